Background: an optimization exercise with open tools, aiming at small area, a short achievable clock period and few clock cycles per item. Do not read the settings as production practice.
At most, simulation tests tie the RTL to the original design; equivalence was not proved.
The runs stand in the order in which they began. Some may have run side by side, so a run need not build on the results above it, and the first need not be the original design.
The series may have gaps, and a smaller design here may also do less where the tests do not look.
For runs 3 to 10, 13 to 17, 24 and 31, only the layout was checked, not whether the RTL still works.
Power and IR drop assume default switching activity.

==> flow/design.v <==
module ubc_enc (
    input  wire        clk,
    input  wire        rst,
    input  wire        start,
    input  wire        in_valid,
    input  wire        in_end,
    input  wire [7:0]  in_data,
    output wire        in_ready,
    output wire        out_valid,
    output wire [20:0] out_data,
    input  wire        out_ready,
    output wire [1:0]  phase,
    output wire [31:0] in_count,
    output wire [31:0] out_count
);
    localparam [1:0] IDLE = 2'd0, BUSY = 2'd1, DONE = 2'd2;
    localparam [20:0] U8_BASE  = 21'h000400;
    localparam [20:0] U12_BASE = 21'h004E00;
    localparam [20:0] A_BASE   = 21'h005E00;
    reg [1:0]  phase_r;
    reg        run_mode;      
    reg [1:0]  wcnt;          
    reg [7:0]  w0, w1;
    reg [7:0]  rb;            
    reg [11:0] rc;            
    reg [31:0] in_cnt, out_cnt;
    reg        ending;        
    reg        ov, pv2;
    reg [20:0] od, pd2;
    assign in_ready  = (phase_r == BUSY) && !ending && !ov && !pv2;
    assign out_valid = ov;
    assign out_data  = od;
    assign phase     = phase_r;
    assign in_count  = in_cnt;
    assign out_count = out_cnt;
    function [20:0] to_u8(input [7:0] b);
        to_u8 = U8_BASE + {13'd0, b};
    endfunction
    function [20:0] to_u12(input [11:0] n);
        to_u12 = U12_BASE + {9'd0, n};
    endfunction
    function [20:0] apack(input [7:0] a, input [7:0] b);
        apack = A_BASE + {7'd0, a[6], b[6], a[5:0], b[5:0]};
    endfunction
    reg [1:0]  n_emit;
    reg [20:0] s0, s1;
    reg        nx_run;
    reg [1:0]  nx_wcnt;
    reg [7:0]  nx_w0, nx_w1, nx_rb;
    reg [11:0] nx_rc;
    always @(*) begin
        n_emit  = 2'd0;
        s0      = 21'd0;
        s1      = 21'd0;
        nx_run  = run_mode;
        nx_wcnt = wcnt;
        nx_w0   = w0;
        nx_w1   = w1;
        nx_rb   = rb;
        nx_rc   = rc;
        if (in_end) begin
            if (run_mode) begin
                n_emit = 2'd2;
                s0     = to_u8(rb);
                s1     = to_u12(rc);
                nx_run = 1'b0;
            end else if (wcnt == 2'd1) begin
                n_emit = 2'd1;
                s0     = to_u8(w0);
            end else if (wcnt == 2'd2) begin
                if (!w0[7] && !w1[7]) begin
                    n_emit = 2'd1;
                    s0     = apack(w0, w1);
                end else begin
                    n_emit = 2'd2;
                    s0     = to_u8(w0);
                    s1     = to_u8(w1);
                end
            end
            nx_wcnt = 2'd0;
        end else if (run_mode) begin
            if (in_data == rb && rc != 12'd4095) begin
                nx_rc = rc + 12'd1;
            end else begin
                n_emit  = 2'd2;
                s0      = to_u8(rb);
                s1      = to_u12(rc);
                nx_run  = 1'b0;
                nx_w0   = in_data;
                nx_wcnt = 2'd1;
            end
        end else if (wcnt == 2'd0) begin
            nx_w0   = in_data;
            nx_wcnt = 2'd1;
        end else if (wcnt == 2'd1) begin
            nx_w1   = in_data;
            nx_wcnt = 2'd2;
        end else begin
            if (w0 == w1 && w1 == in_data) begin
                nx_run  = 1'b1;
                nx_rb   = w0;
                nx_rc   = 12'd3;
                nx_wcnt = 2'd0;
            end else if (!w0[7] && !w1[7]) begin
                n_emit  = 2'd1;
                s0      = apack(w0, w1);
                nx_w0   = in_data;
                nx_wcnt = 2'd1;
            end else begin
                n_emit  = 2'd2;
                s0      = to_u12({w0, w1[7:4]});
                s1      = to_u12({w1[3:0], in_data});
                nx_wcnt = 2'd0;
            end
        end
    end
    always @(posedge clk) begin
        if (rst) begin
            phase_r  <= IDLE;
            run_mode <= 1'b0;
            wcnt     <= 2'd0;
            w0       <= 8'd0;
            w1       <= 8'd0;
            rb       <= 8'd0;
            rc       <= 12'd0;
            in_cnt   <= 32'd0;
            out_cnt  <= 32'd0;
            ending   <= 1'b0;
            ov       <= 1'b0;
            pv2      <= 1'b0;
            od       <= 21'd0;
            pd2      <= 21'd0;
        end else begin
            if (ov && out_ready) begin
                if (pv2) begin
                    od  <= pd2;
                    pv2 <= 1'b0;
                end else begin
                    ov <= 1'b0;
                end
            end
            if (start && phase_r != BUSY) begin
                phase_r  <= BUSY;
                run_mode <= 1'b0;
                wcnt     <= 2'd0;
                rb       <= 8'd0;
                rc       <= 12'd0;
                in_cnt   <= 32'd0;
                out_cnt  <= 32'd0;
                ending   <= 1'b0;
            end else if (in_valid && in_ready) begin
                run_mode <= nx_run;
                wcnt     <= nx_wcnt;
                w0       <= nx_w0;
                w1       <= nx_w1;
                rb       <= nx_rb;
                rc       <= nx_rc;
                out_cnt  <= out_cnt + {30'd0, n_emit};
                if (in_end)
                    ending <= 1'b1;
                else
                    in_cnt <= in_cnt + 32'd1;
                if (n_emit != 2'd0) begin
                    ov  <= 1'b1;
                    od  <= s0;
                    pv2 <= (n_emit == 2'd2);
                    pd2 <= s1;
                end
            end else if (ending && !ov) begin
                ending  <= 1'b0;
                phase_r <= DONE;
            end
        end
    end
endmodule
module ubc_dec (
    input  wire        clk,
    input  wire        rst,
    input  wire        start,
    input  wire        mode,         
    input  wire        in_valid,
    input  wire        in_end,
    input  wire [20:0] in_data,
    output wire        in_ready,
    output wire        out_valid,
    output wire [7:0]  out_data,
    input  wire        out_ready,
    output wire [1:0]  phase,
    output wire [31:0] idx,
    output wire [31:0] out_count,
    output wire [1:0]  err_kind,
    output wire [31:0] err_idx,
    output wire [6:0]  err_sel
);
    localparam [1:0] IDLE = 2'd0, BUSY = 2'd1, DRAIN = 2'd2, DONE = 2'd3;
    localparam [1:0] K_NONE = 2'd0, K_PAIR = 2'd1, K_LONE = 2'd2;
    localparam [20:0] U8_BASE  = 21'h000400;
    localparam [20:0] U12_BASE = 21'h004E00;
    localparam [20:0] A_BASE   = 21'h005E00;
    function [2:0] cls(input [20:0] s);
        reg [20:0] d;
        begin
            d = s - A_BASE;
            if (s >= 21'h000400 && s <= 21'h0004FF)
                cls = 3'd1;
            else if (s >= 21'h004E00 && s <= 21'h005DFF)
                cls = 3'd2;
            else if (s >= 21'h005E00 && s <= 21'h009DFF)
                cls = {1'b1, d[13:12]};
            else if (s == 21'h00000A || s == 21'h00000D)
                cls = 3'd3;
            else
                cls = 3'd0;
        end
    endfunction
    reg [1:0]  phase_r;
    reg        cmode;
    reg        pv;
    reg [20:0] p;
    reg [2:0]  pc;
    reg [31:0] pidx;
    reg [31:0] idx_r;
    reg [31:0] out_cnt;
    reg [1:0]  kind_r;
    reg [31:0] eidx_r;
    reg [6:0]  esel_r;
    reg        ending;
    reg [1:0]  qn;
    reg [7:0]  q0, q1, q2;
    reg [11:0] rleft;
    reg [7:0]  rbyte;
    wire out_busy = (qn != 2'd0) || (rleft != 12'd0);
    assign in_ready  = (phase_r == BUSY || phase_r == DRAIN) && !ending && !out_busy;
    assign out_valid = out_busy;
    assign out_data  = (qn != 2'd0) ? q0 : rbyte;
    assign phase     = phase_r;
    assign idx       = idx_r;
    assign out_count = out_cnt;
    assign err_kind  = kind_r;
    assign err_idx   = eidx_r;
    assign err_sel   = esel_r;
    wire [2:0]  c    = cls(in_data);
    wire [6:0]  sel  = {1'b1, c, pc};
    wire [20:0] ds   = in_data - A_BASE;
    wire [20:0] p8   = p - U8_BASE;
    wire [20:0] p12  = p - U12_BASE;
    wire [20:0] s8   = in_data - U8_BASE;
    wire [20:0] s12  = in_data - U12_BASE;
    reg [1:0]  n_q;           
    reg [7:0]  b0, b1, b2;
    reg [11:0] n_run;         
    reg        do_err;
    reg [1:0]  e_kind;
    reg [6:0]  e_sel;
    reg        nx_pv;
    reg        do_hold;
    always @(*) begin
        n_q     = 2'd0;
        b0      = 8'd0;
        b1      = 8'd0;
        b2      = 8'd0;
        n_run   = 12'd0;
        do_err  = 1'b0;
        e_kind  = K_NONE;
        e_sel   = 7'd0;
        nx_pv   = pv;
        do_hold = 1'b0;
        if (in_end) begin
            if (phase_r == BUSY && pv) begin
                nx_pv = 1'b0;
                if (pc == 3'd1) begin
                    n_q = 2'd1;
                    b0  = p8[7:0];
                end else begin
                    do_err = 1'b1;
                    e_kind = K_LONE;
                    e_sel  = {4'b0000, pc};
                end
            end
        end else if (c != 3'd3) begin
            if (!pv) begin
                if (c[2]) begin
                    n_q = 2'd2;
                    b0  = {1'b0, ds[13], ds[11:6]};
                    b1  = {1'b0, ds[12], ds[5:0]};
                end else begin
                    do_hold = 1'b1;
                    nx_pv   = 1'b1;
                end
            end else begin
                nx_pv = 1'b0;
                if (sel == 7'b1010010) begin
                    n_q = 2'd3;
                    b0  = p12[11:4];
                    b1  = {p12[3:0], s12[11:8]};
                    b2  = s12[7:0];
                end else if (sel == 7'b1010001) begin
                    n_run = s12[11:0];
                end else if (sel == 7'b1001001) begin
                    n_q = 2'd2;
                    b0  = p8[7:0];
                    b1  = s8[7:0];
                end else begin
                    do_err = 1'b1;
                    e_kind = K_PAIR;
                    e_sel  = sel;
                end
            end
        end
    end
    always @(posedge clk) begin
        if (rst) begin
            phase_r <= IDLE;
            cmode   <= 1'b0;
            pv      <= 1'b0;
            p       <= 21'd0;
            pc      <= 3'd0;
            pidx    <= 32'd0;
            idx_r   <= 32'd0;
            out_cnt <= 32'd0;
            kind_r  <= K_NONE;
            eidx_r  <= 32'd0;
            esel_r  <= 7'd0;
            ending  <= 1'b0;
            qn      <= 2'd0;
            q0      <= 8'd0;
            q1      <= 8'd0;
            q2      <= 8'd0;
            rleft   <= 12'd0;
            rbyte   <= 8'd0;
        end else begin
            if (out_busy && out_ready) begin
                if (qn != 2'd0) begin
                    q0 <= q1;
                    q1 <= q2;
                    qn <= qn - 2'd1;
                end else begin
                    rleft <= rleft - 12'd1;
                end
            end
            if (start && (phase_r == IDLE || phase_r == DONE)) begin
                phase_r <= BUSY;
                cmode   <= mode;
                pv      <= 1'b0;
                idx_r   <= 32'd0;
                out_cnt <= 32'd0;
                kind_r  <= K_NONE;
                eidx_r  <= 32'd0;
                esel_r  <= 7'd0;
                ending  <= 1'b0;
            end else if (in_valid && in_ready) begin
                if (in_end) begin
                    pv     <= 1'b0;
                    ending <= 1'b1;
                end
                if (phase_r == BUSY) begin
                    if (!in_end && c != 3'd3)
                        idx_r <= idx_r + 32'd1;
                    pv <= nx_pv;
                    if (do_hold) begin
                        p    <= in_data;
                        pc   <= c;
                        pidx <= idx_r;
                    end
                    out_cnt <= out_cnt + {30'd0, n_q} + {20'd0, n_run};
                    if (!cmode) begin
                        qn    <= n_q;
                        q0    <= b0;
                        q1    <= b1;
                        q2    <= b2;
                        rleft <= n_run;
                        rbyte <= p8[7:0];
                    end
                    if (do_err) begin
                        kind_r  <= e_kind;
                        eidx_r  <= pidx;
                        esel_r  <= e_sel;
                        if (!in_end)
                            phase_r <= DRAIN;
                    end
                end
            end else if (ending && !out_busy) begin
                ending  <= 1'b0;
                phase_r <= DONE;
            end
        end
    end
endmodule
module ubc_codec (
    input  wire        clk,
    input  wire        rst,
    input  wire        enc_start,
    input  wire        enc_in_valid,
    input  wire        enc_in_end,
    input  wire [7:0]  enc_in_data,
    output wire        enc_in_ready,
    output wire        enc_out_valid,
    output wire [20:0] enc_out_data,
    input  wire        enc_out_ready,
    output wire [1:0]  enc_phase,
    output wire [31:0] enc_in_count,
    output wire [31:0] enc_out_count,
    input  wire        dec_start,
    input  wire        dec_mode,
    input  wire        dec_in_valid,
    input  wire        dec_in_end,
    input  wire [20:0] dec_in_data,
    output wire        dec_in_ready,
    output wire        dec_out_valid,
    output wire [7:0]  dec_out_data,
    input  wire        dec_out_ready,
    output wire [1:0]  dec_phase,
    output wire [31:0] dec_idx,
    output wire [31:0] dec_out_count,
    output wire [1:0]  dec_err_kind,
    output wire [31:0] dec_err_idx,
    output wire [6:0]  dec_err_sel
);
    ubc_enc u_enc (
        .clk       (clk),
        .rst       (rst),
        .start     (enc_start),
        .in_valid  (enc_in_valid),
        .in_end    (enc_in_end),
        .in_data   (enc_in_data),
        .in_ready  (enc_in_ready),
        .out_valid (enc_out_valid),
        .out_data  (enc_out_data),
        .out_ready (enc_out_ready),
        .phase     (enc_phase),
        .in_count  (enc_in_count),
        .out_count (enc_out_count)
    );
    ubc_dec u_dec (
        .clk       (clk),
        .rst       (rst),
        .start     (dec_start),
        .mode      (dec_mode),
        .in_valid  (dec_in_valid),
        .in_end    (dec_in_end),
        .in_data   (dec_in_data),
        .in_ready  (dec_in_ready),
        .out_valid (dec_out_valid),
        .out_data  (dec_out_data),
        .out_ready (dec_out_ready),
        .phase     (dec_phase),
        .idx       (dec_idx),
        .out_count (dec_out_count),
        .err_kind  (dec_err_kind),
        .err_idx   (dec_err_idx),
        .err_sel   (dec_err_sel)
    );
endmodule
==> flow/run.sh <==
#!/bin/bash
# synth_recipe.tcl (not shown) runs the flow's synth.tcl, then flattens the netlist and writes it again
# the make line also repeats each setting of config.mk as NAME=value (left out here)
make -C /OpenROAD-flow-scripts/flow DESIGN_CONFIG=/design/flow/config.mk WORK_HOME=/design/flow/orfs CLKGATE_MAP_FILE= SYNTH_SCRIPT=/design/flow/synth_recipe.tcl finish
==> flow/config.mk <==
export PLATFORM = sky130hd
export DESIGN_NAME = ubc_codec
export DESIGN_NICKNAME = ubc_codec
export VERILOG_FILES = /design/flow/design.v
export SDC_FILE = /design/flow/constraint.sdc
export NUM_CORES = 4
export LEC_CHECK = 0
export CAP_MARGIN = 20
export CORE_MARGIN = 2
export CORE_UTILIZATION = 40
export SLEW_MARGIN = 20
==> flow/constraint.sdc <==
create_clock -name core_clock -period 6.0 [get_ports {clk}]
set_input_delay 1.2000 -clock core_clock [delete_from_list [all_inputs] [get_ports {clk}]]
set_output_delay 1.2000 -clock core_clock [all_outputs]
set_load 0.01 [all_outputs]
==> impl_metrics.csv, run 1 <==
group,metric,value,unit
route,firstDrtPassIters,5,
grt,grt_first_pass_wirelength,80000,um
critical_path,worstPathCellList,"clkdlybuf4s50_1 > nand4_1 > or4_4 > a21oi_1 > nand2_1 > nor2_1 > nand2_1 > fa_1 > inv_1 > ha_1 > fa_1 > a21o_1 > a21oi_1 > o21ai_0 > a41o_1 > nand3b_4 > or4_1 > a21oi_1",
power_and_ir_drop,combPwrFrac,8.9,%
critical_path,endpoint_kind,"register",
clock_tree,clockRootBuffer,"clkbuf_16",
timing,relSlewSlack,24.1,%
yosys,ys_seq_area_share,41.5,%
power_and_ir_drop,p_sw,1.31,mW
die,die_y,208,um
clock_tree,cts_max_path_buffers,3,
critical_path,max_stage_delay,0.59,ns
grt,track_usage,22.5,%
die,fp.dieW,208,um
timing,max_freq,0.182,GHz
yosys,synth_area,16600,sq um
route,wire_per_inst,18.1,um
finish,multi_input_area,9110,sq um
finish,drive_gt1_share,8.22,%
power_and_ir_drop,p_sw_share,24.7,%
clock_tree,cts_hold_buf,0,
yosys,synth_edf_count,0,
yosys,async_flop_share,0,%
critical_path,crit_arrival,5.95,ns
timing,slew_violations,0,
grt,grt_max_degree,75,
clock_tree,cts_setup_buffers,0,
yosys,yosysUniqueCellTypes,83,
power_and_ir_drop,clockPowerShare,46.4,%
power_and_ir_drop,p_per_area,251,nW/um^2
placement,port_buffers,245,
route,drt_iter0_drc,1082,
finish,diodes,0,
clock_tree,clk_latency,0.55,ns
clock_tree,clock-sinks,345,
finish,layout.nets,2282,
power_and_ir_drop,p_int,3.99,mW
job,maxCapViolations,0,
timing,fin_crit_sh,91.5,%
critical_path,cp-start-kind,"input port",
yosys,netlist_instances,1961,
outcome,status,"timing/DRC/antenna clean",
timing,tns,0,ns
clock_tree,cts_tree,"built",
route,viasPerCell,5.45,
timing,tightestPinTransition,1.13,ns
timing,skew,0.0152,ns
clock_tree,htree_levels,2,
placement,gp_congestion,0.891,
die,row_count,74,
grt,grt_pass1_vias,14417,
die,die-area,43200,sq um
power_and_ir_drop,ir_worst_vdd,0.194,mV
critical_path,cp.required,6.46,ns
timing,setup_violations,0,
placement,hpwlAfterDp,35100,um
yosys,yosysWarnings,2,
route,drc,0,
yosys,synth_seq_cells,345,
critical_path,cp_max_fo,11,
timing,holdWs,0.451,ns
finish,nFillCells,3873,
route,routed-via-count,15019,
finish,seq_area,6910,sq um
critical_path,setup.worst_path.class,"in -> reg",
clock_tree,numCtsBuffers,40,
yosys,ys.flop_type,"dfxtp_1",
critical_path,cp_slowest_cell,"or4_4",
grt,antenna_found_initial,1,
power_and_ir_drop,power_frac_seq,44.7,%
power_and_ir_drop,cellLeakagePower,7.36,nW
finish,area_growth,27.0,%
die,start_util,40.6,%
timing,rsz0062_at_grt,"false",
die,core_area,40900,sq um
clock_tree,ctsResizeCount,0,
timing,finalHoldViolations,0,
timing,period_needed,5.49,ns
clock_tree,path_clk_slew,0.06,ns
route,totalWireLength,49900,um
die,ioPinCount,246,
critical_path,crit_top_cell,"a21oi_1",
yosys,syn_avg_cell_area,8.48,sq um
hold_path,hold_class,"reg -> reg",
route,ant_nets,0,
grt,globalRouteOverflowTotal,0,
cells by family after synthesis:
family | after synthesis | share of synthesized area [%]
flip-flops | 345 | 41.5
XOR/XNOR | 123 | 6.48
multiplexers | 89 | 5.47
AO/OA/AOI/OAI | 383 | 14.7
buffers and inverters | 167 | 3.95
adder cells (fa/ha/maj) | 44 | 3.49
AND/OR/NAND/NOR | 810 | 24.4
placed cells by master (no fill, tap or decap), drive strengths merged, types with 46 or more instances in the layout:
cell and instances:
buf 61, a21oi 159, o21ai 47, nor3 46, inv 59, nand3 66
a211oi 47, nor2 228, clkdlybuf4s50 244, xnor2 62, dfxtp 345, mux2i 74
nand2 240, clkbuf 60, xor2 61
final timing paths:
path	start	end	slack, ns	cells past startpoint
setup / recovery	dec_in_data[7]	u_dec.out_cnt[31]	0.51	18
hold / removal	u_dec.rbyte[6]	u_dec.rbyte[6]	0.45	2
setup reg to reg	u_dec.pv	u_dec.out_cnt[31]	1.38	15
hold reg to reg	u_dec.rbyte[6]	u_dec.rbyte[6]	0.45	2
power groups by stage:
stage	logic, mW	clock network (mW)	registers [mW]
floorplan	0.313	0	2.41
global placement	0.464	0	2.42
detailed placement	0.471	0	2.42
CTS	0.474	2.53	2.37
global route	0.528	2.61	2.37
finish	0.472	2.46	2.37
synth_stat cells, types with 6 or more instances:
cell type / n / area share, %
or4_1: 13 / 0.59
nor2b_1: 9 / 0.34
dfxtp_1: 345 / 42
xor2_1: 61 / 3.2
a221oi_1: 11 / 0.58
o31ai_1: 17 / 0.77
buf_2: 11 / 0.33
o21a_1: 6 / 0.27
nand2b_1: 19 / 0.71
and3_1: 25 / 0.94
nand3_1: 66 / 2.0
a222oi_1: 13 / 0.78
or2_2: 6 / 0.23
nor3b_1: 8 / 0.36
a21o_1: 6 / 0.27
ha_1: 40 / 3.0
nor3_1: 41 / 1.2
nor2_1: 225 / 5.1
mux2_2: 15 / 1.0
xnor2_1: 62 / 3.3
clkbuf_1: 94 / 2.1
a211oi_1: 46 / 2.1
inv_1: 57 / 1.3
o21ai_0: 43 / 1.3
mux2i_1: 74 / 4.5
a31oi_1: 7 / 0.26
o22ai_1: 10 / 0.38
or3_1: 31 / 1.2
and4_1: 19 / 1.0
a22oi_1: 21 / 0.95
and2_1: 21 / 0.79
nand4_1: 20 / 0.75
a21oi_1: 159 / 4.8
nand2_1: 240 / 5.4
nor4_1: 22 / 0.83
per-layer routing:
layer  vias up  routed length (um)  global-route usage (%)  part of all wire (%)
met1      7161               22900                    30.5                    46
met5         -                  16                       0                 0.032
met2       378               22600                    35.6                    45
li1       7404                   -                       -                     -
met4         2                1110                    6.51                   2.2
met3        74                3240                    5.21                   6.5
critical path: cells and delay by family:
family | cells | cell delay (ns)
AOI/OAI and AO/OA | 6 | 1.14
adders and majority gates | 3 | 0.91
buffers and inverters | 2 | 0.57
and+or+nand+nor | 7 | 2.12
area by class of cell:
class / count / area share [%]
Sequential cell: 345 / 32.7
Multi-Input combinational cell: 1449 / 43.1
Clock buffer: 60 / 5.72
Clock inverter: 9 / 0.527
Tap cell: 532 / 3.15
Inverter: 57 / 1.01
Timing Repair Buffer: 305 / 13.7
sequential cells by signal, summed over array words and instances, names as in the netlist, 12 cells and up:
register / cells
u_enc.pd2: 14
u_dec.out_cnt: 32
u_enc.in_cnt: 32
u_dec.eidx_r: 32
u_dec.pidx: 32
u_dec.idx_r: 32
u_enc.out_cnt: 32
u_enc.rc: 12
u_dec.rleft: 12
u_dec.p: 12
u_enc.od: 21
stage by stage:
stage	utilization [%]	area [sq um]	worst slack, ns	power (mW)	instances
2_1_floorplan	-	16600	0.686	2.72	1961
3_3_place_gp	48.3	19800	0.0949	2.88	2688
3_5_place_dp	48.3	19800	0.0191	2.89	2688
4_1_cts	51.6	21100	0.564	5.37	2757
5_1_grt	51.6	21100	0.140	5.51	2757
6_report	51.6	21100	0.511	5.30	2757
Testbench counts, summed over its fixed seeds: cycles 48,924, items 65,871.
==> inputs of run 2 (changes only) <==
==> flow/design.v (replaced) <==
module ubc_enc (
    input  wire        clk,
    input  wire        rst,
    input  wire        start,
    input  wire        in_valid,
    input  wire        in_end,
    input  wire [7:0]  in_data,
    output wire        in_ready,
    output wire        out_valid,
    output wire [20:0] out_data,
    input  wire        out_ready,
    output wire [1:0]  phase,
    output wire [31:0] in_count,
    output wire [31:0] out_count
);
    reg        busy, done;
    reg        ending;        
    reg [1:0]  wcnt;          
    reg        tail;          
    reg        run;           
    reg [7:0]  w0, w1;
    reg [11:0] rc;
    reg        ov;
    reg [15:0] od;
    reg [31:0] in_cnt, out_cnt;
    function [15:0] u8(input [7:0] b);
        u8 = {8'h04, b};
    endfunction
    function [15:0] u12(input [11:0] n);
        u12 = {8'h4E + {4'd0, n[11:8]}, n[7:0]};
    endfunction
    function [15:0] apack(input [7:0] a, input [7:0] b);
        apack = {8'h5E + {2'd0, a[6], b[6], a[5:2]}, a[1:0], b[5:0]};
    endfunction
    wire oflow   = !ov || out_ready;                  
    wire fin     = busy && ending && wcnt == 2'd0 && !ov;
    wire take    = in_valid && in_ready;
    wire flush   = busy && ending && wcnt != 2'd0 && oflow;
    assign in_ready  = busy && !ending && oflow;
    assign out_valid = ov;
    assign out_data  = {5'd0, od};
    assign phase     = (fin || done) ? 2'd2 : (busy ? 2'd1 : 2'd0);
    assign in_count  = in_cnt;
    assign out_count = out_cnt;
    wire same1  = (in_data == w0);
    wire same01 = (w0 == w1);
    wire asc    = !w0[7] && !w1[7];
    reg        emit;
    reg [15:0] s;
    always @(*) begin
        emit = 1'b0;
        s    = u8(w0);
        if (in_end || flush) begin
            if (run) begin
                emit = 1'b1;
                s    = u12(rc);
            end else if (tail) begin
                emit = 1'b1;
                s    = u12({w0[3:0], w1});
            end else if (wcnt == 2'd2 && asc) begin
                emit = 1'b1;
                s    = apack(w0, w1);
            end else if (wcnt != 2'd0) begin
                emit = 1'b1;
                s    = u8(w0);
            end
        end else if (run) begin
            if (!(same1 && rc != 12'd4095)) begin
                emit = 1'b1;
                s    = u12(rc);
            end
        end else if (tail) begin
            emit = 1'b1;
            s    = u12({w0[3:0], w1});
        end else if (wcnt == 2'd2) begin
            emit = 1'b1;
            if (same01 && in_data == w1)
                s = u8(w0);
            else if (asc)
                s = apack(w0, w1);
            else
                s = u12({w0, w1[7:4]});
        end
    end
    always @(posedge clk) begin
        if (rst) begin
            busy <= 1'b0;
            done <= 1'b0;
            ov   <= 1'b0;
        end else begin
            if (ov && out_ready)
                ov <= 1'b0;
            if (start && (!busy || fin)) begin
                busy    <= 1'b1;
                done    <= 1'b0;
                ending  <= 1'b0;
                wcnt    <= 2'd0;
                tail    <= 1'b0;
                run     <= 1'b0;
                in_cnt  <= 32'd0;
                out_cnt <= 32'd0;
            end else begin
                if (fin) begin
                    busy <= 1'b0;
                    done <= 1'b1;
                end
                if (take || flush) begin
                    if (emit) begin
                        ov      <= 1'b1;
                        od      <= s;
                        out_cnt <= out_cnt + 32'd1;
                    end
                    if (in_end || flush) begin
                        ending <= 1'b1;
                        run    <= 1'b0;
                        tail   <= 1'b0;
                        if (!run && !tail && wcnt == 2'd2 && !asc) begin
                            w0   <= w1;
                            wcnt <= 2'd1;
                        end else begin
                            wcnt <= 2'd0;
                        end
                    end else begin
                        in_cnt <= in_cnt + 32'd1;
                        if (run) begin
                            if (same1 && rc != 12'd4095) begin
                                rc <= rc + 12'd1;
                            end else begin
                                run  <= 1'b0;
                                w0   <= in_data;
                                wcnt <= 2'd1;
                            end
                        end else if (tail) begin
                            tail <= 1'b0;
                            w0   <= in_data;
                            wcnt <= 2'd1;
                        end else if (wcnt == 2'd0) begin
                            w0   <= in_data;
                            wcnt <= 2'd1;
                        end else if (wcnt == 2'd1) begin
                            w1   <= in_data;
                            wcnt <= 2'd2;
                        end else if (same01 && in_data == w1) begin
                            run  <= 1'b1;
                            rc   <= 12'd3;
                            wcnt <= 2'd0;
                        end else if (asc) begin
                            w0   <= in_data;
                            wcnt <= 2'd1;
                        end else begin
                            tail <= 1'b1;
                            w0   <= w1;
                            w1   <= in_data;
                        end
                    end
                end
            end
        end
    end
endmodule
module ubc_dec (
    input  wire        clk,
    input  wire        rst,
    input  wire        start,
    input  wire        mode,         
    input  wire        in_valid,
    input  wire        in_end,
    input  wire [20:0] in_data,
    output wire        in_ready,
    output wire        out_valid,
    output wire [7:0]  out_data,
    input  wire        out_ready,
    output wire [1:0]  phase,
    output wire [31:0] idx,
    output wire [31:0] out_count,
    output wire [1:0]  err_kind,
    output wire [31:0] err_idx,
    output wire [6:0]  err_sel
);
    localparam [1:0] IDLE = 2'd0, BUSY = 2'd1, DRAIN = 2'd2, DONE = 2'd3;
    reg [1:0]  st;
    reg        cmode;
    reg        ending;
    reg        pv;           
    reg [1:0]  pc;           
    reg [11:0] P;            
    reg [11:0] S;            
    reg        em;           
    reg        isrun;        
    reg        isp2;         
    reg [1:0]  k;            
    reg        addp;         
    reg [31:0] idx_r, ocnt;
    reg [1:0]  kind;
    reg [2:0]  c1;
    wire hi0   = (in_data[20:16] == 5'd0);
    wire [6:0] t = in_data[15:9];
    wire is8   = hi0 && in_data[15:8] == 8'h04;
    wire is12  = hi0 && t >= 7'h27 && t <= 7'h2E;
    wire isA   = hi0 && t >= 7'h2F && t <= 7'h4E;
    wire isLB  = hi0 && (in_data[15:0] == 16'h000A || in_data[15:0] == 16'h000D);
    wire [11:0] n12 = {in_data[11:9] + 3'd1, in_data[8:0]};
    wire [4:0]  dA  = in_data[13:9] + 5'd17;    
    wire [2:0]  c   = isA ? {1'b1, dA[4:3]} : {1'b0, is12, is8};
    wire act   = (st == BUSY);
    wire take  = in_valid && in_ready;
    wire dat   = take && !in_end && !isLB && act;
    wire sz    = (S == 12'd0);
    wire xfer  = out_valid && out_ready;
    wire plast = isrun ? (S == 12'd1) : (k == 2'd2);
    assign in_ready  = (st == BUSY || st == DRAIN) && !ending && !em;
    assign out_valid = em && !(isrun && sz);
    assign out_data  = isrun ? P[11:4] : (k == 2'd0 ? P[11:4] : (k == 2'd1 ? {P[3:0], S[11:8]} : S[7:0]));
    assign phase     = st;
    assign idx       = idx_r;
    assign out_count = ocnt;
    assign err_kind  = kind;
    assign err_idx   = (kind == 2'd0) ? 32'd0 : idx_r - {30'd0, kind == 2'd1, kind == 2'd2};
    assign err_sel   = (kind == 2'd1) ? {1'b1, c1, 1'b0, pc} : (kind == 2'd2 ? {5'd0, pc} : 7'd0);
    wire pair_t3 = pc == 2'd2 && is12;
    wire pair_rn = pc == 2'd1 && is12;
    wire pair_p2 = pc == 2'd1 && is8;
    always @(posedge clk) begin
        if (rst) begin
            st <= IDLE;
            em <= 1'b0;
        end else begin
            if (addp)
                ocnt <= ocnt + (isrun ? {20'd0, S} : (isp2 ? 32'd2 : 32'd3));
            addp <= 1'b0;
            if (xfer) begin
                if (isrun)
                    S <= S - 12'd1;
                k <= (isp2 && k == 2'd0) ? 2'd2 : k + 2'd1;
                if (plast)
                    em <= 1'b0;
            end else if (em && isrun && sz) begin
                em <= 1'b0;
            end
            if (start && (st == IDLE || st == DONE)) begin
                st     <= BUSY;
                cmode  <= mode;
                ending <= 1'b0;
                pv     <= 1'b0;
                em     <= 1'b0;
                addp   <= 1'b0;
                idx_r  <= 32'd0;
                ocnt   <= 32'd0;
                kind   <= 2'd0;
            end else if (ending) begin
                if (!em && !addp)
                    st <= DONE;
            end else if (take && in_end) begin
                ending <= 1'b1;
                pv     <= 1'b0;
                if (act && pv) begin
                    if (pc == 2'd1) begin
                        S     <= 12'd1;
                        isrun <= 1'b1;
                        addp  <= 1'b1;
                        em    <= !cmode;
                    end else begin
                        kind <= 2'd2;
                    end
                end
            end else if (dat) begin
                idx_r <= idx_r + 32'd1;
                k     <= 2'd0;
                if (!pv) begin
                    if (isA) begin
                        P[11:4] <= {1'b0, dA[4], dA[2:0], in_data[8:6]};
                        S[7:0]  <= {1'b0, dA[3], in_data[5:0]};
                        isrun   <= 1'b0;
                        isp2    <= 1'b1;
                        addp    <= 1'b1;
                        em      <= !cmode;
                    end else begin
                        pv <= 1'b1;
                        pc <= {is12, is8};
                        P  <= is8 ? {in_data[7:0], 4'd0} : n12;
                    end
                end else begin
                    pv <= 1'b0;
                    S  <= is8 ? {4'd0, in_data[7:0]} : n12;
                    if (pair_t3 || pair_rn || pair_p2) begin
                        isrun <= pair_rn;
                        isp2  <= pair_p2;
                        addp  <= 1'b1;
                        em    <= !cmode;
                    end else begin
                        kind <= 2'd1;
                        c1   <= c;
                        st   <= DRAIN;
                    end
                end
            end
        end
    end
endmodule
module ubc_codec (
    input  wire        clk,
    input  wire        rst,
    input  wire        enc_start,
    input  wire        enc_in_valid,
    input  wire        enc_in_end,
    input  wire [7:0]  enc_in_data,
    output wire        enc_in_ready,
    output wire        enc_out_valid,
    output wire [20:0] enc_out_data,
    input  wire        enc_out_ready,
    output wire [1:0]  enc_phase,
    output wire [31:0] enc_in_count,
    output wire [31:0] enc_out_count,
    input  wire        dec_start,
    input  wire        dec_mode,
    input  wire        dec_in_valid,
    input  wire        dec_in_end,
    input  wire [20:0] dec_in_data,
    output wire        dec_in_ready,
    output wire        dec_out_valid,
    output wire [7:0]  dec_out_data,
    input  wire        dec_out_ready,
    output wire [1:0]  dec_phase,
    output wire [31:0] dec_idx,
    output wire [31:0] dec_out_count,
    output wire [1:0]  dec_err_kind,
    output wire [31:0] dec_err_idx,
    output wire [6:0]  dec_err_sel
);
    ubc_enc u_enc (
        .clk       (clk),
        .rst       (rst),
        .start     (enc_start),
        .in_valid  (enc_in_valid),
        .in_end    (enc_in_end),
        .in_data   (enc_in_data),
        .in_ready  (enc_in_ready),
        .out_valid (enc_out_valid),
        .out_data  (enc_out_data),
        .out_ready (enc_out_ready),
        .phase     (enc_phase),
        .in_count  (enc_in_count),
        .out_count (enc_out_count)
    );
    ubc_dec u_dec (
        .clk       (clk),
        .rst       (rst),
        .start     (dec_start),
        .mode      (dec_mode),
        .in_valid  (dec_in_valid),
        .in_end    (dec_in_end),
        .in_data   (dec_in_data),
        .in_ready  (dec_in_ready),
        .out_valid (dec_out_valid),
        .out_data  (dec_out_data),
        .out_ready (dec_out_ready),
        .phase     (dec_phase),
        .idx       (dec_idx),
        .out_count (dec_out_count),
        .err_kind  (dec_err_kind),
        .err_idx   (dec_err_idx),
        .err_sel   (dec_err_sel)
    );
endmodule
==> impl_metrics.csv, run 2 <==
group,metric,value,unit
timing,period_needed,5.57,ns
critical_path,r2r-start,"u_enc.w1[6]",
critical_path,cp-start-kind,"register",
clock_tree,cts_setup_buffers,0,
hold_path,hold_class,"reg -> reg",
yosys,async_flop_share,0,%
die,die_y,193,um
finish,drive_gt1_share,5.71,%
clock_tree,cts_tree,"built",
yosys,syn_avg_cell_area,9.64,sq um
grt,track_usage,20.3,%
route,ant_nets,0,
route,firstDrtPassIters,5,
grt,grt_max_degree,66,
yosys,yosys.area.top_type,"edfxtp_1",
timing,fin_crit_sh,92.8,%
route,totalWireLength,39000,um
hold_path,min_path_cells,1,
yosys,yosysMostFrequentCell,"edfxtp_1",
die,die-area,37200,sq um
yosys,synth_seq_cells,222,
route,wl_met3,2450,um
route,wl_met1,17900,um
critical_path,cp_slowest_cell,"or4_4",
timing,tightestPinTransition,0.863,ns
clock_tree,cts_hold_buf,0,
clock_tree,ctsResizeCount,0,
hold_path,worstHoldStart,"u_dec.st[0]",
critical_path,cp_max_fo,6,
yosys,yosysWarnings,2,
power_and_ir_drop,cellLeakagePower,6.23,nW
route,viasPerCell,5.52,
timing,finalHoldViolations,0,
grt,globalRouteOverflowTotal,0,
clock_tree,cts_max_path_buffers,3,
timing,relSlewSlack,42.3,%
hold_path,holdPathEnd,"u_dec.st[0]",
critical_path,r2r_end,"u_enc.rc[2]",
yosys,ys_seq_area_share,46.3,%
placement,placedCellCount,2111,
critical_path,ff2ff_setup_slack,2.58,ns
finish,instances_no_fill,2161,
yosys,synth.area.top_cells,"edfxtp_1 (45%), nor2_1 (5.5%), xnor2_1 (4.8%)",
placement,gp_congestion,0.861,
route,routed-via-count,11919,
timing,holdWs,0.545,ns
clock_tree,clockRootBuffer,"clkbuf_16",
placement,port_buffers,239,
critical_path,setup.worst_path.class,"reg -> out",
die,core_area,35400,sq um
grt,antenna_found_initial,0,
timing,rsz0062_at_grt,"false",
die,fp.dieW,193,um
route,drt_iter0_drc,736,
finish,most-common-layout-cells,"clkdlybuf4s50_1 (239), edfxtp_1 (216), nor2_1 (207)",
critical_path,cp.required,4.80,ns
clock_tree,htree_levels,1,
timing,tns,0,ns
outcome,status,"timing/DRC/antenna clean",
timing,skew,0.0162,ns
yosys,synth_top_area_share,45.4,%
route,drc,0,
placement,hpwlAfterDp,28200,um
finish,layout.nets,1757,
critical_path,r2r_cells,8,
route,dr.max_layer_used,"met4",
clock_tree,numCtsBuffers,26,
critical_path,worstPathCellList,"nor2b_1 > inv_1 > fa_1 > or4_4 > nand2b_1 > nor4_1 > nand3b_1 > xnor2_1 > nor2_1 > clkdlybuf4s50_1",
critical_path,max_stage_delay,0.58,ns
yosys,synthTopCellsByCount,"edfxtp_1 (216), nor2_1 (209), nand2_1 (120)",
clock_tree,clk_latency,0.53,ns
yosys,synth_edf_count,216,
finish,final_common_cell,"clkdlybuf4s50_1",
route,routed-wl-met2,17700,um
yosys,netlist_instances,1481,
grt,grt_first_pass_wirelength,60600,um
grt,grt_pass1_vias,11069,
finish,area_growth,25.3,%
clock_tree,path_clk_slew,0.06,ns
die,row_count,69,
job,maxCapViolations,0,
yosys,synth_area,14300,sq um
finish,diodes,0,
power_and_ir_drop,p_per_area,249,nW/um^2
critical_path,crit_arrival,4.37,ns
yosys,ys.flop_type,"edfxtp_1",
clock_tree,clock-sinks,222,
die,start_util,40.4,%
critical_path,endpoint_kind,"output pin",
die,ioPinCount,246,
timing,slew_violations,0,
timing,max_freq,0.180,GHz
yosys,yosysUniqueCellTypes,78,
route,wire_per_inst,18.0,um
power_and_ir_drop,ir_worst_vdd,0.196,mV
timing,setup_violations,0,
==> run 2: changes by cell type in the layout (fill, tap and decap cells not counted), sizes merged, moves of 50 or more <==
cell,before,now
a21oi,159,64
buf,61,11
dfxtp,345,6
edfxtp,0,216
mux2i,74,17
nand2,240,120
==> run 2: layer usage <==
metal | GRT usage (%) | vias to the layer above
met5 | 0 | -
met4 | 5.48 | 0
met3 | 3.28 | 57
met2 | 32.3 | 360
met1 | 28.7 | 5746
li1 | - | 5756
==> run 2: worst max path at each step <==
| stage | startpoint | end | slack (ns) | depth (start not counted) |
|---|---|---|---|---|
| 4_1_cts | u_dec.kind[0] | dec_err_idx[26] | 0.37 | 10 |
| 3_3_place_gp | u_dec.kind[1] | dec_err_idx[26] | 1.10 | 10 |
| 3_5_place_dp | u_dec.kind[0] | dec_err_idx[26] | 0.97 | 10 |
| 6_report | u_dec.kind[0] | dec_err_idx[26] | 0.43 | 10 |
| 2_1_floorplan | u_dec.kind[1] | dec_err_idx[20] | 1.74 | 8 |
| 5_1_grt | u_dec.kind[0] | dec_err_idx[26] | 0.16 | 10 |
==> run 2: worst max-delay path: cells and delay by family, from the launching register on <==
kind,cells,cell delay (ns)
simple gates,6,2.03
buf+inv,2,0.70
fa+ha+maj,1,0.51
flops,1,0.43
xor+xnor,1,0.15
==> run 2: logic make-up (layout without fill, tap and decap cells) <==
family / after synthesis / count (layout) / share of synthesized area, %
muxes: 26 / 26 / 1.90
AOI/OAI and AO/OA: 238 / 238 / 10.9
DFF: 222 / 222 / 46.3
other: 1 / 6 / 0.0263
xor gates and xnor gates: 153 / 153 / 9.38
adders and majority gates: 37 / 37 / 3.35
and+or+nand+nor: 673 / 673 / 24.3
buffers and inverters: 131 / 345 / 3.94
==> run 2: area by class of cell <==
class | instances | area (sq um)
Fill cell | 3283 | 17500
Timing Repair Buffer | 250 | 2510
Clock inverter | 17 | 155
Tap cell | 461 | 577
Sequential cell | 222 | 6610
Inverter | 47 | 176
Multi-Input combinational cell | 1133 | 7180
Clock buffer | 31 | 691
==> run 2: power by group <==
part / switching [mW] / leakage [nW] / total, mW / internal (mW)
Sequential: 0.146 / 2.09 / 2.00 / 1.86
Combinational: 0.448 / 3.73 / 0.865 / 0.417
Clock: 0.642 / 0.408 / 1.59 / 0.944
Total: 1.24 / 6.23 / 4.45 / 3.22
==> run 2: metrics by stage <==
step	util, %	cell area [sq um]	setup WS (ns)	power, mW
2_1_floorplan	-	14300	1.74	2.47
3_3_place_gp	48.0	17000	1.10	2.88
3_5_place_dp	48.0	17000	0.968	2.89
4_1_cts	50.4	17800	0.372	4.50
5_1_grt	50.6	17900	0.159	4.65
6_report	50.6	17900	0.434	4.45
Testbench counts for the RTL of run 2, summed over its fixed seeds: cycles 35,277, items 65,871.
==> inputs of run 3 (changes only) <==
--- a/flow/design.v
+++ b/flow/design.v
@@ -24,2 +24,4 @@
     reg [15:0] od;
+    reg        hv, he;        
+    reg [7:0]  hd;
     reg [31:0] in_cnt, out_cnt;
@@ -35,6 +37,10 @@
     wire oflow   = !ov || out_ready;                  
-    wire fin     = busy && ending && wcnt == 2'd0 && !ov;
+    wire fin     = busy && ending && !hv && wcnt == 2'd0 && !ov;
     wire take    = in_valid && in_ready;
-    wire flush   = busy && ending && wcnt != 2'd0 && oflow;
-    assign in_ready  = busy && !ending && oflow;
+    wire xv      = hv || take;                        
+    wire xe      = hv ? he : in_end;
+    wire [7:0] xd = hv ? hd : in_data;
+    wire step    = xv && oflow;
+    wire flush   = busy && ending && !hv && wcnt != 2'd0 && oflow;
+    assign in_ready  = busy && !ending && !hv;
     assign out_valid = ov;
@@ -44,3 +50,3 @@
     assign out_count = out_cnt;
-    wire same1  = (in_data == w0);
+    wire same1  = (xd == w0);
     wire same01 = (w0 == w1);
@@ -52,3 +58,3 @@
         s    = u8(w0);
-        if (in_end || flush) begin
+        if (xe || flush) begin
             if (run) begin
@@ -76,3 +82,3 @@
             emit = 1'b1;
-            if (same01 && in_data == w1)
+            if (same01 && xd == w1)
                 s = u8(w0);
@@ -89,2 +95,3 @@
             ov   <= 1'b0;
+            hv   <= 1'b0;
         end else begin
@@ -101,3 +108,13 @@
                 out_cnt <= 32'd0;
+                hv      <= 1'b0;
             end else begin
+                if (take && in_end)
+                    ending <= 1'b1;
+                if (take && !oflow) begin
+                    hv <= 1'b1;
+                    he <= in_end;
+                    hd <= in_data;
+                end else if (oflow) begin
+                    hv <= 1'b0;
+                end
                 if (fin) begin
@@ -106,3 +123,3 @@
                 end
-                if (take || flush) begin
+                if (step || flush) begin
                     if (emit) begin
@@ -112,4 +129,3 @@
                     end
-                    if (in_end || flush) begin
-                        ending <= 1'b1;
+                    if (xe || flush) begin
                         run    <= 1'b0;
@@ -129,3 +145,3 @@
                                 run  <= 1'b0;
-                                w0   <= in_data;
+                                w0   <= xd;
                                 wcnt <= 2'd1;
@@ -134,11 +150,11 @@
                             tail <= 1'b0;
-                            w0   <= in_data;
+                            w0   <= xd;
                             wcnt <= 2'd1;
                         end else if (wcnt == 2'd0) begin
-                            w0   <= in_data;
+                            w0   <= xd;
                             wcnt <= 2'd1;
                         end else if (wcnt == 2'd1) begin
-                            w1   <= in_data;
+                            w1   <= xd;
                             wcnt <= 2'd2;
-                        end else if (same01 && in_data == w1) begin
+                        end else if (same01 && xd == w1) begin
                             run  <= 1'b1;
@@ -147,3 +163,3 @@
                         end else if (asc) begin
-                            w0   <= in_data;
+                            w0   <= xd;
                             wcnt <= 2'd1;
@@ -152,3 +168,3 @@
                             w0   <= w1;
-                            w1   <= in_data;
+                            w1   <= xd;
                         end
@@ -193,2 +209,3 @@
     reg [31:0] idx_r, ocnt;
+    reg [31:0] pidx;         
     reg [1:0]  kind;
@@ -207,3 +224,2 @@
     wire dat   = take && !in_end && !isLB && act;
-    wire sz    = (S == 12'd0);
     wire xfer  = out_valid && out_ready;
@@ -211,3 +227,3 @@
     assign in_ready  = (st == BUSY || st == DRAIN) && !ending && !em;
-    assign out_valid = em && !(isrun && sz);
+    assign out_valid = em;
     assign out_data  = isrun ? P[11:4] : (k == 2'd0 ? P[11:4] : (k == 2'd1 ? {P[3:0], S[11:8]} : S[7:0]));
@@ -217,3 +233,3 @@
     assign err_kind  = kind;
-    assign err_idx   = (kind == 2'd0) ? 32'd0 : idx_r - {30'd0, kind == 2'd1, kind == 2'd2};
+    assign err_idx   = (kind == 2'd0) ? 32'd0 : pidx;
     assign err_sel   = (kind == 2'd1) ? {1'b1, c1, 1'b0, pc} : (kind == 2'd2 ? {5'd0, pc} : 7'd0);
@@ -236,4 +252,2 @@
                     em <= 1'b0;
-            end else if (em && isrun && sz) begin
-                em <= 1'b0;
             end
@@ -277,4 +291,5 @@
                     end else begin
-                        pv <= 1'b1;
-                        pc <= {is12, is8};
+                        pv   <= 1'b1;
+                        pidx <= idx_r;
+                        pc   <= {is12, is8};
                         P  <= is8 ? {in_data[7:0], 4'd0} : n12;
@@ -288,3 +303,3 @@
                         addp  <= 1'b1;
-                        em    <= !cmode;
+                        em    <= !cmode && !(pair_rn && n12 == 12'd0);
                     end else begin
==> flow/flow/run.sh (new file) <==
#!/bin/bash
# Standard layout, with plain buf_1 cells as the port buffers.
set -euo pipefail
export BUFFER_PORTS_ARGS="-buffer_cell sky130_fd_sc_hd__buf_1"
bash standard.sh > standard_flow.log 2>&1
==> flow/standard.sh (new file) <==
#!/bin/bash
# synth_recipe.tcl (not shown) runs the flow's synth.tcl, then flattens the netlist and writes it again
# the make line also repeats each setting of config.mk as NAME=value (left out here)
make -C /OpenROAD-flow-scripts/flow DESIGN_CONFIG=/design/flow/config.mk WORK_HOME=/design/flow/orfs CLKGATE_MAP_FILE= SYNTH_SCRIPT=/design/flow/synth_recipe.tcl "${@:-finish}"
removed: flow/run.sh
==> impl_metrics.csv, run 3 <==
group,metric,value,unit
route,ant_nets,0,
die,fp.dieW,199,um
placement,gp_congestion,0.935,
grt,grt_pass1_vias,11053,
die,core_area,37500,sq um
placement,port_buffers,239,
yosys,synth_top_area_share,50.8,%
yosys,synth_comb_area_leader,"simple AND/OR/NAND/NOR gates",
route,wire_per_inst,17.8,um
die,row_count,71,
critical_path,endpoint_kind,"register",
grt,grt_first_pass_wirelength,61200,um
critical_path,cp.required,6.41,ns
critical_path,worstPathCellList,"o21ai_0 > ha_1 > inv_1 > fa_1 > and2b_1 > o21a_1 > o21ai_1 > a2111oi_1 > nor2_1 > o31ai_1 > mux2i_1",
timing,tightestPinTransition,1.05,ns
route,routed-via-count,11894,
route,totalWireLength,39600,um
yosys,async_flop_share,0,%
finish,most-common-layout-cells,"edfxtp_1 (257), buf_1 (239), nor2_1 (184)",
timing,tns,0,ns
yosys,netlist_instances,1464,
finish,drive_gt1_share,6.21,%
timing,max_freq,0.259,GHz
yosys,syn_avg_cell_area,10.4,sq um
yosys,synth_simple_gate_area_share,20.8,%
critical_path,crit_arrival,4.28,ns
yosys,synth_xor_xnor_area_share,8.07,%
timing,setup_violations,0,
die,ioPinCount,246,
route,drt_iter0_drc,824,
finish,final_area,17500,sq um
grt,globalRouteOverflowTotal,0,
critical_path,cp-start-kind,"register",
yosys,ys.flop_type,"edfxtp_1",
route,drc,0,
timing,slew_violations,0,
clock_tree,clk_latency,0.57,ns
outcome,status,"timing/DRC/antenna clean",
clock_tree,numCtsBuffers,30,
placement,hpwlAfterDp,28600,um
power_and_ir_drop,p_per_area,257,nW/um^2
yosys,synth_edf_count,257,
timing,fin_crit_sh,64.4,%
finish,layout.nets,1757,
critical_path,cp_max_fo,17,
clock_tree,ctsResizeCount,0,
yosys,synth.area.top_cells,"edfxtp_1 (51%), xor2_1 (4.9%), nor2_1 (4.6%)",
timing,finalHoldViolations,0,
grt,grt_max_degree,69,
finish,seq_area,7860,sq um
yosys,yosysUniqueCellTypes,92,
clock_tree,cts_tree,"built",
route,viasPerCell,5.35,
finish,multi_input_area,6860,sq um
timing,period_needed,3.86,ns
finish,nFillCells,3605,
yosys,ys_seq_area_share,51.7,%
clock_tree,clockRootBuffer,"clkbuf_16",
yosys,yosys.area.top_type,"edfxtp_1",
clock_tree,cts_max_path_buffers,3,
grt,track_usage,19.6,%
clock_tree,cts_setup_buffers,0,
timing,relSlewSlack,30.1,%
yosys,yosysMostFrequentCell,"edfxtp_1",
clock_tree,cts_hold_buf,0,
finish,final_common_cell,"edfxtp_1",
timing,rsz0062_at_grt,"false",
die,die_y,199,um
yosys,synthAdderAreaFrac,2.77,%
finish,area_growth,15.4,%
clock_tree,path_clk_slew,0.06,ns
power_and_ir_drop,ir_worst_vdd,0.252,mV
timing,skew,0.00962,ns
route,firstDrtPassIters,6,
yosys,synth_seq_cells,264,
yosys,synth_mux_area_share,3.39,%
yosys,yosysWarnings,2,
clock_tree,htree_levels,1,
yosys,synth_compound_area_share,9.59,%
die,start_util,40.5,%
hold_path,hold_class,"reg -> reg",
clock_tree,clock-sinks,264,
grt,antenna_found_initial,7,
yosys,synthTopCellsByCount,"edfxtp_1 (257), nor2_1 (188), nand2_1 (130)",
critical_path,cp_slowest_cell,"a2111oi_1",
critical_path,max_stage_delay,0.92,ns
yosys,synth_area,15200,sq um
placement,place_area,16500,sq um
die,die-area,39600,sq um
power_and_ir_drop,cellLeakagePower,6.02,nW
job,maxCapViolations,0,
critical_path,setup.worst_path.class,"reg -> reg",
finish,final_util,46.8,%
==> run 3: cell families (layout without fill, tap and decap cells) <==
kind of cell | after synthesis | count (layout)
simple gates | 634 | 634
flops | 264 | 264
compound gates | 226 | 226
xor+xnor | 140 | 140
buf+inv | 121 | 359
mux | 45 | 45
fa+ha+maj | 33 | 33
other cells | 1 | 12
==> run 3: path summary, 6_finish.rpt <==
path	from	to	slack [ns]	cells after the start
worst max-delay path	u_dec.isrun	u_dec.ocnt[28]	2.14	11
worst min register to register	u_dec.st[0]	u_dec.st[0]	0.51	2
worst min-delay path	u_dec.st[0]	u_dec.st[0]	0.51	2
worst max register to register	u_dec.isrun	u_dec.ocnt[28]	2.14	11
==> run 3: cell type report <==
type	instances	share of cell area, %
sequential	264	44.8
multi-input combinational	1084	39.1
timing repair buffer	252	5.92
clock buffer	33	4.47
tap	511	3.65
inverter	52	1.11
clock inverter	22	0.799
antenna	6	0.0857
==> run 3: stage by stage <==
step / power, mW / setup WS, ns / hold WS [ns] / std cells
floorplan: 2.60 / 0.643 / 0.504 / 1469
global placement: 2.78 / 1.94 / 0.495 / 2160
detailed placement: 2.79 / 1.88 / 0.497 / 2161
CTS: 4.55 / 1.86 / 0.508 / 2216
global route: 4.70 / 1.78 / 0.536 / 2220
finish: 4.51 / 2.14 / 0.511 / 2224
==> run 3: worst max-delay path, delay by kind of cell, from the launching register on <==
kind            cells  cell delay [ns]
compound gates      5             1.78
fa+ha+maj           2             0.59
flops               1             0.57
simple gates        2             0.47
mux                 1             0.23
buf+inv             1             0.07
==> run 3: report_power, final <==
part / switching [mW] / internal [mW]
Clock: 0.770 / 0.979
Combinational: 0.338 / 0.188
Sequential: 0.0951 / 2.14
Total: 1.20 / 3.30
==> run 3: layer usage <==
layer  vias up  share of wire [%]  track usage, %
met5         -              0.025               0
met4         2                3.3            6.61
met3        77                5.9            3.61
met2       376                 47            31.6
met1      5734                 44            26.5
li1       5705                  -               -
==> inputs of run 4 (changes only) <==
--- a/flow/config.mk
+++ b/flow/config.mk
@@ -7,2 +7,3 @@
 export LEC_CHECK = 0
+export ABC_CLOCK_PERIOD_IN_PS = 3000
 export CAP_MARGIN = 20
@@ -10,2 +11,3 @@
 export CORE_UTILIZATION = 40
+export SETUP_SLACK_MARGIN = 3.0
 export SLEW_MARGIN = 20
==> impl_metrics.csv, run 4 <==
group,metric,value,unit
placement,gp_congestion,0.868,
finish,layout.nets,1789,
clock_tree,numCtsBuffers,31,
route,ant_nets,0,
critical_path,cp_slowest_cell,"edfxtp_1",
power_and_ir_drop,total_power,4.68,mW
yosys,netlist_instances,1464,
route,wire_per_inst,18.5,um
critical_path,worstPathCellList,"inv_2 > ha_4 > mux2i_4 > o21ai_4 > buf_6",
clock_tree,cts_tree,"built",
route,routed-via-count,12104,
die,row_count,71,
critical_path,cp.required,4.80,ns
clock_tree,path_clk_slew,0.06,ns
die,die_y,199,um
power_and_ir_drop,cellLeakagePower,6.32,nW
grt,grt_pass1_vias,11355,
timing,tns,0,ns
timing,slew_violations,0,
critical_path,r2r-start,"u_dec.isrun",
clock_tree,clock-sinks,264,
critical_path,r2r_cells,12,
timing,setup_violations,0,
yosys,synth_edf_count,257,
grt,globalRouteOverflowTotal,0,
grt,grt_first_pass_wirelength,63000,um
clock_tree,clockRootBuffer,"clkbuf_16",
route,drc,0,
placement,hpwlAfterDp,28700,um
timing,relSlewSlack,39.4,%
route,firstDrtPassIters,5,
route,dr.max_layer_used,"met5",
finish,final_util,49.2,%
hold_path,hold_class,"reg -> reg",
yosys,yosys.area.top_type,"edfxtp_1",
clock_tree,htree_levels,1,
die,die-area,39600,sq um
yosys,synthTopCellsByCount,"edfxtp_1 (257), nor2_1 (188), nand2_1 (130)",
timing,tightestPinTransition,0.907,ns
power_and_ir_drop,ir_worst_vdd,0.185,mV
placement,port_buffers,239,
timing,finalHoldViolations,0,
finish,final_common_cell,"edfxtp_1",
route,wl_met3,2420,um
finish,area_growth,21.3,%
finish,drive_gt1_share,12.8,%
grt,antenna_found_initial,1,
route,routed-wl-met2,20400,um
route,totalWireLength,41700,um
critical_path,crit_arrival,1.92,ns
job,maxCapViolations,0,
finish,nFillCells,3505,
die,start_util,40.5,%
route,viasPerCell,5.37,
route,wl_met1,17600,um
route,drt_iter0_drc,909,
grt,track_usage,20.2,%
die,core_area,37500,sq um
critical_path,setup.worst_path.class,"reg -> out",
power_and_ir_drop,p_per_area,254,nW/um^2
clock_tree,clk_latency,0.58,ns
die,ioPinCount,246,
yosys,yosysMostFrequentCell,"edfxtp_1",
outcome,status,"timing/DRC/antenna clean",
timing,max_freq,0.320,GHz
yosys,yosysUniqueCellTypes,92,
hold_path,holdPathEnd,"u_dec.pidx[31]",
critical_path,cp_max_fo,8,
critical_path,max_stage_delay,0.41,ns
grt,grt_max_degree,68,
timing,period_needed,3.12,ns
hold_path,worstHoldStart,"u_dec.idx_r[31]",
finish,final_area,18400,sq um
timing,skew,0.0185,ns
yosys,synth_area,15200,sq um
yosys,synth_seq_cells,264,
yosys,yosysWarnings,2,
clock_tree,cts_max_path_buffers,3,
critical_path,endpoint_kind,"output pin",
finish,most-common-layout-cells,"edfxtp_1 (257), buf_1 (226), nor2_1 (180)",
critical_path,ff2ff_setup_slack,3.00,ns
hold_path,min_path_cells,0,
timing,rsz0062_at_grt,"true",
yosys,synth.area.top_cells,"edfxtp_1 (51%), xor2_1 (4.9%), nor2_1 (4.6%)",
yosys,ys_seq_area_share,51.7,%
yosys,syn_avg_cell_area,10.4,sq um
critical_path,r2r_end,"u_dec.ocnt[20]",
placement,place_area,16600,sq um
yosys,ys.flop_type,"edfxtp_1",
critical_path,cp-start-kind,"register",
yosys,synth_top_area_share,50.8,%
timing,fin_crit_sh,52.0,%
yosys,async_flop_share,0,%
die,fp.dieW,199,um
run 4: changes by cell type in the layout (fill, tap and decap cells not counted), moves of 8 or more:
cell,change
o21ai_0,-16
buf_4,+15
buf_1,-13
o21ai_2,+11
buf_12,+9
nor2_4,+9
nand2_1,-8
run 4: kinds of logic (layout without fill, tap and decap cells):
family / count (synthesis) / count (layout) / share of synthesized area (%)
flip-flops: 264 / 264 / 51.7
AND/OR/NAND/NOR: 634 / 638 / 20.8
adder cells (fa/ha/maj): 33 / 33 / 2.77
other: 1 / 7 / 0.0247
XOR/XNOR: 140 / 140 / 8.07
multiplexers: 45 / 45 / 3.39
buffers and inverters: 121 / 386 / 3.68
AO/OA/AOI/OAI: 226 / 228 / 9.59
run 4: area by class of cell:
type                       instances  area, sq um  area share [%]
inverter                          52          205            1.11
tap                              511          639            3.47
clock buffer                      35          791            4.29
multi-input combinational       1090         7390            40.1
sequential                       264         7860            42.7
timing repair buffer             277         1350            7.30
antenna                            1         2.50          0.0136
clock inverter                    22          191            1.04
run 4: worst max-delay path, delay by kind of cell (launching register included):
family,cells,cell delay (ns)
AO/OA/AOI/OAI,1,0.08
adder cells (fa/ha/maj),1,0.30
multiplexers,1,0.30
buffers and inverters,2,0.26
flip-flops,1,0.41
run 4: stage by stage:
stage                     cells  hold slack, ns  setup WS [ns]
final                      2252           0.515           2.88
after floorplan            1469           0.504           2.44
after CTS                  2235           0.519           2.88
after global placement     2158           0.500           2.14
after global routing       2251           0.535           2.79
after detailed placement   2158           0.507           2.11
run 4: layer usage:
metal / track usage [%] / up-vias
met5: 0 / -
met1: 26.4 / 5873
met4: 7.46 / 2
met2: 34.1 / 365
met3: 3.14 / 78
li1: - / 5786
run 4: timing repair:
action                                  in CTS  in global routing
endpoints found under the setup margin     282                141
pin swaps                                   12                 22
setup buffers                               16                 14
hold buffers                                 0                  0
gates cloned                                 4                  2
resized for setup                           88                 50
run 4: power breakdown:
part | total [mW] | switching [mW] | internal (mW)
Sequential | 2.24 | 0.0986 | 2.14
Clock | 1.85 | 0.780 | 1.07
Combinational | 0.593 | 0.374 | 0.219
run 4: how the worst max path moves through the flow:
stage                          startpoint          endpoint  slack [ns]  cells after the start
after detailed placement              rst  u_enc.in_cnt[26]        2.11                      5
after CTS                      u_dec.k[1]   dec_out_data[3]        2.88                      5
after global placement                rst  u_enc.in_cnt[26]        2.14                      5
final                          u_dec.k[1]   dec_out_data[2]        2.88                      5
after floorplan           dec_in_data[11]        u_dec.P[0]        2.44                      6
after global routing           u_dec.k[1]   dec_out_data[7]        2.79                      5
==> inputs of run 5 (changes only) <==
--- a/flow/design.v
+++ b/flow/design.v
@@ -50,2 +50,5 @@
     assign out_count = out_cnt;
+    wire newtx = start && (!busy || fin);
+    wire inc_o = (step || flush) && emit;
+    wire inc_i = take && !in_end;
     wire same1  = (xd == w0);
@@ -99,3 +102,3 @@
                 ov <= 1'b0;
-            if (start && (!busy || fin)) begin
+            if (newtx) begin
                 busy    <= 1'b1;
@@ -106,4 +109,2 @@
                 run     <= 1'b0;
-                in_cnt  <= 32'd0;
-                out_cnt <= 32'd0;
                 hv      <= 1'b0;
@@ -127,3 +128,2 @@
                         od      <= s;
-                        out_cnt <= out_cnt + 32'd1;
                     end
@@ -139,3 +139,2 @@
                     end else begin
-                        in_cnt <= in_cnt + 32'd1;
                         if (run) begin
@@ -175,2 +174,6 @@
     end
+    always @(posedge clk) begin
+        in_cnt  <= newtx ? 32'd0 : in_cnt + {31'd0, inc_i};
+        out_cnt <= newtx ? 32'd0 : out_cnt + {31'd0, inc_o};
+    end
 endmodule
@@ -235,2 +238,4 @@
     assign err_sel   = (kind == 2'd1) ? {1'b1, c1, 1'b0, pc} : (kind == 2'd2 ? {5'd0, pc} : 7'd0);
+    wire newtx = start && (st == IDLE || st == DONE);
+    wire [11:0] amt = addp ? (isrun ? S : (isp2 ? 12'd2 : 12'd3)) : 12'd0;
     wire pair_t3 = pc == 2'd2 && is12;
@@ -243,4 +248,2 @@
         end else begin
-            if (addp)
-                ocnt <= ocnt + (isrun ? {20'd0, S} : (isp2 ? 32'd2 : 32'd3));
             addp <= 1'b0;
@@ -253,3 +256,3 @@
             end
-            if (start && (st == IDLE || st == DONE)) begin
+            if (newtx) begin
                 st     <= BUSY;
@@ -260,4 +263,2 @@
                 addp   <= 1'b0;
-                idx_r  <= 32'd0;
-                ocnt   <= 32'd0;
                 kind   <= 2'd0;
@@ -280,3 +281,2 @@
             end else if (dat) begin
-                idx_r <= idx_r + 32'd1;
                 k     <= 2'd0;
@@ -313,2 +313,6 @@
     end
+    always @(posedge clk) begin
+        idx_r <= newtx ? 32'd0 : idx_r + {31'd0, dat};
+        ocnt  <= newtx ? 32'd0 : ocnt + {20'd0, amt};
+    end
 endmodule
==> impl_metrics.csv, run 5 <==
group,metric,value,unit
finish,nFillCells,3107,
placement,gp_congestion,0.890,
yosys,netlist_instances,1434,
die,core_area,33600,sq um
yosys,synth_xor_xnor_area_share,9.46,%
clock_tree,path_clk_slew,0.06,ns
yosys,async_flop_share,0,%
timing,finalHoldViolations,0,
yosys,synthAdderAreaFrac,3.34,%
finish,instances_no_fill,2213,
die,die_y,189,um
finish,area_growth,29.4,%
finish,layout.nets,1817,
grt,track_usage,20.6,%
clock_tree,cts_tree,"built",
critical_path,cp.required,4.80,ns
route,totalWireLength,38800,um
timing,fin_crit_sh,51.4,%
clock_tree,numCtsBuffers,30,
timing,setup_violations,0,
route,routed-via-count,11746,
route,routed-wl-met2,16300,um
route,wire_per_inst,17.5,um
route,wl_met1,18100,um
clock_tree,clock-sinks,264,
clock_tree,cts_max_path_buffers,3,
yosys,ys_seq_area_share,48.0,%
placement,dp_slack,1.91,ns
grt,antenna_found_initial,1,
die,die-area,35800,sq um
finish,diodes,0,
die,ioPinCount,246,
clock_tree,cts_hold_buf,0,
yosys,yosysUniqueCellTypes,78,
timing,relSlewSlack,51.0,%
finish,drive_gt1_share,18.2,%
timing,fin_ws,2.92,ns
route,wl_met3,3660,um
timing,max_freq,0.325,GHz
power_and_ir_drop,p_per_area,252,nW/um^2
yosys,yosys.area.top_type,"edfxtp_1",
critical_path,worstSetupStartpoint,"u_dec.k[1]",
clock_tree,htree_levels,1,
yosys,synth_mux_area_share,2.69,%
placement,placedCellCount,2069,
yosys,synth_simple_gate_area_share,22.0,%
critical_path,crit_arrival,1.88,ns
timing,rsz0062_at_grt,"true",
route,viasPerCell,5.31,
clock_tree,clockRootBuffer,"clkbuf_16",
timing,slew_violations,0,
job,maxCapViolations,0,
route,drc,0,
yosys,synth.area.top_cells,"edfxtp_1 (28%), dfxtp_1 (20%), xor2_1 (5.1%)",
power_and_ir_drop,cellLeakagePower,6.63,nW
yosys,syn_avg_cell_area,9.56,sq um
hold_path,hold_class,"reg -> reg",
yosys,synth_seq_cells,264,
finish,final_common_cell,"buf_1",
yosys,synthTopCellsByCount,"nor2_1 (185), dfxtp_1 (135), edfxtp_1 (129)",
yosys,yosysWarnings,2,
placement,port_buffers,239,
timing,tightestPinTransition,0.735,ns
route,firstDrtPassIters,5,
die,row_count,67,
clock_tree,clk_latency,0.56,ns
critical_path,cp_max_fo,8,
grt,grt_pass1_vias,10642,
yosys,synth_comb_area_leader,"simple AND/OR/NAND/NOR gates",
grt,globalRouteOverflowTotal,0,
outcome,status,"timing/DRC/antenna clean",
timing,skew,0.0190,ns
yosys,yosysMostFrequentCell,"nor2_1",
die,start_util,40.8,%
timing,period_needed,3.08,ns
die,fp.dieW,189,um
route,ant_nets,0,
hold_path,worstHoldStart,"u_dec.ocnt[31]",
critical_path,r2r-start,"u_enc.hv",
yosys,synth_area,13700,sq um
placement,hpwlAfterDp,26500,um
timing,tns,0,ns
yosys,synth_compound_area_share,10.8,%
yosys,synth_edf_count,129,
finish,most-common-layout-cells,"buf_1 (209), nor2_1 (177), dfxtp_1 (132)",
grt,grt_first_pass_wirelength,59400,um
power_and_ir_drop,ir_worst_vdd,0.249,mV
yosys,synth_top_area_share,28.3,%
route,drt_iter0_drc,851,
route,dr.max_layer_used,"met5",
grt,grt_max_degree,65,
yosys,ys.flop_type,"dfxtp_1",
critical_path,cp-start-kind,"register",
critical_path,endpoint_kind,"output pin",
critical_path,setup.worst_path.class,"reg -> out",
run 5: where the power goes:
part           total, mW  switching (mW)  internal, mW
Clock               2.02           0.760          1.26
Sequential          1.98          0.0475          1.93
Combinational      0.458           0.275         0.184
Total               4.46            1.08          3.38
run 5: timing repair:
item,in CTS,in global routing
gates cloned,2,1
resized for setup,82,75
endpoints found under the hold margin,0,0
endpoints found under the setup margin,220,175
setup buffers,39,46
pin swaps,22,50
run 5: logic make-up after synthesis:
| family | count (synthesis) |
|---|---|
| other | 1 |
| and+or+nand+nor | 596 |
| adders and majority gates | 36 |
| AOI/OAI and AO/OA | 235 |
| DFF | 264 |
| muxes | 31 |
| xor gates and xnor gates | 148 |
| buffers and inverters | 123 |
run 5: final timing paths:
kind                                          end  slack [ns]  depth (start not counted)
worst max-delay path              dec_out_data[3]        2.92                          5
worst min-delay path               u_dec.ocnt[31]        0.48                          2
worst max register to register  u_enc.out_cnt[28]        3.02                         13
worst min register to register     u_dec.ocnt[31]        0.48                          2
run 5: critical path, cell delays in order, from the launching register on:
cell and delay, ns:
edfxtp_1 0.40, inv_2 0.13, ha_4 0.27, mux2i_4 0.29, o21ai_2 0.07, buf_2 0.14
run 5: layer usage:
layer	vias up	global-route usage, %
li1	5702	-
met1	5570	30.0
met2	420	29.6
met3	52	6.08
met4	2	5.32
met5	-	0
run 5: through the flow:
step / total power [mW] / instance area (sq um) / hold WS (ns) / utilization (%)
final: 4.46 / 17700 / 0.481 / 52.8
after global routing: 4.63 / 17700 / 0.513 / 52.8
after CTS: 4.46 / 17100 / 0.483 / 50.8
after detailed placement: 2.40 / 15400 / 0.468 / 45.7
after global placement: 2.39 / 15400 / 0.461 / 45.7
after floorplan: 2.27 / 14200 / 0.494 / -
run 5: area by class of cell:
cell class / instances / area, sq um / share of cell area [%]
multi-input combinational: 1054 / 7470 / 42.1
clock inverter: 21 / 275 / 1.55
timing repair buffer: 336 / 1800 / 10.1
inverter: 55 / 210 / 1.19
tap: 448 / 561 / 3.16
sequential: 264 / 6580 / 37.1
clock buffer: 35 / 843 / 4.75
==> inputs of run 6 (changes only) <==
--- a/flow/config.mk
+++ b/flow/config.mk
@@ -7,3 +7,3 @@
 export LEC_CHECK = 0
-export ABC_CLOCK_PERIOD_IN_PS = 3000
+export ABC_CLOCK_PERIOD_IN_PS = 2400
 export CAP_MARGIN = 20
@@ -11,3 +11,3 @@
 export CORE_UTILIZATION = 40
-export SETUP_SLACK_MARGIN = 3.0
+export SETUP_SLACK_MARGIN = 3.6
 export SLEW_MARGIN = 20
==> impl_metrics.csv, run 6 <==
group,metric,value,unit
outcome,status,"timing/DRC/antenna clean",
timing,setup_violations,0,
grt,grt_use_met2,38.3,%
grt,globalRouteOverflowTotal,0,
yosys,synth_edf_count,129,
critical_path,worstPathCellList,"buf_6 > mux2i_4 > xnor2_2 > nor4_4 > nand3_2 > o311a_4 > ha_4 > ha_4 > nand2_4 > nor3_4 > and4_4 > nand3_1 > xor2_1 > nor2_1",
critical_path,cp-start-kind,"input port",
critical_path,setup.worst_path.class,"in -> reg",
critical_path,r2r-start,"u_enc.hv",
timing,slew_violations,0,
critical_path,ff2ff_setup_slack,2.97,ns
finish,area_growth,54.6,%
clock_tree,cts_max_path_buffers,3,
placement,port_buffers,239,
yosys,synth_area,13700,sq um
die,fp.dieW,189,um
clock_tree,htree_levels,1,
critical_path,cp.required,6.42,ns
power_and_ir_drop,p_per_area,209,nW/um^2
finish,instances_no_fill,2360,
yosys,yosys.area.top_type,"edfxtp_1",
power_and_ir_drop,ir_worst_vdd,0.212,mV
timing,tns,0,ns
yosys,yosysUniqueCellTypes,78,
timing,fin_crit_sh,51.5,%
placement,gp_congestion,0.864,
die,row_count,67,
grt,grt_first_pass_wirelength,65800,um
hold_path,holdPathEnd,"u_dec.pidx[9]",
timing,skew,0.00771,ns
route,routed-via-count,12831,
critical_path,max_stage_delay,0.41,ns
route,totalWireLength,44900,um
yosys,async_flop_share,0,%
yosys,yosysWarnings,2,
job,maxCapViolations,0,
finish,nFillCells,2644,
clock_tree,cts_hold_buf,0,
grt,grt_util_met3,4.15,%
critical_path,cp_num_buf_inv,1,
power_and_ir_drop,cellLeakagePower,8.28,nW
critical_path,cp_max_fo,5,
finish,final_common_cell,"nor2_1",
yosys,synthTopCellsByCount,"nor2_1 (185), dfxtp_1 (135), edfxtp_1 (129)",
grt,track_usage,22.7,%
die,start_util,40.8,%
grt,use_met1,30.0,%
clock_tree,clockRootBuffer,"clkbuf_16",
grt,grt_max_degree,64,
yosys,syn_avg_cell_area,9.56,sq um
critical_path,crit_arrival,3.51,ns
route,wire_per_inst,19.0,um
critical_path,r2r_cells,14,
route,ant_nets,0,
timing,holdWs,0.477,ns
grt,grt_pass1_vias,12130,
grt,antenna_found_initial,0,
yosys,ys.flop_type,"dfxtp_1",
clock_tree,cts_tree,"built",
grt,grt_busiest_layer,"met2",
yosys,synth_top_area_share,28.3,%
yosys,netlist_instances,1434,
placement,placedCellCount,2072,
finish,layout.nets,1965,
die,core_area,33600,sq um
finish,drive_gt1_share,42.9,%
yosys,synth.area.top_cells,"edfxtp_1 (28%), dfxtp_1 (20%), xor2_1 (5.1%)",
critical_path,crit_top_cell,"ha_4",
route,drc,0,
timing,finalHoldViolations,0,
timing,tightestPinTransition,0.840,ns
yosys,synth_seq_cells,264,
critical_path,cp_top_family,"simple AND/OR/NAND/NOR gates",
clock_tree,path_clk_slew,0.06,ns
finish,most-common-layout-cells,"nor2_1 (162), buf_1 (131), edfxtp_1 (129)",
die,die_y,189,um
placement,hpwlAfterDp,26800,um
critical_path,r2r_end,"u_enc.out_cnt[30]",
clock_tree,clock-sinks,264,
route,drt_iter0_drc,890,
hold_path,worstHoldStart,"u_dec.idx_r[9]",
yosys,yosysMostFrequentCell,"nor2_1",
timing,rsz0062_at_grt,"true",
hold_path,hold_class,"reg -> reg",
clock_tree,clk_latency,0.56,ns
timing,max_freq,0.324,GHz
finish,diodes,0,
clock_tree,numCtsBuffers,30,
hold_path,min_path_cells,0,
yosys,ys_seq_area_share,48.0,%
critical_path,cp_slowest_cell,"o311a_4",
route,viasPerCell,5.44,
timing,relSlewSlack,43.8,%
critical_path,endpoint_kind,"register",
timing,period_needed,3.09,ns
die,die-area,35800,sq um
route,firstDrtPassIters,6,
die,ioPinCount,246,
## run 6: how the worst max path moves through the flow
stage	startpoint	to	slack [ns]	depth (start not counted)
final	enc_in_data[3]	u_enc.out_cnt[30]	2.91	14
after global routing	enc_in_data[3]	u_enc.out_cnt[28]	2.80	14
after CTS	u_dec.k[1]	dec_out_data[2]	2.90	5
after detailed placement	enc_in_valid	u_enc.out_cnt[28]	1.87	14
after global placement	dec_in_data[9]	u_dec.idx_r[31]	1.97	12
after floorplan	enc_in_data[0]	u_enc.out_cnt[28]	2.45	13
## run 6: per-layer routing
metal	wire, um	up-vias
met5	0	-
met2	22100	489
met4	1160	0
li1	-	6011
met1	18700	6238
met3	3050	93
## run 6: cell type report
cell class	instances	area (sq um)	share of cell area, %
Tap cell	448	561	2.65
Inverter	55	220	1.04
Clock buffer	44	866	4.09
Timing Repair Buffer	482	3810	18.0
Multi-Input combinational cell	1055	8950	42.2
Clock inverter	11	100	0.472
Sequential cell	264	6680	31.5
Timing Repair inverter	1	7.51	0.0354
## run 6: timing repair
item	4_1_cts	5_1_grt
setup endpoints to repair	362	370
gates cloned	12	4
setup buffers	153	64
resized for setup	370	316
pin swaps	141	135
## run 6: power by group
part | internal [mW] | total (mW) | leakage (nW) | switching [mW]
clock network | 1.04 | 1.79 | 0.472 | 0.747
logic | 0.293 | 0.646 | 5.41 | 0.353
registers | 1.93 | 1.99 | 2.40 | 0.0572
total | 3.27 | 4.42 | 8.28 | 1.16
## run 6: worst register-to-register path, stage by stage, from the launching register on
cell	delay [ns]
dfxtp_4	0.38
buf_8	0.18
mux2i_4	0.32
xnor2_2	0.12
nor4_4	0.34
nand3_2	0.15
o311a_4	0.41
ha_4	0.18
ha_4	0.17
nand2_4	0.07
nor3_4	0.05
and4_4	0.21
nand3_1	0.10
xor2_1	0.15
nor2_1	0.06
## run 6: cells by family after synthesis
group | after synthesis | share of synthesized area (%)
simple gates | 596 | 22.0
flops | 264 | 48.0
compound gates | 235 | 10.8
xor+xnor | 148 | 9.46
buf+inv | 123 | 3.68
fa+ha+maj | 36 | 3.34
mux | 31 | 2.69
other cells | 1 | 0.0274
## run 6: per-stage QoR
step | setup slack [ns] | power (mW) | util [%] | cell area [sq um]
after floorplan | 2.45 | 2.31 | - | 14600
after global placement | 1.97 | 2.43 | 47.0 | 15800
after detailed placement | 1.87 | 2.44 | 47.1 | 15800
after CTS | 2.90 | 4.35 | 58.0 | 19500
after global routing | 2.80 | 4.59 | 63.0 | 21200
final | 2.91 | 4.42 | 63.0 | 21200
==> inputs of run 7 (changes only) <==
==> flow/design.v (replaced) <==
module ubc_enc (
    input  wire        clk,
    input  wire        rst,
    input  wire        start,
    input  wire        in_valid,
    input  wire        in_end,
    input  wire [7:0]  in_data,
    output wire        in_ready,
    output wire        out_valid,
    output wire [20:0] out_data,
    input  wire        out_ready,
    output wire [1:0]  phase,
    output wire [31:0] in_count,
    output wire [31:0] out_count
);
    localparam [1:0] IDLE = 2'd0, BUSY = 2'd1, DONE = 2'd2;
    reg [1:0]  ph;
    reg        ending;        
    reg [1:0]  wcnt;          
    reg        tail;          
    reg        run;           
    reg [7:0]  w0, w1;
    reg [11:0] rc;
    reg        ov;
    reg [15:0] od;
    reg        hv, he;        
    reg [7:0]  hd;
    reg [31:0] in_cnt, out_cnt;
    function [15:0] u8(input [7:0] b);
        u8 = {8'h04, b};
    endfunction
    function [15:0] u12(input [11:0] n);
        u12 = {8'h4E + {4'd0, n[11:8]}, n[7:0]};
    endfunction
    function [15:0] apack(input [7:0] a, input [7:0] b);
        apack = {8'h5E + {2'd0, a[6], b[6], a[5:2]}, a[1:0], b[5:0]};
    endfunction
    wire busy   = (ph == BUSY);
    wire oflow  = !ov || out_ready;                   
    wire take   = in_valid && in_ready;
    wire xv     = hv || take;                         
    wire xe     = hv ? he : in_end;
    wire [7:0] xd = hv ? hd : in_data;
    wire flush  = busy && ending && !hv && wcnt != 2'd0;
    wire go     = (xv || flush) && oflow;
    wire fend   = xe || flush;                        
    wire newtx  = start && !busy;
    assign in_ready  = busy && !ending && !hv;
    assign out_valid = ov;
    assign out_data  = {5'd0, od};
    assign phase     = ph;
    assign in_count  = in_cnt;
    assign out_count = out_cnt;
    wire same1  = (xd == w0);
    wire same01 = (w0 == w1);
    wire asc    = !w0[7] && !w1[7];
    wire runon  = same1 && rc != 12'd4095;
    wire runst  = same01 && xd == w1;
    reg        emit;
    reg [15:0] s;
    reg        n_run, n_tail;
    reg [1:0]  n_wcnt;
    reg [7:0]  n_w0, n_w1;
    reg [11:0] n_rc;
    always @(*) begin
        emit   = 1'b0;
        s      = u8(w0);
        n_run  = run;
        n_tail = tail;
        n_wcnt = wcnt;
        n_w0   = w0;
        n_w1   = w1;
        n_rc   = rc;
        if (fend) begin
            n_run  = 1'b0;
            n_tail = 1'b0;
            n_wcnt = 2'd0;
            if (run) begin
                emit = 1'b1;
                s    = u12(rc);
            end else if (tail) begin
                emit = 1'b1;
                s    = u12({w0[3:0], w1});
            end else if (wcnt == 2'd2 && asc) begin
                emit = 1'b1;
                s    = apack(w0, w1);
            end else if (wcnt == 2'd2) begin
                emit   = 1'b1;
                s      = u8(w0);
                n_w0   = w1;
                n_wcnt = 2'd1;
            end else if (wcnt == 2'd1) begin
                emit = 1'b1;
                s    = u8(w0);
            end
        end else if (run) begin
            if (runon) begin
                n_rc = rc + 12'd1;
            end else begin
                emit   = 1'b1;
                s      = u12(rc);
                n_run  = 1'b0;
                n_w0   = xd;
                n_wcnt = 2'd1;
            end
        end else if (tail) begin
            emit   = 1'b1;
            s      = u12({w0[3:0], w1});
            n_tail = 1'b0;
            n_w0   = xd;
            n_wcnt = 2'd1;
        end else if (wcnt == 2'd0) begin
            n_w0   = xd;
            n_wcnt = 2'd1;
        end else if (wcnt == 2'd1) begin
            n_w1   = xd;
            n_wcnt = 2'd2;
        end else begin
            emit = 1'b1;
            if (runst) begin
                s      = u8(w0);
                n_run  = 1'b1;
                n_rc   = 12'd3;
                n_wcnt = 2'd0;
            end else if (asc) begin
                s      = apack(w0, w1);
                n_w0   = xd;
                n_wcnt = 2'd1;
            end else begin
                s      = u12({w0, w1[7:4]});
                n_tail = 1'b1;
                n_w0   = w1;
                n_w1   = xd;
            end
        end
    end
    wire       ov_n     = (ov && !out_ready) || (go && emit);
    wire       hv_n     = take ? !oflow : (hv && !oflow);
    wire       ending_n = ending || (take && in_end);
    wire [1:0] wcnt_g   = go ? n_wcnt : wcnt;
    wire       fin_n    = ending_n && !hv_n && wcnt_g == 2'd0 && !ov_n;
    always @(posedge clk) begin
        if (rst) begin
            ph <= IDLE;
            ov <= 1'b0;
            hv <= 1'b0;
        end else if (newtx) begin
            ph     <= BUSY;
            ending <= 1'b0;
            wcnt   <= 2'd0;
            tail   <= 1'b0;
            run    <= 1'b0;
            hv     <= 1'b0;
            ov     <= 1'b0;
        end else begin
            ov     <= ov_n;
            hv     <= hv_n;
            ending <= ending_n;
            if (busy && fin_n)
                ph <= DONE;
            if (take && !oflow) begin
                he <= in_end;
                hd <= in_data;
            end
            if (go) begin
                run  <= n_run;
                tail <= n_tail;
                wcnt <= n_wcnt;
                w0   <= n_w0;
                w1   <= n_w1;
                rc   <= n_rc;
                if (emit)
                    od <= s;
            end
        end
    end
    wire inc_o = go && emit;
    wire inc_i = take && !in_end;
    always @(posedge clk) begin
        in_cnt  <= newtx ? 32'd0 : in_cnt + {31'd0, inc_i};
        out_cnt <= newtx ? 32'd0 : out_cnt + {31'd0, inc_o};
    end
endmodule
module ubc_dec (
    input  wire        clk,
    input  wire        rst,
    input  wire        start,
    input  wire        mode,         
    input  wire        in_valid,
    input  wire        in_end,
    input  wire [20:0] in_data,
    output wire        in_ready,
    output wire        out_valid,
    output wire [7:0]  out_data,
    input  wire        out_ready,
    output wire [1:0]  phase,
    output wire [31:0] idx,
    output wire [31:0] out_count,
    output wire [1:0]  err_kind,
    output wire [31:0] err_idx,
    output wire [6:0]  err_sel
);
    localparam [1:0] IDLE = 2'd0, BUSY = 2'd1, DRAIN = 2'd2, DONE = 2'd3;
    reg [1:0]  st;
    reg        rdy;          
    reg        cmode;
    reg        ending;
    reg        pv;           
    reg [1:0]  pc;           
    reg [11:0] P;            
    reg [11:0] S;            
    reg        em;           
    reg        isrun;        
    reg        isp2;         
    reg        sa, sb, sc;   
    reg        addp;         
    reg [31:0] idx_r, ocnt;
    reg [31:0] pidx;         
    reg [1:0]  kind;
    reg        errf;         
    reg [2:0]  c1;
    wire hi0   = (in_data[20:16] == 5'd0);
    wire [6:0] t = in_data[15:9];
    wire is8   = hi0 && in_data[15:8] == 8'h04;
    wire is12  = hi0 && t >= 7'h27 && t <= 7'h2E;
    wire isA   = hi0 && t >= 7'h2F && t <= 7'h4E;
    wire isLB  = hi0 && (in_data[15:0] == 16'h000A || in_data[15:0] == 16'h000D);
    wire [11:0] n12 = {in_data[11:9] + 3'd1, in_data[8:0]};
    wire [4:0]  dA  = in_data[13:9] + 5'd17;    
    wire [2:0]  c   = isA ? {1'b1, dA[4:3]} : {1'b0, is12, is8};
    wire act   = (st == BUSY);
    wire take  = in_valid && rdy;
    wire dat   = take && !in_end && !isLB && act;
    wire xfer  = em && out_ready;
    wire plast = isrun ? (S == 12'd1) : sc;
    wire newtx = start && (st == IDLE || st == DONE);
    assign in_ready  = rdy;
    assign out_valid = em;
    assign out_data  = ({8{sa}} & P[11:4]) | ({8{sb}} & {P[3:0], S[11:8]}) | ({8{sc}} & S[7:0]);
    assign phase     = st;
    assign idx       = idx_r;
    assign out_count = ocnt;
    assign err_kind  = kind;
    assign err_idx   = {32{errf}} & pidx;
    assign err_sel   = {kind[0], c1, 1'b0, {2{errf}} & pc};
    wire pair_t3 = pc == 2'd2 && is12;
    wire pair_rn = pc == 2'd1 && is12;
    wire pair_p2 = pc == 2'd1 && is8;
    wire pair_ok = pair_t3 || pair_rn || pair_p2;
    reg [1:0] st_n;
    reg       em_n;
    always @(*) begin
        st_n = st;
        em_n = em && !(xfer && plast);
        if (newtx) begin
            st_n = BUSY;
            em_n = 1'b0;
        end else if (st == IDLE || st == DONE) begin
        end else if (ending) begin
            if (!em && !addp)
                st_n = DONE;
        end else if (take && in_end) begin
            if (act && pv && pc == 2'd1)
                em_n = !cmode;
        end else if (dat) begin
            if (!pv) begin
                if (isA)
                    em_n = !cmode;
            end else if (pair_ok) begin
                em_n = !cmode && !(pair_rn && n12 == 12'd0);
            end else begin
                st_n = DRAIN;
            end
        end
    end
    wire ending_n = newtx ? 1'b0 : (ending || (take && in_end));
    always @(posedge clk) begin
        if (rst) begin
            st  <= IDLE;
            em  <= 1'b0;
            rdy <= 1'b0;
        end else begin
            st  <= st_n;
            em  <= em_n;
            rdy <= (st_n == BUSY || st_n == DRAIN) && !ending_n && !em_n;
        end
    end
    always @(posedge clk) begin
        addp   <= 1'b0;
        ending <= ending_n;
        if (xfer) begin
            if (isrun)
                S <= S - 12'd1;
            sa <= isrun;
            sb <= sa && !isrun && !isp2;
            sc <= (sa && !isrun && isp2) || sb;
        end
        if (newtx) begin
            cmode <= mode;
            pv    <= 1'b0;
            kind  <= 2'd0;
            errf  <= 1'b0;
            c1    <= 3'd0;
        end else if (ending) begin
        end else if (take && in_end) begin
            pv <= 1'b0;
            if (act && pv) begin
                if (pc == 2'd1) begin
                    S     <= 12'd1;
                    isrun <= 1'b1;
                    addp  <= 1'b1;
                    {sa, sb, sc} <= 3'b100;
                end else begin
                    kind <= 2'd2;
                    errf <= 1'b1;
                end
            end
        end else if (dat) begin
            if (!pv) begin
                if (isA) begin
                    P[11:4] <= {1'b0, dA[4], dA[2:0], in_data[8:6]};
                    S[7:0]  <= {1'b0, dA[3], in_data[5:0]};
                    isrun   <= 1'b0;
                    isp2    <= 1'b1;
                    addp    <= 1'b1;
                    {sa, sb, sc} <= 3'b100;
                end else begin
                    pv   <= 1'b1;
                    pidx <= idx_r;
                    pc   <= {is12, is8};
                    P    <= is8 ? {in_data[7:0], 4'd0} : n12;
                end
            end else begin
                pv <= 1'b0;
                S  <= is8 ? {4'd0, in_data[7:0]} : n12;
                if (pair_ok) begin
                    isrun <= pair_rn;
                    isp2  <= pair_p2;
                    addp  <= 1'b1;
                    {sa, sb, sc} <= 3'b100;
                end else begin
                    kind <= 2'd1;
                    errf <= 1'b1;
                    c1   <= c;
                end
            end
        end
    end
    wire [11:0] amt = addp ? (isrun ? S : (isp2 ? 12'd2 : 12'd3)) : 12'd0;
    always @(posedge clk) begin
        idx_r <= newtx ? 32'd0 : idx_r + {31'd0, dat};
        ocnt  <= newtx ? 32'd0 : ocnt + {20'd0, amt};
    end
endmodule
module ubc_codec (
    input  wire        clk,
    input  wire        rst,
    input  wire        enc_start,
    input  wire        enc_in_valid,
    input  wire        enc_in_end,
    input  wire [7:0]  enc_in_data,
    output wire        enc_in_ready,
    output wire        enc_out_valid,
    output wire [20:0] enc_out_data,
    input  wire        enc_out_ready,
    output wire [1:0]  enc_phase,
    output wire [31:0] enc_in_count,
    output wire [31:0] enc_out_count,
    input  wire        dec_start,
    input  wire        dec_mode,
    input  wire        dec_in_valid,
    input  wire        dec_in_end,
    input  wire [20:0] dec_in_data,
    output wire        dec_in_ready,
    output wire        dec_out_valid,
    output wire [7:0]  dec_out_data,
    input  wire        dec_out_ready,
    output wire [1:0]  dec_phase,
    output wire [31:0] dec_idx,
    output wire [31:0] dec_out_count,
    output wire [1:0]  dec_err_kind,
    output wire [31:0] dec_err_idx,
    output wire [6:0]  dec_err_sel
);
    ubc_enc u_enc (
        .clk       (clk),
        .rst       (rst),
        .start     (enc_start),
        .in_valid  (enc_in_valid),
        .in_end    (enc_in_end),
        .in_data   (enc_in_data),
        .in_ready  (enc_in_ready),
        .out_valid (enc_out_valid),
        .out_data  (enc_out_data),
        .out_ready (enc_out_ready),
        .phase     (enc_phase),
        .in_count  (enc_in_count),
        .out_count (enc_out_count)
    );
    ubc_dec u_dec (
        .clk       (clk),
        .rst       (rst),
        .start     (dec_start),
        .mode      (dec_mode),
        .in_valid  (dec_in_valid),
        .in_end    (dec_in_end),
        .in_data   (dec_in_data),
        .in_ready  (dec_in_ready),
        .out_valid (dec_out_valid),
        .out_data  (dec_out_data),
        .out_ready (dec_out_ready),
        .phase     (dec_phase),
        .idx       (dec_idx),
        .out_count (dec_out_count),
        .err_kind  (dec_err_kind),
        .err_idx   (dec_err_idx),
        .err_sel   (dec_err_sel)
    );
endmodule
--- a/flow/config.mk
+++ b/flow/config.mk
@@ -7,3 +7,3 @@
 export LEC_CHECK = 0
-export ABC_CLOCK_PERIOD_IN_PS = 2400
+export ABC_CLOCK_PERIOD_IN_PS = 3000
 export CAP_MARGIN = 20
@@ -11,3 +11,3 @@
 export CORE_UTILIZATION = 40
-export SETUP_SLACK_MARGIN = 3.6
+export SETUP_SLACK_MARGIN = 3.0
 export SLEW_MARGIN = 20
==> impl_metrics.csv, run 7 <==
group,metric,value,unit
route,wire_per_inst,17.9,um
yosys,ys.flop_type,"dfxtp_1",
route,totalWireLength,40600,um
finish,drive_gt1_share,16.9,%
route,viasPerCell,5.35,
clock_tree,numCtsBuffers,31,
clock_tree,clk_latency,0.58,ns
yosys,syn_avg_cell_area,9.33,sq um
yosys,synth_area,13900,sq um
yosys,yosysUniqueCellTypes,85,
yosys,synth_seq_cells,267,
placement,hpwlAfterDp,28200,um
finish,final_common_cell,"buf_1",
timing,period_needed,3.26,ns
critical_path,cp-start-kind,"input port",
placement,placedCellCount,2123,
placement,gp_congestion,0.927,
hold_path,hold_class,"reg -> reg",
placement,port_buffers,239,
critical_path,endpoint_kind,"register",
die,die_y,190,um
yosys,yosysWarnings,2,
power_and_ir_drop,p_sw_share,26.5,%
timing,slew_violations,0,
critical_path,setup.worst_path.class,"in -> reg",
job,maxCapViolations,0,
power_and_ir_drop,p_sw,1.18,mW
power_and_ir_drop,power_frac_seq,45.7,%
critical_path,ff2ff_setup_slack,2.76,ns
finish,final_area,17800,sq um
clock_tree,cts_tree,"built",
clock_tree,clock-sinks,267,
finish,most-common-layout-cells,"buf_1 (230), nor2_1 (193), dfxtp_1 (153)",
route,firstDrtPassIters,6,
timing,setup_violations,0,
die,ioPinCount,246,
hold_path,min_path_cells,2,
yosys,ys_seq_area_share,46.3,%
yosys,synth_top_area_share,23.2,%
yosys,async_flop_share,0,%
route,drc,0,
power_and_ir_drop,p_int,3.28,mW
finish,layout.nets,1860,
yosys,yosysMostFrequentCell,"nor2_1",
critical_path,r2r_cells,18,
clock_tree,cts_hold_buf,0,
yosys,netlist_instances,1487,
die,start_util,40.3,%
grt,track_usage,21.3,%
critical_path,cp_max_fo,5,
route,drt_iter0_drc,836,
power_and_ir_drop,cellLeakagePower,6.49,nW
die,row_count,68,
power_and_ir_drop,total_power,4.46,mW
power_and_ir_drop,combPwrFrac,10.1,%
critical_path,crit_arrival,3.77,ns
power_and_ir_drop,clockPowerShare,44.2,%
finish,diodes,0,
finish,area_growth,28.0,%
grt,grt_first_pass_wirelength,61900,um
timing,fin_crit_sh,54.3,%
timing,finalHoldViolations,0,
timing,tns,0,ns
grt,antenna_found_initial,0,
clock_tree,htree_levels,1,
critical_path,cp.required,6.50,ns
power_and_ir_drop,p_per_area,251,nW/um^2
clock_tree,path_clk_slew,0.06,ns
timing,skew,0.0153,ns
yosys,synth.area.top_cells,"edfxtp_1 (23%), dfxtp_1 (23%), nor2_1 (5.4%)",
power_and_ir_drop,ir_worst_vdd,0.222,mV
grt,grt_pass1_vias,11555,
timing,max_freq,0.307,GHz
timing,rsz0062_at_grt,"true",
finish,instances_no_fill,2263,
yosys,synthTopCellsByCount,"nor2_1 (201), dfxtp_1 (160), edfxtp_1 (107)",
die,core_area,34400,sq um
outcome,status,"timing/DRC/antenna clean",
grt,grt_max_degree,73,
placement,place_area,15500,sq um
clock_tree,clockRootBuffer,"clkbuf_16",
grt,globalRouteOverflowTotal,0,
yosys,yosys.area.top_type,"edfxtp_1",
die,fp.dieW,190,um
finish,final_util,51.7,%
route,routed-via-count,12099,
timing,relSlewSlack,44.1,%
yosys,synth_edf_count,107,
die,die-area,36200,sq um
clock_tree,cts_max_path_buffers,3,
timing,tightestPinTransition,0.831,ns
route,ant_nets,0,
run 7: cell types whose count changed in the layout (fill, tap and decap cells not counted), moves of 41 or more:
cell	before	now
dfxtp_2	57	6
clkbuf_2	43	2
buf_6	121	13
dfxtp_1	70	153
buf_4	117	71
buf_1	131	230
run 7: worst paths after layout:
| check | from | endpoint |
|---|---|---|
| min reg2reg | u_dec.c1[2] | u_dec.c1[2] |
| max | dec_in_data[4] | u_dec.idx_r[22] |
| max reg2reg | u_enc.wcnt[1] | u_enc.out_cnt[27] |
| min | u_dec.c1[2] | u_dec.c1[2] |
run 7: cell type report:
cell class	count	area, sq um
Timing Repair inverter	1	5.00
Clock buffer	46	935
Timing Repair Buffer	327	1720
Multi-Input combinational cell	1090	7710
Tap cell	455	569
Inverter	65	260
Clock inverter	12	135
Fill cell	3191	16600
Sequential cell	267	6430
run 7: cell families after synthesis:
| group | synth area share, % |
|---|---|
| adder cells (fa/ha/maj) | 3.39 |
| multiplexers | 2.72 |
| XOR/XNOR | 9.46 |
| other | 0.0270 |
| AO/OA/AOI/OAI | 10.6 |
| flip-flops | 46.3 |
| AND/OR/NAND/NOR | 23.3 |
| buffers and inverters | 4.21 |
run 7: worst max-delay path, cell delays in order:
cell and delay (ns):
buf_1 0.21, nor4_1 0.13, o2111a_1 0.19, a31oi_4 0.28, ha_4 0.19, ha_4 0.13, and3_4 0.19, nand4_1 0.13
or3_4 0.36, or2_4 0.26, or3_1 0.34, a21oi_1 0.13
run 7: layer usage:
layer,wire [um],vias up,track usage [%]
li1,-,5871,-
met1,17300,5795,26.9
met2,19800,340,36.8
met3,2040,93,3.28
met4,1520,0,7.75
met5,0,-,0
run 7: timing repair:
| item | 4_1_cts | 5_1_grt |
|---|---|---|
| endpoints found under the setup margin | 252 | 106 |
| gates cloned | 1 | 0 |
| setup buffers | 47 | 34 |
| pin swaps | 33 | 37 |
| gates resized for setup | 87 | 56 |
run 7: through the flow:
stage                     hold slack (ns)  worst slack (ns)
after floorplan                     0.501              2.28
after global placement              0.489              1.75
after detailed placement            0.494              1.68
after CTS                           0.508              2.68
after global routing                0.526              2.62
final                               0.504              2.74
run 7: power groups by stage:
stage	Sequential, mW	Combinational (mW)	Clock [mW]
after floorplan	2.02	0.306	0
after global placement	2.07	0.407	0
after detailed placement	2.07	0.409	0
after CTS	2.03	0.439	2.01
after global routing	2.04	0.495	2.08
final	2.04	0.452	1.97
==> inputs of run 8 (changes only) <==
--- a/flow/design.v
+++ b/flow/design.v
@@ -27,2 +27,3 @@
     reg [7:0]  hd;
+    reg        heq0, heq1;    
     reg [31:0] in_cnt, out_cnt;
@@ -53,83 +54,51 @@
     assign out_count = out_cnt;
-    wire same1  = (xd == w0);
-    wire same01 = (w0 == w1);
+    wire eq0    = hv ? heq0 : (in_data == w0);
+    wire eq1    = hv ? heq1 : (in_data == w1);
     wire asc    = !w0[7] && !w1[7];
-    wire runon  = same1 && rc != 12'd4095;
-    wire runst  = same01 && xd == w1;
-    reg        emit;
-    reg [15:0] s;
-    reg        n_run, n_tail;
+    wire full   = !run && !tail && wcnt == 2'd2;      
+    wire runon  = eq0 && rc != 12'd4095;
+    wire runst  = eq1 && w0 == w1;
+    reg [15:0] s_nr;
+    always @(*) begin
+        if (run)
+            s_nr = u12(rc);
+        else if (tail)
+            s_nr = u12({w0[3:0], w1});
+        else if (wcnt == 2'd2 && asc)
+            s_nr = apack(w0, w1);
+        else if (wcnt == 2'd2 && !fend)
+            s_nr = u12({w0, w1[7:4]});
+        else
+            s_nr = u8(w0);
+    end
+    wire        rs   = full && !fend && runst;        
+    wire [15:0] s    = rs ? u8(w0) : s_nr;
+    reg        emit, n_run, n_tail;
     reg [1:0]  n_wcnt;
-    reg [7:0]  n_w0, n_w1;
-    reg [11:0] n_rc;
     always @(*) begin
-        emit   = 1'b0;
-        s      = u8(w0);
-        n_run  = run;
-        n_tail = tail;
-        n_wcnt = wcnt;
-        n_w0   = w0;
-        n_w1   = w1;
-        n_rc   = rc;
         if (fend) begin
+            emit   = run || tail || wcnt != 2'd0;
             n_run  = 1'b0;
             n_tail = 1'b0;
-            n_wcnt = 2'd0;
-            if (run) begin
-                emit = 1'b1;
-                s    = u12(rc);
-            end else if (tail) begin
-                emit = 1'b1;
-                s    = u12({w0[3:0], w1});
-            end else if (wcnt == 2'd2 && asc) begin
-                emit = 1'b1;
-                s    = apack(w0, w1);
-            end else if (wcnt == 2'd2) begin
-                emit   = 1'b1;
-                s      = u8(w0);
-                n_w0   = w1;
-                n_wcnt = 2'd1;
-            end else if (wcnt == 2'd1) begin
-                emit = 1'b1;
-                s    = u8(w0);
-            end
+            n_wcnt = (full && !asc) ? 2'd1 : 2'd0;
         end else if (run) begin
-            if (runon) begin
-                n_rc = rc + 12'd1;
-            end else begin
-                emit   = 1'b1;
-                s      = u12(rc);
-                n_run  = 1'b0;
-                n_w0   = xd;
-                n_wcnt = 2'd1;
-            end
+            emit   = !runon;
+            n_run  = runon;
+            n_tail = 1'b0;
+            n_wcnt = 2'd1;
         end else if (tail) begin
             emit   = 1'b1;
-            s      = u12({w0[3:0], w1});
+            n_run  = 1'b0;
             n_tail = 1'b0;
-            n_w0   = xd;
             n_wcnt = 2'd1;
-        end else if (wcnt == 2'd0) begin
-            n_w0   = xd;
-            n_wcnt = 2'd1;
-        end else if (wcnt == 2'd1) begin
-            n_w1   = xd;
-            n_wcnt = 2'd2;
+        end else if (wcnt != 2'd2) begin
+            emit   = 1'b0;
+            n_run  = 1'b0;
+            n_tail = 1'b0;
+            n_wcnt = wcnt + 2'd1;
         end else begin
-            emit = 1'b1;
-            if (runst) begin
-                s      = u8(w0);
-                n_run  = 1'b1;
-                n_rc   = 12'd3;
-                n_wcnt = 2'd0;
-            end else if (asc) begin
-                s      = apack(w0, w1);
-                n_w0   = xd;
-                n_wcnt = 2'd1;
-            end else begin
-                s      = u12({w0, w1[7:4]});
-                n_tail = 1'b1;
-                n_w0   = w1;
-                n_w1   = xd;
-            end
+            emit   = 1'b1;
+            n_run  = runst;
+            n_tail = !runst && !asc;
+            n_wcnt = runst ? 2'd0 : (asc ? 2'd1 : 2'd2);
         end
@@ -160,6 +129,2 @@
                 ph <= DONE;
-            if (take && !oflow) begin
-                he <= in_end;
-                hd <= in_data;
-            end
             if (go) begin
@@ -168,7 +133,2 @@
                 wcnt <= n_wcnt;
-                w0   <= n_w0;
-                w1   <= n_w1;
-                rc   <= n_rc;
-                if (emit)
-                    od <= s;
             end
@@ -176,5 +136,22 @@
     end
-    wire inc_o = go && emit;
-    wire inc_i = take && !in_end;
     always @(posedge clk) begin
+        if (!hv) begin
+            he   <= in_end;
+            hd   <= in_data;
+            heq0 <= (in_data == w0);
+            heq1 <= (in_data == w1);
+        end
+        if (go) begin
+            od <= s;
+            w1 <= xd;
+            if (fend || wcnt != 2'd1 || run || tail)
+                w0 <= (fend || (full && !asc)) ? w1 : xd;
+            if (!fend)
+                rc <= run ? rc + 12'd1 : 12'd3;
+        end
+    end
+    reg inc_o, inc_i;
+    always @(posedge clk) begin
+        inc_o   <= go && emit && !newtx;
+        inc_i   <= take && !in_end;
         in_cnt  <= newtx ? 32'd0 : in_cnt + {31'd0, inc_i};
@@ -230,5 +207,8 @@
     wire [2:0]  c   = isA ? {1'b1, dA[4:3]} : {1'b0, is12, is8};
+    reg dat_r;
+    wire [31:0] idx_inc = idx_r + {31'd0, dat_r};
     wire act   = (st == BUSY);
     wire take  = in_valid && rdy;
-    wire dat   = take && !in_end && !isLB && act;
+    wire tkd   = take && !in_end && act;          
+    wire dat   = tkd && !isLB;
     wire xfer  = em && out_ready;
@@ -249,2 +229,4 @@
     wire pair_ok = pair_t3 || pair_rn || pair_p2;
+    wire lone    = take && in_end && act && pv;  
+    wire tok     = dat && (pv ? pair_ok : isA) || lone && pc == 2'd1;
     reg [1:0] st_n;
@@ -261,14 +243,7 @@
                 st_n = DONE;
-        end else if (take && in_end) begin
-            if (act && pv && pc == 2'd1)
-                em_n = !cmode;
-        end else if (dat) begin
-            if (!pv) begin
-                if (isA)
-                    em_n = !cmode;
-            end else if (pair_ok) begin
-                em_n = !cmode && !(pair_rn && n12 == 12'd0);
-            end else begin
+        end else begin
+            if (tok)
+                em_n = !cmode && !(dat && pair_rn && n12 == 12'd0);
+            if (dat && pv && !pair_ok)
                 st_n = DRAIN;
-            end
         end
@@ -288,5 +263,35 @@
     always @(posedge clk) begin
-        addp   <= 1'b0;
+        addp   <= tok && !newtx;
         ending <= ending_n;
-        if (xfer) begin
+        if (newtx) begin
+            cmode <= mode;
+            pv    <= 1'b0;
+        end else if (tkd || lone) begin
+            pv <= dat ? (!pv && !isA) : (pv && !lone);
+        end
+        if (newtx) begin
+            kind <= 2'd0;
+            errf <= 1'b0;
+            c1   <= 3'd0;
+        end else if (lone && pc != 2'd1) begin
+            kind <= 2'd2;
+            errf <= 1'b1;
+        end else if (dat && pv && !pair_ok) begin
+            kind <= 2'd1;
+            errf <= 1'b1;
+            c1   <= c;
+        end
+        if (tkd && !pv) begin
+            pidx <= idx_inc;
+            pc   <= {is12, is8};
+            P    <= isA ? {1'b0, dA[4], dA[2:0], in_data[8:6], 4'd0} :
+                    (is8 ? {in_data[7:0], 4'd0} : n12);
+        end
+        if (take && act) begin
+            S     <= in_end ? 12'd1 : (is8 ? {4'd0, in_data[7:0]} :
+                     (isA && !pv ? {4'd0, 1'b0, dA[3], in_data[5:0]} : n12));
+            isrun <= in_end || pair_rn;
+            isp2  <= !in_end && (!pv || pair_p2);
+            {sa, sb, sc} <= 3'b100;
+        end else if (xfer) begin
             if (isrun)
@@ -297,52 +302,2 @@
         end
-        if (newtx) begin
-            cmode <= mode;
-            pv    <= 1'b0;
-            kind  <= 2'd0;
-            errf  <= 1'b0;
-            c1    <= 3'd0;
-        end else if (ending) begin
-        end else if (take && in_end) begin
-            pv <= 1'b0;
-            if (act && pv) begin
-                if (pc == 2'd1) begin
-                    S     <= 12'd1;
-                    isrun <= 1'b1;
-                    addp  <= 1'b1;
-                    {sa, sb, sc} <= 3'b100;
-                end else begin
-                    kind <= 2'd2;
-                    errf <= 1'b1;
-                end
-            end
-        end else if (dat) begin
-            if (!pv) begin
-                if (isA) begin
-                    P[11:4] <= {1'b0, dA[4], dA[2:0], in_data[8:6]};
-                    S[7:0]  <= {1'b0, dA[3], in_data[5:0]};
-                    isrun   <= 1'b0;
-                    isp2    <= 1'b1;
-                    addp    <= 1'b1;
-                    {sa, sb, sc} <= 3'b100;
-                end else begin
-                    pv   <= 1'b1;
-                    pidx <= idx_r;
-                    pc   <= {is12, is8};
-                    P    <= is8 ? {in_data[7:0], 4'd0} : n12;
-                end
-            end else begin
-                pv <= 1'b0;
-                S  <= is8 ? {4'd0, in_data[7:0]} : n12;
-                if (pair_ok) begin
-                    isrun <= pair_rn;
-                    isp2  <= pair_p2;
-                    addp  <= 1'b1;
-                    {sa, sb, sc} <= 3'b100;
-                end else begin
-                    kind <= 2'd1;
-                    errf <= 1'b1;
-                    c1   <= c;
-                end
-            end
-        end
     end
@@ -350,3 +305,4 @@
     always @(posedge clk) begin
-        idx_r <= newtx ? 32'd0 : idx_r + {31'd0, dat};
+        dat_r <= dat;
+        idx_r <= newtx ? 32'd0 : idx_inc;
         ocnt  <= newtx ? 32'd0 : ocnt + {20'd0, amt};
--- a/flow/config.mk
+++ b/flow/config.mk
@@ -7,3 +7,3 @@
 export LEC_CHECK = 0
-export ABC_CLOCK_PERIOD_IN_PS = 3000
+export ABC_CLOCK_PERIOD_IN_PS = 2600
 export CAP_MARGIN = 20
@@ -11,3 +11,3 @@
 export CORE_UTILIZATION = 40
-export SETUP_SLACK_MARGIN = 3.0
+export SETUP_SLACK_MARGIN = 3.4
 export SLEW_MARGIN = 20
==> impl_metrics.csv, run 8 <==
group,metric,value,unit
route,totalWireLength,36100,um
finish,final_util,52.8,%
power_and_ir_drop,p_per_area,247,nW/um^2
clock_tree,cts_tree,"built",
yosys,synth_area,13300,sq um
yosys,yosysMostFrequentCell,"nor2_1",
finish,final_area,17300,sq um
yosys,yosysUniqueCellTypes,81,
timing,period_needed,2.91,ns
placement,hpwlAfterDp,24000,um
critical_path,crit_arrival,1.71,ns
timing,fin_crit_sh,48.6,%
yosys,synthTopCellsByCount,"nor2_1 (171), dfxtp_1 (162), edfxtp_1 (110)",
grt,grt_pass1_vias,10466,
timing,skew,0.0178,ns
route,ant_nets,0,
die,die-area,34800,sq um
yosys,synth_seq_cells,272,
timing,tns,0,ns
finish,area_growth,29.3,%
power_and_ir_drop,cellLeakagePower,6.45,nW
clock_tree,htree_levels,1,
timing,rsz0062_at_grt,"true",
clock_tree,clk_latency,0.56,ns
die,ioPinCount,246,
finish,diodes,0,
die,fp.dieW,187,um
placement,gp_congestion,0.865,
timing,max_freq,0.343,GHz
yosys,synth.area.top_cells,"edfxtp_1 (25%), dfxtp_1 (24%), xnor2_1 (5.4%)",
route,drc,0,
power_and_ir_drop,p_sw,1.00,mW
yosys,synth_edf_count,110,
route,drt_iter0_drc,683,
yosys,yosysWarnings,2,
power_and_ir_drop,ir_worst_vdd,0.212,mV
clock_tree,path_clk_slew,0.06,ns
yosys,synth_top_area_share,24.7,%
power_and_ir_drop,p_sw_share,23.6,%
clock_tree,numCtsBuffers,31,
timing,fin_ws,3.09,ns
route,viasPerCell,5.22,
outcome,status,"timing/DRC/antenna clean",
power_and_ir_drop,total_power,4.26,mW
critical_path,cp_max_fo,3,
critical_path,endpoint_kind,"output pin",
timing,slew_violations,0,
grt,grt_max_degree,63,
die,row_count,66,
power_and_ir_drop,power_frac_seq,47.3,%
route,firstDrtPassIters,6,
power_and_ir_drop,p_int,3.25,mW
yosys,ys_seq_area_share,49.0,%
critical_path,max_stage_delay,0.43,ns
clock_tree,clock-sinks,272,
finish,final_common_cell,"buf_1",
yosys,yosys.area.top_type,"edfxtp_1",
timing,finalHoldViolations,0,
critical_path,setup.worst_path.class,"reg -> out",
finish,most-common-layout-cells,"buf_1 (185), nor2_1 (163), dfxtp_1 (154)",
die,die_y,187,um
grt,globalRouteOverflowTotal,0,
die,core_area,32700,sq um
yosys,ys.flop_type,"dfxtp_1",
timing,tightestPinTransition,0.983,ns
finish,layout.nets,1717,
placement,place_area,14800,sq um
critical_path,cp-start-kind,"register",
clock_tree,cts_max_path_buffers,3,
route,routed-via-count,11015,
critical_path,cp_slowest_cell,"edfxtp_1",
hold_path,hold_class,"reg -> reg",
die,start_util,40.8,%
route,wire_per_inst,17.1,um
clock_tree,clockRootBuffer,"clkbuf_16",
grt,grt_first_pass_wirelength,55800,um
yosys,async_flop_share,0,%
grt,antenna_found_initial,1,
job,maxCapViolations,0,
yosys,netlist_instances,1351,
power_and_ir_drop,clockPowerShare,44.7,%
timing,relSlewSlack,34.5,%
critical_path,worstPathCellList,"buf_4 > a222oi_1 > inv_1 > buf_1",
finish,drive_gt1_share,19.9,%
placement,port_buffers,239,
placement,dp_slack,2.14,ns
timing,setup_violations,0,
grt,track_usage,19.2,%
yosys,syn_avg_cell_area,9.88,sq um
power_and_ir_drop,combPwrFrac,8.1,%
critical_path,cp.required,4.80,ns
run 8: metrics by stage:
stage	std cells	hold slack [ns]
detailed placement	1984	0.463
global placement	1984	0.460
floorplan	1356	0.427
global route	2109	0.501
CTS	2080	0.475
finish	2109	0.489
run 8: kinds of logic (layout without fill, tap and decap cells):
| family | Yosys count | in the layout | share of synthesized area [%] |
|---|---|---|---|
| simple gates | 588 | 589 | 23.3 |
| other cells | 1 | 6 | 0.0281 |
| compound gates | 170 | 172 | 8.84 |
| flops | 272 | 272 | 49.0 |
| mux | 24 | 24 | 2.04 |
| buf+inv | 107 | 415 | 3.38 |
| xor+xnor | 156 | 156 | 10.2 |
| fa+ha+maj | 33 | 33 | 3.15 |
run 8: metal layers:
| metal | routed length [um] | up-vias | track usage, % |
|---|---|---|---|
| li1 | - | 5341 | - |
| met1 | 16000 | 5295 | 25.9 |
| met2 | 16900 | 323 | 31.4 |
| met3 | 2540 | 54 | 4.12 |
| met4 | 654 | 2 | 4.76 |
| met5 | 13 | - | 0 |
run 8: layout make-up:
class | count | area [sq um]
Sequential cell | 272 | 6570
Inverter | 49 | 189
Tap cell | 442 | 553
Clock buffer | 46 | 925
Fill cell | 3065 | 15400
Clock inverter | 10 | 118
Multi-Input combinational cell | 980 | 7030
Timing Repair Buffer | 310 | 1870
run 8: worst paths after layout:
kind | start | end | slack (ns) | depth (start not counted)
max | u_dec.S[0] | dec_out_data[0] | 3.09 | 4
min | u_enc.hd[4] | u_enc.hd[4] | 0.49 | 1
max reg2reg | u_dec.isrun | u_dec.ocnt[22] | 3.18 | 15
min reg2reg | u_enc.hd[4] | u_enc.hd[4] | 0.49 | 1
run 8: power groups by stage:
stage	clock [mW]	combinational (mW)	sequential [mW]
after floorplan	0	0.215	2.04
after global placement	0	0.296	2.05
after detailed placement	0	0.301	2.05
after CTS	1.95	0.316	2.01
after global routing	2.03	0.376	2.02
final	1.90	0.343	2.01
run 8: worst max-delay path: cells and delay by family, from the launching register on:
| family | cells | cell delay, ns |
|---|---|---|
| AO/OA/AOI/OAI | 1 | 0.33 |
| buffers and inverters | 3 | 0.41 |
| flip-flops | 1 | 0.43 |
run 8: repair_timing:
item | CTS | global route
endpoints found under the setup margin | 175 | 96
hold buffers | 0 | 0
pin swaps | 25 | 38
resized for setup | 82 | 147
setup buffers | 37 | 22
gates cloned | 3 | 7
==> inputs of run 9 (changes only) <==
--- a/flow/config.mk
+++ b/flow/config.mk
@@ -7,3 +7,3 @@
 export LEC_CHECK = 0
-export ABC_CLOCK_PERIOD_IN_PS = 2600
+export ABC_CLOCK_PERIOD_IN_PS = 3000
 export CAP_MARGIN = 20
@@ -11,3 +11,3 @@
 export CORE_UTILIZATION = 40
-export SETUP_SLACK_MARGIN = 3.4
+export SETUP_SLACK_MARGIN = 3.0
 export SLEW_MARGIN = 20
==> impl_metrics.csv, run 9 <==
group,metric,value,unit
timing,setup_violations,0,
finish,most-common-layout-cells,"buf_1 (236), nor2_1 (168), dfxtp_1 (160)",
timing,skew,0.0189,ns
power_and_ir_drop,p_sw,991,uW
route,routed-via-count,10576,
clock_tree,cts_hold_buf,0,
timing,fin_crit_sh,48.9,%
yosys,synth.area.top_cells,"edfxtp_1 (25%), dfxtp_1 (24%), xnor2_1 (5.4%)",
route,viasPerCell,5.13,
finish,layout.nets,1667,
grt,grt_max_degree,66,
critical_path,crit_arrival,1.73,ns
power_and_ir_drop,total_power,4.20,mW
finish,nFillCells,3204,
route,firstDrtPassIters,5,
die,core_area,32700,sq um
grt,grt_pass1_vias,9892,
clock_tree,htree_levels,1,
finish,area_growth,19.1,%
yosys,yosysUniqueCellTypes,81,
power_and_ir_drop,combPwrFrac,7.0,%
timing,holdWs,0.471,ns
yosys,async_flop_share,0,%
clock_tree,cts_tree,"built",
power_and_ir_drop,power_frac_seq,48.0,%
timing,tns,0,ns
timing,period_needed,2.93,ns
power_and_ir_drop,clockPowerShare,45.0,%
timing,tightestPinTransition,1.00,ns
yosys,netlist_instances,1351,
yosys,synthTopCellsByCount,"nor2_1 (171), dfxtp_1 (162), edfxtp_1 (110)",
placement,place_area,14700,sq um
timing,max_freq,0.341,GHz
die,start_util,40.8,%
placement,gp_congestion,0.845,
timing,rsz0062_at_grt,"true",
critical_path,setup.worst_path.class,"reg -> out",
die,row_count,66,
clock_tree,path_clk_slew,0.06,ns
yosys,yosysWarnings,2,
die,die-area,34800,sq um
timing,finalHoldViolations,0,
yosys,yosys.area.top_type,"edfxtp_1",
power_and_ir_drop,p_sw_share,23.6,%
yosys,synth_seq_cells,272,
yosys,synth_area,13300,sq um
route,ant_nets,0,
yosys,synth_edf_count,110,
finish,drive_gt1_share,8.22,%
critical_path,endpoint_kind,"output pin",
power_and_ir_drop,p_int,3.21,mW
die,ioPinCount,246,
grt,antenna_found_initial,1,
placement,hpwlAfterDp,23700,um
power_and_ir_drop,ir_worst_vdd,0.194,mV
yosys,yosysMostFrequentCell,"nor2_1",
power_and_ir_drop,cellLeakagePower,5.80,nW
clock_tree,clk_latency,0.56,ns
clock_tree,cts_max_path_buffers,3,
die,die_y,187,um
critical_path,cp.required,4.80,ns
route,drc,0,
timing,slew_violations,0,
grt,grt_first_pass_wirelength,53500,um
grt,track_usage,18.4,%
yosys,synth_top_area_share,24.7,%
yosys,syn_avg_cell_area,9.88,sq um
route,drt_iter0_drc,770,
placement,port_buffers,239,
job,maxCapViolations,0,
die,fp.dieW,187,um
yosys,ys_seq_area_share,49.0,%
clock_tree,clock-sinks,272,
critical_path,cp_max_fo,4,
timing,relSlewSlack,33.3,%
yosys,ys.flop_type,"dfxtp_1",
grt,globalRouteOverflowTotal,0,
route,wire_per_inst,16.2,um
critical_path,cp-start-kind,"register",
hold_path,hold_class,"reg -> reg",
outcome,status,"timing/DRC/antenna clean",
clock_tree,clockRootBuffer,"clkbuf_16",
power_and_ir_drop,p_per_area,264,nW/um^2
clock_tree,numCtsBuffers,31,
route,totalWireLength,33500,um
finish,final_area,15900,sq um
finish,final_common_cell,"buf_1",
==> run 9: changes by cell type in the layout (fill, tap and decap cells not counted), sizes merged, moves of 2 or more <==
| cell | delta |
|---|---|
| buf | -33 |
| clkbuf | -24 |
| clkinv | +10 |
| inv | -2 |
==> run 9: timing repair <==
action / 4_1_cts / 5_1_grt
gates cloned: 1 / 1
resized for setup: 6 / 12
pin swaps: 4 / 6
endpoints found under the setup margin: 118 / 40
setup buffers: 8 / 5
==> run 9: path summary, 6_finish.rpt <==
check                                 start              end  slack (ns)  depth (start not counted)
worst min register to register   u_enc.heq1       u_enc.heq1        0.47                          2
worst max register to register  u_dec.isrun   u_dec.ocnt[22]        3.17                         13
worst max-delay path             u_dec.S[0]  dec_out_data[0]        3.07                          4
worst min-delay path             u_enc.heq1       u_enc.heq1        0.47                          2
==> run 9: through the flow <==
step / setup slack (ns) / util (%) / cells
6_report: 3.07 / 48.6 / 2061
2_1_floorplan: 3.03 / - / 1356
3_3_place_gp: 2.23 / 44.9 / 1988
4_1_cts: 2.98 / 48.4 / 2054
5_1_grt: 2.94 / 48.6 / 2060
3_5_place_dp: 2.15 / 44.9 / 1988
==> run 9: kinds of logic after synthesis <==
| group | Yosys count | share of synthesized area (%) |
|---|---|---|
| multiplexers | 24 | 2.04 |
| adder cells (fa/ha/maj) | 33 | 3.15 |
| AO/OA/AOI/OAI | 170 | 8.84 |
| XOR/XNOR | 156 | 10.2 |
| other | 1 | 0.0281 |
| flip-flops | 272 | 49.0 |
| buffers and inverters | 107 | 3.38 |
| AND/OR/NAND/NOR | 588 | 23.3 |
==> run 9: worst max-delay path: stages, from the launching register on <==
cell and delay [ns]:
edfxtp_1 0.42, buf_4 0.18, a222oi_1 0.39, inv_1 0.07, buf_1 0.13
==> run 9: layout make-up <==
cell class	count	area, sq um	area share [%]
repair buffers	261	1090	6.89
multi-input cells	979	6470	40.7
diodes	1	2.50	0.0157
flip-flops and latches	272	6550	41.2
inverters	49	188	1.18
well taps	442	553	3.48
clock buffers	38	853	5.37
clock inverters	19	176	1.11
==> run 9: power groups by stage <==
| stage | combinational, mW | clock, mW | sequential (mW) |
|---|---|---|---|
| 4_1_cts | 0.295 | 1.94 | 2.02 |
| 3_5_place_dp | 0.290 | 0 | 2.06 |
| 2_1_floorplan | 0.205 | 0 | 2.04 |
| 6_report | 0.295 | 1.89 | 2.02 |
| 5_1_grt | 0.328 | 2.02 | 2.02 |
| 3_3_place_gp | 0.288 | 0 | 2.05 |
==> run 9: metal layers <==
layer  GRT usage, %  vias to the layer above  wire (um)
met5              0                        -          0
li1               -                     5230          -
met1           25.0                     5036      15100
met4           4.00                        0        525
met3           3.48                       39       2100
met2           30.5                      271      15700
==> inputs of run 10 (changes only) <==
--- a/flow/design.v
+++ b/flow/design.v
@@ -28,2 +28,3 @@
     reg        heq0, heq1;    
+    reg        rdy;           
     reg [31:0] in_cnt, out_cnt;
@@ -48,3 +49,3 @@
     wire newtx  = start && !busy;
-    assign in_ready  = busy && !ending && !hv;
+    assign in_ready  = rdy;
     assign out_valid = ov;
@@ -112,6 +113,8 @@
         if (rst) begin
-            ph <= IDLE;
-            ov <= 1'b0;
-            hv <= 1'b0;
+            ph  <= IDLE;
+            ov  <= 1'b0;
+            hv  <= 1'b0;
+            rdy <= 1'b0;
         end else if (newtx) begin
+            rdy    <= 1'b1;
             ph     <= BUSY;
@@ -127,2 +130,3 @@
             ending <= ending_n;
+            rdy    <= busy && !ending_n && !hv_n;
             if (busy && fin_n)
@@ -191,5 +195,9 @@
     reg        isp2;         
-    reg        sa, sb, sc;   
+    reg        sb, sc;       
+    reg [7:0]  ob;           
     reg        addp;         
-    reg [31:0] idx_r, ocnt;
+    reg [31:0] idx_r;
+    reg [11:0] olo;          
+    reg [19:0] ohi;          
+    reg        ocy;          
     reg [31:0] pidx;         
@@ -214,3 +222,3 @@
     wire xfer  = em && out_ready;
-    wire plast = isrun ? (S == 12'd1) : sc;
+    wire plast = isrun ? (S == 12'd1) : !sb && !sc;
     wire newtx = start && (st == IDLE || st == DONE);
@@ -218,9 +226,9 @@
     assign out_valid = em;
-    assign out_data  = ({8{sa}} & P[11:4]) | ({8{sb}} & {P[3:0], S[11:8]}) | ({8{sc}} & S[7:0]);
+    assign out_data  = ob;
     assign phase     = st;
     assign idx       = idx_r;
-    assign out_count = ocnt;
+    assign out_count = {ohi, olo};
     assign err_kind  = kind;
-    assign err_idx   = {32{errf}} & pidx;
-    assign err_sel   = {kind[0], c1, 1'b0, {2{errf}} & pc};
+    assign err_idx   = pidx;
+    assign err_sel   = {kind[0], c1, 1'b0, pc};
     wire pair_t3 = pc == 2'd2 && is12;
@@ -241,3 +249,3 @@
         end else if (ending) begin
-            if (!em && !addp)
+            if (!em && !addp && !ocy)
                 st_n = DONE;
@@ -288,2 +296,5 @@
                     (is8 ? {in_data[7:0], 4'd0} : n12);
+        end else if (take && in_end && act && !(pv && pc != 2'd1)) begin
+            pidx <= 32'd0;
+            pc   <= 2'd0;
         end
@@ -294,3 +305,5 @@
             isp2  <= !in_end && (!pv || pair_p2);
-            {sa, sb, sc} <= 3'b100;
+            sb    <= !in_end && pv && pair_t3;
+            sc    <= !in_end && (!pv || !pair_rn);
+            ob    <= (!pv && !in_end) ? {1'b0, dA[4], dA[2:0], in_data[8:6]} : P[11:4];
         end else if (xfer) begin
@@ -298,5 +311,8 @@
                 S <= S - 12'd1;
-            sa <= isrun;
-            sb <= sa && !isrun && !isp2;
-            sc <= (sa && !isrun && isp2) || sb;
+            sb <= 1'b0;
+            sc <= sc && sb;
+            if (sb)
+                ob <= {P[3:0], S[11:8]};
+            else if (sc)
+                ob <= S[7:0];
         end
@@ -304,2 +320,3 @@
     wire [11:0] amt = addp ? (isrun ? S : (isp2 ? 12'd2 : 12'd3)) : 12'd0;
+    wire [12:0] lo_sum = {1'b0, olo} + {1'b0, amt};
     always @(posedge clk) begin
@@ -307,3 +324,5 @@
         idx_r <= newtx ? 32'd0 : idx_inc;
-        ocnt  <= newtx ? 32'd0 : ocnt + {20'd0, amt};
+        olo   <= newtx ? 12'd0 : lo_sum[11:0];
+        ocy   <= !newtx && lo_sum[12];
+        ohi   <= newtx ? 20'd0 : ohi + {19'd0, ocy};
     end
--- a/flow/config.mk
+++ b/flow/config.mk
@@ -7,3 +7,3 @@
 export LEC_CHECK = 0
-export ABC_CLOCK_PERIOD_IN_PS = 3000
+export ABC_CLOCK_PERIOD_IN_PS = 2400
 export CAP_MARGIN = 20
@@ -11,3 +11,3 @@
 export CORE_UTILIZATION = 40
-export SETUP_SLACK_MARGIN = 3.0
+export SETUP_SLACK_MARGIN = 3.6
 export SLEW_MARGIN = 20
==> impl_metrics.csv, run 10 <==
group,metric,value,unit
die,row_count,67,
route,viasPerCell,5.31,
critical_path,crit_arrival,3.18,ns
die,ioPinCount,246,
grt,antenna_found_initial,3,
power_and_ir_drop,p_int,3.61,mW
timing,tightestPinTransition,0.704,ns
timing,relSlewSlack,53.1,%
die,die-area,35400,sq um
route,drt_iter0_drc,615,
power_and_ir_drop,combPwrFrac,8.0,%
timing,setup_violations,0,
power_and_ir_drop,total_power,4.70,mW
clock_tree,cts_max_path_buffers,3,
critical_path,cp_top_family,"simple AND/OR/NAND/NOR gates",
grt,grt_max_degree,71,
yosys,syn_avg_cell_area,9.78,sq um
timing,slew_violations,0,
yosys,yosysUniqueCellTypes,75,
power_and_ir_drop,power_frac_seq,44.2,%
finish,multi_input_area,7080,sq um
clock_tree,path_clk_slew,0.06,ns
die,fp.dieW,188,um
clock_tree,cts_hold_buf,0,
grt,grt_first_pass_wirelength,58500,um
hold_path,holdPathEnd,"u_dec.c1[0]",
timing,max_freq,0.363,GHz
power_and_ir_drop,p_sw,1.09,mW
power_and_ir_drop,p_sw_share,23.3,%
finish,area_growth,29.1,%
critical_path,cp_max_fo,4,
yosys,synth.area.top_cells,"edfxtp_1 (27%), dfxtp_1 (24%), nor2_1 (5.7%)",
timing,tns,0,ns
critical_path,r2r-start,"u_dec.st[1]",
power_and_ir_drop,p_per_area,268,nW/um^2
route,totalWireLength,37900,um
yosys,synth_area,13600,sq um
critical_path,ff2ff_setup_slack,3.54,ns
route,wire_per_inst,17.6,um
finish,drive_gt1_share,17.5,%
die,die_y,188,um
power_and_ir_drop,cellLeakagePower,6.27,nW
finish,nFillCells,3069,
route,routed-via-count,11440,
job,maxCapViolations,0,
grt,grt_pass1_vias,10985,
finish,layout.nets,1752,
critical_path,cp-start-kind,"input port",
placement,port_buffers,239,
yosys,yosysWarnings,2,
yosys,synth_seq_cells,280,
route,drc,0,
critical_path,cp_num_buf_inv,1,
yosys,yosys.area.top_type,"edfxtp_1",
route,ant_nets,0,
clock_tree,clock-sinks,280,
clock_tree,clk_latency,0.51,ns
die,start_util,40.6,%
timing,finalHoldViolations,0,
timing,period_needed,2.75,ns
critical_path,max_stage_delay,0.58,ns
yosys,ys.flop_type,"dfxtp_1",
critical_path,worstPathCellList,"buf_1 > or4_4 > nand4bb_4 > o41ai_4 > nor2_1 > o41a_1 > a211oi_2",
yosys,synthTopCellsByCount,"nor2_1 (206), dfxtp_1 (160), edfxtp_1 (120)",
route,firstDrtPassIters,5,
grt,globalRouteOverflowTotal,0,
hold_path,hold_class,"reg -> reg",
critical_path,r2r_end,"u_dec.rdy",
power_and_ir_drop,ir_worst_vdd,0.182,mV
critical_path,cp.required,6.43,ns
critical_path,endpoint_kind,"register",
clock_tree,htree_levels,2,
finish,most-common-layout-cells,"buf_1 (218), nor2_1 (199), dfxtp_1 (158)",
finish,final_util,52.4,%
clock_tree,numCtsBuffers,34,
placement,hpwlAfterDp,25800,um
finish,final_common_cell,"buf_1",
yosys,synth_edf_count,120,
power_and_ir_drop,clockPowerShare,47.8,%
timing,fin_crit_sh,45.9,%
hold_path,worstHoldStart,"u_dec.c1[0]",
outcome,status,"timing/DRC/antenna clean",
timing,rsz0062_at_grt,"true",
yosys,async_flop_share,0,%
critical_path,cp_slowest_cell,"or4_4",
critical_path,r2r_cells,8,
finish,seq_area,6810,sq um
yosys,yosysMostFrequentCell,"nor2_1",
yosys,synth_top_area_share,26.6,%
clock_tree,cts_tree,"built",
yosys,ys_seq_area_share,50.2,%
placement,gp_congestion,0.878,
hold_path,min_path_cells,2,
clock_tree,clockRootBuffer,"clkbuf_16",
grt,track_usage,20.3,%
die,core_area,33400,sq um
critical_path,setup.worst_path.class,"in -> reg",
yosys,netlist_instances,1388,
timing,skew,0.0138,ns
## run 10: cell count changes in the layout (fill, tap and decap cells not counted), moves of 10 or more
cell      before  now
a211oi_1      22    8
a211oi_2       0   11
a21oi_2        2   15
and2_1        86   21
buf_1        236  218
buf_4         19   57
buf_6          1   18
edfxtp_1     110  120
inv_1         48   34
nand2_1       71   95
nor2_1       168  199
nor2b_1       17    7
xnor2_1       83   66
## run 10: layout make-up
cell class	count	area share, %
repair inverters	1	0.0428
repair buffers	309	9.28
flip-flops and latches	280	38.9
well taps	448	3.20
clock buffers	46	5.88
diodes	3	0.0428
clock inverters	16	1.21
multi-input cells	1006	40.4
inverters	45	1.09
## run 10: how the worst max path moves through the flow
stage                    start          end  slack, ns  depth (start not counted)
2_1_floorplan  dec_in_data[16]   u_dec.S[6]       2.99                          6
3_3_place_gp        enc_in_end  u_enc.od[6]       2.15                          7
3_5_place_dp        enc_in_end  u_enc.od[6]       2.02                          7
4_1_cts        dec_in_data[16]     u_dec.em       3.27                          8
5_1_grt        dec_in_data[16]    u_dec.rdy       3.19                          7
6_report       dec_in_data[16]    u_dec.rdy       3.25                          7
## run 10: cell families (layout without fill, tap and decap cells)
group                      count (synthesis)  count (layout)  synth area share (%)
and+or+nand+nor                          584             585                  21.3
DFF                                      280             280                  50.2
AOI/OAI and AO/OA                        198             198                  9.86
xor gates and xnor gates                 153             153                  9.87
buffers and inverters                    108             417                  3.22
adders and majority gates                 35              35                  3.28
muxes                                     29              29                  2.28
other                                      1               9                0.0276
## run 10: worst register-to-register path: cells and delay by family (launching register included)
family	cells	cell delay, ns
AOI/OAI and AO/OA	2	0.52
adders and majority gates	1	0.32
buffers and inverters	3	0.68
DFF	1	0.40
and+or+nand+nor	2	0.47
## run 10: repair_timing
action | CTS | global route
setup buffers | 33 | 30
pin swaps | 27 | 28
cloned | 4 | 0
gates resized for setup | 78 | 108
endpoints found under the setup margin | 190 | 121
## run 10: power groups by stage
stage / clock network, mW / registers, mW / logic, mW
global placement: 0 / 2.12 / 0.302
global route: 2.37 / 2.08 / 0.406
finish: 2.24 / 2.08 / 0.375
floorplan: 0 / 2.11 / 0.218
detailed placement: 0 / 2.12 / 0.306
CTS: 2.30 / 2.08 / 0.334
## run 10: stage by stage
| step | setup WS [ns] | instance area [sq um] | instances | hold WS (ns) |
|---|---|---|---|---|
| CTS | 3.27 | 16900 | 2121 | 0.481 |
| detailed placement | 2.02 | 15000 | 2022 | 0.471 |
| global route | 3.19 | 17500 | 2151 | 0.499 |
| global placement | 2.15 | 15000 | 2022 | 0.461 |
| floorplan | 2.99 | 13800 | 1393 | 0.449 |
| finish | 3.25 | 17500 | 2154 | 0.480 |
## run 10: per-layer routing
metal,wire (um),global-route usage [%],part of all wire (%),up-vias
li1,-,-,-,5512
met1,16300,26.0,43,5449
met2,17600,34.0,46,406
met3,3030,5.14,8.0,73
met4,969,5.75,2.6,0
met5,0,0,0,-
==> inputs of run 11 (changes only) <==
--- a/flow/design.v
+++ b/flow/design.v
@@ -184,2 +184,3 @@
     localparam [1:0] IDLE = 2'd0, BUSY = 2'd1, DRAIN = 2'd2, DONE = 2'd3;
+    localparam [1:0] C_OTHER = 2'd0, C_U8 = 2'd1, C_U12 = 2'd2, C_A = 2'd3;
     reg [1:0]  st;
@@ -187,5 +188,9 @@
     reg        cmode;
-    reg        ending;
-    reg        pv;           
+    reg        ending;       
+    reg        fv, fe;       
+    reg [1:0]  fc;           
+    reg [13:0] fp;           
+    reg        pv;
     reg [1:0]  pc;           
+    reg [31:0] pidx;         
     reg [11:0] P;            
@@ -194,5 +199,3 @@
     reg        isrun;        
-    reg        isp2;         
-    reg        sb, sc;       
-    reg [7:0]  ob;           
+    reg [1:0]  k;            
     reg        addp;         
@@ -202,5 +205,3 @@
     reg        ocy;          
-    reg [31:0] pidx;         
     reg [1:0]  kind;
-    reg        errf;         
     reg [2:0]  c1;
@@ -212,5 +213,5 @@
     wire isLB  = hi0 && (in_data[15:0] == 16'h000A || in_data[15:0] == 16'h000D);
-    wire [11:0] n12 = {in_data[11:9] + 3'd1, in_data[8:0]};
-    wire [4:0]  dA  = in_data[13:9] + 5'd17;    
-    wire [2:0]  c   = isA ? {1'b1, dA[4:3]} : {1'b0, is12, is8};
+    wire [4:0] dA = in_data[13:9] + 5'd17;      
+    wire [1:0] cin = isA ? C_A : (is12 ? C_U12 : (is8 ? C_U8 : C_OTHER));
+    wire [13:0] pin = {dA[4:3], isA ? dA[2:0] : in_data[11:9] + 3'd1, in_data[8:0]};
     reg dat_r;
@@ -219,6 +220,7 @@
     wire take  = in_valid && rdy;
-    wire tkd   = take && !in_end && act;          
-    wire dat   = tkd && !isLB;
+    wire pgo   = fv && !em;                       
+    wire dat   = pgo && !fe && act;               
+    wire lone  = pgo && fe && act && pv;          
     wire xfer  = em && out_ready;
-    wire plast = isrun ? (S == 12'd1) : !sb && !sc;
+    wire plast = isrun ? (S == 12'd1) : k == 2'd0;
     wire newtx = start && (st == IDLE || st == DONE);
@@ -226,3 +228,3 @@
     assign out_valid = em;
-    assign out_data  = ob;
+    assign out_data  = P[11:4];
     assign phase     = st;
@@ -233,8 +235,7 @@
     assign err_sel   = {kind[0], c1, 1'b0, pc};
-    wire pair_t3 = pc == 2'd2 && is12;
-    wire pair_rn = pc == 2'd1 && is12;
-    wire pair_p2 = pc == 2'd1 && is8;
+    wire pair_t3 = pc == C_U12 && fc == C_U12;
+    wire pair_rn = pc == C_U8 && fc == C_U12;
+    wire pair_p2 = pc == C_U8 && fc == C_U8;
     wire pair_ok = pair_t3 || pair_rn || pair_p2;
-    wire lone    = take && in_end && act && pv;  
-    wire tok     = dat && (pv ? pair_ok : isA) || lone && pc == 2'd1;
+    wire tok     = dat && (pv ? pair_ok : fc == C_A) || lone && pc == C_U8;
     reg [1:0] st_n;
@@ -248,10 +249,9 @@
         end else if (st == IDLE || st == DONE) begin
-        end else if (ending) begin
-            if (!em && !addp && !ocy)
-                st_n = DONE;
         end else begin
             if (tok)
-                em_n = !cmode && !(dat && pair_rn && n12 == 12'd0);
+                em_n = !cmode && !(dat && pair_rn && fp[11:0] == 12'd0);
             if (dat && pv && !pair_ok)
                 st_n = DRAIN;
+            if (ending && !fv && !em && !addp && !ocy)
+                st_n = DONE;
         end
@@ -259,2 +259,3 @@
     wire ending_n = newtx ? 1'b0 : (ending || (take && in_end));
+    wire fv_n     = newtx ? 1'b0 : ((take && (in_end || !isLB)) || (fv && !pgo));
     always @(posedge clk) begin
@@ -264,2 +265,3 @@
             rdy <= 1'b0;
+            fv  <= 1'b0;
         end else begin
@@ -267,3 +269,4 @@
             em  <= em_n;
-            rdy <= (st_n == BUSY || st_n == DRAIN) && !ending_n && !em_n;
+            fv  <= fv_n;
+            rdy <= (st_n == BUSY || st_n == DRAIN) && !ending_n && (!fv_n || !em_n);
         end
@@ -271,2 +274,7 @@
     always @(posedge clk) begin
+        if (!fv || pgo) begin
+            fe <= in_end;
+            fc <= cin;
+            fp <= pin;
+        end
         addp   <= tok && !newtx;
@@ -276,4 +284,6 @@
             pv    <= 1'b0;
-        end else if (tkd || lone) begin
-            pv <= dat ? (!pv && !isA) : (pv && !lone);
+        end else if (dat) begin
+            pv <= !pv && fc != C_A;
+        end else if (lone) begin
+            pv <= 1'b0;
         end
@@ -281,18 +291,13 @@
             kind <= 2'd0;
-            errf <= 1'b0;
             c1   <= 3'd0;
-        end else if (lone && pc != 2'd1) begin
+        end else if (lone && pc != C_U8) begin
             kind <= 2'd2;
-            errf <= 1'b1;
         end else if (dat && pv && !pair_ok) begin
             kind <= 2'd1;
-            errf <= 1'b1;
-            c1   <= c;
+            c1   <= (fc == C_A) ? {1'b1, fp[13:12]} : {1'b0, fc};
         end
-        if (tkd && !pv) begin
+        if (dat && !pv) begin
             pidx <= idx_inc;
-            pc   <= {is12, is8};
-            P    <= isA ? {1'b0, dA[4], dA[2:0], in_data[8:6], 4'd0} :
-                    (is8 ? {in_data[7:0], 4'd0} : n12);
-        end else if (take && in_end && act && !(pv && pc != 2'd1)) begin
+            pc   <= fc;
+        end else if (pgo && fe && act && !(pv && pc != C_U8)) begin
             pidx <= 32'd0;
@@ -300,10 +305,16 @@
         end
-        if (take && act) begin
-            S     <= in_end ? 12'd1 : (is8 ? {4'd0, in_data[7:0]} :
-                     (isA && !pv ? {4'd0, 1'b0, dA[3], in_data[5:0]} : n12));
-            isrun <= in_end || pair_rn;
-            isp2  <= !in_end && (!pv || pair_p2);
-            sb    <= !in_end && pv && pair_t3;
-            sc    <= !in_end && (!pv || !pair_rn);
-            ob    <= (!pv && !in_end) ? {1'b0, dA[4], dA[2:0], in_data[8:6]} : P[11:4];
+        if (dat && !pv)
+            P[11:4] <= (fc == C_A) ? {1'b0, fp[13], fp[11:6]} :
+                       ((fc == C_U8) ? fp[7:0] : fp[11:4]);
+        else if (xfer && !isrun)
+            P[11:4] <= {P[3:0], S[11:8]};
+        if (dat && (!pv || fc == C_U8))
+            P[3:0] <= (fc == C_A) ? {1'b0, fp[12], fp[5:4]} :
+                      ((fc == C_U8) ? (pv ? fp[7:4] : 4'd0) : fp[3:0]);
+        else if (xfer && !isrun)
+            P[3:0] <= S[7:4];
+        if (pgo && act) begin
+            S     <= fe ? 12'd1 : ((fc == C_U8 || fc == C_A) ? {fp[3:0], 8'd0} : fp[11:0]);
+            isrun <= fe || pair_rn;
+            k     <= (!fe && pv && pair_t3) ? 2'd2 : 2'd1;
         end else if (xfer) begin
@@ -311,11 +322,8 @@
                 S <= S - 12'd1;
-            sb <= 1'b0;
-            sc <= sc && sb;
-            if (sb)
-                ob <= {P[3:0], S[11:8]};
-            else if (sc)
-                ob <= S[7:0];
+            else
+                S <= {S[3:0], 8'd0};
+            k <= k - 2'd1;
         end
     end
-    wire [11:0] amt = addp ? (isrun ? S : (isp2 ? 12'd2 : 12'd3)) : 12'd0;
+    wire [11:0] amt = addp ? (isrun ? S : (k[1] ? 12'd3 : 12'd2)) : 12'd0;
     wire [12:0] lo_sum = {1'b0, olo} + {1'b0, amt};
--- a/flow/config.mk
+++ b/flow/config.mk
@@ -11,2 +11,5 @@
 export CORE_UTILIZATION = 40
+export CTS_BUF_LIST = sky130_fd_sc_hd__clkbuf_8
+export CTS_CLUSTER_DIAMETER = 60
+export CTS_CLUSTER_SIZE = 20
 export SETUP_SLACK_MARGIN = 3.6
==> impl_metrics.csv, run 11 <==
group,metric,value,unit
finish,final_area,17100,sq um
route,drt_iter0_drc,667,
critical_path,r2r-start,"u_dec.isrun",
timing,finalHoldViolations,0,
finish,layout.nets,1754,
clock_tree,numCtsBuffers,28,
timing,fin_ws,3.45,ns
grt,grt_max_degree,68,
clock_tree,clockRootBuffer,"clkbuf_8",
die,start_util,40.4,%
die,die-area,36100,sq um
finish,seq_area,7280,sq um
finish,area_growth,23.5,%
finish,nFillCells,3213,
placement,port_buffers,239,
yosys,yosysMostFrequentCell,"nor2_1",
finish,drive_gt1_share,27.8,%
clock_tree,path_clk_slew,0.11,ns
grt,track_usage,18.8,%
clock_tree,cts_hold_buf,0,
critical_path,max_stage_delay,0.54,ns
yosys,synth_seq_cells,289,
route,firstDrtPassIters,5,
finish,instances_no_fill,2155,
yosys,async_flop_share,0,%
yosys,netlist_instances,1425,
timing,tightestPinTransition,0.737,ns
timing,fin_crit_sh,42.5,%
timing,period_needed,2.55,ns
yosys,yosysUniqueCellTypes,66,
grt,globalRouteOverflowTotal,0,
timing,relSlewSlack,50.8,%
timing,rsz0062_at_grt,"true",
yosys,syn_avg_cell_area,9.72,sq um
die,fp.dieW,190,um
placement,hpwlAfterDp,24500,um
hold_path,worstHoldStart,"u_enc.rdy",
critical_path,cp.depth,8,
route,viasPerCell,5.15,
die,die_y,190,um
finish,multi_input_area,6730,sq um
grt,antenna_found_initial,1,
grt,grt_first_pass_wirelength,55400,um
timing,max_freq,0.392,GHz
clock_tree,cts_max_path_buffers,3,
grt,grt_pass1_vias,10239,
placement,placedCellCount,2043,
critical_path,cp_top_family,"simple AND/OR/NAND/NOR gates",
finish,diodes,0,
critical_path,cp_slowest_cell,"or4_4",
power_and_ir_drop,ir_worst_vdd,0.188,mV
critical_path,cp_max_fo,2,
yosys,synth_area,13800,sq um
yosys,synth.area.top_cells,"edfxtp_1 (28%), dfxtp_1 (23%), nor2_1 (6.3%)",
yosys,yosys.area.top_type,"edfxtp_1",
placement,gp_congestion,0.887,
placement,dp_slack,2.19,ns
yosys,ys.flop_type,"dfxtp_1",
yosys,ys_seq_area_share,51.0,%
job,maxCapViolations,0,
clock_tree,cts_tree,"built",
critical_path,r2r_cells,11,
placement,place_area,15100,sq um
critical_path,ff2ff_setup_slack,3.59,ns
timing,slew_violations,0,
power_and_ir_drop,p_per_area,225,nW/um^2
critical_path,worstPathCellList,"buf_1 > or4_4 > nor2_4 > nand2_2 > or3_4 > o311ai_4 > nand2_2 > a2111oi_4",
yosys,yosysWarnings,2,
power_and_ir_drop,cellLeakagePower,6.71,nW
critical_path,worstSetupStartpoint,"dec_in_data[16]",
timing,setup_violations,0,
route,drc,0,
critical_path,cp.required,6.51,ns
route,wire_per_inst,16.4,um
critical_path,crit_top_cell,"nand2_2",
critical_path,cp_num_buf_inv,1,
yosys,synth_top_area_share,27.8,%
die,row_count,68,
critical_path,endpoint_kind,"register",
critical_path,crit_arrival,3.06,ns
yosys,synthTopCellsByCount,"nor2_1 (231), dfxtp_1 (161), edfxtp_1 (128)",
finish,most-common-layout-cells,"nor2_1 (218), edfxtp_1 (128), buf_1 (102)",
timing,tns,0,ns
hold_path,min_path_cells,2,
outcome,status,"timing/DRC/antenna clean",
yosys,synth_edf_count,128,
route,ant_nets,0,
route,totalWireLength,35400,um
critical_path,setup.worst_path.class,"in -> reg",
route,routed-via-count,11093,
clock_tree,clk_latency,0.62,ns
finish,final_common_cell,"nor2_1",
clock_tree,htree_levels,1,
hold_path,hold_class,"reg -> reg",
timing,skew,0.0409,ns
critical_path,cp-start-kind,"input port",
die,ioPinCount,246,
die,core_area,34300,sq um
clock_tree,clock-sinks,289,
-- run 11: cell count changes after synthesis, moves of 8 or more --
cell	change
nor2_1	+25
xor2_1	+18
clkbuf_1	+16
xnor2_1	-15
nor3_1	-14
o21ai_0	+14
a21oi_1	+11
buf_4	+9
nand4_1	-9
a211oi_1	-8
and3_1	+8
edfxtp_1	+8
-- run 11: power by group --
part / total, mW / internal, mW / leakage, nW / switching, mW
clock network: 1.42 / 0.578 / 0.353 / 0.844
registers: 2.13 / 2.08 / 2.63 / 0.0492
logic: 0.290 / 0.111 / 3.73 / 0.178
-- run 11: timing repair --
action	in CTS	in global routing
gates resized for setup	228	157
pin swaps	22	23
gates cloned	2	2
setup buffers	24	31
hold endpoints to repair	0	0
endpoints found under the setup margin	209	172
-- run 11: cell type report --
cell class	instances	share of cell area, %
clock inverters	23	1.77
multi-input cells	1012	39.4
repair buffers	298	9.40
inverters	47	1.13
well taps	455	3.33
repair inverters	2	0.0732
flip-flops and latches	289	42.6
clock buffers	29	2.33
-- run 11: per-stage QoR --
step | utilization (%) | power [mW] | hold slack [ns]
CTS | 48.0 | 3.89 | 0.470
finish | 49.9 | 3.85 | 0.487
global placement | 44.0 | 2.44 | 0.465
global route | 49.9 | 4.01 | 0.468
detailed placement | 44.0 | 2.44 | 0.473
floorplan | - | 2.36 | 0.411
-- run 11: per-layer routing --
metal / up-vias / track usage, % / share of wire [%]
met4: 2 / 4.00 / 1.7
li1: 5463 / - / -
met1: 5245 / 25.4 / 43
met3: 52 / 4.35 / 8.1
met5: - / 0 / 0.040
met2: 331 / 30.9 / 47
-- run 11: cell families after synthesis --
logic type,after synthesis,synth area share [%]
simple gates,582,20.3
flops,289,51.0
compound gates,191,8.49
xor+xnor,156,9.87
buf+inv,131,4.02
mux,39,3.00
fa+ha+maj,36,3.31
other cells,1,0.0271
-- run 11: path summary, 6_finish.rpt --
path / to
setup reg to reg: u_dec.olo[11]
setup / recovery: u_dec.rdy
hold reg to reg: u_enc.inc_i
hold / removal: u_enc.inc_i
-- run 11: worst reg2reg max path, stage by stage (launching register included) --
cell and delay [ns]:
edfxtp_1 0.47, buf_6 0.16, buf_6 0.12, and3_4 0.16
ha_4 0.27, o21ai_1 0.08, o21bai_1 0.22, a31o_2 0.21
nand4_1 0.16, a31oi_2 0.23, xnor2_1 0.14, nor2_1 0.05
Testbench counts for the RTL of run 11, summed over its fixed seeds: cycles 35,279, items 65,871.
==> inputs of run 12 (changes only) <==
--- a/flow/config.mk
+++ b/flow/config.mk
@@ -11,5 +11,2 @@
 export CORE_UTILIZATION = 40
-export CTS_BUF_LIST = sky130_fd_sc_hd__clkbuf_8
-export CTS_CLUSTER_DIAMETER = 60
-export CTS_CLUSTER_SIZE = 20
 export SETUP_SLACK_MARGIN = 3.6
==> impl_metrics.csv, run 12 <==
group,metric,value,unit
hold_path,worstHoldStart,"u_enc.hd[5]",
finish,final_area,17100,sq um
yosys,synth_seq_cells,289,
hold_path,holdPathEnd,"u_enc.hd[5]",
hold_path,hold_class,"reg -> reg",
critical_path,cp-start-kind,"input port",
placement,gp_congestion,0.887,
finish,most-common-layout-cells,"buf_1 (225), nor2_1 (219), dfxtp_1 (155)",
clock_tree,path_clk_slew,0.06,ns
timing,tns,0,ns
critical_path,cp.required,6.40,ns
yosys,yosysMostFrequentCell,"nor2_1",
power_and_ir_drop,p_sw_share,23.3,%
grt,grt_pass1_vias,10382,
die,die-area,36100,sq um
clock_tree,cts_hold_buf,0,
clock_tree,cts_max_path_buffers,3,
clock_tree,clk_latency,0.51,ns
power_and_ir_drop,p_sw,1.04,mW
power_and_ir_drop,p_int,3.43,mW
critical_path,r2r-start,"u_enc.w1[7]",
route,viasPerCell,5.12,
yosys,synthAdderAreaFrac,3.31,%
timing,setup_violations,0,
timing,tightestPinTransition,0.736,ns
yosys,synth_compound_area_share,8.49,%
yosys,ys.flop_type,"dfxtp_1",
power_and_ir_drop,ir_worst_vdd,0.240,mV
yosys,yosys.area.top_type,"edfxtp_1",
clock_tree,cts_tree,"built",
yosys,synthTopCellsByCount,"nor2_1 (231), dfxtp_1 (161), edfxtp_1 (128)",
yosys,synth_edf_count,128,
grt,globalRouteOverflowTotal,0,
critical_path,r2r_cells,8,
power_and_ir_drop,p_per_area,262,nW/um^2
critical_path,cp_max_fo,2,
critical_path,setup.worst_path.class,"in -> reg",
power_and_ir_drop,combPwrFrac,6.4,%
die,fp.dieW,190,um
critical_path,crit_arrival,3.06,ns
route,drt_iter0_drc,624,
critical_path,ff2ff_setup_slack,3.51,ns
die,core_area,34300,sq um
timing,fin_crit_sh,44.3,%
power_and_ir_drop,cellLeakagePower,6.28,nW
yosys,netlist_instances,1425,
job,maxCapViolations,0,
die,start_util,40.4,%
finish,drive_gt1_share,13.4,%
grt,grt_max_degree,68,
yosys,synth_area,13800,sq um
placement,port_buffers,239,
finish,layout.nets,1749,
yosys,synth_comb_area_leader,"simple AND/OR/NAND/NOR gates",
grt,antenna_found_initial,1,
yosys,synth.area.top_cells,"edfxtp_1 (28%), dfxtp_1 (23%), nor2_1 (6.3%)",
critical_path,r2r_end,"u_enc.od[3]",
placement,place_area,15100,sq um
route,routed-via-count,11013,
route,firstDrtPassIters,5,
yosys,async_flop_share,0,%
power_and_ir_drop,power_frac_seq,48.1,%
critical_path,endpoint_kind,"register",
power_and_ir_drop,clockPowerShare,45.5,%
yosys,ys_seq_area_share,51.0,%
clock_tree,htree_levels,2,
route,ant_nets,0,
timing,period_needed,2.66,ns
route,totalWireLength,35500,um
yosys,synth_simple_gate_area_share,20.3,%
yosys,yosysWarnings,2,
die,row_count,68,
yosys,syn_avg_cell_area,9.72,sq um
timing,relSlewSlack,50.8,%
timing,finalHoldViolations,0,
die,die_y,190,um
clock_tree,clock-sinks,289,
finish,diodes,0,
finish,area_growth,23.3,%
finish,final_common_cell,"buf_1",
route,drc,0,
timing,rsz0062_at_grt,"true",
yosys,synth_top_area_share,27.8,%
clock_tree,numCtsBuffers,34,
yosys,synth_xor_xnor_area_share,9.87,%
timing,skew,0.0185,ns
hold_path,min_path_cells,1,
timing,slew_violations,0,
yosys,synth_mux_area_share,3.00,%
yosys,yosysUniqueCellTypes,66,
finish,nFillCells,3217,
finish,instances_no_fill,2152,
grt,grt_first_pass_wirelength,55800,um
placement,hpwlAfterDp,24500,um
route,wire_per_inst,16.5,um
timing,max_freq,0.376,GHz
outcome,status,"timing/DRC/antenna clean",
clock_tree,clockRootBuffer,"clkbuf_16",
placement,placedCellCount,2043,
die,ioPinCount,246,
grt,track_usage,19.1,%
run 12: cell counts after synthesis:
No cell type changed its count.
run 12: worst max path at each step:
| stage | startpoint | end | cells after the start |
|---|---|---|---|
| after floorplan | dec_in_data[16] | u_dec.rdy | 7 |
| after global placement | enc_in_end | u_enc.od[7] | 5 |
| after detailed placement | enc_in_end | u_enc.od[7] | 5 |
| after CTS | dec_in_data[16] | u_dec.rdy | 8 |
| after global routing | enc_in_data[3] | u_enc.od[3] | 9 |
| final | dec_in_data[16] | u_dec.rdy | 8 |
run 12: critical path, cell delays in order:
cell,delay (ns)
buf_1,0.07
or4_4,0.54
nor2_4,0.10
nand2_2,0.06
or3_4,0.38
o311ai_4,0.26
nand2_2,0.13
a2111oi_4,0.32
run 12: layer usage:
metal | track usage (%) | vias up | share of wire (%)
li1 | - | 5453 | -
met1 | 25.2 | 5194 | 44
met2 | 31.3 | 310 | 47
met3 | 4.48 | 54 | 7.2
met4 | 5.31 | 2 | 2.0
met5 | 0 | - | 0.034
run 12: layout make-up:
| cell class | count | area, sq um | area share, % |
|---|---|---|---|
| flip-flops and latches | 289 | 7070 | 41.4 |
| multi-input cells | 1012 | 6740 | 39.5 |
| repair buffers | 287 | 1380 | 8.08 |
| clock buffers | 45 | 962 | 5.64 |
| well taps | 455 | 569 | 3.33 |
| inverters | 47 | 186 | 1.09 |
| clock inverters | 15 | 146 | 0.857 |
| repair inverters | 2 | 12.5 | 0.0733 |
run 12: kinds of logic after synthesis:
group / after synthesis
AO/OA/AOI/OAI: 191
adder cells (fa/ha/maj): 36
multiplexers: 39
XOR/XNOR: 156
AND/OR/NAND/NOR: 582
flip-flops: 289
buffers and inverters: 131
other: 1
run 12: power groups by stage:
stage                     Clock, mW  Sequential (mW)  Combinational, mW
after floorplan                   0             2.17              0.184
after global placement            0             2.19              0.241
after detailed placement          0             2.20              0.245
after CTS                      2.08             2.15              0.272
after global routing           2.15             2.16              0.316
final                          2.03             2.15              0.285
run 12: stage by stage:
stage	utilization (%)	setup WS (ns)	total power, mW	hold slack (ns)
after global routing	49.8	3.25	4.62	0.501
after CTS	48.9	3.32	4.51	0.486
after detailed placement	44.0	2.19	2.44	0.473
final	49.8	3.34	4.47	0.482
after global placement	44.0	2.23	2.44	0.465
after floorplan	-	3.07	2.36	0.411
run 12: what timing repair did:
item,in CTS,in global routing
pin swaps,22,16
setup buffers,29,15
gates resized for setup,75,45
setup endpoints to repair,86,103
gates cloned,4,0
==> inputs of run 13 (changes only) <==
--- a/flow/design.v
+++ b/flow/design.v
@@ -21,2 +21,4 @@
     reg        run;           
+    reg        rfirst;        
+    reg        rpend;         
     reg [7:0]  w0, w1;
@@ -45,3 +47,3 @@
     wire [7:0] xd = hv ? hd : in_data;
-    wire flush  = busy && ending && !hv && wcnt != 2'd0;
+    wire flush  = busy && ending && !hv && (wcnt != 2'd0 || rpend);
     wire go     = (xv || flush) && oflow;
@@ -61,45 +63,50 @@
     wire runst  = eq1 && w0 == w1;
-    reg [15:0] s_nr;
+    reg [15:0] s;
     always @(*) begin
         if (run)
-            s_nr = u12(rc);
+            s = rfirst ? u8(w0) : u12(rc);
+        else if (rpend)
+            s = u12(12'd3);
         else if (tail)
-            s_nr = u12({w0[3:0], w1});
+            s = u12({w0[3:0], w1});
         else if (wcnt == 2'd2 && asc)
-            s_nr = apack(w0, w1);
+            s = apack(w0, w1);
         else if (wcnt == 2'd2 && !fend)
-            s_nr = u12({w0, w1[7:4]});
+            s = u12({w0, w1[7:4]});
         else
-            s_nr = u8(w0);
+            s = u8(w0);
     end
-    wire        rs   = full && !fend && runst;        
-    wire [15:0] s    = rs ? u8(w0) : s_nr;
-    reg        emit, n_run, n_tail;
+    reg        emit, n_run, n_first, n_pend, n_tail;
     reg [1:0]  n_wcnt;
     always @(*) begin
+        n_first = 1'b0;
+        n_pend  = 1'b0;
         if (fend) begin
-            emit   = run || tail || wcnt != 2'd0;
-            n_run  = 1'b0;
-            n_tail = 1'b0;
-            n_wcnt = (full && !asc) ? 2'd1 : 2'd0;
+            emit    = run || rpend || tail || wcnt != 2'd0;
+            n_run   = 1'b0;
+            n_pend  = run && rfirst;
+            n_tail  = 1'b0;
+            n_wcnt  = rpend ? wcnt : ((full && !asc) ? 2'd1 : 2'd0);
         end else if (run) begin
-            emit   = !runon;
-            n_run  = runon;
-            n_tail = 1'b0;
-            n_wcnt = 2'd1;
+            emit    = rfirst || !runon;
+            n_run   = runon;
+            n_pend  = rfirst && !runon;
+            n_tail  = 1'b0;
+            n_wcnt  = 2'd1;
         end else if (tail) begin
-            emit   = 1'b1;
-            n_run  = 1'b0;
-            n_tail = 1'b0;
-            n_wcnt = 2'd1;
+            emit    = 1'b1;
+            n_run   = 1'b0;
+            n_tail  = 1'b0;
+            n_wcnt  = 2'd1;
         end else if (wcnt != 2'd2) begin
-            emit   = 1'b0;
-            n_run  = 1'b0;
-            n_tail = 1'b0;
-            n_wcnt = wcnt + 2'd1;
+            emit    = rpend;
+            n_run   = 1'b0;
+            n_tail  = 1'b0;
+            n_wcnt  = wcnt + 2'd1;
         end else begin
-            emit   = 1'b1;
-            n_run  = runst;
-            n_tail = !runst && !asc;
-            n_wcnt = runst ? 2'd0 : (asc ? 2'd1 : 2'd2);
+            emit    = !runst;
+            n_run   = runst;
+            n_first = 1'b1;
+            n_tail  = !runst && !asc;
+            n_wcnt  = runst ? 2'd0 : (asc ? 2'd1 : 2'd2);
         end
@@ -110,3 +117,4 @@
     wire [1:0] wcnt_g   = go ? n_wcnt : wcnt;
-    wire       fin_n    = ending_n && !hv_n && wcnt_g == 2'd0 && !ov_n;
+    wire       pend_g   = go ? n_pend : rpend;
+    wire       fin_n    = ending_n && !hv_n && wcnt_g == 2'd0 && !pend_g && !ov_n;
     always @(posedge clk) begin
@@ -124,2 +132,3 @@
             run    <= 1'b0;
+            rpend  <= 1'b0;
             hv     <= 1'b0;
@@ -134,3 +143,5 @@
             if (go) begin
-                run  <= n_run;
+                run    <= n_run;
+                rfirst <= n_first;
+                rpend  <= n_pend;
                 tail <= n_tail;
@@ -150,4 +161,6 @@
             w1 <= xd;
-            if (fend || wcnt != 2'd1 || run || tail)
-                w0 <= (fend || (full && !asc)) ? w1 : xd;
+            if (full && !asc)
+                w0 <= w1;
+            else if (!fend && (wcnt != 2'd1 || run || tail))
+                w0 <= xd;
             if (!fend)
@@ -189,3 +202,3 @@
     reg        ending;       
-    reg        fv, fe;       
+    reg        fv, fe, flb;  
     reg [1:0]  fc;           
@@ -221,3 +234,3 @@
     wire pgo   = fv && !em;                       
-    wire dat   = pgo && !fe && act;               
+    wire dat   = pgo && !fe && !flb && act;       
     wire lone  = pgo && fe && act && pv;          
@@ -259,3 +272,3 @@
     wire ending_n = newtx ? 1'b0 : (ending || (take && in_end));
-    wire fv_n     = newtx ? 1'b0 : ((take && (in_end || !isLB)) || (fv && !pgo));
+    wire fv_n     = newtx ? 1'b0 : (take || (fv && !pgo));
     always @(posedge clk) begin
@@ -275,4 +288,5 @@
         if (!fv || pgo) begin
-            fe <= in_end;
-            fc <= cin;
+            fe  <= in_end;
+            flb <= isLB;
+            fc  <= cin;
             fp <= pin;
--- a/flow/config.mk
+++ b/flow/config.mk
@@ -7,3 +7,3 @@
 export LEC_CHECK = 0
-export ABC_CLOCK_PERIOD_IN_PS = 2400
+export ABC_CLOCK_PERIOD_IN_PS = 2300
 export CAP_MARGIN = 20
@@ -11,3 +11,6 @@
 export CORE_UTILIZATION = 40
-export SETUP_SLACK_MARGIN = 3.6
+export CTS_BUF_LIST = sky130_fd_sc_hd__clkbuf_8
+export CTS_CLUSTER_DIAMETER = 50
+export CTS_CLUSTER_SIZE = 16
+export SETUP_SLACK_MARGIN = 3.7
 export SLEW_MARGIN = 20
==> impl_metrics.csv, run 13 <==
group,metric,value,unit
outcome,status,"timing/DRC/antenna clean",
die,die_y,192,um
power_and_ir_drop,cellLeakagePower,7.25,nW
power_and_ir_drop,p_sw,997,uW
power_and_ir_drop,combPwrFrac,7.1,%
timing,fin_crit_sh,42.1,%
die,fp.dieW,192,um
critical_path,max_stage_delay,0.44,ns
critical_path,r2r-start,"u_dec.isrun",
clock_tree,cts_tree,"built",
power_and_ir_drop,total_power,3.92,mW
finish,layout.nets,1824,
yosys,synth_top_area_share,27.8,%
yosys,ys_seq_area_share,50.5,%
grt,grt_pass1_vias,10885,
route,firstDrtPassIters,5,
critical_path,cp_slowest_cell,"o41ai_4",
grt,grt_max_degree,68,
die,core_area,34700,sq um
route,viasPerCell,5.13,
clock_tree,cts_hold_buf,0,
clock_tree,clock-sinks,292,
power_and_ir_drop,ir_worst_vdd,0.224,mV
hold_path,holdPathEnd,"u_dec.c1[2]",
yosys,syn_avg_cell_area,9.86,sq um
placement,port_buffers,239,
yosys,async_flop_share,0,%
die,die-area,37000,sq um
clock_tree,numCtsBuffers,36,
critical_path,cp_max_fo,3,
route,routed-via-count,11444,
yosys,yosysMostFrequentCell,"nor2_1",
timing,tns,0,ns
critical_path,setup.worst_path.class,"in -> reg",
clock_tree,cts_max_path_buffers,3,
yosys,synthTopCellsByCount,"nor2_1 (203), dfxtp_1 (161), edfxtp_1 (131)",
yosys,synth_edf_count,131,
power_and_ir_drop,p_sw_share,25.5,%
placement,hpwlAfterDp,25200,um
timing,finalHoldViolations,0,
route,ant_nets,0,
critical_path,cp.required,6.32,ns
power_and_ir_drop,power_frac_seq,54.9,%
grt,grt_first_pass_wirelength,57800,um
yosys,synth_seq_cells,292,
finish,most-common-layout-cells,"nor2_1 (199), edfxtp_1 (131), buf_2 (120)",
critical_path,r2r_end,"u_dec.olo[8]",
die,row_count,68,
power_and_ir_drop,clockPowerShare,38.0,%
critical_path,worstPathCellList,"buf_8 > buf_6 > xnor2_2 > nand4_1 > o41ai_4 > buf_4 > a21oi_4 > a221oi_2 > nand2b_1 > a21oi_1",
timing,max_freq,0.396,GHz
clock_tree,htree_levels,2,
route,wire_per_inst,16.7,um
grt,antenna_found_initial,1,
timing,setup_violations,0,
critical_path,ff2ff_setup_slack,3.49,ns
yosys,synth_area,14200,sq um
yosys,netlist_instances,1437,
hold_path,min_path_cells,2,
clock_tree,clockRootBuffer,"clkbuf_8",
finish,final_common_cell,"nor2_1",
timing,rsz0062_at_grt,"true",
route,drt_iter0_drc,726,
grt,track_usage,19.5,%
placement,gp_congestion,0.885,
yosys,yosysUniqueCellTypes,79,
yosys,yosysWarnings,2,
critical_path,crit_arrival,2.84,ns
yosys,yosys.area.top_type,"edfxtp_1",
critical_path,cp-start-kind,"input port",
critical_path,endpoint_kind,"register",
clock_tree,clk_latency,0.57,ns
hold_path,worstHoldStart,"u_dec.c1[2]",
timing,skew,0.0432,ns
critical_path,r2r_cells,13,
die,start_util,40.8,%
power_and_ir_drop,p_int,2.92,mW
timing,relSlewSlack,46.2,%
timing,tightestPinTransition,0.804,ns
clock_tree,path_clk_slew,0.09,ns
finish,drive_gt1_share,33.0,%
hold_path,hold_class,"reg -> reg",
timing,slew_violations,0,
finish,nFillCells,3235,
power_and_ir_drop,p_per_area,219,nW/um^2
timing,period_needed,2.52,ns
yosys,ys.flop_type,"dfxtp_1",
finish,area_growth,25.9,%
job,maxCapViolations,0,
yosys,synth.area.top_cells,"edfxtp_1 (28%), dfxtp_1 (23%), nor2_1 (5.4%)",
route,totalWireLength,37200,um
die,ioPinCount,246,
route,drc,0,
grt,globalRouteOverflowTotal,0,
## run 13: changes by cell type in the layout (fill, tap and decap cells not counted), sizes merged, moves of 10 or more
cell,previous run,this run
nand2,95,108
nor3,26,36
a211oi,15,3
o21ai,51,61
and3,38,27
xor2,99,84
inv,47,58
buf,279,310
xnor2,57,68
clkbuf,53,72
nor2,232,204
## run 13: layout make-up
class	count	area (sq um)	share of cell area (%)
clock inverter	24	194	1.09
tap	455	569	3.19
sequential	292	7420	41.6
antenna	1	2.50	0.0140
timing repair buffer	343	2070	11.6
inverter	51	199	1.11
multi-input combinational	1023	6850	38.4
timing repair inverter	1	7.51	0.0421
clock buffer	39	537	3.01
## run 13: kinds of logic after synthesis
kind of cell	share of synthesized area, %
other	0.0265
muxes	3.03
buffers and inverters	4.07
adders and majority gates	3.23
xor gates and xnor gates	9.39
and+or+nand+nor	21.1
AOI/OAI and AO/OA	8.63
DFF	50.5
## run 13: worst max-delay path by stage
stage / from / endpoint / slack [ns]
final: enc_in_data[2] / u_enc.wcnt[1] / 3.48
after floorplan: enc_in_valid / u_enc.ph[0] / 3.24
after global placement: enc_in_valid / u_enc.ph[0] / 2.67
after CTS: u_dec.isrun / u_dec.olo[10] / 3.54
after global routing: u_dec.isrun / u_dec.olo[10] / 3.34
after detailed placement: enc_in_valid / u_enc.ph[0] / 2.65
## run 13: worst max-delay path: cells and delay by family
family | cells | cell delay [ns]
compound gates | 4 | 0.83
simple gates | 2 | 0.30
buf+inv | 3 | 0.41
xor+xnor | 1 | 0.10
## run 13: metrics by stage
stage          setup slack (ns)  hold slack [ns]  utilization, %  instance area (sq um)  instances
3_5_place_dp               2.65            0.479            44.3                  15400       2062
4_1_cts                    3.54            0.495            49.7                  17200       2182
6_report                   3.48            0.486            51.4                  17800       2229
3_3_place_gp               2.67            0.468            44.3                  15400       2062
5_1_grt                    3.34            0.515            51.4                  17800       2229
2_1_floorplan              3.24            0.424               -                  14300       1442
## run 13: what timing repair did
action                     CTS  global route
setup endpoints to repair  288           184
pin swaps                   28            21
gates cloned                 1             1
setup buffers               56            45
gates resized for setup    366            91
## run 13: power by group through the flow
stage,Clock (mW),Sequential [mW],Combinational (mW)
after floorplan,0,2.20,0.178
after detailed placement,0,2.22,0.238
after global routing,1.61,2.15,0.307
after CTS,1.54,2.16,0.268
after global placement,0,2.22,0.235
final,1.49,2.15,0.278
## run 13: per-layer routing
metal / wire length, um / global-route usage (%) / vias to the layer above
met5: 0 / 0 / -
met4: 966 / 6.22 / 0
met3: 1820 / 3.16 / 63
met2: 17500 / 31.8 / 289
met1: 16900 / 26.5 / 5459
li1: - / - / 5633
==> inputs of run 14 (changes only) <==
--- a/flow/config.mk
+++ b/flow/config.mk
@@ -7,3 +7,3 @@
 export LEC_CHECK = 0
-export ABC_CLOCK_PERIOD_IN_PS = 2300
+export ABC_CLOCK_PERIOD_IN_PS = 2500
 export CAP_MARGIN = 20
@@ -14,3 +14,3 @@
 export CTS_CLUSTER_SIZE = 16
-export SETUP_SLACK_MARGIN = 3.7
+export SETUP_SLACK_MARGIN = 3.3
 export SLEW_MARGIN = 20
==> impl_metrics.csv, run 14 <==
group,metric,value,unit
outcome,status,"timing/DRC/antenna clean",
critical_path,cp.required,6.43,ns
timing,fin_crit_sh,42.9,%
clock_tree,clock-sinks,292,
placement,port_buffers,239,
clock_tree,cts_tree,"built",
critical_path,max_stage_delay,0.42,ns
clock_tree,path_clk_slew,0.10,ns
route,viasPerCell,5.14,
timing,period_needed,2.57,ns
grt,globalRouteOverflowTotal,0,
route,drt_iter0_drc,673,
finish,layout.nets,1734,
yosys,synthTopCellsByCount,"nor2_1 (203), dfxtp_1 (161), edfxtp_1 (131)",
yosys,yosys.area.top_type,"edfxtp_1",
critical_path,cp_max_fo,3,
critical_path,r2r_cells,9,
timing,skew,0.0375,ns
grt,grt_first_pass_wirelength,55200,um
timing,relSlewSlack,39.6,%
job,maxCapViolations,0,
route,wire_per_inst,16.5,um
critical_path,endpoint_kind,"register",
grt,grt_busiest_layer,"met2",
critical_path,setup.worst_path.class,"in -> reg",
clock_tree,cts_max_path_buffers,3,
yosys,synth_top_area_share,27.8,%
placement,gp_congestion,0.870,
route,ant_nets,0,
grt,grt_util_met3,3.49,%
hold_path,hold_class,"reg -> reg",
route,drc,0,
yosys,synth_area,14200,sq um
hold_path,holdPathEnd,"u_dec.c1[0]",
critical_path,cp_top_family,"compound AO/OA/AOI/OAI gates",
clock_tree,clockRootBuffer,"clkbuf_8",
power_and_ir_drop,power_frac_seq,54.6,%
route,totalWireLength,35400,um
grt,antenna_found_initial,1,
power_and_ir_drop,cellLeakagePower,5.82,nW
die,row_count,68,
power_and_ir_drop,p_int,2.94,mW
yosys,synth.area.top_cells,"edfxtp_1 (28%), dfxtp_1 (23%), nor2_1 (5.4%)",
clock_tree,clk_latency,0.57,ns
yosys,yosysWarnings,2,
timing,max_freq,0.388,GHz
placement,place_area,15400,sq um
power_and_ir_drop,combPwrFrac,6.1,%
power_and_ir_drop,p_sw_share,25.9,%
yosys,synth_seq_cells,292,
yosys,synth_edf_count,131,
timing,finalHoldViolations,0,
critical_path,cp_num_buf_inv,1,
grt,use_met1,25.5,%
yosys,yosysMostFrequentCell,"nor2_1",
critical_path,r2r-start,"u_enc.w0[7]",
die,start_util,40.8,%
critical_path,cp_slowest_cell,"a311oi_2",
route,routed-via-count,11015,
yosys,async_flop_share,0,%
finish,most-common-layout-cells,"buf_1 (239), nor2_1 (200), dfxtp_1 (159)",
grt,grt_pass1_vias,10286,
route,firstDrtPassIters,5,
power_and_ir_drop,clockPowerShare,39.3,%
grt,grt_use_met2,30.0,%
yosys,netlist_instances,1437,
finish,final_common_cell,"buf_1",
clock_tree,numCtsBuffers,36,
clock_tree,htree_levels,2,
timing,tightestPinTransition,0.907,ns
finish,drive_gt1_share,9.02,%
timing,slew_violations,0,
finish,final_area,16300,sq um
yosys,yosysUniqueCellTypes,79,
yosys,ys.flop_type,"dfxtp_1",
timing,setup_violations,0,
timing,rsz0062_at_grt,"true",
power_and_ir_drop,p_per_area,244,nW/um^2
critical_path,cp-start-kind,"input port",
finish,area_growth,15.1,%
die,die-area,37000,sq um
timing,holdWs,0.483,ns
clock_tree,cts_hold_buf,0,
critical_path,r2r_end,"u_enc.ph[0]",
power_and_ir_drop,ir_worst_vdd,0.166,mV
grt,track_usage,18.8,%
grt,grt_max_degree,60,
die,core_area,34700,sq um
power_and_ir_drop,total_power,3.97,mW
die,die_y,192,um
critical_path,worstPathCellList,"buf_1 > xor2_1 > nor4_1 > a41oi_1 > a311oi_2 > a221oi_2 > nor4_2 > a311oi_1",
timing,tns,0,ns
yosys,ys_seq_area_share,50.5,%
critical_path,crit_arrival,3.01,ns
critical_path,ff2ff_setup_slack,3.46,ns
die,fp.dieW,192,um
placement,hpwlAfterDp,25300,um
power_and_ir_drop,p_sw,1.03,mW
die,ioPinCount,246,
hold_path,min_path_cells,2,
hold_path,worstHoldStart,"u_dec.c1[0]",
yosys,syn_avg_cell_area,9.86,sq um
-- run 14: cell counts after synthesis --
No cell type changed its count.
-- run 14: layer usage --
metal	routed length, um	up-vias
li1	-	5457
met2	16600	276
met4	866	0
met3	1750	51
met5	0	-
met1	16100	5231
-- run 14: worst reg2reg max path, stage by stage (launching register included) --
cell and delay, ns:
edfxtp_1 0.52, inv_1 0.12, ha_1 0.32, nor4_4 0.31, nand2_1 0.33, o211ai_2 0.24
a32oi_1 0.11, a21boi_2 0.18, o211a_1 0.13, a311oi_1 0.20
-- run 14: power groups by stage --
stage / clock network (mW) / logic, mW / registers, mW
2_1_floorplan: 0 / 0.176 / 2.19
6_report: 1.56 / 0.242 / 2.17
3_5_place_dp: 0 / 0.235 / 2.22
4_1_cts: 1.61 / 0.237 / 2.17
3_3_place_gp: 0 / 0.232 / 2.21
5_1_grt: 1.68 / 0.270 / 2.18
-- run 14: kinds of logic after synthesis --
family | after synthesis | share of synthesized area [%]
AOI/OAI and AO/OA | 194 | 8.63
xor gates and xnor gates | 152 | 9.39
adders and majority gates | 36 | 3.23
buffers and inverters | 128 | 4.07
DFF | 292 | 50.5
muxes | 40 | 3.03
other | 1 | 0.0265
and+or+nand+nor | 594 | 21.1
-- run 14: layout make-up --
class | instances | area, sq um
fillers | 3407 | 18400
flip-flops and latches | 292 | 7160
multi-input cells | 1022 | 6590
repair buffers | 254 | 1010
well taps | 455 | 569
clock buffers | 40 | 551
clock inverters | 25 | 230
inverters | 51 | 195
repair inverters | 1 | 5.00
diodes | 1 | 2.50
-- run 14: how the worst max path moves through the flow --
stage | start | end | slack [ns] | depth (start not counted)
final | enc_in_data[0] | u_enc.ph[0] | 3.43 | 8
after global routing | u_dec.idx_r[2] | u_dec.pidx[31] | 3.25 | 7
after CTS | u_dec.isrun | u_dec.olo[11] | 3.30 | 11
after detailed placement | enc_in_valid | u_enc.ph[0] | 2.65 | 9
after global placement | enc_in_valid | u_enc.ph[0] | 2.71 | 9
after floorplan | enc_in_valid | u_enc.ph[0] | 3.24 | 8
-- run 14: what timing repair did --
action	CTS	global route
pin swaps	2	2
gates cloned	1	0
setup buffers	5	5
setup endpoints to repair	23	21
gates resized for setup	6	19
-- run 14: through the flow --
step | util [%] | worst slack (ns) | cells
global placement | 44.2 | 2.71 | 2064
finish | 47.0 | 3.43 | 2141
floorplan | - | 3.24 | 1442
detailed placement | 44.2 | 2.65 | 2064
global route | 47.0 | 3.25 | 2141
CTS | 46.6 | 3.30 | 2135
==> inputs of run 15 (changes only) <==
--- a/flow/config.mk
+++ b/flow/config.mk
@@ -14,3 +14,3 @@
 export CTS_CLUSTER_SIZE = 16
-export SETUP_SLACK_MARGIN = 3.3
+export SETUP_SLACK_MARGIN = 3.5
 export SLEW_MARGIN = 20
==> impl_metrics.csv, run 15 <==
group,metric,value,unit
route,firstDrtPassIters,5,
yosys,yosys.area.top_type,"edfxtp_1",
yosys,async_flop_share,0,%
die,core_area,34700,sq um
critical_path,ff2ff_setup_slack,3.43,ns
finish,nFillCells,3325,
critical_path,cp-start-kind,"register",
critical_path,r2r_end,"u_dec.olo[2]",
timing,period_needed,2.57,ns
route,totalWireLength,35700,um
yosys,ys_seq_area_share,50.5,%
timing,tns,0,ns
critical_path,cp_max_fo,9,
yosys,synthTopCellsByCount,"nor2_1 (203), dfxtp_1 (161), edfxtp_1 (131)",
yosys,yosysUniqueCellTypes,79,
critical_path,cp.depth,16,
grt,grt_pass1_vias,10197,
timing,setup_violations,0,
clock_tree,htree_levels,2,
hold_path,worstHoldStart,"u_enc.hd[6]",
yosys,synth_xor_xnor_area_share,9.39,%
critical_path,endpoint_kind,"register",
critical_path,r2r-start,"u_dec.isrun",
timing,skew,0.0298,ns
timing,finalHoldViolations,0,
job,maxCapViolations,0,
critical_path,crit_arrival,3.04,ns
yosys,synth_compound_area_share,8.63,%
clock_tree,clk_latency,0.54,ns
timing,max_freq,0.389,GHz
outcome,status,"timing/DRC/antenna clean",
critical_path,crit_top_cell,"buf_6",
route,drc,0,
critical_path,worstSetupStartpoint,"u_dec.isrun",
die,die_y,192,um
yosys,synth.area.top_cells,"edfxtp_1 (28%), dfxtp_1 (23%), nor2_1 (5.4%)",
timing,tightestPinTransition,0.803,ns
placement,port_buffers,239,
clock_tree,clockRootBuffer,"clkbuf_8",
route,wire_per_inst,16.4,um
power_and_ir_drop,ir_worst_vdd,0.155,mV
critical_path,setup.worst_path.class,"reg -> reg",
finish,most-common-layout-cells,"buf_1 (234), nor2_1 (200), dfxtp_1 (159)",
finish,drive_gt1_share,12.7,%
route,viasPerCell,5.15,
grt,track_usage,18.5,%
critical_path,cp_top_family,"buffers and inverters",
clock_tree,numCtsBuffers,34,
yosys,synth_simple_gate_area_share,21.1,%
grt,globalRouteOverflowTotal,0,
die,die-area,37000,sq um
clock_tree,clock-sinks,292,
yosys,synth_area,14200,sq um
finish,final_common_cell,"buf_1",
critical_path,cp.required,6.47,ns
critical_path,endpoint,"u_dec.olo[2]",
yosys,yosysMostFrequentCell,"nor2_1",
yosys,synthAdderAreaFrac,3.23,%
critical_path,cp_num_buf_inv,12,
timing,slew_violations,0,
yosys,synth_edf_count,131,
hold_path,min_path_cells,1,
timing,rsz0062_at_grt,"true",
clock_tree,cts_hold_buf,0,
clock_tree,cts_max_path_buffers,3,
route,drt_iter0_drc,700,
yosys,synth_top_area_share,27.8,%
timing,relSlewSlack,46.3,%
critical_path,worstPathCellList,"buf_4 > buf_4 > and3_1 > ha_1 > nor2b_4 > buf_6 > buf_6 > buf_6 > buf_6 > buf_6 > buf_6 > buf_6 > buf_6 > buf_6 > buf_6 > nor3_2",
grt,grt_first_pass_wirelength,54900,um
power_and_ir_drop,cellLeakagePower,6.09,nW
critical_path,max_stage_delay,0.45,ns
die,ioPinCount,246,
route,routed-via-count,11182,
placement,hpwlAfterDp,25100,um
power_and_ir_drop,p_per_area,239,nW/um^2
die,fp.dieW,192,um
finish,layout.nets,1768,
route,ant_nets,0,
timing,fin_crit_sh,42.9,%
yosys,synth_mux_area_share,3.03,%
grt,grt_max_degree,60,
yosys,yosysWarnings,2,
placement,gp_congestion,0.882,
grt,antenna_found_initial,1,
clock_tree,path_clk_slew,0.09,ns
yosys,synth_comb_area_leader,"simple AND/OR/NAND/NOR gates",
die,start_util,40.8,%
yosys,synth_seq_cells,292,
yosys,ys.flop_type,"dfxtp_1",
finish,final_util,48.5,%
die,row_count,68,
clock_tree,cts_tree,"built",
critical_path,r2r_cells,16,
finish,area_growth,18.8,%
yosys,netlist_instances,1437,
yosys,syn_avg_cell_area,9.86,sq um
critical_path,cp_slowest_cell,"edfxtp_1",
hold_path,hold_class,"reg -> reg",
## run 15: changes by cell type in the layout (fill, tap and decap cells not counted), moves of 4 or more
cell     delta
a21oi_2     +4
buf_1       -5
buf_4      +22
buf_6      +13
nor3_1      -6
nor3_2      +5
xnor2_1     -5
xnor2_2     +5
## run 15: worst min-delay path by stage
stage                  end  slack (ns)
6_report       u_enc.hd[6]        0.50
5_1_grt        u_enc.hd[7]        0.51
4_1_cts        u_dec.c1[0]        0.50
3_5_place_dp   u_dec.c1[0]        0.48
3_3_place_gp   u_dec.c1[0]        0.47
2_1_floorplan   u_enc.heq1        0.42
## run 15: kinds of logic after synthesis
logic type,after synthesis
buf+inv,128
xor+xnor,152
mux,40
other cells,1
simple gates,594
fa+ha+maj,36
compound gates,194
flops,292
## run 15: power breakdown
part           switching, mW  internal (mW)  leakage (nW)
Clock                  0.778          0.814         0.386
Combinational          0.160         0.0976          3.21
Sequential            0.0523           2.12          2.49
Total                  0.991           3.03          6.09
## run 15: timing repair
item,4_1_cts,5_1_grt
setup buffers,19,27
cloned,1,0
pin swaps,9,26
resized for setup,26,51
endpoints found under the hold margin,0,0
endpoints found under the setup margin,47,98
## run 15: final cells by class
cell class / count / area (sq um) / area share [%]
inverters: 51 / 195 / 1.16
clock inverters: 24 / 285 / 1.69
multi-input cells: 1022 / 6740 / 40.0
diodes: 1 / 2.50 / 0.0149
clock buffers: 37 / 509 / 3.02
repair inverters: 1 / 7.51 / 0.0446
repair buffers: 290 / 1370 / 8.12
flip-flops and latches: 292 / 7160 / 42.5
well taps: 455 / 569 / 3.38
## run 15: stage by stage
stage | cells | cell area [sq um] | hold slack, ns | setup slack (ns) | power (mW)
global route | 2173 | 16800 | 0.512 | 3.30 | 4.19
floorplan | 1442 | 14300 | 0.424 | 3.24 | 2.37
finish | 2173 | 16800 | 0.500 | 3.43 | 4.02
detailed placement | 2064 | 15400 | 0.480 | 2.68 | 2.45
global placement | 2064 | 15400 | 0.467 | 2.71 | 2.45
CTS | 2145 | 16400 | 0.499 | 3.37 | 4.06
## run 15: per-layer routing
| metal | wire (um) | track usage (%) | vias up |
|---|---|---|---|
| met5 | 0 | 0 | - |
| met4 | 820 | 5.78 | 0 |
| met3 | 1690 | 2.54 | 53 |
| met2 | 16900 | 29.8 | 302 |
| met1 | 16300 | 25.7 | 5312 |
| li1 | - | - | 5515 |
==> inputs of run 16 (changes only) <==
--- a/flow/design.v
+++ b/flow/design.v
@@ -116,5 +116,5 @@
     wire       ending_n = ending || (take && in_end);
-    wire [1:0] wcnt_g   = go ? n_wcnt : wcnt;
-    wire       pend_g   = go ? n_pend : rpend;
-    wire       fin_n    = ending_n && !hv_n && wcnt_g == 2'd0 && !pend_g && !ov_n;
+    wire       e_emit   = run || rpend || tail || wcnt != 2'd0;
+    wire       fin_n    = go ? (fend && !e_emit)
+                             : (ending && !hv && wcnt == 2'd0 && !rpend && !(ov && !out_ready));
     always @(posedge clk) begin
@@ -215,5 +215,6 @@
     reg [31:0] idx_r;
-    reg [11:0] olo;          
+    reg [5:0]  ol0;          
+    reg [5:0]  ol1;          
     reg [19:0] ohi;          
-    reg        ocy;          
+    reg        oc0, oc1;     
     reg [1:0]  kind;
@@ -233,3 +234,4 @@
     wire take  = in_valid && rdy;
-    wire pgo   = fv && !em;                       
+    wire plast = isrun ? (S == 12'd1) : k == 2'd0;
+    wire pgo   = fv && (!em || (out_ready && plast));  
     wire dat   = pgo && !fe && !flb && act;       
@@ -237,3 +239,2 @@
     wire xfer  = em && out_ready;
-    wire plast = isrun ? (S == 12'd1) : k == 2'd0;
     wire newtx = start && (st == IDLE || st == DONE);
@@ -244,3 +245,3 @@
     assign idx       = idx_r;
-    assign out_count = {ohi, olo};
+    assign out_count = {ohi, ol1, ol0};
     assign err_kind  = kind;
@@ -267,3 +268,3 @@
                 st_n = DRAIN;
-            if (ending && !fv && !em && !addp && !ocy)
+            if (ending && !fv && !em && !addp && !oc0 && !oc1)
                 st_n = DONE;
@@ -342,3 +343,4 @@
     wire [11:0] amt = addp ? (isrun ? S : (k[1] ? 12'd3 : 12'd2)) : 12'd0;
-    wire [12:0] lo_sum = {1'b0, olo} + {1'b0, amt};
+    wire [6:0] s0 = {1'b0, ol0} + {1'b0, amt[5:0]};
+    wire [6:0] s1 = {1'b0, ol1} + {1'b0, amt[11:6]} + {6'd0, oc0};
     always @(posedge clk) begin
@@ -346,5 +348,7 @@
         idx_r <= newtx ? 32'd0 : idx_inc;
-        olo   <= newtx ? 12'd0 : lo_sum[11:0];
-        ocy   <= !newtx && lo_sum[12];
-        ohi   <= newtx ? 20'd0 : ohi + {19'd0, ocy};
+        ol0   <= newtx ? 6'd0 : s0[5:0];
+        oc0   <= !newtx && s0[6];
+        ol1   <= newtx ? 6'd0 : s1[5:0];
+        oc1   <= !newtx && s1[6];
+        ohi   <= newtx ? 20'd0 : ohi + {19'd0, oc1};
     end
--- a/flow/config.mk
+++ b/flow/config.mk
@@ -14,3 +14,3 @@
 export CTS_CLUSTER_SIZE = 16
-export SETUP_SLACK_MARGIN = 3.5
+export SETUP_SLACK_MARGIN = 3.2
 export SLEW_MARGIN = 20
==> impl_metrics.csv, run 16 <==
group,metric,value,unit
power_and_ir_drop,p_per_area,242,nW/um^2
route,viasPerCell,5.16,
hold_path,hold_class,"reg -> reg",
job,maxCapViolations,0,
timing,finalHoldViolations,0,
finish,drive_gt1_share,8.78,%
critical_path,crit_top_cell,"or4_4",
timing,tns,0,ns
grt,grt_max_degree,52,
route,routed-via-count,11113,
timing,fin_crit_sh,45.7,%
yosys,yosysWarnings,2,
yosys,ys.flop_type,"dfxtp_1",
yosys,synth_top_area_share,27.9,%
finish,final_common_cell,"buf_1",
clock_tree,htree_levels,2,
clock_tree,numCtsBuffers,38,
die,fp.dieW,192,um
clock_tree,clock-sinks,293,
route,routed-wl-met2,16100,um
critical_path,cp-start-kind,"register",
placement,hpwlAfterDp,24900,um
yosys,synth_seq_cells,293,
critical_path,cp_max_fo,8,
grt,antenna_found_initial,1,
yosys,yosys.area.top_type,"edfxtp_1",
critical_path,cp_slowest_cell,"or4_4",
critical_path,max_stage_delay,0.59,ns
route,wire_per_inst,16.4,um
yosys,netlist_instances,1427,
die,start_util,40.6,%
timing,slew_violations,0,
power_and_ir_drop,ir_worst_vdd,0.172,mV
clock_tree,cts_max_path_buffers,3,
clock_tree,path_clk_slew,0.07,ns
timing,setup_violations,0,
grt,grt_pass1_vias,10455,
timing,relSlewSlack,40.2,%
yosys,synth_area,14100,sq um
yosys,ys_seq_area_share,51.0,%
finish,layout.nets,1744,
yosys,yosysUniqueCellTypes,67,
route,totalWireLength,35400,um
power_and_ir_drop,cellLeakagePower,5.91,nW
grt,track_usage,18.7,%
clock_tree,clk_latency,0.57,ns
grt,globalRouteOverflowTotal,0,
route,firstDrtPassIters,5,
timing,period_needed,2.74,ns
die,row_count,68,
critical_path,cp.required,6.30,ns
route,ant_nets,0,
timing,max_freq,0.365,GHz
yosys,async_flop_share,0,%
critical_path,crit_arrival,3.05,ns
clock_tree,clockRootBuffer,"clkbuf_8",
route,wl_met3,2070,um
critical_path,worstPathCellList,"or4_4 > nor4_4 > o21bai_2 > buf_6 > or4_4 > buf_12 > buf_16 > nand2_1 > o21ai_1",
yosys,synth.area.top_cells,"edfxtp_1 (28%), dfxtp_1 (23%), nor2_1 (5.2%)",
critical_path,endpoint_kind,"register",
yosys,syn_avg_cell_area,9.86,sq um
placement,port_buffers,239,
placement,gp_congestion,0.847,
route,dr.max_layer_used,"met4",
critical_path,setup.worst_path.class,"reg -> reg",
yosys,synthTopCellsByCount,"nor2_1 (196), dfxtp_1 (162), edfxtp_1 (131)",
route,drc,0,
yosys,synth_edf_count,131,
grt,grt_first_pass_wirelength,55000,um
finish,most-common-layout-cells,"buf_1 (239), nor2_1 (192), dfxtp_1 (161)",
route,drt_iter0_drc,689,
timing,rsz0062_at_grt,"true",
die,die_y,192,um
die,core_area,34600,sq um
route,wl_met1,16100,um
die,ioPinCount,246,
clock_tree,cts_tree,"built",
finish,area_growth,17.0,%
power_and_ir_drop,total_power,3.99,mW
die,die-area,36700,sq um
timing,tightestPinTransition,0.889,ns
yosys,yosysMostFrequentCell,"nor2_1",
outcome,status,"timing/DRC/antenna clean",
timing,skew,0.0319,ns
-- run 16: changes by cell type in the layout (fill, tap and decap cells not counted), sizes merged, moves of 6 or more --
cell    previous run  this run
buf              287       266
xnor2             68        82
xor2              84        72
clkinv             6        15
or4                2        10
a21oi             57        50
or3               21        14
nand3             72        66
-- run 16: worst max-delay path: cells and delay by family, from the launching register on --
kind	cells	cell delay, ns
AOI/OAI and AO/OA	2	0.16
buffers and inverters	3	0.44
DFF	1	0.42
and+or+nand+nor	4	1.48
-- run 16: cell type report --
type                            instances  area [sq um]
Fill cell                            3312         18200
Sequential cell                       293          7180
Multi-Input combinational cell       1016          6490
Timing Repair Buffer                  268          1210
Tap cell                              455           569
Clock buffer                           40           551
Clock inverter                         30           272
Inverter                               49           190
Timing Repair inverter                  1          7.51
Antenna cell                            1          2.50
-- run 16: through the flow --
stage / instance area (sq um) / setup WS [ns] / utilization (%) / hold WS [ns] / std cells
6_report: 16500 / 3.26 / 47.6 / 0.470 / 2153
5_1_grt: 16500 / 3.17 / 47.6 / 0.496 / 2152
4_1_cts: 16300 / 3.20 / 47.2 / 0.467 / 2143
3_5_place_dp: 15300 / 2.48 / 44.1 / 0.456 / 2057
3_3_place_gp: 15300 / 2.60 / 44.1 / 0.453 / 2057
2_1_floorplan: 14100 / 3.15 / - / 0.427 / 1432
-- run 16: worst paths after layout --
| path | from | to | slack, ns | depth (start not counted) |
|---|---|---|---|---|
| max | u_dec.S[6] | u_dec.P[8] | 3.26 | 9 |
| min | u_dec.c1[1] | u_dec.c1[1] | 0.47 | 2 |
| max reg2reg | u_dec.S[6] | u_dec.P[8] | 3.26 | 9 |
| min reg2reg | u_dec.c1[1] | u_dec.c1[1] | 0.47 | 2 |
-- run 16: repair_timing --
action | CTS | global route
gates cloned | 5 | 1
pin swaps | 3 | 4
hold buffers | 0 | 0
endpoints found under the setup margin | 147 | 135
setup buffers | 11 | 8
gates resized for setup | 18 | 15
-- run 16: metal layers --
metal / vias to the layer above / global-route usage [%]
li1: 5476 / -
met1: 5245 / 25.5
met2: 325 / 29.4
met3: 67 / 3.71
met4: 0 / 7.04
met5: - / 0
-- run 16: where the power goes --
group | leakage (nW) | switching [mW] | internal (mW)
Clock | 0.426 | 0.842 | 0.755
Sequential | 2.58 | 0.0455 | 2.12
Combinational | 2.90 | 0.144 | 0.0817
Total | 5.91 | 1.03 | 2.96
-- run 16: logic make-up after synthesis --
kind of cell / count (synthesis) / synth area share (%)
xor gates and xnor gates: 154 / 9.58
buffers and inverters: 124 / 3.86
other: 1 / 0.0266
adders and majority gates: 37 / 3.45
muxes: 42 / 3.18
AOI/OAI and AO/OA: 182 / 7.94
and+or+nand+nor: 594 / 21.0
DFF: 293 / 51.0
==> inputs of run 17 (changes only) <==
--- a/flow/config.mk
+++ b/flow/config.mk
@@ -14,3 +14,3 @@
 export CTS_CLUSTER_SIZE = 16
-export SETUP_SLACK_MARGIN = 3.2
+export SETUP_SLACK_MARGIN = 3.4
 export SLEW_MARGIN = 20
==> impl_metrics.csv, run 17 <==
group,metric,value,unit
outcome,status,"timing/DRC/antenna clean",
power_and_ir_drop,ir_worst_vdd,0.187,mV
critical_path,cp_slowest_cell,"or4_4",
clock_tree,path_clk_slew,0.08,ns
yosys,synthAdderAreaFrac,3.45,%
yosys,synth_mux_area_share,3.18,%
yosys,synthTopCellsByCount,"nor2_1 (196), dfxtp_1 (162), edfxtp_1 (131)",
yosys,syn_avg_cell_area,9.86,sq um
route,viasPerCell,5.20,
timing,slew_violations,0,
finish,drive_gt1_share,12.0,%
critical_path,cp_top_family,"simple AND/OR/NAND/NOR gates",
die,die-area,36700,sq um
yosys,synth_edf_count,131,
yosys,synth.area.top_cells,"edfxtp_1 (28%), dfxtp_1 (23%), nor2_1 (5.2%)",
yosys,ys_seq_area_share,51.0,%
route,wire_per_inst,16.8,um
route,routed-via-count,11258,
critical_path,cp_max_fo,6,
finish,area_growth,20.3,%
timing,relSlewSlack,52.5,%
clock_tree,clockRootBuffer,"clkbuf_8",
yosys,async_flop_share,0,%
critical_path,worstPathCellList,"inv_2 > ha_4 > or3b_4 > nor4_4 > o21bai_2 > buf_6 > or4_4 > buf_12 > buf_8 > buf_16 > o21ai_2",
timing,skew,0.0228,ns
grt,globalRouteOverflowTotal,0,
critical_path,crit_arrival,3.14,ns
grt,grt_pass1_vias,10660,
job,maxCapViolations,0,
placement,port_buffers,239,
finish,most-common-layout-cells,"buf_1 (239), nor2_1 (170), dfxtp_1 (161)",
yosys,yosys.area.top_type,"edfxtp_1",
route,totalWireLength,36400,um
clock_tree,cts_hold_buf,0,
power_and_ir_drop,cellLeakagePower,6.01,nW
finish,nFillCells,3256,
yosys,synth_comb_area_leader,"simple AND/OR/NAND/NOR gates",
timing,period_needed,2.74,ns
route,ant_nets,0,
route,firstDrtPassIters,5,
critical_path,setup.worst_path.class,"reg -> reg",
timing,rsz0062_at_grt,"true",
grt,grt_first_pass_wirelength,57000,um
critical_path,cp-start-kind,"register",
finish,layout.nets,1759,
die,start_util,40.6,%
finish,seq_area,7180,sq um
placement,gp_congestion,0.823,
clock_tree,clock-sinks,293,
yosys,ys.flop_type,"dfxtp_1",
yosys,synth_xor_xnor_area_share,9.58,%
timing,max_freq,0.365,GHz
timing,tns,0,ns
placement,dp_slack,2.50,ns
grt,antenna_found_initial,1,
die,fp.dieW,192,um
yosys,synth_simple_gate_area_share,21.0,%
yosys,yosysMostFrequentCell,"nor2_1",
critical_path,endpoint_kind,"register",
yosys,yosysWarnings,2,
die,ioPinCount,246,
yosys,synth_compound_area_share,7.94,%
grt,grt_max_degree,53,
hold_path,hold_class,"reg -> reg",
die,core_area,34600,sq um
clock_tree,htree_levels,2,
clock_tree,cts_tree,"built",
clock_tree,numCtsBuffers,34,
finish,final_area,16900,sq um
die,die_y,192,um
clock_tree,cts_max_path_buffers,3,
route,drc,0,
power_and_ir_drop,p_per_area,229,nW/um^2
critical_path,max_stage_delay,0.46,ns
yosys,synth_top_area_share,27.9,%
yosys,synth_area,14100,sq um
timing,fin_ws,3.26,ns
timing,tightestPinTransition,0.713,ns
yosys,netlist_instances,1427,
placement,hpwlAfterDp,24900,um
route,drt_iter0_drc,592,
finish,multi_input_area,6780,sq um
clock_tree,clk_latency,0.56,ns
die,row_count,68,
critical_path,cp.required,6.40,ns
timing,finalHoldViolations,0,
yosys,synth_seq_cells,293,
critical_path,cp_num_buf_inv,5,
timing,fin_crit_sh,45.6,%
yosys,yosysUniqueCellTypes,67,
finish,final_common_cell,"buf_1",
grt,track_usage,19.5,%
placement,place_area,15300,sq um
timing,setup_violations,0,
## run 17: timing repair
action | 4_1_cts | 5_1_grt
setup endpoints to repair | 209 | 129
pin swaps | 17 | 28
setup buffers | 30 | 5
hold endpoints to repair | 0 | 0
resized for setup | 40 | 78
cloned | 8 | 1
## run 17: logic make-up (layout without fill, tap and decap cells)
| family | after synthesis | count (layout) |
|---|---|---|
| adders and majority gates | 37 | 37 |
| xor gates and xnor gates | 154 | 154 |
| other | 1 | 7 |
| buffers and inverters | 124 | 398 |
| and+or+nand+nor | 594 | 595 |
| DFF | 293 | 293 |
| muxes | 42 | 42 |
| AOI/OAI and AO/OA | 182 | 182 |
## run 17: metrics by stage
stage	power [mW]	hold slack [ns]	utilization, %	cells
6_report	3.87	0.466	48.9	2163
5_1_grt	4.03	0.496	48.9	2162
4_1_cts	3.92	0.471	47.9	2156
3_5_place_dp	2.43	0.459	44.2	2057
3_3_place_gp	2.43	0.452	44.2	2057
2_1_floorplan	2.35	0.427	-	1432
## run 17: path summary, 6_finish.rpt
kind	start	to	slack (ns)	cells after the start
hold reg to reg	u_dec.c1[2]	u_dec.c1[2]	0.47	2
setup reg to reg	u_dec.S[1]	u_dec.P[9]	3.26	11
hold / removal	u_dec.c1[2]	u_dec.c1[2]	0.47	2
setup / recovery	u_dec.S[1]	u_dec.P[9]	3.26	11
## run 17: area by class of cell
type                    instances  area share, %
diodes                          1         0.0148
clock buffers                  36           2.92
clock inverters                25           1.29
inverters                      49           1.13
multi-input cells            1016           40.0
flip-flops and latches        293           42.4
well taps                     455           3.36
repair buffers                288           8.89
## run 17: worst min-delay path: cells and delay by family (launching register included)
family	cells	cell delay, ns
AND/OR/NAND/NOR	1	0.05
flip-flops	1	0.32
AO/OA/AOI/OAI	1	0.05
## run 17: power breakdown
part           internal [mW]  total (mW)  switching (mW)
sequential              2.12        2.17          0.0435
clock                  0.675        1.47           0.797
combinational         0.0860       0.234           0.148
## run 17: layer usage
layer | vias up | wire length, um | global-route usage [%]
met5 | - | 0 | 0
met2 | 325 | 17000 | 31.5
met1 | 5371 | 16100 | 26.3
met3 | 75 | 2330 | 3.65
li1 | 5487 | - | -
met4 | 0 | 976 | 6.27
==> inputs of run 18 (changes only) <==
--- a/flow/design.v
+++ b/flow/design.v
@@ -213,2 +213,3 @@
     reg [1:0]  k;            
+    reg        plast;        
     reg        addp;         
@@ -234,3 +235,2 @@
     wire take  = in_valid && rdy;
-    wire plast = isrun ? (S == 12'd1) : k == 2'd0;
     wire pgo   = fv && (!em || (out_ready && plast));  
@@ -334,2 +334,3 @@
             k     <= (!fe && pv && pair_t3) ? 2'd2 : 2'd1;
+            plast <= fe || (pair_rn && fp[11:0] == 12'd1);
         end else if (xfer) begin
@@ -339,3 +340,4 @@
                 S <= {S[3:0], 8'd0};
-            k <= k - 2'd1;
+            k     <= k - 2'd1;
+            plast <= isrun ? (S == 12'd2) : (k == 2'd1);
         end
--- a/flow/config.mk
+++ b/flow/config.mk
@@ -14,3 +14,3 @@
 export CTS_CLUSTER_SIZE = 16
-export SETUP_SLACK_MARGIN = 3.4
+export SETUP_SLACK_MARGIN = 3.2
 export SLEW_MARGIN = 20
==> impl_metrics.csv, run 18 <==
group,metric,value,unit
critical_path,worstPathCellList,"ha_1 > ha_1 > nand2_1 > or3_1 > or3_4 > nor3_1 > xnor2_1 > nor2_1",
critical_path,cp.required,6.28,ns
critical_path,max_stage_delay,0.50,ns
yosys,ys.flop_type,"dfxtp_1",
route,ant_nets,0,
finish,most-common-layout-cells,"buf_1 (239), nor2_1 (201), dfxtp_1 (161)",
die,row_count,68,
job,maxCapViolations,0,
critical_path,cp-start-kind,"register",
timing,fin_crit_sh,43.6,%
hold_path,min_path_cells,2,
timing,setup_violations,0,
yosys,yosysMostFrequentCell,"nor2_1",
clock_tree,clock-sinks,294,
finish,layout.nets,1693,
clock_tree,clk_latency,0.57,ns
timing,finalHoldViolations,0,
critical_path,cp_num_buf_inv,0,
finish,final_common_cell,"buf_1",
grt,grt_max_degree,60,
yosys,synth.area.top_cells,"edfxtp_1 (28%), dfxtp_1 (23%), xor2_1 (5.5%)",
critical_path,crit_top_cell,"ha_1",
finish,nFillCells,3350,
yosys,netlist_instances,1397,
die,fp.dieW,191,um
route,totalWireLength,35600,um
finish,final_util,46.3,%
finish,drive_gt1_share,6.93,%
route,wire_per_inst,16.9,um
timing,slew_violations,0,
finish,diodes,0,
grt,track_usage,19.0,%
clock_tree,numCtsBuffers,36,
yosys,synth_area,13900,sq um
yosys,synthTopCellsByCount,"nor2_1 (203), dfxtp_1 (162), edfxtp_1 (132)",
critical_path,cp_top_family,"simple AND/OR/NAND/NOR gates",
placement,dp_slack,2.53,ns
timing,max_freq,0.382,GHz
timing,rsz0062_at_grt,"false",
yosys,async_flop_share,0,%
clock_tree,cts_tree,"built",
yosys,syn_avg_cell_area,9.98,sq um
route,routed-via-count,10800,
yosys,yosysWarnings,2,
yosys,synth_seq_cells,294,
die,start_util,40.5,%
yosys,synth_top_area_share,28.4,%
yosys,ys_seq_area_share,51.7,%
die,core_area,34500,sq um
timing,tns,0,ns
finish,seq_area,7210,sq um
timing,relSlewSlack,42.5,%
placement,port_buffers,239,
critical_path,crit_arrival,2.90,ns
timing,holdWs,0.464,ns
yosys,synth_edf_count,132,
clock_tree,clockRootBuffer,"clkbuf_8",
grt,grt_pass1_vias,10092,
critical_path,r2r_cells,8,
power_and_ir_drop,ir_worst_vdd,0.194,mV
clock_tree,cts_max_path_buffers,3,
placement,gp_congestion,0.871,
critical_path,endpoint_kind,"register",
route,viasPerCell,5.15,
route,drt_iter0_drc,842,
clock_tree,htree_levels,2,
clock_tree,path_clk_slew,0.08,ns
critical_path,cp_slowest_cell,"or3_1",
route,firstDrtPassIters,5,
finish,multi_input_area,6320,sq um
critical_path,cp_max_fo,4,
placement,hpwlAfterDp,25900,um
timing,skew,0.0355,ns
timing,tightestPinTransition,0.855,ns
power_and_ir_drop,p_per_area,242,nW/um^2
die,die-area,36400,sq um
grt,globalRouteOverflowTotal,0,
clock_tree,cts_hold_buf,0,
critical_path,setup.worst_path.class,"reg -> reg",
power_and_ir_drop,total_power,3.86,mW
route,drc,0,
yosys,yosys.area.top_type,"edfxtp_1",
power_and_ir_drop,cellLeakagePower,5.71,nW
die,ioPinCount,246,
die,die_y,191,um
finish,area_growth,14.5,%
timing,period_needed,2.62,ns
outcome,status,"timing/DRC/antenna clean",
hold_path,hold_class,"reg -> reg",
critical_path,cp.depth,8,
timing,fin_ws,3.38,ns
grt,grt_first_pass_wirelength,54900,um
grt,antenna_found_initial,1,
yosys,yosysUniqueCellTypes,65,
## run 18: cell families (layout without fill, tap and decap cells)
kind of cell	after synthesis	count (layout)	share of synthesized area, %
muxes	46	46	3.51
xor gates and xnor gates	158	158	9.93
AOI/OAI and AO/OA	160	160	7.40
and+or+nand+nor	590	590	20.6
adders and majority gates	37	37	3.48
buffers and inverters	111	353	3.40
other	1	6	0.0269
DFF	294	294	51.7
## run 18: per-layer routing
layer | routed length, um | GRT usage (%) | up-vias
met5 | 13 | 0 | -
met4 | 896 | 6.14 | 2
met3 | 2110 | 3.81 | 62
met2 | 16700 | 31.1 | 311
met1 | 15900 | 25.3 | 5106
li1 | - | - | 5319
## run 18: area by class of cell
class	count	share of cell area (%)
inverter	40	0.972
timing repair buffer	246	6.07
tap	455	3.57
sequential	294	45.2
timing repair inverter	1	0.0314
multi-input combinational	997	39.6
clock buffer	38	3.28
clock inverter	28	1.32
## run 18: per-stage QoR
step | cell area, sq um | instances
after floorplan | 14000 | 1402
after global placement | 15200 | 2030
after detailed placement | 15200 | 2030
after CTS | 15900 | 2097
after global routing | 16000 | 2099
final | 16000 | 2099
## run 18: worst paths after layout
path	from	endpoint	slack, ns
setup reg to reg	u_dec.dat_r	u_dec.pidx[30]	3.38
setup / recovery	u_dec.dat_r	u_dec.pidx[30]	3.38
hold / removal	u_dec.c1[1]	u_dec.c1[1]	0.46
hold reg to reg	u_dec.c1[1]	u_dec.c1[1]	0.46
## run 18: worst register-to-register path, stage by stage (launching register included)
cell and delay, ns:
dfxtp_1 0.39, ha_1 0.22, ha_1 0.23, nand2_1 0.14, or3_1 0.50, or3_4 0.46
nor3_1 0.19, xnor2_1 0.17, nor2_1 0.06
## run 18: report_power, final
group	switching, mW	internal, mW
Sequential	0.0443	2.13
Combinational	0.142	0.0765
Clock	0.802	0.666
Total	0.989	2.87
## run 18: repair_timing
item                       in CTS  in global routing
cloned                          0                  1
setup endpoints to repair      11                 49
resized for setup               2                  6
setup buffers                   1                  0
Testbench counts for the RTL of run 18, summed over its fixed seeds: cycles 35,192, items 65,871.
==> inputs of run 19 (changes only) <==
--- a/flow/config.mk
+++ b/flow/config.mk
@@ -7,3 +7,3 @@
 export LEC_CHECK = 0
-export ABC_CLOCK_PERIOD_IN_PS = 2500
+export ABC_AREA = 1
 export CAP_MARGIN = 20
@@ -14,3 +14,3 @@
 export CTS_CLUSTER_SIZE = 16
-export SETUP_SLACK_MARGIN = 3.2
+export SETUP_SLACK_MARGIN = 3.5
 export SLEW_MARGIN = 20
==> impl_metrics.csv, run 19 <==
group,metric,value,unit
finish,multi_input_area,6160,sq um
critical_path,cp-start-kind,"register",
yosys,synth_top_area_share,27.6,%
yosys,yosysUniqueCellTypes,62,
yosys,yosysMostFrequentCell,"nand2_1",
timing,period_needed,2.45,ns
power_and_ir_drop,p_per_area,237,nW/um^2
timing,tns,0,ns
yosys,yosys.area.top_type,"edfxtp_1",
timing,skew,0.0440,ns
clock_tree,clockRootBuffer,"clkbuf_8",
yosys,syn_avg_cell_area,8.30,sq um
route,routed-via-count,12786,
yosys,synth_edf_count,132,
critical_path,cp_max_fo,4,
route,wire_per_inst,16.1,um
clock_tree,cts_tree,"built",
timing,fin_crit_sh,40.9,%
critical_path,r2r-start,"u_dec.isrun",
yosys,synth_seq_cells,294,
yosys,synth_area,14400,sq um
route,drc,0,
power_and_ir_drop,total_power,4.00,mW
critical_path,worstSetupStartpoint,"u_dec.idx_r[7]",
critical_path,setup.worst_path.class,"reg -> out",
clock_tree,cts_hold_buf,0,
critical_path,max_stage_delay,0.44,ns
die,row_count,69,
timing,slew_violations,0,
die,start_util,40.5,%
grt,antenna_found_initial,0,
finish,diodes,0,
die,ioPinCount,246,
timing,relSlewSlack,37.9,%
yosys,synthTopCellsByCount,"nand2_1 (292), inv_1 (237), nor2_1 (213)",
clock_tree,numCtsBuffers,36,
route,firstDrtPassIters,5,
yosys,ys.flop_type,"dfxtp_1",
outcome,status,"timing/DRC/antenna clean",
route,drt_iter0_drc,893,
finish,seq_area,7220,sq um
clock_tree,clock-sinks,294,
finish,layout.nets,2072,
finish,area_growth,17.0,%
yosys,yosysWarnings,2,
die,die-area,37500,sq um
placement,port_buffers,239,
grt,grt_max_degree,43,
finish,most-common-layout-cells,"nand2_1 (285), inv_1 (235), buf_1 (233)",
die,fp.dieW,194,um
timing,finalHoldViolations,0,
clock_tree,cts_max_path_buffers,3,
die,core_area,35500,sq um
finish,final_common_cell,"nand2_1",
route,totalWireLength,39900,um
hold_path,worstHoldStart,"u_enc.out_cnt[30]",
power_and_ir_drop,cellLeakagePower,6.40,nW
grt,grt_first_pass_wirelength,63800,um
finish,drive_gt1_share,8.60,%
critical_path,cp_slowest_cell,"dfxtp_1",
placement,gp_congestion,0.919,
hold_path,hold_class,"reg -> reg",
critical_path,crit_arrival,1.25,ns
critical_path,cp_num_buf_inv,1,
critical_path,worstPathCellList,"buf_1",
route,ant_nets,0,
critical_path,endpoint_kind,"output pin",
timing,rsz0062_at_grt,"true",
clock_tree,clk_latency,0.60,ns
finish,nFillCells,3530,
timing,setup_violations,0,
route,viasPerCell,5.15,
yosys,async_flop_share,0,%
timing,max_freq,0.407,GHz
yosys,synth.area.top_cells,"edfxtp_1 (28%), dfxtp_1 (23%), nand2_1 (7.6%)",
grt,grt_pass1_vias,12013,
grt,globalRouteOverflowTotal,0,
yosys,ys_seq_area_share,50.1,%
die,die_y,194,um
power_and_ir_drop,ir_worst_vdd,0.168,mV
grt,track_usage,21.0,%
placement,hpwlAfterDp,29600,um
critical_path,cp_top_family,"flip-flops",
timing,tightestPinTransition,0.929,ns
clock_tree,path_clk_slew,0.09,ns
clock_tree,htree_levels,2,
job,maxCapViolations,0,
yosys,netlist_instances,1734,
critical_path,cp.required,4.80,ns
-- run 19: cell count changes after synthesis, sizes merged, moves of 25 or more --
cell    delta
inv      +204
nand2    +192
a21oi     +89
o21ai     +66
xnor2     -54
xor2      -50
clkbuf    -27
and2      -25
-- run 19: power by group --
part / total (mW) / internal, mW / switching (mW)
registers: 2.17 / 2.13 / 0.0329
clock network: 1.55 / 0.706 / 0.845
logic: 0.278 / 0.0833 / 0.194
-- run 19: timing repair --
item	in CTS	in global routing
pin swaps	2	7
resized for setup	20	31
endpoints found under the setup margin	113	99
cloned	1	3
setup buffers	4	14
-- run 19: final cells by class --
class / count / area share (%)
clock buffers: 40 / 3.27
clock inverters: 26 / 1.32
inverters: 248 / 5.69
multi-input cells: 1150 / 36.6
flip-flops and latches: 294 / 42.9
well taps: 461 / 3.43
repair buffers: 262 / 6.69
repair inverters: 3 / 0.134
-- run 19: cells by family after synthesis --
| kind of cell | count (synthesis) | share of synthesized area (%) |
|---|---|---|
| other cells | 1 | 0.0261 |
| xor+xnor | 54 | 3.29 |
| simple gates | 728 | 22.2 |
| compound gates | 325 | 12.8 |
| fa+ha+maj | 37 | 3.37 |
| flops | 294 | 50.1 |
| buf+inv | 295 | 8.14 |
-- run 19: worst paths after layout --
| path | endpoint | slack [ns] | depth (start not counted) |
|---|---|---|---|
| setup / recovery | dec_idx[7] | 3.55 | 1 |
| hold / removal | u_enc.out_cnt[30] | 0.47 | 1 |
| setup reg to reg | u_dec.oc0 | 3.57 | 10 |
| hold reg to reg | u_enc.out_cnt[30] | 0.47 | 1 |
-- run 19: per-stage QoR --
step / instance area (sq um) / utilization [%] / hold WS, ns / setup slack [ns] / cells
floorplan: 14500 / - / 0.434 / 2.47 / 1739
detailed placement: 15700 / 44.3 / 0.452 / 2.09 / 2396
global placement: 15700 / 44.3 / 0.449 / 2.18 / 2396
finish: 16800 / 47.5 / 0.470 / 3.55 / 2484
CTS: 16600 / 46.8 / 0.469 / 3.50 / 2467
global route: 16800 / 47.5 / 0.496 / 3.45 / 2484
-- run 19: metal layers --
| layer | track usage, % | vias to the layer above | part of all wire (%) |
|---|---|---|---|
| met5 | 0 | - | 0 |
| met1 | 28.5 | 5920 | 44 |
| met3 | 4.80 | 65 | 8.1 |
| met2 | 33.3 | 456 | 45 |
| met4 | 6.53 | 0 | 2.7 |
| li1 | - | 6345 | - |
==> inputs of run 20 (changes only) <==
--- a/flow/config.mk
+++ b/flow/config.mk
@@ -7,3 +7,3 @@
 export LEC_CHECK = 0
-export ABC_AREA = 1
+export ABC_CLOCK_PERIOD_IN_PS = 2500
 export CAP_MARGIN = 20
@@ -14,3 +14,3 @@
 export CTS_CLUSTER_SIZE = 16
-export SETUP_SLACK_MARGIN = 3.5
+export SETUP_SLACK_MARGIN = 3.6
 export SLEW_MARGIN = 20
==> impl_metrics.csv, run 20 <==
group,metric,value,unit
outcome,status,"timing/DRC/antenna clean",
power_and_ir_drop,ir_worst_vdd,0.188,mV
yosys,ys.flop_type,"dfxtp_1",
clock_tree,path_clk_slew,0.09,ns
die,core_area,34500,sq um
clock_tree,clockRootBuffer,"clkbuf_8",
die,die-area,36400,sq um
route,drc,0,
finish,area_growth,17.9,%
yosys,yosysUniqueCellTypes,65,
grt,grt_pass1_vias,10295,
die,start_util,40.5,%
critical_path,cp_slowest_cell,"clkinvlp_2",
route,viasPerCell,5.14,
yosys,synth.area.top_cells,"edfxtp_1 (28%), dfxtp_1 (23%), xor2_1 (5.5%)",
yosys,synth_xor_xnor_area_share,9.93,%
power_and_ir_drop,clockPowerShare,41.2,%
die,fp.dieW,191,um
yosys,synth_area,13900,sq um
power_and_ir_drop,p_sw_share,25.2,%
grt,grt_first_pass_wirelength,53900,um
grt,track_usage,18.3,%
power_and_ir_drop,total_power,4.07,mW
yosys,synth_compound_area_share,7.40,%
placement,port_buffers,239,
yosys,netlist_instances,1397,
finish,final_common_cell,"buf_1",
route,totalWireLength,34100,um
hold_path,hold_class,"reg -> reg",
hold_path,worstHoldStart,"u_dec.c1[0]",
finish,most-common-layout-cells,"buf_1 (219), nor2_1 (199), edfxtp_1 (132)",
placement,hpwlAfterDp,24200,um
clock_tree,numCtsBuffers,36,
timing,tns,0,ns
timing,max_freq,0.403,GHz
job,maxCapViolations,0,
timing,relSlewSlack,45.5,%
clock_tree,cts_tree,"built",
yosys,synth_top_area_share,28.4,%
grt,grt_max_degree,61,
power_and_ir_drop,p_sw,1.03,mW
timing,tightestPinTransition,0.816,ns
yosys,syn_avg_cell_area,9.98,sq um
yosys,ys_seq_area_share,51.7,%
route,routed-via-count,10853,
clock_tree,clk_latency,0.55,ns
yosys,async_flop_share,0,%
grt,globalRouteOverflowTotal,0,
timing,rsz0062_at_grt,"true",
critical_path,setup.worst_path.class,"reg -> reg",
timing,setup_violations,0,
yosys,synth_mux_area_share,3.51,%
finish,nFillCells,3269,
power_and_ir_drop,power_frac_seq,53.3,%
placement,gp_congestion,0.850,
critical_path,worstSetupStartpoint,"u_enc.rpend",
power_and_ir_drop,cellLeakagePower,5.96,nW
critical_path,ff2ff_setup_slack,3.52,ns
clock_tree,htree_levels,2,
critical_path,r2r-start,"u_enc.rpend",
power_and_ir_drop,combPwrFrac,5.4,%
power_and_ir_drop,p_int,3.05,mW
yosys,synth_comb_area_leader,"simple AND/OR/NAND/NOR gates",
critical_path,cp-start-kind,"register",
die,row_count,68,
timing,slew_violations,0,
critical_path,endpoint_kind,"register",
yosys,yosysMostFrequentCell,"nor2_1",
power_and_ir_drop,p_per_area,248,nW/um^2
route,drt_iter0_drc,756,
yosys,yosysWarnings,2,
critical_path,max_stage_delay,0.64,ns
clock_tree,cts_max_path_buffers,3,
yosys,synthTopCellsByCount,"nor2_1 (203), dfxtp_1 (162), edfxtp_1 (132)",
grt,antenna_found_initial,4,
timing,finalHoldViolations,0,
timing,skew,0.0306,ns
route,wire_per_inst,16.1,um
die,die_y,191,um
critical_path,crit_arrival,2.57,ns
finish,drive_gt1_share,13.5,%
finish,layout.nets,1704,
timing,fin_crit_sh,41.3,%
clock_tree,clock-sinks,294,
yosys,synth_simple_gate_area_share,20.6,%
yosys,synth_seq_cells,294,
critical_path,cp_max_fo,13,
critical_path,worstPathCellList,"nor3_1 > or2_2 > nand2_1 > nand2_2 > clkinvlp_2",
yosys,synthAdderAreaFrac,3.48,%
yosys,synth_edf_count,132,
die,ioPinCount,246,
route,ant_nets,0,
critical_path,cp.required,6.09,ns
timing,period_needed,2.48,ns
yosys,yosys.area.top_type,"edfxtp_1",
route,firstDrtPassIters,7,
## run 20: cell types whose count changed after synthesis, moves of 27 or more
| cell | before | now |
|---|---|---|
| o21ai_0 | 109 | 43 |
| clkbuf_1 | 26 | 53 |
| inv_1 | 237 | 38 |
| nand2_1 | 292 | 103 |
| a21oi_1 | 132 | 43 |
| xnor2_1 | 16 | 70 |
| xor2_1 | 38 | 88 |
## run 20: timing repair
action,4_1_cts,5_1_grt
cloned,1,1
hold buffers,0,0
pin swaps,3,5
endpoints found under the hold margin,0,0
resized for setup,29,74
setup buffers,6,6
endpoints found under the setup margin,100,184
## run 20: metal layers
| layer | vias up | GRT usage, % | share of wire, % |
|---|---|---|---|
| li1 | 5332 | - | - |
| met1 | 5114 | 24.4 | 45 |
| met2 | 336 | 29.0 | 44 |
| met3 | 67 | 5.39 | 8.2 |
| met4 | 4 | 5.19 | 2.4 |
| met5 | - | 0 | 0.088 |
## run 20: power by group through the flow
stage,clock (mW),sequential [mW],combinational [mW]
final,1.68,2.17,0.222
after global routing,1.82,2.18,0.248
after CTS,1.73,2.17,0.219
after detailed placement,0,2.22,0.215
after global placement,0,2.22,0.214
after floorplan,0,2.20,0.153
## run 20: layout make-up
type	instances	area, sq um	area share (%)
Timing Repair Buffer	256	1070	6.52
Sequential cell	294	7270	44.2
Timing Repair inverter	1	5.00	0.0304
Multi-Input combinational cell	998	6530	39.7
Clock buffer	37	509	3.10
Inverter	40	154	0.936
Clock inverter	27	330	2.01
Antenna cell	2	5.00	0.0304
Tap cell	455	569	3.46
## run 20: through the flow
stage | util [%] | area, sq um | cells | hold WS (ns) | setup WS (ns)
floorplan | - | 14100 | 1402 | 0.419 | 3.32
global placement | 44.2 | 15200 | 2030 | 0.440 | 2.99
detailed placement | 44.2 | 15200 | 2030 | 0.450 | 2.98
CTS | 47.0 | 16200 | 2101 | 0.463 | 3.53
global route | 47.7 | 16400 | 2108 | 0.492 | 3.41
finish | 47.7 | 16400 | 2110 | 0.462 | 3.52
## run 20: worst max-delay path, delay by kind of cell (launching register included)
family / cells / cell delay (ns)
AND/OR/NAND/NOR: 4 / 0.83
buffers and inverters: 1 / 0.64
flip-flops: 1 / 0.55
## run 20: logic make-up after synthesis
family | after synthesis
xor gates and xnor gates | 158
other | 1
and+or+nand+nor | 590
adders and majority gates | 37
AOI/OAI and AO/OA | 160
DFF | 294
buffers and inverters | 111
muxes | 46
## run 20: final timing paths
path | to | depth (start not counted)
worst max-delay path | u_enc.od[4] | 5
worst min-delay path | u_dec.c1[0] | 2
worst max register to register | u_enc.od[4] | 5
worst min register to register | u_dec.c1[0] | 2
==> inputs of run 21 (changes only) <==
--- a/flow/config.mk
+++ b/flow/config.mk
@@ -14,3 +14,3 @@
 export CTS_CLUSTER_SIZE = 16
-export SETUP_SLACK_MARGIN = 3.6
+export SETUP_SLACK_MARGIN = 3.4
 export SLEW_MARGIN = 20
==> impl_metrics.csv, run 21 <==
group,metric,value,unit
critical_path,r2r_cells,5,
finish,drive_gt1_share,7.76,%
grt,grt_max_degree,61,
die,fp.dieW,191,um
critical_path,endpoint_kind,"register",
placement,port_buffers,239,
finish,final_common_cell,"buf_1",
clock_tree,cts_tree,"built",
critical_path,setup.worst_path.class,"in -> reg",
die,row_count,68,
hold_path,worstHoldStart,"u_dec.c1[0]",
placement,place_area,15200,sq um
clock_tree,clockRootBuffer,"clkbuf_8",
finish,instances_no_fill,2105,
die,start_util,40.5,%
yosys,synth.area.top_cells,"edfxtp_1 (28%), dfxtp_1 (23%), xor2_1 (5.5%)",
route,firstDrtPassIters,5,
route,ant_nets,0,
grt,antenna_found_initial,3,
finish,final_area,16100,sq um
timing,tns,0,ns
route,dr.max_layer_used,"met5",
timing,tightestPinTransition,1.00,ns
critical_path,cp_max_fo,5,
yosys,synthAdderAreaFrac,3.48,%
yosys,async_flop_share,0,%
critical_path,cp.required,6.47,ns
yosys,ys.flop_type,"dfxtp_1",
timing,finalHoldViolations,0,
power_and_ir_drop,cellLeakagePower,5.76,nW
yosys,synthTopCellsByCount,"nor2_1 (203), dfxtp_1 (162), edfxtp_1 (132)",
yosys,ys_seq_area_share,51.7,%
timing,slew_violations,0,
yosys,synth_mux_area_share,3.51,%
yosys,yosysUniqueCellTypes,65,
die,ioPinCount,246,
outcome,status,"timing/DRC/antenna clean",
critical_path,cp-start-kind,"input port",
finish,layout.nets,1700,
clock_tree,path_clk_slew,0.08,ns
route,routed-wl-met2,15500,um
clock_tree,cts_hold_buf,0,
route,wl_met1,15400,um
grt,grt_pass1_vias,10548,
critical_path,ff2ff_setup_slack,3.55,ns
route,wl_met3,3060,um
yosys,synth_area,13900,sq um
timing,relSlewSlack,32.9,%
placement,gp_congestion,0.845,
placement,placedCellCount,2030,
power_and_ir_drop,ir_worst_vdd,0.156,mV
yosys,synth_compound_area_share,7.40,%
placement,hpwlAfterDp,25100,um
power_and_ir_drop,p_sw_share,26.6,%
route,totalWireLength,34700,um
yosys,yosys.area.top_type,"edfxtp_1",
clock_tree,clock-sinks,294,
power_and_ir_drop,p_int,2.90,mW
timing,period_needed,2.46,ns
yosys,netlist_instances,1397,
timing,fin_crit_sh,41.0,%
clock_tree,htree_levels,2,
finish,area_growth,15.3,%
timing,setup_violations,0,
hold_path,hold_class,"reg -> reg",
route,viasPerCell,5.15,
power_and_ir_drop,clockPowerShare,39.4,%
die,die-area,36400,sq um
finish,final_util,46.7,%
yosys,synth_seq_cells,294,
power_and_ir_drop,power_frac_seq,55.0,%
critical_path,r2r-start,"u_enc.rpend",
yosys,synth_edf_count,132,
timing,holdWs,0.461,ns
route,drc,0,
critical_path,r2r_end,"u_enc.rc[1]",
yosys,syn_avg_cell_area,9.98,sq um
route,drt_iter0_drc,626,
finish,most-common-layout-cells,"buf_1 (239), nor2_1 (201), dfxtp_1 (161)",
critical_path,crit_arrival,2.93,ns
yosys,yosysWarnings,2,
yosys,synth_xor_xnor_area_share,9.93,%
yosys,yosysMostFrequentCell,"nor2_1",
yosys,synth_simple_gate_area_share,20.6,%
timing,skew,0.0325,ns
hold_path,holdPathEnd,"u_dec.c1[0]",
yosys,synth_comb_area_leader,"simple AND/OR/NAND/NOR gates",
clock_tree,clk_latency,0.55,ns
grt,grt_first_pass_wirelength,55700,um
power_and_ir_drop,p_sw,1.05,mW
finish,seq_area,7210,sq um
job,maxCapViolations,0,
yosys,synth_top_area_share,28.4,%
power_and_ir_drop,p_per_area,246,nW/um^2
clock_tree,cts_max_path_buffers,3,
finish,multi_input_area,6350,sq um
timing,rsz0062_at_grt,"false",
clock_tree,numCtsBuffers,37,
die,die_y,191,um
route,wire_per_inst,16.5,um
hold_path,min_path_cells,2,
route,routed-via-count,10840,
grt,track_usage,19.0,%
grt,globalRouteOverflowTotal,0,
timing,max_freq,0.407,GHz
power_and_ir_drop,combPwrFrac,5.5,%
die,core_area,34500,sq um
finish,nFillCells,3326,
run 21: cell types whose count changed in the layout (fill, tap and decap cells not counted), moves of 3 or more:
cell | before | now
dfxtp_1 | 111 | 161
buf_2 | 10 | 0
clkbuf_8 | 37 | 41
o21ai_1 | 5 | 0
inv_6 | 5 | 8
nand2_2 | 3 | 0
o21ai_0 | 37 | 42
buf_1 | 219 | 239
dfxtp_2 | 51 | 1
nand2_1 | 100 | 103
bufinv_16 | 5 | 0
clkbuf_2 | 9 | 0
run 21: area by class of cell:
class | count | area share [%]
flip-flops and latches | 294 | 44.8
multi-input cells | 997 | 39.5
repair buffers | 252 | 6.19
well taps | 455 | 3.54
clock buffers | 41 | 3.51
clock inverters | 24 | 1.38
inverters | 40 | 0.957
repair inverters | 1 | 0.0467
diodes | 1 | 0.0156
run 21: stage by stage:
| stage | setup WS [ns] | power, mW |
|---|---|---|
| after global placement | 2.89 | 2.43 |
| after detailed placement | 2.84 | 2.43 |
| final | 3.54 | 3.95 |
| after floorplan | 3.32 | 2.35 |
| after global routing | 3.40 | 4.11 |
| after CTS | 3.28 | 3.99 |
run 21: metal layers:
metal	vias up	global-route usage, %
li1	5322	-
met1	5088	25.0
met2	373	30.4
met3	53	5.78
met4	4	4.65
met5	-	0
run 21: power by group through the flow:
| stage | sequential (mW) | clock, mW | combinational (mW) |
|---|---|---|---|
| finish | 2.17 | 1.56 | 0.218 |
| global route | 2.18 | 1.69 | 0.245 |
| CTS | 2.17 | 1.61 | 0.217 |
| detailed placement | 2.22 | 0 | 0.214 |
| global placement | 2.22 | 0 | 0.211 |
| floorplan | 2.20 | 0 | 0.150 |
run 21: worst max-delay path by stage:
stage	start	to	slack, ns	cells after the start
2_1_floorplan	dec_out_ready	u_dec.pc[0]	3.32	5
3_3_place_gp	enc_in_valid	u_enc.ph[1]	2.89	8
3_5_place_dp	enc_in_valid	u_enc.ph[1]	2.84	8
4_1_cts	u_enc.rpend	u_enc.od[9]	3.28	5
5_1_grt	u_dec.st[1]	u_dec.cmode	3.40	5
6_report	dec_out_ready	u_dec.rdy	3.54	7
run 21: timing repair:
item                                   4_1_cts  5_1_grt
setup endpoints to repair                   19       46
gates cloned                                 1        0
endpoints found under the hold margin        0        0
setup buffers                                1        7
resized for setup                            3        8
run 21: logic make-up after synthesis:
kind of cell | after synthesis
xor gates and xnor gates | 158
AOI/OAI and AO/OA | 160
other | 1
buffers and inverters | 111
and+or+nand+nor | 590
adders and majority gates | 37
muxes | 46
DFF | 294
run 21: worst max-delay path, stage by stage:
cell and delay (ns):
buf_1 0.15, a21boi_4 0.09, or4_4 0.46, or4b_1 0.50, a31oi_1 0.25, o221ai_1 0.14, a21oi_1 0.14
==> inputs of run 22 (changes only) <==
--- a/flow/config.mk
+++ b/flow/config.mk
@@ -10,3 +10,3 @@
 export CORE_MARGIN = 2
-export CORE_UTILIZATION = 40
+export CORE_UTILIZATION = 55
 export CTS_BUF_LIST = sky130_fd_sc_hd__clkbuf_8
@@ -14,2 +14,3 @@
 export CTS_CLUSTER_SIZE = 16
+export PLACE_DENSITY = 0.7
 export SETUP_SLACK_MARGIN = 3.4
==> impl_metrics.csv, run 22 <==
group,metric,value,unit
yosys,syn_avg_cell_area,9.98,sq um
placement,hpwlAfterDp,22700,um
timing,relSlewSlack,33.9,%
critical_path,r2r_end,"u_dec.pidx[28]",
yosys,synthTopCellsByCount,"nor2_1 (203), dfxtp_1 (162), edfxtp_1 (132)",
clock_tree,clock-sinks,294,
die,die_y,163,um
critical_path,setup.worst_path.class,"reg -> reg",
placement,gp_congestion,0.881,
power_and_ir_drop,cellLeakagePower,5.68,nW
clock_tree,clk_latency,0.59,ns
timing,rsz0062_at_grt,"false",
route,wire_per_inst,16.0,um
critical_path,ff2ff_setup_slack,3.50,ns
finish,diodes,0,
clock_tree,numCtsBuffers,31,
yosys,ys.flop_type,"dfxtp_1",
die,row_count,58,
die,start_util,55.7,%
route,viasPerCell,5.48,
route,drc,0,
yosys,async_flop_share,0,%
power_and_ir_drop,p_per_area,239,nW/um^2
die,ioPinCount,246,
critical_path,r2r_cells,8,
timing,setup_violations,0,
die,die-area,26600,sq um
timing,skew,0.0284,ns
power_and_ir_drop,total_power,3.77,mW
job,maxCapViolations,0,
yosys,yosys.area.top_type,"edfxtp_1",
critical_path,cp-start-kind,"register",
grt,track_usage,22.9,%
hold_path,worstHoldStart,"u_dec.c1[0]",
route,firstDrtPassIters,6,
outcome,status,"timing/DRC/antenna clean",
critical_path,cp_max_fo,4,
yosys,synth_top_area_share,28.4,%
timing,slew_violations,0,
yosys,yosysWarnings,2,
hold_path,min_path_cells,2,
finish,final_area,15800,sq um
yosys,ys_seq_area_share,51.7,%
yosys,synth_edf_count,132,
finish,most-common-layout-cells,"buf_1 (239), nor2_1 (201), dfxtp_1 (161)",
timing,fin_crit_sh,41.7,%
finish,final_common_cell,"buf_1",
yosys,netlist_instances,1397,
finish,layout.nets,1693,
die,core_area,25000,sq um
finish,drive_gt1_share,6.95,%
die,fp.dieW,163,um
timing,holdWs,0.468,ns
clock_tree,cts_max_path_buffers,3,
finish,area_growth,13.1,%
yosys,synth.area.top_cells,"edfxtp_1 (28%), dfxtp_1 (23%), xor2_1 (5.5%)",
timing,tightestPinTransition,0.989,ns
clock_tree,path_clk_slew,0.09,ns
route,totalWireLength,31500,um
route,routed-via-count,10788,
timing,tns,0,ns
route,ant_nets,0,
finish,final_util,63.0,%
route,drt_iter0_drc,767,
hold_path,holdPathEnd,"u_dec.c1[0]",
critical_path,r2r-start,"u_dec.dat_r",
grt,grt_first_pass_wirelength,49900,um
grt,antenna_found_initial,1,
yosys,yosysUniqueCellTypes,65,
critical_path,cp.required,6.33,ns
yosys,synth_area,13900,sq um
clock_tree,clockRootBuffer,"clkbuf_8",
hold_path,hold_class,"reg -> reg",
placement,port_buffers,239,
grt,globalRouteOverflowTotal,0,
timing,finalHoldViolations,0,
yosys,yosysMostFrequentCell,"nor2_1",
clock_tree,htree_levels,1,
timing,period_needed,2.50,ns
critical_path,crit_arrival,2.83,ns
power_and_ir_drop,ir_worst_vdd,0.192,mV
grt,grt_max_degree,60,
clock_tree,cts_tree,"built",
timing,max_freq,0.400,GHz
critical_path,endpoint_kind,"register",
grt,grt_pass1_vias,10014,
placement,place_area,15000,sq um
yosys,synth_seq_cells,294,
==> run 22: cell counts after synthesis <==
No cell type changed its count.
==> run 22: cell families (layout without fill, tap and decap cells) <==
kind of cell	after synthesis	in the layout	share of synthesized area, %
fa+ha+maj	37	37	3.48
compound gates	160	160	7.40
buf+inv	111	349	3.40
mux	46	46	3.51
flops	294	294	51.7
xor+xnor	158	158	9.93
other cells	1	6	0.0269
simple gates	590	590	20.6
==> run 22: worst max-delay path by stage <==
stage,endpoint,startpoint,slack (ns),cells after the start
4_1_cts,u_enc.rc[9],u_enc.hv,3.30,3
3_5_place_dp,u_enc.ph[1],enc_in_valid,2.86,8
3_3_place_gp,u_enc.ph[1],enc_in_valid,2.90,8
2_1_floorplan,u_dec.pc[0],dec_out_ready,3.32,5
6_report,u_dec.pidx[28],u_dec.dat_r,3.50,8
5_1_grt,u_dec.pidx[31],u_dec.idx_r[3],3.42,6
==> run 22: what timing repair did <==
action                                  CTS  global route
hold buffers                              0             0
endpoints found under the setup margin   17            39
pin swaps                                 0             0
gates cloned                              1             0
setup buffers                             2             6
gates resized for setup                   0             6
==> run 22: power breakdown <==
group          internal (mW)  leakage [nW]  switching, mW
logic                 0.0771          2.74          0.138
clock network          0.612         0.337          0.774
registers               2.13          2.60         0.0426
==> run 22: worst max-delay path, cell delays in order (launching register included) <==
cell and delay, ns:
dfxtp_1 0.40, ha_1 0.19, ha_1 0.21, nand2_1 0.14, or3_4 0.45, or3_4 0.43, nor3_1 0.19, xnor2_1 0.18
nor2_1 0.06
==> run 22: cell type report <==
| cell class | count | area, sq um |
|---|---|---|
| clock buffer | 31 | 427 |
| clock inverter | 26 | 240 |
| fill | 2171 | 9270 |
| inverter | 40 | 154 |
| multi-input combinational | 997 | 6330 |
| sequential | 294 | 7210 |
| tap | 330 | 413 |
| timing repair buffer | 251 | 987 |
| timing repair inverter | 1 | 7.51 |
==> run 22: metrics by stage <==
stage / worst slack (ns) / cells
3_5_place_dp: 2.86 / 1904
3_3_place_gp: 2.90 / 1904
5_1_grt: 3.42 / 1970
4_1_cts: 3.30 / 1964
6_report: 3.50 / 1970
2_1_floorplan: 3.32 / 1402
==> run 22: per-layer routing <==
metal | vias to the layer above | GRT usage, % | part of all wire, %
met5 | - | 0 | 0.041
met4 | 2 | 7.16 | 2.4
met3 | 51 | 4.82 | 7.2
met2 | 359 | 38.1 | 46
met1 | 5063 | 30.1 | 44
li1 | 5313 | - | -
==> inputs of run 23 (changes only) <==
--- a/flow/config.mk
+++ b/flow/config.mk
@@ -7,6 +7,6 @@
 export LEC_CHECK = 0
-export ABC_CLOCK_PERIOD_IN_PS = 2500
+export ABC_CLOCK_PERIOD_IN_PS = 2800
 export CAP_MARGIN = 20
 export CORE_MARGIN = 2
-export CORE_UTILIZATION = 55
+export CORE_UTILIZATION = 40
 export CTS_BUF_LIST = sky130_fd_sc_hd__clkbuf_8
@@ -14,3 +14,2 @@
 export CTS_CLUSTER_SIZE = 16
-export PLACE_DENSITY = 0.7
 export SETUP_SLACK_MARGIN = 3.4
==> impl_metrics.csv, run 23 <==
group,metric,value,unit
outcome,status,"timing/DRC/antenna clean",
timing,fin_ws,3.54,ns
finish,most-common-layout-cells,"buf_1 (239), nor2_1 (201), dfxtp_1 (161)",
die,core_area,34500,sq um
yosys,synth_area,13900,sq um
yosys,synth_edf_count,132,
timing,tns,0,ns
yosys,synth.area.top_cells,"edfxtp_1 (28%), dfxtp_1 (23%), xor2_1 (5.5%)",
yosys,async_flop_share,0,%
timing,setup_violations,0,
finish,area_growth,15.3,%
timing,slew_violations,0,
power_and_ir_drop,cellLeakagePower,5.76,nW
placement,gp_congestion,0.845,
die,fp.dieW,191,um
route,dr.max_layer_used,"met5",
finish,seq_area,7210,sq um
yosys,synth_seq_cells,294,
grt,antenna_found_initial,3,
grt,track_usage,19.0,%
power_and_ir_drop,total_power,3.95,mW
yosys,yosysMostFrequentCell,"nor2_1",
route,drt_iter0_drc,626,
route,drc,0,
yosys,netlist_instances,1397,
yosys,ys.flop_type,"dfxtp_1",
route,wl_met3,3060,um
clock_tree,htree_levels,2,
finish,final_util,46.7,%
grt,grt_first_pass_wirelength,55700,um
die,die_y,191,um
clock_tree,clock-sinks,294,
placement,hpwlAfterDp,25100,um
hold_path,hold_class,"reg -> reg",
finish,nFillCells,3326,
die,ioPinCount,246,
finish,final_area,16100,sq um
die,start_util,40.5,%
critical_path,endpoint_kind,"register",
power_and_ir_drop,ir_worst_vdd,0.156,mV
timing,finalHoldViolations,0,
clock_tree,numCtsBuffers,37,
timing,holdWs,0.461,ns
job,maxCapViolations,0,
yosys,yosys.area.top_type,"edfxtp_1",
timing,skew,0.0325,ns
grt,grt_max_degree,61,
die,row_count,68,
clock_tree,path_clk_slew,0.08,ns
yosys,yosysWarnings,2,
timing,max_freq,0.407,GHz
yosys,synthTopCellsByCount,"nor2_1 (203), dfxtp_1 (162), edfxtp_1 (132)",
finish,drive_gt1_share,7.76,%
die,die-area,36400,sq um
placement,port_buffers,239,
route,totalWireLength,34700,um
timing,relSlewSlack,32.9,%
finish,instances_no_fill,2105,
timing,fin_crit_sh,41.0,%
yosys,synth_top_area_share,28.4,%
yosys,ys_seq_area_share,51.7,%
timing,rsz0062_at_grt,"false",
timing,tightestPinTransition,1.00,ns
finish,multi_input_area,6350,sq um
critical_path,cp.required,6.47,ns
placement,dp_slack,2.84,ns
critical_path,cp_max_fo,5,
route,firstDrtPassIters,5,
clock_tree,clockRootBuffer,"clkbuf_8",
critical_path,cp-start-kind,"input port",
route,viasPerCell,5.15,
route,routed-via-count,10840,
clock_tree,cts_tree,"built",
power_and_ir_drop,p_per_area,246,nW/um^2
finish,final_common_cell,"buf_1",
finish,layout.nets,1700,
placement,place_area,15200,sq um
route,routed-wl-met2,15500,um
yosys,syn_avg_cell_area,9.98,sq um
grt,grt_pass1_vias,10548,
placement,placedCellCount,2030,
critical_path,crit_arrival,2.93,ns
clock_tree,cts_max_path_buffers,3,
yosys,yosysUniqueCellTypes,65,
clock_tree,clk_latency,0.55,ns
route,wire_per_inst,16.5,um
route,ant_nets,0,
route,wl_met1,15400,um
timing,period_needed,2.46,ns
critical_path,setup.worst_path.class,"in -> reg",
grt,globalRouteOverflowTotal,0,
## run 23: cell count changes in the layout (fill, tap and decap cells not counted), moves of 2 or more
| cell | change |
|---|---|
| bufinv_16 | -2 |
| clkbuf_8 | +10 |
| clkinv_1 | -2 |
| clkinv_8 | +2 |
| clkinvlp_4 | -3 |
| inv_6 | -2 |
| inv_8 | +3 |
## run 23: area by class of cell
type                       count  share of cell area [%]
antenna                        1                  0.0156
clock buffer                  41                    3.51
clock inverter                24                    1.38
inverter                      40                   0.957
multi-input combinational    997                    39.5
sequential                   294                    44.8
tap                          455                    3.54
timing repair buffer         252                    6.19
timing repair inverter         1                  0.0467
## run 23: timing repair
item,in CTS,in global routing
gates resized for setup,3,8
hold buffers,0,0
endpoints found under the setup margin,19,46
cloned,1,0
pin swaps,0,0
setup buffers,1,7
## run 23: worst paths after layout
path                  from          end  slack (ns)  depth (start not counted)
max          dec_out_ready    u_dec.rdy        3.54                          7
min            u_dec.c1[0]  u_dec.c1[0]        0.46                          2
max reg2reg    u_enc.rpend  u_enc.rc[1]        3.55                          5
min reg2reg    u_dec.c1[0]  u_dec.c1[0]        0.46                          2
## run 23: cells by family (layout without fill, tap and decap cells)
family | after synthesis | after routing | share of synthesized area [%]
simple gates | 590 | 590 | 20.6
flops | 294 | 294 | 51.7
compound gates | 160 | 160 | 7.40
xor+xnor | 158 | 158 | 9.93
buf+inv | 111 | 358 | 3.40
mux | 46 | 46 | 3.51
fa+ha+maj | 37 | 37 | 3.48
other cells | 1 | 7 | 0.0269
## run 23: layer usage
layer	up-vias	track usage, %
li1	5322	-
met1	5088	25.0
met2	373	30.4
met3	53	5.78
met4	4	4.65
met5	-	0
## run 23: where the power goes
group	leakage, nW	total (mW)	switching (mW)	internal, mW
Clock	0.412	1.56	0.864	0.693
Combinational	2.75	0.218	0.140	0.0776
Sequential	2.60	2.17	0.0437	2.13
## run 23: worst max-delay path, stage by stage
cell      delay (ns)
buf_1           0.15
a21boi_4        0.09
or4_4           0.46
or4b_1          0.50
a31oi_1         0.25
o221ai_1        0.14
a21oi_1         0.14
==> inputs of run 24 (changes only) <==
--- a/flow/design.v
+++ b/flow/design.v
@@ -161,8 +161,5 @@
             w1 <= xd;
-            if (full && !asc)
-                w0 <= w1;
-            else if (!fend && (wcnt != 2'd1 || run || tail))
-                w0 <= xd;
-            if (!fend)
-                rc <= run ? rc + 12'd1 : 12'd3;
+            if (wcnt != 2'd1 || run || tail)
+                w0 <= (full && !asc) ? w1 : xd;
+            rc <= run ? rc + 12'd1 : 12'd3;
         end
@@ -253,23 +250,14 @@
     wire pair_ok = pair_t3 || pair_rn || pair_p2;
-    wire tok     = dat && (pv ? pair_ok : fc == C_A) || lone && pc == C_U8;
-    reg [1:0] st_n;
-    reg       em_n;
-    always @(*) begin
-        st_n = st;
-        em_n = em && !(xfer && plast);
-        if (newtx) begin
-            st_n = BUSY;
-            em_n = 1'b0;
-        end else if (st == IDLE || st == DONE) begin
-        end else begin
-            if (tok)
-                em_n = !cmode && !(dat && pair_rn && fp[11:0] == 12'd0);
-            if (dat && pv && !pair_ok)
-                st_n = DRAIN;
-            if (ending && !fv && !em && !addp && !oc0 && !oc1)
-                st_n = DONE;
-        end
-    end
-    wire ending_n = newtx ? 1'b0 : (ending || (take && in_end));
-    wire fv_n     = newtx ? 1'b0 : (take || (fv && !pgo));
+    wire f_dat = act && !fe && !flb;
+    wire f_tok = f_dat && (pv ? pair_ok : fc == C_A) || act && fe && pv && pc == C_U8;
+    wire f_em  = !cmode && f_tok && !(f_dat && pair_rn && fp[11:0] == 12'd0);
+    wire f_err = f_dat && pv && !pair_ok;
+    wire tok   = pgo && f_tok;
+    wire fin   = ending && !fv && !em && !addp && !oc0 && !oc1;
+    wire       busy_n   = newtx || ((st == BUSY || st == DRAIN) && !fin);
+    wire [1:0] st_n     = newtx ? BUSY : ((st == BUSY || st == DRAIN) ?
+                          (fin ? DONE : ((pgo && f_err) ? DRAIN : st)) : st);
+    wire       em_n     = !newtx && (pgo ? f_em : (em && !(out_ready && plast)));
+    wire       ending_n = newtx ? 1'b0 : (ending || (take && in_end));
+    wire       fv_n     = newtx ? 1'b0 : (take || (fv && !pgo));
     always @(posedge clk) begin
@@ -284,3 +272,3 @@
             fv  <= fv_n;
-            rdy <= (st_n == BUSY || st_n == DRAIN) && !ending_n && (!fv_n || !em_n);
+            rdy <= busy_n && !ending_n && (!fv_n || !em_n);
         end
--- a/flow/config.mk
+++ b/flow/config.mk
@@ -7,3 +7,3 @@
 export LEC_CHECK = 0
-export ABC_CLOCK_PERIOD_IN_PS = 2800
+export ABC_CLOCK_PERIOD_IN_PS = 2500
 export CAP_MARGIN = 20
==> impl_metrics.csv, run 24 <==
group,metric,value,unit
finish,final_common_cell,"buf_1",
finish,area_growth,16.5,%
finish,diodes,0,
grt,track_usage,18.8,%
yosys,yosysWarnings,2,
grt,antenna_found_initial,0,
timing,setup_violations,0,
critical_path,setup.worst_path.class,"in -> reg",
critical_path,max_stage_delay,0.29,ns
yosys,async_flop_share,0,%
clock_tree,cts_tree,"built",
timing,tns,0,ns
yosys,yosys.area.top_type,"edfxtp_1",
power_and_ir_drop,cellLeakagePower,5.95,nW
placement,gp_congestion,0.890,
power_and_ir_drop,ir_worst_vdd,0.190,mV
placement,hpwlAfterDp,24800,um
finish,drive_gt1_share,8.24,%
finish,final_util,47.3,%
finish,most-common-layout-cells,"buf_1 (239), nor2_1 (201), dfxtp_1 (161)",
route,ant_nets,0,
critical_path,cp-start-kind,"input port",
die,fp.dieW,191,um
timing,tightestPinTransition,0.841,ns
die,start_util,40.6,%
critical_path,cp.required,6.26,ns
die,row_count,68,
hold_path,hold_class,"reg -> reg",
timing,finalHoldViolations,0,
power_and_ir_drop,p_per_area,253,nW/um^2
outcome,status,"timing/DRC/antenna clean",
yosys,netlist_instances,1394,
timing,fin_crit_sh,42.5,%
critical_path,cp_max_fo,17,
clock_tree,numCtsBuffers,35,
route,drc,0,
clock_tree,path_clk_slew,0.08,ns
yosys,ys.flop_type,"dfxtp_1",
timing,relSlewSlack,43.7,%
die,ioPinCount,246,
clock_tree,clockRootBuffer,"clkbuf_8",
grt,globalRouteOverflowTotal,0,
yosys,synth_top_area_share,28.3,%
yosys,synth_area,14000,sq um
yosys,syn_avg_cell_area,10.1,sq um
timing,skew,0.0248,ns
finish,layout.nets,1700,
job,maxCapViolations,0,
route,wire_per_inst,16.7,um
placement,place_area,15300,sq um
route,routed-via-count,10915,
die,die_y,191,um
clock_tree,clock-sinks,294,
route,totalWireLength,35100,um
critical_path,cp_num_buf_inv,4,
finish,final_area,16300,sq um
clock_tree,cts_max_path_buffers,3,
critical_path,crit_arrival,2.81,ns
clock_tree,htree_levels,2,
grt,grt_max_degree,63,
timing,max_freq,0.392,GHz
yosys,ys_seq_area_share,51.4,%
route,viasPerCell,5.19,
yosys,synthTopCellsByCount,"nor2_1 (201), dfxtp_1 (162), edfxtp_1 (132)",
critical_path,ff2ff_setup_slack,3.50,ns
critical_path,endpoint_kind,"register",
yosys,synth.area.top_cells,"edfxtp_1 (28%), dfxtp_1 (23%), nor2_1 (5.4%)",
grt,grt_pass1_vias,10169,
critical_path,cp_top_family,"buffers and inverters",
grt,grt_first_pass_wirelength,54700,um
critical_path,worstPathCellList,"buf_1 > a21boi_4 > nor2b_1 > nand2_1 > inv_2 > nand3_1 > o21ai_4 > buf_12 > buf_16",
timing,rsz0062_at_grt,"true",
yosys,synth_edf_count,132,
die,core_area,34500,sq um
die,die-area,36600,sq um
timing,period_needed,2.55,ns
route,drt_iter0_drc,625,
timing,slew_violations,0,
yosys,synth_seq_cells,294,
route,firstDrtPassIters,7,
placement,port_buffers,239,
clock_tree,clk_latency,0.57,ns
yosys,yosysUniqueCellTypes,77,
critical_path,cp_slowest_cell,"inv_2",
yosys,yosysMostFrequentCell,"nor2_1",
## run 24: cell count changes after synthesis, moves of 7 or more
cell	previous run	this run
clkbuf_1	53	35
nand3_1	67	48
nor3_1	42	29
or3_1	11	21
a21oi_1	43	68
buf_2	1	11
xnor2_1	70	63
o21ai_0	43	54
nand2_1	103	91
and3_1	24	32
## run 24: power by group
part / switching, mW / leakage [nW] / internal [mW] / total [mW]
Combinational: 0.154 / 2.90 / 0.0887 / 0.243
Sequential: 0.0515 / 2.61 / 2.14 / 2.19
Clock: 0.835 / 0.437 / 0.864 / 1.70
Total: 1.04 / 5.95 / 3.09 / 4.13
## run 24: kinds of logic (layout without fill, tap and decap cells)
group	Yosys count	count (layout)	synth area share (%)
AOI/OAI and AO/OA	191	191	8.29
xor gates and xnor gates	146	146	9.12
adders and majority gates	37	37	3.46
buffers and inverters	114	365	3.68
DFF	294	294	51.4
muxes	47	47	3.56
other	1	6	0.0267
and+or+nand+nor	564	564	20.5
## run 24: tightest hold or removal path, delay by kind of cell (launching register included)
kind	cells	cell delay, ns
AOI/OAI and AO/OA	1	0.06
and+or+nand+nor	1	0.05
DFF	1	0.31
## run 24: layout make-up
class / instances / area (sq um)
repair inverters: 1 / 7.51
fillers: 3362 / 18200
clock inverters: 28 / 360
inverters: 41 / 158
multi-input cells: 991 / 6420
flip-flops and latches: 294 / 7210
clock buffers: 36 / 495
repair buffers: 259 / 1120
well taps: 455 / 569
## run 24: metrics by stage
step,total power [mW],instances,setup slack (ns),hold slack (ns)
global placement,2.47,2023,2.38,0.438
CTS,4.18,2098,3.40,0.460
floorplan,2.39,1399,3.25,0.419
global route,4.30,2105,3.37,0.487
finish,4.13,2105,3.45,0.455
detailed placement,2.47,2024,2.49,0.440
## run 24: layer usage
layer  share of wire (%)  track usage, %
met1                  46            26.0
met3                 6.8            4.08
met4                 3.2            6.89
met5                   0               0
met2                  44            28.7
## run 24: repair_timing
action,4_1_cts,5_1_grt
hold buffers,0,0
setup endpoints to repair,130,56
cloned,1,0
gates resized for setup,4,4
pin swaps,2,0
setup buffers,9,7
## run 24: worst paths after layout
kind,start,end,depth (start not counted)
worst min-delay path,u_enc.heq1,u_enc.heq1,2
worst max-delay path,dec_out_ready,u_dec.pidx[25],9
worst max register to register,u_dec.fe,u_dec.pidx[25],8
worst min register to register,u_enc.heq1,u_enc.heq1,2
==> inputs of run 25 (changes only) <==
--- a/flow/design.v
+++ b/flow/design.v
@@ -301,6 +301,6 @@
         end
-        if (dat && !pv) begin
+        if (fv && f_dat && !pv) begin
             pidx <= idx_inc;
             pc   <= fc;
-        end else if (pgo && fe && act && !(pv && pc != C_U8)) begin
+        end else if (fv && fe && act && !(pv && pc != C_U8)) begin
             pidx <= 32'd0;
==> impl_metrics.csv, run 25 <==
group,metric,value,unit
power_and_ir_drop,p_per_area,246,nW/um^2
timing,tightestPinTransition,0.880,ns
critical_path,cp-start-kind,"input port",
die,fp.dieW,191,um
finish,area_growth,15.5,%
yosys,yosysWarnings,2,
route,totalWireLength,35700,um
clock_tree,numCtsBuffers,39,
grt,grt_pass1_vias,10475,
placement,gp_congestion,0.872,
route,firstDrtPassIters,5,
finish,final_common_cell,"buf_1",
hold_path,hold_class,"reg -> reg",
grt,globalRouteOverflowTotal,0,
timing,fin_crit_sh,40.8,%
yosys,synth.area.top_cells,"edfxtp_1 (28%), dfxtp_1 (23%), nor2_1 (5.5%)",
grt,grt_first_pass_wirelength,55800,um
power_and_ir_drop,total_power,3.96,mW
yosys,synth_top_area_share,28.4,%
yosys,synth_edf_count,132,
yosys,synth_area,13900,sq um
yosys,netlist_instances,1400,
clock_tree,cts_max_path_buffers,3,
die,start_util,40.4,%
timing,finalHoldViolations,0,
die,ioPinCount,246,
route,drc,0,
yosys,syn_avg_cell_area,9.95,sq um
finish,most-common-layout-cells,"buf_1 (239), nor2_1 (203), dfxtp_1 (161)",
timing,slew_violations,0,
clock_tree,clock-sinks,294,
critical_path,cp_max_fo,19,
grt,track_usage,19.1,%
die,die_y,191,um
yosys,synthTopCellsByCount,"nor2_1 (206), dfxtp_1 (162), edfxtp_1 (132)",
die,row_count,68,
clock_tree,clk_latency,0.55,ns
placement,port_buffers,239,
placement,hpwlAfterDp,25500,um
clock_tree,clockRootBuffer,"clkbuf_8",
route,routed-via-count,10885,
yosys,synth_seq_cells,294,
clock_tree,cts_tree,"built",
timing,rsz0062_at_grt,"false",
timing,fin_ws,3.55,ns
job,maxCapViolations,0,
yosys,yosysUniqueCellTypes,67,
power_and_ir_drop,cellLeakagePower,5.86,nW
clock_tree,htree_levels,2,
yosys,ys.flop_type,"dfxtp_1",
die,die-area,36300,sq um
critical_path,cp.required,6.39,ns
yosys,yosys.area.top_type,"edfxtp_1",
route,viasPerCell,5.15,
outcome,status,"timing/DRC/antenna clean",
finish,drive_gt1_share,8.14,%
finish,diodes,0,
route,ant_nets,0,
placement,dp_slack,2.79,ns
power_and_ir_drop,ir_worst_vdd,0.199,mV
critical_path,ff2ff_setup_slack,3.63,ns
die,core_area,34500,sq um
grt,grt_max_degree,68,
timing,max_freq,0.409,GHz
finish,layout.nets,1707,
critical_path,endpoint_kind,"register",
timing,holdWs,0.456,ns
yosys,yosysMostFrequentCell,"nor2_1",
clock_tree,cts_hold_buf,0,
route,drt_iter0_drc,658,
timing,period_needed,2.45,ns
timing,tns,0,ns
route,wire_per_inst,16.9,um
timing,relSlewSlack,41.4,%
timing,setup_violations,0,
critical_path,setup.worst_path.class,"in -> reg",
critical_path,crit_arrival,2.84,ns
yosys,async_flop_share,0,%
grt,antenna_found_initial,0,
yosys,ys_seq_area_share,51.7,%
timing,skew,0.0246,ns
clock_tree,path_clk_slew,0.08,ns
## run 25: changes by cell type after synthesis, moves of 6 or more
cell	previous run	this run
and3_1	32	26
a21o_1	6	12
clkbuf_1	35	44
buf_2	11	1
xnor2_1	63	71
or3_1	21	8
nand2b_1	7	13
a21oi_1	68	61
o21ai_0	54	44
nand3_1	48	69
mux2i_1	24	14
## run 25: routing by layer
layer  wire length (um)  vias up  track usage (%)
li1                   -     5371                -
met1              15700     5147             24.6
met2              16800      304             31.3
met3               2360       63             4.91
met4                940        0             6.02
met5                  0        -                0
## run 25: cell type report
class | count | area (sq um)
Clock inverter | 30 | 224
Timing Repair inverter | 1 | 7.51
Tap cell | 455 | 569
Fill cell | 3390 | 18400
Sequential cell | 294 | 7210
Clock buffer | 40 | 551
Multi-Input combinational cell | 1001 | 6350
Inverter | 38 | 146
Timing Repair Buffer | 255 | 1040
## run 25: logic make-up (layout without fill, tap and decap cells)
logic type	Yosys count	in the layout	share of synthesized area, %
DFF	294	294	51.7
adders and majority gates	37	37	3.48
and+or+nand+nor	582	582	20.6
other	1	6	0.0269
muxes	37	37	2.86
xor gates and xnor gates	157	157	9.87
AOI/OAI and AO/OA	182	182	8.04
buffers and inverters	110	364	3.40
## run 25: critical path: stages
cell,delay [ns]
buf_1,0.17
a21boi_2,0.15
or2_2,0.47
nor3_1,0.58
nand2_1,0.15
o21ai_0,0.11
## run 25: power breakdown
part           switching [mW]  leakage, nW  internal [mW]
clock                   0.847        0.403          0.670
sequential             0.0539         2.61           2.14
combinational           0.157         2.85         0.0907
## run 25: stage by stage
step | utilization [%] | instance area (sq um) | std cells
2_1_floorplan | - | 14000 | 1405
3_3_place_gp | 44.0 | 15200 | 2031
3_5_place_dp | 44.0 | 15200 | 2031
4_1_cts | 46.3 | 16000 | 2102
5_1_grt | 46.7 | 16100 | 2114
6_report | 46.7 | 16100 | 2114
## run 25: timing repair
action | 4_1_cts | 5_1_grt
setup endpoints to repair | 8 | 61
setup buffers | 0 | 11
gates cloned | 1 | 0
gates resized for setup | 2 | 10
## run 25: path summary, 6_finish.rpt
kind            startpoint     endpoint  cells after the start
max          dec_out_ready   u_dec.S[2]                      6
min            u_dec.c1[0]  u_dec.c1[0]                      2
max reg2reg    u_dec.isrun    u_dec.oc1                      8
min reg2reg    u_dec.c1[0]  u_dec.c1[0]                      2
Testbench counts for the RTL of run 25, summed over its fixed seeds: cycles 35,192, items 65,871.
==> inputs of run 26 (changes only) <==
--- a/flow/config.mk
+++ b/flow/config.mk
@@ -11,6 +11,6 @@
 export CORE_UTILIZATION = 40
-export CTS_BUF_LIST = sky130_fd_sc_hd__clkbuf_8
-export CTS_CLUSTER_DIAMETER = 50
-export CTS_CLUSTER_SIZE = 16
-export SETUP_SLACK_MARGIN = 3.4
+export CTS_BUF_LIST = sky130_fd_sc_hd__clkbuf_4
+export CTS_CLUSTER_DIAMETER = 40
+export CTS_CLUSTER_SIZE = 12
+export SETUP_SLACK_MARGIN = 3.5
 export SLEW_MARGIN = 20
==> impl_metrics.csv, run 26 <==
group,metric,value,unit
clock_tree,cts_tree,"built",
clock_tree,clk_latency,0.77,ns
grt,antenna_found_initial,1,
yosys,yosysMostFrequentCell,"nor2_1",
route,wire_per_inst,16.4,um
clock_tree,clockRootBuffer,"clkbuf_4",
finish,seq_area,7470,sq um
grt,grt_max_degree,69,
die,start_util,40.4,%
critical_path,cp_max_fo,1,
route,routed-via-count,11612,
critical_path,cp_top_family,"flip-flops",
finish,nFillCells,3108,
timing,fin_ws,3.40,ns
critical_path,r2r_end,"u_dec.P[2]",
die,row_count,68,
die,die-area,36300,sq um
power_and_ir_drop,ir_worst_vdd,0.175,mV
critical_path,cp-start-kind,"register",
timing,setup_violations,0,
timing,fin_crit_sh,43.3,%
critical_path,cp.required,4.80,ns
yosys,synthTopCellsByCount,"nor2_1 (206), dfxtp_1 (162), edfxtp_1 (132)",
yosys,yosysWarnings,2,
yosys,synth.area.top_cells,"edfxtp_1 (28%), dfxtp_1 (23%), nor2_1 (5.5%)",
critical_path,endpoint_kind,"output pin",
yosys,synth_edf_count,132,
finish,area_growth,30.3,%
placement,hpwlAfterDp,24700,um
timing,tightestPinTransition,0.938,ns
critical_path,crit_arrival,1.40,ns
clock_tree,clock-sinks,294,
finish,most-common-layout-cells,"nor2_1 (203), buf_4 (145), edfxtp_1 (132)",
yosys,yosys.area.top_type,"edfxtp_1",
finish,drive_gt1_share,34.3,%
critical_path,max_stage_delay,0.46,ns
timing,holdWs,0.467,ns
placement,gp_congestion,0.889,
critical_path,r2r-start,"u_dec.fe",
finish,layout.nets,1843,
route,ant_nets,0,
timing,rsz0062_at_grt,"true",
timing,skew,0.0527,ns
hold_path,hold_class,"reg -> reg",
timing,max_freq,0.385,GHz
power_and_ir_drop,cellLeakagePower,7.51,nW
critical_path,worstPathCellList,"buf_6",
critical_path,ff2ff_setup_slack,3.55,ns
yosys,synth_top_area_share,28.4,%
die,die_y,191,um
yosys,syn_avg_cell_area,9.95,sq um
yosys,async_flop_share,0,%
route,drc,0,
route,totalWireLength,37100,um
placement,dp_slack,2.78,ns
grt,grt_first_pass_wirelength,58000,um
finish,final_util,52.7,%
grt,track_usage,20.0,%
yosys,synth_seq_cells,294,
route,firstDrtPassIters,5,
hold_path,min_path_cells,2,
hold_path,holdPathEnd,"u_dec.c1[2]",
placement,port_buffers,239,
die,core_area,34500,sq um
job,maxCapViolations,0,
die,fp.dieW,191,um
yosys,yosysUniqueCellTypes,67,
critical_path,setup.worst_path.class,"reg -> out",
clock_tree,numCtsBuffers,47,
yosys,ys_seq_area_share,51.7,%
yosys,synth_area,13900,sq um
die,ioPinCount,246,
clock_tree,path_clk_slew,0.11,ns
route,drt_iter0_drc,677,
critical_path,r2r_cells,4,
hold_path,worstHoldStart,"u_dec.c1[2]",
yosys,ys.flop_type,"dfxtp_1",
critical_path,cp.depth,1,
power_and_ir_drop,p_per_area,218,nW/um^2
yosys,netlist_instances,1400,
finish,final_common_cell,"nor2_1",
timing,finalHoldViolations,0,
clock_tree,cts_max_path_buffers,3,
timing,relSlewSlack,37.5,%
outcome,status,"timing/DRC/antenna clean",
grt,globalRouteOverflowTotal,0,
critical_path,cp_slowest_cell,"edfxtp_1",
critical_path,cp_num_buf_inv,1,
timing,period_needed,2.60,ns
timing,tns,0,ns
timing,slew_violations,0,
clock_tree,htree_levels,2,
finish,multi_input_area,6370,sq um
clock_tree,cts_hold_buf,0,
grt,grt_pass1_vias,11267,
route,viasPerCell,5.14,
[run 26: changes by cell type in the layout (fill, tap and decap cells not counted), sizes merged]
cell	change
clkbuf	+59
bufinv	+6
diode	+1
buf	+82
inv	-11
clkinv	+9
[run 26: logic make-up (layout without fill, tap and decap cells)]
group           after synthesis  count (layout)  synth area share, %
xor+xnor                    157             157                 9.87
mux                          37              37                 2.86
simple gates                582             582                 20.6
buf+inv                     110             509                 3.40
other cells                   1               7               0.0269
compound gates              182             182                 8.04
flops                       294             294                 51.7
fa+ha+maj                    37              37                 3.48
[run 26: where the power goes]
group / switching (mW) / internal (mW)
registers: 0.0521 / 2.12
logic: 0.160 / 0.104
clock network: 0.808 / 0.714
total: 1.02 / 2.94
[run 26: per-layer routing]
metal	routed length, um	up-vias	share of wire (%)	global-route usage, %
li1	-	5662	-	-
met1	16000	5510	43	25.2
met2	17700	369	48	33.7
met3	2300	71	6.2	3.88
met4	1090	0	2.9	7.84
met5	0	-	0	0
[run 26: cell type report]
type                            instances  share of cell area (%)
Multi-Input combinational cell       1001                    35.1
Sequential cell                       294                    41.1
Timing Repair inverter                  1                  0.0413
Antenna cell                            1                  0.0138
Inverter                               38                   0.806
Tap cell                              455                    3.14
Clock inverter                         34                    1.88
Clock buffer                           53                    2.19
Timing Repair Buffer                  383                    15.7
[run 26: worst max-delay path by stage]
stage / from / end
6_report: u_enc.od[9] / enc_out_data[9]
5_1_grt: u_enc.od[9] / enc_out_data[9]
4_1_cts: u_dec.fe / u_dec.P[2]
3_5_place_dp: enc_in_valid / u_enc.wcnt[0]
3_3_place_gp: enc_in_valid / u_enc.wcnt[0]
2_1_floorplan: enc_in_valid / u_enc.wcnt[0]
[run 26: stage by stage]
stage	std cells	total power, mW	area, sq um
2_1_floorplan	1405	2.39	14000
3_3_place_gp	2032	2.48	15200
3_5_place_dp	2032	2.48	15200
4_1_cts	2237	4.02	17800
5_1_grt	2260	4.14	18200
6_report	2260	3.96	18200
[run 26: what timing repair did]
item                                    in CTS  in global routing
endpoints found under the hold margin        0                  0
setup buffers                              117                 21
gates cloned                                 1                  0
endpoints found under the setup margin     269                145
resized for setup                          445                 65
pin swaps                                    0                  1
==> inputs of run 27 (changes only) <==
--- a/flow/config.mk
+++ b/flow/config.mk
@@ -13,3 +13,3 @@
 export CTS_CLUSTER_DIAMETER = 40
-export CTS_CLUSTER_SIZE = 12
+export CTS_CLUSTER_SIZE = 10
 export SETUP_SLACK_MARGIN = 3.5
==> impl_metrics.csv, run 27 <==
group,metric,value,unit
outcome,status,"timing/DRC/antenna clean",
timing,period_needed,2.58,ns
route,firstDrtPassIters,5,
job,maxCapViolations,0,
clock_tree,clk_latency,0.76,ns
grt,globalRouteOverflowTotal,0,
yosys,synth_top_area_share,28.4,%
grt,grt_max_degree,69,
timing,tns,0,ns
clock_tree,numCtsBuffers,47,
timing,fin_crit_sh,43.0,%
critical_path,cp_num_buf_inv,1,
placement,port_buffers,239,
die,die-area,36300,sq um
placement,placedCellCount,2032,
die,start_util,40.4,%
yosys,synth_edf_count,132,
finish,area_growth,32.1,%
critical_path,endpoint_kind,"output pin",
yosys,yosysMostFrequentCell,"nor2_1",
critical_path,max_stage_delay,0.46,ns
timing,slew_violations,0,
power_and_ir_drop,p_per_area,220,nW/um^2
route,viasPerCell,5.13,
grt,track_usage,20.0,%
yosys,synthTopCellsByCount,"nor2_1 (206), dfxtp_1 (162), edfxtp_1 (132)",
yosys,netlist_instances,1400,
placement,hpwlAfterDp,24700,um
placement,place_area,15200,sq um
yosys,synth_area,13900,sq um
critical_path,cp-start-kind,"register",
yosys,ys.flop_type,"dfxtp_1",
critical_path,cp_slowest_cell,"edfxtp_1",
power_and_ir_drop,total_power,4.05,mW
route,drc,0,
hold_path,hold_class,"reg -> reg",
finish,final_common_cell,"nor2_1",
grt,grt_first_pass_wirelength,58100,um
finish,final_area,18400,sq um
timing,finalHoldViolations,0,
finish,drive_gt1_share,34.6,%
route,routed-via-count,11652,
die,core_area,34500,sq um
timing,max_freq,0.388,GHz
placement,gp_congestion,0.889,
critical_path,setup.worst_path.class,"reg -> out",
timing,rsz0062_at_grt,"true",
yosys,synth_seq_cells,294,
die,die_y,191,um
clock_tree,cts_max_path_buffers,3,
timing,relSlewSlack,37.5,%
yosys,syn_avg_cell_area,9.95,sq um
grt,grt_pass1_vias,11270,
grt,antenna_found_initial,2,
clock_tree,cts_hold_buf,0,
yosys,yosys.area.top_type,"edfxtp_1",
yosys,yosysWarnings,2,
critical_path,cp_top_family,"flip-flops",
clock_tree,cts_tree,"built",
critical_path,crit_arrival,1.38,ns
route,drt_iter0_drc,726,
yosys,yosysUniqueCellTypes,67,
critical_path,worstPathCellList,"buf_6",
route,ant_nets,0,
power_and_ir_drop,cellLeakagePower,7.60,nW
timing,holdWs,0.466,ns
finish,most-common-layout-cells,"nor2_1 (204), buf_4 (156), edfxtp_1 (132)",
clock_tree,clock-sinks,294,
die,row_count,68,
route,totalWireLength,37600,um
timing,setup_violations,0,
die,ioPinCount,246,
timing,tightestPinTransition,0.937,ns
clock_tree,path_clk_slew,0.11,ns
power_and_ir_drop,ir_worst_vdd,0.165,mV
critical_path,cp_max_fo,1,
timing,skew,0.0418,ns
clock_tree,htree_levels,2,
yosys,synth.area.top_cells,"edfxtp_1 (28%), dfxtp_1 (23%), nor2_1 (5.5%)",
die,fp.dieW,191,um
route,wire_per_inst,16.6,um
clock_tree,clockRootBuffer,"clkbuf_4",
yosys,async_flop_share,0,%
yosys,ys_seq_area_share,51.7,%
finish,layout.nets,1854,
critical_path,cp.required,4.80,ns
finish,instances_no_fill,2273,
-- run 27: metal layers --
layer | track usage [%] | part of all wire [%] | vias up
li1 | - | - | 5681
met1 | 25.2 | 44 | 5555
met2 | 33.7 | 48 | 351
met3 | 4.66 | 5.6 | 65
met4 | 6.92 | 2.4 | 0
met5 | 0 | 0 | -
-- run 27: layout make-up --
cell class,count,area (sq um)
Antenna cell,4,10.0
Clock buffer,54,405
Clock inverter,32,375
Fill cell,3067,16000
Inverter,38,146
Multi-Input combinational cell,1001,6360
Sequential cell,294,7470
Tap cell,455,569
Timing Repair Buffer,394,3060
Timing Repair inverter,1,7.51
-- run 27: final timing paths --
path,from,endpoint,slack (ns),cells past startpoint
hold reg to reg,u_dec.c1[2],u_dec.c1[2],0.47,2
hold / removal,u_dec.c1[2],u_dec.c1[2],0.47,2
setup / recovery,u_enc.od[9],enc_out_data[9],3.42,1
setup reg to reg,u_dec.fe,u_dec.P[2],3.53,4
-- run 27: through the flow --
stage	setup WS (ns)	utilization [%]
2_1_floorplan	3.33	-
3_3_place_gp	2.82	44.0
5_1_grt	3.31	53.4
4_1_cts	3.30	51.9
6_report	3.42	53.4
3_5_place_dp	2.78	44.0
-- run 27: logic make-up after synthesis --
logic type               share of synthesized area (%)
multiplexers                                      2.86
XOR/XNOR                                          9.87
adder cells (fa/ha/maj)                           3.48
other                                           0.0269
AO/OA/AOI/OAI                                     8.04
flip-flops                                        51.7
buffers and inverters                             3.40
AND/OR/NAND/NOR                                   20.6
-- run 27: where the power goes --
part	internal (mW)	total (mW)	leakage, nW	switching (mW)
Combinational	0.105	0.267	4.48	0.162
Clock	0.801	1.60	0.426	0.804
Sequential	2.12	2.17	2.69	0.0523
Total	3.03	4.05	7.60	1.02
-- run 27: what timing repair did --
| item | CTS | global route |
|---|---|---|
| pin swaps | 0 | 1 |
| resized for setup | 446 | 87 |
| setup buffers | 119 | 30 |
| endpoints found under the setup margin | 269 | 202 |
| gates cloned | 1 | 0 |
==> inputs of run 28 (changes only) <==
--- a/flow/config.mk
+++ b/flow/config.mk
@@ -11,5 +11,5 @@
 export CORE_UTILIZATION = 40
-export CTS_BUF_LIST = sky130_fd_sc_hd__clkbuf_4
-export CTS_CLUSTER_DIAMETER = 40
-export CTS_CLUSTER_SIZE = 10
+export CTS_BUF_LIST = sky130_fd_sc_hd__clkbuf_8
+export CTS_CLUSTER_DIAMETER = 50
+export CTS_CLUSTER_SIZE = 16
 export SETUP_SLACK_MARGIN = 3.5
==> impl_metrics.csv, run 28 <==
group,metric,value,unit
outcome,status,"timing/DRC/antenna clean",
timing,fin_ws,3.57,ns
critical_path,cp_slowest_cell,"edfxtp_1",
grt,grt_pass1_vias,10363,
critical_path,crit_arrival,1.23,ns
yosys,synth_seq_cells,294,
critical_path,cp.required,4.80,ns
yosys,yosysWarnings,2,
timing,tns,0,ns
yosys,synth.area.top_cells,"edfxtp_1 (28%), dfxtp_1 (23%), nor2_1 (5.5%)",
critical_path,cp-start-kind,"register",
die,start_util,40.4,%
yosys,yosys.area.top_type,"edfxtp_1",
clock_tree,htree_levels,2,
timing,holdWs,0.460,ns
timing,tightestPinTransition,0.947,ns
die,row_count,68,
critical_path,worstPathCellList,"buf_1",
route,viasPerCell,5.20,
clock_tree,cts_hold_buf,0,
timing,relSlewSlack,36.9,%
clock_tree,clock-sinks,294,
clock_tree,clockRootBuffer,"clkbuf_8",
critical_path,cp_max_fo,4,
finish,instances_no_fill,2115,
die,fp.dieW,191,um
yosys,synth_area,13900,sq um
power_and_ir_drop,cellLeakagePower,5.93,nW
route,firstDrtPassIters,5,
critical_path,cp_top_family,"flip-flops",
die,die-area,36300,sq um
timing,max_freq,0.411,GHz
finish,nFillCells,3348,
timing,finalHoldViolations,0,
placement,placedCellCount,2032,
placement,hpwlAfterDp,24700,um
placement,dp_slack,2.78,ns
die,core_area,34500,sq um
die,die_y,191,um
route,ant_nets,0,
job,maxCapViolations,0,
timing,period_needed,2.43,ns
placement,port_buffers,239,
clock_tree,cts_max_path_buffers,3,
power_and_ir_drop,total_power,4.07,mW
yosys,ys_seq_area_share,51.7,%
timing,fin_crit_sh,40.5,%
timing,rsz0062_at_grt,"false",
route,wire_per_inst,16.6,um
clock_tree,numCtsBuffers,37,
finish,diodes,0,
finish,layout.nets,1709,
finish,final_common_cell,"buf_1",
die,ioPinCount,246,
yosys,async_flop_share,0,%
power_and_ir_drop,ir_worst_vdd,0.155,mV
finish,seq_area,7210,sq um
grt,track_usage,18.8,%
yosys,synth_edf_count,132,
yosys,yosysMostFrequentCell,"nor2_1",
clock_tree,clk_latency,0.59,ns
finish,most-common-layout-cells,"buf_1 (238), nor2_1 (203), dfxtp_1 (156)",
critical_path,endpoint_kind,"output pin",
finish,final_area,16200,sq um
grt,antenna_found_initial,0,
finish,final_util,47.1,%
clock_tree,cts_tree,"built",
placement,place_area,15200,sq um
grt,grt_first_pass_wirelength,54700,um
yosys,netlist_instances,1400,
route,drt_iter0_drc,649,
critical_path,max_stage_delay,0.39,ns
yosys,synth_top_area_share,28.4,%
timing,setup_violations,0,
critical_path,cp_num_buf_inv,1,
power_and_ir_drop,p_per_area,251,nW/um^2
route,routed-via-count,10993,
yosys,ys.flop_type,"dfxtp_1",
finish,multi_input_area,6390,sq um
timing,skew,0.0263,ns
grt,globalRouteOverflowTotal,0,
grt,grt_max_degree,69,
yosys,yosysUniqueCellTypes,67,
timing,slew_violations,0,
finish,area_growth,16.3,%
yosys,syn_avg_cell_area,9.95,sq um
route,drc,0,
yosys,synthTopCellsByCount,"nor2_1 (206), dfxtp_1 (162), edfxtp_1 (132)",
critical_path,setup.worst_path.class,"reg -> out",
placement,gp_congestion,0.889,
route,totalWireLength,35200,um
finish,drive_gt1_share,8.92,%
hold_path,hold_class,"reg -> reg",
clock_tree,path_clk_slew,0.08,ns
run 28: cell count changes in the layout (fill, tap and decap cells not counted), sizes merged:
cell | previous run | this run
diode | 4 | 0
clkinvlp | 6 | 5
clkbuf | 100 | 40
inv | 39 | 47
buf | 348 | 258
bufinv | 8 | 3
clkinv | 18 | 12
run 28: worst paths after layout:
check / cells after the start / slack, ns / end / start
setup / recovery: 1 / 3.57 / dec_err_sel[0] / u_dec.pc[0]
hold / removal: 2 / 0.46 / u_dec.c1[2] / u_dec.c1[2]
setup reg to reg: 7 / 3.63 / u_enc.ov / u_enc.w1[6]
hold reg to reg: 2 / 0.46 / u_dec.c1[2] / u_dec.c1[2]
run 28: logic make-up (layout without fill, tap and decap cells):
kind of cell | count (synthesis) | after routing | share of synthesized area, %
mux | 37 | 37 | 2.86
xor+xnor | 157 | 157 | 9.87
simple gates | 582 | 582 | 20.6
compound gates | 182 | 182 | 8.04
fa+ha+maj | 37 | 37 | 3.48
flops | 294 | 294 | 51.7
other cells | 1 | 6 | 0.0269
buf+inv | 110 | 365 | 3.40
run 28: power by group:
group,internal (mW),switching [mW]
registers,2.14,0.0530
clock network,0.781,0.850
logic,0.0905,0.157
total,3.01,1.06
run 28: area by class of cell:
class	count	share of cell area (%)
flip-flops and latches	294	44.5
multi-input cells	1001	39.4
repair buffers	259	6.54
well taps	455	3.51
clock buffers	39	3.31
clock inverters	28	1.77
inverters	38	0.903
repair inverters	1	0.0463
run 28: metal layers:
metal,GRT usage (%),share of wire [%]
met4,6.83,3.0
met1,24.7,45
met2,30.8,46
met5,0,0
met3,3.75,5.6
run 28: worst reg2reg max path, cell delays in order (launching register included):
cell      delay [ns]
edfxtp_1        0.56
inv_1           0.11
ha_1            0.30
nand3b_1        0.08
nor4_1          0.47
a31oi_1         0.15
o311ai_1        0.41
a211oi_1        0.14
run 28: what timing repair did:
| item | in CTS | in global routing |
|---|---|---|
| cloned | 1 | 0 |
| gates resized for setup | 5 | 18 |
| setup endpoints to repair | 71 | 33 |
| setup buffers | 1 | 13 |
==> inputs of run 29 (changes only) <==
--- a/flow/config.mk
+++ b/flow/config.mk
@@ -12,4 +12,4 @@
 export CTS_BUF_LIST = sky130_fd_sc_hd__clkbuf_8
-export CTS_CLUSTER_DIAMETER = 50
-export CTS_CLUSTER_SIZE = 16
+export CTS_CLUSTER_DIAMETER = 55
+export CTS_CLUSTER_SIZE = 18
 export SETUP_SLACK_MARGIN = 3.5
==> impl_metrics.csv, run 29 <==
group,metric,value,unit
finish,layout.nets,1703,
timing,skew,0.0354,ns
critical_path,cp_max_fo,4,
yosys,synth_top_area_share,28.4,%
yosys,synth.area.top_cells,"edfxtp_1 (28%), dfxtp_1 (23%), nor2_1 (5.5%)",
route,totalWireLength,35200,um
die,start_util,40.4,%
grt,globalRouteOverflowTotal,0,
power_and_ir_drop,p_int,2.97,mW
yosys,ys.flop_type,"dfxtp_1",
yosys,synth_seq_cells,294,
power_and_ir_drop,clockPowerShare,39.2,%
critical_path,max_stage_delay,0.45,ns
yosys,yosysUniqueCellTypes,67,
grt,antenna_found_initial,0,
die,core_area,34500,sq um
hold_path,worstHoldStart,"u_dec.c1[2]",
power_and_ir_drop,cellLeakagePower,5.94,nW
critical_path,worstSetupStartpoint,"u_dec.pc[1]",
timing,fin_crit_sh,40.8,%
route,firstDrtPassIters,5,
finish,seq_area,7240,sq um
die,die-area,36300,sq um
die,ioPinCount,246,
timing,period_needed,2.45,ns
clock_tree,htree_levels,1,
placement,hpwlAfterDp,24700,um
clock_tree,cts_max_path_buffers,3,
grt,grt_first_pass_wirelength,54600,um
critical_path,cp.depth,1,
critical_path,setup.worst_path.class,"reg -> out",
route,drt_iter0_drc,657,
yosys,synthTopCellsByCount,"nor2_1 (206), dfxtp_1 (162), edfxtp_1 (132)",
clock_tree,clockRootBuffer,"clkbuf_8",
timing,tns,0,ns
power_and_ir_drop,combPwrFrac,6.2,%
clock_tree,path_clk_slew,0.10,ns
route,drc,0,
finish,drive_gt1_share,10.3,%
critical_path,cp_num_buf_inv,1,
route,viasPerCell,5.20,
placement,gp_congestion,0.889,
finish,most-common-layout-cells,"buf_1 (226), nor2_1 (203), dfxtp_1 (137)",
yosys,netlist_instances,1400,
grt,grt_pass1_vias,10320,
power_and_ir_drop,p_sw_share,25.9,%
critical_path,cp-start-kind,"register",
hold_path,min_path_cells,2,
route,ant_nets,0,
critical_path,endpoint_kind,"output pin",
finish,multi_input_area,6380,sq um
yosys,syn_avg_cell_area,9.95,sq um
placement,port_buffers,239,
finish,final_common_cell,"buf_1",
power_and_ir_drop,p_sw,1.04,mW
yosys,ys_seq_area_share,51.7,%
critical_path,cp_slowest_cell,"edfxtp_1",
yosys,synth_area,13900,sq um
placement,place_area,15200,sq um
finish,nFillCells,3320,
power_and_ir_drop,p_per_area,248,nW/um^2
yosys,synth_edf_count,132,
yosys,async_flop_share,0,%
timing,slew_violations,0,
outcome,status,"timing/DRC/antenna clean",
critical_path,ff2ff_setup_slack,3.65,ns
yosys,yosysWarnings,2,
job,maxCapViolations,0,
finish,final_area,16200,sq um
route,routed-via-count,10949,
timing,tightestPinTransition,0.942,ns
finish,diodes,0,
timing,finalHoldViolations,0,
critical_path,r2r-start,"u_dec.S[4]",
die,die_y,191,um
critical_path,cp_top_family,"flip-flops",
critical_path,crit_arrival,1.25,ns
power_and_ir_drop,power_frac_seq,54.6,%
clock_tree,clock-sinks,294,
timing,setup_violations,0,
grt,grt_max_degree,69,
yosys,yosysMostFrequentCell,"nor2_1",
die,fp.dieW,191,um
power_and_ir_drop,ir_worst_vdd,0.237,mV
clock_tree,clk_latency,0.62,ns
critical_path,cp.required,4.80,ns
timing,relSlewSlack,37.2,%
grt,track_usage,18.5,%
clock_tree,numCtsBuffers,30,
die,row_count,68,
critical_path,worstPathCellList,"clkbuf_2",
finish,area_growth,16.2,%
timing,holdWs,0.460,ns
timing,rsz0062_at_grt,"true",
yosys,yosys.area.top_type,"edfxtp_1",
hold_path,hold_class,"reg -> reg",
timing,max_freq,0.408,GHz
critical_path,r2r_cells,6,
route,wire_per_inst,16.7,um
clock_tree,cts_tree,"built",
run 29: logic make-up after synthesis:
| logic type | after synthesis | synth area share (%) |
|---|---|---|
| muxes | 37 | 2.86 |
| xor gates and xnor gates | 157 | 9.87 |
| adders and majority gates | 37 | 3.48 |
| other | 1 | 0.0269 |
| buffers and inverters | 110 | 3.40 |
| AOI/OAI and AO/OA | 182 | 8.04 |
| DFF | 294 | 51.7 |
| and+or+nand+nor | 582 | 20.6 |
run 29: cell type report:
type,instances,area share [%]
inverters,38,0.904
clock buffers,31,2.63
multi-input cells,1001,39.4
repair inverters,1,0.0464
well taps,455,3.52
clock inverters,24,2.07
flip-flops and latches,294,44.7
repair buffers,260,6.74
run 29: path summary, 6_finish.rpt:
check,endpoint
min,u_dec.c1[2]
max reg2reg,u_dec.S[9]
min reg2reg,u_dec.c1[2]
max,dec_err_sel[1]
run 29: per-layer routing:
metal / global-route usage (%) / up-vias / part of all wire [%]
met2: 30.9 / 326 / 47
met4: 5.87 / 0 / 2.9
met3: 2.96 / 62 / 5.2
met5: 0 / - / 0
li1: - / 5352 / -
met1: 24.7 / 5209 / 45
run 29: stage by stage:
stage | total power, mW | setup slack [ns] | util (%) | cells
3_3_place_gp | 2.48 | 2.82 | 44.0 | 2032
3_5_place_dp | 2.48 | 2.78 | 44.0 | 2032
6_report | 4.01 | 3.55 | 47.0 | 2104
4_1_cts | 4.05 | 3.45 | 46.4 | 2089
2_1_floorplan | 2.39 | 3.33 | - | 1405
5_1_grt | 4.16 | 3.46 | 47.0 | 2104
run 29: repair_timing:
action / 4_1_cts / 5_1_grt
hold buffers: 0 / 0
cloned: 1 / 0
gates resized for setup: 15 / 36
setup endpoints to repair: 80 / 54
setup buffers: 1 / 14
run 29: power by group through the flow:
| stage | registers, mW | clock network [mW] | logic (mW) |
|---|---|---|---|
| final | 2.19 | 1.57 | 0.250 |
| after global routing | 2.20 | 1.69 | 0.278 |
| after CTS | 2.19 | 1.62 | 0.247 |
| after detailed placement | 2.23 | 0 | 0.242 |
| after global placement | 2.24 | 0 | 0.240 |
| after floorplan | 2.21 | 0 | 0.174 |
==> inputs of run 30 (changes only) <==
--- a/flow/config.mk
+++ b/flow/config.mk
@@ -12,4 +12,5 @@
 export CTS_BUF_LIST = sky130_fd_sc_hd__clkbuf_8
-export CTS_CLUSTER_DIAMETER = 55
-export CTS_CLUSTER_SIZE = 18
+export CTS_CLUSTER_DIAMETER = 50
+export CTS_CLUSTER_SIZE = 16
+export GPL_TIMING_DRIVEN = 0
 export SETUP_SLACK_MARGIN = 3.5
==> impl_metrics.csv, run 30 <==
group,metric,value,unit
outcome,status,"timing/DRC/antenna clean",
timing,skew,0.0337,ns
finish,layout.nets,1763,
power_and_ir_drop,cellLeakagePower,5.99,nW
finish,diodes,0,
finish,most-common-layout-cells,"buf_1 (247), nor2_1 (203), dfxtp_1 (162)",
power_and_ir_drop,p_per_area,245,nW/um^2
finish,final_common_cell,"buf_1",
timing,relSlewSlack,49.9,%
power_and_ir_drop,p_sw_share,25.6,%
job,maxCapViolations,0,
critical_path,cp_slowest_cell,"a21boi_2",
grt,use_met1,26.3,%
route,drt_iter0_drc,633,
grt,grt_first_pass_wirelength,57200,um
hold_path,min_path_cells,2,
clock_tree,cts_hold_buf,0,
yosys,synthTopCellsByCount,"nor2_1 (206), dfxtp_1 (162), edfxtp_1 (132)",
power_and_ir_drop,combPwrFrac,6.9,%
yosys,ys_seq_area_share,51.7,%
clock_tree,clock-sinks,294,
die,start_util,40.4,%
grt,globalRouteOverflowTotal,0,
power_and_ir_drop,clockPowerShare,39.1,%
timing,tightestPinTransition,0.751,ns
timing,setup_violations,0,
power_and_ir_drop,p_sw,1.03,mW
critical_path,cp_num_buf_inv,3,
grt,grt_busiest_layer,"met2",
clock_tree,htree_levels,2,
power_and_ir_drop,total_power,4.03,mW
power_and_ir_drop,ir_worst_vdd,0.160,mV
critical_path,crit_arrival,2.66,ns
die,ioPinCount,246,
clock_tree,cts_tree,"built",
timing,fin_crit_sh,40.8,%
clock_tree,path_clk_slew,0.09,ns
placement,port_buffers,237,
timing,tns,0,ns
grt,grt_max_degree,20,
yosys,ys.flop_type,"dfxtp_1",
route,drc,0,
critical_path,cp-start-kind,"input port",
route,firstDrtPassIters,5,
grt,track_usage,19.6,%
yosys,yosysMostFrequentCell,"nor2_1",
die,core_area,34500,sq um
finish,drive_gt1_share,8.64,%
finish,final_area,16400,sq um
die,fp.dieW,191,um
grt,grt_pass1_vias,10668,
route,viasPerCell,5.15,
critical_path,worstPathCellList,"buf_1 > a21boi_2 > or2_2 > clkbuf_2 > buf_2 > nand2_2",
timing,max_freq,0.409,GHz
yosys,netlist_instances,1400,
grt,grt_util_met3,3.33,%
power_and_ir_drop,p_int,3.00,mW
timing,finalHoldViolations,0,
yosys,synth_top_area_share,28.4,%
route,routed-via-count,11169,
yosys,synth_seq_cells,294,
grt,antenna_found_initial,0,
clock_tree,cts_max_path_buffers,3,
critical_path,cp_top_family,"buffers and inverters",
placement,gp_congestion,0.920,
placement,place_area,15500,sq um
yosys,synth.area.top_cells,"edfxtp_1 (28%), dfxtp_1 (23%), nor2_1 (5.5%)",
finish,final_util,47.6,%
yosys,yosys.area.top_type,"edfxtp_1",
clock_tree,clockRootBuffer,"clkbuf_8",
critical_path,max_stage_delay,0.38,ns
critical_path,cp_max_fo,15,
yosys,async_flop_share,0,%
die,row_count,68,
power_and_ir_drop,power_frac_seq,54.1,%
finish,area_growth,17.8,%
yosys,yosysWarnings,2,
route,wire_per_inst,16.6,um
critical_path,cp.required,6.22,ns
yosys,synth_area,13900,sq um
critical_path,cp.depth,6,
timing,slew_violations,0,
clock_tree,clk_latency,0.55,ns
timing,period_needed,2.45,ns
critical_path,r2r_cells,9,
timing,rsz0062_at_grt,"true",
die,die-area,36300,sq um
route,ant_nets,0,
critical_path,endpoint_kind,"register",
grt,grt_use_met2,32.5,%
die,die_y,191,um
yosys,yosysUniqueCellTypes,67,
placement,hpwlAfterDp,26600,um
clock_tree,numCtsBuffers,35,
yosys,syn_avg_cell_area,9.95,sq um
yosys,synth_edf_count,132,
critical_path,setup.worst_path.class,"in -> reg",
route,totalWireLength,36100,um
hold_path,hold_class,"reg -> reg",
[run 30: cell counts after synthesis]
No cell type changed its count.
[run 30: logic make-up (layout without fill, tap and decap cells)]
| logic type | count (synthesis) | count (layout) | synth area share [%] |
|---|---|---|---|
| AO/OA/AOI/OAI | 182 | 182 | 8.04 |
| XOR/XNOR | 157 | 157 | 9.87 |
| adder cells (fa/ha/maj) | 37 | 37 | 3.48 |
| buffers and inverters | 110 | 417 | 3.40 |
| flip-flops | 294 | 294 | 51.7 |
| multiplexers | 37 | 37 | 2.86 |
| other | 1 | 6 | 0.0269 |
| AND/OR/NAND/NOR | 582 | 582 | 20.6 |
[run 30: final cells by class]
| class | instances | area (sq um) |
|---|---|---|
| plain buffers | 72 | 343 |
| clock buffers | 39 | 537 |
| clock inverters | 24 | 249 |
| fillers | 3401 | 18000 |
| inverters | 38 | 146 |
| multi-input cells | 1001 | 6400 |
| flip-flops and latches | 294 | 7210 |
| well taps | 455 | 569 |
| repair buffers | 243 | 955 |
| repair inverters | 1 | 7.51 |
[run 30: repair_timing]
item                                    CTS  global route
resized for setup                         7            20
gates cloned                              1             0
setup buffers                             1             4
endpoints found under the setup margin   75            60
[run 30: per-stage QoR]
stage               hold slack, ns  setup WS (ns)  instances
CTS                          0.459           3.45       2163
finish                       0.458           3.55       2167
detailed placement           0.446           2.56       2098
floorplan                    0.436           3.33       1405
global route                 0.479           3.49       2167
global placement             0.444           2.53       2097
[run 30: power by group through the flow]
stage | logic, mW | registers (mW) | clock network, mW
floorplan | 0.174 | 2.21 | 0
global placement | 0.266 | 2.22 | 0
detailed placement | 0.269 | 2.22 | 0
CTS | 0.275 | 2.18 | 1.63
global route | 0.307 | 2.18 | 1.71
finish | 0.276 | 2.18 | 1.57
[run 30: path summary, 6_finish.rpt]
kind | slack (ns) | startpoint | to
max | 3.55 | dec_out_ready | u_dec.S[9]
min | 0.46 | u_dec.c1[2] | u_dec.c1[2]
max reg2reg | 3.58 | u_dec.isrun | u_dec.oc1
min reg2reg | 0.46 | u_dec.c1[2] | u_dec.c1[2]
[run 30: per-layer routing]
layer / vias to the layer above / wire (um)
li1: 5468 / -
met2: 298 / 16800
met4: 0 / 869
met1: 5338 / 16400
met5: - / 0
met3: 65 / 1980
[run 30: worst reg2reg max path: cells and delay by family, from the launching register on]
family	cells	cell delay (ns)
simple gates	2	0.25
buf+inv	1	0.20
compound gates	4	0.55
flops	1	0.43
fa+ha+maj	2	0.83
==> inputs of run 31 (changes only) <==
--- a/flow/design.v
+++ b/flow/design.v
@@ -29,3 +29,2 @@
     reg [7:0]  hd;
-    reg        heq0, heq1;    
     reg        rdy;           
@@ -57,4 +56,4 @@
     assign out_count = out_cnt;
-    wire eq0    = hv ? heq0 : (in_data == w0);
-    wire eq1    = hv ? heq1 : (in_data == w1);
+    wire eq0    = (xd == w0);
+    wire eq1    = (xd == w1);
     wire asc    = !w0[7] && !w1[7];
@@ -153,6 +152,4 @@
         if (!hv) begin
-            he   <= in_end;
-            hd   <= in_data;
-            heq0 <= (in_data == w0);
-            heq1 <= (in_data == w1);
+            he <= in_end;
+            hd <= in_data;
         end
--- a/flow/config.mk
+++ b/flow/config.mk
@@ -14,3 +14,2 @@
 export CTS_CLUSTER_SIZE = 16
-export GPL_TIMING_DRIVEN = 0
 export SETUP_SLACK_MARGIN = 3.5
==> impl_metrics.csv, run 31 <==
group,metric,value,unit
yosys,yosysUniqueCellTypes,66,
yosys,yosys.area.top_type,"edfxtp_1",
clock_tree,clockRootBuffer,"clkbuf_8",
yosys,synth_top_area_share,28.6,%
finish,instances_no_fill,2109,
die,ioPinCount,246,
timing,max_freq,0.400,GHz
finish,drive_gt1_share,7.62,%
timing,setup_violations,0,
clock_tree,htree_levels,2,
route,drt_iter0_drc,743,
route,viasPerCell,5.17,
yosys,yosysWarnings,2,
clock_tree,cts_tree,"built",
route,firstDrtPassIters,5,
job,maxCapViolations,0,
yosys,synth_seq_cells,292,
timing,slew_violations,0,
timing,skew,0.0170,ns
timing,fin_crit_sh,41.7,%
clock_tree,path_clk_slew,0.07,ns
critical_path,setup.worst_path.class,"in -> reg",
clock_tree,clock-sinks,292,
yosys,synthTopCellsByCount,"nor2_1 (237), dfxtp_1 (160), edfxtp_1 (132)",
clock_tree,cts_max_path_buffers,3,
critical_path,cp-start-kind,"input port",
finish,nFillCells,3368,
yosys,async_flop_share,0,%
die,row_count,68,
grt,grt_pass1_vias,10092,
power_and_ir_drop,cellLeakagePower,5.92,nW
critical_path,crit_arrival,3.00,ns
die,die_y,190,um
yosys,netlist_instances,1406,
timing,rsz0062_at_grt,"true",
die,fp.dieW,190,um
critical_path,cp.required,6.50,ns
route,drc,0,
clock_tree,clk_latency,0.58,ns
timing,tightestPinTransition,0.800,ns
yosys,ys_seq_area_share,51.7,%
grt,antenna_found_initial,0,
die,die-area,36200,sq um
route,wire_per_inst,16.7,um
timing,finalHoldViolations,0,
route,totalWireLength,35300,um
route,routed-via-count,10906,
outcome,status,"timing/DRC/antenna clean",
grt,grt_max_degree,61,
yosys,synth.area.top_cells,"edfxtp_1 (29%), dfxtp_1 (23%), nor2_1 (6.4%)",
timing,relSlewSlack,46.5,%
clock_tree,cts_hold_buf,0,
hold_path,min_path_cells,2,
die,core_area,34400,sq um
yosys,synth_area,13900,sq um
hold_path,hold_class,"reg -> reg",
timing,holdWs,0.483,ns
power_and_ir_drop,total_power,4.11,mW
power_and_ir_drop,ir_worst_vdd,0.266,mV
grt,track_usage,19.1,%
finish,diodes,0,
critical_path,cp_max_fo,18,
clock_tree,numCtsBuffers,34,
yosys,ys.flop_type,"dfxtp_1",
route,ant_nets,0,
die,start_util,40.3,%
grt,globalRouteOverflowTotal,0,
placement,port_buffers,239,
finish,area_growth,16.2,%
grt,grt_first_pass_wirelength,55000,um
placement,gp_congestion,0.880,
yosys,synth_edf_count,132,
placement,hpwlAfterDp,24900,um
yosys,syn_avg_cell_area,9.86,sq um
finish,layout.nets,1705,
timing,tns,0,ns
critical_path,endpoint_kind,"register",
critical_path,r2r_cells,6,
timing,period_needed,2.50,ns
placement,placedCellCount,2033,
finish,most-common-layout-cells,"nor2_1 (236), buf_1 (236), dfxtp_1 (151)",
yosys,yosysMostFrequentCell,"nor2_1",
power_and_ir_drop,p_per_area,255,nW/um^2
## run 31: per-stage QoR
step	area (sq um)	util (%)	setup WS [ns]
4_1_cts	16000	46.5	3.45
3_3_place_gp	15100	43.8	2.79
6_report	16100	46.9	3.50
3_5_place_dp	15100	43.8	2.71
5_1_grt	16100	46.9	3.48
2_1_floorplan	13900	-	3.32
## run 31: report_power, final
group          internal, mW  switching [mW]  total (mW)
sequential             2.12          0.0517        2.17
combinational        0.0844           0.161       0.245
clock                 0.878           0.812        1.69
total                  3.09            1.02        4.11
## run 31: cell type report
class	count	area [sq um]	area share, %
sequential	292	7180	44.5
multi-input combinational	992	6260	38.9
timing repair buffer	255	1050	6.55
tap	455	569	3.53
clock buffer	38	523	3.25
clock inverter	24	314	1.95
inverter	52	205	1.27
timing repair inverter	1	7.51	0.0466
## run 31: repair_timing
item	4_1_cts	5_1_grt
endpoints found under the setup margin	120	52
resized for setup	15	17
setup buffers	4	8
cloned	1	0
pin swaps	1	2
## run 31: per-layer routing
metal  track usage [%]  share of wire, %  wire (um)  vias to the layer above
li1                  -                 -          -                     5354
met1              26.5                46      16100                     5135
met2              28.9                44      15600                      359
met3              4.06               7.3       2560                       58
met4              7.69               2.8        999                        0
met5                 0                 0          0                        -
## run 31: final timing paths
path / start / to / slack, ns
max: dec_out_ready / u_dec.c1[2] / 3.50
min: u_dec.c1[2] / u_dec.c1[2] / 0.48
max reg2reg: u_dec.st[0] / u_dec.c1[2] / 3.59
min reg2reg: u_dec.c1[2] / u_dec.c1[2] / 0.48
## run 31: cells by family after synthesis
logic type / after synthesis / synth area share [%]
xor+xnor: 155 / 9.79
fa+ha+maj: 37 / 3.50
mux: 36 / 2.61
flops: 292 / 51.7
simple gates: 571 / 19.9
buf+inv: 127 / 4.10
compound gates: 187 / 8.39
other cells: 1 / 0.0270
## run 31: worst max-delay path: stages
cell	delay (ns)
buf_1	0.18
a21boi_4	0.11
or2_2	0.44
or4b_4	0.61
or3_1	0.33
a21oi_1	0.13
==> inputs of run 32 (changes only) <==
--- a/flow/design.v
+++ b/flow/design.v
@@ -24,2 +24,3 @@
     reg [7:0]  w0, w1;
+    reg        e1;            
     reg [11:0] rc;
@@ -56,8 +57,8 @@
     assign out_count = out_cnt;
-    wire eq0    = (xd == w0);
-    wire eq1    = (xd == w1);
+    wire [7:0] prev = (run || wcnt == 2'd1) ? w0 : w1;
+    wire eqp    = (xd == prev);
     wire asc    = !w0[7] && !w1[7];
     wire full   = !run && !tail && wcnt == 2'd2;      
-    wire runon  = eq0 && rc != 12'd4095;
-    wire runst  = eq1 && w0 == w1;
+    wire runon  = eqp && rc != 12'd4095;
+    wire runst  = eqp && e1;
     reg [15:0] s;
@@ -158,2 +159,3 @@
             w1 <= xd;
+            e1 <= eqp;
             if (wcnt != 2'd1 || run || tail)
--- a/flow/config.mk
+++ b/flow/config.mk
@@ -14,3 +14,3 @@
 export CTS_CLUSTER_SIZE = 16
-export SETUP_SLACK_MARGIN = 3.5
+export SETUP_SLACK_MARGIN = 3.4
 export SLEW_MARGIN = 20
==> impl_metrics.csv, run 32 <==
group,metric,value,unit
outcome,status,"timing/DRC/antenna clean",
critical_path,cp-start-kind,"register",
finish,final_common_cell,"buf_1",
timing,setup_violations,0,
finish,layout.nets,1705,
power_and_ir_drop,power_frac_seq,52.6,%
critical_path,worstSetupStartpoint,"u_enc.run",
critical_path,cp_max_fo,24,
die,die_y,191,um
clock_tree,clk_latency,0.55,ns
finish,drive_gt1_share,7.30,%
yosys,ys_seq_area_share,51.6,%
die,core_area,34500,sq um
finish,nFillCells,3334,
timing,max_freq,0.412,GHz
job,maxCapViolations,0,
timing,tns,0,ns
finish,final_util,46.7,%
yosys,syn_avg_cell_area,9.87,sq um
critical_path,ff2ff_setup_slack,3.57,ns
yosys,ys.flop_type,"dfxtp_1",
route,drc,0,
power_and_ir_drop,p_per_area,258,nW/um^2
timing,relSlewSlack,47.1,%
yosys,synthTopCellsByCount,"nor2_1 (232), dfxtp_1 (160), edfxtp_1 (133)",
power_and_ir_drop,cellLeakagePower,5.86,nW
clock_tree,path_clk_slew,0.09,ns
power_and_ir_drop,p_int,3.12,mW
clock_tree,cts_tree,"built",
timing,holdWs,0.474,ns
route,wire_per_inst,16.2,um
critical_path,r2r-start,"u_enc.run",
die,row_count,68,
route,totalWireLength,34200,um
yosys,yosysUniqueCellTypes,75,
route,drt_iter0_drc,599,
critical_path,endpoint,"u_enc.rpend",
yosys,yosys.area.top_type,"edfxtp_1",
placement,port_buffers,239,
yosys,synth_top_area_share,28.6,%
grt,track_usage,18.2,%
timing,fin_crit_sh,40.4,%
timing,rsz0062_at_grt,"true",
finish,multi_input_area,6290,sq um
die,fp.dieW,191,um
timing,slew_violations,0,
clock_tree,numCtsBuffers,36,
power_and_ir_drop,ir_worst_vdd,0.197,mV
route,firstDrtPassIters,7,
power_and_ir_drop,total_power,4.16,mW
yosys,synth_seq_cells,293,
clock_tree,cts_hold_buf,0,
power_and_ir_drop,p_sw_share,25.0,%
power_and_ir_drop,p_sw,1.04,mW
finish,diodes,0,
critical_path,endpoint_kind,"register",
grt,grt_pass1_vias,10279,
critical_path,cp.required,6.25,ns
grt,globalRouteOverflowTotal,0,
die,start_util,40.5,%
timing,skew,0.0359,ns
yosys,netlist_instances,1414,
critical_path,setup.worst_path.class,"reg -> reg",
timing,period_needed,2.43,ns
timing,finalHoldViolations,0,
finish,area_growth,15.4,%
clock_tree,clock-sinks,293,
power_and_ir_drop,clockPowerShare,41.4,%
finish,most-common-layout-cells,"buf_1 (239), nor2_1 (231), dfxtp_1 (160)",
yosys,synth.area.top_cells,"edfxtp_1 (29%), dfxtp_1 (23%), nor2_1 (6.2%)",
clock_tree,clockRootBuffer,"clkbuf_8",
hold_path,hold_class,"reg -> reg",
clock_tree,cts_max_path_buffers,3,
yosys,yosysMostFrequentCell,"nor2_1",
critical_path,r2r_cells,6,
timing,tightestPinTransition,0.791,ns
route,routed-via-count,10978,
clock_tree,htree_levels,2,
critical_path,r2r_end,"u_enc.rpend",
yosys,synth_edf_count,133,
placement,gp_congestion,0.851,
route,ant_nets,0,
die,die-area,36400,sq um
route,viasPerCell,5.20,
yosys,async_flop_share,0,%
finish,seq_area,7200,sq um
power_and_ir_drop,combPwrFrac,6.0,%
yosys,yosysWarnings,2,
yosys,synth_area,14000,sq um
grt,grt_first_pass_wirelength,53800,um
critical_path,crit_arrival,2.68,ns
placement,hpwlAfterDp,24300,um
die,ioPinCount,246,
grt,grt_max_degree,63,
grt,antenna_found_initial,0,
-- run 32: cell count changes after synthesis, sizes merged, moves of 6 or more --
cell / delta
mux2i: -6
and3: +8
nand4: -8
inv: -9
nor2b: +10
xnor2: -27
a211oi: -6
nor2: -7
o21ai: +18
mux2: +16
-- run 32: per-layer routing --
layer	share of wire, %	GRT usage, %	vias up	routed length (um)
li1	-	-	5386	-
met2	46	29.6	328	15900
met5	0	0	-	0
met3	6.0	3.44	69	2050
met4	3.0	6.80	0	1040
met1	45	24.0	5195	15200
-- run 32: how the worst min path moves through the flow --
stage	start	end	cells past startpoint
3_5_place_dp	u_dec.c1[2]	u_dec.c1[2]	2
3_3_place_gp	u_dec.c1[2]	u_dec.c1[2]	2
2_1_floorplan	u_dec.ending	u_dec.ending	2
6_report	u_dec.c1[2]	u_dec.c1[2]	2
4_1_cts	u_dec.c1[2]	u_dec.c1[2]	2
5_1_grt	u_dec.c1[2]	u_dec.c1[2]	2
-- run 32: kinds of logic (layout without fill, tap and decap cells) --
family                     Yosys count  in the layout  share of synthesized area, %
and+or+nand+nor                    586            586                          21.0
DFF                                293            293                          51.6
AOI/OAI and AO/OA                  208            208                          8.89
xor gates and xnor gates           129            129                          8.10
buffers and inverters              117            355                          3.69
muxes                               46             46                          3.48
adders and majority gates           34             34                          3.21
other                                1              6                        0.0269
-- run 32: layout make-up --
class / instances / area share [%]
repair buffers: 248 / 6.14
clock buffers: 39 / 3.34
inverters: 43 / 1.03
well taps: 455 / 3.54
flip-flops and latches: 293 / 44.7
multi-input cells: 1009 / 39.1
clock inverters: 25 / 2.12
-- run 32: power by group through the flow --
stage | sequential [mW] | clock [mW] | combinational, mW
2_1_floorplan | 2.21 | 0 | 0.181
3_3_place_gp | 2.23 | 0 | 0.244
4_1_cts | 2.19 | 1.77 | 0.248
6_report | 2.19 | 1.72 | 0.249
3_5_place_dp | 2.23 | 0 | 0.247
5_1_grt | 2.19 | 1.85 | 0.279
-- run 32: timing repair --
item                       CTS  global route
gates resized for setup      2             4
setup buffers                1             2
setup endpoints to repair    8            16
gates cloned                 0             0
-- run 32: metrics by stage --
step	instances	area, sq um	setup slack, ns
6_report	2112	16100	3.57
5_1_grt	2112	16100	3.40
4_1_cts	2109	16000	3.42
3_5_place_dp	2044	15100	2.98
3_3_place_gp	2044	15100	3.04
2_1_floorplan	1419	14000	3.39
-- run 32: critical path, cell delays in order (launching register included) --
cell	delay, ns
edfxtp_1	0.62
inv_4	0.33
nand3_1	0.14
and3_1	0.19
nor4_1	0.28
and4_1	0.44
a31oi_1	0.14
Testbench counts for the RTL of run 32, summed over its fixed seeds: cycles 35,192, items 65,871.
==> inputs of run 33 (changes only) <==
--- a/flow/config.mk
+++ b/flow/config.mk
@@ -14,3 +14,3 @@
 export CTS_CLUSTER_SIZE = 16
-export SETUP_SLACK_MARGIN = 3.4
+export SETUP_SLACK_MARGIN = 3.5
 export SLEW_MARGIN = 20
==> impl_metrics.csv, run 33 <==
group,metric,value,unit
power_and_ir_drop,power_frac_seq,55.8,%
power_and_ir_drop,total_power,3.92,mW
power_and_ir_drop,p_sw_share,26.0,%
die,start_util,40.5,%
finish,drive_gt1_share,7.72,%
timing,max_freq,0.414,GHz
clock_tree,cts_tree,"built",
timing,tns,0,ns
die,die_y,191,um
critical_path,cp_slowest_cell,"edfxtp_1",
route,routed-via-count,10853,
finish,final_area,16000,sq um
critical_path,cp-start-kind,"register",
yosys,yosys.area.top_type,"edfxtp_1",
critical_path,worstPathCellList,"buf_1",
placement,dp_slack,3.03,ns
power_and_ir_drop,cellLeakagePower,5.88,nW
clock_tree,path_clk_slew,0.09,ns
critical_path,max_stage_delay,0.45,ns
power_and_ir_drop,combPwrFrac,6.4,%
finish,most-common-layout-cells,"buf_1 (235), nor2_1 (231), dfxtp_1 (159)",
outcome,status,"timing/DRC/antenna clean",
power_and_ir_drop,p_sw,1.02,mW
yosys,yosysUniqueCellTypes,75,
grt,grt_first_pass_wirelength,55300,um
power_and_ir_drop,ir_worst_vdd,0.179,mV
yosys,synth_top_area_share,28.6,%
clock_tree,cts_max_path_buffers,3,
timing,fin_ws,3.59,ns
die,fp.dieW,191,um
die,die-area,36400,sq um
die,ioPinCount,246,
critical_path,setup.worst_path.class,"reg -> out",
critical_path,cp.required,4.80,ns
hold_path,hold_class,"reg -> reg",
critical_path,cp_max_fo,6,
critical_path,crit_arrival,1.21,ns
yosys,synth_area,14000,sq um
placement,place_area,15200,sq um
power_and_ir_drop,p_int,2.90,mW
timing,finalHoldViolations,0,
route,drc,0,
job,maxCapViolations,0,
die,row_count,68,
yosys,synth_seq_cells,293,
critical_path,endpoint_kind,"output pin",
critical_path,cp_num_buf_inv,1,
timing,period_needed,2.41,ns
finish,final_common_cell,"buf_1",
yosys,synth_edf_count,133,
yosys,synthTopCellsByCount,"nor2_1 (232), dfxtp_1 (160), edfxtp_1 (133)",
power_and_ir_drop,p_per_area,245,nW/um^2
finish,layout.nets,1707,
clock_tree,htree_levels,2,
timing,rsz0062_at_grt,"true",
timing,setup_violations,0,
timing,tightestPinTransition,0.788,ns
grt,grt_max_degree,68,
yosys,yosysMostFrequentCell,"nor2_1",
timing,slew_violations,0,
clock_tree,cts_hold_buf,0,
route,drt_iter0_drc,722,
clock_tree,numCtsBuffers,34,
timing,fin_crit_sh,40.2,%
placement,gp_congestion,0.861,
route,ant_nets,0,
die,core_area,34500,sq um
yosys,yosysWarnings,2,
route,viasPerCell,5.14,
grt,grt_pass1_vias,10354,
yosys,async_flop_share,0,%
yosys,netlist_instances,1414,
clock_tree,clock-sinks,293,
power_and_ir_drop,clockPowerShare,37.7,%
route,totalWireLength,34700,um
route,firstDrtPassIters,5,
timing,skew,0.0354,ns
critical_path,cp_top_family,"flip-flops",
yosys,synth.area.top_cells,"edfxtp_1 (29%), dfxtp_1 (23%), nor2_1 (6.2%)",
grt,track_usage,18.7,%
yosys,ys_seq_area_share,51.6,%
clock_tree,clk_latency,0.55,ns
placement,hpwlAfterDp,24600,um
route,wire_per_inst,16.4,um
clock_tree,clockRootBuffer,"clkbuf_8",
timing,relSlewSlack,47.3,%
placement,port_buffers,239,
finish,final_util,46.5,%
yosys,ys.flop_type,"dfxtp_1",
finish,area_growth,14.9,%
grt,globalRouteOverflowTotal,0,
grt,antenna_found_initial,0,
finish,diodes,0,
yosys,syn_avg_cell_area,9.87,sq um
-- run 33: path summary, 6_finish.rpt --
kind / cells past startpoint / slack (ns) / to / start
setup reg to reg: 10 / 3.60 / u_dec.ol0[5] / u_dec.isrun
hold / removal: 2 / 0.47 / u_dec.c1[2] / u_dec.c1[2]
setup / recovery: 1 / 3.59 / dec_err_sel[1] / u_dec.pc[1]
hold reg to reg: 2 / 0.47 / u_dec.c1[2] / u_dec.c1[2]
-- run 33: power groups by stage --
stage	logic (mW)	registers [mW]	clock network [mW]
2_1_floorplan	0.182	2.21	0
3_5_place_dp	0.245	2.23	0
5_1_grt	0.282	2.19	1.61
4_1_cts	0.252	2.19	1.53
3_3_place_gp	0.242	2.24	0
6_report	0.252	2.19	1.48
-- run 33: timing repair --
action | in CTS | in global routing
gates resized for setup | 4 | 13
setup buffers | 5 | 2
setup endpoints to repair | 18 | 60
pin swaps | 0 | 2
-- run 33: cell families after synthesis --
family / after synthesis / share of synthesized area, %
adders and majority gates: 34 / 3.21
buffers and inverters: 117 / 3.69
DFF: 293 / 51.6
AOI/OAI and AO/OA: 208 / 8.89
xor gates and xnor gates: 129 / 8.10
other: 1 / 0.0269
muxes: 46 / 3.48
and+or+nand+nor: 586 / 21.0
-- run 33: tightest hold or removal path: stages (launching register included) --
cell and delay (ns):
dfxtp_1 0.32, nand2_1 0.05, a21oi_1 0.05
-- run 33: routing by layer --
metal,GRT usage [%],vias up,routed length (um)
li1,-,5385,-
met1,25.1,5128,15500
met2,29.8,297,16000
met3,5.12,43,2620
met4,4.62,0,607
met5,0,-,0
-- run 33: per-stage QoR --
step | instances | hold slack [ns]
CTS | 2110 | 0.466
floorplan | 1419 | 0.440
global placement | 2044 | 0.448
detailed placement | 2044 | 0.452
finish | 2113 | 0.467
global route | 2113 | 0.504
-- run 33: area by class of cell --
type | count | area (sq um)
Clock buffer | 39 | 537
Timing Repair Buffer | 252 | 1030
Clock inverter | 22 | 195
Fill cell | 3357 | 18400
Sequential cell | 293 | 7200
Multi-Input combinational cell | 1009 | 6330
Tap cell | 455 | 569
Inverter | 43 | 169
==> inputs of run 34 (changes only) <==
--- a/flow/config.mk
+++ b/flow/config.mk
@@ -8,3 +8,3 @@
 export ABC_CLOCK_PERIOD_IN_PS = 2500
-export CAP_MARGIN = 20
+export CAP_MARGIN = 5
 export CORE_MARGIN = 2
@@ -15,2 +15,2 @@
 export SETUP_SLACK_MARGIN = 3.5
-export SLEW_MARGIN = 20
+export SLEW_MARGIN = 5
==> impl_metrics.csv, run 34 <==
group,metric,value,unit
grt,track_usage,18.7,%
route,ant_nets,0,
critical_path,cp.required,4.80,ns
power_and_ir_drop,p_sw,1.02,mW
yosys,synth_top_area_share,28.6,%
yosys,synth_edf_count,133,
critical_path,crit_arrival,1.21,ns
yosys,synth_mux_area_share,3.48,%
route,firstDrtPassIters,5,
yosys,synth_comb_area_leader,"simple AND/OR/NAND/NOR gates",
finish,final_common_cell,"buf_1",
finish,final_util,46.5,%
yosys,ys.flop_type,"dfxtp_1",
die,start_util,40.5,%
die,die_y,191,um
timing,slew_violations,0,
clock_tree,cts_max_path_buffers,3,
yosys,synth_area,14000,sq um
clock_tree,path_clk_slew,0.09,ns
grt,grt_max_degree,68,
finish,nFillCells,3355,
critical_path,cp_num_buf_inv,1,
timing,setup_violations,0,
die,die-area,36400,sq um
timing,finalHoldViolations,0,
critical_path,endpoint_kind,"output pin",
timing,tightestPinTransition,0.800,ns
critical_path,setup.worst_path.class,"reg -> out",
finish,drive_gt1_share,7.72,%
clock_tree,clock-sinks,293,
yosys,synth.area.top_cells,"edfxtp_1 (29%), dfxtp_1 (23%), nor2_1 (6.2%)",
yosys,synth_simple_gate_area_share,21.0,%
clock_tree,numCtsBuffers,34,
critical_path,cp_top_family,"flip-flops",
die,row_count,68,
yosys,synth_seq_cells,293,
critical_path,cp_max_fo,6,
critical_path,cp-start-kind,"register",
timing,skew,0.0344,ns
clock_tree,cts_hold_buf,0,
job,maxCapViolations,0,
yosys,synth_xor_xnor_area_share,8.10,%
yosys,synthTopCellsByCount,"nor2_1 (232), dfxtp_1 (160), edfxtp_1 (133)",
power_and_ir_drop,p_per_area,245,nW/um^2
power_and_ir_drop,power_frac_seq,55.9,%
die,core_area,34500,sq um
yosys,synth_compound_area_share,8.89,%
timing,period_needed,2.41,ns
yosys,yosys.area.top_type,"edfxtp_1",
placement,place_area,15200,sq um
timing,rsz0062_at_grt,"true",
route,totalWireLength,34900,um
power_and_ir_drop,clockPowerShare,37.7,%
placement,port_buffers,239,
yosys,yosysWarnings,2,
timing,relSlewSlack,46.6,%
power_and_ir_drop,ir_worst_vdd,0.179,mV
grt,grt_first_pass_wirelength,55300,um
critical_path,worstPathCellList,"buf_1",
outcome,status,"timing/DRC/antenna clean",
timing,holdWs,0.467,ns
clock_tree,htree_levels,2,
critical_path,cp_slowest_cell,"dfxtp_1",
finish,final_area,16000,sq um
yosys,syn_avg_cell_area,9.87,sq um
critical_path,ff2ff_setup_slack,3.60,ns
clock_tree,cts_tree,"built",
grt,grt_pass1_vias,10354,
die,fp.dieW,191,um
finish,layout.nets,1707,
finish,most-common-layout-cells,"buf_1 (235), nor2_1 (231), dfxtp_1 (159)",
grt,globalRouteOverflowTotal,0,
yosys,synthAdderAreaFrac,3.21,%
route,wire_per_inst,16.5,um
timing,tns,0,ns
route,drc,0,
critical_path,max_stage_delay,0.44,ns
route,routed-via-count,10877,
yosys,yosysUniqueCellTypes,75,
placement,gp_congestion,0.861,
yosys,yosysMostFrequentCell,"nor2_1",
die,ioPinCount,246,
finish,area_growth,14.8,%
route,drt_iter0_drc,747,
power_and_ir_drop,cellLeakagePower,5.87,nW
timing,max_freq,0.414,GHz
power_and_ir_drop,p_sw_share,26.0,%
power_and_ir_drop,p_int,2.90,mW
yosys,ys_seq_area_share,51.6,%
placement,hpwlAfterDp,24600,um
timing,fin_crit_sh,40.2,%
timing,fin_ws,3.59,ns
clock_tree,clk_latency,0.54,ns
power_and_ir_drop,combPwrFrac,6.4,%
route,viasPerCell,5.15,
hold_path,hold_class,"reg -> reg",
grt,antenna_found_initial,0,
yosys,netlist_instances,1414,
yosys,async_flop_share,0,%
placement,dp_slack,3.03,ns
clock_tree,clockRootBuffer,"clkbuf_8",
finish,diodes,0,
[run 34: cell counts after synthesis]
Identical to the previous run, type by type.
[run 34: cells by family (layout without fill, tap and decap cells)]
logic type	Yosys count	after routing
xor gates and xnor gates	129	129
muxes	46	46
buffers and inverters	117	355
other	1	6
DFF	293	293
adders and majority gates	34	34
and+or+nand+nor	586	587
AOI/OAI and AO/OA	208	208
[run 34: power groups by stage]
stage / combinational [mW] / clock [mW] / sequential [mW]
floorplan: 0.182 / 0 / 2.21
global placement: 0.242 / 0 / 2.24
detailed placement: 0.245 / 0 / 2.23
CTS: 0.252 / 1.53 / 2.19
global route: 0.282 / 1.62 / 2.19
finish: 0.252 / 1.48 / 2.19
[run 34: through the flow]
step	power (mW)	cells
after CTS	3.97	2110
after floorplan	2.39	1419
after detailed placement	2.48	2044
after global placement	2.48	2044
after global routing	4.09	2113
final	3.92	2113
[run 34: final cells by class]
type                            count  area [sq um]  area share [%]
Clock buffer                       39           537            3.35
Clock inverter                     22           195            1.22
Inverter                           43           169            1.05
Multi-Input combinational cell   1010          6340            39.6
Sequential cell                   293          7200            45.0
Tap cell                          455           569            3.56
Timing Repair Buffer              251          1000            6.27
[run 34: path summary, 6_finish.rpt]
kind / startpoint / end / depth (start not counted)
worst max-delay path: u_dec.ohi[3] / dec_out_count[15] / 1
worst min-delay path: u_dec.c1[2] / u_dec.c1[2] / 2
worst max register to register: u_dec.isrun / u_dec.ol0[5] / 10
worst min register to register: u_dec.c1[2] / u_dec.c1[2] / 2
[run 34: layer usage]
layer / wire (um) / up-vias / track usage [%]
li1: - / 5384 / -
met3: 2700 / 46 / 5.12
met5: 0 / - / 0
met1: 15500 / 5116 / 25.1
met2: 16100 / 331 / 29.8
met4: 606 / 0 / 4.62
[run 34: what timing repair did]
item                                    in CTS  in global routing
gates cloned                                 0                  1
setup buffers                                5                  2
gates resized for setup                      4                 14
endpoints found under the setup margin      18                 94
endpoints found under the hold margin        0                  0
pin swaps                                    0                  2
==> inputs of run 35 (changes only) <==
--- a/flow/config.mk
+++ b/flow/config.mk
@@ -8,3 +8,3 @@
 export ABC_CLOCK_PERIOD_IN_PS = 2500
-export CAP_MARGIN = 5
+export CAP_MARGIN = 0
 export CORE_MARGIN = 2
@@ -14,3 +14,4 @@
 export CTS_CLUSTER_SIZE = 16
+export PLACE_DENSITY = 0.7
 export SETUP_SLACK_MARGIN = 3.5
-export SLEW_MARGIN = 5
+export SLEW_MARGIN = 0
==> impl_metrics.csv, run 35 <==
group,metric,value,unit
critical_path,cp.required,4.80,ns
grt,grt_max_degree,68,
hold_path,hold_class,"reg -> reg",
yosys,yosys.area.top_type,"edfxtp_1",
route,drc,0,
die,die-area,36400,sq um
clock_tree,clk_latency,0.54,ns
yosys,synth_compound_area_share,8.89,%
yosys,synth_area,14000,sq um
finish,layout.nets,1709,
yosys,syn_avg_cell_area,9.87,sq um
clock_tree,clockRootBuffer,"clkbuf_8",
timing,tightestPinTransition,0.793,ns
clock_tree,clock-sinks,293,
placement,hpwlAfterDp,24200,um
yosys,synth_mux_area_share,3.48,%
die,start_util,40.5,%
yosys,synth.area.top_cells,"edfxtp_1 (29%), dfxtp_1 (23%), nor2_1 (6.2%)",
placement,port_buffers,239,
yosys,synth_simple_gate_area_share,21.0,%
grt,globalRouteOverflowTotal,0,
finish,nFillCells,3257,
finish,area_growth,14.9,%
timing,skew,0.0266,ns
critical_path,crit_arrival,1.21,ns
yosys,netlist_instances,1414,
critical_path,max_stage_delay,0.49,ns
finish,drive_gt1_share,8.18,%
critical_path,cp_top_family,"flip-flops",
timing,finalHoldViolations,0,
power_and_ir_drop,p_sw,1.05,mW
yosys,synth_edf_count,133,
yosys,synth_comb_area_leader,"simple AND/OR/NAND/NOR gates",
yosys,synthAdderAreaFrac,3.21,%
timing,slew_violations,0,
clock_tree,cts_hold_buf,0,
grt,track_usage,18.0,%
timing,max_freq,0.414,GHz
route,viasPerCell,5.22,
power_and_ir_drop,ir_worst_vdd,0.163,mV
die,fp.dieW,191,um
placement,gp_congestion,0.869,
die,row_count,68,
clock_tree,cts_tree,"built",
timing,relSlewSlack,46.9,%
route,drt_iter0_drc,690,
route,firstDrtPassIters,5,
clock_tree,cts_max_path_buffers,3,
yosys,synth_top_area_share,28.6,%
grt,grt_first_pass_wirelength,53600,um
power_and_ir_drop,power_frac_seq,55.4,%
yosys,ys.flop_type,"dfxtp_1",
timing,rsz0062_at_grt,"true",
yosys,yosysUniqueCellTypes,75,
power_and_ir_drop,total_power,3.94,mW
route,ant_nets,0,
finish,most-common-layout-cells,"buf_1 (236), nor2_1 (231), dfxtp_1 (159)",
timing,fin_crit_sh,40.2,%
power_and_ir_drop,p_int,2.90,mW
yosys,yosysWarnings,2,
power_and_ir_drop,p_sw_share,26.6,%
outcome,status,"timing/DRC/antenna clean",
finish,diodes,0,
critical_path,setup.worst_path.class,"reg -> out",
yosys,synthTopCellsByCount,"nor2_1 (232), dfxtp_1 (160), edfxtp_1 (133)",
grt,antenna_found_initial,0,
grt,grt_pass1_vias,10310,
critical_path,cp_max_fo,6,
job,maxCapViolations,0,
clock_tree,htree_levels,2,
route,wire_per_inst,16.0,um
critical_path,worstPathCellList,"clkbuf_2",
critical_path,cp-start-kind,"register",
critical_path,cp_slowest_cell,"edfxtp_1",
finish,final_common_cell,"buf_1",
clock_tree,numCtsBuffers,35,
yosys,synth_xor_xnor_area_share,8.10,%
clock_tree,path_clk_slew,0.08,ns
die,die_y,191,um
power_and_ir_drop,p_per_area,246,nW/um^2
yosys,yosysMostFrequentCell,"nor2_1",
die,core_area,34500,sq um
power_and_ir_drop,clockPowerShare,38.2,%
timing,setup_violations,0,
yosys,async_flop_share,0,%
yosys,synth_seq_cells,293,
timing,period_needed,2.41,ns
route,totalWireLength,34000,um
power_and_ir_drop,combPwrFrac,6.4,%
timing,tns,0,ns
die,ioPinCount,246,
timing,holdWs,0.474,ns
critical_path,endpoint_kind,"output pin",
critical_path,cp_num_buf_inv,1,
power_and_ir_drop,cellLeakagePower,5.87,nW
yosys,ys_seq_area_share,51.6,%
route,routed-via-count,11056,
==> run 35: changes by cell type in the layout (fill, tap and decap cells not counted) <==
cell / delta
buf_1: +1
buf_12: -1
buf_2: -1
buf_4: +2
clkbuf_8: -2
clkinv_1: -1
clkinv_2: +5
inv_1: -3
inv_4: -1
inv_6: +2
inv_8: +3
or2_1: -1
or2_2: +1
==> run 35: cells by family after synthesis <==
| family | Yosys count |
|---|---|
| XOR/XNOR | 129 |
| buffers and inverters | 117 |
| other | 1 |
| AND/OR/NAND/NOR | 586 |
| adder cells (fa/ha/maj) | 34 |
| flip-flops | 293 |
| AO/OA/AOI/OAI | 208 |
| multiplexers | 46 |
==> run 35: power by group through the flow <==
stage          logic (mW)  clock network [mW]  registers (mW)
3_5_place_dp        0.248                   0            2.23
6_report            0.251                1.51            2.19
4_1_cts             0.250                1.56            2.19
3_3_place_gp        0.242                   0            2.23
5_1_grt             0.281                1.64            2.19
2_1_floorplan       0.182                   0            2.21
==> run 35: metal layers <==
metal	GRT usage (%)	up-vias	share of wire (%)
met1	24.6	5221	46
met3	3.72	70	6.5
met5	0	-	0
li1	-	5409	-
met4	6.80	0	3.1
met2	28.1	356	45
==> run 35: repair_timing <==
action / in CTS / in global routing
pin swaps: 0 / 1
resized for setup: 1 / 17
gates cloned: 0 / 1
setup buffers: 1 / 6
endpoints found under the setup margin: 3 / 106
==> run 35: final timing paths <==
check	startpoint	endpoint	slack [ns]	cells after the start
worst min-delay path	u_dec.c1[2]	u_dec.c1[2]	0.47	2
worst max register to register	u_dec.st[1]	u_dec.fv	3.65	6
worst min register to register	u_dec.c1[2]	u_dec.c1[2]	0.47	2
worst max-delay path	u_dec.pc[1]	dec_err_sel[1]	3.59	1
==> run 35: metrics by stage <==
step / utilization (%) / cell area, sq um / std cells / setup slack [ns]
after CTS: 46.2 / 15900 / 2110 / 3.50
after detailed placement: 44.0 / 15200 / 2045 / 3.04
after global placement: 44.0 / 15200 / 2045 / 3.10
final: 46.5 / 16000 / 2117 / 3.59
after global routing: 46.5 / 16000 / 2117 / 3.43
after floorplan: - / 14000 / 1419 / 3.39
==> run 35: area by class of cell <==
| type | count | area [sq um] | share of cell area [%] |
|---|---|---|---|
| Clock buffer | 37 | 509 | 3.18 |
| Clock inverter | 27 | 251 | 1.57 |
| Inverter | 43 | 168 | 1.05 |
| Timing Repair Buffer | 252 | 998 | 6.23 |
| Tap cell | 455 | 569 | 3.55 |
| Multi-Input combinational cell | 1010 | 6340 | 39.5 |
| Sequential cell | 293 | 7200 | 44.9 |
==> inputs of run 36 (changes only) <==
--- a/flow/config.mk
+++ b/flow/config.mk
@@ -7,3 +7,3 @@
 export LEC_CHECK = 0
-export ABC_CLOCK_PERIOD_IN_PS = 2500
+export ABC_CLOCK_PERIOD_IN_PS = 2400
 export CAP_MARGIN = 0
@@ -15,3 +15,3 @@
 export PLACE_DENSITY = 0.7
-export SETUP_SLACK_MARGIN = 3.5
+export SETUP_SLACK_MARGIN = 3.7
 export SLEW_MARGIN = 0
==> impl_metrics.csv, run 36 <==
group,metric,value,unit
grt,grt_first_pass_wirelength,61900,um
finish,most-common-layout-cells,"nor2_1 (229), buf_4 (191), buf_6 (141)",
critical_path,setup.worst_path.class,"reg -> out",
finish,instances_no_fill,2291,
critical_path,cp_slowest_cell,"edfxtp_1",
route,drt_iter0_drc,984,
die,ioPinCount,246,
power_and_ir_drop,ir_worst_vdd,0.196,mV
yosys,ys_seq_area_share,51.6,%
yosys,synth_area,14000,sq um
critical_path,cp_num_buf_inv,1,
die,die_y,191,um
job,maxCapViolations,0,
route,viasPerCell,5.44,
finish,diodes,0,
power_and_ir_drop,p_per_area,210,nW/um^2
grt,grt_max_degree,73,
route,wire_per_inst,18.2,um
die,fp.dieW,191,um
die,die-area,36400,sq um
die,row_count,68,
finish,nFillCells,2808,
clock_tree,htree_levels,1,
timing,setup_violations,0,
critical_path,cp_max_fo,1,
placement,place_area,15200,sq um
yosys,yosysWarnings,2,
grt,antenna_found_initial,1,
clock_tree,numCtsBuffers,31,
critical_path,cp_top_family,"flip-flops",
critical_path,max_stage_delay,0.46,ns
clock_tree,clock-sinks,293,
critical_path,cp.required,4.80,ns
placement,placedCellCount,2043,
timing,skew,0.0339,ns
yosys,netlist_instances,1414,
clock_tree,clockRootBuffer,"clkbuf_8",
timing,relSlewSlack,52.1,%
yosys,synthTopCellsByCount,"nor2_1 (232), dfxtp_1 (160), edfxtp_1 (133)",
critical_path,cp-start-kind,"register",
grt,globalRouteOverflowTotal,0,
timing,fin_crit_sh,40.5,%
finish,layout.nets,1886,
die,start_util,40.5,%
route,drc,0,
yosys,synth_top_area_share,28.6,%
route,firstDrtPassIters,6,
yosys,yosysMostFrequentCell,"nor2_1",
yosys,yosysUniqueCellTypes,75,
clock_tree,path_clk_slew,0.09,ns
placement,hpwlAfterDp,25200,um
yosys,syn_avg_cell_area,9.87,sq um
hold_path,hold_class,"reg -> reg",
route,ant_nets,0,
timing,rsz0062_at_grt,"true",
clock_tree,clk_latency,0.64,ns
timing,slew_violations,0,
critical_path,endpoint_kind,"output pin",
yosys,yosys.area.top_type,"edfxtp_1",
finish,drive_gt1_share,36.3,%
timing,period_needed,2.43,ns
yosys,synth_edf_count,133,
critical_path,crit_arrival,1.23,ns
finish,final_common_cell,"nor2_1",
timing,max_freq,0.412,GHz
yosys,ys.flop_type,"dfxtp_1",
timing,tns,0,ns
timing,tightestPinTransition,0.719,ns
clock_tree,cts_tree,"built",
route,routed-via-count,12460,
placement,gp_congestion,0.914,
grt,grt_pass1_vias,11951,
finish,final_area,19000,sq um
timing,finalHoldViolations,0,
power_and_ir_drop,cellLeakagePower,7.85,nW
grt,track_usage,21.2,%
die,core_area,34500,sq um
placement,port_buffers,239,
route,totalWireLength,41800,um
outcome,status,"timing/DRC/antenna clean",
clock_tree,cts_max_path_buffers,3,
yosys,synth_seq_cells,293,
yosys,synth.area.top_cells,"edfxtp_1 (29%), dfxtp_1 (23%), nor2_1 (6.2%)",
finish,area_growth,36.0,%
clock_tree,cts_hold_buf,0,
critical_path,worstPathCellList,"clkbuf_2",
critical_path,ff2ff_setup_slack,3.68,ns
yosys,async_flop_share,0,%
run 36: layer usage:
metal / wire, um / track usage [%]
met1: 16000 / 25.4
met2: 20400 / 36.7
met3: 3450 / 3.81
met4: 1910 / 9.75
met5: 12 / 0
run 36: timing repair:
| item | 4_1_cts | 5_1_grt |
|---|---|---|
| pin swaps | 3 | 16 |
| hold endpoints to repair | 0 | 0 |
| cloned | 1 | 0 |
| setup buffers | 137 | 53 |
| resized for setup | 494 | 91 |
| endpoints found under the setup margin | 291 | 283 |
run 36: area by class of cell:
| class | instances | area, sq um | share of cell area, % |
|---|---|---|---|
| clock buffer | 32 | 440 | 2.32 |
| clock inverter | 25 | 283 | 1.49 |
| inverter | 43 | 174 | 0.917 |
| multi-input combinational | 1010 | 6570 | 34.6 |
| sequential | 293 | 7450 | 39.3 |
| tap | 455 | 569 | 3.00 |
| timing repair buffer | 433 | 3480 | 18.4 |
run 36: logic make-up after synthesis:
group	after synthesis	synth area share [%]
AOI/OAI and AO/OA	208	8.89
muxes	46	3.48
and+or+nand+nor	586	21.0
xor gates and xnor gates	129	8.10
buffers and inverters	117	3.69
adders and majority gates	34	3.21
other	1	0.0269
DFF	293	51.6
run 36: stage by stage:
stage | hold WS, ns | power [mW] | worst slack, ns | util (%)
final | 0.477 | 3.99 | 3.57 | 55.1
after floorplan | 0.440 | 2.40 | 3.40 | -
after global placement | 0.467 | 2.48 | 3.07 | 44.2
after global routing | 0.525 | 4.12 | 3.52 | 55.1
after CTS | 0.481 | 3.98 | 3.53 | 53.1
after detailed placement | 0.468 | 2.49 | 3.02 | 44.2
run 36: path summary, 6_finish.rpt:
| check | to | startpoint | cells past startpoint |
|---|---|---|---|
| max | enc_out_data[12] | u_enc.od[12] | 1 |
| min | u_dec.c1[2] | u_dec.c1[2] | 2 |
| max reg2reg | u_dec.pidx[30] | u_dec.dat_r | 8 |
| min reg2reg | u_dec.c1[2] | u_dec.c1[2] | 2 |
run 36: worst register-to-register path, stage by stage, from the launching register on:
cell and delay, ns:
dfxtp_2 0.37, ha_2 0.24, ha_4 0.16, and4_4 0.26, nand4_1 0.21, nor3_4 0.39, nand3_2 0.17, xor2_2 0.22
nor2_1 0.07
run 36: report_power, final:
part	internal, mW	total, mW	switching (mW)	leakage, nW
registers	2.12	2.18	0.0573	2.70
clock network	0.678	1.51	0.836	0.380
logic	0.115	0.294	0.180	4.76
==> inputs of run 37 (changes only) <==
--- a/flow/config.mk
+++ b/flow/config.mk
@@ -7,3 +7,3 @@
 export LEC_CHECK = 0
-export ABC_CLOCK_PERIOD_IN_PS = 2400
+export ABC_CLOCK_PERIOD_IN_PS = 2500
 export CAP_MARGIN = 0
@@ -15,3 +15,3 @@
 export PLACE_DENSITY = 0.7
-export SETUP_SLACK_MARGIN = 3.7
+export SETUP_SLACK_MARGIN = 3.6
 export SLEW_MARGIN = 0
==> impl_metrics.csv, run 37 <==
group,metric,value,unit
critical_path,cp_top_family,"flip-flops",
critical_path,cp_num_buf_inv,1,
finish,layout.nets,1716,
yosys,yosysMostFrequentCell,"nor2_1",
yosys,async_flop_share,0,%
yosys,synth.area.top_cells,"edfxtp_1 (29%), dfxtp_1 (23%), nor2_1 (6.2%)",
route,totalWireLength,34700,um
timing,skew,0.0319,ns
yosys,yosys.area.top_type,"edfxtp_1",
route,wire_per_inst,16.3,um
die,start_util,40.5,%
route,drc,0,
critical_path,ff2ff_setup_slack,3.73,ns
route,routed-via-count,11174,
yosys,synthTopCellsByCount,"nor2_1 (232), dfxtp_1 (160), edfxtp_1 (133)",
die,die_y,191,um
yosys,yosysUniqueCellTypes,75,
yosys,synth_area,14000,sq um
die,fp.dieW,191,um
clock_tree,cts_max_path_buffers,3,
critical_path,endpoint_kind,"output pin",
clock_tree,numCtsBuffers,35,
placement,place_area,15200,sq um
power_and_ir_drop,cellLeakagePower,6.08,nW
yosys,synth_edf_count,133,
hold_path,worstHoldStart,"u_dec.c1[2]",
yosys,syn_avg_cell_area,9.87,sq um
critical_path,worstPathCellList,"buf_1",
timing,tightestPinTransition,0.820,ns
finish,drive_gt1_share,13.0,%
clock_tree,cts_hold_buf,0,
finish,most-common-layout-cells,"nor2_1 (230), buf_1 (207), edfxtp_1 (133)",
finish,final_area,16200,sq um
hold_path,hold_class,"reg -> reg",
critical_path,r2r_end,"u_enc.w0[2]",
yosys,ys_seq_area_share,51.6,%
die,row_count,68,
timing,setup_violations,0,
critical_path,r2r-start,"u_enc.hv",
job,maxCapViolations,0,
clock_tree,clock-sinks,293,
critical_path,cp.depth,1,
critical_path,crit_arrival,1.15,ns
grt,grt_pass1_vias,10457,
critical_path,cp.required,4.80,ns
clock_tree,cts_tree,"built",
timing,max_freq,0.426,GHz
route,drt_iter0_drc,720,
clock_tree,clk_latency,0.56,ns
placement,gp_congestion,0.876,
yosys,synth_top_area_share,28.6,%
placement,placedCellCount,2044,
yosys,netlist_instances,1414,
hold_path,holdPathEnd,"u_dec.c1[2]",
timing,period_needed,2.35,ns
grt,track_usage,18.2,%
clock_tree,path_clk_slew,0.09,ns
die,die-area,36400,sq um
hold_path,min_path_cells,2,
power_and_ir_drop,ir_worst_vdd,0.180,mV
critical_path,worstSetupStartpoint,"u_enc.od[7]",
route,viasPerCell,5.26,
placement,hpwlAfterDp,24300,um
placement,dp_slack,3.08,ns
finish,diodes,0,
route,ant_nets,0,
critical_path,cp-start-kind,"register",
yosys,ys.flop_type,"dfxtp_1",
yosys,synth_seq_cells,293,
finish,area_growth,16.3,%
timing,tns,0,ns
critical_path,cp_max_fo,1,
power_and_ir_drop,p_per_area,240,nW/um^2
critical_path,r2r_cells,4,
die,ioPinCount,246,
placement,port_buffers,239,
yosys,yosysWarnings,2,
die,core_area,34500,sq um
timing,relSlewSlack,45.2,%
critical_path,max_stage_delay,0.43,ns
timing,fin_ws,3.65,ns
grt,grt_max_degree,73,
grt,grt_first_pass_wirelength,53800,um
finish,nFillCells,3256,
grt,antenna_found_initial,0,
route,firstDrtPassIters,5,
finish,final_common_cell,"nor2_1",
timing,fin_crit_sh,39.1,%
timing,finalHoldViolations,0,
clock_tree,htree_levels,2,
grt,globalRouteOverflowTotal,0,
critical_path,setup.worst_path.class,"reg -> out",
critical_path,cp_slowest_cell,"edfxtp_1",
timing,holdWs,0.468,ns
clock_tree,clockRootBuffer,"clkbuf_8",
timing,rsz0062_at_grt,"true",
finish,instances_no_fill,2123,
outcome,status,"timing/DRC/antenna clean",
timing,slew_violations,0,
-- run 37: cell counts after synthesis --
Identical to the previous run, type by type.
-- run 37: layout make-up --
class / instances / area (sq um) / area share, %
multi-input cells: 1010 / 6400 / 39.4
clock buffers: 37 / 509 / 3.14
flip-flops and latches: 293 / 7260 / 44.7
repair buffers: 259 / 1120 / 6.89
inverters: 43 / 169 / 1.04
well taps: 455 / 569 / 3.51
clock inverters: 26 / 211 / 1.30
-- run 37: worst reg2reg max path: stages (launching register included) --
cell,delay (ns)
dfxtp_2,0.44
and4bb_2,0.46
and2_1,0.24
o21ai_4,0.11
nor2_1,0.66
-- run 37: worst max-delay path by stage --
stage          slack [ns]              end
2_1_floorplan        3.40      u_enc.od[6]
3_3_place_gp         3.09      u_enc.od[0]
3_5_place_dp         3.08      u_enc.od[1]
4_1_cts              3.60  enc_in_count[7]
5_1_grt              3.58        u_dec.oc0
6_report             3.65  enc_out_data[7]
-- run 37: kinds of logic (layout without fill, tap and decap cells) --
logic type               after synthesis  in the layout  synth area share [%]
AO/OA/AOI/OAI                        208            208                  8.89
buffers and inverters                117            365                  3.69
XOR/XNOR                             129            129                  8.10
multiplexers                          46             46                  3.48
AND/OR/NAND/NOR                      586            587                  21.0
adder cells (fa/ha/maj)               34             34                  3.21
other                                  1              6                0.0269
flip-flops                           293            293                  51.6
-- run 37: metrics by stage --
stage | utilization (%) | power (mW)
2_1_floorplan | - | 2.40
3_3_place_gp | 44.0 | 2.48
3_5_place_dp | 44.0 | 2.48
4_1_cts | 46.5 | 3.94
5_1_grt | 47.1 | 4.06
6_report | 47.1 | 3.90
-- run 37: metal layers --
metal	wire (um)	track usage, %
met5	0	0
met4	899	6.53
met3	2190	3.29
met2	16100	29.1
met1	15500	24.6
-- run 37: timing repair --
item | in CTS | in global routing
gates resized for setup | 45 | 58
pin swaps | 0 | 4
setup buffers | 6 | 9
cloned | 0 | 1
setup endpoints to repair | 75 | 111
-- run 37: report_power, final --
part | switching [mW] | internal [mW] | total (mW) | leakage (nW)
sequential | 0.0536 | 2.13 | 2.19 | 2.65
combinational | 0.167 | 0.0911 | 0.258 | 3.05
clock | 0.795 | 0.655 | 1.45 | 0.379
==> inputs of run 38 (changes only) <==
--- a/flow/config.mk
+++ b/flow/config.mk
@@ -15,3 +15,3 @@
 export PLACE_DENSITY = 0.7
-export SETUP_SLACK_MARGIN = 3.6
+export SETUP_SLACK_MARGIN = 3.65
 export SLEW_MARGIN = 0
==> impl_metrics.csv, run 38 <==
group,metric,value,unit
outcome,status,"timing/DRC/antenna clean",
timing,tightestPinTransition,1.08,ns
die,fp.dieW,191,um
timing,finalHoldViolations,0,
clock_tree,clockRootBuffer,"clkbuf_8",
route,drt_iter0_drc,817,
clock_tree,cts_tree,"built",
yosys,synth_seq_cells,293,
power_and_ir_drop,p_per_area,244,nW/um^2
route,totalWireLength,35000,um
critical_path,r2r-start,"u_dec.fe",
yosys,synthTopCellsByCount,"nor2_1 (232), dfxtp_1 (160), edfxtp_1 (133)",
clock_tree,clk_latency,0.57,ns
yosys,synth_edf_count,133,
critical_path,ff2ff_setup_slack,3.66,ns
route,wire_per_inst,16.4,um
power_and_ir_drop,ir_worst_vdd,0.155,mV
die,row_count,68,
hold_path,holdPathEnd,"u_dec.c1[2]",
timing,max_freq,0.419,GHz
placement,placedCellCount,2044,
yosys,synth_area,14000,sq um
clock_tree,cts_max_path_buffers,3,
hold_path,min_path_cells,2,
placement,gp_congestion,0.869,
critical_path,cp_top_family,"flip-flops",
grt,antenna_found_initial,0,
route,ant_nets,0,
critical_path,crit_arrival,1.19,ns
timing,relSlewSlack,27.9,%
grt,grt_max_degree,68,
route,drc,0,
critical_path,setup.worst_path.class,"reg -> out",
critical_path,cp_slowest_cell,"edfxtp_1",
clock_tree,numCtsBuffers,35,
hold_path,hold_class,"reg -> reg",
critical_path,cp_max_fo,1,
hold_path,worstHoldStart,"u_dec.c1[2]",
die,die_y,191,um
placement,hpwlAfterDp,24900,um
finish,instances_no_fill,2131,
critical_path,endpoint_kind,"output pin",
power_and_ir_drop,cellLeakagePower,6.53,nW
die,start_util,40.5,%
critical_path,cp.required,4.80,ns
critical_path,max_stage_delay,0.46,ns
grt,track_usage,18.7,%
route,viasPerCell,5.27,
die,ioPinCount,246,
finish,nFillCells,3196,
critical_path,worstPathCellList,"clkbuf_2",
critical_path,cp_num_buf_inv,1,
yosys,synth.area.top_cells,"edfxtp_1 (29%), dfxtp_1 (23%), nor2_1 (6.2%)",
finish,layout.nets,1724,
clock_tree,cts_hold_buf,0,
timing,setup_violations,0,
timing,tns,0,ns
grt,globalRouteOverflowTotal,0,
timing,slew_violations,0,
clock_tree,path_clk_slew,0.09,ns
die,die-area,36400,sq um
power_and_ir_drop,clockPowerShare,39.7,%
timing,rsz0062_at_grt,"true",
grt,grt_pass1_vias,10582,
yosys,ys_seq_area_share,51.6,%
yosys,yosysWarnings,2,
finish,diodes,0,
finish,final_common_cell,"nor2_1",
route,routed-via-count,11233,
critical_path,r2r_cells,4,
job,maxCapViolations,0,
critical_path,cp-start-kind,"register",
timing,skew,0.0351,ns
die,core_area,34500,sq um
yosys,yosysUniqueCellTypes,75,
yosys,syn_avg_cell_area,9.87,sq um
power_and_ir_drop,p_sw,1.05,mW
power_and_ir_drop,p_int,3.01,mW
yosys,yosys.area.top_type,"edfxtp_1",
placement,port_buffers,239,
clock_tree,htree_levels,2,
route,firstDrtPassIters,6,
finish,drive_gt1_share,22.9,%
finish,most-common-layout-cells,"nor2_1 (229), edfxtp_1 (133), buf_1 (117)",
yosys,synth_top_area_share,28.6,%
yosys,ys.flop_type,"dfxtp_1",
grt,grt_first_pass_wirelength,55100,um
yosys,yosysMostFrequentCell,"nor2_1",
critical_path,r2r_end,"u_dec.pidx[28]",
yosys,async_flop_share,0,%
timing,fin_crit_sh,39.8,%
power_and_ir_drop,combPwrFrac,6.5,%
power_and_ir_drop,p_sw_share,25.8,%
power_and_ir_drop,power_frac_seq,53.7,%
timing,period_needed,2.39,ns
finish,area_growth,19.3,%
clock_tree,clock-sinks,293,
yosys,netlist_instances,1414,
==> run 38: cell counts after synthesis <==
Identical to the previous run, type by type.
==> run 38: worst max-delay path by stage <==
| stage | startpoint | end | slack, ns | depth (start not counted) |
|---|---|---|---|---|
| 6_report | u_enc.od[6] | enc_out_data[6] | 3.61 | 1 |
| 5_1_grt | u_dec.fe | u_dec.pidx[21] | 3.51 | 4 |
| 4_1_cts | u_enc.od[6] | enc_out_data[6] | 3.56 | 1 |
| 3_5_place_dp | enc_in_data[1] | u_enc.tail | 3.03 | 6 |
| 3_3_place_gp | enc_in_data[1] | u_enc.tail | 3.07 | 6 |
| 2_1_floorplan | enc_in_end | u_enc.od[6] | 3.40 | 6 |
==> run 38: area by class of cell <==
class                   count  area, sq um  area share, %
flip-flops and latches    293         7360           44.2
multi-input cells        1009         6430           38.6
inverters                  43          171           1.03
well taps                 455          569           3.42
clock buffers              37          509           3.06
repair buffers            268         1310           7.86
clock inverters            26          293           1.76
==> run 38: power groups by stage <==
| stage | clock (mW) | combinational [mW] | sequential [mW] |
|---|---|---|---|
| 2_1_floorplan | 0 | 0.185 | 2.21 |
| 5_1_grt | 1.74 | 0.298 | 2.19 |
| 4_1_cts | 1.67 | 0.256 | 2.19 |
| 6_report | 1.61 | 0.266 | 2.18 |
| 3_3_place_gp | 0 | 0.243 | 2.24 |
| 3_5_place_dp | 0 | 0.249 | 2.24 |
==> run 38: cells by family (layout without fill, tap and decap cells) <==
logic type | count (synthesis) | in the layout | share of synthesized area, %
AND/OR/NAND/NOR | 586 | 586 | 21.0
flip-flops | 293 | 293 | 51.6
AO/OA/AOI/OAI | 208 | 208 | 8.89
XOR/XNOR | 129 | 129 | 8.10
buffers and inverters | 117 | 374 | 3.69
multiplexers | 46 | 46 | 3.48
adder cells (fa/ha/maj) | 34 | 34 | 3.21
other | 1 | 6 | 0.0269
==> run 38: repair_timing <==
item / 4_1_cts / 5_1_grt
setup buffers: 10 / 14
resized for setup: 158 / 117
pin swaps: 0 / 6
setup endpoints to repair: 171 / 254
==> run 38: per-layer routing <==
metal | share of wire [%] | track usage (%)
met5 | 0 | 0
met3 | 6.6 | 3.61
met1 | 44 | 24.9
met4 | 2.8 | 6.80
met2 | 47 | 30.1
==> run 38: metrics by stage <==
stage	hold slack (ns)	power (mW)	util [%]	setup WS, ns	cell area (sq um)
floorplan	0.440	2.40	-	3.40	14100
detailed placement	0.470	2.49	44.1	3.03	15200
CTS	0.485	4.11	47.3	3.56	16300
global route	0.503	4.23	48.3	3.51	16600
global placement	0.451	2.48	44.1	3.07	15200
finish	0.478	4.06	48.3	3.61	16600
==> inputs of run 39 (changes only) <==
--- a/flow/config.mk
+++ b/flow/config.mk
@@ -14,4 +14,4 @@
 export CTS_CLUSTER_SIZE = 16
-export PLACE_DENSITY = 0.7
-export SETUP_SLACK_MARGIN = 3.65
+export PLACE_DENSITY = 0.8
+export SETUP_SLACK_MARGIN = 3.6
 export SLEW_MARGIN = 0
==> impl_metrics.csv, run 39 <==
group,metric,value,unit
finish,final_area,16900,sq um
critical_path,cp_top_family,"flip-flops",
finish,final_common_cell,"nor2_1",
critical_path,max_stage_delay,0.44,ns
grt,track_usage,18.2,%
grt,grt_pass1_vias,10880,
grt,globalRouteOverflowTotal,0,
placement,hpwlAfterDp,24100,um
yosys,yosysMostFrequentCell,"nor2_1",
timing,holdWs,0.472,ns
die,fp.dieW,191,um
clock_tree,clockRootBuffer,"clkbuf_8",
timing,period_needed,2.42,ns
route,routed-via-count,11630,
yosys,synth_simple_gate_area_share,21.0,%
yosys,yosysUniqueCellTypes,75,
critical_path,cp_num_buf_inv,1,
route,drc,0,
hold_path,hold_class,"reg -> reg",
timing,tightestPinTransition,1.08,ns
route,drt_iter0_drc,799,
finish,drive_gt1_share,27.8,%
finish,final_util,49.0,%
yosys,synth_edf_count,133,
power_and_ir_drop,p_per_area,233,nW/um^2
timing,finalHoldViolations,0,
power_and_ir_drop,total_power,3.93,mW
finish,most-common-layout-cells,"nor2_1 (231), edfxtp_1 (133), buf_2 (121)",
timing,tns,0,ns
grt,grt_first_pass_wirelength,54900,um
critical_path,crit_arrival,1.22,ns
yosys,synth_xor_xnor_area_share,8.10,%
clock_tree,cts_max_path_buffers,3,
yosys,netlist_instances,1414,
timing,setup_violations,0,
clock_tree,clk_latency,0.63,ns
timing,skew,0.0349,ns
grt,antenna_found_initial,0,
route,wire_per_inst,16.5,um
grt,grt_max_degree,63,
route,firstDrtPassIters,6,
critical_path,worstPathCellList,"buf_6",
finish,nFillCells,3087,
yosys,ys_seq_area_share,51.6,%
yosys,synth_compound_area_share,8.89,%
die,core_area,34500,sq um
yosys,synthAdderAreaFrac,3.21,%
die,row_count,68,
critical_path,cp-start-kind,"register",
critical_path,cp_slowest_cell,"edfxtp_1",
yosys,synth_area,14000,sq um
clock_tree,path_clk_slew,0.10,ns
finish,diodes,0,
job,maxCapViolations,0,
power_and_ir_drop,cellLeakagePower,6.90,nW
yosys,synth_top_area_share,28.6,%
yosys,synthTopCellsByCount,"nor2_1 (232), dfxtp_1 (160), edfxtp_1 (133)",
yosys,syn_avg_cell_area,9.87,sq um
critical_path,r2r-start,"u_dec.fe",
clock_tree,htree_levels,1,
yosys,synth.area.top_cells,"edfxtp_1 (29%), dfxtp_1 (23%), nor2_1 (6.2%)",
yosys,async_flop_share,0,%
route,totalWireLength,35400,um
critical_path,cp.required,4.80,ns
yosys,synth_comb_area_leader,"simple AND/OR/NAND/NOR gates",
hold_path,worstHoldStart,"u_dec.c1[2]",
timing,max_freq,0.412,GHz
outcome,status,"timing/DRC/antenna clean",
yosys,synth_seq_cells,293,
clock_tree,clock-sinks,293,
clock_tree,numCtsBuffers,31,
power_and_ir_drop,ir_worst_vdd,0.157,mV
placement,port_buffers,239,
placement,gp_congestion,0.897,
yosys,ys.flop_type,"dfxtp_1",
die,ioPinCount,246,
critical_path,endpoint_kind,"output pin",
timing,slew_violations,0,
yosys,synth_mux_area_share,3.48,%
yosys,yosys.area.top_type,"edfxtp_1",
timing,fin_crit_sh,40.4,%
finish,area_growth,21.0,%
finish,layout.nets,1745,
placement,place_area,15200,sq um
die,die_y,191,um
yosys,yosysWarnings,2,
critical_path,cp_max_fo,2,
critical_path,setup.worst_path.class,"reg -> out",
die,start_util,40.5,%
die,die-area,36400,sq um
critical_path,worstSetupStartpoint,"u_dec.pc[1]",
route,ant_nets,0,
timing,rsz0062_at_grt,"true",
route,viasPerCell,5.41,
timing,relSlewSlack,27.5,%
clock_tree,cts_tree,"built",
==> run 39: cell type report <==
| type | instances | area (sq um) | area share (%) |
|---|---|---|---|
| multi-input combinational | 1009 | 6390 | 37.8 |
| inverter | 43 | 169 | 1.00 |
| tap | 455 | 569 | 3.37 |
| timing repair buffer | 293 | 1590 | 9.44 |
| sequential | 293 | 7440 | 44.1 |
| clock inverter | 25 | 284 | 1.68 |
| clock buffer | 32 | 440 | 2.61 |
==> run 39: where the power goes <==
part / leakage (nW) / total (mW) / internal, mW / switching [mW]
combinational: 3.84 / 0.259 / 0.0936 / 0.166
clock: 0.369 / 1.50 / 0.676 / 0.824
sequential: 2.69 / 2.17 / 2.12 / 0.0544
==> run 39: worst reg2reg max path, delay by kind of cell (launching register included) <==
kind               cells  cell delay (ns)
AOI/OAI and AO/OA      1             0.08
DFF                    1             0.78
and+or+nand+nor        3             1.11
==> run 39: layer usage <==
| metal | up-vias | GRT usage (%) | wire [um] |
|---|---|---|---|
| met1 | 5574 | 23.6 | 14700 |
| li1 | 5484 | - | - |
| met2 | 480 | 30.6 | 17400 |
| met4 | 0 | 7.27 | 1130 |
| met5 | - | 0 | 0 |
| met3 | 92 | 2.54 | 2180 |
==> run 39: path summary, 6_finish.rpt <==
check / end / slack (ns) / cells past startpoint
setup / recovery: dec_err_sel[1] / 3.58 / 1
hold / removal: u_dec.c1[2] / 0.47 / 2
setup reg to reg: u_dec.pidx[5] / 3.61 / 4
hold reg to reg: u_dec.c1[2] / 0.47 / 2
==> run 39: timing repair <==
action                                  4_1_cts  5_1_grt
endpoints found under the setup margin      203      181
gates resized for setup                     258      114
pin swaps                                     0        5
hold buffers                                  0        0
cloned                                        0        0
setup buffers                                13       37
==> run 39: logic make-up (layout without fill, tap and decap cells) <==
logic type      count (synthesis)  after routing
compound gates                208            208
xor+xnor                      129            129
fa+ha+maj                      34             34
buf+inv                       117            393
flops                         293            293
mux                            46             46
other cells                     1              6
simple gates                  586            586
==> run 39: metrics by stage <==
step                instances  worst slack [ns]
floorplan                1419              3.40
global placement         2043              3.11
global route             2150              3.47
CTS                      2113              3.53
finish                   2150              3.58
detailed placement       2043              3.08

static timing again, ports no longer ideal:
The flow's constraints put no driver on any port. The routed layouts listed below were extracted and timed again, unchanged, in two steps. Step 1: set_driving_cell puts a clkbuf_16 on clk and a buf_2 on each other input, an assumption about the parent block. Step 2, shift: input delay + t, output delay - t, t = (earliest + latest rising clock arrival at the registers) / 2. This alone moves slack from input paths to output paths. Three values: no drivers, after step 1, after step 2; two values: the first two.
run | shift t [ns] | setup slack, ns | worst setup path at the end | slew at the worst register clock pin (ns)
run 1 | 0.593 | 0.511 / 0.542 / -0.052 | input to register | 0.06 / 0.06
run 2 | 0.574 | 0.434 / 0.385 / 0.959 | register to output | 0.06 / 0.06
run 3 | 0.613 | 2.138 / 2.138 / 2.081 | input to register | 0.07 / 0.07
run 4 | 0.623 | 2.877 / 2.826 / 2.424 | input to register | 0.07 / 0.07
run 5 | 0.607 | 2.919 / 2.865 / 2.393 | input to register | 0.06 / 0.06
run 6 | 0.610 | 2.911 / 2.864 / 2.315 | input to register | 0.06 / 0.06
run 7 | 0.623 | 2.740 / 2.742 / 2.118 | input to register | 0.07 / 0.07
run 8 | 0.599 | 3.086 / 3.034 / 2.850 | input to register | 0.06 / 0.06
run 9 | 0.595 | 3.068 / 3.017 / 2.541 | input to register | 0.06 / 0.06
run 10 | 0.554 | 3.246 / 3.258 / 2.704 | input to register | 0.06 / 0.06
run 11 | 0.650 | 3.452 / 3.478 / 2.828 | input to register | 0.13 / 0.13
run 12 | 0.550 | 3.343 / 3.369 / 2.819 | input to register | 0.06 / 0.06
run 13 | 0.591 | 3.477 / 3.478 / 2.887 | input to register | 0.09 / 0.09
run 14 | 0.601 | 3.426 / 3.452 / 2.851 | input to register | 0.10 / 0.10
run 15 | 0.574 | 3.428 / 3.428 / 2.931 | input to register | 0.09 / 0.09
run 16 | 0.605 | 3.259 / 3.259 / 2.751 | input to register | 0.09 / 0.09
run 17 | 0.595 | 3.263 / 3.263 / 2.819 | input to register | 0.10 / 0.10
run 18 | 0.597 | 3.382 / 3.382 / 2.818 | input to register | 0.09 / 0.09
run 19 | 0.629 | 3.546 / 3.496 / 2.921 | input to register | 0.09 / 0.09
run 20 | 0.590 | 3.521 / 3.521 / 2.999 | input to register | 0.10 / 0.10
run 21 | 0.583 | 3.540 / 3.480 / 2.897 | input to register | 0.10 / 0.10
run 22 | 0.623 | 3.499 / 3.480 / 2.923 | input to register | 0.09 / 0.09
run 23 | 0.583 | 3.540 / 3.480 / 2.897 | input to register | 0.10 / 0.10
run 24 | 0.605 | 3.452 / 3.476 / 2.872 | input to register | 0.10 / 0.10
run 25 | 0.579 | 3.552 / 3.514 / 2.995 | input to register | 0.09 / 0.09
run 26 | 0.785 | 3.402 / 3.359 / 2.956 | input to register | 0.11 / 0.11
run 27 | 0.778 | 3.420 / 3.377 / 2.834 | input to register | 0.11 / 0.11
run 28 | 0.621 | 3.568 / 3.522 / 3.025 | input to register | 0.10 / 0.10
run 29 | 0.649 | 3.550 / 3.506 / 2.972 | input to register | 0.11 / 0.11
run 30 | 0.577 | 3.554 / 3.528 / 2.998 | input to register | 0.10 / 0.10
run 31 | 0.621 | 3.498 / 3.521 / 2.899 | input to register | 0.10 / 0.10
run 32 | 0.578 | 3.574 / 3.538 / 3.016 | input to register | 0.09 / 0.09
run 33 | 0.573 | 3.587 / 3.542 / 3.050 | input to register | 0.10 / 0.10
run 34 | 0.572 | 3.587 / 3.543 / 3.044 | input to register | 0.10 / 0.10
run 35 | 0.575 | 3.587 / 3.544 / 3.078 | input to register | 0.10 / 0.10
run 36 | 0.667 | 3.570 / 3.521 / 3.173 | input to register | 0.11 / 0.11
run 37 | 0.587 | 3.654 / 3.611 / 3.150 | input to register | 0.09 / 0.09
run 38 | 0.593 | 3.611 / 3.566 / 3.145 | input to register | 0.10 / 0.10
run 39 | 0.659 | 3.575 / 3.532 / 3.077 | input to register | 0.10 / 0.10
With both steps, setup timing fails in run 1, where it was met with ideal ports.
